Context: an optimization exercise on an open-source flow, tuned for small area, a short achievable clock period and few clock cycles. The choices shown serve that exercise and are no tape-out recipe.
Where RTL was checked, it was by simulation tests only, not by an equivalence proof against the original.
Order is by start time. A run may have started before the one above it ended, and the first run may already hold edits.
Some runs may be left out. An edit can pass the tests and still lose a function that they never use.
For runs 2, 3, 5 to 11, 13, 15, 17 and 19 to 27, only the layout was checked, not whether the RTL still works.
Power figures rest on the tool's default switching activity, not on a simulated workload.

**design/flow/design.v**
```verilog
module jel_cap (
    input  wire        clk,
    input  wire        rst,           
    input  wire        cmd_valid,
    output wire        cmd_ready,
    input  wire [2:0]  cmd_op,
    input  wire [31:0] cmd_arg,
    input  wire [7:0]  cmd_b,         
    input  wire [31:0] cmd_wb,        
    input  wire [31:0] cmd_hb,        
    input  wire        cmd_ecc,       
    input  wire        cmd_elen,      
    output reg         rsp_valid,
    output reg  [7:0]  rsp_code,      
    output reg  [31:0] rsp_value
);
    localparam OP_ECCLEN  = 3'd0;
    localparam OP_ECCCEIL = 3'd1;
    localparam OP_CAPECC  = 3'd2;
    localparam OP_RAWCAP  = 3'd3;
    localparam OP_CAP     = 3'd4;
    localparam [63:0] LEN_MAX = 64'h0000_0000_7FFF_FFFF;
    localparam E_BLOCKLEN = 8'h12;
    localparam E_OPCODE   = 8'h16;
    localparam E_FRAME    = 8'h18;
    localparam E_CAPACITY = 8'h22;
    localparam E_RESOURCE = 8'h52;
    localparam S_IDLE = 3'd0;
    localparam S_MUL  = 3'd1;
    localparam S_DIV  = 3'd2;
    localparam S_FIN  = 3'd3;
    localparam S_DONE = 3'd4;
    reg [2:0]  state;
    reg [2:0]  op;
    reg [7:0]  b;
    reg        ecc;
    reg        elen;
    reg        cap_div;       
    reg [5:0]  step;
    reg [63:0] mul_a;
    reg [31:0] mul_b;
    reg [63:0] prod;
    reg [31:0] quo;
    reg [8:0]  rem;
    reg [7:0]  div;
    wire [8:0] rem_sh  = {rem[7:0], quo[31]};
    wire       rem_ge  = (rem_sh >= {1'b0, div});
    wire [8:0] rem_sub = rem_sh - {1'b0, div};
    wire [7:0] m_minus_1 = b - 8'd5;    
    wire [40:0] v_ecclen  = ({9'd0, quo} + 41'd1) * {33'd0, b};
    wire [40:0] v_eccceil = ({9'd0, quo} + {40'd0, (rem != 9'd0)}) * {33'd0, b};
    wire [40:0] v_capecc  = {9'd0, quo} * {33'd0, m_minus_1};
    assign cmd_ready = (state == S_IDLE) || (state == S_DONE);
    wire   accept    = cmd_valid && cmd_ready;
    task automatic respond(input [7:0] code, input [31:0] value);
        begin
            rsp_code  <= code;
            rsp_value <= value;
            rsp_valid <= 1'b1;
            state     <= S_DONE;
        end
    endtask
    task automatic cap_finish(input [31:0] c);
        begin
            if (elen) begin
                if (c <= 32'd4) respond(E_CAPACITY, 32'd0);
                else            respond(8'd0, c - 32'd4);
            end else begin
                if (c == 32'd0) respond(E_CAPACITY, 32'd0);
                else            respond(8'd0, c);
            end
        end
    endtask
    always @(posedge clk) begin
        if (rst) begin
            state     <= S_IDLE;
            rsp_valid <= 1'b0;
            rsp_code  <= 8'd0;
            rsp_value <= 32'd0;
            op        <= 3'd0;
            b         <= 8'd0;
            ecc       <= 1'b0;
            elen      <= 1'b0;
            cap_div   <= 1'b0;
            step      <= 6'd0;
            mul_a     <= 64'd0;
            mul_b     <= 32'd0;
            prod      <= 64'd0;
            quo       <= 32'd0;
            rem       <= 9'd0;
            div       <= 8'd0;
        end else begin
            rsp_valid <= 1'b0;
            case (state)
            S_IDLE, S_DONE: begin
                state <= S_IDLE;
                if (accept) begin
                    op   <= cmd_op;
                    b    <= cmd_b;
                    ecc  <= cmd_ecc;
                    elen <= cmd_elen;
                    cap_div <= 1'b0;
                    step <= 6'd0;
                    rem  <= 9'd0;
                    quo  <= cmd_arg;
                    case (cmd_op)
                    OP_ECCLEN: begin
                        if (cmd_b <= 8'd4)      respond(E_BLOCKLEN, 32'd0);
                        else if (cmd_b < 8'd6)  respond(E_FRAME, 32'd0);
                        else begin
                            div   <= cmd_b - 8'd5;
                            state <= S_DIV;
                        end
                    end
                    OP_ECCCEIL, OP_CAPECC: begin
                        if (cmd_b <= 8'd4) respond(E_BLOCKLEN, 32'd0);
                        else begin
                            div   <= cmd_b;
                            state <= S_DIV;
                        end
                    end
                    OP_RAWCAP, OP_CAP: begin
                        if (cmd_op == OP_CAP && cmd_ecc && cmd_b <= 8'd4)
                            respond(E_BLOCKLEN, 32'd0);
                        else begin
                            div   <= cmd_b;
                            mul_a <= {32'd0, cmd_wb};
                            mul_b <= cmd_hb;
                            prod  <= 64'd0;
                            state <= S_MUL;
                        end
                    end
                    default: respond(E_OPCODE, 32'd0);
                    endcase
                end
            end
            S_MUL: begin
                if (mul_b[0])
                    prod <= prod + mul_a;
                mul_a <= mul_a << 1;
                mul_b <= mul_b >> 1;
                step  <= step + 6'd1;
                if (step == 6'd31)
                    state <= S_FIN;
            end
            S_DIV: begin
                rem  <= rem_ge ? rem_sub : rem_sh;
                quo  <= {quo[30:0], rem_ge};
                step <= step + 6'd1;
                if (step == 6'd31)
                    state <= S_FIN;
            end
            S_FIN: begin
                case (op)
                OP_ECCLEN:
                    if (v_ecclen > LEN_MAX[40:0]) respond(E_RESOURCE, 32'd0);
                    else                          respond(8'd0, v_ecclen[31:0]);
                OP_ECCCEIL:
                    if (v_eccceil > LEN_MAX[40:0]) respond(E_RESOURCE, 32'd0);
                    else                           respond(8'd0, v_eccceil[31:0]);
                OP_CAPECC:
                    if (v_capecc > LEN_MAX[40:0]) respond(E_RESOURCE, 32'd0);
                    else                          respond(8'd0, v_capecc[31:0]);
                OP_RAWCAP:
                    if (prod > LEN_MAX) respond(E_RESOURCE, 32'd0);
                    else                respond(8'd0, prod[31:0]);
                default: begin  
                    if (!cap_div) begin
                        if (prod > LEN_MAX) begin
                            respond(E_RESOURCE, 32'd0);
                        end else if (ecc) begin
                            quo     <= prod[31:0];
                            rem     <= 9'd0;
                            step    <= 6'd0;
                            cap_div <= 1'b1;
                            state   <= S_DIV;
                        end else begin
                            cap_finish(prod[31:0]);
                        end
                    end else begin
                        cap_finish(v_capecc[31:0]);
                    end
                end
                endcase
            end
            default: state <= S_IDLE;
            endcase
        end
    end
endmodule
```
**design/flow/run.sh**
```bash
#!/bin/bash
# synth_recipe.tcl (not shown) runs the flow's synth.tcl, then flattens the netlist and writes it again
# the make line also repeats each setting of config.mk as NAME=value (left out here)
make -C /OpenROAD-flow-scripts/flow DESIGN_CONFIG=/design/flow/config.mk WORK_HOME=/design/flow/orfs CLKGATE_MAP_FILE= SYNTH_SCRIPT=/design/flow/synth_recipe.tcl finish
```
**design/flow/config.mk**
```make
export PLATFORM = sky130hd
export DESIGN_NAME = jel_cap
export DESIGN_NICKNAME = jel_cap
export VERILOG_FILES = /design/flow/design.v
export SDC_FILE = /design/flow/constraint.sdc
export NUM_CORES = 4
export LEC_CHECK = 0
export CAP_MARGIN = 20
export CORE_MARGIN = 2
export CORE_UTILIZATION = 40
export SLEW_MARGIN = 20
```
**design/flow/constraint.sdc**
```tcl
create_clock -name core_clock -period 10.0 [get_ports {clk}]
set_input_delay 2.0000 -clock core_clock [delete_from_list [all_inputs] [get_ports {clk}]]
set_output_delay 2.0000 -clock core_clock [all_outputs]
set_load 0.01 [all_outputs]
```
==> results by group, run 1 <==
Setup path
  – Critical Path End Type: flop
  – Cell seen most often among critical-path stages: fa_1
  – Worst setup startpoint: rem[2]
  – Maximum fanout encountered on the critical timing path: 8
  – Reg-to-Reg Start: rem[2]
  – Startpoint types: flop
  – Crit path DAT: 9.71 ns
  – Critical Path Slowest Stage Cell: xnor2_1
  – Required time worst endpoint: 10.47 ns
  – Biggest cell delay along the critical path: 0.66 ns
  – Type of the worst setup path: flop to flop

Finish
  – Most frequent cells in the layout: 631 x inv_1, 589 x nand2_1, 554 x fa_1, 450 x nor2_1, 362 x a21oi_1
  – Post-route core utilization: 0.4425
  – Nets: 6661
  – Layout Area Growth over Synthesis: 9.446%
  – Final non-filler cell area: 49910 sq um
  – Most common cell after layout, fill and taps aside: inv_1
  – Post-Layout Cell Count: 7255
  – Layout cell share with drive strength beyond 1: 0.04953

Pwr
  – Highest ir drop seen on vdd: 0.1324 mV
  – Pint: 0.003710 W
  – Switch Pwr: 0.003881 W
  – Ratio of total power to cell area: 152.1 nW/um^2
  – Share of power burned in registers: 0.158
  – Fraction of power spent switching nets: 0.5113
  – Logic pwr share: 0.661
  – Clock network power share: 0.182
  – Leakage power: 22.24 nW

Timing
  – Total setup violations reported at the end of the flow: 0
  – Slew @ Worst Pin: 1.129 ns
  – Final count of hold timing violations: 0
  – Relative slew slack: 0.2435
  – Fmax: 108.2 MHz
  – Post-Route Setup TNS: 0 ns
  – Clock tree skew after final layout: 0.05364 ns
  – Worst Slack Setup Final: 0.7585 ns
  – Final count of pins violating max slew: 0
  – Final min period: 9.241 ns
  – Part of the cycle the worst path needs: 0.9241
  – Unrepaired setup endpoints after global routing: false

Synthesis
  – Async set-or-reset flop fraction in the synthesized netlist: 0
  – Number of enable flip-flop cells after synthesis: 0
  – Sequential element share of the synthesized area: 0.1190
  – Top cells by area, synth: fa_1 24%, dfxtp_1 12%, ha_1 7.3%
  – Library cells used by synthesis: 116
  – Avg Inst Size Synth: 7.900 sq um
  – Post-synthesis cell count: 5773
  – Number of register bits inferred by synthesis: 271
  – Yosys top cell area share: 0.2432
  – Synthesis warning total: 1
  – Netlist Area Pre-Place: 45600 sq um
  – Most frequently used flop master after synthesis: dfxtp_1
  – Cell taking the most area after synthesis: fa_1

Floorplanning
  – Die Footprint: 116700 sq um
  – Rows: 123
  – Die extent in x: 341.7 microns
  – Initial standard-cell utilization of the core: 0.4043
  – Height of the die: 341.7 microns
  – Placeable core region: 112800 sq um
  – Count of boundary I/O pins: 154

Placement
  – Dpl cells: 7192
  – Routability Congestion: 0.9873
  – Total cell area at the placement stage: 48680 sq um
  – Number of port buffers: 151
  – Pre-CTS setup slack: 0.7448 ns
  – Detailed placer's ending HPWL: 129000 microns

CTS
  – Cts-stage hold buffer count: 0
  – # H-tree levels: 2
  – CTS Root Cell: clkbuf_16
  – Bufs on Longest Clock Path: 3
  – Post-CTS Setup Inserts: 0
  – Number of sinks driven by the clock tree: 271
  – Clock tree from TritonCTS: done
  – Clock transition at the register clock pins on the worst setup and hold paths after CTS: 0.06 ns
  – Number of buffers created by CTS: 35
  – Quantity of gates resized following cts: 0
  – Source-to-sink clock delay at the later pin of the worst-skew pair: 0.60 ns

GRT
  – First-pass GRT wire length: 252700 microns
  – Number of antenna violations at the first check in global routing: 10
  – Vias in the first global route: 41330
  – Total gr overflow: 0
  – Total routing resource utilization after global routing: 0.2782
  – Pin count of the biggest net entering global routing: 151

Route
  – Total Routed Length: 163900 microns
  – Via count: 42330
  – Average via count per standard cell: 5.835
  – Drt initial violations: 4219
  – Post-detailed-route wirelength per cell: 22.58 microns
  – Highest routed metal layer: met5
  – Detail Route met3 WL: 15580 microns
  – Detailed-route wire length on metal 1: 71510 microns
  – Wire length on met2: 69130 microns
  – Post-route ant nets: 0
  – Iteration count of the initial detailed-routing pass: 9
  – Number of design rule violations left after detail routing: 0

Min path
  – Min-Delay Path Class: flop to flop
  – Min-delay src: rsp_code[5]

Run
  – Max-cap violation count: 0

Status
  – Run status: complete, no violations
-- state kept, by name, summed over array words and instances (netlist names), 3 cells and up --
name,flops
div,8
state,3
prod,64
step,6
mul_a,64
b,8
rsp_code,6
rem,9
quo,32
rsp_value,32
op,3
mul_b,32
-- cell usage after synthesis (30+ instances only) --
cell	number
nor2b_1	184
nor4_1	37
nand4_1	58
inv_1	631
a211oi_1	142
nand3_1	150
mux2i_1	106
fa_1	554
nand2b_1	98
o21bai_1	34
o211ai_1	36
nor3_1	108
clkbuf_1	315
xor2_1	96
a21o_1	91
a21oi_1	362
and2_1	304
a22oi_1	51
a31oi_1	48
and3_1	30
nand2_1	589
nor2_1	453
o21ai_0	167
dfxtp_1	271
xnor2_1	129
ha_1	266
-- final timing paths --
check,to,slack [ns],cells past startpoint
max,rsp_value[10],0.76,28
min,rsp_code[5],0.45,2
max reg2reg,rsp_value[10],0.76,28
min reg2reg,rsp_code[5],0.45,2
-- layer usage --
layer	vias to the layer above	GRT usage
li1	19290	-
met1	20930	0.3914
met2	1744	0.4104
met3	356	0.06511
met4	8	0.1098
met5	-	0
-- worst max-delay path, delay by kind of cell, from the launching register on --
kind                     cells  cell delay (ns)
buffers and inverters        3             0.27
XOR/XNOR                     1             0.66
adder cells (fa/ha/maj)      7             3.04
flip-flops                   1             0.34
AND/OR/NAND/NOR              9             2.60
AO/OA/AOI/OAI                8             2.25
-- layout make-up --
cell class,count,area [sq um]
repair buffers,278,2481
fillers,11440,62890
multi-input cells,4510,36520
diodes,1,2.502
well taps,1500,1877
clock buffers,45,983.4
flip-flops and latches,271,5438
inverters,633,2376
clock inverters,17,239.0
-- per-stage QoR --
stage / hold slack [ns] / power (W)
3_5_place_dp: 0.4519 / 0.006127
2_1_floorplan: 0.4402 / 0.004580
5_1_grt: 0.4944 / 0.008092
4_1_cts: 0.4589 / 0.007537
6_report: 0.4540 / 0.007591
3_3_place_gp: 0.4410 / 0.006095
-- power groups by stage --
stage / logic [W] / registers [W] / clock network (W)
floorplan: 0.00340 / 0.00118 / 0
global placement: 0.00488 / 0.00122 / 0
detailed placement: 0.00491 / 0.00122 / 0
CTS: 0.00494 / 0.00119 / 0.00140
global route: 0.00545 / 0.00120 / 0.00144
finish: 0.00501 / 0.00120 / 0.00138
-- cells by family after synthesis --
| logic type | synth area share |
|---|---|
| adders and majority gates | 0.3162 |
| muxes | 0.02401 |
| and+or+nand+nor | 0.2360 |
| DFF | 0.1190 |
| buffers and inverters | 0.08349 |
| other | 0.00008223 |
| AOI/OAI and AO/OA | 0.1781 |
| xor gates and xnor gates | 0.04321 |
Testbench counts, summed over its fixed seeds: cycles 60,306.
==> run 2: changes to the inputs <==
==> design/flow/design.v (replaced) <==
module jel_cap (
    input  wire        clk,
    input  wire        rst,           
    input  wire        cmd_valid,
    output wire        cmd_ready,
    input  wire [2:0]  cmd_op,
    input  wire [31:0] cmd_arg,
    input  wire [7:0]  cmd_b,         
    input  wire [31:0] cmd_wb,        
    input  wire [31:0] cmd_hb,        
    input  wire        cmd_ecc,       
    input  wire        cmd_elen,      
    output reg         rsp_valid,
    output reg  [7:0]  rsp_code,      
    output wire [31:0] rsp_value
);
    localparam OP_ECCLEN  = 3'd0;
    localparam OP_ECCCEIL = 3'd1;
    localparam OP_CAPECC  = 3'd2;
    localparam OP_RAWCAP  = 3'd3;
    localparam OP_CAP     = 3'd4;
    localparam E_BLOCKLEN = 8'h12;
    localparam E_OPCODE   = 8'h16;
    localparam E_FRAME    = 8'h18;
    localparam E_CAPACITY = 8'h22;
    localparam E_RESOURCE = 8'h52;
    localparam S_IDLE = 3'd0;
    localparam S_MUL  = 3'd1;
    localparam S_DIV  = 3'd2;
    localparam S_FIN  = 3'd3;
    localparam S_POST = 3'd4;
    reg [2:0]  state;
    reg        rdy;
    reg [2:0]  op;
    reg        ecc, elen;
    reg        divdone;       
    reg [31:0] acc;           
    reg        ovf;           
    reg [31:0] y;             
    reg        ybig;          
    reg [31:0] h;             
    reg [7:0]  d;             
    reg [7:0]  k;             
    reg [7:0]  rem;
    reg [3:0]  dq;            
    reg [2:0]  cnt;           
    assign cmd_ready = rdy;
    assign rsp_value = acc;
    wire accept = cmd_valid && rdy;
    function automatic [2:0] top_nib(input [31:0] x);
        begin
            if      (|x[31:28]) top_nib = 3'd7;
            else if (|x[27:24]) top_nib = 3'd6;
            else if (|x[23:20]) top_nib = 3'd5;
            else if (|x[19:16]) top_nib = 3'd4;
            else if (|x[15:12]) top_nib = 3'd3;
            else if (|x[11:8])  top_nib = 3'd2;
            else if (|x[7:4])   top_nib = 3'd1;
            else                top_nib = 3'd0;
        end
    endfunction
    wire [9:0] d1 = {2'b00, d};
    wire [9:0] d2 = {1'b0, d, 1'b0};
    wire [9:0] d3 = d1 + d2;
    function automatic [9:0] r4step(input [9:0] t, input [9:0] a1,
                                    input [9:0] a2, input [9:0] a3);
        reg [10:0] s1, s2, s3;
        begin
            s1 = {1'b0, t} - {1'b0, a1};
            s2 = {1'b0, t} - {1'b0, a2};
            s3 = {1'b0, t} - {1'b0, a3};
            if (!s3[10])      r4step = {2'd3, s3[7:0]};
            else if (!s2[10]) r4step = {2'd2, s2[7:0]};
            else if (!s1[10]) r4step = {2'd1, s1[7:0]};
            else              r4step = {2'd0, t[7:0]};
        end
    endfunction
    wire [3:0] nib = y[{cnt, 2'b00} +: 4];
    wire [9:0] stA = r4step({rem, nib[3:2]}, d1, d2, d3);
    wire [9:0] stB = r4step({stA[7:0], nib[1:0]}, d1, d2, d3);
    wire in_mul = (state == S_MUL);
    wire in_fin = (state == S_FIN);
    wire shl    = (state == S_DIV) || in_fin;
    wire inc    = in_fin && ((op == OP_ECCLEN) || ((op == OP_ECCCEIL) && (rem != 8'd0)));
    wire [31:0] ysel = in_mul ? y : {24'd0, k};
    wire        b0   = in_mul ? h[0] : (shl & dq[0]);
    wire        b1   = in_mul ? h[1] : (shl & dq[1]);
    wire        b2   = shl & dq[2];
    wire        b3   = shl & dq[3];
    wire [35:0] opa  = shl ? {acc, 4'b0000} : {4'b0000, acc};
    wire [35:0] row0 = b0 ? {4'd0, ysel} : 36'd0;
    wire [35:0] row1 = b1 ? {3'd0, ysel, 1'b0} : 36'd0;
    wire [35:0] row2 = b2 ? {26'd0, k, 2'b00} : 36'd0;
    wire [35:0] row3 = b3 ? {25'd0, k, 3'b000} : 36'd0;
    wire [35:0] row4 = inc ? {28'd0, k} : 36'd0;
    wire [35:0] sum  = opa + row0 + row1 + row2 + row3 + row4;
    wire ovf_n = ovf | (sum[35:31] != 5'd0) | (in_mul & ybig & (h[0] | h[1]));
    wire mul_last = (h[31:2] == 30'd0);
    wire        cap_bad = elen ? (acc[31:3] == 29'd0 && acc[2:0] <= 3'd4) : (acc == 32'd0);
    wire [31:0] cap_val = elen ? acc - 32'd4 : acc;
    task automatic respond(input [7:0] code);
        begin
            rsp_code  <= code;
            rsp_valid <= 1'b1;
            state     <= S_IDLE;
            rdy       <= 1'b1;
        end
    endtask
    always @(posedge clk) begin
        if (rst) begin
            state     <= S_IDLE;
            rdy       <= 1'b1;
            rsp_valid <= 1'b0;
        end else begin
            rsp_valid <= 1'b0;
            case (state)
            S_IDLE: begin
                if (accept) begin
                    op      <= cmd_op;
                    ecc     <= cmd_ecc;
                    elen    <= cmd_elen;
                    divdone <= 1'b0;
                    acc     <= 32'd0;
                    ovf     <= 1'b0;
                    ybig    <= 1'b0;
                    rem     <= 8'd0;
                    dq      <= 4'd0;
                    h       <= cmd_hb;
                    d       <= (cmd_op == OP_ECCLEN) ? cmd_b - 8'd5 : cmd_b;
                    k       <= (cmd_op == OP_ECCLEN || cmd_op == OP_ECCCEIL) ? cmd_b : cmd_b - 8'd5;
                    y       <= (cmd_op == OP_RAWCAP || cmd_op == OP_CAP) ? cmd_wb : cmd_arg;
                    cnt     <= top_nib(cmd_arg);
                    case (cmd_op)
                    OP_ECCLEN: begin
                        if (cmd_b <= 8'd4)      respond(E_BLOCKLEN);
                        else if (cmd_b < 8'd6)  respond(E_FRAME);
                        else begin state <= S_DIV; rdy <= 1'b0; end
                    end
                    OP_ECCCEIL, OP_CAPECC: begin
                        if (cmd_b <= 8'd4) respond(E_BLOCKLEN);
                        else begin state <= S_DIV; rdy <= 1'b0; end
                    end
                    OP_RAWCAP: begin
                        state <= S_MUL; rdy <= 1'b0;
                    end
                    OP_CAP: begin
                        if (cmd_ecc && cmd_b <= 8'd4) respond(E_BLOCKLEN);
                        else begin state <= S_MUL; rdy <= 1'b0; end
                    end
                    default: respond(E_OPCODE);
                    endcase
                end
            end
            S_MUL: begin
                acc  <= sum[31:0];
                ovf  <= ovf_n;
                ybig <= ybig | y[31] | y[30];
                y    <= {y[29:0], 2'b00};
                h    <= {2'b00, h[31:2]};
                if (mul_last) begin
                    if (op == OP_RAWCAP) begin
                        if (ovf_n) begin acc <= 32'd0; respond(E_RESOURCE); end
                        else respond(8'd0);
                    end else begin
                        state <= S_POST;
                    end
                end
            end
            S_DIV: begin
                acc <= sum[31:0];
                ovf <= ovf_n;
                rem <= stB[7:0];
                dq  <= {stA[9:8], stB[9:8]};
                cnt <= cnt - 3'd1;
                if (cnt == 3'd0) state <= S_FIN;
            end
            S_FIN: begin
                acc <= sum[31:0];
                if (op == OP_CAP) begin
                    divdone <= 1'b1;
                    state   <= S_POST;
                end else if (ovf_n) begin
                    acc <= 32'd0;
                    respond(E_RESOURCE);
                end else begin
                    respond(8'd0);
                end
            end
            S_POST: begin
                if (!divdone && ovf) begin
                    acc <= 32'd0;
                    respond(E_RESOURCE);
                end else if (!divdone && ecc) begin
                    y     <= acc;
                    cnt   <= top_nib(acc);
                    acc   <= 32'd0;
                    rem   <= 8'd0;
                    dq    <= 4'd0;
                    state <= S_DIV;
                end else if (cap_bad) begin
                    acc <= 32'd0;
                    respond(E_CAPACITY);
                end else begin
                    acc <= cap_val;
                    respond(8'd0);
                end
            end
            default: begin
                state <= S_IDLE;
                rdy   <= 1'b1;
            end
            endcase
        end
    end
endmodule
==> run 2 against run 1 <==
Compared with the run above: core utilization is 3.1 points higher; non-clock buffer count is 108 lower; count of clock-buffer cells in the layout is 28 lower; critical path depth is 7 lower; highest routed layer is now met4.
==> results by group, run 2 <==
Synthesis
  – Async set-or-reset flop fraction in the synthesized netlist: 0 (unchanged)
  – Top cells by area, synth: edfxtp_1 28%, ha_1 12%, fa_1 8.3%
  – Netlist Area Pre-Place: 15220 sq um (-67%)
  – Leading post-synthesis cells by instance count: 194 x nand2_1, 148 x ha_1, 141 x edfxtp_1
  – Yosys top cell area share: 0.2782 (+0.03499)
  – Most frequently used flop master after synthesis: edfxtp_1
  – Library cells used by synthesis: 75 (-35%)
  – Avg Inst Size Synth: 8.985 sq um (+14%)
  – Number of enable flip-flop cells after synthesis: 141 (+141)
  – Cell taking the most area after synthesis: edfxtp_1
  – Post-synthesis cell count: 1694 (-71%)
  – Synthesis warning total: 1 (unchanged)
  – Number of register bits inferred by synthesis: 146 (-46%)
  – Sequential element share of the synthesized area: 0.2848 (+0.1658)
  – Most frequent cell after synthesis: nand2_1

Floorplanning
  – Height of the die: 199.1 microns (-42%)
  – Rows: 71 (-42%)
  – Initial standard-cell utilization of the core: 0.4051 (+0.0007798)
  – Die extent in x: 199.1 microns (-42%)
  – Die Footprint: 39630 sq um (-66%)
  – Placeable core region: 37580 sq um (-67%)
  – Count of boundary I/O pins: 154 (unchanged)

CTS
  – Number of sinks driven by the clock tree: 146 (-46%)
  – # H-tree levels: 4 (+2)
  – Bufs on Longest Clock Path: 2 (-1)
  – CTS Root Cell: clkbuf_16
  – Clock transition at the register clock pins on the worst setup and hold paths after CTS: 0.07 ns (about the same)
  – Source-to-sink clock delay at the later pin of the worst-skew pair: 0.46 ns (-0.14 ns)
  – Cts-stage hold buffer count: 0 (unchanged)
  – Clock tree from TritonCTS: done
  – Post-CTS Setup Inserts: 0 (unchanged)
  – Number of buffers created by CTS: 17 (-51%)
  – Quantity of gates resized following cts: 0 (unchanged)

Route
  – Iteration count of the initial detailed-routing pass: 6 (-3)
  – Drt initial violations: 1064 (-75%)
  – Post-detailed-route wirelength per cell: 20.53 microns (-9.1%)
  – Post-route ant nets: 0 (unchanged)
  – Total Routed Length: 47710 microns (-71%)
  – Number of design rule violations left after detail routing: 0 (unchanged)
  – Average via count per standard cell: 5.737 (-1.7%)
  – Via count: 13330 (-69%)

GRT
  – Total routing resource utilization after global routing: 0.2462 (-0.03204)
  – First-pass GRT wire length: 74650 microns (-70%)
  – Vias in the first global route: 13130 (-68%)
  – Pin count of the biggest net entering global routing: 70 (-54%)
  – Number of antenna violations at the first check in global routing: 0 (-10)
  – Total gr overflow: 0 (unchanged)

Finish
  – FF+latch area: 4334 sq um (-20%)
  – Biggest registers after layout: acc x32, h x32, y x32
  – Antenna diodes: 0 (-1)
  – Most frequent cells in the layout: 194 x nand2_1, 151 x clkdlybuf4s50_1, 148 x ha_1, 141 x edfxtp_1, 134 x inv_1
  – Nets: 2123 (-68%)
  – Count of filler cells inserted in the layout: 3563 (-69%)
  – Post-route core utilization: 0.4739 (+0.03142)
  – Most common cell after layout, fill and taps aside: nand2_1
  – Layout cell share with drive strength beyond 1: 0.04799 (-0.001544)
  – Layout Area Growth over Synthesis: 16.99%
  – Area of combinational cells with multiple inputs: 10100 sq um (-72%)

Status
  – Run status: complete, no violations

Timing
  – Unrepaired setup endpoints after global routing: false
  – Worst Slack Setup Final: 2.339 ns (+1.580 ns)
  – Total setup violations reported at the end of the flow: 0 (unchanged)
  – Part of the cycle the worst path needs: 0.7661 (-0.1580)
  – Final count of pins violating max slew: 0 (unchanged)
  – Fmax: 130.5 MHz (+21%)
  – Clock tree skew after final layout: 0.01669 ns (-0.03695 ns)
  – Final min period: 7.661 ns (-1.580 ns)
  – Slew @ Worst Pin: 1.023 ns (-0.1061 ns)
  – Relative slew slack: 0.3161 (+0.07262)
  – Final count of hold timing violations: 0 (unchanged)
  – Post-Route Setup TNS: 0 ns (unchanged)

Setup path
  – Required time worst endpoint: 10.18 ns (-0.29 ns)
  – Cell seen most often among critical-path stages: fa_1
  – Biggest cell delay along the critical path: 0.82 ns (+0.16 ns)
  – Critical Path Slowest Stage Cell: nor2_4
  – Crit path DAT: 7.84 ns (-1.87 ns)
  – Critical Path End Type: flop
  – Startpoint types: flop
  – Maximum fanout encountered on the critical timing path: 44 (+36)
  – Cell chain of the critical path: nand2b_1 > nor2_4 > a22oi_1 > nor2_1 > fa_1 > fa_1 > inv_1 > fa_1 > inv_1 > ha_1 > a211oi_1 > o21ai_0 > o2111a_1 > o21ai_0 > a21oi_1 > o211a_1 > o2111ai_1 > o2111ai_1 > a22oi_2 > buf_4 > o22ai_1
  – Type of the worst setup path: flop to flop

Run
  – Max-cap violation count: 0 (unchanged)

Placement
  – Routability Congestion: 0.9770 (-1.0%)
  – Pre-CTS setup slack: 2.250 ns (+1.505 ns)
  – Number of port buffers: 151 (unchanged)
  – Detailed placer's ending HPWL: 37010 microns (-71%)

Min path
  – Min-Delay Path Class: flop to flop
## run 2: final timing paths
kind                 end  startpoint  slack [ns]  depth (start not counted)
setup / recovery  acc[3]    state[0]        2.34                         21
hold reg to reg    h[19]       h[21]        0.54                          2
setup reg to reg  acc[3]    state[0]        2.34                         21
hold / removal     h[19]       h[21]        0.54                          2
## run 2: cell type report
class	count	area share
inverter	135	0.02846
tap	511	0.03590
clock buffer	17	0.02389
sequential	146	0.2434
clock inverter	15	0.007589
multi-input combinational	1330	0.5670
timing repair buffer	170	0.09373
## run 2: worst max-delay path: cells and delay by family, from the launching register on
| kind | cells | cell delay [ns] |
|---|---|---|
| AO/OA/AOI/OAI | 11 | 2.96 |
| AND/OR/NAND/NOR | 3 | 1.32 |
| buffers and inverters | 3 | 0.49 |
| flip-flops | 1 | 0.64 |
| adder cells (fa/ha/maj) | 4 | 1.91 |
## run 2: kinds of logic after synthesis
group           share of synthesized area
buf+inv                           0.05672
compound gates                     0.1624
fa+ha+maj                          0.2045
mux                               0.06124
xor+xnor                          0.05869
other cells                     0.0002464
simple gates                       0.1714
flops                              0.2848
## run 2: routing by layer
metal  vias up  routed length [microns]  share of wire  global-route usage
li1       6309                        -              -                   -
met1      6492                    21350           0.45              0.3306
met2       464                    22450           0.47              0.4093
met3        68                     2802          0.059             0.03561
met4         0                     1113          0.023             0.07794
met5         -                        0              0                   0
## run 2: per-stage QoR
step,hold slack [ns],cell area (sq um),instances
2_1_floorplan,0.5101,15220,1695
3_3_place_gp,0.5205,17210,2290
3_5_place_dp,0.5280,17240,2292
4_1_cts,0.5441,17800,2324
5_1_grt,0.5649,17810,2324
6_report,0.5406,17810,2324
Power of run 2 is not shown: the default activity estimate is doubtful for this run.
==> run 3: changes to the inputs <==
--- a/design/flow/config.mk
+++ b/design/flow/config.mk
@@ -9,3 +9,4 @@
 export CORE_MARGIN = 2
 export CORE_UTILIZATION = 40
+export SETUP_SLACK_MARGIN = 5
 export SLEW_MARGIN = 20
==> run 3 against run 2 <==
Compared with the run above: fmax rose by 30%; first-iteration DRC count rose by 3.1%; core utilization rose by 6.1 points; count of clock-buffer cells in the layout did not move; non-clock buffer count rose by 124; global-route usage rose by 2.6 points; hold slack improved by 0.0078 ns; via count rose by 5.9%; critical path depth rose by 2; synthesized cell count did not move; register-to-register slack improved by 1.8 ns; critical endpoint is now acc[7]; largest cell class unchanged; highest routed layer unchanged.
==> results by group, run 3 <==
Synthesis
  – Cell taking the most area after synthesis: edfxtp_1
  – Most frequent cell after synthesis: nand2_1
  – Post-synthesis cell count: 1694 (unchanged)
  – Async set-or-reset flop fraction in the synthesized netlist: 0 (unchanged)
  – Netlist Area Pre-Place: 15220 sq um (unchanged)
  – Yosys top cell area share: 0.2782 (unchanged)
  – Most frequently used flop master after synthesis: edfxtp_1
  – Top cells by area, synth: edfxtp_1 28%, ha_1 12%, fa_1 8.3%
  – Sequential element share of the synthesized area: 0.2848 (unchanged)
  – Number of register bits inferred by synthesis: 146 (unchanged)
  – Leading post-synthesis cells by instance count: 194 x nand2_1, 148 x ha_1, 141 x edfxtp_1
  – Avg Inst Size Synth: 8.985 sq um (unchanged)
  – Synthesis warning total: 1 (unchanged)
  – Number of enable flip-flop cells after synthesis: 141 (unchanged)
  – Library cells used by synthesis: 75 (unchanged)

Placement
  – Total cell area at the placement stage: 17430 sq um (+1.1%)
  – Number of port buffers: 151 (unchanged)
  – Routability Congestion: 0.9429 (-3.5%)
  – Detailed placer's ending HPWL: 37520 microns (+1.4%)
  – Pre-CTS setup slack: 2.665 ns (+0.4150 ns)

Timing
  – Final count of pins violating max slew: 0 (unchanged)
  – Fmax: 169.3 MHz (+30%)
  – Worst Slack Setup Final: 4.093 ns (+1.755 ns)
  – Slew @ Worst Pin: 0.9726 ns (-0.05080 ns)
  – Final count of hold timing violations: 0 (unchanged)
  – Final min period: 5.907 ns (-1.755 ns)
  – Post-Route Setup TNS: 0 ns (unchanged)
  – Clock tree skew after final layout: 0.01201 ns (-0.004683 ns)
  – Relative slew slack: 0.3456 (+0.02951)
  – Total setup violations reported at the end of the flow: 0 (unchanged)
  – Unrepaired setup endpoints after global routing: true
  – Part of the cycle the worst path needs: 0.5907 (-0.1755)

GRT
  – First-pass GRT wire length: 81790 microns (+9.6%)
  – Total routing resource utilization after global routing: 0.2726 (+0.02641)
  – Total gr overflow: 0 (unchanged)
  – Pin count of the biggest net entering global routing: 40 (-43%)
  – Vias in the first global route: 14220 (+8.3%)
  – Number of antenna violations at the first check in global routing: 0 (unchanged)

Finish
  – Layout cell share with drive strength beyond 1: 0.1833 (+0.1353)
  – Nets: 2252 (+6.1%)
  – Layout Area Growth over Synthesis: 32.16%
  – FF+latch area: 4345 sq um (+0.26%)
  – Count of filler cells inserted in the layout: 3426 (-3.8%)
  – Biggest registers after layout: acc x32, h x32, y x32
  – Most frequent cells in the layout: 191 x nand2_1, 151 x clkdlybuf4s50_1, 141 x edfxtp_1, 135 x ha_1, 124 x inv_1
  – Final non-filler cell area: 20120 sq um (+13%)
  – Area of combinational cells with multiple inputs: 11060 sq um (+9.6%)
  – Post-route core utilization: 0.5353 (+0.06143)
  – Most common cell after layout, fill and taps aside: nand2_1
  – Antenna diodes: 0 (unchanged)

Route
  – Detailed-route wire length on metal 1: 22490 microns (+5.3%)
  – Iteration count of the initial detailed-routing pass: 5 (-1)
  – Detail Route met3 WL: 3153 microns (+13%)
  – Post-route ant nets: 0 (unchanged)
  – Highest routed metal layer: met4
  – Wire length on met2: 25930 microns (+16%)
  – Via count: 14110 (+5.9%)
  – Post-detailed-route wirelength per cell: 21.81 microns (+6.2%)
  – Average via count per standard cell: 5.753 (+0.28%)
  – Total Routed Length: 53500 microns (+12%)
  – Number of design rule violations left after detail routing: 0 (unchanged)
  – Drt initial violations: 1097 (+3.1%)

CTS
  – # H-tree levels: 4 (unchanged)
  – Bufs on Longest Clock Path: 2 (unchanged)
  – Number of sinks driven by the clock tree: 146 (unchanged)
  – Cts-stage hold buffer count: 0 (unchanged)
  – Clock transition at the register clock pins on the worst setup and hold paths after CTS: 0.07 ns (about the same)
  – Source-to-sink clock delay at the later pin of the worst-skew pair: 0.45 ns (about the same)
  – Number of buffers created by CTS: 17 (unchanged)
  – CTS Root Cell: clkbuf_16
  – Clock tree from TritonCTS: done

Status
  – Run status: complete, no violations

Setup path
  – Critical Path End Type: flop
  – Required time worst endpoint: 10.17 ns (about the same)
  – Startpoint types: flop
  – Type of the worst setup path: flop to flop
  – Critical Path Slowest Stage Cell: fa_1
  – Cell seen most often among critical-path stages: fa_1
  – Number of buffers and inverters on the critical path: 5 (+2)
  – Kind of cell adding the most delay to the critical path: compound AO/OA/AOI/OAI gates
  – Biggest cell delay along the critical path: 0.55 ns (-0.27 ns)
  – Crit path DAT: 6.08 ns (-1.76 ns)
  – Maximum fanout encountered on the critical timing path: 7 (-84%)
  – Cell chain of the critical path: nand2b_4 > nor2_4 > buf_4 > a22o_4 > and3_1 > fa_1 > fa_1 > inv_1 > fa_1 > inv_1 > ha_1 > a21o_1 > a21o_1 > o2111a_2 > o21ai_4 > a21oi_4 > o211a_1 > o2111ai_4 > o2111ai_2 > a22oi_2 > buf_6 > buf_12 > o22ai_1

Run
  – Max-cap violation count: 0 (unchanged)

Floorplanning
  – Placeable core region: 37580 sq um (unchanged)
  – Count of boundary I/O pins: 154 (unchanged)
  – Initial standard-cell utilization of the core: 0.4051 (unchanged)
  – Die extent in x: 199.1 microns (unchanged)
  – Die Footprint: 39630 sq um (unchanged)
  – Height of the die: 199.1 microns (unchanged)
  – Rows: 71 (unchanged)

Min path
  – Min-Delay Path Class: flop to flop
[run 3: cells by family after synthesis]
group / count (synthesis) / synth area share
adders and majority gates: 211 / 0.2045
muxes: 83 / 0.06124
AOI/OAI and AO/OA: 383 / 0.1624
DFF: 146 / 0.2848
and+or+nand+nor: 549 / 0.1714
buffers and inverters: 219 / 0.05672
xor gates and xnor gates: 102 / 0.05869
other: 1 / 0.0002464
[run 3: metrics by stage]
stage | hold WS [ns] | instances
final | 0.5484 | 2453
after global routing | 0.5756 | 2453
after global placement | 0.5202 | 2294
after detailed placement | 0.5310 | 2294
after CTS | 0.5484 | 2425
after floorplan | 0.5101 | 1695
[run 3: tightest hold or removal path, delay by kind of cell, from the launching register on]
| family | cells | cell delay, ns |
|---|---|---|
| AND/OR/NAND/NOR | 2 | 0.10 |
| flip-flops | 1 | 0.35 |
[run 3: final timing paths]
kind / slack, ns / end / cells after the start / start
max: 4.09 / acc[7] / 23 / state[2]
min reg2reg: 0.55 / h[22] / 2 / h[24]
max reg2reg: 4.09 / acc[7] / 23 / state[2]
min: 0.55 / h[22] / 2 / h[24]
[run 3: final cells by class]
cell class	count	area share
Timing Repair Buffer	294	0.1474
Clock inverter	15	0.008521
Multi-Input combinational cell	1335	0.5499
Tap cell	511	0.03178
Inverter	135	0.02519
Sequential cell	146	0.2160
Clock buffer	17	0.02115
[run 3: metal layers]
metal | global-route usage | up-vias
met5 | 0 | -
met4 | 0.09646 | 0
met3 | 0.04236 | 113
met2 | 0.4621 | 492
met1 | 0.3528 | 6930
li1 | - | 6578
[run 3: timing repair]
action                     CTS  global route
setup buffers               87            25
pin swaps                   65            77
gates resized for setup    132            66
gates cloned                12             3
setup endpoints to repair   52            52
Power of run 3 is not shown: the default activity estimate is doubtful for this run.
==> run 4: changes to the inputs <==
==> design/flow/design.v (replaced) <==
module jel_cap (
    input  wire        clk,
    input  wire        rst,           
    input  wire        cmd_valid,
    output wire        cmd_ready,
    input  wire [2:0]  cmd_op,
    input  wire [31:0] cmd_arg,
    input  wire [7:0]  cmd_b,         
    input  wire [31:0] cmd_wb,        
    input  wire [31:0] cmd_hb,        
    input  wire        cmd_ecc,       
    input  wire        cmd_elen,      
    output reg         rsp_valid,
    output reg  [7:0]  rsp_code,      
    output wire [31:0] rsp_value
);
    localparam OP_ECCLEN  = 3'd0;
    localparam OP_ECCCEIL = 3'd1;
    localparam OP_CAPECC  = 3'd2;
    localparam OP_RAWCAP  = 3'd3;
    localparam OP_CAP     = 3'd4;
    localparam E_BLOCKLEN = 8'h12;
    localparam E_OPCODE   = 8'h16;
    localparam E_FRAME    = 8'h18;
    localparam E_CAPACITY = 8'h22;
    localparam E_RESOURCE = 8'h52;
    reg        rdy;           
    reg        s_mul, s_div, s_fin, s_post, s_err;
    reg        first;         
    reg        f_ecclen, f_eccceil, f_raw, f_cap;
    reg        ecc, elen;
    reg        divdone;       
    reg [31:0] acc;           
    reg        ovf;           
    reg [31:0] y;             
    reg        ybig;          
    reg [31:0] h;             
    reg [7:0]  d;             
    reg [7:0]  k;             
    reg [7:0]  rem;
    reg [3:0]  dq;            
    reg [2:0]  cnt;           
    assign cmd_ready = rdy;
    assign rsp_value = acc;
    wire accept = cmd_valid && rdy;
    function automatic [2:0] top_nib(input [31:0] x);
        begin
            if      (|x[31:28]) top_nib = 3'd7;
            else if (|x[27:24]) top_nib = 3'd6;
            else if (|x[23:20]) top_nib = 3'd5;
            else if (|x[19:16]) top_nib = 3'd4;
            else if (|x[15:12]) top_nib = 3'd3;
            else if (|x[11:8])  top_nib = 3'd2;
            else if (|x[7:4])   top_nib = 3'd1;
            else                top_nib = 3'd0;
        end
    endfunction
    wire [9:0] d1 = {2'b00, d};
    wire [9:0] d2 = {1'b0, d, 1'b0};
    wire [9:0] d3 = d1 + d2;
    function automatic [9:0] r4step(input [9:0] t, input [9:0] a1,
                                    input [9:0] a2, input [9:0] a3);
        reg [10:0] s1, s2, s3;
        begin
            s1 = {1'b0, t} - {1'b0, a1};
            s2 = {1'b0, t} - {1'b0, a2};
            s3 = {1'b0, t} - {1'b0, a3};
            if (!s3[10])      r4step = {2'd3, s3[7:0]};
            else if (!s2[10]) r4step = {2'd2, s2[7:0]};
            else if (!s1[10]) r4step = {2'd1, s1[7:0]};
            else              r4step = {2'd0, t[7:0]};
        end
    endfunction
    wire [3:0] nib = acc[{cnt, 2'b00} +: 4];
    wire [9:0] stA = r4step({rem, nib[3:2]}, d1, d2, d3);
    wire [9:0] stB = r4step({stA[7:0], nib[1:0]}, d1, d2, d3);
    wire s_dq = s_div | s_fin;
    wire inc  = s_fin & (f_ecclen | (f_eccceil & (rem != 8'd0)));
    wire [31:0] ysel = s_mul ? y : s_post ? 32'hFFFF_FFFC : {24'd0, k};
    wire        b0   = (s_mul & h[0]) | (s_post & elen) | (s_dq & dq[0]);
    wire        b1   = (s_mul & h[1]) | (s_dq & dq[1]);
    wire        b2   = s_dq & dq[2];
    wire        b3   = s_dq & dq[3];
    wire [35:0] opa  = first ? 36'd0 : s_dq ? {h, 4'b0000} : {4'b0000, acc};
    wire [35:0] row0 = b0 ? {4'd0, ysel} : 36'd0;
    wire [35:0] row1 = b1 ? {3'd0, ysel, 1'b0} : 36'd0;
    wire [35:0] row2 = b2 ? {26'd0, k, 2'b00} : 36'd0;
    wire [35:0] row3 = b3 ? {25'd0, k, 3'b000} : 36'd0;
    wire [35:0] row4 = inc ? {28'd0, k} : 36'd0;
    wire [35:0] sum  = opa + row0 + row1 + row2 + row3 + row4;
    wire ovf_n = ovf | (sum[35:31] != 5'd0) | (s_mul & ybig & (h[0] | h[1]));
    wire mul_last = (h[31:2] == 30'd0);
    wire cap_bad = (acc[31:3] == 29'd0) && (elen ? (acc[2:0] <= 3'd4) : (acc[2:0] == 3'd0));
    wire       b_le4 = (cmd_b <= 8'd4);
    reg        imm_err;
    reg [7:0]  imm_code;
    always @(*) begin
        imm_err  = 1'b1;
        imm_code = E_OPCODE;
        case (cmd_op)
        OP_ECCLEN: begin
            imm_err  = (cmd_b <= 8'd5);
            imm_code = b_le4 ? E_BLOCKLEN : E_FRAME;
        end
        OP_ECCCEIL, OP_CAPECC: begin
            imm_err  = b_le4;
            imm_code = E_BLOCKLEN;
        end
        OP_RAWCAP: imm_err = 1'b0;
        OP_CAP: begin
            imm_err  = cmd_ecc & b_le4;
            imm_code = E_BLOCKLEN;
        end
        default: ;
        endcase
    end
    always @(posedge clk) begin
        if (rst) begin
            rdy       <= 1'b1;
            s_mul     <= 1'b0;
            s_div     <= 1'b0;
            s_fin     <= 1'b0;
            s_post    <= 1'b0;
            s_err     <= 1'b0;
            rsp_valid <= 1'b0;
        end else begin
            rsp_valid <= 1'b0;
            s_fin     <= 1'b0;
            s_err     <= 1'b0;
            if (rdy) begin
                if (accept) begin
                    rdy <= 1'b0;
                    if (imm_err) begin
                        s_err    <= 1'b1;
                        rsp_code <= imm_code;
                    end else if (cmd_op == OP_RAWCAP || cmd_op == OP_CAP) begin
                        s_mul <= 1'b1;
                    end else begin
                        s_div <= 1'b1;
                    end
                end
            end
            if (s_mul && mul_last) begin
                s_mul <= 1'b0;
                if (ovf_n) begin
                    s_err    <= 1'b1;
                    rsp_code <= E_RESOURCE;
                end else if (f_raw) begin
                    rdy       <= 1'b1;
                    rsp_valid <= 1'b1;
                    rsp_code  <= 8'd0;
                end else begin
                    s_post <= 1'b1;
                end
            end
            if (s_div && cnt == 3'd0) begin
                s_div <= 1'b0;
                s_fin <= 1'b1;
            end
            if (s_fin) begin
                if (f_cap) begin
                    s_post <= 1'b1;
                end else if (ovf_n) begin
                    s_err    <= 1'b1;
                    rsp_code <= E_RESOURCE;
                end else begin
                    rdy       <= 1'b1;
                    rsp_valid <= 1'b1;
                    rsp_code  <= 8'd0;
                end
            end
            if (s_post) begin
                s_post <= 1'b0;
                if (!divdone && ecc) begin
                    s_div <= 1'b1;
                end else if (cap_bad) begin
                    s_err    <= 1'b1;
                    rsp_code <= E_CAPACITY;
                end else begin
                    rdy       <= 1'b1;
                    rsp_valid <= 1'b1;
                    rsp_code  <= 8'd0;
                end
            end
            if (s_err) begin
                rdy       <= 1'b1;
                rsp_valid <= 1'b1;
            end
        end
    end
    always @(posedge clk) begin
        first <= 1'b0;
        if (rdy) begin
            f_ecclen  <= (cmd_op == OP_ECCLEN);
            f_eccceil <= (cmd_op == OP_ECCCEIL);
            f_raw     <= (cmd_op == OP_RAWCAP);
            f_cap     <= (cmd_op == OP_CAP);
            ecc       <= cmd_ecc;
            elen      <= cmd_elen;
            divdone   <= 1'b0;
            first     <= 1'b1;
            ovf       <= 1'b0;
            ybig      <= 1'b0;
            acc       <= cmd_arg;
            y         <= cmd_wb;
            h         <= cmd_hb;
            d         <= (cmd_op == OP_ECCLEN) ? cmd_b - 8'd5 : cmd_b;
            k         <= (cmd_op == OP_ECCLEN || cmd_op == OP_ECCCEIL) ? cmd_b : cmd_b - 8'd5;
            rem       <= 8'd0;
            dq        <= 4'd0;
            cnt       <= top_nib(cmd_arg);
        end
        if (s_mul) begin
            acc  <= sum[31:0];
            ovf  <= ovf_n;
            ybig <= ybig | y[31] | y[30];
            y    <= {y[29:0], 2'b00};
            h    <= {2'b00, h[31:2]};
        end
        if (s_div) begin
            h   <= sum[31:0];
            ovf <= ovf_n;
            rem <= stB[7:0];
            dq  <= {stA[9:8], stB[9:8]};
            cnt <= cnt - 3'd1;
        end
        if (s_fin) begin
            acc     <= sum[31:0];
            ovf     <= ovf_n;
            divdone <= 1'b1;
        end
        if (s_post) begin
            acc   <= sum[31:0];
            first <= 1'b1;
            rem   <= 8'd0;
            dq    <= 4'd0;
            cnt   <= top_nib(acc);
            if (!divdone && ecc) acc <= acc;
        end
        if (s_err)
            acc <= 32'd0;
    end
endmodule
--- a/design/flow/config.mk
+++ b/design/flow/config.mk
@@ -6,4 +6,5 @@
 export NUM_CORES = 4
 export LEC_CHECK = 0
+export ABC_AREA = 1
 export CAP_MARGIN = 20
 export CORE_MARGIN = 2
==> run 4 against run 3 <==
Compared with the run above: still clean on timing, DRC and antenna; sequential cell count grew 6; fmax rose by 18%; design area shrank 2.4%; die area is 1.2% higher; non-clock buffer count is 44 lower; critical path depth is 2 higher; area after synthesis is 1.2% higher; first-iteration DRC count is 27% higher; cell count increased by 17%; core utilization is 1.6 points lower; clock skew is 0.0070 ns higher; critical path type unchanged.
==> results by group, run 4 <==
Status
  – Run status: complete, no violations

Finish
  – Layout cell share with drive strength beyond 1: 0.1501 (-0.03317)
  – Nets: 2680 (+19%)
  – Most frequent cells in the layout: 486 x nand2_1, 272 x inv_1, 210 x nor2_1, 171 x a21oi_1, 153 x clkdlybuf4s50_1
  – Layout Area Growth over Synthesis: 27.46%
  – Antenna diodes: 0 (unchanged)
  – Biggest registers after layout: acc x32, h x32, y x32
  – Post-Layout Cell Count: 2882 (+17%)
  – Count of filler cells inserted in the layout: 3810 (+11%)
  – Most common cell after layout, fill and taps aside: nand2_1

Floorplanning
  – Initial standard-cell utilization of the core: 0.4072 (+0.002140)
  – Die Footprint: 40110 sq um (+1.2%)
  – Placeable core region: 37840 sq um (+0.71%)
  – Rows: 71 (unchanged)
  – Height of the die: 200.3 microns (+0.61%)
  – Count of boundary I/O pins: 154 (unchanged)
  – Die extent in x: 200.3 microns (+0.61%)

CTS
  – Clock transition at the register clock pins on the worst setup and hold paths after CTS: 0.08 ns (about the same)
  – Number of buffers created by CTS: 17 (unchanged)
  – CTS Root Cell: clkbuf_16
  – Bufs on Longest Clock Path: 2 (unchanged)
  – Cts-stage hold buffer count: 0 (unchanged)
  – Clock tree from TritonCTS: done
  – Number of sinks driven by the clock tree: 152 (+4.1%)
  – Source-to-sink clock delay at the later pin of the worst-skew pair: 0.46 ns (about the same)
  – # H-tree levels: 4 (unchanged)

Placement
  – Dpl cells: 2757 (+20%)
  – Routability Congestion: 0.9477 (+0.51%)
  – Detailed placer's ending HPWL: 45530 microns (+21%)
  – Number of port buffers: 153 (+1.3%)

Synthesis
  – Synthesized-area fraction occupied by xor and xnor cells: 0.03865 (-0.02004)
  – Most frequently used flop master after synthesis: edfxtp_1
  – Most frequent cell after synthesis: nand2_1
  – Mux contribution to synthesized area: 0 (-0.06124)
  – Number of enable flip-flop cells after synthesis: 97 (-31%)
  – Async set-or-reset flop fraction in the synthesized netlist: 0 (unchanged)
  – Leading post-synthesis cells by instance count: 516 x nand2_1, 284 x inv_1, 238 x nor2_1
  – Yosys top cell area share: 0.1890 (-0.08915)
  – Largest family of logic cells by synthesized area: simple AND/OR/NAND/NOR gates
  – Cell taking the most area after synthesis: edfxtp_1
  – Adder and majority gate portion of the synthesized area: 0.2012 (-0.003319)
  – Post-synthesis cell count: 2151 (+27%)
  – Netlist Area Pre-Place: 15410 sq um (+1.2%)
  – Sequential element share of the synthesized area: 0.2605 (-0.02428)
  – Avg Inst Size Synth: 7.164 sq um (-20%)
  – Top cells by area, synth: edfxtp_1 19%, nand2_1 13%, ha_1 12%
  – Synthesis warning total: 1 (unchanged)
  – Simple-Gate Fraction of Synth Area: 0.2565 (+0.08510)
  – Library cells used by synthesis: 58 (-23%)
  – Compound-gate portion of the synthesized area: 0.1509 (-0.01157)
  – Number of register bits inferred by synthesis: 152 (+4.1%)

Timing
  – Clock tree skew after final layout: 0.01904 ns (+0.007023 ns)
  – Final min period: 4.996 ns (-0.9103 ns)
  – Fmax: 200.2 MHz (+18%)
  – Final count of hold timing violations: 0 (unchanged)
  – Post-Route Setup TNS: 0 ns (unchanged)
  – Total setup violations reported at the end of the flow: 0 (unchanged)
  – Relative slew slack: 0.3718 (+0.02617)
  – Final count of pins violating max slew: 0 (unchanged)
  – Smallest hold slack: 0.4606 ns (-0.08783 ns)
  – Unrepaired setup endpoints after global routing: true
  – Slew @ Worst Pin: 0.9337 ns (-0.03889 ns)
  – Part of the cycle the worst path needs: 0.4996 (-0.09103)

Setup path
  – Crit path DAT: 5.19 ns (-0.89 ns)
  – Required time worst endpoint: 10.19 ns (+0.02 ns)
  – Maximum fanout encountered on the critical timing path: 8 (+1)
  – Startpoint types: flop
  – Critical Path Slowest Stage Cell: fa_1
  – Critical Path End Type: flop
  – Type of the worst setup path: flop to flop
  – Biggest cell delay along the critical path: 0.56 ns (about the same)

GRT
  – Number of antenna violations at the first check in global routing: 0 (unchanged)
  – First-pass GRT wire length: 89640 microns (+9.6%)
  – Pin count of the biggest net entering global routing: 52 (+30%)
  – Total routing resource utilization after global routing: 0.2936 (+0.02102)
  – Vias in the first global route: 15120 (+6.4%)
  – Total gr overflow: 0 (unchanged)

Route
  – Drt initial violations: 1398 (+27%)
  – Total Routed Length: 60300 microns (+13%)
  – Via count: 15790 (+12%)
  – Number of design rule violations left after detail routing: 0 (unchanged)
  – Post-route ant nets: 0 (unchanged)
  – Average via count per standard cell: 5.478 (-4.8%)
  – Iteration count of the initial detailed-routing pass: 5 (unchanged)
  – Post-detailed-route wirelength per cell: 20.92 microns (-4.1%)

Run
  – Max-cap violation count: 0 (unchanged)

Pwr
  – Leakage power: 9.455 nW
  – Ratio of total power to cell area: 197.7 nW/um^2
  – Highest ir drop seen on vdd: 0.1935 mV

Min path
  – Min-Delay Path Class: flop to flop
run 4: where the power goes:
part / internal (W) / switching, W
Sequential: 0.000769 / 0.000114
Combinational: 0.000955 / 0.00137
Clock: 0.000344 / 0.000329
run 4: logic make-up (layout without fill, tap and decap cells):
| kind of cell | count (synthesis) | count (layout) |
|---|---|---|
| AND/OR/NAND/NOR | 935 | 940 |
| XOR/XNOR | 68 | 68 |
| AO/OA/AOI/OAI | 417 | 417 |
| flip-flops | 152 | 152 |
| buffers and inverters | 369 | 584 |
| adder cells (fa/ha/maj) | 210 | 210 |
run 4: metal layers:
metal	routed length, microns	part of all wire	GRT usage	vias to the layer above
li1	-	-	-	7517
met5	0	0	0	-
met2	26710	0.44	0.4571	671
met1	26530	0.44	0.3951	7487
met4	2013	0.033	0.1095	0
met3	5054	0.084	0.07094	114
run 4: final cells by class:
cell class / instances / area (sq um) / share of cell area
clock buffer: 18 / 450.4 / 0.02293
clock inverter: 14 / 125.1 / 0.006370
inverter: 299 / 1167 / 0.05943
multi-input combinational: 1635 / 10810 / 0.5503
sequential: 152 / 4036 / 0.2055
tap: 511 / 639.4 / 0.03255
timing repair buffer: 250 / 2395 / 0.1219
timing repair inverter: 3 / 18.77 / 0.0009555
run 4: worst max-delay path: cells and delay by family (launching register included):
| family | cells | cell delay, ns |
|---|---|---|
| DFF | 1 | 0.39 |
| adders and majority gates | 5 | 2.09 |
| AOI/OAI and AO/OA | 2 | 0.23 |
| and+or+nand+nor | 15 | 1.55 |
| buffers and inverters | 3 | 0.44 |
run 4: timing repair:
action                                 in CTS  in global routing
endpoints found under the hold margin       0                  0
gates resized for setup                    91                148
setup endpoints to repair                  79                 37
pin swaps                                  27                 66
cloned                                      7                  4
setup buffers                              39                 43
run 4: final timing paths:
check	start	endpoint	slack, ns	cells past startpoint
setup / recovery	s_mul	rsp_code[4]	5.00	25
hold / removal	divdone	divdone	0.46	2
hold reg to reg	divdone	divdone	0.46	2
setup reg to reg	s_mul	rsp_code[4]	5.00	25
run 4: stage by stage:
stage | utilization | instance area (sq um) | power (W) | worst slack (ns)
CTS | 0.4940 | 18700 | 0.003551 | 5.003
global route | 0.5190 | 19640 | 0.004160 | 4.828
detailed placement | 0.4595 | 17390 | 0.002771 | 3.346
global placement | 0.4595 | 17390 | 0.002753 | 3.382
finish | 0.5190 | 19640 | 0.003883 | 5.004
floorplan | - | 15410 | 0.002261 | 5.064
Testbench counts for the RTL of run 4, summed over its fixed seeds: cycles 10,930.
==> run 5: changes to the inputs <==
--- a/design/flow/design.v
+++ b/design/flow/design.v
@@ -27,5 +27,4 @@
     reg        rdy;           
     reg        s_mul, s_div, s_fin, s_post, s_err;
-    reg        first;         
     reg        f_ecclen, f_eccceil, f_raw, f_cap;
     reg        ecc, elen;
@@ -36,60 +35,69 @@
     reg        ybig;          
     reg [31:0] h;             
+    reg [7:0]  ptr;           
     reg [7:0]  d;             
     reg [7:0]  k;             
+    reg [9:0]  k3;            
     reg [7:0]  rem;
     reg [3:0]  dq;            
-    reg [2:0]  cnt;           
     assign cmd_ready = rdy;
     assign rsp_value = acc;
     wire accept = cmd_valid && rdy;
-    function automatic [2:0] top_nib(input [31:0] x);
+    function automatic [7:0] top_nib(input [31:0] x);
+        reg [7:0] nz;
+        integer i;
         begin
-            if      (|x[31:28]) top_nib = 3'd7;
-            else if (|x[27:24]) top_nib = 3'd6;
-            else if (|x[23:20]) top_nib = 3'd5;
-            else if (|x[19:16]) top_nib = 3'd4;
-            else if (|x[15:12]) top_nib = 3'd3;
-            else if (|x[11:8])  top_nib = 3'd2;
-            else if (|x[7:4])   top_nib = 3'd1;
-            else                top_nib = 3'd0;
+            for (i = 0; i < 8; i = i + 1) nz[i] = |x[4*i +: 4];
+            nz[0] = 1'b1;
+            for (i = 0; i < 8; i = i + 1) top_nib[i] = nz[i] & ~|(nz >> (i + 1));
         end
     endfunction
     wire [9:0] d1 = {2'b00, d};
     wire [9:0] d2 = {1'b0, d, 1'b0};
-    wire [9:0] d3 = d1 + d2;
-    function automatic [9:0] r4step(input [9:0] t, input [9:0] a1,
-                                    input [9:0] a2, input [9:0] a3);
-        reg [10:0] s1, s2, s3;
-        begin
-            s1 = {1'b0, t} - {1'b0, a1};
-            s2 = {1'b0, t} - {1'b0, a2};
-            s3 = {1'b0, t} - {1'b0, a3};
-            if (!s3[10])      r4step = {2'd3, s3[7:0]};
-            else if (!s2[10]) r4step = {2'd2, s2[7:0]};
-            else if (!s1[10]) r4step = {2'd1, s1[7:0]};
-            else              r4step = {2'd0, t[7:0]};
-        end
-    endfunction
-    wire [3:0] nib = acc[{cnt, 2'b00} +: 4];
-    wire [9:0] stA = r4step({rem, nib[3:2]}, d1, d2, d3);
-    wire [9:0] stB = r4step({stA[7:0], nib[1:0]}, d1, d2, d3);
+    wire [9:0] d3;
+    wire       d3_co;
+    skadd #(.W(10)) u_d3 (.a(d1), .b(d2), .cin(1'b0), .s(d3), .cout(d3_co));
+    wire [3:0] nib;
+    genvar gi;
+    generate
+        for (gi = 0; gi < 4; gi = gi + 1) begin : g_nib
+            wire [7:0] col;
+            genvar gj;
+            for (gj = 0; gj < 8; gj = gj + 1) begin : g_col
+                assign col[gj] = h[4*gj + gi] & ptr[gj];
+            end
+            assign nib[gi] = |col;
+        end
+    endgenerate
+    wire [9:0] stA, stB;
+    r4step u_sa (.t({rem, nib[3:2]}), .a1(d1), .a2(d2), .a3(d3), .qr(stA));
+    r4step u_sb (.t({stA[7:0], nib[1:0]}), .a1(d1), .a2(d2), .a3(d3), .qr(stB));
     wire s_dq = s_div | s_fin;
     wire inc  = s_fin & (f_ecclen | (f_eccceil & (rem != 8'd0)));
-    wire [31:0] ysel = s_mul ? y : s_post ? 32'hFFFF_FFFC : {24'd0, k};
-    wire        b0   = (s_mul & h[0]) | (s_post & elen) | (s_dq & dq[0]);
-    wire        b1   = (s_mul & h[1]) | (s_dq & dq[1]);
-    wire        b2   = s_dq & dq[2];
-    wire        b3   = s_dq & dq[3];
-    wire [35:0] opa  = first ? 36'd0 : s_dq ? {h, 4'b0000} : {4'b0000, acc};
-    wire [35:0] row0 = b0 ? {4'd0, ysel} : 36'd0;
-    wire [35:0] row1 = b1 ? {3'd0, ysel, 1'b0} : 36'd0;
-    wire [35:0] row2 = b2 ? {26'd0, k, 2'b00} : 36'd0;
-    wire [35:0] row3 = b3 ? {25'd0, k, 3'b000} : 36'd0;
-    wire [35:0] row4 = inc ? {28'd0, k} : 36'd0;
-    wire [35:0] sum  = opa + row0 + row1 + row2 + row3 + row4;
+    wire [11:0] k1x = {4'd0, k};
+    wire [11:0] k2x = {3'd0, k, 1'b0};
+    wire [11:0] k3x = {2'd0, k3};
+    wire [11:0] k4x = {2'd0, k, 2'b00};
+    wire [1:0]  qa = dq[3:2];
+    wire [2:0]  qb = {1'b0, dq[1:0]} + {2'b00, inc};
+    wire [11:0] ma = ({12{qa == 2'd1}} & k1x) | ({12{qa == 2'd2}} & k2x) |
+                     ({12{qa == 2'd3}} & k3x);
+    wire [11:0] mb = ({12{qb == 3'd1}} & k1x) | ({12{qb == 3'd2}} & k2x) |
+                     ({12{qb == 3'd3}} & k3x) | ({12{qb == 3'd4}} & k4x);
+    wire [35:0] opa  = s_dq ? {acc, 4'b0000} : {4'b0000, acc};
+    wire [35:0] row0 = ({36{s_mul & h[0]}} & {4'd0, y}) |
+                       ({36{s_dq}} & {22'd0, ma, 2'b00}) |
+                       ({36{s_post & elen}} & {4'd0, 32'hFFFF_FFFC});
+    wire [35:0] row1 = ({36{s_mul & h[1]}} & {3'd0, y, 1'b0}) |
+                       ({36{s_dq}} & {24'd0, mb});
+    wire [35:0] cs_s = opa ^ row0 ^ row1;
+    wire [35:0] cs_c = (opa & row0) | (opa & row1) | (row0 & row1);
+    wire [35:0] sum;
+    wire        sum_co;
+    skadd #(.W(36)) u_add (.a(cs_s), .b({cs_c[34:0], 1'b0}), .cin(1'b0), .s(sum), .cout(sum_co));
     wire ovf_n = ovf | (sum[35:31] != 5'd0) | (s_mul & ybig & (h[0] | h[1]));
     wire mul_last = (h[31:2] == 30'd0);
     wire cap_bad = (acc[31:3] == 29'd0) && (elen ? (acc[2:0] <= 3'd4) : (acc[2:0] == 3'd0));
+    wire [7:0] k_n = f_ecclen ? d + 8'd5 : f_eccceil ? d : d - 8'd5;
     wire       b_le4 = (cmd_b <= 8'd4);
     reg        imm_err;
@@ -115,4 +123,5 @@
         endcase
     end
+    wire is_mulop = (cmd_op == OP_RAWCAP) || (cmd_op == OP_CAP);
     always @(posedge clk) begin
         if (rst) begin
@@ -128,15 +137,13 @@
             s_fin     <= 1'b0;
             s_err     <= 1'b0;
-            if (rdy) begin
-                if (accept) begin
+            s_post    <= 1'b0;
+            if (accept) begin
+                if (imm_err) begin
+                    rsp_valid <= 1'b1;
+                    rsp_code  <= imm_code;
+                end else begin
                     rdy <= 1'b0;
-                    if (imm_err) begin
-                        s_err    <= 1'b1;
-                        rsp_code <= imm_code;
-                    end else if (cmd_op == OP_RAWCAP || cmd_op == OP_CAP) begin
-                        s_mul <= 1'b1;
-                    end else begin
-                        s_div <= 1'b1;
-                    end
+                    if (is_mulop) s_mul <= 1'b1;
+                    else          s_div <= 1'b1;
                 end
             end
@@ -154,5 +161,5 @@
                 end
             end
-            if (s_div && cnt == 3'd0) begin
+            if (s_div && ptr[0]) begin
                 s_div <= 1'b0;
                 s_fin <= 1'b1;
@@ -171,5 +178,4 @@
             end
             if (s_post) begin
-                s_post <= 1'b0;
                 if (!divdone && ecc) begin
                     s_div <= 1'b1;
@@ -190,5 +196,6 @@
     end
     always @(posedge clk) begin
-        first <= 1'b0;
+        k  <= k_n;
+        k3 <= {2'b00, k_n} + {1'b0, k_n, 1'b0};
         if (rdy) begin
             f_ecclen  <= (cmd_op == OP_ECCLEN);
@@ -199,15 +206,13 @@
             elen      <= cmd_elen;
             divdone   <= 1'b0;
-            first     <= 1'b1;
             ovf       <= 1'b0;
             ybig      <= 1'b0;
-            acc       <= cmd_arg;
+            acc       <= 32'd0;
             y         <= cmd_wb;
-            h         <= cmd_hb;
+            h         <= is_mulop ? cmd_hb : cmd_arg;
+            ptr       <= top_nib(cmd_arg);
             d         <= (cmd_op == OP_ECCLEN) ? cmd_b - 8'd5 : cmd_b;
-            k         <= (cmd_op == OP_ECCLEN || cmd_op == OP_ECCCEIL) ? cmd_b : cmd_b - 8'd5;
             rem       <= 8'd0;
             dq        <= 4'd0;
-            cnt       <= top_nib(cmd_arg);
         end
         if (s_mul) begin
@@ -219,9 +224,9 @@
         end
         if (s_div) begin
-            h   <= sum[31:0];
+            acc <= sum[31:0];
             ovf <= ovf_n;
             rem <= stB[7:0];
             dq  <= {stA[9:8], stB[9:8]};
-            cnt <= cnt - 3'd1;
+            ptr <= {1'b0, ptr[7:1]};
         end
         if (s_fin) begin
@@ -231,10 +236,13 @@
         end
         if (s_post) begin
-            acc   <= sum[31:0];
-            first <= 1'b1;
-            rem   <= 8'd0;
-            dq    <= 4'd0;
-            cnt   <= top_nib(acc);
-            if (!divdone && ecc) acc <= acc;
+            if (!divdone && ecc) begin
+                h   <= acc;
+                ptr <= top_nib(acc);
+                acc <= 32'd0;
+                rem <= 8'd0;
+                dq  <= 4'd0;
+            end else begin
+                acc <= sum[31:0];
+            end
         end
         if (s_err)
@@ -242,2 +250,49 @@
     end
 endmodule
+module r4step (
+    input  wire [9:0] t,
+    input  wire [9:0] a1,
+    input  wire [9:0] a2,
+    input  wire [9:0] a3,
+    output wire [9:0] qr
+);
+    wire [9:0] s1, s2, s3;
+    wire       c1, c2, c3;    
+    skadd #(.W(10)) u1 (.a(t), .b(~a1), .cin(1'b1), .s(s1), .cout(c1));
+    skadd #(.W(10)) u2 (.a(t), .b(~a2), .cin(1'b1), .s(s2), .cout(c2));
+    skadd #(.W(10)) u3 (.a(t), .b(~a3), .cin(1'b1), .s(s3), .cout(c3));
+    assign qr = c3 ? {2'd3, s3[7:0]} :
+                c2 ? {2'd2, s2[7:0]} :
+                c1 ? {2'd1, s1[7:0]} :
+                     {2'd0, t[7:0]};
+endmodule
+module skadd #(parameter W = 36) (
+    input  wire [W-1:0] a,
+    input  wire [W-1:0] b,
+    input  wire         cin,
+    output wire [W-1:0] s,
+    output wire         cout
+);
+    localparam L = $clog2(W + 1);
+    wire [W:0] gg [0:L];
+    wire [W:0] pp [0:L];
+    assign gg[0] = {a & b, cin};
+    assign pp[0] = {a ^ b, 1'b0};
+    genvar l, i;
+    generate
+        for (l = 0; l < L; l = l + 1) begin : g_lv
+            for (i = 0; i <= W; i = i + 1) begin : g_bt
+                if ((i >> l) & 1) begin : g_op
+                    localparam integer J = ((i >> l) << l) - 1;
+                    assign gg[l+1][i] = gg[l][i] | (pp[l][i] & gg[l][J]);
+                    assign pp[l+1][i] = pp[l][i] & pp[l][J];
+                end else begin : g_pass
+                    assign gg[l+1][i] = gg[l][i];
+                    assign pp[l+1][i] = pp[l][i];
+                end
+            end
+        end
+    endgenerate
+    assign s    = (a ^ b) ^ gg[L][W-1:0];
+    assign cout = gg[L][W];
+endmodule
==> design/flow/flow/run.sh (new file) <==
#!/bin/bash
# Layout flow: the standard ORFS flow (standard.sh) with these make
# variables changed:
#   ADDER_MAP_FILE=   yosys leaves adders to abc instead of mapping them to
#                     the slow fa/ha cells (registers are unchanged)
#   ABC_AREA=1        abc's area script
#   SETUP_SLACK_MARGIN  repair_timing works on paths until this much slack
# The clock period and the constraints are the standard flow's, unchanged.
set -uo pipefail
bash standard.sh ADDER_MAP_FILE= ABC_AREA=1 SETUP_SLACK_MARGIN=6 finish > flow_make.log 2>&1
==> design/flow/standard.sh (new file) <==
#!/bin/bash
# synth_recipe.tcl (not shown) runs the flow's synth.tcl, then flattens the netlist and writes it again
# the make line also repeats each setting of config.mk as NAME=value (left out here)
make -C /OpenROAD-flow-scripts/flow DESIGN_CONFIG=/design/flow/config.mk WORK_HOME=/design/flow/orfs CLKGATE_MAP_FILE= SYNTH_SCRIPT=/design/flow/synth_recipe.tcl "${@:-finish}"
--- a/design/flow/config.mk
+++ b/design/flow/config.mk
@@ -6,8 +6,6 @@
 export NUM_CORES = 4
 export LEC_CHECK = 0
-export ABC_AREA = 1
 export CAP_MARGIN = 20
 export CORE_MARGIN = 2
 export CORE_UTILIZATION = 40
-export SETUP_SLACK_MARGIN = 5
 export SLEW_MARGIN = 20
removed: design/flow/run.sh
==> run 5 against run 4 <==
Compared with the run above: still clean on timing, DRC and antenna; area after synthesis is 2.7% lower; combinational power rose by 17%; register-to-register slack gained 1.2 ns; count of clock-buffer cells in the layout rose by 3; sequential share of layout area increased by 0.42 points; sequential cell count is 13 higher; routed wire length down 5.9%; critical path depth down 14.
==> results by group, run 5 <==
Floorplanning
  – Die Footprint: 39060 sq um (-2.6%)
  – Rows: 70 (-1.4%)
  – Initial standard-cell utilization of the core: 0.4078 (+0.0005608)
  – Height of the die: 197.6 microns (-1.3%)
  – Count of boundary I/O pins: 154 (unchanged)
  – Die extent in x: 197.6 microns (-1.3%)
  – Placeable core region: 36790 sq um (-2.8%)

Synthesis
  – Number of enable flip-flop cells after synthesis: 54 (-44%)
  – Yosys top cell area share: 0.1724 (-0.01660)
  – Sequential element share of the synthesized area: 0.2563 (-0.004218)
  – Netlist Area Pre-Place: 15000 sq um (-2.7%)
  – Most frequently used flop master after synthesis: dfxtp_1
  – Top cells by area, synth: nand2_1 17%, dfxtp_1 15%, edfxtp_1 11%
  – Post-synthesis cell count: 2477 (+15%)
  – Synthesis warning total: 3 (+2)
  – Library cells used by synthesis: 65 (+12%)
  – Async set-or-reset flop fraction in the synthesized netlist: 0 (unchanged)
  – Leading post-synthesis cells by instance count: 689 x nand2_1, 323 x inv_1, 272 x nor2_1
  – Most frequent cell after synthesis: nand2_1
  – Number of register bits inferred by synthesis: 165 (+8.6%)
  – Cell taking the most area after synthesis: nand2_1
  – Avg Inst Size Synth: 6.055 sq um (-15%)

Pwr
  – Highest ir drop seen on vdd: 0.1617 mV (-16%)
  – Switch Pwr: 0.002192 W (+21%)
  – Clock network power share: 0.158 (-0.015)
  – Leakage power: 8.704 nW (-7.9%)
  – Pint: 0.002142 W (+3.6%)
  – Ratio of total power to cell area: 235.1 nW/um^2 (+19%)
  – Fraction of power spent switching nets: 0.5058 (+0.03833)
  – Share of power burned in registers: 0.214 (-0.013)
  – Logic pwr share: 0.629 (+0.030)

Route
  – Drt initial violations: 1467 (+4.9%)
  – Number of design rule violations left after detail routing: 0 (unchanged)
  – Post-detailed-route wirelength per cell: 18.10 microns (-13%)
  – Post-route ant nets: 0 (unchanged)
  – Iteration count of the initial detailed-routing pass: 6 (+1)
  – Total Routed Length: 56770 microns (-5.9%)
  – Average via count per standard cell: 5.474 (about the same)
  – Via count: 17170 (+8.7%)

CTS
  – Number of sinks driven by the clock tree: 165 (+8.6%)
  – Bufs on Longest Clock Path: 2 (unchanged)
  – # H-tree levels: 4 (unchanged)
  – Cts-stage hold buffer count: 0 (unchanged)
  – CTS Root Cell: clkbuf_16
  – Clock tree from TritonCTS: done
  – Number of buffers created by CTS: 17 (unchanged)
  – Clock transition at the register clock pins on the worst setup and hold paths after CTS: 0.07 ns (about the same)
  – Source-to-sink clock delay at the later pin of the worst-skew pair: 0.46 ns (about the same)

Setup path
  – Number of buffers and inverters on the critical path: 2 (-1)
  – Worst-case register-to-register setup slack: 6.21 ns (+1.21 ns)
  – Startpoint types: input pin
  – Required time worst endpoint: 10.21 ns (+0.02 ns)
  – Biggest cell delay along the critical path: 0.55 ns (about the same)
  – Cell chain of the critical path: clkdlybuf4s50_1 > o21ai_0 > nand2_1 > nor2_1 > a311oi_2 > nor2_2 > clkbuf_2 > o21ai_0 > nand2_1 > a21oi_1 > nor2_1
  – Crit path DAT: 4.03 ns (-1.16 ns)
  – Maximum fanout encountered on the critical timing path: 6 (-2)
  – Type of the worst setup path: input pin to flop
  – Reg2Reg Capture Point: rsp_code[5]
  – Reg-to-Reg Start: f_ecclen
  – Critical Path Slowest Stage Cell: clkdlybuf4s50_1
  – Cells on worst reg2reg path: 25 (unchanged)
  – Kind of cell adding the most delay to the critical path: compound AO/OA/AOI/OAI gates
  – Critical Path End Type: flop

GRT
  – First-pass GRT wire length: 86880 microns (-3.1%)
  – Number of antenna violations at the first check in global routing: 2 (+2)
  – Vias in the first global route: 16130 (+6.7%)
  – Total gr overflow: 0 (unchanged)
  – Total routing resource utilization after global routing: 0.2859 (-0.007756)
  – Pin count of the biggest net entering global routing: 69 (+33%)

Placement
  – Detailed placer's ending HPWL: 42260 microns (-7.2%)
  – Number of port buffers: 153 (unchanged)
  – Total cell area at the placement stage: 16820 sq um (-3.3%)
  – Routability Congestion: 0.9386 (-0.96%)

Min path
  – Hold worst-path end: divdone
  – Min-Delay Path Class: flop to flop
  – Min-delay src: divdone
  – Number of cells on the worst hold path: 2 (unchanged)

Finish
  – Post-route core utilization: 0.5011 (-0.01792)
  – Most frequent cells in the layout: 667 x nand2_1, 319 x inv_1, 255 x nor2_1, 159 x o21ai_0, 153 x clkdlybuf4s50_1
  – Nets: 2765 (+3.2%)
  – Layout Area Growth over Synthesis: 22.89%
  – Most common cell after layout, fill and taps aside: nand2_1
  – Final non-filler cell area: 18430 sq um (-6.2%)
  – Biggest registers after layout: acc x32, h x32, y x32
  – Layout cell share with drive strength beyond 1: 0.1350 (-0.01511)

Timing
  – Part of the cycle the worst path needs: 0.3826 (-0.1170)
  – Unrepaired setup endpoints after global routing: true
  – Relative slew slack: 0.4160 (+0.04420)
  – Slew @ Worst Pin: 0.8760 ns (-0.05769 ns)
  – Post-Route Setup TNS: 0 ns (unchanged)
  – Fmax: 261.3 MHz (+31%)
  – Total setup violations reported at the end of the flow: 0 (unchanged)
  – Final count of pins violating max slew: 0 (unchanged)
  – Clock tree skew after final layout: 0.01870 ns (-0.0003321 ns)
  – Final count of hold timing violations: 0 (unchanged)
  – Final min period: 3.826 ns (-1.170 ns)

Status
  – Run status: complete, no violations

Run
  – Max-cap violation count: 0 (unchanged)
-- run 5: cell types whose count changed after synthesis, moves of 35 or more --
cell	change
a21oi_1	-81
dfxtp_1	+56
edfxtp_1	-43
fa_1	-63
ha_1	-147
inv_1	+39
nand2_1	+173
nand2_2	+40
nand3_1	+83
o21ai_0	+35
o22ai_1	+40
-- run 5: worst register-to-register path, delay by kind of cell (launching register included) --
family	cells	cell delay [ns]
flip-flops	1	0.53
AND/OR/NAND/NOR	22	2.48
buffers and inverters	1	0.14
AO/OA/AOI/OAI	2	0.42
-- run 5: area by class of cell --
class                           instances  area (sq um)
Antenna cell                            2         5.005
Clock buffer                           21         493.0
Timing Repair inverter                  2         12.51
Multi-Input combinational cell       1877          9793
Fill cell                            3838         18350
Inverter                              357          1374
Timing Repair Buffer                  233          2221
Tap cell                              468         585.6
Clock inverter                         11         83.83
Sequential cell                       165          3865
-- run 5: through the flow --
step	std cells	hold WS [ns]	worst slack, ns	power [W]
2_1_floorplan	2477	0.4355	6.271	0.002723
3_3_place_gp	3033	0.4530	5.202	0.003283
3_5_place_dp	3033	0.4657	5.324	0.003300
4_1_cts	3090	0.4729	5.967	0.004081
5_1_grt	3136	0.4962	5.923	0.004667
6_report	3136	0.4768	6.174	0.004334
-- run 5: kinds of logic (layout without fill, tap and decap cells) --
logic type | count (synthesis) | count (layout) | synth area share
buffers and inverters | 437 | 624 | 0.1185
xor gates and xnor gates | 72 | 72 | 0.04254
AOI/OAI and AO/OA | 473 | 473 | 0.1891
DFF | 165 | 165 | 0.2563
other | 0 | 2 | 0
and+or+nand+nor | 1330 | 1332 | 0.3936
-- run 5: how the worst max path moves through the flow --
| stage | from | end | depth (start not counted) |
|---|---|---|---|
| after floorplan | cmd_b[6] | rsp_code[1] | 14 |
| after global placement | cmd_op[1] | h[2] | 12 |
| after detailed placement | cmd_b[3] | rsp_code[1] | 15 |
| after CTS | f_ecclen | rsp_code[5] | 26 |
| after global routing | d[2] | rem[3] | 34 |
| final | cmd_b[1] | rsp_code[4] | 11 |
-- run 5: timing repair --
| action | in CTS | in global routing |
|---|---|---|
| pin swaps | 3 | 27 |
| resized for setup | 35 | 95 |
| gates cloned | 1 | 5 |
| setup endpoints to repair | 38 | 32 |
| setup buffers | 24 | 39 |
-- run 5: power groups by stage --
stage          Clock (W)  Combinational [W]  Sequential (W)
6_report        0.000683            0.00272        0.000926
5_1_grt         0.000716            0.00302        0.000936
4_1_cts         0.000691            0.00247        0.000918
3_5_place_dp           0            0.00236        0.000935
3_3_place_gp           0            0.00235        0.000936
2_1_floorplan          0            0.00184        0.000885
-- run 5: routing by layer --
layer  up-vias  wire [microns]  GRT usage
li1       8451               -          -
met1      7937           25790     0.3949
met2       676           25140     0.4546
met3       101            3957    0.03398
met4         0            1880     0.1111
met5         -               0          0
==> run 6: changes to the inputs <==
--- a/design/flow/design.v
+++ b/design/flow/design.v
@@ -27,7 +27,7 @@
     reg        rdy;           
     reg        s_mul, s_div, s_fin, s_post, s_err;
-    reg        f_ecclen, f_eccceil, f_raw, f_cap;
+    reg        f_ecclen, f_eccceil, f_capecc, f_raw, f_cap;
+    reg        first;         
     reg        ecc, elen;
-    reg        divdone;       
     reg [31:0] acc;           
     reg        ovf;           
@@ -100,27 +100,11 @@
     wire cap_bad = (acc[31:3] == 29'd0) && (elen ? (acc[2:0] <= 3'd4) : (acc[2:0] == 3'd0));
     wire [7:0] k_n = f_ecclen ? d + 8'd5 : f_eccceil ? d : d - 8'd5;
-    wire       b_le4 = (cmd_b <= 8'd4);
-    reg        imm_err;
-    reg [7:0]  imm_code;
-    always @(*) begin
-        imm_err  = 1'b1;
-        imm_code = E_OPCODE;
-        case (cmd_op)
-        OP_ECCLEN: begin
-            imm_err  = (cmd_b <= 8'd5);
-            imm_code = b_le4 ? E_BLOCKLEN : E_FRAME;
-        end
-        OP_ECCCEIL, OP_CAPECC: begin
-            imm_err  = b_le4;
-            imm_code = E_BLOCKLEN;
-        end
-        OP_RAWCAP: imm_err = 1'b0;
-        OP_CAP: begin
-            imm_err  = cmd_ecc & b_le4;
-            imm_code = E_BLOCKLEN;
-        end
-        default: ;
-        endcase
-    end
+    wire d_le4  = (d <= 8'd4);
+    wire b_err  = f_ecclen ? (d >= 8'd251 || d == 8'd0) :
+                  (f_eccceil | f_capecc) ? d_le4 :
+                  f_cap ? (ecc & d_le4) : 1'b0;
+    wire op_err = ~(f_ecclen | f_eccceil | f_capecc | f_raw | f_cap);
+    wire [7:0] err_code = op_err ? E_OPCODE :
+                          (f_ecclen && d == 8'd0) ? E_FRAME : E_BLOCKLEN;
     wire is_mulop = (cmd_op == OP_RAWCAP) || (cmd_op == OP_CAP);
     always @(posedge clk) begin
@@ -139,12 +123,7 @@
             s_post    <= 1'b0;
             if (accept) begin
-                if (imm_err) begin
-                    rsp_valid <= 1'b1;
-                    rsp_code  <= imm_code;
-                end else begin
-                    rdy <= 1'b0;
-                    if (is_mulop) s_mul <= 1'b1;
-                    else          s_div <= 1'b1;
-                end
+                rdy <= 1'b0;
+                if (is_mulop) s_mul <= 1'b1;
+                else          s_div <= 1'b1;
             end
             if (s_mul && mul_last) begin
@@ -157,4 +136,6 @@
                     rsp_valid <= 1'b1;
                     rsp_code  <= 8'd0;
+                end else if (ecc) begin
+                    s_div <= 1'b1;
                 end else begin
                     s_post <= 1'b1;
@@ -178,7 +159,5 @@
             end
             if (s_post) begin
-                if (!divdone && ecc) begin
-                    s_div <= 1'b1;
-                end else if (cap_bad) begin
+                if (cap_bad) begin
                     s_err    <= 1'b1;
                     rsp_code <= E_CAPACITY;
@@ -189,4 +168,14 @@
                 end
             end
+            if (first && (b_err || op_err)) begin
+                s_mul    <= 1'b0;
+                s_div    <= 1'b0;
+                s_fin    <= 1'b0;
+                s_post   <= 1'b0;
+                s_err    <= 1'b1;
+                rdy      <= 1'b0;
+                rsp_valid <= 1'b0;
+                rsp_code <= err_code;
+            end
             if (s_err) begin
                 rdy       <= 1'b1;
@@ -196,4 +185,5 @@
     end
     always @(posedge clk) begin
+        first <= accept && !rst;
         k  <= k_n;
         k3 <= {2'b00, k_n} + {1'b0, k_n, 1'b0};
@@ -201,9 +191,9 @@
             f_ecclen  <= (cmd_op == OP_ECCLEN);
             f_eccceil <= (cmd_op == OP_ECCCEIL);
+            f_capecc  <= (cmd_op == OP_CAPECC);
             f_raw     <= (cmd_op == OP_RAWCAP);
             f_cap     <= (cmd_op == OP_CAP);
             ecc       <= cmd_ecc;
             elen      <= cmd_elen;
-            divdone   <= 1'b0;
             ovf       <= 1'b0;
             ybig      <= 1'b0;
@@ -222,4 +212,9 @@
             y    <= {y[29:0], 2'b00};
             h    <= {2'b00, h[31:2]};
+            if (mul_last && f_cap && ecc) begin
+                h   <= sum[31:0];
+                ptr <= (y[31:30] != 2'b00) ? 8'h80 : top_nib({y[29:0], 2'b00});
+                acc <= 32'd0;
+            end
         end
         if (s_div) begin
@@ -233,16 +228,7 @@
             acc     <= sum[31:0];
             ovf     <= ovf_n;
-            divdone <= 1'b1;
         end
         if (s_post) begin
-            if (!divdone && ecc) begin
-                h   <= acc;
-                ptr <= top_nib(acc);
-                acc <= 32'd0;
-                rem <= 8'd0;
-                dq  <= 4'd0;
-            end else begin
-                acc <= sum[31:0];
-            end
+            acc <= sum[31:0];
         end
         if (s_err)
--- a/design/flow/flow/run.sh
+++ b/design/flow/flow/run.sh
@@ -8,3 +8,3 @@
 # The clock period and the constraints are the standard flow's, unchanged.
 set -uo pipefail
-bash standard.sh ADDER_MAP_FILE= ABC_AREA=1 SETUP_SLACK_MARGIN=6 finish > flow_make.log 2>&1
+bash standard.sh ADDER_MAP_FILE= ABC_AREA=1 SETUP_SLACK_MARGIN=6.5 finish > flow_make.log 2>&1
==> run 6 against run 5 <==
Compared with the run above: still clean on timing, DRC and antenna; routed wire length rose by 2.3%; first-iteration DRC count rose by 2.2%; area after synthesis shrank 2.6%; hold slack gained 0.026 ns; design area increased by 12%; non-clock buffer count rose by 88; clock skew up 0.0040 ns; sequential share of layout area rose by 0.056 points; register-to-register slack worse by 0.29 ns; global-route usage is essentially flat; clock power about the same; total power increased by 17%.
==> results by group, run 6 <==
Finish
  – Nets: 2661 (-3.8%)
  – Biggest registers after layout: acc x32, h x32, y x32
  – Antenna diodes: 0 (-2)
  – Count of filler cells inserted in the layout: 3300 (-14%)
  – Most common cell after layout, fill and taps aside: nand2_1
  – Post-Layout Cell Count: 3023 (-3.6%)
  – Post-route core utilization: 0.5796 (+0.07852)
  – Layout cell share with drive strength beyond 1: 0.2724 (+0.1374)
  – Layout Area Growth over Synthesis: 41.80%
  – Area of combinational cells with multiple inputs: 10860 sq um (+11%)
  – Final non-filler cell area: 20720 sq um (+12%)
  – Most frequent cells in the layout: 490 x nand2_1, 282 x inv_1, 205 x nor2_1, 146 x clkdlybuf4s50_1, 124 x buf_4
  – FF+latch area: 4355 sq um (+13%)

Synthesis
  – Avg Inst Size Synth: 6.439 sq um (+6.3%)
  – Yosys top cell area share: 0.2035 (+0.03107)
  – Number of register bits inferred by synthesis: 166 (+0.61%)
  – Library cells used by synthesis: 71 (+9.2%)
  – Most frequently used flop master after synthesis: edfxtp_1
  – Most frequent cell after synthesis: nand2_1
  – Cell taking the most area after synthesis: edfxtp_1
  – Top cells by area, synth: edfxtp_1 20%, nand2_1 15%, dfxtp_1 9.2%
  – Async set-or-reset flop fraction in the synthesized netlist: 0 (unchanged)
  – Sequential element share of the synthesized area: 0.2953 (+0.03905)
  – Leading post-synthesis cells by instance count: 594 x nand2_1, 298 x inv_1, 242 x nor2_1
  – Synthesis warning total: 3 (unchanged)
  – Post-synthesis cell count: 2269 (-8.4%)
  – Netlist Area Pre-Place: 14610 sq um (-2.6%)
  – Number of enable flip-flop cells after synthesis: 99 (+83%)

Timing
  – Final count of hold timing violations: 0 (unchanged)
  – Clock tree skew after final layout: 0.02275 ns (+0.004047 ns)
  – Final count of pins violating max slew: 0 (unchanged)
  – Final min period: 4.080 ns (+0.2539 ns)
  – Slew @ Worst Pin: 1.280 ns (+0.4037 ns)
  – Total setup violations reported at the end of the flow: 0 (unchanged)
  – Relative slew slack: 0.1390 (-0.2770)
  – Part of the cycle the worst path needs: 0.4080 (+0.02539)
  – Post-Route Setup TNS: 0 ns (unchanged)
  – Fmax: 245.1 MHz (-6.2%)
  – Unrepaired setup endpoints after global routing: true

Setup path
  – Critical Path Slowest Stage Cell: edfxtp_1
  – Crit path DAT: 4.29 ns (+0.26 ns)
  – Reg-to-Reg Start: d[3]
  – Required time worst endpoint: 10.21 ns (about the same)
  – Type of the worst setup path: flop to flop
  – Worst setup startpoint: d[3]
  – Critical Path End Type: flop
  – Biggest cell delay along the critical path: 0.52 ns (-0.03 ns)
  – Startpoint types: flop
  – Number of buffers and inverters on the critical path: 5 (+3)
  – Maximum fanout encountered on the critical timing path: 8 (+2)
  – Kind of cell adding the most delay to the critical path: simple AND/OR/NAND/NOR gates

Floorplanning
  – Initial standard-cell utilization of the core: 0.4087 (+0.0009825)
  – Die Footprint: 38070 sq um (-2.5%)
  – Count of boundary I/O pins: 154 (unchanged)
  – Die extent in x: 195.1 microns (-1.3%)
  – Placeable core region: 35740 sq um (-2.8%)
  – Height of the die: 195.1 microns (-1.3%)
  – Rows: 69 (-1.4%)

Route
  – Iteration count of the initial detailed-routing pass: 6 (unchanged)
  – Via count: 17060 (-0.60%)
  – Drt initial violations: 1499 (+2.2%)
  – Total Routed Length: 58080 microns (+2.3%)
  – Post-route ant nets: 0 (unchanged)
  – Average via count per standard cell: 5.644 (+3.1%)
  – Number of design rule violations left after detail routing: 0 (unchanged)
  – Post-detailed-route wirelength per cell: 19.21 microns (+6.1%)

Placement
  – Number of port buffers: 153 (unchanged)
  – Detailed placer's ending HPWL: 39640 microns (-6.2%)
  – Dpl cells: 2830 (-6.7%)
  – Total cell area at the placement stage: 16520 sq um (-1.8%)
  – Routability Congestion: 0.9345 (-0.44%)

GRT
  – Total routing resource utilization after global routing: 0.2856 (about the same)
  – First-pass GRT wire length: 85750 microns (-1.3%)
  – Number of antenna violations at the first check in global routing: 2 (unchanged)
  – Total gr overflow: 0 (unchanged)
  – Pin count of the biggest net entering global routing: 76 (+10%)
  – Vias in the first global route: 15520 (-3.8%)

CTS
  – Number of buffers created by CTS: 17 (unchanged)
  – Cts-stage hold buffer count: 0 (unchanged)
  – CTS Root Cell: clkbuf_16
  – Number of sinks driven by the clock tree: 166 (+0.61%)
  – Clock transition at the register clock pins on the worst setup and hold paths after CTS: 0.09 ns (+0.02 ns)
  – # H-tree levels: 4 (unchanged)
  – Source-to-sink clock delay at the later pin of the worst-skew pair: 0.46 ns (about the same)
  – Clock tree from TritonCTS: done
  – Bufs on Longest Clock Path: 2 (unchanged)

Status
  – Run status: complete, no violations

Min path
  – Min-delay src: acc[27]
  – Min-Delay Path Class: flop to flop

Pwr
  – Highest ir drop seen on vdd: 0.2111 mV (+31%)
  – Leakage power: 9.124 nW (+4.8%)
  – Ratio of total power to cell area: 245.1 nW/um^2 (+4.3%)

Run
  – Max-cap violation count: 0 (unchanged)
-- run 6: cell count changes after synthesis, sizes merged, moves of 8 or more --
cell and delta:
nor2 -43, inv -37, dfxtp -44, or2 +38, edfxtp +45, o21ai -27
buf -12, o22ai -29, o311ai +8, xor2 +19, nand2 -130, a21oi -15
-- run 6: worst paths after layout --
path / end / slack (ns) / cells past startpoint
worst max-delay path: rem[0] / 5.92 / 28
worst max register to register: rem[0] / 5.92 / 28
worst min register to register: acc[27] / 0.50 / 2
worst min-delay path: acc[27] / 0.50 / 2
-- run 6: routing by layer --
metal,track usage,wire (microns),up-vias
met5,0,13,-
met3,0.04819,5410,109
met4,0.08425,1521,2
met2,0.4430,26090,802
met1,0.4067,25050,8109
li1,-,-,8040
-- run 6: repair_timing --
action | 4_1_cts | 5_1_grt
pin swaps | 59 | 116
gates cloned | 7 | 2
endpoints found under the setup margin | 113 | 90
setup buffers | 82 | 70
hold endpoints to repair | 0 | 0
gates resized for setup | 236 | 332
-- run 6: tightest hold or removal path, cell delays in order, from the launching register on --
cell and delay (ns):
dfxtp_1 0.33, nand2_1 0.07, a21oi_1 0.06
-- run 6: logic make-up after synthesis --
group,after synthesis,share of synthesized area
AND/OR/NAND/NOR,1213,0.3695
AO/OA/AOI/OAI,404,0.1676
buffers and inverters,385,0.1040
flip-flops,166,0.2953
multiplexers,3,0.002056
XOR/XNOR,98,0.06158
-- run 6: cell type report --
type / instances / area share
clock inverter: 14 / 0.007670
sequential: 166 / 0.2102
clock buffer: 18 / 0.02120
multi-input combinational: 1724 / 0.5244
timing repair buffer: 321 / 0.1483
timing repair inverter: 1 / 0.0003624
tap: 461 / 0.02784
inverter: 318 / 0.05991
-- run 6: metrics by stage --
| step | hold WS [ns] | total power (W) | setup slack, ns |
|---|---|---|---|
| 3_5_place_dp | 0.4977 | 0.003094 | 5.367 |
| 5_1_grt | 0.5402 | 0.005356 | 5.630 |
| 6_report | 0.5024 | 0.005078 | 5.920 |
| 2_1_floorplan | 0.4807 | 0.002532 | 6.517 |
| 3_3_place_gp | 0.4884 | 0.003069 | 5.399 |
| 4_1_cts | 0.5093 | 0.004188 | 6.160 |
-- run 6: report_power, final --
group          internal [W]  switching, W  total [W]
logic               0.00135       0.00208    0.00342
clock network      0.000342      0.000339   0.000681
registers          0.000859      0.000114   0.000972
==> run 7: changes to the inputs <==
--- a/design/flow/flow/run.sh
+++ b/design/flow/flow/run.sh
@@ -8,3 +8,3 @@
 # The clock period and the constraints are the standard flow's, unchanged.
 set -uo pipefail
-bash standard.sh ADDER_MAP_FILE= ABC_AREA=1 SETUP_SLACK_MARGIN=6.5 finish > flow_make.log 2>&1
+bash standard.sh ADDER_MAP_FILE= ABC_AREA=1 SETUP_SLACK_MARGIN=7 finish > flow_make.log 2>&1
==> run 7 against run 6 <==
Compared with the run above: critical path depth shrank 2; die area unchanged; hold slack lost 0.017 ns; sequential power grew 0.6%; count of clock-buffer cells in the layout is 1 higher; first-iteration DRC count grew 14%; total power shrank 0.40%; cell count is 2.0% higher; global-route usage grew 0.97 points; highest routed layer is now met4.
==> results by group, run 7 <==
Synthesis
  – Most frequently used flop master after synthesis: edfxtp_1
  – Synthesis warning total: 3 (unchanged)
  – Post-synthesis cell count: 2269 (unchanged)
  – Sequential element share of the synthesized area: 0.2953 (unchanged)
  – Top cells by area, synth: edfxtp_1 20%, nand2_1 15%, dfxtp_1 9.2%
  – Async set-or-reset flop fraction in the synthesized netlist: 0 (unchanged)
  – Number of enable flip-flop cells after synthesis: 99 (unchanged)
  – Cell taking the most area after synthesis: edfxtp_1
  – Leading post-synthesis cells by instance count: 594 x nand2_1, 298 x inv_1, 242 x nor2_1
  – Library cells used by synthesis: 71 (unchanged)
  – Yosys top cell area share: 0.2035 (unchanged)
  – Avg Inst Size Synth: 6.439 sq um (unchanged)
  – Number of register bits inferred by synthesis: 166 (unchanged)
  – Netlist Area Pre-Place: 14610 sq um (unchanged)
  – Most frequent cell after synthesis: nand2_1

Finish
  – Nets: 2720 (+2.2%)
  – Biggest registers after layout: acc x32, h x32, y x32
  – Post-route core utilization: 0.5941 (+0.01453)
  – Layout cell share with drive strength beyond 1: 0.3197 (+0.04728)
  – Most frequent cells in the layout: 483 x nand2_1, 267 x inv_1, 195 x nor2_1, 179 x buf_4, 119 x nand3_1
  – Layout Area Growth over Synthesis: 45.36%
  – Most common cell after layout, fill and taps aside: nand2_1

GRT
  – Global routing's busiest layer: met2
  – Number of antenna violations at the first check in global routing: 2 (unchanged)
  – Vias in the first global route: 16080 (+3.6%)
  – Met3 Track Usage GR: 0.04750 (-0.0006908)
  – GR met1 Demand/Resource: 0.4223 (+0.01559)
  – Met2 Track Usage GR: 0.4615 (+0.01852)
  – Total routing resource utilization after global routing: 0.2954 (+0.009746)
  – First-pass GRT wire length: 88440 microns (+3.1%)
  – Pin count of the biggest net entering global routing: 76 (unchanged)
  – Total gr overflow: 0 (unchanged)

CTS
  – Bufs on Longest Clock Path: 2 (unchanged)
  – Number of buffers created by CTS: 17 (unchanged)
  – Number of sinks driven by the clock tree: 166 (unchanged)
  – Source-to-sink clock delay at the later pin of the worst-skew pair: 0.46 ns (about the same)
  – CTS Root Cell: clkbuf_16
  – Cts-stage hold buffer count: 0 (unchanged)
  – # H-tree levels: 4 (unchanged)
  – Clock transition at the register clock pins on the worst setup and hold paths after CTS: 0.07 ns (-0.02 ns)
  – Clock tree from TritonCTS: done

Floorplanning
  – Count of boundary I/O pins: 154 (unchanged)
  – Initial standard-cell utilization of the core: 0.4087 (unchanged)
  – Die extent in x: 195.1 microns (unchanged)
  – Die Footprint: 38070 sq um (unchanged)
  – Rows: 69 (unchanged)
  – Height of the die: 195.1 microns (unchanged)
  – Placeable core region: 35740 sq um (unchanged)

Timing
  – Total setup violations reported at the end of the flow: 0 (unchanged)
  – Clock tree skew after final layout: 0.01829 ns (-0.004462 ns)
  – Final count of hold timing violations: 0 (unchanged)
  – Final count of pins violating max slew: 0 (unchanged)
  – Slew @ Worst Pin: 1.171 ns (-0.1085 ns)
  – Post-Route Setup TNS: 0 ns (unchanged)
  – Part of the cycle the worst path needs: 0.3960 (-0.01205)
  – Unrepaired setup endpoints after global routing: true
  – Fmax: 252.5 MHz (+3.0%)
  – Final min period: 3.960 ns (-0.1205 ns)
  – Relative slew slack: 0.2120 (+0.07303)

Setup path
  – Cell seen most often among critical-path stages: nand2_2
  – Critical Path End Type: flop
  – Maximum fanout encountered on the critical timing path: 8 (unchanged)
  – Biggest cell delay along the critical path: 0.50 ns (-0.02 ns)
  – Cells on worst reg2reg path: 26 (-7.1%)
  – Startpoint types: flop
  – Crit path DAT: 4.23 ns (-0.06 ns)
  – Critical Path Slowest Stage Cell: edfxtp_1
  – Type of the worst setup path: flop to flop
  – Required time worst endpoint: 10.27 ns (+0.06 ns)

Pwr
  – Ratio of total power to cell area: 238.2 nW/um^2 (-2.8%)
  – Highest ir drop seen on vdd: 0.2126 mV (+0.70%)
  – Leakage power: 9.555 nW (+4.7%)

Placement
  – Routability Congestion: 0.9658 (+3.3%)
  – Detailed placer's ending HPWL: 40170 microns (+1.3%)
  – Number of port buffers: 153 (unchanged)

Min path
  – Min-Delay Path Class: flop to flop
  – Number of cells on the worst hold path: 2 (unchanged)

Route
  – Iteration count of the initial detailed-routing pass: 6 (unchanged)
  – Average via count per standard cell: 5.665 (+0.37%)
  – Number of design rule violations left after detail routing: 0 (unchanged)
  – Total Routed Length: 59340 microns (+2.2%)
  – Via count: 17470 (+2.4%)
  – Drt initial violations: 1710 (+14%)
  – Post-detailed-route wirelength per cell: 19.24 microns (+0.14%)
  – Post-route ant nets: 0 (unchanged)

Run
  – Max-cap violation count: 0 (unchanged)

Status
  – Run status: complete, no violations
run 7: cell type report:
class | instances | area, sq um
clock inverters | 13 | 92.59
well taps | 461 | 576.8
clock buffers | 19 | 464.2
inverters | 318 | 1289
repair buffers | 379 | 3381
flip-flops and latches | 166 | 4433
fillers | 3285 | 14510
diodes | 2 | 5.005
multi-input cells | 1726 | 10990
run 7: final timing paths:
kind              slack, ns     from      end
hold / removal         0.49  acc[29]  acc[29]
setup reg to reg       6.04   rem[5]    h[22]
setup / recovery       6.04   rem[5]    h[22]
hold reg to reg        0.49  acc[29]  acc[29]
run 7: timing repair:
action | CTS | global route
resized for setup | 563 | 253
endpoints found under the setup margin | 148 | 126
gates cloned | 9 | 2
pin swaps | 110 | 102
setup buffers | 143 | 66
run 7: kinds of logic after synthesis:
family | count (synthesis) | share of synthesized area
buf+inv | 385 | 0.1040
simple gates | 1213 | 0.3695
xor+xnor | 98 | 0.06158
flops | 166 | 0.2953
mux | 3 | 0.002056
compound gates | 404 | 0.1676
run 7: power by group:
part	switching, W	internal, W
clock network	0.000315	0.000341
registers	0.000119	0.000859
logic	0.00206	0.00137
total	0.00249	0.00257
run 7: critical path, delay by kind of cell (launching register included):
family	cells	cell delay [ns]
AOI/OAI and AO/OA	5	0.70
xor gates and xnor gates	1	0.31
buffers and inverters	4	0.49
DFF	1	0.50
and+or+nand+nor	16	1.76
run 7: per-stage QoR:
step / power, W / std cells / instance area, sq um / setup slack, ns / hold slack (ns)
floorplan: 0.002620 / 2269 / 14950 / 6.602 / 0.4807
global placement: 0.003151 / 2829 / 16790 / 5.341 / 0.4824
detailed placement: 0.003182 / 2830 / 16790 / 5.251 / 0.4955
CTS: 0.004481 / 3014 / 19750 / 6.177 / 0.4903
global route: 0.005337 / 3084 / 21240 / 5.861 / 0.5081
finish: 0.005058 / 3084 / 21240 / 6.040 / 0.4851
run 7: per-layer routing:
metal | part of all wire | routed length (microns) | vias to the layer above
met1 | 0.44 | 26100 | 8400
met5 | 0 | 0 | -
li1 | - | - | 8155
met4 | 0.023 | 1358 | 0
met3 | 0.089 | 5310 | 92
met2 | 0.45 | 26580 | 823
==> run 8: changes to the inputs <==
--- a/design/flow/design.v
+++ b/design/flow/design.v
@@ -12,5 +12,5 @@
     input  wire        cmd_elen,      
     output reg         rsp_valid,
-    output reg  [7:0]  rsp_code,      
+    output wire [7:0]  rsp_code,      
     output wire [31:0] rsp_value
 );
@@ -20,14 +20,16 @@
     localparam OP_RAWCAP  = 3'd3;
     localparam OP_CAP     = 3'd4;
-    localparam E_BLOCKLEN = 8'h12;
-    localparam E_OPCODE   = 8'h16;
-    localparam E_FRAME    = 8'h18;
-    localparam E_CAPACITY = 8'h22;
-    localparam E_RESOURCE = 8'h52;
+    localparam C_OK       = 3'd0;     
+    localparam C_BLOCKLEN = 3'd1;     
+    localparam C_OPCODE   = 3'd2;     
+    localparam C_FRAME    = 3'd3;     
+    localparam C_CAPACITY = 3'd4;     
+    localparam C_RESOURCE = 3'd5;     
     reg        rdy;           
     reg        s_mul, s_div, s_fin, s_post, s_err;
+    reg        first;         
     reg        f_ecclen, f_eccceil, f_capecc, f_raw, f_cap;
-    reg        first;         
     reg        ecc, elen;
+    reg [2:0]  code;
     reg [31:0] acc;           
     reg        ovf;           
@@ -43,4 +45,12 @@
     assign cmd_ready = rdy;
     assign rsp_value = acc;
+    assign rsp_code  = {1'b0,
+                        code == C_RESOURCE,
+                        code == C_CAPACITY,
+                        code == C_BLOCKLEN || code == C_OPCODE || code == C_FRAME || code == C_RESOURCE,
+                        code == C_FRAME,
+                        code == C_OPCODE,
+                        code == C_BLOCKLEN || code == C_OPCODE || code == C_CAPACITY || code == C_RESOURCE,
+                        1'b0};
     wire accept = cmd_valid && rdy;
     function automatic [7:0] top_nib(input [31:0] x);
@@ -85,16 +95,18 @@
     wire [11:0] mb = ({12{qb == 3'd1}} & k1x) | ({12{qb == 3'd2}} & k2x) |
                      ({12{qb == 3'd3}} & k3x) | ({12{qb == 3'd4}} & k4x);
-    wire [35:0] opa  = s_dq ? {acc, 4'b0000} : {4'b0000, acc};
-    wire [35:0] row0 = ({36{s_mul & h[0]}} & {4'd0, y}) |
-                       ({36{s_dq}} & {22'd0, ma, 2'b00}) |
-                       ({36{s_post & elen}} & {4'd0, 32'hFFFF_FFFC});
-    wire [35:0] row1 = ({36{s_mul & h[1]}} & {3'd0, y, 1'b0}) |
-                       ({36{s_dq}} & {24'd0, mb});
-    wire [35:0] cs_s = opa ^ row0 ^ row1;
-    wire [35:0] cs_c = (opa & row0) | (opa & row1) | (row0 & row1);
-    wire [35:0] sum;
+    wire [31:0] opa  = s_dq ? {acc[27:0], 4'b0000} : acc;
+    wire [31:0] row0 = ({32{s_mul & h[0]}} & {1'b0, y[30:0]}) |
+                       ({32{s_dq}} & {18'd0, ma, 2'b00}) |
+                       ({32{s_post & elen}} & 32'hFFFF_FFFC);
+    wire [31:0] row1 = ({32{s_mul & h[1]}} & {1'b0, y[29:0], 1'b0}) |
+                       ({32{s_dq}} & {20'd0, mb});
+    wire pre_ovf = s_mul ? (((h[0] | h[1]) & (ybig | y[31])) | (h[1] & y[30]))
+                         : (acc[31:27] != 5'd0);
+    wire [31:0] cs_s = opa ^ row0 ^ row1;
+    wire [31:0] cs_c = (opa & row0) | (opa & row1) | (row0 & row1);
+    wire [32:0] sum;
     wire        sum_co;
-    skadd #(.W(36)) u_add (.a(cs_s), .b({cs_c[34:0], 1'b0}), .cin(1'b0), .s(sum), .cout(sum_co));
-    wire ovf_n = ovf | (sum[35:31] != 5'd0) | (s_mul & ybig & (h[0] | h[1]));
+    skadd #(.W(33)) u_add (.a({1'b0, cs_s}), .b({cs_c, 1'b0}), .cin(1'b0), .s(sum), .cout(sum_co));
+    wire ovf_n = ovf | pre_ovf | sum[32] | sum[31];
     wire mul_last = (h[31:2] == 30'd0);
     wire cap_bad = (acc[31:3] == 29'd0) && (elen ? (acc[2:0] <= 3'd4) : (acc[2:0] == 3'd0));
@@ -105,6 +117,6 @@
                   f_cap ? (ecc & d_le4) : 1'b0;
     wire op_err = ~(f_ecclen | f_eccceil | f_capecc | f_raw | f_cap);
-    wire [7:0] err_code = op_err ? E_OPCODE :
-                          (f_ecclen && d == 8'd0) ? E_FRAME : E_BLOCKLEN;
+    wire [2:0] err_code = op_err ? C_OPCODE :
+                          (f_ecclen && d == 8'd0) ? C_FRAME : C_BLOCKLEN;
     wire is_mulop = (cmd_op == OP_RAWCAP) || (cmd_op == OP_CAP);
     always @(posedge clk) begin
@@ -130,10 +142,10 @@
                 s_mul <= 1'b0;
                 if (ovf_n) begin
-                    s_err    <= 1'b1;
-                    rsp_code <= E_RESOURCE;
+                    s_err <= 1'b1;
+                    code  <= C_RESOURCE;
                 end else if (f_raw) begin
                     rdy       <= 1'b1;
                     rsp_valid <= 1'b1;
-                    rsp_code  <= 8'd0;
+                    code      <= C_OK;
                 end else if (ecc) begin
                     s_div <= 1'b1;
@@ -150,31 +162,31 @@
                     s_post <= 1'b1;
                 end else if (ovf_n) begin
-                    s_err    <= 1'b1;
-                    rsp_code <= E_RESOURCE;
+                    s_err <= 1'b1;
+                    code  <= C_RESOURCE;
                 end else begin
                     rdy       <= 1'b1;
                     rsp_valid <= 1'b1;
-                    rsp_code  <= 8'd0;
+                    code      <= C_OK;
                 end
             end
             if (s_post) begin
                 if (cap_bad) begin
-                    s_err    <= 1'b1;
-                    rsp_code <= E_CAPACITY;
+                    s_err <= 1'b1;
+                    code  <= C_CAPACITY;
                 end else begin
                     rdy       <= 1'b1;
                     rsp_valid <= 1'b1;
-                    rsp_code  <= 8'd0;
+                    code      <= C_OK;
                 end
             end
             if (first && (b_err || op_err)) begin
-                s_mul    <= 1'b0;
-                s_div    <= 1'b0;
-                s_fin    <= 1'b0;
-                s_post   <= 1'b0;
-                s_err    <= 1'b1;
-                rdy      <= 1'b0;
+                s_mul     <= 1'b0;
+                s_div     <= 1'b0;
+                s_fin     <= 1'b0;
+                s_post    <= 1'b0;
+                s_err     <= 1'b1;
+                rdy       <= 1'b0;
                 rsp_valid <= 1'b0;
-                rsp_code <= err_code;
+                code      <= err_code;
             end
             if (s_err) begin
@@ -186,6 +198,15 @@
     always @(posedge clk) begin
         first <= accept && !rst;
-        k  <= k_n;
-        k3 <= {2'b00, k_n} + {1'b0, k_n, 1'b0};
+        k     <= k_n;
+        k3    <= {2'b00, k_n} + {1'b0, k_n, 1'b0};
+        acc <= sum[31:0];
+        rem <= stB[7:0];
+        dq  <= {stA[9:8], stB[9:8]};
+        if (rdy || s_err || (s_mul && mul_last && f_cap && ecc))
+            acc <= 32'd0;
+        if (rdy || s_mul) begin
+            rem <= 8'd0;
+            dq  <= 4'd0;
+        end
         if (rdy) begin
             f_ecclen  <= (cmd_op == OP_ECCLEN);
@@ -198,14 +219,10 @@
             ovf       <= 1'b0;
             ybig      <= 1'b0;
-            acc       <= 32'd0;
             y         <= cmd_wb;
             h         <= is_mulop ? cmd_hb : cmd_arg;
             ptr       <= top_nib(cmd_arg);
             d         <= (cmd_op == OP_ECCLEN) ? cmd_b - 8'd5 : cmd_b;
-            rem       <= 8'd0;
-            dq        <= 4'd0;
         end
         if (s_mul) begin
-            acc  <= sum[31:0];
             ovf  <= ovf_n;
             ybig <= ybig | y[31] | y[30];
@@ -215,23 +232,10 @@
                 h   <= sum[31:0];
                 ptr <= (y[31:30] != 2'b00) ? 8'h80 : top_nib({y[29:0], 2'b00});
-                acc <= 32'd0;
             end
         end
         if (s_div) begin
-            acc <= sum[31:0];
             ovf <= ovf_n;
-            rem <= stB[7:0];
-            dq  <= {stA[9:8], stB[9:8]};
             ptr <= {1'b0, ptr[7:1]};
         end
-        if (s_fin) begin
-            acc     <= sum[31:0];
-            ovf     <= ovf_n;
-        end
-        if (s_post) begin
-            acc <= sum[31:0];
-        end
-        if (s_err)
-            acc <= 32'd0;
     end
 endmodule
--- a/design/flow/flow/run.sh
+++ b/design/flow/flow/run.sh
@@ -8,3 +8,3 @@
 # The clock period and the constraints are the standard flow's, unchanged.
 set -uo pipefail
-bash standard.sh ADDER_MAP_FILE= ABC_AREA=1 SETUP_SLACK_MARGIN=7 finish > flow_make.log 2>&1
+bash standard.sh ADDER_MAP_FILE= ABC_AREA=1 SETUP_SLACK_MARGIN=6 finish > flow_make.log 2>&1
==> run 8 against run 7 <==
Compared with the run above: total power fell by 25%; core utilization fell by 7.8 points; hold slack better by 0.015 ns; still clean on timing, DRC and antenna; critical path type unchanged; critical endpoint is now rem[4]; synthesized cell count about the same; count of clock-buffer cells in the layout is 2 higher; register-to-register slack improved by 0.09 ns; area after synthesis shrank 5.2%.
==> results by group, run 8 <==
GRT
  – Total gr overflow: 0 (unchanged)
  – First-pass GRT wire length: 77800 microns (-12%)
  – Vias in the first global route: 14400 (-10%)
  – Total routing resource utilization after global routing: 0.2777 (-0.01772)
  – Pin count of the biggest net entering global routing: 95 (+25%)
  – Number of antenna violations at the first check in global routing: 0 (-2)

Setup path
  – Maximum fanout encountered on the critical timing path: 9 (+1)
  – Crit path DAT: 4.23 ns (about the same)
  – Reg-to-Reg Start: d[2]
  – Reg2Reg Capture Point: rem[4]
  – Critical Path Slowest Stage Cell: edfxtp_1
  – Type of the worst setup path: flop to flop
  – Cell seen most often among critical-path stages: nand2_2
  – Biggest cell delay along the critical path: 0.52 ns (+0.02 ns)
  – Critical Path End Type: flop
  – Required time worst endpoint: 10.37 ns (+0.10 ns)
  – Cells on worst reg2reg path: 26 (unchanged)
  – Worst-case register-to-register setup slack: 6.13 ns (+0.09 ns)
  – Startpoint types: flop

CTS
  – Cts-stage hold buffer count: 0 (unchanged)
  – Bufs on Longest Clock Path: 2 (unchanged)
  – # H-tree levels: 4 (unchanged)
  – Number of buffers created by CTS: 17 (unchanged)
  – Clock transition at the register clock pins on the worst setup and hold paths after CTS: 0.07 ns (about the same)
  – CTS Root Cell: clkbuf_16
  – Source-to-sink clock delay at the later pin of the worst-skew pair: 0.44 ns (-0.02 ns)
  – Number of sinks driven by the clock tree: 161 (-3.0%)
  – Clock tree from TritonCTS: done

Run
  – Max-cap violation count: 0 (unchanged)

Floorplanning
  – Die Footprint: 36110 sq um (-5.1%)
  – Count of boundary I/O pins: 154 (unchanged)
  – Placeable core region: 34290 sq um (-4.1%)
  – Height of the die: 190.0 microns (-2.6%)
  – Rows: 68 (-1.4%)
  – Initial standard-cell utilization of the core: 0.4037 (-0.005001)
  – Die extent in x: 190.0 microns (-2.6%)

Finish
  – Layout Area Growth over Synthesis: 27.81%
  – Biggest registers after layout: acc x32, h x32, y x32
  – Antenna diodes: 0 (-2)
  – Most frequent cells in the layout: 602 x nand2_1, 322 x inv_1, 230 x nor2_1, 202 x o21ai_0, 150 x clkdlybuf4s50_1
  – Count of filler cells inserted in the layout: 3475 (+5.8%)
  – Layout cell share with drive strength beyond 1: 0.1332 (-0.1866)
  – Most common cell after layout, fill and taps aside: nand2_1
  – Nets: 2577 (-5.3%)

Timing
  – Smallest hold slack: 0.4997 ns (+0.01458 ns)
  – Post-Route Setup TNS: 0 ns (unchanged)
  – Slew @ Worst Pin: 1.167 ns (-0.003897 ns)
  – Clock tree skew after final layout: 0.01162 ns (-0.006665 ns)
  – Total setup violations reported at the end of the flow: 0 (unchanged)
  – Final count of pins violating max slew: 0 (unchanged)
  – Relative slew slack: 0.2146 (+0.002622)
  – Unrepaired setup endpoints after global routing: true
  – Final min period: 3.865 ns (-0.09472 ns)
  – Final count of hold timing violations: 0 (unchanged)
  – Fmax: 258.7 MHz (+2.5%)
  – Part of the cycle the worst path needs: 0.3865 (-0.009472)

Route
  – Drt initial violations: 1440 (-16%)
  – Post-detailed-route wirelength per cell: 17.97 microns (-6.6%)
  – Average via count per standard cell: 5.380 (-5.0%)
  – Iteration count of the initial detailed-routing pass: 6 (unchanged)
  – Total Routed Length: 52710 microns (-11%)
  – Via count: 15780 (-9.7%)
  – Number of design rule violations left after detail routing: 0 (unchanged)
  – Post-route ant nets: 0 (unchanged)

Min path
  – Min-Delay Path Class: flop to flop
  – Hold worst-path end: rdy
  – Min-delay src: s_err
  – Number of cells on the worst hold path: 2 (unchanged)

Synthesis
  – Simple-Gate Fraction of Synth Area: 0.3675 (-0.001978)
  – Sequential element share of the synthesized area: 0.2921 (-0.003188)
  – Largest family of logic cells by synthesized area: simple AND/OR/NAND/NOR gates
  – Mux contribution to synthesized area: 0.002169 (+0.0001137)
  – Netlist Area Pre-Place: 13840 sq um (-5.2%)
  – Post-synthesis cell count: 2268 (-0.044%)
  – Leading post-synthesis cells by instance count: 651 x nand2_1, 340 x inv_1, 246 x nor2_1
  – Top cells by area, synth: edfxtp_1 18%, nand2_1 18%, dfxtp_1 11%
  – Cell taking the most area after synthesis: edfxtp_1
  – Synthesized-area fraction occupied by xor and xnor cells: 0.05757 (-0.004005)
  – Most frequent cell after synthesis: nand2_1
  – Number of register bits inferred by synthesis: 161 (-3.0%)
  – Yosys top cell area share: 0.1779 (-0.02562)
  – Library cells used by synthesis: 59 (-17%)
  – Synthesis warning total: 3 (unchanged)
  – Async set-or-reset flop fraction in the synthesized netlist: 0 (unchanged)
  – Most frequently used flop master after synthesis: edfxtp_1
  – Number of enable flip-flop cells after synthesis: 82 (-17%)
  – Avg Inst Size Synth: 6.104 sq um (-5.2%)
  – Compound-gate portion of the synthesized area: 0.1621 (-0.005461)
  – Adder and majority gate portion of the synthesized area: 0 (unchanged)

Placement
  – Detailed placer's ending HPWL: 38930 microns (-3.1%)
  – Routability Congestion: 0.9764 (+1.1%)
  – Number of port buffers: 151 (-1.3%)

Pwr
  – Ratio of total power to cell area: 215.1 nW/um^2 (-9.7%)
  – Highest ir drop seen on vdd: 0.2501 mV (+18%)
  – Leakage power: 8.378 nW (-12%)

Status
  – Run status: complete, no violations
==> run 8: repair_timing <==
item                                    4_1_cts  5_1_grt
endpoints found under the setup margin       72       63
resized for setup                            41      177
setup buffers                                26       46
gates cloned                                  2        7
pin swaps                                     4       38
==> run 8: area by class of cell <==
type / count / area, sq um / share of cell area
timing repair buffer: 243 / 2416 / 0.1366
sequential: 161 / 4068 / 0.2299
clock inverter: 11 / 76.32 / 0.004314
inverter: 344 / 1319 / 0.07453
tap: 455 / 569.3 / 0.03218
multi-input combinational: 1697 / 8746 / 0.4943
clock buffer: 21 / 491.7 / 0.02779
timing repair inverter: 1 / 7.507 / 0.0004243
==> run 8: report_power, final <==
group / leakage [nW] / internal, W / switching, W / total [W]
registers: 1.50 / 0.000812 / 0.000112 / 0.000925
clock network: 0.289 / 0.000353 / 0.000293 / 0.000646
logic: 6.59 / 0.000825 / 0.00141 / 0.00224
total: 8.38 / 0.00199 / 0.00182 / 0.00381
==> run 8: routing by layer <==
layer / GRT usage / routed length [microns] / vias to the layer above / share of wire
met4: 0.1377 / 2813 / 0 / 0.053
met5: 0 / 0 / - / 0
met3: 0.03302 / 3928 / 126 / 0.075
met2: 0.4471 / 23490 / 690 / 0.45
met1: 0.3684 / 22480 / 7227 / 0.43
li1: - / - / 7737 / -
==> run 8: worst max-delay path: cells and delay by family (launching register included) <==
family                 cells  cell delay (ns)
AOI/OAI and AO/OA          6             0.81
DFF                        1             0.52
buffers and inverters      4             0.61
and+or+nand+nor           16             1.85
==> run 8: cell families after synthesis <==
kind of cell / Yosys count
buffers and inverters: 414
multiplexers: 3
XOR/XNOR: 91
AND/OR/NAND/NOR: 1198
flip-flops: 161
other: 1
AO/OA/AOI/OAI: 400
==> run 8: how the worst max path moves through the flow <==
stage / from / slack [ns] / endpoint
2_1_floorplan: cmd_op[1] / 6.55 / d[7]
3_3_place_gp: cmd_op[1] / 5.21 / h[11]
3_5_place_dp: cmd_op[1] / 5.21 / h[11]
4_1_cts: code[1] / 6.01 / rsp_code[1]
5_1_grt: h[0] / 5.92 / h[27]
6_report: d[2] / 6.13 / rem[4]
==> run 8: through the flow <==
step / setup slack (ns) / total power (W) / util / cell area, sq um / instances
finish: 6.135 / 0.003806 / 0.5160 / 17690 / 2933
detailed placement: 5.212 / 0.002687 / 0.4578 / 15700 / 2820
global placement: 5.206 / 0.002669 / 0.4578 / 15700 / 2820
global route: 5.925 / 0.004062 / 0.5160 / 17690 / 2933
CTS: 6.013 / 0.003431 / 0.4847 / 16620 / 2880
floorplan: 6.552 / 0.002205 / - / 13850 / 2269
==> run 9: changes to the inputs <==
--- a/design/flow/flow/run.sh
+++ b/design/flow/flow/run.sh
@@ -8,3 +8,3 @@
 # The clock period and the constraints are the standard flow's, unchanged.
 set -uo pipefail
-bash standard.sh ADDER_MAP_FILE= ABC_AREA=1 SETUP_SLACK_MARGIN=6 finish > flow_make.log 2>&1
+bash standard.sh ADDER_MAP_FILE= ABC_AREA=1 SETUP_SLACK_MARGIN=6.3 finish > flow_make.log 2>&1
==> run 9 against run 8 <==
Compared with the run above: critical endpoint is now h[27]; routed wire length up 6.9%; core utilization up 5.1 points; design area increased by 9.8%; largest cell class unchanged; combinational power rose by 25%; critical path type unchanged; fmax down 0.72%; via count increased by 3.9%; count of clock-buffer cells in the layout stayed put; register-to-register slack worse by 0.03 ns; still clean; cell count up 2.1%; total power is 15% higher.
==> results by group, run 9 <==
Timing
  – Slew @ Worst Pin: 1.211 ns (+0.04383 ns)
  – Unrepaired setup endpoints after global routing: true
  – Post-Route Setup TNS: 0 ns (unchanged)
  – Final min period: 3.893 ns (+0.02788 ns)
  – Part of the cycle the worst path needs: 0.3893 (+0.002788)
  – Final count of hold timing violations: 0 (unchanged)
  – Final count of pins violating max slew: 0 (unchanged)
  – Relative slew slack: 0.1851 (-0.02949)
  – Smallest hold slack: 0.4988 ns (-0.0008510 ns)
  – Clock tree skew after final layout: 0.01246 ns (+0.0008336 ns)
  – Fmax: 256.9 MHz (-0.72%)
  – Total setup violations reported at the end of the flow: 0 (unchanged)

Route
  – Iteration count of the initial detailed-routing pass: 5 (-1)
  – Number of design rule violations left after detail routing: 0 (unchanged)
  – Drt initial violations: 1619 (+12%)
  – Via count: 16390 (+3.9%)
  – Average via count per standard cell: 5.474 (+1.7%)
  – Post-route ant nets: 0 (unchanged)
  – Total Routed Length: 56360 microns (+6.9%)
  – Post-detailed-route wirelength per cell: 18.82 microns (+4.8%)

Synthesis
  – Sequential element share of the synthesized area: 0.2921 (unchanged)
  – Compound-gate portion of the synthesized area: 0.1621 (unchanged)
  – Yosys top cell area share: 0.1779 (unchanged)
  – Cell taking the most area after synthesis: edfxtp_1
  – Adder and majority gate portion of the synthesized area: 0 (unchanged)
  – Top cells by area, synth: edfxtp_1 18%, nand2_1 18%, dfxtp_1 11%
  – Synthesis warning total: 3 (unchanged)
  – Largest family of logic cells by synthesized area: simple AND/OR/NAND/NOR gates
  – Most frequently used flop master after synthesis: edfxtp_1
  – Avg Inst Size Synth: 6.104 sq um (unchanged)
  – Async set-or-reset flop fraction in the synthesized netlist: 0 (unchanged)
  – Simple-Gate Fraction of Synth Area: 0.3675 (unchanged)
  – Number of enable flip-flop cells after synthesis: 82 (unchanged)
  – Number of register bits inferred by synthesis: 161 (unchanged)
  – Post-synthesis cell count: 2268 (unchanged)
  – Mux contribution to synthesized area: 0.002169 (unchanged)
  – Netlist Area Pre-Place: 13840 sq um (unchanged)
  – Leading post-synthesis cells by instance count: 651 x nand2_1, 340 x inv_1, 246 x nor2_1
  – Most frequent cell after synthesis: nand2_1
  – Library cells used by synthesis: 59 (unchanged)
  – Synthesized-area fraction occupied by xor and xnor cells: 0.05757 (unchanged)

Pwr
  – Logic pwr share: 0.639 (+0.052)
  – Switch Pwr: 0.002090 W (+15%)
  – Highest ir drop seen on vdd: 0.2961 mV (+18%)
  – Pint: 0.002284 W (+15%)
  – Leakage power: 9.154 nW (+9.3%)
  – Clock network power share: 0.148 (-0.022)
  – Ratio of total power to cell area: 225.1 nW/um^2 (+4.6%)
  – Fraction of power spent switching nets: 0.4778 (+0.0008120)
  – Share of power burned in registers: 0.213 (-0.030)

Setup path
  – Startpoint types: flop
  – Type of the worst setup path: flop to flop
  – Critical Path Slowest Stage Cell: dfxtp_4
  – Maximum fanout encountered on the critical timing path: 19 (+10)
  – Biggest cell delay along the critical path: 0.36 ns (-0.16 ns)
  – Required time worst endpoint: 10.20 ns (-0.17 ns)
  – Critical Path End Type: flop
  – Crit path DAT: 4.09 ns (-0.14 ns)

Floorplanning
  – Height of the die: 190.0 microns (unchanged)
  – Count of boundary I/O pins: 154 (unchanged)
  – Initial standard-cell utilization of the core: 0.4037 (unchanged)
  – Die extent in x: 190.0 microns (unchanged)
  – Placeable core region: 34290 sq um (unchanged)
  – Rows: 68 (unchanged)
  – Die Footprint: 36110 sq um (unchanged)

GRT
  – Global routing's busiest layer: met2
  – Vias in the first global route: 15030 (+4.3%)
  – Number of antenna violations at the first check in global routing: 0 (unchanged)
  – Met2 Track Usage GR: 0.4780 (+0.03088)
  – Total routing resource utilization after global routing: 0.2928 (+0.01510)
  – GR met1 Demand/Resource: 0.3816 (+0.01323)
  – Total gr overflow: 0 (unchanged)
  – Met3 Track Usage GR: 0.03523 (+0.002214)
  – First-pass GRT wire length: 81810 microns (+5.2%)
  – Pin count of the biggest net entering global routing: 95 (unchanged)

Finish
  – Nets: 2638 (+2.4%)
  – Biggest registers after layout: acc x32, h x32, y x32
  – Antenna diodes: 0 (unchanged)
  – Count of filler cells inserted in the layout: 3230 (-7.1%)
  – Layout cell share with drive strength beyond 1: 0.2257 (+0.09251)
  – Final non-filler cell area: 19430 sq um (+9.8%)
  – Most common cell after layout, fill and taps aside: nand2_1
  – Most frequent cells in the layout: 521 x nand2_1, 315 x inv_1, 215 x nor2_1, 169 x o21ai_0, 142 x clkdlybuf4s50_1
  – Layout Area Growth over Synthesis: 40.37%

CTS
  – Bufs on Longest Clock Path: 2 (unchanged)
  – CTS Root Cell: clkbuf_16
  – Clock transition at the register clock pins on the worst setup and hold paths after CTS: 0.07 ns (about the same)
  – Number of sinks driven by the clock tree: 161 (unchanged)
  – # H-tree levels: 4 (unchanged)
  – Source-to-sink clock delay at the later pin of the worst-skew pair: 0.44 ns (about the same)
  – Clock tree from TritonCTS: done
  – Cts-stage hold buffer count: 0 (unchanged)
  – Number of buffers created by CTS: 17 (unchanged)

Min path
  – Min-Delay Path Class: flop to flop

Placement
  – Total cell area at the placement stage: 15700 sq um (unchanged)
  – Number of port buffers: 151 (unchanged)
  – Detailed placer's ending HPWL: 38930 microns (unchanged)
  – Routability Congestion: 0.9764 (unchanged)

Status
  – Run status: complete, no violations

Run
  – Max-cap violation count: 0 (unchanged)
## run 9: cell counts after synthesis
Identical to the previous run, type by type.
## run 9: logic make-up (layout without fill, tap and decap cells)
family	count (synthesis)	count (layout)
other cells	1	2
buf+inv	414	682
mux	3	3
xor+xnor	91	91
simple gates	1198	1200
flops	161	161
compound gates	400	400
## run 9: final cells by class
type / count / area (sq um) / area share
Multi-Input combinational cell: 1696 / 9763 / 0.5024
Timing Repair inverter: 1 / 7.507 / 0.0003863
Tap cell: 455 / 569.3 / 0.02930
Clock buffer: 21 / 491.7 / 0.02530
Timing Repair Buffer: 305 / 3107 / 0.1599
Inverter: 344 / 1344 / 0.06915
Clock inverter: 11 / 76.32 / 0.003928
Sequential cell: 161 / 4074 / 0.2096
## run 9: final timing paths
check        start  endpoint  slack, ns  cells after the start
max          s_mul     h[27]       6.11                     26
min          s_div    ptr[7]       0.50                      1
max reg2reg  s_mul     h[27]       6.11                     26
min reg2reg  s_div    ptr[7]       0.50                      1
## run 9: layer usage
layer | routed length, microns | vias to the layer above
met5 | 0 | -
met4 | 3093 | 0
met3 | 4188 | 152
met2 | 25810 | 744
met1 | 23270 | 7628
li1 | - | 7864
## run 9: metrics by stage
stage | total power, W | std cells | worst slack (ns) | util
after global placement | 0.002669 | 2820 | 5.206 | 0.4578
after CTS | 0.003699 | 2933 | 6.290 | 0.5146
after detailed placement | 0.002687 | 2820 | 5.212 | 0.4578
after global routing | 0.004634 | 2994 | 5.909 | 0.5667
after floorplan | 0.002205 | 2269 | 6.552 | -
final | 0.004374 | 2994 | 6.107 | 0.5667
## run 9: power by group through the flow
stage	Combinational [W]	Clock [W]	Sequential [W]
2_1_floorplan	0.00132	0	0.000882
6_report	0.00280	0.000649	0.000929
4_1_cts	0.00212	0.000657	0.000920
3_5_place_dp	0.00175	0	0.000936
5_1_grt	0.00301	0.000682	0.000937
3_3_place_gp	0.00173	0	0.000937
## run 9: critical path, delay by kind of cell (launching register included)
| family | cells | cell delay [ns] |
|---|---|---|
| simple gates | 14 | 1.53 |
| buf+inv | 6 | 0.63 |
| compound gates | 5 | 0.88 |
| flops | 1 | 0.36 |
| xor+xnor | 1 | 0.23 |
## run 9: repair_timing
| item | in CTS | in global routing |
|---|---|---|
| setup endpoints to repair | 85 | 69 |
| resized for setup | 183 | 352 |
| setup buffers | 72 | 55 |
| gates cloned | 9 | 6 |
| pin swaps | 40 | 123 |
==> run 10: changes to the inputs <==
==> design/flow/flow/run.sh (replaced) <==
#!/bin/bash
# Layout flow: the standard ORFS flow (standard.sh), with these make
# variables changed (the clock period and the constraints are the standard flow's):
#   ADDER_MAP_FILE=     yosys leaves adders to abc instead of mapping them to
#                       the fa/ha cells (the registers are the same)
#   ABC_AREA=1          abc's area script
#   SETUP_SLACK_MARGIN  repair_timing works on paths until this much slack
#   BUFFER_PORTS_ARGS   the cell that buffers each input and output port
#   CTS_BUF_LIST        the clock tree's buffers
# Each step's full log is in orfs/logs/, make's own output in flow_make.log.
set -uo pipefail
bash standard.sh ADDER_MAP_FILE= ABC_AREA=1 SETUP_SLACK_MARGIN=6 'BUFFER_PORTS_ARGS=-buffer_cell sky130_fd_sc_hd__buf_1' CTS_BUF_LIST=sky130_fd_sc_hd__clkbuf_8 finish > flow_make.log 2>&1
==> run 10 against run 9 <==
Compared with the run above: cell count decreased by 2.6%; routed wire length decreased by 7.0%; clock power decreased by 19%; combinational power decreased by 25%; highest routed layer unchanged; fmax increased by 0.34%; global-route usage decreased by 1.9 points; total power decreased by 19%; setup slack improved by 0.013 ns; still clean; critical path type unchanged.
==> results by group, run 10 <==
Run
  – Max-cap violation count: 0 (unchanged)

Placement
  – Detailed placer's ending HPWL: 38240 microns (-1.8%)
  – Pre-CTS setup slack: 5.358 ns (+0.1469 ns)
  – Total cell area at the placement stage: 14730 sq um (-6.2%)
  – Routability Congestion: 0.9875 (+1.1%)
  – Number of port buffers: 151 (unchanged)

GRT
  – Pin count of the biggest net entering global routing: 95 (unchanged)
  – Global routing's busiest layer: met2
  – Number of antenna violations at the first check in global routing: 1 (+1)
  – Met3 Track Usage GR: 0.04427 (+0.009039)
  – GR met1 Demand/Resource: 0.3688 (-0.01283)
  – Vias in the first global route: 14240 (-5.3%)
  – First-pass GRT wire length: 76570 microns (-6.4%)
  – Met2 Track Usage GR: 0.4319 (-0.04604)
  – Total gr overflow: 0 (unchanged)
  – Total routing resource utilization after global routing: 0.2736 (-0.01913)

Synthesis
  – Async set-or-reset flop fraction in the synthesized netlist: 0 (unchanged)
  – Top cells by area, synth: edfxtp_1 18%, nand2_1 18%, dfxtp_1 11%
  – Avg Inst Size Synth: 6.104 sq um (unchanged)
  – Netlist Area Pre-Place: 13840 sq um (unchanged)
  – Library cells used by synthesis: 59 (unchanged)
  – Sequential element share of the synthesized area: 0.2921 (unchanged)
  – Post-synthesis cell count: 2268 (unchanged)
  – Number of enable flip-flop cells after synthesis: 82 (unchanged)
  – Leading post-synthesis cells by instance count: 651 x nand2_1, 340 x inv_1, 246 x nor2_1
  – Most frequent cell after synthesis: nand2_1
  – Number of register bits inferred by synthesis: 161 (unchanged)
  – Cell taking the most area after synthesis: edfxtp_1
  – Synthesis warning total: 3 (unchanged)
  – Yosys top cell area share: 0.1779 (unchanged)
  – Most frequently used flop master after synthesis: edfxtp_1

Timing
  – Fmax: 257.8 MHz (+0.34%)
  – Final count of pins violating max slew: 0 (unchanged)
  – Part of the cycle the worst path needs: 0.3880 (-0.001316)
  – Worst Slack Setup Final: 6.120 ns (+0.01316 ns)
  – Total setup violations reported at the end of the flow: 0 (unchanged)
  – Post-Route Setup TNS: 0 ns (unchanged)
  – Unrepaired setup endpoints after global routing: true
  – Relative slew slack: 0.1599 (-0.02523)
  – Clock tree skew after final layout: 0.02375 ns (+0.01130 ns)
  – Slew @ Worst Pin: 1.249 ns (+0.03750 ns)
  – Final count of hold timing violations: 0 (unchanged)
  – Final min period: 3.880 ns (-0.01316 ns)

Finish
  – Final non-filler cell area: 16510 sq um (-15%)
  – Antenna diodes: 0 (unchanged)
  – Nets: 2561 (-2.9%)
  – Biggest registers after layout: acc x32, h x32, y x32
  – Layout cell share with drive strength beyond 1: 0.1292 (-0.09652)
  – Most common cell after layout, fill and taps aside: nand2_1
  – Most frequent cells in the layout: 598 x nand2_1, 325 x inv_1, 229 x nor2_1, 205 x o21ai_0, 151 x buf_1
  – Layout Area Growth over Synthesis: 19.30%

Route
  – Total Routed Length: 52400 microns (-7.0%)
  – Post-detailed-route wirelength per cell: 17.97 microns (-4.6%)
  – Iteration count of the initial detailed-routing pass: 8 (+3)
  – Average via count per standard cell: 5.424 (-0.91%)
  – Via count: 15820 (-3.5%)
  – Number of design rule violations left after detail routing: 0 (unchanged)
  – Post-route ant nets: 0 (unchanged)
  – Drt initial violations: 1430 (-12%)

CTS
  – Bufs on Longest Clock Path: 2 (unchanged)
  – Source-to-sink clock delay at the later pin of the worst-skew pair: 0.51 ns (+0.07 ns)
  – # H-tree levels: 4 (unchanged)
  – Number of sinks driven by the clock tree: 161 (unchanged)
  – Number of buffers created by CTS: 17 (unchanged)
  – Clock tree from TritonCTS: done
  – Cts-stage hold buffer count: 0 (unchanged)
  – Clock transition at the register clock pins on the worst setup and hold paths after CTS: 0.10 ns (+0.03 ns)
  – CTS Root Cell: clkbuf_8

Floorplanning
  – Initial standard-cell utilization of the core: 0.4037 (unchanged)
  – Placeable core region: 34290 sq um (unchanged)
  – Height of the die: 190.0 microns (unchanged)
  – Die Footprint: 36110 sq um (unchanged)
  – Count of boundary I/O pins: 154 (unchanged)
  – Die extent in x: 190.0 microns (unchanged)
  – Rows: 68 (unchanged)

Setup path
  – Required time worst endpoint: 10.26 ns (+0.06 ns)
  – Number of buffers and inverters on the critical path: 7 (+1)
  – Biggest cell delay along the critical path: 0.39 ns (+0.03 ns)
  – Type of the worst setup path: flop to flop
  – Startpoint types: flop
  – Critical Path Slowest Stage Cell: dfxtp_4
  – Crit path DAT: 4.14 ns (+0.05 ns)
  – Critical Path End Type: flop
  – Kind of cell adding the most delay to the critical path: simple AND/OR/NAND/NOR gates
  – Cell seen most often among critical-path stages: nand2_1
  – Maximum fanout encountered on the critical timing path: 19 (unchanged)

Pwr
  – Post-route total power: 0.003547 W (-19%)
  – Leakage power: 7.846 nW (-14%)
  – Highest ir drop seen on vdd: 0.2210 mV (-25%)
  – Ratio of total power to cell area: 214.8 nW/um^2 (-4.6%)

Min path
  – Min-Delay Path Class: flop to flop

Status
  – Run status: complete, no violations
-- run 10: cell counts after synthesis --
Identical to the previous run, type by type.
-- run 10: final timing paths --
kind / cells after the start / endpoint / slack [ns] / startpoint
worst max register to register: 28 / h[18] / 6.12 / s_mul
worst min register to register: 2 / rdy / 0.51 / s_err
worst max-delay path: 28 / h[18] / 6.12 / s_mul
worst min-delay path: 2 / rdy / 0.51 / s_err
-- run 10: repair_timing --
| action | 4_1_cts | 5_1_grt |
|---|---|---|
| setup buffers | 25 | 35 |
| cloned | 1 | 7 |
| setup endpoints to repair | 61 | 55 |
| endpoints found under the hold margin | 0 | 0 |
| gates resized for setup | 47 | 173 |
| pin swaps | 4 | 39 |
-- run 10: cell type report --
| cell class | instances | area [sq um] |
|---|---|---|
| Fill cell | 3646 | 17770 |
| Multi-Input combinational cell | 1695 | 8778 |
| Sequential cell | 161 | 4074 |
| Timing Repair Buffer | 229 | 1371 |
| Inverter | 344 | 1309 |
| Tap cell | 455 | 569.3 |
| Clock buffer | 17 | 234.0 |
| Clock inverter | 15 | 171.4 |
| Timing Repair inverter | 1 | 7.507 |
-- run 10: worst reg2reg max path: cells and delay by family (launching register included) --
family	cells	cell delay [ns]
xor gates and xnor gates	2	0.33
AOI/OAI and AO/OA	2	0.56
buffers and inverters	7	0.69
and+or+nand+nor	17	1.67
DFF	1	0.39
-- run 10: cells by family after synthesis --
group | synth area share
compound gates | 0.1621
flops | 0.2921
mux | 0.002169
other cells | 0.0002709
simple gates | 0.3675
buf+inv | 0.1182
xor+xnor | 0.05757
-- run 10: metal layers --
| layer | vias to the layer above | part of all wire |
|---|---|---|
| li1 | 7694 | - |
| met2 | 678 | 0.45 |
| met3 | 98 | 0.076 |
| met4 | 0 | 0.038 |
| met5 | - | 0 |
| met1 | 7351 | 0.44 |
-- run 10: stage by stage --
step	hold WS, ns	utilization	std cells
floorplan	0.4259	-	2269
global placement	0.4748	0.4296	2817
detailed placement	0.4798	0.4296	2817
CTS	0.5126	0.4521	2875
global route	0.5273	0.4816	2917
finish	0.5116	0.4816	2917
-- run 10: power breakdown --
group	switching, W	internal, W
registers	0.000120	0.000812
logic	0.00135	0.000736
clock network	0.000295	0.000230
total	0.00177	0.00178
==> run 11: changes to the inputs <==
==> design/flow/flow/run.sh (replaced) <==
#!/bin/bash
# Layout flow: the standard ORFS flow (standard.sh), with these make
# variables changed (the clock period and the constraints are the standard flow's):
#   ADDER_MAP_FILE=     yosys leaves adders to abc instead of mapping them to
#                       the fa/ha cells (the registers are the same)
#   ABC_AREA=1          abc's area script, here replaced by the one below
#   SCRIPTS_DIR         a copy of ORFS's scripts with only that abc script
#                       changed
#   SETUP_SLACK_MARGIN  repair_timing works on paths until this much slack
#   BUFFER_PORTS_ARGS   the cell that buffers each input and output port
#   CTS_BUF_LIST        the clock tree's buffers
# Each step's full log is in orfs/logs/, make's own output in flow_make.log.
set -uo pipefail
rm -rf scripts_own
cp -r "$FLOW_HOME/scripts" scripts_own
cp flow/abc_area.script scripts_own/abc_area.script
bash standard.sh ADDER_MAP_FILE= ABC_AREA=1 SCRIPTS_DIR=$PWD/scripts_own SETUP_SLACK_MARGIN=6 'BUFFER_PORTS_ARGS=-buffer_cell sky130_fd_sc_hd__buf_1' CTS_BUF_LIST=sky130_fd_sc_hd__clkbuf_8 finish > flow_make.log 2>&1
==> design/flow/flow/abc_area.script (new file) <==
strash
dch
amap
topo
stime -c
buffer -c
upsize -c
dnsize -c
==> run 11 against run 10 <==
Compared with the run above: still clean; setup slack got worse by 1.6 ns; area after synthesis shrank 11%; core utilization rose by 5.3 points; register-to-register slack got worse by 1.6 ns; via count is 9.5% lower; sequential cell count did not move; clock skew increased by 0.0020 ns; design area shrank 1.7%; die area shrank 11%; hold slack lost 0.0070 ns; cell count fell by 16%; largest cell class unchanged.
==> results by group, run 11 <==
Floorplanning
  – Count of boundary I/O pins: 154 (unchanged)
  – Die Footprint: 32060 sq um (-11%)
  – Placeable core region: 30350 sq um (-11%)
  – Initial standard-cell utilization of the core: 0.4039 (about the same)
  – Height of the die: 179.1 microns (-5.8%)
  – Rows: 64 (-5.9%)
  – Die extent in x: 179.1 microns (-5.8%)

Synthesis
  – Avg Inst Size Synth: 6.969 sq um (+14%)
  – Top cells by area, synth: edfxtp_1 20%, nor2_1 13%, dfxtp_1 13%
  – Number of register bits inferred by synthesis: 161 (unchanged)
  – Compound-gate portion of the synthesized area: 0.3283 (+0.1662)
  – Library cells used by synthesis: 81 (+37%)
  – Cell taking the most area after synthesis: edfxtp_1
  – Async set-or-reset flop fraction in the synthesized netlist: 0 (unchanged)
  – Most frequently used flop master after synthesis: edfxtp_1
  – Adder and majority gate portion of the synthesized area: 0 (unchanged)
  – Sequential element share of the synthesized area: 0.3299 (+0.03774)
  – Number of enable flip-flop cells after synthesis: 82 (unchanged)
  – Yosys top cell area share: 0.2009 (+0.02298)
  – Post-synthesis cell count: 1759 (-22%)
  – Largest family of logic cells by synthesized area: compound AO/OA/AOI/OAI gates
  – Netlist Area Pre-Place: 12260 sq um (-11%)
  – Synthesized-area fraction occupied by xor and xnor cells: 0.002143 (-0.05543)
  – Simple-Gate Fraction of Synth Area: 0.2674 (-0.1001)
  – Leading post-synthesis cells by instance count: 431 x nor2_1, 183 x o21ai_0, 148 x nand2_1
  – Most frequent cell after synthesis: nor2_1
  – Synthesis warning total: 3 (unchanged)
  – Mux contribution to synthesized area: 0 (-0.002169)

Route
  – Drt initial violations: 1319 (-7.8%)
  – Total Routed Length: 45730 microns (-13%)
  – Iteration count of the initial detailed-routing pass: 6 (-2)
  – Number of design rule violations left after detail routing: 0 (unchanged)
  – Post-detailed-route wirelength per cell: 18.72 microns (+4.2%)
  – Via count: 14320 (-9.5%)
  – Post-route ant nets: 0 (unchanged)
  – Average via count per standard cell: 5.860 (+8.1%)

Setup path
  – Crit path DAT: 5.64 ns (+1.50 ns)
  – Type of the worst setup path: flop to flop
  – Biggest cell delay along the critical path: 0.38 ns (about the same)
  – Required time worst endpoint: 10.21 ns (-0.05 ns)
  – Maximum fanout encountered on the critical timing path: 6 (-13)
  – Critical Path End Type: flop
  – Startpoint types: flop
  – Worst-case register-to-register setup slack: 4.57 ns (-1.55 ns)
  – Critical Path Slowest Stage Cell: dfxtp_4

Pwr
  – Fraction of power spent switching nets: 0.4539 (-0.04470)
  – Clock network power share: 0.150 (+0.002)
  – Logic pwr share: 0.596 (+0.007)
  – Share of power burned in registers: 0.255 (-0.008)
  – Ratio of total power to cell area: 217.0 nW/um^2 (+1.0%)
  – Leakage power: 5.951 nW (-24%)
  – Highest ir drop seen on vdd: 0.1830 mV (-17%)
  – Switch Pwr: 0.001599 W (-9.6%)
  – Pint: 0.001923 W (+8.1%)

GRT
  – Total gr overflow: 0 (unchanged)
  – Total routing resource utilization after global routing: 0.2622 (-0.01143)
  – Vias in the first global route: 12020 (-16%)
  – First-pass GRT wire length: 65230 microns (-15%)
  – Pin count of the biggest net entering global routing: 93 (-2.1%)
  – Number of antenna violations at the first check in global routing: 0 (-1)

Timing
  – Fmax: 184.0 MHz (-29%)
  – Slew @ Worst Pin: 1.362 ns (+0.1133 ns)
  – Part of the cycle the worst path needs: 0.5434 (+0.1554)
  – Final count of pins violating max slew: 0 (unchanged)
  – Worst Slack Setup Final: 4.566 ns (-1.554 ns)
  – Post-Route Setup TNS: 0 ns (unchanged)
  – Final min period: 5.434 ns (+1.554 ns)
  – Relative slew slack: 0.09206 (-0.06784)
  – Unrepaired setup endpoints after global routing: true
  – Final count of hold timing violations: 0 (unchanged)
  – Clock tree skew after final layout: 0.02574 ns (+0.001991 ns)
  – Total setup violations reported at the end of the flow: 0 (unchanged)

Placement
  – Pre-CTS setup slack: 3.989 ns (-1.370 ns)
  – Number of port buffers: 151 (unchanged)
  – Detailed placer's ending HPWL: 32140 microns (-16%)
  – Routability Congestion: 0.8932 (-9.5%)

Run
  – Max-cap violation count: 0 (unchanged)

Finish
  – Biggest registers after layout: acc x32, h x32, y x32
  – Layout Area Growth over Synthesis: 32.39%
  – Nets: 2146 (-16%)
  – Layout cell share with drive strength beyond 1: 0.2452 (+0.1161)
  – Most common cell after layout, fill and taps aside: nor2_1
  – Most frequent cells in the layout: 364 x nor2_1, 151 x o21ai_0, 151 x buf_1, 133 x nand2_1, 126 x inv_1
  – Antenna diodes: 0 (unchanged)

CTS
  – CTS Root Cell: clkbuf_8
  – Number of sinks driven by the clock tree: 161 (unchanged)
  – Clock transition at the register clock pins on the worst setup and hold paths after CTS: 0.12 ns (+0.02 ns)
  – Clock tree from TritonCTS: done
  – Source-to-sink clock delay at the later pin of the worst-skew pair: 0.50 ns (about the same)
  – # H-tree levels: 4 (unchanged)
  – Cts-stage hold buffer count: 0 (unchanged)
  – Bufs on Longest Clock Path: 2 (unchanged)
  – Number of buffers created by CTS: 17 (unchanged)

Status
  – Run status: complete, no violations

Min path
  – Min-Delay Path Class: flop to flop
run 11: cell count changes after synthesis, sizes merged, moves of 23 or more:
| cell | change |
|---|---|
| a21oi | +52 |
| inv | -196 |
| nand2 | -519 |
| nand3 | -113 |
| nand4 | -23 |
| nor2 | +191 |
| o21ai | -25 |
| o22ai | +46 |
| o32ai | +44 |
| xnor2 | -27 |
| xor2 | -61 |
run 11: worst paths after layout:
| kind | from | endpoint | cells past startpoint |
|---|---|---|---|
| hold reg to reg | s_err | rdy | 2 |
| setup reg to reg | rem[5] | h[29] | 36 |
| hold / removal | s_err | rdy | 2 |
| setup / recovery | rem[5] | h[29] | 36 |
run 11: kinds of logic (layout without fill, tap and decap cells):
group | count (synthesis) | count (layout)
buffers and inverters | 224 | 511
AOI/OAI and AO/OA | 612 | 612
DFF | 161 | 161
other | 1 | 2
xor gates and xnor gates | 3 | 3
and+or+nand+nor | 758 | 758
run 11: final cells by class:
class | count | area [sq um]
fillers | 2913 | 14120
repair buffers | 324 | 2100
clock buffers | 18 | 247.7
clock inverters | 14 | 190.2
well taps | 396 | 495.5
repair inverters | 1 | 7.507
multi-input cells | 1375 | 8506
inverters | 154 | 629.4
flip-flops and latches | 161 | 4055
run 11: critical path, delay by kind of cell, from the launching register on:
family                 cells  cell delay [ns]
buffers and inverters      5             0.47
flip-flops                 1             0.38
AO/OA/AOI/OAI             15             1.88
AND/OR/NAND/NOR           16             2.40
run 11: per-layer routing:
metal	up-vias	track usage	part of all wire
met4	0	0.05217	0.015
li1	6910	-	-
met5	-	0	0
met2	675	0.3768	0.42
met1	6678	0.4072	0.47
met3	54	0.04368	0.087
run 11: power by group through the flow:
stage                     Combinational [W]  Sequential [W]  Clock [W]
final                               0.00210        0.000896   0.000527
after CTS                           0.00179        0.000889   0.000532
after global placement              0.00137        0.000909          0
after floorplan                     0.00112        0.000866          0
after detailed placement            0.00138        0.000908          0
after global routing                0.00225        0.000905   0.000552
run 11: stage by stage:
step	utilization	total power [W]	instance area (sq um)	instances	hold slack, ns
2_1_floorplan	-	0.001988	12360	1760	0.4313
3_3_place_gp	0.4347	0.002280	13190	2246	0.4740
4_1_cts	0.4833	0.003211	14670	2376	0.5063
6_report	0.5348	0.003522	16230	2443	0.5046
3_5_place_dp	0.4349	0.002292	13200	2247	0.4724
5_1_grt	0.5348	0.003711	16230	2443	0.5432
run 11: repair_timing:
action,4_1_cts,5_1_grt
setup endpoints to repair,75,77
cloned,2,1
setup buffers,95,66
gates resized for setup,72,263
pin swaps,41,121
==> run 12: changes to the inputs <==
--- a/design/flow/design.v
+++ b/design/flow/design.v
@@ -264,5 +264,6 @@
     output wire         cout
 );
-    localparam L = $clog2(W + 1);
+    localparam L = (W + 1 <= 2) ? 1 : (W + 1 <= 4) ? 2 : (W + 1 <= 8) ? 3 :
+                   (W + 1 <= 16) ? 4 : (W + 1 <= 32) ? 5 : 6;
     wire [W:0] gg [0:L];
     wire [W:0] pp [0:L];
==> design/flow/flow/run.sh (replaced) <==
#!/bin/bash
# Layout flow: the standard ORFS flow (standard.sh), with these make
# variables changed (the clock period and the constraints are the standard flow's):
#   ADDER_MAP_FILE=     yosys leaves adders to abc instead of mapping them to
#                       the fa/ha cells (the registers are the same)
#   ABC_AREA=1          abc's area script
#   SETUP_SLACK_MARGIN  repair_timing works on paths until this much slack
#   BUFFER_PORTS_ARGS   the cell that buffers each input and output port
#   CTS_BUF_LIST        the clock tree's buffers
# Each step's full log is in orfs/logs/, make's own output in flow_make.log.
set -uo pipefail
bash standard.sh ADDER_MAP_FILE= ABC_AREA=1 SETUP_SLACK_MARGIN=6 'BUFFER_PORTS_ARGS=-buffer_cell sky130_fd_sc_hd__buf_1' CTS_BUF_LIST=sky130_fd_sc_hd__clkbuf_8 finish > flow_make.log 2>&1
removed: design/flow/flow/abc_area.script
==> run 12 against run 11 <==
Compared with the run above: clock skew down 0.0020 ns; register-to-register slack better by 1.6 ns; global-route usage up 1.1 points; highest routed layer unchanged.
==> results by group, run 12 <==
Floorplanning
  – Initial standard-cell utilization of the core: 0.4037 (about the same)
  – Die extent in x: 190.0 microns (+6.1%)
  – Height of the die: 190.0 microns (+6.1%)
  – Count of boundary I/O pins: 154 (unchanged)
  – Rows: 68 (+6.3%)
  – Die Footprint: 36110 sq um (+13%)
  – Placeable core region: 34290 sq um (+13%)

Route
  – Post-route ant nets: 0 (unchanged)
  – Average via count per standard cell: 5.424 (-7.5%)
  – Detailed-route wire length on metal 1: 22820 microns (+5.1%)
  – Detail Route met3 WL: 3991 microns (about the same)
  – Drt initial violations: 1430 (+8.4%)
  – Highest routed metal layer: met4
  – Number of design rule violations left after detail routing: 0 (unchanged)
  – Total Routed Length: 52400 microns (+15%)
  – Iteration count of the initial detailed-routing pass: 8 (+2)
  – Wire length on met2: 23570 microns (+22%)
  – Via count: 15820 (+11%)
  – Post-detailed-route wirelength per cell: 17.97 microns (-4.0%)

Run
  – Max-cap violation count: 0 (unchanged)

GRT
  – Pin count of the biggest net entering global routing: 95 (+2.2%)
  – Vias in the first global route: 14240 (+18%)
  – Total gr overflow: 0 (unchanged)
  – First-pass GRT wire length: 76570 microns (+17%)
  – Total routing resource utilization after global routing: 0.2736 (+0.01143)
  – Number of antenna violations at the first check in global routing: 1 (+1)

Timing
  – Worst Slack Setup Final: 6.120 ns (+1.554 ns)
  – Post-Route Setup TNS: 0 ns (unchanged)
  – Final min period: 3.880 ns (-1.554 ns)
  – Relative slew slack: 0.1599 (+0.06784)
  – Unrepaired setup endpoints after global routing: true
  – Slew @ Worst Pin: 1.249 ns (-0.1133 ns)
  – Final count of pins violating max slew: 0 (unchanged)
  – Total setup violations reported at the end of the flow: 0 (unchanged)
  – Fmax: 257.8 MHz (+40%)
  – Final count of hold timing violations: 0 (unchanged)
  – Part of the cycle the worst path needs: 0.3880 (-0.1554)
  – Clock tree skew after final layout: 0.02375 ns (-0.001991 ns)

CTS
  – Number of sinks driven by the clock tree: 161 (unchanged)
  – Clock tree from TritonCTS: done
  – Number of buffers created by CTS: 17 (unchanged)
  – # H-tree levels: 4 (unchanged)
  – Bufs on Longest Clock Path: 2 (unchanged)
  – CTS Root Cell: clkbuf_8
  – Source-to-sink clock delay at the later pin of the worst-skew pair: 0.51 ns (about the same)
  – Clock transition at the register clock pins on the worst setup and hold paths after CTS: 0.10 ns (-0.02 ns)

Placement
  – Total cell area at the placement stage: 14730 sq um (+12%)
  – Pre-CTS setup slack: 5.358 ns (+1.370 ns)
  – Number of port buffers: 151 (unchanged)
  – Detailed placer's ending HPWL: 38240 microns (+19%)
  – Routability Congestion: 0.9875 (+11%)

Setup path
  – Reg2Reg Capture Point: h[18]
  – Cells on worst reg2reg path: 28 (-22%)
  – Reg-to-Reg Start: s_mul
  – Biggest cell delay along the critical path: 0.39 ns (about the same)
  – Cell seen most often among critical-path stages: nand2_1
  – Type of the worst setup path: flop to flop
  – Worst setup startpoint: s_mul
  – Startpoint types: flop
  – Critical Path End Type: flop
  – Crit path DAT: 4.14 ns (-1.50 ns)
  – Maximum fanout encountered on the critical timing path: 19 (+13)
  – Worst-case register-to-register setup slack: 6.12 ns (+1.55 ns)
  – Critical Path Slowest Stage Cell: dfxtp_4
  – Required time worst endpoint: 10.26 ns (+0.05 ns)

Synthesis
  – Sequential element share of the synthesized area: 0.2921 (-0.03774)
  – Top cells by area, synth: edfxtp_1 18%, nand2_1 18%, dfxtp_1 11%
  – Number of enable flip-flop cells after synthesis: 82 (unchanged)
  – Library cells used by synthesis: 59 (-27%)
  – Async set-or-reset flop fraction in the synthesized netlist: 0 (unchanged)
  – Avg Inst Size Synth: 6.104 sq um (-12%)
  – Yosys top cell area share: 0.1779 (-0.02298)
  – Most frequent cell after synthesis: nand2_1
  – Cell taking the most area after synthesis: edfxtp_1
  – Leading post-synthesis cells by instance count: 651 x nand2_1, 340 x inv_1, 246 x nor2_1
  – Synthesis warning total: 3 (unchanged)
  – Number of register bits inferred by synthesis: 161 (unchanged)
  – Post-synthesis cell count: 2268 (+29%)
  – Netlist Area Pre-Place: 13840 sq um (+13%)
  – Most frequently used flop master after synthesis: edfxtp_1

Pwr
  – Logic pwr share: 0.589 (-0.007)
  – Ratio of total power to cell area: 214.8 nW/um^2 (-1.0%)
  – Pint: 0.001779 W (-7.5%)
  – Leakage power: 7.846 nW (+32%)
  – Highest ir drop seen on vdd: 0.2210 mV (+21%)
  – Switch Pwr: 0.001769 W (+11%)
  – Share of power burned in registers: 0.263 (+0.008)
  – Clock network power share: 0.148 (-0.002)
  – Fraction of power spent switching nets: 0.4986 (+0.04470)

Min path
  – Hold worst-path end: rdy
  – Min-delay src: s_err
  – Min-Delay Path Class: flop to flop
  – Number of cells on the worst hold path: 2 (unchanged)

Finish
  – Layout cell share with drive strength beyond 1: 0.1292 (-0.1161)
  – Antenna diodes: 0 (unchanged)
  – Nets: 2561 (+19%)
  – Biggest registers after layout: acc x32, h x32, y x32
  – Layout Area Growth over Synthesis: 19.30%
  – Most frequent cells in the layout: 598 x nand2_1, 325 x inv_1, 229 x nor2_1, 205 x o21ai_0, 151 x buf_1
  – Most common cell after layout, fill and taps aside: nand2_1
  – Final non-filler cell area: 16510 sq um (+1.7%)

Status
  – Run status: complete, no violations
## run 12: cell type report
type	instances	area, sq um
tap	455	569.3
timing repair buffer	229	1371
fill	3646	17770
clock buffer	17	234.0
multi-input combinational	1695	8778
timing repair inverter	1	7.507
inverter	344	1309
sequential	161	4074
clock inverter	15	171.4
## run 12: cell families after synthesis
group | share of synthesized area
xor gates and xnor gates | 0.05757
and+or+nand+nor | 0.3675
muxes | 0.002169
DFF | 0.2921
buffers and inverters | 0.1182
AOI/OAI and AO/OA | 0.1621
other | 0.0002709
## run 12: through the flow
stage | power, W | util | hold WS (ns) | cells
floorplan | 0.002205 | - | 0.4259 | 2269
global placement | 0.002613 | 0.4296 | 0.4748 | 2817
detailed placement | 0.002629 | 0.4296 | 0.4798 | 2817
CTS | 0.003208 | 0.4521 | 0.5126 | 2875
global route | 0.003790 | 0.4816 | 0.5273 | 2917
finish | 0.003547 | 0.4816 | 0.5116 | 2917
## run 12: critical path, delay by kind of cell, from the launching register on
| kind | cells | cell delay (ns) |
|---|---|---|
| and+or+nand+nor | 17 | 1.65 |
| AOI/OAI and AO/OA | 2 | 0.56 |
| xor gates and xnor gates | 2 | 0.33 |
| buffers and inverters | 7 | 0.68 |
| DFF | 1 | 0.39 |
## run 12: worst max-delay path by stage
stage	end	slack [ns]	depth (start not counted)
4_1_cts	h[27]	6.00	24
5_1_grt	code[0]	5.91	29
3_3_place_gp	h[27]	5.42	19
2_1_floorplan	d[7]	6.55	10
6_report	h[18]	6.12	28
3_5_place_dp	h[27]	5.36	19
## run 12: timing repair
item                                    CTS  global route
resized for setup                        47           173
pin swaps                                 4            39
gates cloned                              1             7
hold buffers                              0             0
endpoints found under the setup margin   61            55
setup buffers                            25            35
## run 12: power groups by stage
stage	logic [W]	registers, W	clock network (W)
floorplan	0.00132	0.000882	0
global placement	0.00167	0.000941	0
detailed placement	0.00169	0.000940	0
CTS	0.00176	0.000921	0.000530
global route	0.00229	0.000942	0.000555
finish	0.00209	0.000933	0.000525
## run 12: routing by layer
layer,vias to the layer above,global-route usage
li1,7694,-
met1,7351,0.3688
met4,0,0.1202
met3,98,0.04427
met2,678,0.4319
met5,-,0
Testbench counts for the RTL of run 12, summed over its fixed seeds: cycles 10,805.
==> run 13: changes to the inputs <==
--- a/design/flow/design.v
+++ b/design/flow/design.v
@@ -31,4 +31,5 @@
     reg        f_ecclen, f_eccceil, f_capecc, f_raw, f_cap;
     reg        ecc, elen;
+    reg        divdone;       
     reg [2:0]  code;
     reg [31:0] acc;           
@@ -55,10 +56,31 @@
     wire accept = cmd_valid && rdy;
     function automatic [7:0] top_nib(input [31:0] x);
-        reg [7:0] nz;
+        reg [3:0] bz, tb, nh;
+        integer j;
+        begin
+            for (j = 0; j < 4; j = j + 1) begin
+                bz[j] = |x[8*j +: 8];
+                nh[j] = |x[8*j+4 +: 4];
+            end
+            tb[3] = bz[3];
+            tb[2] = bz[2] & ~bz[3];
+            tb[1] = bz[1] & ~(bz[3] | bz[2]);
+            tb[0] = ~(bz[3] | bz[2] | bz[1]);
+            for (j = 0; j < 4; j = j + 1) begin
+                top_nib[2*j+1] = tb[j] & nh[j];
+                top_nib[2*j]   = tb[j] & ~nh[j];
+            end
+        end
+    endfunction
+    function automatic [3:0] top_val(input [31:0] x);
+        begin
+            top_val = nib_at(x, top_nib(x));
+        end
+    endfunction
+    function automatic [3:0] nib_at(input [31:0] x, input [7:0] p);
         integer i;
         begin
-            for (i = 0; i < 8; i = i + 1) nz[i] = |x[4*i +: 4];
-            nz[0] = 1'b1;
-            for (i = 0; i < 8; i = i + 1) top_nib[i] = nz[i] & ~|(nz >> (i + 1));
+            nib_at = 4'd0;
+            for (i = 0; i < 8; i = i + 1) nib_at = nib_at | (x[4*i +: 4] & {4{p[i]}});
         end
     endfunction
@@ -68,16 +90,5 @@
     wire       d3_co;
     skadd #(.W(10)) u_d3 (.a(d1), .b(d2), .cin(1'b0), .s(d3), .cout(d3_co));
-    wire [3:0] nib;
-    genvar gi;
-    generate
-        for (gi = 0; gi < 4; gi = gi + 1) begin : g_nib
-            wire [7:0] col;
-            genvar gj;
-            for (gj = 0; gj < 8; gj = gj + 1) begin : g_col
-                assign col[gj] = h[4*gj + gi] & ptr[gj];
-            end
-            assign nib[gi] = |col;
-        end
-    endgenerate
+    wire [3:0] nib = nib_at(h, ptr);
     wire [9:0] stA, stB;
     r4step u_sa (.t({rem, nib[3:2]}), .a1(d1), .a2(d2), .a3(d3), .qr(stA));
@@ -95,10 +106,9 @@
     wire [11:0] mb = ({12{qb == 3'd1}} & k1x) | ({12{qb == 3'd2}} & k2x) |
                      ({12{qb == 3'd3}} & k3x) | ({12{qb == 3'd4}} & k4x);
+    wire        sel0 = (s_mul & h[0]) | s_post;
+    wire        sel1 = s_mul & h[1];
     wire [31:0] opa  = s_dq ? {acc[27:0], 4'b0000} : acc;
-    wire [31:0] row0 = ({32{s_mul & h[0]}} & {1'b0, y[30:0]}) |
-                       ({32{s_dq}} & {18'd0, ma, 2'b00}) |
-                       ({32{s_post & elen}} & 32'hFFFF_FFFC);
-    wire [31:0] row1 = ({32{s_mul & h[1]}} & {1'b0, y[29:0], 1'b0}) |
-                       ({32{s_dq}} & {20'd0, mb});
+    wire [31:0] row0 = ({32{sel0}} & y) | ({32{s_dq}} & {18'd0, ma, 2'b00});
+    wire [31:0] row1 = ({32{sel1}} & {y[30:0], 1'b0}) | ({32{s_dq}} & {20'd0, mb});
     wire pre_ovf = s_mul ? (((h[0] | h[1]) & (ybig | y[31])) | (h[1] & y[30]))
                          : (acc[31:27] != 5'd0);
@@ -120,4 +130,12 @@
                           (f_ecclen && d == 8'd0) ? C_FRAME : C_BLOCKLEN;
     wire is_mulop = (cmd_op == OP_RAWCAP) || (cmd_op == OP_CAP);
+    wire [7:0] in_top   = top_nib(cmd_arg);
+    wire       in_big   = (cmd_op == OP_ECCLEN) ? (cmd_b > 8'd20) : (cmd_b > 8'd15);
+    wire       in_skip  = in_big && (|cmd_arg[31:4]);
+    wire [7:0] in_ptr   = in_big ? {1'b0, in_top[7:2], in_top[1] | in_top[0]} : in_top;
+    wire [7:0] acc_top  = top_nib(acc);
+    wire       acc_big  = (d > 8'd15);
+    wire       acc_skip = acc_big && (|acc[31:4]);
+    wire [7:0] acc_ptr  = acc_big ? {1'b0, acc_top[7:2], acc_top[1] | acc_top[0]} : acc_top;
     always @(posedge clk) begin
         if (rst) begin
@@ -148,6 +166,4 @@
                     rsp_valid <= 1'b1;
                     code      <= C_OK;
-                end else if (ecc) begin
-                    s_div <= 1'b1;
                 end else begin
                     s_post <= 1'b1;
@@ -171,5 +187,7 @@
             end
             if (s_post) begin
-                if (cap_bad) begin
+                if (ecc && !divdone) begin
+                    s_div <= 1'b1;
+                end else if (cap_bad) begin
                     s_err <= 1'b1;
                     code  <= C_CAPACITY;
@@ -203,10 +221,14 @@
         rem <= stB[7:0];
         dq  <= {stA[9:8], stB[9:8]};
-        if (rdy || s_err || (s_mul && mul_last && f_cap && ecc))
+        if (rdy || s_err || (s_post && ecc && !divdone))
             acc <= 32'd0;
-        if (rdy || s_mul) begin
+        if (rdy || s_mul || s_post) begin
             rem <= 8'd0;
             dq  <= 4'd0;
         end
+        if (rdy && in_skip)
+            rem <= {4'd0, nib_at(cmd_arg, in_top)};
+        if (s_post && acc_skip)
+            rem <= {4'd0, nib_at(acc, acc_top)};
         if (rdy) begin
             f_ecclen  <= (cmd_op == OP_ECCLEN);
@@ -217,9 +239,10 @@
             ecc       <= cmd_ecc;
             elen      <= cmd_elen;
+            divdone   <= 1'b0;
             ovf       <= 1'b0;
             ybig      <= 1'b0;
             y         <= cmd_wb;
             h         <= is_mulop ? cmd_hb : cmd_arg;
-            ptr       <= top_nib(cmd_arg);
+            ptr       <= in_ptr;
             d         <= (cmd_op == OP_ECCLEN) ? cmd_b - 8'd5 : cmd_b;
         end
@@ -229,12 +252,16 @@
             y    <= {y[29:0], 2'b00};
             h    <= {2'b00, h[31:2]};
-            if (mul_last && f_cap && ecc) begin
-                h   <= sum[31:0];
-                ptr <= (y[31:30] != 2'b00) ? 8'h80 : top_nib({y[29:0], 2'b00});
-            end
+            if (mul_last)
+                y <= elen ? 32'hFFFF_FFFC : 32'd0;    
         end
         if (s_div) begin
-            ovf <= ovf_n;
-            ptr <= {1'b0, ptr[7:1]};
+            ovf  <= ovf_n;
+            ptr  <= {1'b0, ptr[7:1]};
+        end
+        if (s_fin)
+            divdone <= 1'b1;
+        if (s_post && ecc && !divdone) begin
+            h    <= acc;
+            ptr  <= acc_ptr;
         end
     end
==> run 13 against run 12 <==
Compared with the run above: first-iteration DRC count decreased by 4.4%; sequential share of layout area decreased by 0.20 points; count of clock-buffer cells in the layout increased by 2; non-clock buffer count increased by 15; cell count increased by 2.4%; core utilization decreased by 0.17 points; largest cell class unchanged.
==> results by group, run 13 <==
Synthesis
  – Simple-Gate Fraction of Synth Area: 0.3769 (+0.009416)
  – Mux contribution to synthesized area: 0 (-0.002169)
  – Most frequent cell after synthesis: nand2_1
  – Adder and majority gate portion of the synthesized area: 0 (unchanged)
  – Leading post-synthesis cells by instance count: 632 x nand2_1, 284 x inv_1, 261 x nor2_1
  – Most frequently used flop master after synthesis: edfxtp_1
  – Largest family of logic cells by synthesized area: simple AND/OR/NAND/NOR gates
  – Netlist Area Pre-Place: 14550 sq um (+5.1%)
  – Cell taking the most area after synthesis: edfxtp_1
  – Library cells used by synthesis: 68 (+15%)
  – Top cells by area, synth: edfxtp_1 19%, nand2_1 16%, dfxtp_1 9.6%
  – Sequential element share of the synthesized area: 0.2863 (-0.005864)
  – Compound-gate portion of the synthesized area: 0.1900 (+0.02786)
  – Yosys top cell area share: 0.1899 (+0.01204)
  – Number of register bits inferred by synthesis: 162 (+0.62%)
  – Post-synthesis cell count: 2307 (+1.7%)
  – Number of enable flip-flop cells after synthesis: 92 (+12%)
  – Async set-or-reset flop fraction in the synthesized netlist: 0 (unchanged)
  – Synthesized-area fraction occupied by xor and xnor cells: 0.04146 (-0.01612)
  – Avg Inst Size Synth: 6.305 sq um (+3.3%)
  – Synthesis warning total: 3 (unchanged)

Pwr
  – Clock network power share: 0.125 (-0.023)
  – Fraction of power spent switching nets: 0.5075 (+0.008897)
  – Switch Pwr: 0.002040 W (+15%)
  – Pint: 0.001979 W (+11%)
  – Ratio of total power to cell area: 234.8 nW/um^2 (+9.3%)
  – Highest ir drop seen on vdd: 0.1442 mV (-35%)
  – Logic pwr share: 0.631 (+0.042)
  – Leakage power: 7.981 nW (+1.7%)
  – Share of power burned in registers: 0.244 (-0.019)

Floorplanning
  – Initial standard-cell utilization of the core: 0.4080 (+0.004236)
  – Count of boundary I/O pins: 154 (unchanged)
  – Die Footprint: 37910 sq um (+5.0%)
  – Die extent in x: 194.7 microns (+2.5%)
  – Placeable core region: 35660 sq um (+4.0%)
  – Rows: 69 (+1.5%)
  – Height of the die: 194.7 microns (+2.5%)

GRT
  – Total gr overflow: 0 (unchanged)
  – Total routing resource utilization after global routing: 0.2763 (+0.002687)
  – First-pass GRT wire length: 81440 microns (+6.4%)
  – GR met1 Demand/Resource: 0.3603 (-0.008452)
  – Pin count of the biggest net entering global routing: 71 (-25%)
  – Global routing's busiest layer: met2
  – Number of antenna violations at the first check in global routing: 1 (unchanged)
  – Met2 Track Usage GR: 0.4669 (+0.03496)
  – Met3 Track Usage GR: 0.04130 (-0.002974)
  – Vias in the first global route: 14760 (+3.7%)

Timing
  – Slew @ Worst Pin: 1.040 ns (-0.2085 ns)
  – Part of the cycle the worst path needs: 0.3967 (+0.008760)
  – Final count of pins violating max slew: 0 (unchanged)
  – Clock tree skew after final layout: 0.02003 ns (-0.003719 ns)
  – Total setup violations reported at the end of the flow: 0 (unchanged)
  – Post-Route Setup TNS: 0 ns (unchanged)
  – Final min period: 3.967 ns (+0.08760 ns)
  – Final count of hold timing violations: 0 (unchanged)
  – Unrepaired setup endpoints after global routing: true
  – Fmax: 252.1 MHz (-2.2%)
  – Relative slew slack: 0.3058 (+0.1459)

Route
  – Via count: 16570 (+4.7%)
  – Drt initial violations: 1367 (-4.4%)
  – Post-route ant nets: 0 (unchanged)
  – Iteration count of the initial detailed-routing pass: 6 (-2)
  – Number of design rule violations left after detail routing: 0 (unchanged)
  – Post-detailed-route wirelength per cell: 18.59 microns (+3.5%)
  – Total Routed Length: 55520 microns (+5.9%)
  – Average via count per standard cell: 5.550 (+2.3%)

Finish
  – Nets: 2624 (+2.5%)
  – Final non-filler cell area: 17110 sq um (+3.6%)
  – Post-Layout Cell Count: 2986 (+2.4%)
  – Layout cell share with drive strength beyond 1: 0.1390 (+0.009847)
  – Layout Area Growth over Synthesis: 17.65%
  – Antenna diodes: 0 (unchanged)
  – Biggest registers after layout: acc x32, h x32, y x32
  – Most common cell after layout, fill and taps aside: nand2_1
  – Post-route core utilization: 0.4800 (-0.001665)
  – Area of combinational cells with multiple inputs: 9383 sq um (+6.9%)
  – FF+latch area: 4188 sq um (+2.8%)
  – Most frequent cells in the layout: 600 x nand2_1, 283 x inv_1, 246 x nor2_1
  – Count of filler cells inserted in the layout: 3660 (+0.38%)

Setup path
  – Required time worst endpoint: 10.23 ns (-0.03 ns)
  – Critical Path End Type: flop
  – Maximum fanout encountered on the critical timing path: 35 (+16)
  – Crit path DAT: 4.20 ns (+0.06 ns)
  – Type of the worst setup path: input pin to flop
  – Startpoint types: input pin

Run
  – Max-cap violation count: 0 (unchanged)

CTS
  – Clock transition at the register clock pins on the worst setup and hold paths after CTS: 0.10 ns (about the same)
  – # H-tree levels: 4 (unchanged)
  – Number of buffers created by CTS: 17 (unchanged)
  – Bufs on Longest Clock Path: 2 (unchanged)
  – Source-to-sink clock delay at the later pin of the worst-skew pair: 0.50 ns (about the same)
  – Cts-stage hold buffer count: 0 (unchanged)
  – CTS Root Cell: clkbuf_8
  – Clock tree from TritonCTS: done
  – Number of sinks driven by the clock tree: 162 (+0.62%)

Status
  – Run status: complete, no violations

Min path
  – Min-Delay Path Class: flop to flop

Placement
  – Routability Congestion: 0.9337 (-5.4%)
  – Number of port buffers: 151 (unchanged)
  – Detailed placer's ending HPWL: 41320 microns (+8.0%)
  – Total cell area at the placement stage: 15420 sq um (+4.7%)
  – Dpl cells: 2865 (+1.7%)
-- run 13: cell types whose count changed after synthesis, moves of 14 or more --
cell      before  now
o21ai_0      224  154
inv_1        340  284
a21oi_1       82  128
o221ai_1       4   29
nand2_2       20   41
nand2_1      651  632
o21ai_1        6   25
inv_2          3   21
nor2_1       246  261
xor2_1        64   50
-- run 13: power by group through the flow --
stage | registers [W] | clock network (W) | logic (W)
finish | 0.000981 | 0.000503 | 0.00253
global route | 0.000990 | 0.000532 | 0.00279
CTS | 0.000968 | 0.000506 | 0.00214
detailed placement | 0.000987 | 0 | 0.00207
global placement | 0.000992 | 0 | 0.00204
floorplan | 0.000917 | 0 | 0.00164
-- run 13: path summary, 6_finish.rpt --
path	from	to	slack, ns	cells past startpoint
worst max-delay path	cmd_op[1]	h[12]	6.03	9
worst min-delay path	divdone	divdone	0.46	2
worst max register to register	d[2]	rem[0]	6.15	29
worst min register to register	divdone	divdone	0.46	2
-- run 13: area by class of cell --
type | count | area share
Timing Repair inverter | 1 | 0.0004387
Clock inverter | 13 | 0.007019
Sequential cell | 162 | 0.2447
Timing Repair Buffer | 244 | 0.08101
Tap cell | 461 | 0.03370
Multi-Input combinational cell | 1778 | 0.5483
Clock buffer | 19 | 0.01528
Inverter | 308 | 0.06960
-- run 13: critical path: stages --
cell	delay (ns)
buf_1	0.15
inv_1	0.07
nor3_1	0.26
inv_1	0.07
nand2_1	0.06
buf_4	0.33
inv_1	0.47
o21ai_0	0.60
o221ai_1	0.17
-- run 13: metrics by stage --
step	power, W	hold slack, ns	setup slack, ns
4_1_cts	0.003614	0.4560	6.016
3_3_place_gp	0.003031	0.4345	5.346
3_5_place_dp	0.003061	0.4386	5.283
6_report	0.004019	0.4581	6.033
2_1_floorplan	0.002562	0.4195	6.120
5_1_grt	0.004315	0.4762	5.863
-- run 13: metal layers --
layer | up-vias | wire length [microns]
met5 | - | 0
met4 | 0 | 1830
met3 | 111 | 3966
met2 | 696 | 26260
met1 | 7705 | 23460
li1 | 8060 | -
-- run 13: repair_timing --
item / CTS / global route
pin swaps: 2 / 45
gates cloned: 3 / 5
resized for setup: 18 / 128
setup endpoints to repair: 28 / 29
setup buffers: 22 / 59
-- run 13: logic make-up after synthesis --
group                  Yosys count
other                            1
buffers and inverters          373
AND/OR/NAND/NOR               1246
flip-flops                     162
AO/OA/AOI/OAI                  457
XOR/XNOR                        68
==> run 14: changes to the inputs <==
--- a/design/flow/design.v
+++ b/design/flow/design.v
@@ -31,5 +31,5 @@
     reg        f_ecclen, f_eccceil, f_capecc, f_raw, f_cap;
     reg        ecc, elen;
-    reg        divdone;       
+    reg        nzero;         
     reg [2:0]  code;
     reg [31:0] acc;           
@@ -106,7 +106,8 @@
     wire [11:0] mb = ({12{qb == 3'd1}} & k1x) | ({12{qb == 3'd2}} & k2x) |
                      ({12{qb == 3'd3}} & k3x) | ({12{qb == 3'd4}} & k4x);
+    wire [3:0]  fill = (f_cap & elen) ? (s_fin ? 4'd12 : 4'd15) : 4'd0;
     wire        sel0 = (s_mul & h[0]) | s_post;
     wire        sel1 = s_mul & h[1];
-    wire [31:0] opa  = s_dq ? {acc[27:0], 4'b0000} : acc;
+    wire [31:0] opa  = s_dq ? {acc[27:0], fill} : acc;
     wire [31:0] row0 = ({32{sel0}} & y) | ({32{s_dq}} & {18'd0, ma, 2'b00});
     wire [31:0] row1 = ({32{sel1}} & {y[30:0], 1'b0}) | ({32{s_dq}} & {20'd0, mb});
@@ -120,5 +121,9 @@
     wire ovf_n = ovf | pre_ovf | sum[32] | sum[31];
     wire mul_last = (h[31:2] == 30'd0);
-    wire cap_bad = (acc[31:3] == 29'd0) && (elen ? (acc[2:0] <= 3'd4) : (acc[2:0] == 3'd0));
+    wire cap_bad = (acc[31:3] == 29'd0) && (acc[2:0] <= 3'd4);    
+    wire dk_zero = (dq == 4'd0) || (k == 8'd0);
+    wire dk_le4  = dk_zero || (dq == 4'd1 && k <= 8'd4) || (dq == 4'd2 && k <= 8'd2) ||
+                   ((dq == 4'd3 || dq == 4'd4) && k == 8'd1);
+    wire fin_bad = elen ? ((&acc) && dk_le4) : ((acc == 32'd0) && dk_zero);
     wire [7:0] k_n = f_ecclen ? d + 8'd5 : f_eccceil ? d : d - 8'd5;
     wire d_le4  = (d <= 8'd4);
@@ -162,8 +167,13 @@
                     s_err <= 1'b1;
                     code  <= C_RESOURCE;
-                end else if (f_raw) begin
-                    rdy       <= 1'b1;
-                    rsp_valid <= 1'b1;
-                    code      <= C_OK;
+                end else if (f_raw || !(ecc || elen)) begin
+                    if (f_cap && nzero) begin
+                        s_err <= 1'b1;
+                        code  <= C_CAPACITY;
+                    end else begin
+                        rdy       <= 1'b1;
+                        rsp_valid <= 1'b1;
+                        code      <= C_OK;
+                    end
                 end else begin
                     s_post <= 1'b1;
@@ -176,5 +186,12 @@
             if (s_fin) begin
                 if (f_cap) begin
-                    s_post <= 1'b1;
+                    if (fin_bad) begin
+                        s_err <= 1'b1;
+                        code  <= C_CAPACITY;
+                    end else begin
+                        rdy       <= 1'b1;
+                        rsp_valid <= 1'b1;
+                        code      <= C_OK;
+                    end
                 end else if (ovf_n) begin
                     s_err <= 1'b1;
@@ -187,5 +204,5 @@
             end
             if (s_post) begin
-                if (ecc && !divdone) begin
+                if (ecc) begin
                     s_div <= 1'b1;
                 end else if (cap_bad) begin
@@ -221,6 +238,8 @@
         rem <= stB[7:0];
         dq  <= {stA[9:8], stB[9:8]};
-        if (rdy || s_err || (s_post && ecc && !divdone))
+        if (rdy || s_err || (s_post && ecc && !elen))
             acc <= 32'd0;
+        if (s_post && ecc && elen)
+            acc <= 32'hFFFF_FFFF;
         if (rdy || s_mul || s_post) begin
             rem <= 8'd0;
@@ -239,5 +258,5 @@
             ecc       <= cmd_ecc;
             elen      <= cmd_elen;
-            divdone   <= 1'b0;
+            nzero     <= (cmd_wb == 32'd0) || (cmd_hb == 32'd0);
             ovf       <= 1'b0;
             ybig      <= 1'b0;
@@ -259,7 +278,5 @@
             ptr  <= {1'b0, ptr[7:1]};
         end
-        if (s_fin)
-            divdone <= 1'b1;
-        if (s_post && ecc && !divdone) begin
+        if (s_post && ecc) begin
             h    <= acc;
             ptr  <= acc_ptr;
--- a/design/flow/flow/run.sh
+++ b/design/flow/flow/run.sh
@@ -10,3 +10,3 @@
 # Each step's full log is in orfs/logs/, make's own output in flow_make.log.
 set -uo pipefail
-bash standard.sh ADDER_MAP_FILE= ABC_AREA=1 SETUP_SLACK_MARGIN=6 'BUFFER_PORTS_ARGS=-buffer_cell sky130_fd_sc_hd__buf_1' CTS_BUF_LIST=sky130_fd_sc_hd__clkbuf_8 finish > flow_make.log 2>&1
+bash standard.sh ADDER_MAP_FILE= ABC_AREA=1 SETUP_SLACK_MARGIN=6.2 'BUFFER_PORTS_ARGS=-buffer_cell sky130_fd_sc_hd__buf_1' CTS_BUF_LIST=sky130_fd_sc_hd__clkbuf_8 finish > flow_make.log 2>&1
==> run 14 against run 13 <==
Compared with the run above: critical path depth is 5 lower; core utilization up 1.5 points; register-to-register slack improved by 0.13 ns; sequential share of layout area decreased by 1.8 points; count of clock-buffer cells in the layout shrank 2; highest routed layer unchanged; critical endpoint is now rsp_code[1]; total power rose by 8.2%.
==> results by group, run 14 <==
Status
  – Run status: complete, no violations

GRT
  – Pin count of the biggest net entering global routing: 73 (+2.8%)
  – Total routing resource utilization after global routing: 0.2905 (+0.01423)
  – Number of antenna violations at the first check in global routing: 0 (-1)
  – First-pass GRT wire length: 87110 microns (+7.0%)
  – Total gr overflow: 0 (unchanged)
  – Vias in the first global route: 15790 (+6.9%)

Finish
  – Area of combinational cells with multiple inputs: 10150 sq um (+8.2%)
  – Nets: 2773 (+5.7%)
  – Biggest registers after layout: acc x32, h x32, y x32
  – Layout cell share with drive strength beyond 1: 0.1724 (+0.03339)
  – Antenna diodes: 0 (unchanged)
  – FF+latch area: 4193 sq um (+0.12%)
  – Most common cell after layout, fill and taps aside: nand2_1
  – Count of filler cells inserted in the layout: 3928 (+7.3%)
  – Final non-filler cell area: 18460 sq um (+7.8%)
  – Layout Area Growth over Synthesis: 22.75%
  – Post-Layout Cell Count: 3148 (+5.4%)
  – Most frequent cells in the layout: 649 x nand2_1, 309 x inv_1, 230 x nor2_1, 151 x buf_1, 148 x nand3_1

Floorplanning
  – Placeable core region: 37310 sq um (+4.6%)
  – Rows: 71 (+2.9%)
  – Die extent in x: 197.9 microns (+1.6%)
  – Die Footprint: 39150 sq um (+3.3%)
  – Height of the die: 197.9 microns (+1.6%)
  – Initial standard-cell utilization of the core: 0.4030 (-0.005022)
  – Count of boundary I/O pins: 154 (unchanged)

Timing
  – Post-Route Setup TNS: 0 ns (unchanged)
  – Worst Slack Setup Final: 6.265 ns (+0.2320 ns)
  – Final count of hold timing violations: 0 (unchanged)
  – Slew @ Worst Pin: 1.125 ns (+0.08437 ns)
  – Total setup violations reported at the end of the flow: 0 (unchanged)
  – Smallest hold slack: 0.5607 ns (+0.1027 ns)
  – Clock tree skew after final layout: 0.02409 ns (+0.004055 ns)
  – Final min period: 3.735 ns (-0.2320 ns)
  – Relative slew slack: 0.2309 (-0.07487)
  – Unrepaired setup endpoints after global routing: true
  – Part of the cycle the worst path needs: 0.3735 (-0.02320)
  – Fmax: 267.7 MHz (+6.2%)
  – Final count of pins violating max slew: 0 (unchanged)

Synthesis
  – Most frequent cell after synthesis: nand2_1
  – Netlist Area Pre-Place: 15030 sq um (+3.4%)
  – Most frequently used flop master after synthesis: edfxtp_1
  – Synthesis warning total: 3 (unchanged)
  – Yosys top cell area share: 0.1858 (-0.004167)
  – Largest family of logic cells by synthesized area: simple AND/OR/NAND/NOR gates
  – Post-synthesis cell count: 2423 (+5.0%)
  – Number of enable flip-flop cells after synthesis: 93 (+1.1%)
  – Leading post-synthesis cells by instance count: 724 x nand2_1, 324 x inv_1, 256 x nor2_1
  – Cell taking the most area after synthesis: edfxtp_1
  – Compound-gate portion of the synthesized area: 0.1656 (-0.02439)
  – Simple-Gate Fraction of Synth Area: 0.3948 (+0.01789)
  – Avg Inst Size Synth: 6.205 sq um (-1.6%)
  – Mux contribution to synthesized area: 0.007989 (+0.007989)
  – Adder and majority gate portion of the synthesized area: 0.0006658 (+0.0006658)
  – Number of register bits inferred by synthesis: 162 (unchanged)
  – Async set-or-reset flop fraction in the synthesized netlist: 0 (unchanged)
  – Sequential element share of the synthesized area: 0.2776 (-0.008625)
  – Library cells used by synthesis: 67 (-1.5%)
  – Synthesized-area fraction occupied by xor and xnor cells: 0.04710 (+0.005645)
  – Top cells by area, synth: edfxtp_1 19%, nand2_1 18%, dfxtp_1 9.2%

Setup path
  – Required time worst endpoint: 8.00 ns (-2.23 ns)
  – Critical Path Slowest Stage Cell: or3b_2
  – Worst setup startpoint: code[1]
  – Maximum fanout encountered on the critical timing path: 3 (-91%)
  – Cell chain of the critical path: inv_1 > nand2_1 > or3b_2 > buf_1
  – Biggest cell delay along the critical path: 0.45 ns (-0.15 ns)
  – Reg-to-Reg Start: f_eccceil
  – Critical Path End Type: output pin
  – Type of the worst setup path: flop to output pin
  – Crit path DAT: 1.74 ns (-2.46 ns)
  – Startpoint types: flop

Route
  – Total Routed Length: 58940 microns (+6.2%)
  – Via count: 17420 (+5.1%)
  – Detailed-route wire length on metal 1: 23910 microns (+1.9%)
  – Highest routed metal layer: met4
  – Post-route ant nets: 0 (unchanged)
  – Detail Route met3 WL: 4143 microns (+4.5%)
  – Number of design rule violations left after detail routing: 0 (unchanged)
  – Post-detailed-route wirelength per cell: 18.72 microns (+0.70%)
  – Average via count per standard cell: 5.532 (-0.32%)
  – Drt initial violations: 1463 (+7.0%)
  – Iteration count of the initial detailed-routing pass: 6 (unchanged)
  – Wire length on met2: 27900 microns (+6.2%)

Placement
  – Total cell area at the placement stage: 16030 sq um (+3.9%)
  – Detailed placer's ending HPWL: 43180 microns (+4.5%)
  – Number of port buffers: 151 (unchanged)
  – Pre-CTS setup slack: 5.109 ns (-0.1744 ns)
  – Dpl cells: 3000 (+4.7%)
  – Routability Congestion: 0.9553 (+2.3%)

Pwr
  – Highest ir drop seen on vdd: 0.1432 mV (-0.69%)
  – Ratio of total power to cell area: 235.5 nW/um^2 (+0.29%)
  – Leakage power: 8.705 nW (+9.1%)

CTS
  – Cts-stage hold buffer count: 0 (unchanged)
  – Number of sinks driven by the clock tree: 162 (unchanged)
  – Clock tree from TritonCTS: done
  – Clock transition at the register clock pins on the worst setup and hold paths after CTS: 0.11 ns (about the same)
  – # H-tree levels: 4 (unchanged)
  – Bufs on Longest Clock Path: 2 (unchanged)
  – Source-to-sink clock delay at the later pin of the worst-skew pair: 0.52 ns (+0.02 ns)
  – Number of buffers created by CTS: 17 (unchanged)
  – CTS Root Cell: clkbuf_8

Min path
  – Min-Delay Path Class: flop to flop
  – Min-delay src: first

Run
  – Max-cap violation count: 0 (unchanged)
==> run 14: cells by family (layout without fill, tap and decap cells) <==
logic type               count (synthesis)  count (layout)
AND/OR/NAND/NOR                       1356            1357
flip-flops                             162             162
AO/OA/AOI/OAI                          411             411
other                                    1               2
buffers and inverters                  400             649
XOR/XNOR                                80              80
adder cells (fa/ha/maj)                  1               1
multiplexers                            12              12
==> run 14: metal layers <==
layer,GRT usage,up-vias
li1,-,8487
met1,0.3597,8049
met2,0.4944,724
met3,0.04020,155
met4,0.1459,0
met5,0,-
==> run 14: metrics by stage <==
step | power, W | utilization
after floorplan | 0.002657 | -
after global placement | 0.003181 | 0.4295
after detailed placement | 0.003208 | 0.4295
after CTS | 0.003874 | 0.4578
after global routing | 0.004658 | 0.4946
final | 0.004346 | 0.4946
==> run 14: critical path, delay by kind of cell (launching register included) <==
kind / cells / cell delay, ns
buf+inv: 2 / 0.24
flops: 1 / 0.42
simple gates: 2 / 0.55
==> run 14: where the power goes <==
group / internal (W) / leakage [nW] / switching [W]
registers: 0.000835 / 1.52 / 0.000159
clock network: 0.000234 / 0.214 / 0.000313
logic: 0.00104 / 6.97 / 0.00177
==> run 14: layout make-up <==
cell class,instances,area share
Clock buffer,17,0.01268
Clock inverter,15,0.01010
Inverter,338,0.07030
Multi-Input combinational cell,1863,0.5500
Sequential cell,162,0.2272
Tap cell,474,0.03214
Timing Repair Buffer,277,0.09675
Timing Repair inverter,2,0.0008136
==> run 14: what timing repair did <==
item | 4_1_cts | 5_1_grt
gates resized for setup | 46 | 242
hold endpoints to repair | 0 | 0
setup buffers | 37 | 67
endpoints found under the setup margin | 43 | 41
gates cloned | 6 | 5
pin swaps | 4 | 88
==> run 14: worst paths after layout <==
kind,to,slack (ns),cells after the start
min reg2reg,rdy,0.56,3
min,rdy,0.56,3
max,rsp_code[1],6.26,4
max reg2reg,code[2],6.28,29
Testbench counts for the RTL of run 14, summed over its fixed seeds: cycles 9,637.
==> run 15: changes to the inputs <==
--- a/design/flow/design.v
+++ b/design/flow/design.v
@@ -20,10 +20,10 @@
     localparam OP_RAWCAP  = 3'd3;
     localparam OP_CAP     = 3'd4;
-    localparam C_OK       = 3'd0;     
-    localparam C_BLOCKLEN = 3'd1;     
-    localparam C_OPCODE   = 3'd2;     
-    localparam C_FRAME    = 3'd3;     
-    localparam C_CAPACITY = 3'd4;     
-    localparam C_RESOURCE = 3'd5;     
+    localparam C_OK       = 6'h00;    
+    localparam C_BLOCKLEN = 6'h09;    
+    localparam C_OPCODE   = 6'h0B;    
+    localparam C_FRAME    = 6'h0C;    
+    localparam C_CAPACITY = 6'h11;    
+    localparam C_RESOURCE = 6'h29;    
     reg        rdy;           
     reg        s_mul, s_div, s_fin, s_post, s_err;
@@ -32,5 +32,5 @@
     reg        ecc, elen;
     reg        nzero;         
-    reg [2:0]  code;
+    reg [5:0]  code;
     reg [31:0] acc;           
     reg        ovf;           
@@ -46,12 +46,5 @@
     assign cmd_ready = rdy;
     assign rsp_value = acc;
-    assign rsp_code  = {1'b0,
-                        code == C_RESOURCE,
-                        code == C_CAPACITY,
-                        code == C_BLOCKLEN || code == C_OPCODE || code == C_FRAME || code == C_RESOURCE,
-                        code == C_FRAME,
-                        code == C_OPCODE,
-                        code == C_BLOCKLEN || code == C_OPCODE || code == C_CAPACITY || code == C_RESOURCE,
-                        1'b0};
+    assign rsp_code  = {1'b0, code, 1'b0};
     wire accept = cmd_valid && rdy;
     function automatic [7:0] top_nib(input [31:0] x);
@@ -132,7 +125,7 @@
                   f_cap ? (ecc & d_le4) : 1'b0;
     wire op_err = ~(f_ecclen | f_eccceil | f_capecc | f_raw | f_cap);
-    wire [2:0] err_code = op_err ? C_OPCODE :
+    wire [5:0] err_code = op_err ? C_OPCODE :
                           (f_ecclen && d == 8'd0) ? C_FRAME : C_BLOCKLEN;
-    wire is_mulop = (cmd_op == OP_RAWCAP) || (cmd_op == OP_CAP);
+    wire is_mulop = cmd_op[2] | (cmd_op[1] & cmd_op[0]);
     wire [7:0] in_top   = top_nib(cmd_arg);
     wire       in_big   = (cmd_op == OP_ECCLEN) ? (cmd_b > 8'd20) : (cmd_b > 8'd15);
--- a/design/flow/flow/run.sh
+++ b/design/flow/flow/run.sh
@@ -10,3 +10,3 @@
 # Each step's full log is in orfs/logs/, make's own output in flow_make.log.
 set -uo pipefail
-bash standard.sh ADDER_MAP_FILE= ABC_AREA=1 SETUP_SLACK_MARGIN=6.2 'BUFFER_PORTS_ARGS=-buffer_cell sky130_fd_sc_hd__buf_1' CTS_BUF_LIST=sky130_fd_sc_hd__clkbuf_8 finish > flow_make.log 2>&1
+bash standard.sh ADDER_MAP_FILE= ABC_AREA=1 SETUP_SLACK_MARGIN=6 'BUFFER_PORTS_ARGS=-buffer_cell sky130_fd_sc_hd__buf_1' CTS_BUF_LIST=sky130_fd_sc_hd__clkbuf_8 finish > flow_make.log 2>&1
==> run 15 against run 14 <==
Compared with the run above: still clean on timing, DRC and antenna; register-to-register slack got worse by 0.11 ns; total power fell by 6.1%; sequential share of layout area rose by 1.4 points; global-route usage fell by 0.50 points; critical path type is now input pin to flop.
==> results by group, run 15 <==
Status
  – Run status: complete, no violations

Timing
  – Total setup violations reported at the end of the flow: 0 (unchanged)
  – Part of the cycle the worst path needs: 0.3853 (+0.01173)
  – Post-Route Setup TNS: 0 ns (unchanged)
  – Clock tree skew after final layout: 0.02467 ns (+0.0005797 ns)
  – Unrepaired setup endpoints after global routing: true
  – Relative slew slack: 0.2455 (+0.01455)
  – Smallest hold slack: 0.5557 ns (-0.005039 ns)
  – Worst Slack Setup Final: 6.147 ns (-0.1173 ns)
  – Slew @ Worst Pin: 1.121 ns (-0.003080 ns)
  – Final min period: 3.853 ns (+0.1173 ns)
  – Fmax: 259.6 MHz (-3.0%)
  – Final count of hold timing violations: 0 (unchanged)
  – Final count of pins violating max slew: 0 (unchanged)

Synthesis
  – Netlist Area Pre-Place: 15200 sq um (+1.1%)
  – Post-synthesis cell count: 2428 (+0.21%)
  – Leading post-synthesis cells by instance count: 681 x nand2_1, 304 x inv_1, 273 x nor2_1
  – Cell taking the most area after synthesis: edfxtp_1
  – Library cells used by synthesis: 63 (-6.0%)
  – Avg Inst Size Synth: 6.260 sq um (+0.88%)
  – Largest family of logic cells by synthesized area: simple AND/OR/NAND/NOR gates
  – Synthesis warning total: 3 (unchanged)
  – Adder and majority gate portion of the synthesized area: 0 (-0.0006658)
  – Most frequently used flop master after synthesis: edfxtp_1
  – Synthesized-area fraction occupied by xor and xnor cells: 0.04487 (-0.002237)
  – Number of register bits inferred by synthesis: 165 (+1.9%)
  – Compound-gate portion of the synthesized area: 0.1768 (+0.01122)
  – Async set-or-reset flop fraction in the synthesized netlist: 0 (unchanged)
  – Simple-Gate Fraction of Synth Area: 0.3923 (-0.002529)
  – Top cells by area, synth: edfxtp_1 19%, nand2_1 17%, dfxtp_1 9.1%
  – Number of enable flip-flop cells after synthesis: 96 (+3.2%)
  – Yosys top cell area share: 0.1897 (+0.003924)
  – Sequential element share of the synthesized area: 0.2806 (+0.002933)
  – Most frequent cell after synthesis: nand2_1
  – Mux contribution to synthesized area: 0 (-0.007989)

Finish
  – Count of filler cells inserted in the layout: 3970 (+1.1%)
  – Biggest registers after layout: acc x32, h x32, y x32
  – Most common cell after layout, fill and taps aside: nand2_1
  – Final non-filler cell area: 17780 sq um (-3.7%)
  – Layout Area Growth over Synthesis: 16.98%
  – Post-Layout Cell Count: 3139 (-0.29%)
  – Nets: 2727 (-1.7%)
  – Antenna diodes: 0 (unchanged)
  – Most frequent cells in the layout: 645 x nand2_1, 302 x inv_1, 259 x nor2_1, 162 x nand3_1, 154 x o21ai_0
  – Layout cell share with drive strength beyond 1: 0.1313 (-0.04112)

Route
  – Total Routed Length: 58470 microns (-0.81%)
  – Iteration count of the initial detailed-routing pass: 5 (-1)
  – Post-detailed-route wirelength per cell: 18.63 microns (-0.52%)
  – Post-route ant nets: 0 (unchanged)
  – Via count: 17560 (+0.80%)
  – Number of design rule violations left after detail routing: 0 (unchanged)
  – Drt initial violations: 1498 (+2.4%)
  – Average via count per standard cell: 5.593 (+1.1%)

CTS
  – Cts-stage hold buffer count: 0 (unchanged)
  – Number of buffers created by CTS: 17 (unchanged)
  – Bufs on Longest Clock Path: 2 (unchanged)
  – CTS Root Cell: clkbuf_8
  – Clock tree from TritonCTS: done
  – Source-to-sink clock delay at the later pin of the worst-skew pair: 0.52 ns (about the same)
  – # H-tree levels: 4 (unchanged)
  – Clock transition at the register clock pins on the worst setup and hold paths after CTS: 0.10 ns (about the same)
  – Number of sinks driven by the clock tree: 165 (+1.9%)

Pwr
  – Ratio of total power to cell area: 229.5 nW/um^2 (-2.5%)
  – Leakage power: 8.178 nW (-6.1%)
  – Clock network power share: 0.122 (-0.004)
  – Share of power burned in registers: 0.252 (+0.023)
  – Pint: 0.001964 W (-6.8%)
  – Highest ir drop seen on vdd: 0.1703 mV (+19%)
  – Switch Pwr: 0.002117 W (-5.5%)
  – Logic pwr share: 0.627 (-0.018)
  – Fraction of power spent switching nets: 0.5187 (+0.003460)

Floorplanning
  – Count of boundary I/O pins: 154 (unchanged)
  – Height of the die: 198.9 microns (+0.53%)
  – Rows: 71 (unchanged)
  – Initial standard-cell utilization of the core: 0.4045 (+0.001504)
  – Die Footprint: 39570 sq um (+1.1%)
  – Placeable core region: 37580 sq um (+0.71%)
  – Die extent in x: 198.9 microns (+0.53%)

Setup path
  – Cell seen most often among critical-path stages: inv_1
  – Type of the worst setup path: input pin to flop
  – Required time worst endpoint: 10.33 ns (+2.33 ns)
  – Startpoint types: input pin
  – Critical Path Slowest Stage Cell: nor4_4
  – Biggest cell delay along the critical path: 0.40 ns (-0.05 ns)
  – Crit path DAT: 4.18 ns (+2.44 ns)
  – Cell chain of the critical path: buf_1 > nor4_4 > inv_1 > nor2_1 > inv_1 > nor2_1 > inv_1 > nor2_1 > inv_1 > nor3_1 > a21oi_1 > o21ai_0 > a22oi_1 > o31ai_1
  – Maximum fanout encountered on the critical timing path: 6 (+3)
  – Critical Path End Type: flop

Placement
  – Number of port buffers: 151 (unchanged)
  – Total cell area at the placement stage: 16110 sq um (+0.55%)
  – Pre-CTS setup slack: 5.047 ns (-0.06185 ns)
  – Dpl cells: 3031 (+1.0%)
  – Routability Congestion: 0.9880 (+3.4%)
  – Detailed placer's ending HPWL: 43370 microns (+0.45%)

GRT
  – Vias in the first global route: 15760 (-0.13%)
  – Total routing resource utilization after global routing: 0.2856 (-0.004981)
  – Pin count of the biggest net entering global routing: 74 (+1.4%)
  – Number of antenna violations at the first check in global routing: 0 (unchanged)
  – First-pass GRT wire length: 87080 microns (about the same)
  – Total gr overflow: 0 (unchanged)

Run
  – Max-cap violation count: 0 (unchanged)

Min path
  – Min-Delay Path Class: flop to flop
run 15: cells by family after synthesis:
family	Yosys count
simple gates	1356
compound gates	438
buf+inv	391
flops	165
xor+xnor	77
other cells	1
run 15: worst max-delay path, delay by kind of cell:
kind / cells / cell delay (ns)
buffers and inverters: 5 / 0.53
AOI/OAI and AO/OA: 4 / 0.59
and+or+nand+nor: 5 / 1.07
run 15: final timing paths:
check                                 start   endpoint  slack, ns  cells past startpoint
worst min register to register        s_err  rsp_valid       0.56                      2
worst max-delay path            cmd_arg[31]     ptr[2]       6.15                     14
worst max register to register         d[5]     rem[0]       6.17                     25
worst min-delay path                  s_err  rsp_valid       0.56                      2
run 15: routing by layer:
metal | vias up | track usage | wire (microns)
met5 | - | 0 | 0
met2 | 800 | 0.4696 | 27010
met3 | 116 | 0.03137 | 4351
met4 | 0 | 0.1186 | 2221
li1 | 8462 | - | -
met1 | 8177 | 0.3810 | 24890
run 15: area by class of cell:
| class | count | area, sq um | share of cell area |
|---|---|---|---|
| inverters | 320 | 1216 | 0.06841 |
| multi-input cells | 1880 | 9968 | 0.5607 |
| flip-flops and latches | 165 | 4288 | 0.2412 |
| clock buffers | 19 | 261.5 | 0.01471 |
| repair buffers | 230 | 1291 | 0.07263 |
| clock inverters | 13 | 106.4 | 0.005982 |
| repair inverters | 1 | 7.507 | 0.0004223 |
| well taps | 511 | 639.4 | 0.03596 |
run 15: power by group through the flow:
| stage | clock [W] | sequential, W | combinational [W] |
|---|---|---|---|
| global placement | 0 | 0.00103 | 0.00208 |
| CTS | 0.000503 | 0.00101 | 0.00219 |
| finish | 0.000497 | 0.00103 | 0.00256 |
| floorplan | 0 | 0.000939 | 0.00168 |
| detailed placement | 0 | 0.00103 | 0.00210 |
| global route | 0.000527 | 0.00104 | 0.00281 |
run 15: repair_timing:
action / CTS / global route
gates cloned: 3 / 7
resized for setup: 22 / 133
setup endpoints to repair: 44 / 31
pin swaps: 2 / 40
setup buffers: 21 / 45
run 15: per-stage QoR:
step | total power (W) | utilization
2_1_floorplan | 0.002619 | -
3_3_place_gp | 0.003111 | 0.4288
3_5_place_dp | 0.003131 | 0.4288
4_1_cts | 0.003701 | 0.4464
5_1_grt | 0.004377 | 0.4731
6_report | 0.004081 | 0.4731
==> run 16: changes to the inputs <==
--- a/design/flow/design.v
+++ b/design/flow/design.v
@@ -20,10 +20,10 @@
     localparam OP_RAWCAP  = 3'd3;
     localparam OP_CAP     = 3'd4;
-    localparam C_OK       = 6'h00;    
-    localparam C_BLOCKLEN = 6'h09;    
-    localparam C_OPCODE   = 6'h0B;    
-    localparam C_FRAME    = 6'h0C;    
-    localparam C_CAPACITY = 6'h11;    
-    localparam C_RESOURCE = 6'h29;    
+    localparam C_OK       = 3'd0;     
+    localparam C_BLOCKLEN = 3'd1;     
+    localparam C_OPCODE   = 3'd2;     
+    localparam C_FRAME    = 3'd3;     
+    localparam C_CAPACITY = 3'd4;     
+    localparam C_RESOURCE = 3'd5;     
     reg        rdy;           
     reg        s_mul, s_div, s_fin, s_post, s_err;
@@ -32,5 +32,5 @@
     reg        ecc, elen;
     reg        nzero;         
-    reg [5:0]  code;
+    reg [2:0]  code;
     reg [31:0] acc;           
     reg        ovf;           
@@ -46,5 +46,12 @@
     assign cmd_ready = rdy;
     assign rsp_value = acc;
-    assign rsp_code  = {1'b0, code, 1'b0};
+    assign rsp_code  = {1'b0,
+                        code == C_RESOURCE,
+                        code == C_CAPACITY,
+                        code == C_BLOCKLEN || code == C_OPCODE || code == C_FRAME || code == C_RESOURCE,
+                        code == C_FRAME,
+                        code == C_OPCODE,
+                        code == C_BLOCKLEN || code == C_OPCODE || code == C_CAPACITY || code == C_RESOURCE,
+                        1'b0};
     wire accept = cmd_valid && rdy;
     function automatic [7:0] top_nib(input [31:0] x);
@@ -125,7 +132,7 @@
                   f_cap ? (ecc & d_le4) : 1'b0;
     wire op_err = ~(f_ecclen | f_eccceil | f_capecc | f_raw | f_cap);
-    wire [5:0] err_code = op_err ? C_OPCODE :
+    wire [2:0] err_code = op_err ? C_OPCODE :
                           (f_ecclen && d == 8'd0) ? C_FRAME : C_BLOCKLEN;
-    wire is_mulop = cmd_op[2] | (cmd_op[1] & cmd_op[0]);
+    wire is_mulop = (cmd_op == OP_RAWCAP) || (cmd_op == OP_CAP);
     wire [7:0] in_top   = top_nib(cmd_arg);
     wire       in_big   = (cmd_op == OP_ECCLEN) ? (cmd_b > 8'd20) : (cmd_b > 8'd15);
==> run 16 against run 15 <==
Compared with the run above: core utilization fell by 0.091 points; design area fell by 0.90%; critical path type is now flop to flop; sequential cell count shrank 3; die area decreased by 1.1%; non-clock buffer count up 11; total power fell by 0.37%; critical path depth rose by 14; global-route usage down 0.28 points; area after synthesis shrank 1.1%; via count shrank 2.4%; sequential power hardly changed.
==> results by group, run 16 <==
GRT
  – Vias in the first global route: 15500 (-1.7%)
  – First-pass GRT wire length: 85140 microns (-2.2%)
  – Number of antenna violations at the first check in global routing: 0 (unchanged)
  – Total gr overflow: 0 (unchanged)
  – Pin count of the biggest net entering global routing: 73 (-1.4%)
  – Total routing resource utilization after global routing: 0.2827 (-0.002826)

Synthesis
  – Library cells used by synthesis: 67 (+6.3%)
  – Synthesized-area fraction occupied by xor and xnor cells: 0.04710 (+0.002237)
  – Compound-gate portion of the synthesized area: 0.1656 (-0.01122)
  – Top cells by area, synth: edfxtp_1 19%, nand2_1 18%, dfxtp_1 9.2%
  – Mux contribution to synthesized area: 0.007989 (+0.007989)
  – Netlist Area Pre-Place: 15030 sq um (-1.1%)
  – Sequential element share of the synthesized area: 0.2776 (-0.002933)
  – Number of register bits inferred by synthesis: 162 (-1.8%)
  – Leading post-synthesis cells by instance count: 724 x nand2_1, 324 x inv_1, 256 x nor2_1
  – Post-synthesis cell count: 2423 (-0.21%)
  – Synthesis warning total: 3 (unchanged)
  – Cell taking the most area after synthesis: edfxtp_1
  – Simple-Gate Fraction of Synth Area: 0.3948 (+0.002529)
  – Yosys top cell area share: 0.1858 (-0.003924)
  – Async set-or-reset flop fraction in the synthesized netlist: 0 (unchanged)
  – Most frequently used flop master after synthesis: edfxtp_1
  – Most frequent cell after synthesis: nand2_1
  – Number of enable flip-flop cells after synthesis: 93 (-3.1%)
  – Adder and majority gate portion of the synthesized area: 0.0006658 (+0.0006658)
  – Largest family of logic cells by synthesized area: simple AND/OR/NAND/NOR gates
  – Avg Inst Size Synth: 6.205 sq um (-0.87%)

Timing
  – Clock tree skew after final layout: 0.02286 ns (-0.001810 ns)
  – Total setup violations reported at the end of the flow: 0 (unchanged)
  – Slew @ Worst Pin: 1.072 ns (-0.04972 ns)
  – Final min period: 3.805 ns (-0.04790 ns)
  – Final count of pins violating max slew: 0 (unchanged)
  – Part of the cycle the worst path needs: 0.3805 (-0.004790)
  – Final count of hold timing violations: 0 (unchanged)
  – Unrepaired setup endpoints after global routing: true
  – Post-Route Setup TNS: 0 ns (unchanged)
  – Fmax: 262.8 MHz (+1.3%)
  – Relative slew slack: 0.2670 (+0.02156)

Finish
  – Most frequent cells in the layout: 690 x nand2_1, 317 x inv_1, 237 x nor2_1, 164 x nand3_1, 151 x buf_1
  – Layout cell share with drive strength beyond 1: 0.1277 (-0.003530)
  – Post-route core utilization: 0.4722 (-0.0009130)
  – Layout Area Growth over Synthesis: 17.19%
  – Final non-filler cell area: 17620 sq um (-0.90%)
  – Biggest registers after layout: acc x32, h x32, y x32
  – Nets: 2737 (+0.37%)
  – Most common cell after layout, fill and taps aside: nand2_1
  – Antenna diodes: 0 (unchanged)

Floorplanning
  – Die Footprint: 39150 sq um (-1.1%)
  – Height of the die: 197.9 microns (-0.53%)
  – Die extent in x: 197.9 microns (-0.53%)
  – Initial standard-cell utilization of the core: 0.4030 (-0.001504)
  – Rows: 71 (unchanged)
  – Count of boundary I/O pins: 154 (unchanged)
  – Placeable core region: 37310 sq um (-0.71%)

Route
  – Total Routed Length: 57770 microns (-1.2%)
  – Iteration count of the initial detailed-routing pass: 6 (+1)
  – Average via count per standard cell: 5.505 (-1.6%)
  – Drt initial violations: 1377 (-8.1%)
  – Number of design rule violations left after detail routing: 0 (unchanged)
  – Detail Route met3 WL: 3608 microns (-17%)
  – Detailed-route wire length on metal 1: 24220 microns (-2.7%)
  – Highest routed metal layer: met4
  – Post-detailed-route wirelength per cell: 18.56 microns (-0.34%)
  – Wire length on met2: 27730 microns (+2.7%)
  – Post-route ant nets: 0 (unchanged)
  – Via count: 17130 (-2.4%)

Setup path
  – Maximum fanout encountered on the critical timing path: 8 (+2)
  – Required time worst endpoint: 10.38 ns (+0.05 ns)
  – Crit path DAT: 4.18 ns (about the same)
  – Critical Path Slowest Stage Cell: edfxtp_1
  – Biggest cell delay along the critical path: 0.53 ns (+0.13 ns)
  – Type of the worst setup path: flop to flop
  – Critical Path End Type: flop
  – Cell seen most often among critical-path stages: nand2_1
  – Startpoint types: flop

Placement
  – Number of port buffers: 151 (unchanged)
  – Total cell area at the placement stage: 16010 sq um (-0.65%)
  – Routability Congestion: 0.9433 (-4.5%)
  – Detailed placer's ending HPWL: 43370 microns (about the same)

CTS
  – Number of buffers created by CTS: 17 (unchanged)
  – Clock transition at the register clock pins on the worst setup and hold paths after CTS: 0.11 ns (about the same)
  – Bufs on Longest Clock Path: 2 (unchanged)
  – Cts-stage hold buffer count: 0 (unchanged)
  – Source-to-sink clock delay at the later pin of the worst-skew pair: 0.52 ns (about the same)
  – CTS Root Cell: clkbuf_8
  – # H-tree levels: 4 (unchanged)
  – Clock tree from TritonCTS: done
  – Number of sinks driven by the clock tree: 162 (-1.8%)

Pwr
  – Leakage power: 8.312 nW (+1.6%)
  – Ratio of total power to cell area: 230.8 nW/um^2 (+0.54%)
  – Highest ir drop seen on vdd: 0.1311 mV (-23%)
  – Post-route total power: 0.004066 W (-0.37%)

Min path
  – Min-Delay Path Class: flop to flop

Status
  – Run status: complete, no violations

Run
  – Max-cap violation count: 0 (unchanged)
run 16: cell count changes after synthesis, moves of 9 or more:
cell	before	now
o21ai_1	19	10
nor2_1	273	256
nand2_1	681	724
nand2_2	51	31
inv_1	304	324
mux2i_1	0	12
run 16: kinds of logic after synthesis:
family / count (synthesis)
compound gates: 411
buf+inv: 400
mux: 12
xor+xnor: 80
simple gates: 1356
flops: 162
other cells: 1
fa+ha+maj: 1
run 16: area by class of cell:
| cell class | count | area, sq um |
|---|---|---|
| clock buffer | 17 | 234.0 |
| timing repair buffer | 241 | 1409 |
| tap | 474 | 593.1 |
| timing repair inverter | 1 | 7.507 |
| sequential | 162 | 4193 |
| clock inverter | 15 | 133.9 |
| multi-input combinational | 1864 | 9757 |
| inverter | 338 | 1291 |
| fill | 3977 | 19690 |
run 16: timing repair:
| item | in CTS | in global routing |
|---|---|---|
| pin swaps | 3 | 25 |
| cloned | 1 | 8 |
| hold endpoints to repair | 0 | 0 |
| setup endpoints to repair | 38 | 31 |
| setup buffers | 14 | 58 |
| gates resized for setup | 21 | 127 |
run 16: power breakdown:
| part | leakage (nW) | switching [W] | internal, W |
|---|---|---|---|
| Clock | 0.184 | 0.000313 | 0.000183 |
| Sequential | 1.52 | 0.000164 | 0.000835 |
| Combinational | 6.61 | 0.00168 | 0.000895 |
| Total | 8.31 | 0.00215 | 0.00191 |
run 16: critical path, delay by kind of cell, from the launching register on:
kind / cells / cell delay, ns
AND/OR/NAND/NOR: 20 / 2.12
flip-flops: 1 / 0.53
buffers and inverters: 6 / 0.73
AO/OA/AOI/OAI: 2 / 0.29
run 16: worst paths after layout:
path,startpoint,end,slack (ns),depth (start not counted)
hold / removal,s_div,s_div,0.53,1
setup reg to reg,d[2],rem[1],6.20,28
hold reg to reg,s_div,s_div,0.53,1
setup / recovery,d[2],rem[1],6.20,28
run 16: layer usage:
layer,vias to the layer above,track usage
met1,7946,0.3580
li1,8413,-
met3,120,0.04565
met5,-,0
met2,653,0.4833
met4,0,0.1058
run 16: stage by stage:
stage / hold slack, ns / setup slack [ns] / instances
after global placement: 0.5207 / 5.252 / 2999
after CTS: 0.5528 / 5.944 / 3046
after floorplan: 0.4381 / 6.041 / 2424
after detailed placement: 0.5371 / 5.127 / 2999
final: 0.5345 / 6.195 / 3112
after global routing: 0.5503 / 5.934 / 3112
Testbench counts for the RTL of run 16, summed over its fixed seeds: cycles 9,637.
==> run 17: changes to the inputs <==
--- a/design/flow/design.v
+++ b/design/flow/design.v
@@ -20,10 +20,10 @@
     localparam OP_RAWCAP  = 3'd3;
     localparam OP_CAP     = 3'd4;
-    localparam C_OK       = 3'd0;     
-    localparam C_BLOCKLEN = 3'd1;     
-    localparam C_OPCODE   = 3'd2;     
-    localparam C_FRAME    = 3'd3;     
-    localparam C_CAPACITY = 3'd4;     
-    localparam C_RESOURCE = 3'd5;     
+    localparam C_OK       = 6'h00;    
+    localparam C_BLOCKLEN = 6'h09;    
+    localparam C_OPCODE   = 6'h0B;    
+    localparam C_FRAME    = 6'h0C;    
+    localparam C_CAPACITY = 6'h11;    
+    localparam C_RESOURCE = 6'h29;    
     reg        rdy;           
     reg        s_mul, s_div, s_fin, s_post, s_err;
@@ -32,5 +32,5 @@
     reg        ecc, elen;
     reg        nzero;         
-    reg [2:0]  code;
+    reg [5:0]  code;
     reg [31:0] acc;           
     reg        ovf;           
@@ -46,12 +46,5 @@
     assign cmd_ready = rdy;
     assign rsp_value = acc;
-    assign rsp_code  = {1'b0,
-                        code == C_RESOURCE,
-                        code == C_CAPACITY,
-                        code == C_BLOCKLEN || code == C_OPCODE || code == C_FRAME || code == C_RESOURCE,
-                        code == C_FRAME,
-                        code == C_OPCODE,
-                        code == C_BLOCKLEN || code == C_OPCODE || code == C_CAPACITY || code == C_RESOURCE,
-                        1'b0};
+    assign rsp_code  = {1'b0, code, 1'b0};
     wire accept = cmd_valid && rdy;
     function automatic [7:0] top_nib(input [31:0] x);
@@ -90,5 +83,5 @@
     wire       d3_co;
     skadd #(.W(10)) u_d3 (.a(d1), .b(d2), .cin(1'b0), .s(d3), .cout(d3_co));
-    wire [3:0] nib = nib_at(h, ptr);
+    wire [3:0] nib = nib_at(acc, ptr);
     wire [9:0] stA, stB;
     r4step u_sa (.t({rem, nib[3:2]}), .a1(d1), .a2(d2), .a3(d3), .qr(stA));
@@ -109,9 +102,9 @@
     wire        sel0 = (s_mul & h[0]) | s_post;
     wire        sel1 = s_mul & h[1];
-    wire [31:0] opa  = s_dq ? {acc[27:0], fill} : acc;
+    wire [31:0] opa  = first ? 32'd0 : s_dq ? {y[27:0], fill} : acc;
     wire [31:0] row0 = ({32{sel0}} & y) | ({32{s_dq}} & {18'd0, ma, 2'b00});
     wire [31:0] row1 = ({32{sel1}} & {y[30:0], 1'b0}) | ({32{s_dq}} & {20'd0, mb});
     wire pre_ovf = s_mul ? (((h[0] | h[1]) & (ybig | y[31])) | (h[1] & y[30]))
-                         : (acc[31:27] != 5'd0);
+                         : (!first && y[31:27] != 5'd0);
     wire [31:0] cs_s = opa ^ row0 ^ row1;
     wire [31:0] cs_c = (opa & row0) | (opa & row1) | (row0 & row1);
@@ -125,5 +118,5 @@
     wire dk_le4  = dk_zero || (dq == 4'd1 && k <= 8'd4) || (dq == 4'd2 && k <= 8'd2) ||
                    ((dq == 4'd3 || dq == 4'd4) && k == 8'd1);
-    wire fin_bad = elen ? ((&acc) && dk_le4) : ((acc == 32'd0) && dk_zero);
+    wire fin_bad = elen ? ((&y) && dk_le4) : ((y == 32'd0) && dk_zero);
     wire [7:0] k_n = f_ecclen ? d + 8'd5 : f_eccceil ? d : d - 8'd5;
     wire d_le4  = (d <= 8'd4);
@@ -132,7 +125,7 @@
                   f_cap ? (ecc & d_le4) : 1'b0;
     wire op_err = ~(f_ecclen | f_eccceil | f_capecc | f_raw | f_cap);
-    wire [2:0] err_code = op_err ? C_OPCODE :
+    wire [5:0] err_code = op_err ? C_OPCODE :
                           (f_ecclen && d == 8'd0) ? C_FRAME : C_BLOCKLEN;
-    wire is_mulop = (cmd_op == OP_RAWCAP) || (cmd_op == OP_CAP);
+    wire is_mulop = cmd_op[2] | (cmd_op[1] & cmd_op[0]);
     wire [7:0] in_top   = top_nib(cmd_arg);
     wire       in_big   = (cmd_op == OP_ECCLEN) ? (cmd_b > 8'd20) : (cmd_b > 8'd15);
@@ -235,11 +228,12 @@
         k     <= k_n;
         k3    <= {2'b00, k_n} + {1'b0, k_n, 1'b0};
-        acc <= sum[31:0];
         rem <= stB[7:0];
         dq  <= {stA[9:8], stB[9:8]};
-        if (rdy || s_err || (s_post && ecc && !elen))
+        if (rdy)
+            acc <= cmd_arg;
+        if (s_mul || s_fin || (s_post && !ecc))
+            acc <= sum[31:0];
+        if (s_err)
             acc <= 32'd0;
-        if (s_post && ecc && elen)
-            acc <= 32'hFFFF_FFFF;
         if (rdy || s_mul || s_post) begin
             rem <= 8'd0;
@@ -262,5 +256,5 @@
             ybig      <= 1'b0;
             y         <= cmd_wb;
-            h         <= is_mulop ? cmd_hb : cmd_arg;
+            h         <= cmd_hb;
             ptr       <= in_ptr;
             d         <= (cmd_op == OP_ECCLEN) ? cmd_b - 8'd5 : cmd_b;
@@ -276,8 +270,9 @@
         if (s_div) begin
             ovf  <= ovf_n;
+            y    <= sum[31:0];                    
             ptr  <= {1'b0, ptr[7:1]};
         end
         if (s_post && ecc) begin
-            h    <= acc;
+            y    <= elen ? 32'hFFFF_FFFF : 32'd0;
             ptr  <= acc_ptr;
         end
==> run 17 against run 16 <==
Compared with the run above: cell count grew 6.3%; design area up 8.3%; clock power increased by 4%; hold slack got worse by 0.054 ns; core utilization up 2.2 points; critical path depth down 18; fmax down 3.0%; clock skew rose by 0.0095 ns; synthesized cell count increased by 5.7%; highest routed layer unchanged.
==> results by group, run 17 <==
Placement
  – Routability Congestion: 0.9751 (+3.4%)
  – Pre-CTS setup slack: 5.254 ns (+0.1274 ns)
  – Detailed placer's ending HPWL: 47980 microns (+11%)
  – Number of port buffers: 151 (unchanged)

CTS
  – Bufs on Longest Clock Path: 2 (unchanged)
  – Cts-stage hold buffer count: 0 (unchanged)
  – Clock tree from TritonCTS: done
  – Number of sinks driven by the clock tree: 165 (+1.9%)
  – Clock transition at the register clock pins on the worst setup and hold paths after CTS: 0.10 ns (about the same)
  – Number of buffers created by CTS: 17 (unchanged)
  – Source-to-sink clock delay at the later pin of the worst-skew pair: 0.54 ns (+0.02 ns)
  – CTS Root Cell: clkbuf_8
  – # H-tree levels: 4 (unchanged)

Synthesis
  – Cell taking the most area after synthesis: nand2_1
  – Most frequent cell after synthesis: nand2_1
  – Number of register bits inferred by synthesis: 165 (+1.9%)
  – Post-synthesis cell count: 2560 (+5.7%)
  – Most frequently used flop master after synthesis: edfxtp_1
  – Top cells by area, synth: nand2_1 19%, edfxtp_1 18%, dfxtp_1 9.1%
  – Library cells used by synthesis: 63 (-6.0%)
  – Netlist Area Pre-Place: 15650 sq um (+4.1%)
  – Number of enable flip-flop cells after synthesis: 94 (+1.1%)
  – Sequential element share of the synthesized area: 0.2712 (-0.006400)
  – Avg Inst Size Synth: 6.112 sq um (-1.5%)
  – Async set-or-reset flop fraction in the synthesized netlist: 0 (unchanged)
  – Leading post-synthesis cells by instance count: 774 x nand2_1, 288 x inv_1, 257 x nor2_1
  – Yosys top cell area share: 0.1857 (about the same)
  – Synthesis warning total: 3 (unchanged)

Timing
  – Unrepaired setup endpoints after global routing: true
  – Slew @ Worst Pin: 1.010 ns (-0.06142 ns)
  – Worst Slack Setup Final: 6.077 ns (-0.1181 ns)
  – Total setup violations reported at the end of the flow: 0 (unchanged)
  – Clock tree skew after final layout: 0.03239 ns (+0.009526 ns)
  – Final count of hold timing violations: 0 (unchanged)
  – Part of the cycle the worst path needs: 0.3923 (+0.01181)
  – Fmax: 254.9 MHz (-3.0%)
  – Post-Route Setup TNS: 0 ns (unchanged)
  – Final min period: 3.923 ns (+0.1181 ns)
  – Final count of pins violating max slew: 0 (unchanged)
  – Relative slew slack: 0.3257 (+0.05868)

Setup path
  – Cells on worst reg2reg path: 29 (+3.6%)
  – Critical Path End Type: flop
  – Maximum fanout encountered on the critical timing path: 7 (-1)
  – Crit path DAT: 4.38 ns (+0.20 ns)
  – Reg-to-Reg Start: d[3]
  – Type of the worst setup path: input pin to flop
  – Startpoint types: input pin
  – Required time worst endpoint: 10.46 ns (+0.08 ns)
  – Worst setup startpoint: cmd_arg[26]

Run
  – Max-cap violation count: 0 (unchanged)

Finish
  – Nets: 2890 (+5.6%)
  – Layout cell share with drive strength beyond 1: 0.1666 (+0.03886)
  – Count of filler cells inserted in the layout: 4089 (+2.8%)
  – Most frequent cells in the layout: 703 x nand2_1, 276 x inv_1, 224 x nor2_1, 159 x a21oi_1, 151 x buf_1
  – Post-route core utilization: 0.4939 (+0.02171)
  – Most common cell after layout, fill and taps aside: nand2_1
  – Biggest registers after layout: acc x32, h x32, y x32
  – Antenna diodes: 0 (unchanged)
  – Area of combinational cells with multiple inputs: 10770 sq um (+10%)
  – Layout Area Growth over Synthesis: 21.99%
  – FF+latch area: 4265 sq um (+1.7%)

Status
  – Run status: complete, no violations

Route
  – Average via count per standard cell: 5.663 (+2.9%)
  – Via count: 18740 (+9.4%)
  – Post-detailed-route wirelength per cell: 19.71 microns (+6.2%)
  – Number of design rule violations left after detail routing: 0 (unchanged)
  – Total Routed Length: 65230 microns (+13%)
  – Drt initial violations: 1844 (+34%)
  – Post-route ant nets: 0 (unchanged)
  – Iteration count of the initial detailed-routing pass: 8 (+2)

Pwr
  – Post-route total power: 0.004535 W (+12%)
  – Logic pwr share: 0.647 (+0.015)
  – Switch Pwr: 0.002367 W (+10%)
  – Ratio of total power to cell area: 237.6 nW/um^2 (+3.0%)
  – Pint: 0.002168 W (+13%)
  – Clock network power share: 0.114 (-0.008)
  – Highest ir drop seen on vdd: 0.1796 mV (+37%)
  – Fraction of power spent switching nets: 0.5220 (-0.007546)
  – Share of power burned in registers: 0.239 (-0.007)
  – Leakage power: 8.749 nW (+5.3%)

GRT
  – Number of antenna violations at the first check in global routing: 0 (unchanged)
  – Global routing's busiest layer: met2
  – Vias in the first global route: 16720 (+7.9%)
  – First-pass GRT wire length: 96240 microns (+13%)
  – Met3 Track Usage GR: 0.04499 (-0.0006626)
  – Total gr overflow: 0 (unchanged)
  – Pin count of the biggest net entering global routing: 43 (-41%)
  – GR met1 Demand/Resource: 0.4199 (+0.06189)
  – Total routing resource utilization after global routing: 0.3064 (+0.02369)
  – Met2 Track Usage GR: 0.4783 (-0.005030)

Floorplanning
  – Rows: 72 (+1.4%)
  – Initial standard-cell utilization of the core: 0.4049 (+0.001931)
  – Placeable core region: 38650 sq um (+3.6%)
  – Count of boundary I/O pins: 154 (unchanged)
  – Die Footprint: 40720 sq um (+4.0%)
  – Height of the die: 201.8 microns (+2.0%)
  – Die extent in x: 201.8 microns (+2.0%)

Min path
  – Min-Delay Path Class: flop to flop
  – Min-delay src: s_err
  – Number of cells on the worst hold path: 2 (+1)
## run 17: changes by cell type in the layout (fill, tap and decap cells not counted), moves of 23 or more
| cell | before | now |
|---|---|---|
| nand2_2 | 52 | 82 |
| a31oi_1 | 10 | 42 |
| buf_4 | 77 | 100 |
| a21oi_1 | 108 | 159 |
| inv_1 | 317 | 276 |
| o221ai_1 | 33 | 3 |
## run 17: final timing paths
kind,end,slack (ns)
worst max-delay path,rem[1],6.08
worst min-delay path,rsp_valid,0.48
worst max register to register,rem[0],6.13
worst min register to register,rsp_valid,0.48
## run 17: layer usage
metal	vias to the layer above	wire length, microns
met3	150	5318
met5	-	0
met4	0	2725
li1	8935	-
met2	883	29310
met1	8771	27870
## run 17: logic make-up (layout without fill, tap and decap cells)
group | count (synthesis) | in the layout | synth area share
xor gates and xnor gates | 97 | 97 | 0.05429
DFF | 165 | 165 | 0.2712
buffers and inverters | 390 | 618 | 0.1009
AOI/OAI and AO/OA | 486 | 486 | 0.1787
and+or+nand+nor | 1421 | 1423 | 0.3946
other | 1 | 2 | 0.0002397
## run 17: worst max-delay path, stage by stage
cell and delay [ns]:
buf_1 0.17, nor4_2 0.54, nand3_1 0.24, a21oi_1 0.48, nand2_1 0.21, nor2_1 0.14
a31oi_1 0.05, a41oi_1 0.28, nor2_1 0.08, a21oi_2 0.18
## run 17: power groups by stage
stage,clock [W],combinational (W),sequential (W)
after floorplan,0,0.00176,0.000986
after global placement,0,0.00224,0.00109
after detailed placement,0,0.00225,0.00109
after CTS,0.000527,0.00231,0.00107
after global routing,0.000550,0.00321,0.00109
final,0.000516,0.00293,0.00108
## run 17: final cells by class
class | count | share of cell area
multi-input cells | 2008 | 0.5642
clock inverters | 15 | 0.008259
repair inverters | 3 | 0.001639
flip-flops and latches | 165 | 0.2235
well taps | 518 | 0.03395
repair buffers | 276 | 0.09157
inverters | 307 | 0.06470
clock buffers | 17 | 0.01226
## run 17: what timing repair did
action | 4_1_cts | 5_1_grt
setup buffers | 24 | 79
gates resized for setup | 43 | 276
setup endpoints to repair | 71 | 52
gates cloned | 4 | 6
pin swaps | 4 | 89
## run 17: per-stage QoR
stage | instance area [sq um] | hold slack, ns | std cells
5_1_grt | 19090 | 0.5084 | 3309
3_3_place_gp | 16580 | 0.4678 | 3164
4_1_cts | 17390 | 0.4959 | 3224
3_5_place_dp | 16580 | 0.4802 | 3164
2_1_floorplan | 15660 | 0.4666 | 2561
6_report | 19090 | 0.4809 | 3309
==> run 18: changes to the inputs <==
==> design/flow/design.v: back to that of run 14 <==
--- a/design/flow/flow/run.sh
+++ b/design/flow/flow/run.sh
@@ -10,3 +10,3 @@
 # Each step's full log is in orfs/logs/, make's own output in flow_make.log.
 set -uo pipefail
-bash standard.sh ADDER_MAP_FILE= ABC_AREA=1 SETUP_SLACK_MARGIN=6 'BUFFER_PORTS_ARGS=-buffer_cell sky130_fd_sc_hd__buf_1' CTS_BUF_LIST=sky130_fd_sc_hd__clkbuf_8 finish > flow_make.log 2>&1
+bash standard.sh ADDER_MAP_FILE= ABC_AREA=1 SETUP_SLACK_MARGIN=6 'BUFFER_PORTS_ARGS=-buffer_cell sky130_fd_sc_hd__buf_1' CTS_BUF_LIST=sky130_fd_sc_hd__clkbuf_8 GPL_TIMING_DRIVEN=1 finish > flow_make.log 2>&1
==> run 18 against run 17 <==
Compared with the run above: via count decreased by 8.6%; critical endpoint unchanged; core utilization decreased by 2.2 points; critical path depth increased by 18; largest power group unchanged.
==> results by group, run 18 <==
Status
  – Run status: complete, no violations

Finish
  – Layout cell share with drive strength beyond 1: 0.1277 (-0.03886)
  – Most common cell after layout, fill and taps aside: nand2_1
  – Most frequent cells in the layout: 690 x nand2_1, 317 x inv_1, 237 x nor2_1, 164 x nand3_1, 151 x buf_1
  – Biggest registers after layout: acc x32, h x32, y x32
  – Final non-filler cell area: 17620 sq um (-7.7%)
  – Nets: 2737 (-5.3%)
  – Post-Layout Cell Count: 3112 (-6.0%)
  – Antenna diodes: 0 (unchanged)
  – Layout Area Growth over Synthesis: 17.19%

CTS
  – # H-tree levels: 4 (unchanged)
  – Clock tree from TritonCTS: done
  – Clock transition at the register clock pins on the worst setup and hold paths after CTS: 0.11 ns (about the same)
  – CTS Root Cell: clkbuf_8
  – Bufs on Longest Clock Path: 2 (unchanged)
  – Cts-stage hold buffer count: 0 (unchanged)
  – Number of buffers created by CTS: 17 (unchanged)
  – Number of sinks driven by the clock tree: 162 (-1.8%)
  – Source-to-sink clock delay at the later pin of the worst-skew pair: 0.52 ns (-0.02 ns)

GRT
  – Vias in the first global route: 15500 (-7.3%)
  – Pin count of the biggest net entering global routing: 73 (+70%)
  – Number of antenna violations at the first check in global routing: 0 (unchanged)
  – Total gr overflow: 0 (unchanged)
  – First-pass GRT wire length: 85140 microns (-12%)
  – Total routing resource utilization after global routing: 0.2827 (-0.02369)

Min path
  – Min-delay src: s_div
  – Min-Delay Path Class: flop to flop

Synthesis
  – Leading post-synthesis cells by instance count: 724 x nand2_1, 324 x inv_1, 256 x nor2_1
  – Avg Inst Size Synth: 6.205 sq um (+1.5%)
  – Post-synthesis cell count: 2423 (-5.4%)
  – Sequential element share of the synthesized area: 0.2776 (+0.006400)
  – Library cells used by synthesis: 67 (+6.3%)
  – Yosys top cell area share: 0.1858 (about the same)
  – Cell taking the most area after synthesis: edfxtp_1
  – Most frequently used flop master after synthesis: edfxtp_1
  – Async set-or-reset flop fraction in the synthesized netlist: 0 (unchanged)
  – Top cells by area, synth: edfxtp_1 19%, nand2_1 18%, dfxtp_1 9.2%
  – Netlist Area Pre-Place: 15030 sq um (-3.9%)
  – Most frequent cell after synthesis: nand2_1
  – Number of register bits inferred by synthesis: 162 (-1.8%)
  – Number of enable flip-flop cells after synthesis: 93 (-1.1%)
  – Synthesis warning total: 3 (unchanged)

Floorplanning
  – Count of boundary I/O pins: 154 (unchanged)
  – Die Footprint: 39150 sq um (-3.8%)
  – Initial standard-cell utilization of the core: 0.4030 (-0.001931)
  – Height of the die: 197.9 microns (-1.9%)
  – Rows: 71 (-1.4%)
  – Placeable core region: 37310 sq um (-3.5%)
  – Die extent in x: 197.9 microns (-1.9%)

Route
  – Average via count per standard cell: 5.505 (-2.8%)
  – Via count: 17130 (-8.6%)
  – Post-detailed-route wirelength per cell: 18.56 microns (-5.8%)
  – Total Routed Length: 57770 microns (-11%)
  – Number of design rule violations left after detail routing: 0 (unchanged)
  – Post-route ant nets: 0 (unchanged)
  – Drt initial violations: 1377 (-25%)
  – Iteration count of the initial detailed-routing pass: 6 (-2)

Setup path
  – Maximum fanout encountered on the critical timing path: 8 (+1)
  – Cell seen most often among critical-path stages: nand2_1
  – Worst setup startpoint: d[2]
  – Required time worst endpoint: 10.38 ns (-0.08 ns)
  – Critical Path End Type: flop
  – Startpoint types: flop
  – Critical Path Slowest Stage Cell: edfxtp_1
  – Crit path DAT: 4.18 ns (-0.20 ns)
  – Reg-to-Reg Start: d[2]
  – Type of the worst setup path: flop to flop
  – Biggest cell delay along the critical path: 0.53 ns (about the same)

Timing
  – Total setup violations reported at the end of the flow: 0 (unchanged)
  – Final count of pins violating max slew: 0 (unchanged)
  – Relative slew slack: 0.2670 (-0.05868)
  – Fmax: 262.8 MHz (+3.1%)
  – Smallest hold slack: 0.5345 ns (+0.05362 ns)
  – Slew @ Worst Pin: 1.072 ns (+0.06142 ns)
  – Clock tree skew after final layout: 0.02286 ns (-0.009526 ns)
  – Final min period: 3.805 ns (-0.1181 ns)
  – Unrepaired setup endpoints after global routing: true
  – Part of the cycle the worst path needs: 0.3805 (-0.01181)
  – Post-Route Setup TNS: 0 ns (unchanged)
  – Final count of hold timing violations: 0 (unchanged)

Pwr
  – Post-route total power: 0.004066 W (-10%)
  – Ratio of total power to cell area: 230.8 nW/um^2 (-2.9%)
  – Leakage power: 8.312 nW (-5.0%)
  – Highest ir drop seen on vdd: 0.1311 mV (-27%)

Placement
  – Routability Congestion: 0.9433 (-3.3%)
  – Number of port buffers: 151 (unchanged)
  – Total cell area at the placement stage: 16010 sq um (-3.5%)
  – Dpl cells: 2999 (-5.2%)
  – Detailed placer's ending HPWL: 43370 microns (-9.6%)

Run
  – Max-cap violation count: 0 (unchanged)
run 18: changes by cell type after synthesis, moves of 13 or more:
cell | before | now
o221ai_1 | 3 | 33
xnor2_1 | 41 | 26
clkbuf_1 | 47 | 34
nand2_1 | 774 | 724
a31oi_1 | 42 | 11
inv_1 | 288 | 324
a21oi_1 | 171 | 113
run 18: layer usage:
layer,wire length (microns),share of wire,global-route usage,up-vias
li1,-,-,-,8413
met1,24220,0.42,0.3580,7946
met2,27730,0.48,0.4833,653
met3,3608,0.062,0.04565,120
met4,2206,0.038,0.1058,0
met5,0,0,0,-
run 18: timing repair:
| action | 4_1_cts | 5_1_grt |
|---|---|---|
| gates resized for setup | 21 | 127 |
| setup buffers | 14 | 58 |
| cloned | 1 | 8 |
| pin swaps | 3 | 25 |
| endpoints found under the setup margin | 38 | 31 |
run 18: cell families after synthesis:
| group | after synthesis | share of synthesized area |
|---|---|---|
| buf+inv | 400 | 0.1059 |
| fa+ha+maj | 1 | 0.0006658 |
| xor+xnor | 80 | 0.04710 |
| mux | 12 | 0.007990 |
| simple gates | 1356 | 0.3948 |
| flops | 162 | 0.2776 |
| other cells | 1 | 0.0002494 |
| compound gates | 411 | 0.1656 |
run 18: metrics by stage:
step / utilization / setup WS, ns
final: 0.4722 / 6.195
after global routing: 0.4722 / 5.934
after CTS: 0.4441 / 5.944
after detailed placement: 0.4291 / 5.127
after global placement: 0.4291 / 5.252
after floorplan: - / 6.041
run 18: path summary, 6_finish.rpt:
| kind | slack [ns] | depth (start not counted) | endpoint |
|---|---|---|---|
| max | 6.20 | 28 | rem[1] |
| min | 0.53 | 1 | s_div |
| min reg2reg | 0.53 | 1 | s_div |
| max reg2reg | 6.20 | 28 | rem[1] |
run 18: cell type report:
| type | instances | area (sq um) |
|---|---|---|
| clock buffers | 17 | 234.0 |
| well taps | 474 | 593.1 |
| repair buffers | 241 | 1409 |
| multi-input cells | 1864 | 9757 |
| repair inverters | 1 | 7.507 |
| clock inverters | 15 | 133.9 |
| inverters | 338 | 1291 |
| fillers | 3977 | 19690 |
| flip-flops and latches | 162 | 4193 |
run 18: worst max-delay path: cells and delay by family (launching register included):
family | cells | cell delay (ns)
compound gates | 2 | 0.29
flops | 1 | 0.53
simple gates | 20 | 2.12
buf+inv | 6 | 0.73
run 18: report_power, final:
part	internal (W)	leakage, nW	switching (W)	total (W)
sequential	0.000835	1.52	0.000164	0.000999
combinational	0.000895	6.61	0.00168	0.00257
clock	0.000183	0.184	0.000313	0.000496
Testbench counts for the RTL of run 18, summed over its fixed seeds: cycles 9,637.
==> run 19: changes to the inputs <==
--- a/design/flow/design.v
+++ b/design/flow/design.v
@@ -235,5 +235,9 @@
         k     <= k_n;
         k3    <= {2'b00, k_n} + {1'b0, k_n, 1'b0};
-        acc <= sum[31:0];
+        acc  <= sum[31:0];
+        y    <= {y[29:0], 2'b00};
+        ybig <= ybig | y[31] | y[30];
+        ptr  <= {1'b0, ptr[7:1]};
+        ovf  <= ovf_n;
         rem <= stB[7:0];
         dq  <= {stA[9:8], stB[9:8]};
@@ -267,15 +271,8 @@
         end
         if (s_mul) begin
-            ovf  <= ovf_n;
-            ybig <= ybig | y[31] | y[30];
-            y    <= {y[29:0], 2'b00};
             h    <= {2'b00, h[31:2]};
             if (mul_last)
                 y <= elen ? 32'hFFFF_FFFC : 32'd0;    
         end
-        if (s_div) begin
-            ovf  <= ovf_n;
-            ptr  <= {1'b0, ptr[7:1]};
-        end
         if (s_post && ecc) begin
             h    <= acc;
--- a/design/flow/flow/run.sh
+++ b/design/flow/flow/run.sh
@@ -10,3 +10,3 @@
 # Each step's full log is in orfs/logs/, make's own output in flow_make.log.
 set -uo pipefail
-bash standard.sh ADDER_MAP_FILE= ABC_AREA=1 SETUP_SLACK_MARGIN=6 'BUFFER_PORTS_ARGS=-buffer_cell sky130_fd_sc_hd__buf_1' CTS_BUF_LIST=sky130_fd_sc_hd__clkbuf_8 GPL_TIMING_DRIVEN=1 finish > flow_make.log 2>&1
+bash standard.sh ADDER_MAP_FILE= ABC_AREA=1 SETUP_SLACK_MARGIN=6 'BUFFER_PORTS_ARGS=-buffer_cell sky130_fd_sc_hd__buf_1' CTS_BUF_LIST=sky130_fd_sc_hd__clkbuf_8 finish > flow_make.log 2>&1
==> run 19 against run 18 <==
Compared with the run above: fmax shrank 1.5%; global-route usage grew 0.49 points; critical path type is now input pin to flop; count of clock-buffer cells in the layout is the same.
==> results by group, run 19 <==
CTS
  – Number of buffers created by CTS: 17 (unchanged)
  – Cts-stage hold buffer count: 0 (unchanged)
  – Source-to-sink clock delay at the later pin of the worst-skew pair: 0.51 ns (about the same)
  – # H-tree levels: 4 (unchanged)
  – Clock tree from TritonCTS: done
  – Bufs on Longest Clock Path: 2 (unchanged)
  – CTS Root Cell: clkbuf_8
  – Clock transition at the register clock pins on the worst setup and hold paths after CTS: 0.11 ns (about the same)
  – Number of sinks driven by the clock tree: 162 (unchanged)

GRT
  – Pin count of the biggest net entering global routing: 73 (unchanged)
  – Number of antenna violations at the first check in global routing: 0 (unchanged)
  – Total gr overflow: 0 (unchanged)
  – Total routing resource utilization after global routing: 0.2876 (+0.004898)
  – First-pass GRT wire length: 85200 microns (about the same)
  – Vias in the first global route: 15520 (+0.13%)

Timing
  – Slew @ Worst Pin: 1.252 ns (+0.1806 ns)
  – Fmax: 258.8 MHz (-1.5%)
  – Final min period: 3.865 ns (+0.05986 ns)
  – Relative slew slack: 0.1587 (-0.1084)
  – Final count of hold timing violations: 0 (unchanged)
  – Part of the cycle the worst path needs: 0.3865 (+0.005986)
  – Worst Slack Setup Final: 6.135 ns (-0.05986 ns)
  – Post-Route Setup TNS: 0 ns (unchanged)
  – Clock tree skew after final layout: 0.02166 ns (-0.001201 ns)
  – Unrepaired setup endpoints after global routing: true
  – Total setup violations reported at the end of the flow: 0 (unchanged)
  – Final count of pins violating max slew: 0 (unchanged)

Setup path
  – Critical Path End Type: flop
  – Crit path DAT: 4.09 ns (-0.09 ns)
  – Type of the worst setup path: input pin to flop
  – Maximum fanout encountered on the critical timing path: 35 (+27)
  – Required time worst endpoint: 10.23 ns (-0.15 ns)
  – Cells on worst reg2reg path: 31 (+11%)
  – Startpoint types: input pin

Finish
  – Layout cell share with drive strength beyond 1: 0.1261 (-0.001660)
  – Biggest registers after layout: acc x32, h x32, y x32
  – Post-route core utilization: 0.4838 (+0.01162)
  – Antenna diodes: 0 (unchanged)
  – Most frequent cells in the layout: 692 x nand2_1, 322 x inv_1, 237 x nor2_1, 165 x nand3_1, 151 x buf_1
  – Final non-filler cell area: 17210 sq um (-2.3%)
  – Layout Area Growth over Synthesis: 19.39%
  – Most common cell after layout, fill and taps aside: nand2_1
  – Nets: 2740 (+0.11%)

Floorplanning
  – Count of boundary I/O pins: 154 (unchanged)
  – Die extent in x: 193.8 microns (-2.0%)
  – Rows: 69 (-2.8%)
  – Initial standard-cell utilization of the core: 0.4052 (+0.002283)
  – Die Footprint: 37570 sq um (-4.0%)
  – Height of the die: 193.8 microns (-2.0%)
  – Placeable core region: 35570 sq um (-4.7%)

Synthesis
  – Sequential element share of the synthesized area: 0.2604 (-0.01721)
  – Avg Inst Size Synth: 5.927 sq um (-4.5%)
  – Most frequently used flop master after synthesis: dfxtp_1
  – Post-synthesis cell count: 2432 (+0.37%)
  – Synthesis warning total: 3 (unchanged)
  – Most frequent cell after synthesis: nand2_1
  – Leading post-synthesis cells by instance count: 743 x nand2_1, 327 x inv_1, 264 x nor2_1
  – Async set-or-reset flop fraction in the synthesized netlist: 0 (unchanged)
  – Yosys top cell area share: 0.1935 (+0.007737)
  – Library cells used by synthesis: 61 (-9.0%)
  – Cell taking the most area after synthesis: nand2_1
  – Top cells by area, synth: nand2_1 19%, dfxtp_1 15%, edfxtp_1 11%
  – Number of enable flip-flop cells after synthesis: 51 (-45%)
  – Netlist Area Pre-Place: 14410 sq um (-4.1%)
  – Number of register bits inferred by synthesis: 162 (unchanged)

Min path
  – Number of cells on the worst hold path: 2 (+1)
  – Min-Delay Path Class: flop to flop

Route
  – Average via count per standard cell: 5.512 (+0.13%)
  – Number of design rule violations left after detail routing: 0 (unchanged)
  – Post-detailed-route wirelength per cell: 18.21 microns (-1.9%)
  – Drt initial violations: 1383 (+0.44%)
  – Via count: 17100 (-0.19%)
  – Iteration count of the initial detailed-routing pass: 5 (-1)
  – Post-route ant nets: 0 (unchanged)
  – Total Routed Length: 56470 microns (-2.2%)

Placement
  – Routability Congestion: 0.9799 (+3.9%)
  – Total cell area at the placement stage: 15410 sq um (-3.7%)
  – Number of port buffers: 151 (unchanged)
  – Detailed placer's ending HPWL: 43290 microns (-0.19%)
  – Pre-CTS setup slack: 4.979 ns (-0.1482 ns)

Pwr
  – Highest ir drop seen on vdd: 0.3977 mV (+200%)
  – Ratio of total power to cell area: 235.6 nW/um^2 (+2.1%)
  – Leakage power: 8.090 nW (-2.7%)

Run
  – Max-cap violation count: 0 (unchanged)

Status
  – Run status: complete, no violations
## run 19: final timing paths
path	start	end	slack, ns
max	cmd_op[2]	h[0]	6.14
min reg2reg	y[27]	y[29]	0.52
max reg2reg	d[3]	rem[3]	6.16
min	y[27]	y[29]	0.52
## run 19: worst max-delay path, stage by stage
cell	delay [ns]
buf_1	0.20
inv_1	0.06
nor3_1	0.26
inv_1	0.08
nand2_1	0.08
buf_4	0.37
inv_1	0.43
o21ai_0	0.39
o221ai_1	0.20
## run 19: power breakdown
part | switching [W] | internal [W] | leakage, nW | total (W)
logic | 0.00163 | 0.000940 | 6.44 | 0.00257
registers | 0.000155 | 0.000790 | 1.44 | 0.000945
clock network | 0.000304 | 0.000235 | 0.209 | 0.000538
total | 0.00209 | 0.00196 | 8.09 | 0.00405
## run 19: logic make-up after synthesis
group	share of synthesized area
multiplexers	0.002083
AND/OR/NAND/NOR	0.4028
AO/OA/AOI/OAI	0.1785
buffers and inverters	0.1092
flip-flops	0.2604
XOR/XNOR	0.04679
other	0.0002602
## run 19: repair_timing
| item | 4_1_cts | 5_1_grt |
|---|---|---|
| gates resized for setup | 33 | 170 |
| endpoints found under the setup margin | 41 | 27 |
| cloned | 3 | 5 |
| pin swaps | 4 | 50 |
| setup buffers | 25 | 45 |
## run 19: metal layers
layer / global-route usage / part of all wire / up-vias
met3: 0.04105 / 0.059 / 141
li1: - / - / 8429
met4: 0.1366 / 0.051 / 0
met1: 0.3687 / 0.43 / 7892
met2: 0.4767 / 0.46 / 637
met5: 0 / 0 / -
## run 19: stage by stage
stage                     power, W  cells  hold WS (ns)
after global routing      0.004359   3102        0.5363
after global placement    0.002928   2991        0.4971
after CTS                 0.003556   3052        0.5210
final                     0.004054   3102        0.5196
after detailed placement  0.002945   2992        0.4961
after floorplan           0.002421   2433        0.4381
## run 19: cell type report
type | instances | area (sq um)
fillers | 3792 | 18360
multi-input cells | 1869 | 9738
flip-flops and latches | 162 | 3770
repair buffers | 238 | 1388
inverters | 338 | 1294
well taps | 461 | 576.8
clock buffers | 17 | 234.0
clock inverters | 15 | 193.9
repair inverters | 2 | 15.01
==> run 20: changes to the inputs <==
--- a/design/flow/flow/run.sh
+++ b/design/flow/flow/run.sh
@@ -10,3 +10,3 @@
 # Each step's full log is in orfs/logs/, make's own output in flow_make.log.
 set -uo pipefail
-bash standard.sh ADDER_MAP_FILE= ABC_AREA=1 SETUP_SLACK_MARGIN=6 'BUFFER_PORTS_ARGS=-buffer_cell sky130_fd_sc_hd__buf_1' CTS_BUF_LIST=sky130_fd_sc_hd__clkbuf_8 finish > flow_make.log 2>&1
+bash standard.sh ADDER_MAP_FILE= ABC_AREA=1 SETUP_SLACK_MARGIN=5.7 'BUFFER_PORTS_ARGS=-buffer_cell sky130_fd_sc_hd__buf_1' CTS_BUF_LIST=sky130_fd_sc_hd__clkbuf_8 finish > flow_make.log 2>&1
==> run 20 against run 19 <==
Compared with the run above: critical path depth is 14 higher; register-to-register slack worse by 0.17 ns; fmax fell by 3.6%; count of clock-buffer cells in the layout is the same; core utilization down 2.3 points; synthesized cell count unchanged; clock power about the same; area after synthesis is the same; largest cell class unchanged; largest power group unchanged.
==> results by group, run 20 <==
Timing
  – Part of the cycle the worst path needs: 0.4008 (+0.01435)
  – Clock tree skew after final layout: 0.02268 ns (+0.001024 ns)
  – Post-Route Setup TNS: 0 ns (unchanged)
  – Unrepaired setup endpoints after global routing: true
  – Final min period: 4.008 ns (+0.1435 ns)
  – Slew @ Worst Pin: 1.137 ns (-0.1150 ns)
  – Relative slew slack: 0.2359 (+0.07722)
  – Final count of hold timing violations: 0 (unchanged)
  – Fmax: 249.5 MHz (-3.6%)
  – Total setup violations reported at the end of the flow: 0 (unchanged)
  – Final count of pins violating max slew: 0 (unchanged)

Floorplanning
  – Die Footprint: 37570 sq um (unchanged)
  – Placeable core region: 35570 sq um (unchanged)
  – Die extent in x: 193.8 microns (unchanged)
  – Count of boundary I/O pins: 154 (unchanged)
  – Rows: 69 (unchanged)
  – Initial standard-cell utilization of the core: 0.4052 (unchanged)
  – Height of the die: 193.8 microns (unchanged)

Setup path
  – Worst setup startpoint: d[1]
  – Type of the worst setup path: flop to flop
  – Cell seen most often among critical-path stages: nand2_1
  – Kind of cell adding the most delay to the critical path: simple AND/OR/NAND/NOR gates
  – Number of buffers and inverters on the critical path: 5 (unchanged)
  – Required time worst endpoint: 10.37 ns (+0.14 ns)
  – Reg-to-Reg Start: d[1]
  – Critical Path Slowest Stage Cell: edfxtp_1
  – Critical Path End Type: flop
  – Startpoint types: flop
  – Crit path DAT: 4.38 ns (+0.29 ns)
  – Biggest cell delay along the critical path: 0.51 ns (+0.08 ns)
  – Cell chain of the critical path: inv_1 > nand2_1 > nand2_1 > o21ai_2 > nand3_1 > nand2_1 > nand2_1 > o21ai_4 > clkinvlp_2 > buf_4 > o211ai_1 > nand2_1 > nand2_1 > nand2_1 > nor2_1 > a21oi_4 > buf_12 > inv_2 > nand2_1 > nand2_1 > nand2_1 > nand2_1 > a21oi_1
  – Maximum fanout encountered on the critical timing path: 10 (-71%)

Status
  – Run status: complete, no violations

CTS
  – Cts-stage hold buffer count: 0 (unchanged)
  – Bufs on Longest Clock Path: 2 (unchanged)
  – CTS Root Cell: clkbuf_8
  – Source-to-sink clock delay at the later pin of the worst-skew pair: 0.51 ns (about the same)
  – Number of buffers created by CTS: 17 (unchanged)
  – Number of sinks driven by the clock tree: 162 (unchanged)
  – Clock transition at the register clock pins on the worst setup and hold paths after CTS: 0.11 ns (about the same)
  – Clock tree from TritonCTS: done
  – # H-tree levels: 4 (unchanged)

Synthesis
  – Number of enable flip-flop cells after synthesis: 51 (unchanged)
  – Leading post-synthesis cells by instance count: 743 x nand2_1, 327 x inv_1, 264 x nor2_1
  – Synthesis warning total: 3 (unchanged)
  – Async set-or-reset flop fraction in the synthesized netlist: 0 (unchanged)
  – Netlist Area Pre-Place: 14410 sq um (unchanged)
  – Most frequent cell after synthesis: nand2_1
  – Yosys top cell area share: 0.1935 (unchanged)
  – Top cells by area, synth: nand2_1 19%, dfxtp_1 15%, edfxtp_1 11%
  – Sequential element share of the synthesized area: 0.2604 (unchanged)
  – Number of register bits inferred by synthesis: 162 (unchanged)
  – Avg Inst Size Synth: 5.927 sq um (unchanged)
  – Most frequently used flop master after synthesis: dfxtp_1
  – Cell taking the most area after synthesis: nand2_1
  – Post-synthesis cell count: 2432 (unchanged)
  – Library cells used by synthesis: 61 (unchanged)

GRT
  – Total gr overflow: 0 (unchanged)
  – Vias in the first global route: 15310 (-1.3%)
  – Number of antenna violations at the first check in global routing: 0 (unchanged)
  – First-pass GRT wire length: 83950 microns (-1.5%)
  – Pin count of the biggest net entering global routing: 73 (unchanged)
  – Total routing resource utilization after global routing: 0.2833 (-0.004383)

Pwr
  – Leakage power: 7.775 nW (-3.9%)
  – Ratio of total power to cell area: 225.0 nW/um^2 (-4.5%)
  – Highest ir drop seen on vdd: 0.3540 mV (-11%)

Finish
  – Layout Area Growth over Synthesis: 13.78%
  – Most frequent cells in the layout: 729 x nand2_1, 324 x inv_1, 254 x nor2_1, 181 x nand3_1, 151 x buf_1
  – Biggest registers after layout: acc x32, h x32, y x32
  – Final non-filler cell area: 16400 sq um (-4.7%)
  – Layout cell share with drive strength beyond 1: 0.07769 (-0.04840)
  – Antenna diodes: 0 (unchanged)
  – Most common cell after layout, fill and taps aside: nand2_1
  – Count of filler cells inserted in the layout: 3852 (+1.6%)
  – Nets: 2699 (-1.5%)

Route
  – Via count: 16840 (-1.5%)
  – Wire length on met2: 25170 microns (-2.5%)
  – Post-detailed-route wirelength per cell: 18.03 microns (-0.95%)
  – Detail Route met3 WL: 3426 microns (+2.6%)
  – Drt initial violations: 1245 (-10%)
  – Number of design rule violations left after detail routing: 0 (unchanged)
  – Detailed-route wire length on metal 1: 24080 microns (-1.5%)
  – Highest routed metal layer: met4
  – Post-route ant nets: 0 (unchanged)
  – Average via count per standard cell: 5.500 (-0.21%)
  – Total Routed Length: 55200 microns (-2.3%)
  – Iteration count of the initial detailed-routing pass: 6 (+1)

Placement
  – Total cell area at the placement stage: 15410 sq um (unchanged)
  – Number of port buffers: 151 (unchanged)
  – Detailed placer's ending HPWL: 43290 microns (unchanged)
  – Routability Congestion: 0.9799 (unchanged)

Min path
  – Min-delay src: y[27]
  – Min-Delay Path Class: flop to flop

Run
  – Max-cap violation count: 0 (unchanged)
[run 20: cells by family after synthesis]
logic type	synth area share
simple gates	0.4028
flops	0.2604
compound gates	0.1785
other cells	0.0002602
buf+inv	0.1092
mux	0.002083
xor+xnor	0.04679
[run 20: per-stage QoR]
| step | hold slack (ns) | setup slack (ns) | util | power (W) | cells |
|---|---|---|---|---|---|
| after floorplan | 0.4381 | 6.079 | - | 0.002421 | 2433 |
| after global placement | 0.4971 | 5.192 | 0.4325 | 0.002928 | 2991 |
| after detailed placement | 0.4961 | 4.979 | 0.4332 | 0.002945 | 2992 |
| after CTS | 0.5210 | 5.678 | 0.4458 | 0.003490 | 3024 |
| after global routing | 0.5363 | 5.631 | 0.4611 | 0.004000 | 3061 |
| final | 0.5208 | 5.992 | 0.4611 | 0.003689 | 3061 |
[run 20: per-layer routing]
| metal | track usage | vias up |
|---|---|---|
| met5 | 0 | - |
| met4 | 0.1316 | 0 |
| met3 | 0.04105 | 136 |
| met2 | 0.4708 | 625 |
| met1 | 0.3628 | 7737 |
| li1 | - | 8339 |
[run 20: path summary, 6_finish.rpt]
kind,slack [ns],cells past startpoint,endpoint
worst max-delay path,5.99,23,rem[3]
worst min-delay path,0.52,2,y[29]
worst max register to register,5.99,23,rem[3]
worst min register to register,0.52,2,y[29]
[run 20: power by group]
part	internal [W]	switching [W]
logic	0.000760	0.00145
clock network	0.000235	0.000305
registers	0.000789	0.000153
total	0.00178	0.00191
[run 20: layout make-up]
cell class                 instances  area [sq um]  area share
clock buffer                      17         234.0     0.01427
clock inverter                    15         193.9     0.01183
inverter                         338          1286     0.07843
multi-input combinational       1866          9325      0.5686
sequential                       162          3757      0.2291
tap                              461         576.8     0.03517
timing repair buffer             201          1021     0.06226
timing repair inverter             1         5.005   0.0003052
[run 20: timing repair]
action,4_1_cts,5_1_grt
gates resized for setup,5,63
pin swaps,0,8
cloned,0,3
setup buffers,0,34
endpoints found under the setup margin,28,26
[run 20: worst register-to-register path: cells and delay by family, from the launching register on]
kind | cells | cell delay [ns]
AO/OA/AOI/OAI | 5 | 0.98
flip-flops | 1 | 0.51
buffers and inverters | 5 | 0.96
AND/OR/NAND/NOR | 13 | 1.40
==> run 21: changes to the inputs <==
--- a/design/flow/design.v
+++ b/design/flow/design.v
@@ -20,10 +20,10 @@
     localparam OP_RAWCAP  = 3'd3;
     localparam OP_CAP     = 3'd4;
-    localparam C_OK       = 3'd0;     
-    localparam C_BLOCKLEN = 3'd1;     
-    localparam C_OPCODE   = 3'd2;     
-    localparam C_FRAME    = 3'd3;     
-    localparam C_CAPACITY = 3'd4;     
-    localparam C_RESOURCE = 3'd5;     
+    localparam C_OK       = 6'h00;    
+    localparam C_BLOCKLEN = 6'h09;    
+    localparam C_OPCODE   = 6'h0B;    
+    localparam C_FRAME    = 6'h0C;    
+    localparam C_CAPACITY = 6'h11;    
+    localparam C_RESOURCE = 6'h29;    
     reg        rdy;           
     reg        s_mul, s_div, s_fin, s_post, s_err;
@@ -32,5 +32,5 @@
     reg        ecc, elen;
     reg        nzero;         
-    reg [2:0]  code;
+    reg [5:0]  code;
     reg [31:0] acc;           
     reg        ovf;           
@@ -46,12 +46,5 @@
     assign cmd_ready = rdy;
     assign rsp_value = acc;
-    assign rsp_code  = {1'b0,
-                        code == C_RESOURCE,
-                        code == C_CAPACITY,
-                        code == C_BLOCKLEN || code == C_OPCODE || code == C_FRAME || code == C_RESOURCE,
-                        code == C_FRAME,
-                        code == C_OPCODE,
-                        code == C_BLOCKLEN || code == C_OPCODE || code == C_CAPACITY || code == C_RESOURCE,
-                        1'b0};
+    assign rsp_code  = {1'b0, code, 1'b0};
     wire accept = cmd_valid && rdy;
     function automatic [7:0] top_nib(input [31:0] x);
@@ -132,7 +125,7 @@
                   f_cap ? (ecc & d_le4) : 1'b0;
     wire op_err = ~(f_ecclen | f_eccceil | f_capecc | f_raw | f_cap);
-    wire [2:0] err_code = op_err ? C_OPCODE :
+    wire [5:0] err_code = op_err ? C_OPCODE :
                           (f_ecclen && d == 8'd0) ? C_FRAME : C_BLOCKLEN;
-    wire is_mulop = (cmd_op == OP_RAWCAP) || (cmd_op == OP_CAP);
+    wire is_mulop = cmd_op[2] | (cmd_op[1] & cmd_op[0]);
     wire [7:0] in_top   = top_nib(cmd_arg);
     wire       in_big   = (cmd_op == OP_ECCLEN) ? (cmd_b > 8'd20) : (cmd_b > 8'd15);
--- a/design/flow/flow/run.sh
+++ b/design/flow/flow/run.sh
@@ -10,3 +10,3 @@
 # Each step's full log is in orfs/logs/, make's own output in flow_make.log.
 set -uo pipefail
-bash standard.sh ADDER_MAP_FILE= ABC_AREA=1 SETUP_SLACK_MARGIN=5.7 'BUFFER_PORTS_ARGS=-buffer_cell sky130_fd_sc_hd__buf_1' CTS_BUF_LIST=sky130_fd_sc_hd__clkbuf_8 finish > flow_make.log 2>&1
+bash standard.sh ADDER_MAP_FILE= ABC_AREA=1 SETUP_SLACK_MARGIN=6 'BUFFER_PORTS_ARGS=-buffer_cell sky130_fd_sc_hd__buf_1' CTS_BUF_LIST=sky130_fd_sc_hd__clkbuf_8 finish > flow_make.log 2>&1
==> run 21 against run 20 <==
Compared with the run above: register-to-register slack better by 0.18 ns; sequential share of layout area is 0.79 points lower; count of clock-buffer cells in the layout stayed put; first-iteration DRC count rose by 28%; design area is 6.6% higher; global-route usage rose by 0.46 points; hold slack lost 0.049 ns; sequential cell count increased by 3; routed wire length rose by 3.7%; combinational power up 9%; largest power group unchanged.
==> results by group, run 21 <==
Floorplanning
  – Count of boundary I/O pins: 154 (unchanged)
  – Die Footprint: 38450 sq um (+2.4%)
  – Die extent in x: 196.1 microns (+1.2%)
  – Height of the die: 196.1 microns (+1.2%)
  – Rows: 70 (+1.4%)
  – Initial standard-cell utilization of the core: 0.4051 (about the same)
  – Placeable core region: 36430 sq um (+2.4%)

Finish
  – Biggest registers after layout: acc x32, h x32, y x32
  – Layout Area Growth over Synthesis: 18.44%
  – Layout cell share with drive strength beyond 1: 0.1351 (+0.05745)
  – Most common cell after layout, fill and taps aside: nand2_1
  – Antenna diodes: 0 (unchanged)
  – Most frequent cells in the layout: 675 x nand2_1, 298 x inv_1, 249 x nor2_1, 187 x nand3_1, 151 x buf_1
  – Post-route core utilization: 0.4798 (+0.01871)
  – Nets: 2785 (+3.2%)

Route
  – Iteration count of the initial detailed-routing pass: 6 (unchanged)
  – Drt initial violations: 1597 (+28%)
  – Post-detailed-route wirelength per cell: 18.16 microns (+0.69%)
  – Number of design rule violations left after detail routing: 0 (unchanged)
  – Total Routed Length: 57270 microns (+3.7%)
  – Post-route ant nets: 0 (unchanged)
  – Via count: 17500 (+3.9%)
  – Average via count per standard cell: 5.549 (+0.87%)

Synthesis
  – Library cells used by synthesis: 66 (+8.2%)
  – Netlist Area Pre-Place: 14760 sq um (+2.4%)
  – Avg Inst Size Synth: 5.990 sq um (+1.1%)
  – Sequential element share of the synthesized area: 0.2604 (about the same)
  – Cell taking the most area after synthesis: nand2_1
  – Synthesis warning total: 3 (unchanged)
  – Most frequent cell after synthesis: nand2_1
  – Most frequently used flop master after synthesis: dfxtp_1
  – Post-synthesis cell count: 2464 (+1.3%)
  – Leading post-synthesis cells by instance count: 714 x nand2_1, 304 x inv_1, 273 x nor2_1
  – Top cells by area, synth: nand2_1 18%, dfxtp_1 15%, edfxtp_1 11%
  – Number of enable flip-flop cells after synthesis: 54 (+5.9%)
  – Number of register bits inferred by synthesis: 165 (+1.9%)
  – Yosys top cell area share: 0.1816 (-0.01190)
  – Async set-or-reset flop fraction in the synthesized netlist: 0 (unchanged)

Timing
  – Clock tree skew after final layout: 0.02153 ns (-0.001154 ns)
  – Post-Route Setup TNS: 0 ns (unchanged)
  – Final count of hold timing violations: 0 (unchanged)
  – Smallest hold slack: 0.4720 ns (-0.04881 ns)
  – Relative slew slack: 0.3274 (+0.09148)
  – Final min period: 3.837 ns (-0.1707 ns)
  – Part of the cycle the worst path needs: 0.3837 (-0.01707)
  – Slew @ Worst Pin: 1.001 ns (-0.1362 ns)
  – Unrepaired setup endpoints after global routing: true
  – Total setup violations reported at the end of the flow: 0 (unchanged)
  – Final count of pins violating max slew: 0 (unchanged)
  – Fmax: 260.6 MHz (+4.4%)

Setup path
  – Reg2Reg Capture Point: rem[0]
  – Maximum fanout encountered on the critical timing path: 6 (-4)
  – Critical Path End Type: flop
  – Crit path DAT: 4.29 ns (-0.09 ns)
  – Worst setup startpoint: cmd_arg[26]
  – Type of the worst setup path: input pin to flop
  – Cells on worst reg2reg path: 31 (+35%)
  – Worst setup path endpoint: rem[2]
  – Required time worst endpoint: 10.46 ns (+0.09 ns)
  – Reg-to-Reg Start: d[2]
  – Startpoint types: input pin
  – Worst-case register-to-register setup slack: 6.17 ns (+0.18 ns)

Placement
  – Number of port buffers: 151 (unchanged)
  – Routability Congestion: 0.9413 (-3.9%)
  – Detailed placer's ending HPWL: 42940 microns (-0.81%)

GRT
  – Vias in the first global route: 15940 (+4.1%)
  – Total gr overflow: 0 (unchanged)
  – Total routing resource utilization after global routing: 0.2878 (+0.004567)
  – Number of antenna violations at the first check in global routing: 0 (unchanged)
  – First-pass GRT wire length: 86680 microns (+3.3%)
  – Pin count of the biggest net entering global routing: 76 (+4.1%)

CTS
  – Cts-stage hold buffer count: 0 (unchanged)
  – Number of buffers created by CTS: 17 (unchanged)
  – Source-to-sink clock delay at the later pin of the worst-skew pair: 0.52 ns (about the same)
  – CTS Root Cell: clkbuf_8
  – Bufs on Longest Clock Path: 2 (unchanged)
  – # H-tree levels: 4 (unchanged)
  – Clock transition at the register clock pins on the worst setup and hold paths after CTS: 0.11 ns (about the same)
  – Number of sinks driven by the clock tree: 165 (+1.9%)
  – Clock tree from TritonCTS: done

Pwr
  – Leakage power: 8.231 nW (+5.9%)
  – Ratio of total power to cell area: 221.3 nW/um^2 (-1.6%)
  – Highest ir drop seen on vdd: 0.1349 mV (-62%)

Min path
  – Min-delay src: y[9]
  – Min-Delay Path Class: flop to flop

Status
  – Run status: complete, no violations

Run
  – Max-cap violation count: 0 (unchanged)
-- run 21: cell types whose count changed in the layout (fill, tap and decap cells not counted), moves of 8 or more --
cell and change:
nand2_4 +15, dfxtp_1 -11, dfxtp_2 +9, nand2_1 -54, a21oi_1 +59, nand2_2 +21, inv_2 +9, o21ai_1 +8
nor2_2 +14, inv_1 -26, a31oi_1 -26, buf_4 +57
-- run 21: how the worst min path moves through the flow --
stage                     depth (start not counted)  slack [ns]  endpoint
after floorplan                                   2        0.44       rdy
after global placement                            2        0.45     y[11]
after detailed placement                          2        0.46     y[11]
after CTS                                         2        0.47     y[11]
after global routing                              2        0.49     y[11]
final                                             2        0.47     y[11]
-- run 21: final cells by class --
type                            instances  area, sq um
Sequential cell                       165         3866
Inverter                              325         1251
Tap cell                              468        585.6
Timing Repair Buffer                  260         1500
Timing Repair inverter                  1        5.005
Clock inverter                         15        150.1
Clock buffer                           17        234.0
Multi-Input combinational cell       1903         9888
Fill cell                            3892        18950
-- run 21: cell families (layout without fill, tap and decap cells) --
| kind of cell | count (synthesis) | in the layout | share of synthesized area |
|---|---|---|---|
| and+or+nand+nor | 1378 | 1380 | 0.4051 |
| AOI/OAI and AO/OA | 439 | 440 | 0.1775 |
| buffers and inverters | 400 | 618 | 0.1079 |
| DFF | 165 | 165 | 0.2604 |
| xor gates and xnor gates | 79 | 79 | 0.04739 |
| adders and majority gates | 2 | 2 | 0.001356 |
| other | 1 | 2 | 0.0002541 |
-- run 21: critical path, cell delays in order --
cell	delay [ns]
buf_1	0.14
nor4_2	0.44
nand3_1	0.31
a21oi_4	0.27
nand2_1	0.10
inv_1	0.17
nand2_1	0.07
nand4_1	0.12
a221oi_1	0.06
a31oi_1	0.34
nor2_1	0.11
a21oi_1	0.17
-- run 21: where the power goes --
| part | total [W] | leakage, nW | internal, W | switching [W] |
|---|---|---|---|---|
| sequential | 0.000975 | 1.47 | 0.000811 | 0.000163 |
| clock | 0.000498 | 0.182 | 0.000203 | 0.000295 |
| combinational | 0.00240 | 6.57 | 0.000867 | 0.00153 |
-- run 21: stage by stage --
step | total power, W | setup WS, ns | instances | cell area, sq um
after global placement | 0.002968 | 5.377 | 3026 | 15710
after CTS | 0.003522 | 5.978 | 3075 | 16310
after floorplan | 0.002502 | 6.211 | 2465 | 14770
after global routing | 0.004152 | 5.867 | 3154 | 17480
final | 0.003868 | 6.163 | 3154 | 17480
after detailed placement | 0.002993 | 5.407 | 3026 | 15710
-- run 21: repair_timing --
item	4_1_cts	5_1_grt
setup buffers	16	73
pin swaps	2	42
cloned	1	6
setup endpoints to repair	33	33
resized for setup	22	143
-- run 21: metal layers --
| layer | part of all wire | vias to the layer above | routed length (microns) | GRT usage |
|---|---|---|---|---|
| met5 | 0 | - | 0 | 0 |
| met4 | 0.039 | 0 | 2215 | 0.1198 |
| met3 | 0.072 | 140 | 4101 | 0.03851 |
| met2 | 0.47 | 762 | 26980 | 0.4875 |
| met1 | 0.42 | 8041 | 23970 | 0.3687 |
| li1 | - | 8557 | - | - |
==> run 22: changes to the inputs <==
--- a/design/flow/design.v
+++ b/design/flow/design.v
@@ -40,4 +40,5 @@
     reg [7:0]  ptr;           
     reg [7:0]  d;             
+    reg [9:0]  d3;            
     reg [7:0]  k;             
     reg [9:0]  k3;            
@@ -80,7 +81,4 @@
     wire [9:0] d1 = {2'b00, d};
     wire [9:0] d2 = {1'b0, d, 1'b0};
-    wire [9:0] d3;
-    wire       d3_co;
-    skadd #(.W(10)) u_d3 (.a(d1), .b(d2), .cin(1'b0), .s(d3), .cout(d3_co));
     wire [3:0] nib = nib_at(h, ptr);
     wire [9:0] stA, stB;
@@ -128,4 +126,8 @@
                           (f_ecclen && d == 8'd0) ? C_FRAME : C_BLOCKLEN;
     wire is_mulop = cmd_op[2] | (cmd_op[1] & cmd_op[0]);
+    wire [7:0] in_d = (cmd_op == OP_ECCLEN) ? cmd_b - 8'd5 : cmd_b;
+    wire [9:0] in_d3;
+    wire       in_d3_co;
+    skadd #(.W(10)) u_d3 (.a({2'b00, in_d}), .b({1'b0, in_d, 1'b0}), .cin(1'b0), .s(in_d3), .cout(in_d3_co));
     wire [7:0] in_top   = top_nib(cmd_arg);
     wire       in_big   = (cmd_op == OP_ECCLEN) ? (cmd_b > 8'd20) : (cmd_b > 8'd15);
@@ -261,5 +263,6 @@
             h         <= is_mulop ? cmd_hb : cmd_arg;
             ptr       <= in_ptr;
-            d         <= (cmd_op == OP_ECCLEN) ? cmd_b - 8'd5 : cmd_b;
+            d         <= in_d;
+            d3        <= in_d3;
         end
         if (s_mul) begin
==> run 22 against run 21 <==
Compared with the run above: still clean; clock power rose by 5.6%; clock skew fell by 0.0034 ns; total power fell by 0.85%; register-to-register slack barely moved; design area fell by 1.9%; sequential share of layout area rose by 2.0 points; cell count fell by 2.5%; count of clock-buffer cells in the layout rose by 3; fmax rose by 0.37%; highest routed layer unchanged.
==> results by group, run 22 <==
Status
  – Run status: complete, no violations

Synthesis
  – Leading post-synthesis cells by instance count: 695 x nand2_1, 291 x inv_1, 254 x nor2_1
  – Library cells used by synthesis: 68 (+3.0%)
  – Most frequently used flop master after synthesis: dfxtp_1
  – Yosys top cell area share: 0.1741 (-0.007532)
  – Number of register bits inferred by synthesis: 174 (+5.5%)
  – Sequential element share of the synthesized area: 0.2745 (+0.01405)
  – Most frequent cell after synthesis: nand2_1
  – Number of enable flip-flop cells after synthesis: 63 (+17%)
  – Avg Inst Size Synth: 6.217 sq um (+3.8%)
  – Async set-or-reset flop fraction in the synthesized netlist: 0 (unchanged)
  – Netlist Area Pre-Place: 14990 sq um (+1.6%)
  – Top cells by area, synth: nand2_1 17%, dfxtp_1 15%, edfxtp_1 13%
  – Cell taking the most area after synthesis: nand2_1
  – Post-synthesis cell count: 2411 (-2.2%)
  – Synthesis warning total: 3 (unchanged)

Placement
  – Number of port buffers: 151 (unchanged)
  – Routability Congestion: 0.9857 (+4.7%)
  – Dpl cells: 2973 (-1.8%)
  – Detailed placer's ending HPWL: 42430 microns (-1.2%)
  – Total cell area at the placement stage: 15870 sq um (+1.1%)

CTS
  – # H-tree levels: 4 (unchanged)
  – Clock tree from TritonCTS: done
  – Number of buffers created by CTS: 17 (unchanged)
  – Cts-stage hold buffer count: 0 (unchanged)
  – Source-to-sink clock delay at the later pin of the worst-skew pair: 0.51 ns (about the same)
  – Bufs on Longest Clock Path: 2 (unchanged)
  – CTS Root Cell: clkbuf_8
  – Number of sinks driven by the clock tree: 174 (+5.5%)
  – Clock transition at the register clock pins on the worst setup and hold paths after CTS: 0.10 ns (about the same)

Pwr
  – Ratio of total power to cell area: 223.6 nW/um^2 (+1.0%)
  – Fraction of power spent switching nets: 0.4990 (-0.01470)
  – Switch Pwr: 0.001914 W (-3.7%)
  – Leakage power: 7.932 nW (-3.6%)
  – Logic pwr share: 0.591 (-0.028)
  – Pint: 0.001922 W (+2.2%)
  – Highest ir drop seen on vdd: 0.1231 mV (-8.8%)
  – Share of power burned in registers: 0.272 (+0.020)
  – Clock network power share: 0.137 (+0.008)

Finish
  – Most common cell after layout, fill and taps aside: nand2_1
  – Biggest registers after layout: acc x32, h x32, y x32
  – Most frequent cells in the layout: 681 x nand2_1, 293 x inv_1, 242 x nor2_1, 167 x nand3_1, 151 x buf_1
  – Post-Layout Cell Count: 3076 (-2.5%)
  – Nets: 2707 (-2.8%)
  – Layout cell share with drive strength beyond 1: 0.1074 (-0.02778)
  – Layout Area Growth over Synthesis: 14.44%
  – Antenna diodes: 0 (unchanged)
  – Final non-filler cell area: 17150 sq um (-1.9%)

GRT
  – Pin count of the biggest net entering global routing: 75 (-1.3%)
  – Vias in the first global route: 15290 (-4.1%)
  – First-pass GRT wire length: 84190 microns (-2.9%)
  – Total routing resource utilization after global routing: 0.2789 (-0.008934)
  – Total gr overflow: 0 (unchanged)
  – Number of antenna violations at the first check in global routing: 0 (unchanged)

Floorplanning
  – Height of the die: 197.6 microns (+0.75%)
  – Initial standard-cell utilization of the core: 0.4074 (+0.002367)
  – Die Footprint: 39030 sq um (+1.5%)
  – Placeable core region: 36790 sq um (+0.96%)
  – Die extent in x: 197.6 microns (+0.75%)
  – Count of boundary I/O pins: 154 (unchanged)
  – Rows: 70 (unchanged)

Setup path
  – Critical Path End Type: flop
  – Reg-to-Reg Start: d[3]
  – Maximum fanout encountered on the critical timing path: 9 (+3)
  – Type of the worst setup path: flop to flop
  – Required time worst endpoint: 10.38 ns (-0.08 ns)
  – Startpoint types: flop
  – Worst setup startpoint: d[3]
  – Crit path DAT: 4.20 ns (-0.09 ns)

Timing
  – Slew @ Worst Pin: 1.286 ns (+0.2851 ns)
  – Part of the cycle the worst path needs: 0.3823 (-0.001404)
  – Total setup violations reported at the end of the flow: 0 (unchanged)
  – Fmax: 261.5 MHz (+0.37%)
  – Relative slew slack: 0.1202 (-0.2071)
  – Final count of pins violating max slew: 0 (unchanged)
  – Final count of hold timing violations: 0 (unchanged)
  – Final min period: 3.823 ns (-0.01404 ns)
  – Clock tree skew after final layout: 0.01812 ns (-0.003407 ns)
  – Unrepaired setup endpoints after global routing: true
  – Post-Route Setup TNS: 0 ns (unchanged)

Route
  – Post-route ant nets: 0 (unchanged)
  – Drt initial violations: 1601 (+0.25%)
  – Total Routed Length: 56200 microns (-1.9%)
  – Iteration count of the initial detailed-routing pass: 9 (+3)
  – Number of design rule violations left after detail routing: 0 (unchanged)
  – Average via count per standard cell: 5.541 (-0.14%)
  – Via count: 17040 (-2.6%)
  – Post-detailed-route wirelength per cell: 18.27 microns (+0.62%)

Run
  – Max-cap violation count: 0 (unchanged)

Min path
  – Min-Delay Path Class: flop to flop
  – Min-delay src: y[9]
run 22: changes by cell type after synthesis, sizes merged, moves of 6 or more:
cell,previous run,this run
a21oi,149,107
nand2,753,722
a31oi,14,39
nand3,203,179
nor2,282,270
edfxtp,54,63
nand4,34,43
o21a,3,9
o21ai,165,159
run 22: worst paths after layout:
| kind | end | slack (ns) | cells past startpoint |
|---|---|---|---|
| worst max-delay path | rem[2] | 6.18 | 26 |
| worst min register to register | y[11] | 0.50 | 2 |
| worst min-delay path | y[11] | 0.50 | 2 |
| worst max register to register | rem[2] | 6.18 | 26 |
run 22: critical path, cell delays in order (launching register included):
cell      delay, ns
edfxtp_1       0.52
buf_4          0.21
nor2_2         0.14
nor2_1         0.08
a31oi_1        0.24
inv_1          0.10
a21oi_2        0.12
nand2_1        0.09
nand2_1        0.11
nand2_4        0.13
inv_6          0.13
nand2_1        0.07
nand2_1        0.11
nand2_1        0.08
nand2_2        0.10
nand2_4        0.09
nor2_2         0.16
a21oi_4        0.05
nand3_1        0.11
nand3_2        0.11
nand2_2        0.15
nand2_4        0.10
clkbuf_2       0.19
o211ai_1       0.19
nand2_1        0.08
nand2_1        0.10
a21oi_1        0.08
run 22: area by class of cell:
class / instances / area [sq um]
fillers: 3939 / 19630
multi-input cells: 1848 / 9563
flip-flops and latches: 174 / 4131
repair buffers: 233 / 1252
inverters: 321 / 1224
well taps: 468 / 585.6
clock buffers: 20 / 275.3
clock inverters: 12 / 121.4
run 22: timing repair:
| action | 4_1_cts | 5_1_grt |
|---|---|---|
| cloned | 1 | 5 |
| resized for setup | 5 | 75 |
| endpoints found under the setup margin | 18 | 33 |
| pin swaps | 1 | 25 |
| setup buffers | 5 | 60 |
run 22: logic make-up (layout without fill, tap and decap cells):
group / after synthesis / count (layout) / synth area share
muxes: 2 / 2 / 0.001336
and+or+nand+nor: 1321 / 1325 / 0.3861
buffers and inverters: 394 / 586 / 0.1070
xor gates and xnor gates: 85 / 85 / 0.05117
other: 1 / 2 / 0.0002502
DFF: 174 / 174 / 0.2745
AOI/OAI and AO/OA: 434 / 434 / 0.1796
run 22: power by group through the flow:
stage | Clock, W | Sequential [W] | Combinational (W)
floorplan | 0 | 0.000965 | 0.00155
global placement | 0 | 0.00105 | 0.00195
detailed placement | 0 | 0.00105 | 0.00197
CTS | 0.000534 | 0.00104 | 0.00199
global route | 0.000561 | 0.00105 | 0.00251
finish | 0.000526 | 0.00104 | 0.00227
run 22: stage by stage:
stage	power [W]	util	hold slack, ns	setup WS [ns]
global placement	0.003000	0.4315	0.4755	5.682
CTS	0.003561	0.4441	0.4964	5.998
global route	0.004129	0.4663	0.5250	5.953
finish	0.003836	0.4663	0.4991	6.177
detailed placement	0.003022	0.4315	0.4814	5.502
floorplan	0.002516	-	0.4381	6.052
run 22: metal layers:
metal  GRT usage  routed length, microns
met1      0.3632                   24370
met3     0.03756                    3816
met2      0.4652                   25610
met5           0                       0
met4      0.1139                    2401
==> run 23: changes to the inputs <==
==> design/flow/design.v: back to that of run 19 <==
--- a/design/flow/flow/run.sh
+++ b/design/flow/flow/run.sh
@@ -10,3 +10,3 @@
 # Each step's full log is in orfs/logs/, make's own output in flow_make.log.
 set -uo pipefail
-bash standard.sh ADDER_MAP_FILE= ABC_AREA=1 SETUP_SLACK_MARGIN=6 'BUFFER_PORTS_ARGS=-buffer_cell sky130_fd_sc_hd__buf_1' CTS_BUF_LIST=sky130_fd_sc_hd__clkbuf_8 finish > flow_make.log 2>&1
+bash standard.sh ADDER_MAP_FILE= ABC_AREA=1 SETUP_SLACK_MARGIN=5.4 'BUFFER_PORTS_ARGS=-buffer_cell sky130_fd_sc_hd__buf_1' CTS_BUF_LIST=sky130_fd_sc_hd__clkbuf_8 finish > flow_make.log 2>&1
==> run 23 against run 22 <==
Compared with the run above: critical path depth stayed put; largest power group unchanged; highest routed layer unchanged; largest cell class unchanged; sequential cell count is 12 lower; total power shrank 7.3%; setup slack got worse by 0.41 ns.
==> results by group, run 23 <==
Status
  – Run status: complete, no violations

Route
  – Via count: 16620 (-2.5%)
  – Average via count per standard cell: 5.466 (-1.3%)
  – Post-detailed-route wirelength per cell: 17.91 microns (-2.0%)
  – Drt initial violations: 1339 (-16%)
  – Iteration count of the initial detailed-routing pass: 5 (-4)
  – Number of design rule violations left after detail routing: 0 (unchanged)
  – Post-route ant nets: 0 (unchanged)
  – Total Routed Length: 54470 microns (-3.1%)

Synthesis
  – Leading post-synthesis cells by instance count: 743 x nand2_1, 327 x inv_1, 264 x nor2_1
  – Number of enable flip-flop cells after synthesis: 51 (-19%)
  – Sequential element share of the synthesized area: 0.2604 (-0.01406)
  – Avg Inst Size Synth: 5.927 sq um (-4.7%)
  – Cell taking the most area after synthesis: nand2_1
  – Most frequently used flop master after synthesis: dfxtp_1
  – Top cells by area, synth: nand2_1 19%, dfxtp_1 15%, edfxtp_1 11%
  – Netlist Area Pre-Place: 14410 sq um (-3.8%)
  – Number of register bits inferred by synthesis: 162 (-6.9%)
  – Async set-or-reset flop fraction in the synthesized netlist: 0 (unchanged)
  – Library cells used by synthesis: 61 (-10%)
  – Post-synthesis cell count: 2432 (+0.87%)
  – Most frequent cell after synthesis: nand2_1
  – Synthesis warning total: 3 (unchanged)
  – Yosys top cell area share: 0.1935 (+0.01943)

Timing
  – Final min period: 4.229 ns (+0.4054 ns)
  – Final count of pins violating max slew: 0 (unchanged)
  – Part of the cycle the worst path needs: 0.4229 (+0.04054)
  – Fmax: 236.5 MHz (-9.6%)
  – Post-Route Setup TNS: 0 ns (unchanged)
  – Unrepaired setup endpoints after global routing: true
  – Worst Slack Setup Final: 5.771 ns (-0.4054 ns)
  – Total setup violations reported at the end of the flow: 0 (unchanged)
  – Relative slew slack: 0.2308 (+0.1106)
  – Clock tree skew after final layout: 0.02401 ns (+0.005891 ns)
  – Final count of hold timing violations: 0 (unchanged)
  – Slew @ Worst Pin: 1.145 ns (-0.1414 ns)

Finish
  – Count of filler cells inserted in the layout: 3897 (-1.1%)
  – Nets: 2679 (-1.0%)
  – FF+latch area: 3757 sq um (-9.1%)
  – Layout cell share with drive strength beyond 1: 0.06008 (-0.04728)
  – Layout Area Growth over Synthesis: 11.32%
  – Area of combinational cells with multiple inputs: 9174 sq um (-4.1%)
  – Most common cell after layout, fill and taps aside: nand2_1
  – Antenna diodes: 0 (unchanged)
  – Biggest registers after layout: acc x32, h x32, y x32
  – Most frequent cells in the layout: 739 x nand2_1, 326 x inv_1, 260 x nor2_1, 186 x nand3_1, 151 x buf_1

CTS
  – Clock transition at the register clock pins on the worst setup and hold paths after CTS: 0.11 ns (about the same)
  – CTS Root Cell: clkbuf_8
  – Number of sinks driven by the clock tree: 162 (-6.9%)
  – Bufs on Longest Clock Path: 2 (unchanged)
  – Number of buffers created by CTS: 17 (unchanged)
  – Clock tree from TritonCTS: done
  – # H-tree levels: 4 (unchanged)
  – Source-to-sink clock delay at the later pin of the worst-skew pair: 0.51 ns (about the same)

GRT
  – Total routing resource utilization after global routing: 0.2833 (+0.004367)
  – First-pass GRT wire length: 83910 microns (-0.34%)
  – Vias in the first global route: 15300 (+0.098%)
  – Number of antenna violations at the first check in global routing: 0 (unchanged)
  – Pin count of the biggest net entering global routing: 73 (-2.7%)
  – Total gr overflow: 0 (unchanged)

Floorplanning
  – Initial standard-cell utilization of the core: 0.4052 (-0.002215)
  – Rows: 69 (-1.4%)
  – Die extent in x: 193.8 microns (-1.9%)
  – Placeable core region: 35570 sq um (-3.3%)
  – Count of boundary I/O pins: 154 (unchanged)
  – Die Footprint: 37570 sq um (-3.8%)
  – Height of the die: 193.8 microns (-1.9%)

Setup path
  – Maximum fanout encountered on the critical timing path: 36 (+27)
  – Crit path DAT: 4.50 ns (+0.30 ns)
  – Critical Path End Type: flop
  – Type of the worst setup path: flop to flop
  – Required time worst endpoint: 10.27 ns (-0.11 ns)
  – Startpoint types: flop

Run
  – Max-cap violation count: 0 (unchanged)

Pwr
  – Post-route total power: 0.003556 W (-7.3%)
  – Ratio of total power to cell area: 221.6 nW/um^2 (-0.91%)
  – Leakage power: 7.637 nW (-3.7%)
  – Highest ir drop seen on vdd: 0.3594 mV (+190%)

Placement
  – Number of port buffers: 151 (unchanged)
  – Routability Congestion: 0.9799 (-0.59%)
  – Detailed placer's ending HPWL: 43290 microns (+2.0%)
  – Pre-CTS setup slack: 4.979 ns (-0.5236 ns)

Min path
  – Min-Delay Path Class: flop to flop
[run 23: changes by cell type after synthesis, sizes merged, moves of 4 or more]
cell	delta
a32oi	-4
inv	+18
nand3	+12
nand2	+49
nand4	-8
buf	-7
a21oi	-21
or2	-7
o21a	-6
a21o	+4
xor2	-10
edfxtp	-12
[run 23: per-layer routing]
layer,up-vias,wire length (microns),global-route usage
met5,-,0,0
met4,0,2530,0.1322
met3,130,2946,0.04209
li1,8285,-,-
met1,7628,24210,0.3627
met2,580,24780,0.4698
[run 23: power breakdown]
group | total (W) | internal (W) | switching, W | leakage [nW]
Clock | 0.000540 | 0.000235 | 0.000305 | 0.209
Combinational | 0.00207 | 0.000682 | 0.00139 | 5.99
Sequential | 0.000942 | 0.000789 | 0.000154 | 1.44
Total | 0.00356 | 0.00171 | 0.00185 | 7.64
[run 23: kinds of logic (layout without fill, tap and decap cells)]
group	after synthesis	count (layout)	share of synthesized area
flip-flops	162	162	0.2604
AND/OR/NAND/NOR	1366	1366	0.4028
XOR/XNOR	77	77	0.04679
buffers and inverters	406	553	0.1092
other	1	2	0.0002602
AO/OA/AOI/OAI	417	417	0.1785
multiplexers	3	3	0.002083
[run 23: critical path: stages (launching register included)]
cell and delay (ns):
dfxtp_1 0.33, buf_4 0.40, a21oi_4 0.23, inv_4 0.33
nand2_1 0.11, or2_2 0.30, nand2_1 0.07, xor2_1 0.07
or2_2 0.29, nand2_1 0.11, inv_1 0.06, nand3_1 0.09
o221ai_1 0.14, nand2_1 0.09, nand3_1 0.12, a21oi_1 0.24
nand2_1 0.11, nand2_1 0.08, nand2_1 0.07, nor2_1 0.15
nand3_2 0.14, nand2_1 0.14, nand2_1 0.09, nand2_1 0.06
nand3_1 0.07, nand2_1 0.06, inv_1 0.03
[run 23: area by class of cell]
type / count / share of cell area
Timing Repair inverter: 1 / 0.0003119
Timing Repair Buffer: 182 / 0.05154
Sequential cell: 162 / 0.2342
Clock buffer: 17 / 0.01458
Tap cell: 461 / 0.03595
Clock inverter: 15 / 0.01209
Multi-Input combinational cell: 1865 / 0.5717
Inverter: 338 / 0.07962
[run 23: path summary, 6_finish.rpt]
check | from | depth (start not counted) | slack, ns | endpoint
worst max-delay path | s_mul | 26 | 5.77 | code[2]
worst max register to register | s_mul | 26 | 5.77 | code[2]
worst min-delay path | y[27] | 2 | 0.52 | y[29]
worst min register to register | y[27] | 2 | 0.52 | y[29]
[run 23: through the flow]
stage | hold WS, ns | util | instance area [sq um] | cells
final | 0.5193 | 0.4511 | 16050 | 3041
after CTS | 0.5210 | 0.4454 | 15840 | 3024
after global routing | 0.5363 | 0.4511 | 16050 | 3041
after global placement | 0.4971 | 0.4325 | 15380 | 2991
after floorplan | 0.4381 | - | 14420 | 2433
after detailed placement | 0.4961 | 0.4332 | 15410 | 2992
[run 23: timing repair]
item / CTS / global route
pin swaps: 0 / 0
setup buffers: 0 / 16
endpoints found under the setup margin: 11 / 16
gates cloned: 0 / 1
hold endpoints to repair: 0 / 0
hold buffers: 0 / 0
gates resized for setup: 2 / 23
==> run 24: changes to the inputs <==
--- a/design/flow/flow/run.sh
+++ b/design/flow/flow/run.sh
@@ -10,3 +10,3 @@
 # Each step's full log is in orfs/logs/, make's own output in flow_make.log.
 set -uo pipefail
-bash standard.sh ADDER_MAP_FILE= ABC_AREA=1 SETUP_SLACK_MARGIN=5.4 'BUFFER_PORTS_ARGS=-buffer_cell sky130_fd_sc_hd__buf_1' CTS_BUF_LIST=sky130_fd_sc_hd__clkbuf_8 finish > flow_make.log 2>&1
+bash standard.sh ADDER_MAP_FILE= ABC_AREA=1 SETUP_SLACK_MARGIN=5.0 'BUFFER_PORTS_ARGS=-buffer_cell sky130_fd_sc_hd__buf_1' CTS_BUF_LIST=sky130_fd_sc_hd__clkbuf_8 finish > flow_make.log 2>&1
==> run 24 against run 23 <==
Compared with the run above: critical path depth stayed put; clock skew is 0.0010 ns higher; count of clock-buffer cells in the layout stayed put; setup slack worse by 0.21 ns; sequential share of layout area is 0.27 points higher; cell count is 0.56% lower; via count is 0.62% lower; global-route usage hardly changed; total power is 1.2% lower; hold slack better by 0.00093 ns; non-clock buffer count is 16 lower.
==> results by group, run 24 <==
Timing
  – Post-Route Setup TNS: 0 ns (unchanged)
  – Worst Slack Setup Final: 5.565 ns (-0.2061 ns)
  – Part of the cycle the worst path needs: 0.4435 (+0.02061)
  – Clock tree skew after final layout: 0.02505 ns (+0.001035 ns)
  – Unrepaired setup endpoints after global routing: false
  – Total setup violations reported at the end of the flow: 0 (unchanged)
  – Relative slew slack: 0.3413 (+0.1105)
  – Smallest hold slack: 0.5202 ns (+0.0009260 ns)
  – Final count of hold timing violations: 0 (unchanged)
  – Final count of pins violating max slew: 0 (unchanged)
  – Slew @ Worst Pin: 0.9631 ns (-0.1819 ns)
  – Fmax: 225.5 MHz (-4.6%)
  – Final min period: 4.435 ns (+0.2061 ns)

Synthesis
  – Sequential element share of the synthesized area: 0.2604 (unchanged)
  – Avg Inst Size Synth: 5.927 sq um (unchanged)
  – Top cells by area, synth: nand2_1 19%, dfxtp_1 15%, edfxtp_1 11%
  – Async set-or-reset flop fraction in the synthesized netlist: 0 (unchanged)
  – Number of enable flip-flop cells after synthesis: 51 (unchanged)
  – Most frequent cell after synthesis: nand2_1
  – Netlist Area Pre-Place: 14410 sq um (unchanged)
  – Post-synthesis cell count: 2432 (unchanged)
  – Number of register bits inferred by synthesis: 162 (unchanged)
  – Synthesis warning total: 3 (unchanged)
  – Most frequently used flop master after synthesis: dfxtp_1
  – Cell taking the most area after synthesis: nand2_1
  – Leading post-synthesis cells by instance count: 743 x nand2_1, 327 x inv_1, 264 x nor2_1
  – Library cells used by synthesis: 61 (unchanged)
  – Yosys top cell area share: 0.1935 (unchanged)

Setup path
  – Startpoint types: flop
  – Crit path DAT: 4.70 ns (+0.20 ns)
  – Cell seen most often among critical-path stages: nand2_1
  – Critical Path Slowest Stage Cell: inv_2
  – Number of buffers and inverters on the critical path: 4 (unchanged)
  – Critical Path End Type: flop
  – Required time worst endpoint: 10.26 ns (about the same)
  – Worst setup startpoint: s_mul
  – Kind of cell adding the most delay to the critical path: simple AND/OR/NAND/NOR gates
  – Maximum fanout encountered on the critical timing path: 36 (unchanged)
  – Biggest cell delay along the critical path: 0.46 ns (+0.06 ns)
  – Type of the worst setup path: flop to flop
  – Reg-to-Reg Start: s_mul

Placement
  – Routability Congestion: 0.9799 (unchanged)
  – Number of port buffers: 151 (unchanged)
  – Detailed placer's ending HPWL: 43290 microns (unchanged)
  – Pre-CTS setup slack: 4.979 ns (unchanged)
  – Dpl cells: 2992 (unchanged)

Status
  – Run status: complete, no violations

Finish
  – Post-Layout Cell Count: 3024 (-0.56%)
  – Area of combinational cells with multiple inputs: 9121 sq um (-0.57%)
  – FF+latch area: 3755 sq um (about the same)
  – Most frequent cells in the layout: 741 x nand2_1, 327 x inv_1, 263 x nor2_1, 188 x nand3_1
  – Biggest registers after layout: acc x32, h x32, y x32
  – Nets: 2662 (-0.63%)
  – Layout cell share with drive strength beyond 1: 0.04916 (-0.01092)
  – Count of filler cells inserted in the layout: 3897 (unchanged)
  – Most common cell after layout, fill and taps aside: nand2_1
  – Layout Area Growth over Synthesis: 9.974%
  – Antenna diodes: 0 (unchanged)

Route
  – Iteration count of the initial detailed-routing pass: 6 (+1)
  – Via count: 16520 (-0.62%)
  – Post-detailed-route wirelength per cell: 17.90 microns (about the same)
  – Drt initial violations: 1270 (-5.2%)
  – Average via count per standard cell: 5.463 (about the same)
  – Post-route ant nets: 0 (unchanged)
  – Number of design rule violations left after detail routing: 0 (unchanged)
  – Total Routed Length: 54120 microns (-0.63%)

Pwr
  – Fraction of power spent switching nets: 0.5208 (about the same)
  – Post-route total power: 0.003513 W (-1.2%)
  – Ratio of total power to cell area: 221.6 nW/um^2 (about the same)
  – Highest ir drop seen on vdd: 0.3605 mV (+0.32%)
  – Pint: 0.001683 W (-1.3%)
  – Switch Pwr: 0.001829 W (-1.1%)
  – Clock network power share: 0.154 (+0.002)
  – Share of power burned in registers: 0.269 (+0.004)
  – Leakage power: 7.542 nW (-1.2%)
  – Logic pwr share: 0.577 (-0.006)

CTS
  – Clock tree from TritonCTS: done
  – Source-to-sink clock delay at the later pin of the worst-skew pair: 0.51 ns (about the same)
  – Number of sinks driven by the clock tree: 162 (unchanged)
  – # H-tree levels: 4 (unchanged)
  – Bufs on Longest Clock Path: 2 (unchanged)
  – CTS Root Cell: clkbuf_8
  – Quantity of gates resized following cts: 1 (-1)
  – Post-CTS Setup Inserts: 0 (unchanged)
  – Cts-stage hold buffer count: 0 (unchanged)
  – Number of buffers created by CTS: 17 (unchanged)
  – Clock transition at the register clock pins on the worst setup and hold paths after CTS: 0.12 ns (about the same)

GRT
  – Vias in the first global route: 15300 (-0.013%)
  – Number of antenna violations at the first check in global routing: 0 (unchanged)
  – Total routing resource utilization after global routing: 0.2832 (about the same)
  – Total gr overflow: 0 (unchanged)
  – Pin count of the biggest net entering global routing: 73 (unchanged)
  – First-pass GRT wire length: 83910 microns (unchanged)

Floorplanning
  – Die Footprint: 37570 sq um (unchanged)
  – Initial standard-cell utilization of the core: 0.4052 (unchanged)
  – Height of the die: 193.8 microns (unchanged)
  – Rows: 69 (unchanged)
  – Placeable core region: 35570 sq um (unchanged)
  – Die extent in x: 193.8 microns (unchanged)
  – Count of boundary I/O pins: 154 (unchanged)

Min path
  – Min-delay src: y[27]
  – Min-Delay Path Class: flop to flop

Run
  – Max-cap violation count: 0 (unchanged)
[run 24: cell counts after synthesis]
No cell type changed its count.
[run 24: metal layers]
layer	track usage	vias to the layer above	wire length (microns)
li1	-	8255	-
met1	0.3627	7551	23930
met2	0.4710	590	24670
met3	0.04192	124	3065
met4	0.1296	0	2466
met5	0	-	0
[run 24: power by group through the flow]
| stage | sequential [W] | combinational (W) | clock [W] |
|---|---|---|---|
| after global routing | 0.000954 | 0.00230 | 0.000573 |
| final | 0.000946 | 0.00203 | 0.000539 |
| after detailed placement | 0.000954 | 0.00199 | 0 |
| after CTS | 0.000941 | 0.00200 | 0.000547 |
| after global placement | 0.000956 | 0.00197 | 0 |
| after floorplan | 0.000876 | 0.00154 | 0 |
[run 24: kinds of logic after synthesis]
| group | count (synthesis) | share of synthesized area |
|---|---|---|
| XOR/XNOR | 77 | 0.04679 |
| multiplexers | 3 | 0.002083 |
| AND/OR/NAND/NOR | 1366 | 0.4028 |
| flip-flops | 162 | 0.2604 |
| buffers and inverters | 406 | 0.1092 |
| other | 1 | 0.0002602 |
| AO/OA/AOI/OAI | 417 | 0.1785 |
[run 24: final timing paths]
check / to / slack (ns) / cells after the start
worst max-delay path: code[2] / 5.57 / 26
worst min-delay path: y[29] / 0.52 / 2
worst max register to register: code[2] / 5.57 / 26
worst min register to register: y[29] / 0.52 / 2
[run 24: area by class of cell]
class	instances	share of cell area
clock buffer	17	0.01476
inverter	338	0.08020
timing repair buffer	166	0.04412
tap	461	0.03639
sequential	162	0.2369
clock inverter	15	0.01223
multi-input combinational	1865	0.5754
[run 24: worst register-to-register path: cells and delay by family, from the launching register on]
family	cells	cell delay [ns]
compound gates	3	0.61
xor+xnor	1	0.07
buf+inv	4	0.95
flops	1	0.33
simple gates	18	2.24
[run 24: stage by stage]
stage                     utilization  area (sq um)
after detailed placement       0.4332         15410
after global placement         0.4325         15380
after global routing           0.4457         15850
after CTS                      0.4454         15840
after floorplan                     -         14420
final                          0.4457         15850
==> run 25: changes to the inputs <==
==> design/flow/design.v: back to that of run 22 <==
--- a/design/flow/flow/run.sh
+++ b/design/flow/flow/run.sh
@@ -10,3 +10,3 @@
 # Each step's full log is in orfs/logs/, make's own output in flow_make.log.
 set -uo pipefail
-bash standard.sh ADDER_MAP_FILE= ABC_AREA=1 SETUP_SLACK_MARGIN=5.0 'BUFFER_PORTS_ARGS=-buffer_cell sky130_fd_sc_hd__buf_1' CTS_BUF_LIST=sky130_fd_sc_hd__clkbuf_8 finish > flow_make.log 2>&1
+bash standard.sh ADDER_MAP_FILE= ABC_AREA=1 SETUP_SLACK_MARGIN=5.7 'BUFFER_PORTS_ARGS=-buffer_cell sky130_fd_sc_hd__buf_1' CTS_BUF_LIST=sky130_fd_sc_hd__clkbuf_8 finish > flow_make.log 2>&1
==> run 25 against run 24 <==
Compared with the run above: still clean; clock power is 3% lower; first-iteration DRC count is 22% higher; area after synthesis is 4.0% higher; count of clock-buffer cells in the layout is 3 higher; combinational power hardly changed; sequential cell count is 12 higher.
==> results by group, run 25 <==
CTS
  – Clock transition at the register clock pins on the worst setup and hold paths after CTS: 0.10 ns (-0.02 ns)
  – Number of sinks driven by the clock tree: 174 (+7.4%)
  – Clock tree from TritonCTS: done
  – # H-tree levels: 4 (unchanged)
  – Source-to-sink clock delay at the later pin of the worst-skew pair: 0.51 ns (about the same)
  – Cts-stage hold buffer count: 0 (unchanged)
  – CTS Root Cell: clkbuf_8
  – Bufs on Longest Clock Path: 2 (unchanged)
  – Number of buffers created by CTS: 17 (unchanged)

Pwr
  – Fraction of power spent switching nets: 0.5066 (-0.01423)
  – Ratio of total power to cell area: 219.0 nW/um^2 (-1.2%)
  – Pint: 0.001775 W (+5.4%)
  – Leakage power: 7.560 nW (+0.23%)
  – Clock network power share: 0.146 (-0.008)
  – Highest ir drop seen on vdd: 0.1184 mV (-67%)
  – Share of power burned in registers: 0.290 (+0.021)
  – Logic pwr share: 0.564 (-0.013)
  – Switch Pwr: 0.001822 W (-0.40%)

Route
  – Total Routed Length: 54470 microns (+0.64%)
  – Iteration count of the initial detailed-routing pass: 6 (unchanged)
  – Via count: 16710 (+1.2%)
  – Average via count per standard cell: 5.542 (+1.4%)
  – Post-detailed-route wirelength per cell: 18.06 microns (+0.91%)
  – Drt initial violations: 1554 (+22%)
  – Number of design rule violations left after detail routing: 0 (unchanged)
  – Post-route ant nets: 0 (unchanged)

Finish
  – Most frequent cells in the layout: 693 x nand2_1, 293 x inv_1, 252 x nor2_1, 168 x nand3_1, 151 x buf_1
  – Count of filler cells inserted in the layout: 3997 (+2.6%)
  – Most common cell after layout, fill and taps aside: nand2_1
  – Post-route core utilization: 0.4464 (+0.0007430)
  – Layout cell share with drive strength beyond 1: 0.07300 (+0.02384)
  – Final non-filler cell area: 16420 sq um (+3.6%)
  – Biggest registers after layout: acc x32, h x32, y x32
  – Antenna diodes: 0 (unchanged)
  – Layout Area Growth over Synthesis: 9.558%
  – Post-Layout Cell Count: 3016 (-0.26%)
  – Nets: 2647 (-0.56%)

Timing
  – Fmax: 251.6 MHz (+12%)
  – Smallest hold slack: 0.4951 ns (-0.02518 ns)
  – Total setup violations reported at the end of the flow: 0 (unchanged)
  – Clock tree skew after final layout: 0.01721 ns (-0.007839 ns)
  – Final count of pins violating max slew: 0 (unchanged)
  – Final min period: 3.975 ns (-0.4597 ns)
  – Slew @ Worst Pin: 1.016 ns (+0.05254 ns)
  – Post-Route Setup TNS: 0 ns (unchanged)
  – Part of the cycle the worst path needs: 0.3975 (-0.04597)
  – Relative slew slack: 0.3167 (-0.02467)
  – Final count of hold timing violations: 0 (unchanged)
  – Unrepaired setup endpoints after global routing: true

Setup path
  – Worst setup startpoint: h[22]
  – Reg2Reg Capture Point: rem[0]
  – Critical Path End Type: flop
  – Required time worst endpoint: 10.37 ns (+0.11 ns)
  – Type of the worst setup path: flop to flop
  – Worst-case register-to-register setup slack: 6.02 ns (+0.46 ns)
  – Worst setup path endpoint: rem[0]
  – Crit path DAT: 4.34 ns (-0.36 ns)
  – Startpoint types: flop
  – Maximum fanout encountered on the critical timing path: 10 (-72%)
  – Reg-to-Reg Start: h[22]
  – Cells on worst reg2reg path: 26 (unchanged)

Synthesis
  – Yosys top cell area share: 0.1741 (-0.01943)
  – Sequential element share of the synthesized area: 0.2745 (+0.01406)
  – Post-synthesis cell count: 2411 (-0.86%)
  – Netlist Area Pre-Place: 14990 sq um (+4.0%)
  – Number of enable flip-flop cells after synthesis: 63 (+24%)
  – Number of register bits inferred by synthesis: 174 (+7.4%)
  – Synthesis warning total: 3 (unchanged)
  – Avg Inst Size Synth: 6.217 sq um (+4.9%)
  – Library cells used by synthesis: 68 (+11%)
  – Most frequent cell after synthesis: nand2_1
  – Top cells by area, synth: nand2_1 17%, dfxtp_1 15%, edfxtp_1 13%
  – Leading post-synthesis cells by instance count: 695 x nand2_1, 291 x inv_1, 254 x nor2_1
  – Cell taking the most area after synthesis: nand2_1
  – Async set-or-reset flop fraction in the synthesized netlist: 0 (unchanged)
  – Most frequently used flop master after synthesis: dfxtp_1

GRT
  – Total routing resource utilization after global routing: 0.2786 (-0.004623)
  – Pin count of the biggest net entering global routing: 75 (+2.7%)
  – Total gr overflow: 0 (unchanged)
  – Number of antenna violations at the first check in global routing: 0 (unchanged)
  – First-pass GRT wire length: 84080 microns (+0.21%)
  – Vias in the first global route: 15270 (-0.20%)

Placement
  – Routability Congestion: 0.9857 (+0.59%)
  – Dpl cells: 2973 (-0.64%)
  – Total cell area at the placement stage: 15870 sq um (+3.0%)
  – Number of port buffers: 151 (unchanged)
  – Detailed placer's ending HPWL: 42430 microns (-2.0%)

Floorplanning
  – Die Footprint: 39030 sq um (+3.9%)
  – Die extent in x: 197.6 microns (+1.9%)
  – Placeable core region: 36790 sq um (+3.4%)
  – Rows: 70 (+1.4%)
  – Initial standard-cell utilization of the core: 0.4074 (+0.002215)
  – Count of boundary I/O pins: 154 (unchanged)
  – Height of the die: 197.6 microns (+1.9%)

Min path
  – Min-delay src: y[9]
  – Min-Delay Path Class: flop to flop

Run
  – Max-cap violation count: 0 (unchanged)

Status
  – Run status: complete, no violations
run 25: cell count changes in the layout (fill, tap and decap cells not counted), moves of 9 or more:
cell,change
inv_1,-34
nor2_2,+12
edfxtp_1,+12
nand3_1,-20
a21oi_1,+17
nor2_1,-11
or2_2,-9
nand2_1,-48
o21ai_0,-23
o21ai_1,+16
inv_2,+18
or2_1,+14
run 25: how the worst min path moves through the flow:
stage	to	depth (start not counted)
2_1_floorplan	rdy	2
3_3_place_gp	y[11]	2
3_5_place_dp	y[11]	2
4_1_cts	y[11]	2
5_1_grt	y[11]	2
6_report	y[11]	2
run 25: critical path, cell delays in order, from the launching register on:
cell,delay (ns)
edfxtp_1,0.47
nand2_1,0.12
nand2_1,0.05
nor2_1,0.21
nand4_1,0.17
buf_4,0.19
nand4_1,0.08
nand3b_1,0.21
nand2_1,0.15
nand2_2,0.09
nand2_4,0.11
nand2_4,0.10
nand2_1,0.11
nand2_1,0.09
nand3b_1,0.13
nand2_2,0.12
nand2_1,0.10
nand2_1,0.05
nand2_1,0.14
nand3b_1,0.14
nand3_2,0.14
a21oi_4,0.37
nand2_1,0.14
nand2_1,0.07
nand2_1,0.05
nand3_1,0.13
a21oi_1,0.08
run 25: power by group through the flow:
stage / registers (W) / clock network [W] / logic (W)
after detailed placement: 0.00105 / 0 / 0.00197
after global placement: 0.00105 / 0 / 0.00195
final: 0.00104 / 0.000524 / 0.00203
after CTS: 0.00104 / 0.000534 / 0.00198
after floorplan: 0.000965 / 0 / 0.00155
after global routing: 0.00105 / 0.000560 / 0.00228
run 25: cell type report:
| cell class | count | area [sq um] | area share |
|---|---|---|---|
| Multi-Input combinational cell | 1846 | 9335 | 0.5685 |
| Clock inverter | 12 | 121.4 | 0.007391 |
| Timing Repair Buffer | 175 | 767.0 | 0.04671 |
| Clock buffer | 20 | 275.3 | 0.01676 |
| Tap cell | 468 | 585.6 | 0.03566 |
| Inverter | 321 | 1212 | 0.07383 |
| Sequential cell | 174 | 4124 | 0.2511 |
run 25: stage by stage:
| stage | worst slack (ns) | power, W |
|---|---|---|
| 4_1_cts | 5.719 | 0.003554 |
| 3_3_place_gp | 5.682 | 0.003000 |
| 2_1_floorplan | 6.052 | 0.002516 |
| 3_5_place_dp | 5.502 | 0.003022 |
| 5_1_grt | 5.654 | 0.003894 |
| 6_report | 6.025 | 0.003597 |
run 25: kinds of logic (layout without fill, tap and decap cells):
| family | after synthesis | after routing | synth area share |
|---|---|---|---|
| AO/OA/AOI/OAI | 434 | 434 | 0.1796 |
| XOR/XNOR | 85 | 85 | 0.05117 |
| buffers and inverters | 394 | 528 | 0.1070 |
| flip-flops | 174 | 174 | 0.2745 |
| multiplexers | 2 | 2 | 0.001336 |
| other | 1 | 2 | 0.0002502 |
| AND/OR/NAND/NOR | 1321 | 1323 | 0.3861 |
run 25: routing by layer:
| metal | global-route usage | vias to the layer above | wire length [microns] |
|---|---|---|---|
| li1 | - | 8262 | - |
| met1 | 0.3624 | 7703 | 23830 |
| met2 | 0.4669 | 634 | 25030 |
| met3 | 0.03466 | 115 | 3499 |
| met4 | 0.1147 | 0 | 2111 |
| met5 | 0 | - | 0 |
run 25: timing repair:
action,CTS,global route
gates resized for setup,0,18
endpoints found under the setup margin,4,27
pin swaps,1,3
setup buffers,0,9
gates cloned,1,1
==> run 26: changes to the inputs <==
--- a/design/flow/flow/run.sh
+++ b/design/flow/flow/run.sh
@@ -10,3 +10,3 @@
 # Each step's full log is in orfs/logs/, make's own output in flow_make.log.
 set -uo pipefail
-bash standard.sh ADDER_MAP_FILE= ABC_AREA=1 SETUP_SLACK_MARGIN=5.7 'BUFFER_PORTS_ARGS=-buffer_cell sky130_fd_sc_hd__buf_1' CTS_BUF_LIST=sky130_fd_sc_hd__clkbuf_8 finish > flow_make.log 2>&1
+bash standard.sh ADDER_MAP_FILE= ABC_AREA=1 SETUP_SLACK_MARGIN=6.0 TNS_END_PERCENT=0 'BUFFER_PORTS_ARGS=-buffer_cell sky130_fd_sc_hd__buf_1' CTS_BUF_LIST=sky130_fd_sc_hd__clkbuf_8 finish > flow_make.log 2>&1
==> run 26 against run 25 <==
Compared with the run above: still clean on timing, DRC and antenna; core utilization is 1.9 points higher; global-route usage about the same; die area did not move; design area rose by 4.2%; first-iteration DRC count grew 8.8%; critical endpoint is now rem[2].
==> results by group, run 26 <==
Status
  – Run status: complete, no violations

CTS
  – Bufs on Longest Clock Path: 2 (unchanged)
  – CTS Root Cell: clkbuf_8
  – Number of sinks driven by the clock tree: 174 (unchanged)
  – Cts-stage hold buffer count: 0 (unchanged)
  – # H-tree levels: 4 (unchanged)
  – Clock transition at the register clock pins on the worst setup and hold paths after CTS: 0.10 ns (about the same)
  – Source-to-sink clock delay at the later pin of the worst-skew pair: 0.51 ns (about the same)
  – Number of buffers created by CTS: 17 (unchanged)
  – Clock tree from TritonCTS: done

Synthesis
  – Cell taking the most area after synthesis: nand2_1
  – Sequential element share of the synthesized area: 0.2745 (unchanged)
  – Most frequent cell after synthesis: nand2_1
  – Mux contribution to synthesized area: 0.001336 (unchanged)
  – Simple-Gate Fraction of Synth Area: 0.3861 (unchanged)
  – Number of register bits inferred by synthesis: 174 (unchanged)
  – Library cells used by synthesis: 68 (unchanged)
  – Most frequently used flop master after synthesis: dfxtp_1
  – Avg Inst Size Synth: 6.217 sq um (unchanged)
  – Top cells by area, synth: nand2_1 17%, dfxtp_1 15%, edfxtp_1 13%
  – Synthesized-area fraction occupied by xor and xnor cells: 0.05117 (unchanged)
  – Yosys top cell area share: 0.1741 (unchanged)
  – Async set-or-reset flop fraction in the synthesized netlist: 0 (unchanged)
  – Netlist Area Pre-Place: 14990 sq um (unchanged)
  – Leading post-synthesis cells by instance count: 695 x nand2_1, 291 x inv_1, 254 x nor2_1
  – Adder and majority gate portion of the synthesized area: 0 (unchanged)
  – Synthesis warning total: 3 (unchanged)
  – Compound-gate portion of the synthesized area: 0.1796 (unchanged)
  – Number of enable flip-flop cells after synthesis: 63 (unchanged)
  – Largest family of logic cells by synthesized area: simple AND/OR/NAND/NOR gates
  – Post-synthesis cell count: 2411 (unchanged)

Run
  – Max-cap violation count: 0 (unchanged)

Pwr
  – Ratio of total power to cell area: 223.4 nW/um^2 (+2.0%)
  – Highest ir drop seen on vdd: 0.1243 mV (+5.0%)
  – Leakage power: 7.916 nW (+4.7%)

Finish
  – Nets: 2704 (+2.2%)
  – Most frequent cells in the layout: 682 x nand2_1, 293 x inv_1, 243 x nor2_1, 167 x nand3_1, 151 x buf_1
  – Count of filler cells inserted in the layout: 3939 (-1.5%)
  – Antenna diodes: 0 (unchanged)
  – Post-Layout Cell Count: 3073 (+1.9%)
  – Layout cell share with drive strength beyond 1: 0.1052 (+0.03218)
  – Biggest registers after layout: acc x32, h x32, y x32
  – Layout Area Growth over Synthesis: 14.16%
  – Post-route core utilization: 0.4651 (+0.01874)
  – Most common cell after layout, fill and taps aside: nand2_1

GRT
  – First-pass GRT wire length: 84190 microns (+0.13%)
  – Total gr overflow: 0 (unchanged)
  – Number of antenna violations at the first check in global routing: 0 (unchanged)
  – Total routing resource utilization after global routing: 0.2789 (+0.0002926)
  – Vias in the first global route: 15290 (+0.11%)
  – Pin count of the biggest net entering global routing: 75 (unchanged)

Floorplanning
  – Placeable core region: 36790 sq um (unchanged)
  – Count of boundary I/O pins: 154 (unchanged)
  – Die Footprint: 39030 sq um (unchanged)
  – Rows: 70 (unchanged)
  – Height of the die: 197.6 microns (unchanged)
  – Initial standard-cell utilization of the core: 0.4074 (unchanged)
  – Die extent in x: 197.6 microns (unchanged)

Setup path
  – Critical Path End Type: flop
  – Type of the worst setup path: flop to flop
  – Required time worst endpoint: 10.38 ns (about the same)
  – Maximum fanout encountered on the critical timing path: 9 (-1)
  – Startpoint types: flop
  – Crit path DAT: 4.19 ns (-0.15 ns)

Route
  – Post-detailed-route wirelength per cell: 18.24 microns (+1.0%)
  – Average via count per standard cell: 5.566 (+0.44%)
  – Post-route ant nets: 0 (unchanged)
  – Number of design rule violations left after detail routing: 0 (unchanged)
  – Drt initial violations: 1690 (+8.8%)
  – Via count: 17100 (+2.3%)
  – Total Routed Length: 56070 microns (+2.9%)
  – Iteration count of the initial detailed-routing pass: 7 (+1)

Timing
  – Unrepaired setup endpoints after global routing: true
  – Total setup violations reported at the end of the flow: 0 (unchanged)
  – Slew @ Worst Pin: 1.254 ns (+0.2381 ns)
  – Part of the cycle the worst path needs: 0.3808 (-0.01674)
  – Final count of pins violating max slew: 0 (unchanged)
  – Smallest hold slack: 0.4998 ns (+0.004711 ns)
  – Final min period: 3.808 ns (-0.1674 ns)
  – Final count of hold timing violations: 0 (unchanged)
  – Post-Route Setup TNS: 0 ns (unchanged)
  – Clock tree skew after final layout: 0.01786 ns (+0.0006560 ns)
  – Relative slew slack: 0.1426 (-0.1741)
  – Fmax: 262.6 MHz (+4.4%)
  – Worst Slack Setup Final: 6.192 ns (+0.1674 ns)

Placement
  – Number of port buffers: 151 (unchanged)
  – Dpl cells: 2973 (unchanged)
  – Detailed placer's ending HPWL: 42430 microns (unchanged)
  – Pre-CTS setup slack: 5.502 ns (unchanged)
  – Routability Congestion: 0.9857 (unchanged)

Min path
  – Min-Delay Path Class: flop to flop
[run 26: changes by cell type in the layout (fill, tap and decap cells not counted), moves of 3 or more]
cell     change
buf_4       +51
nand2_1     -11
nor2_1       -9
nand2_4      +8
nor2_4       +6
nand2_2      +4
nor2_2       +4
a21oi_1      -3
[run 26: what timing repair did]
action                                  4_1_cts  5_1_grt
endpoints found under the setup margin       18       33
gates resized for setup                       5       70
pin swaps                                     1       25
setup buffers                                 5       57
cloned                                        1        5
[run 26: worst max-delay path, stage by stage (launching register included)]
cell and delay [ns]:
edfxtp_1 0.46, nand2_1 0.12, nand2_1 0.06, nor2_2 0.16, nand4_1 0.16, buf_4 0.19
nand4_1 0.08, nand3b_1 0.17, nand2_1 0.13, nand2_2 0.08, nand2_4 0.12, nand2_4 0.10
nand2_1 0.10, nand3_1 0.08, nand3_1 0.14, nand2_1 0.14, nand2_1 0.12, o21ai_1 0.14
nand2_1 0.12, nand3_2 0.12, a21oi_4 0.30, inv_2 0.15, a21oi_1 0.17, nand2_1 0.08
nand2_1 0.11, a21oi_1 0.09
[run 26: cells by family (layout without fill, tap and decap cells)]
logic type | after synthesis | count (layout)
and+or+nand+nor | 1321 | 1325
AOI/OAI and AO/OA | 434 | 434
buffers and inverters | 394 | 583
DFF | 174 | 174
xor gates and xnor gates | 85 | 85
muxes | 2 | 2
other | 1 | 2
[run 26: layer usage]
layer | part of all wire | global-route usage
met5 | 0 | 0
met4 | 0.041 | 0.1139
met3 | 0.068 | 0.03756
met2 | 0.46 | 0.4652
met1 | 0.43 | 0.3632
[run 26: final cells by class]
class                   count  area [sq um]  share of cell area
clock inverters            12         121.4            0.007093
well taps                 468         585.6             0.03422
repair buffers            230          1230             0.07188
multi-input cells        1848          9545              0.5579
flip-flops and latches    174          4131              0.2415
inverters                 321          1221             0.07137
clock buffers              20         275.3             0.01609
[run 26: report_power, final]
| part | switching [W] | internal (W) | leakage [nW] |
|---|---|---|---|
| Clock | 0.000286 | 0.000239 | 0.201 |
| Combinational | 0.00144 | 0.000812 | 6.15 |
| Sequential | 0.000176 | 0.000866 | 1.56 |
| Total | 0.00191 | 0.00192 | 7.92 |
[run 26: path summary, 6_finish.rpt]
kind	start	end	slack (ns)	cells past startpoint
setup / recovery	h[22]	rem[2]	6.19	25
hold / removal	y[9]	y[11]	0.50	2
hold reg to reg	y[9]	y[11]	0.50	2
setup reg to reg	h[22]	rem[2]	6.19	25
[run 26: through the flow]
stage          area (sq um)  power [W]
2_1_floorplan         14990   0.002516
3_3_place_gp          15870   0.003000
6_report              17110   0.003823
5_1_grt               17110   0.004118
3_5_place_dp          15870   0.003022
4_1_cts               16340   0.003561
==> run 27: changes to the inputs <==
--- a/design/flow/flow/run.sh
+++ b/design/flow/flow/run.sh
@@ -10,3 +10,3 @@
 # Each step's full log is in orfs/logs/, make's own output in flow_make.log.
 set -uo pipefail
-bash standard.sh ADDER_MAP_FILE= ABC_AREA=1 SETUP_SLACK_MARGIN=6.0 TNS_END_PERCENT=0 'BUFFER_PORTS_ARGS=-buffer_cell sky130_fd_sc_hd__buf_1' CTS_BUF_LIST=sky130_fd_sc_hd__clkbuf_8 finish > flow_make.log 2>&1
+bash standard.sh ADDER_MAP_FILE= ABC_AREA=1 SETUP_SLACK_MARGIN=5.7 TNS_END_PERCENT=0 'BUFFER_PORTS_ARGS=-buffer_cell sky130_fd_sc_hd__buf_1' CTS_BUF_LIST=sky130_fd_sc_hd__clkbuf_8 finish > flow_make.log 2>&1
==> run 27 against run 26 <==
Compared with the run above: still clean; sequential cell count did not move; register-to-register slack got worse by 0.20 ns; synthesized cell count did not move; critical path type unchanged; routed wire length fell by 2.9%; cell count fell by 1.9%; design area fell by 4.1%; sequential share of layout area rose by 0.98 points.
==> results by group, run 27 <==
CTS
  – Bufs on Longest Clock Path: 2 (unchanged)
  – CTS Root Cell: clkbuf_8
  – Clock tree from TritonCTS: done
  – Number of buffers created by CTS: 17 (unchanged)
  – Number of sinks driven by the clock tree: 174 (unchanged)
  – Source-to-sink clock delay at the later pin of the worst-skew pair: 0.51 ns (about the same)
  – Cts-stage hold buffer count: 0 (unchanged)
  – # H-tree levels: 4 (unchanged)
  – Clock transition at the register clock pins on the worst setup and hold paths after CTS: 0.10 ns (about the same)

Synthesis
  – Netlist Area Pre-Place: 14990 sq um (unchanged)
  – Async set-or-reset flop fraction in the synthesized netlist: 0 (unchanged)
  – Leading post-synthesis cells by instance count: 695 x nand2_1, 291 x inv_1, 254 x nor2_1
  – Top cells by area, synth: nand2_1 17%, dfxtp_1 15%, edfxtp_1 13%
  – Number of enable flip-flop cells after synthesis: 63 (unchanged)
  – Yosys top cell area share: 0.1741 (unchanged)
  – Library cells used by synthesis: 68 (unchanged)
  – Cell taking the most area after synthesis: nand2_1
  – Synthesis warning total: 3 (unchanged)
  – Avg Inst Size Synth: 6.217 sq um (unchanged)
  – Most frequently used flop master after synthesis: dfxtp_1
  – Post-synthesis cell count: 2411 (unchanged)
  – Number of register bits inferred by synthesis: 174 (unchanged)
  – Sequential element share of the synthesized area: 0.2745 (unchanged)
  – Most frequent cell after synthesis: nand2_1

Route
  – Via count: 16700 (-2.4%)
  – Average via count per standard cell: 5.535 (-0.55%)
  – Number of design rule violations left after detail routing: 0 (unchanged)
  – Drt initial violations: 1552 (-8.2%)
  – Iteration count of the initial detailed-routing pass: 7 (unchanged)
  – Post-detailed-route wirelength per cell: 18.05 microns (-1.1%)
  – Post-route ant nets: 0 (unchanged)
  – Total Routed Length: 54440 microns (-2.9%)

Finish
  – Area of combinational cells with multiple inputs: 9328 sq um (-2.3%)
  – Layout Area Growth over Synthesis: 9.508%
  – Post-Layout Cell Count: 3016 (-1.9%)
  – FF+latch area: 4124 sq um (-0.18%)
  – Biggest registers after layout: acc x32, h x32, y x32
  – Nets: 2647 (-2.1%)
  – Most frequent cells in the layout: 694 x nand2_1, 293 x inv_1, 252 x nor2_1, 168 x nand3_1, 151 x buf_1
  – Antenna diodes: 0 (unchanged)
  – Most common cell after layout, fill and taps aside: nand2_1
  – Count of filler cells inserted in the layout: 3997 (+1.5%)
  – Layout cell share with drive strength beyond 1: 0.07261 (-0.03258)

Floorplanning
  – Height of the die: 197.6 microns (unchanged)
  – Die Footprint: 39030 sq um (unchanged)
  – Count of boundary I/O pins: 154 (unchanged)
  – Initial standard-cell utilization of the core: 0.4074 (unchanged)
  – Die extent in x: 197.6 microns (unchanged)
  – Placeable core region: 36790 sq um (unchanged)
  – Rows: 70 (unchanged)

Timing
  – Fmax: 249.5 MHz (-5.0%)
  – Part of the cycle the worst path needs: 0.4009 (+0.02010)
  – Final count of pins violating max slew: 0 (unchanged)
  – Total setup violations reported at the end of the flow: 0 (unchanged)
  – Smallest hold slack: 0.4954 ns (-0.004394 ns)
  – Final count of hold timing violations: 0 (unchanged)
  – Final min period: 4.009 ns (+0.2010 ns)
  – Relative slew slack: 0.3102 (+0.1676)
  – Clock tree skew after final layout: 0.01694 ns (-0.0009245 ns)
  – Slew @ Worst Pin: 1.025 ns (-0.2284 ns)
  – Unrepaired setup endpoints after global routing: true
  – Post-Route Setup TNS: 0 ns (unchanged)

Pwr
  – Post-route total power: 0.003594 W (-6.0%)
  – Highest ir drop seen on vdd: 0.1190 mV (-4.3%)
  – Leakage power: 7.559 nW (-4.5%)
  – Ratio of total power to cell area: 219.0 nW/um^2 (-2.0%)

Setup path
  – Crit path DAT: 4.38 ns (+0.19 ns)
  – Maximum fanout encountered on the critical timing path: 10 (+1)
  – Startpoint types: flop
  – Required time worst endpoint: 10.37 ns (about the same)
  – Type of the worst setup path: flop to flop
  – Critical Path End Type: flop

Placement
  – Dpl cells: 2973 (unchanged)
  – Number of port buffers: 151 (unchanged)
  – Routability Congestion: 0.9857 (unchanged)
  – Detailed placer's ending HPWL: 42430 microns (unchanged)

Min path
  – Min-Delay Path Class: flop to flop

GRT
  – Vias in the first global route: 15270 (-0.11%)
  – First-pass GRT wire length: 84080 microns (-0.13%)
  – Number of antenna violations at the first check in global routing: 0 (unchanged)
  – Total routing resource utilization after global routing: 0.2786 (-0.0002926)
  – Total gr overflow: 0 (unchanged)
  – Pin count of the biggest net entering global routing: 75 (unchanged)

Run
  – Max-cap violation count: 0 (unchanged)

Status
  – Run status: complete, no violations
## run 27: cell counts after synthesis
No cell type changed its count.
## run 27: worst max-delay path, cell delays in order, from the launching register on
cell      delay (ns)
edfxtp_1        0.49
nand2_1         0.11
nand2_1         0.06
nor2_1          0.20
nand4_1         0.17
buf_4           0.19
nand4_1         0.08
nand3b_1        0.21
nand2_1         0.15
nand2_2         0.09
nand2_4         0.11
nand2_4         0.10
nand2_1         0.11
nand2_1         0.09
nand3b_1        0.13
nand2_2         0.12
nand2_1         0.10
nand2_1         0.05
nand2_1         0.14
nand3b_1        0.14
nand3_2         0.15
a21oi_4         0.38
nand2_1         0.14
nand2_1         0.07
nand2_1         0.06
nand3_1         0.13
a21oi_1         0.08
## run 27: path summary, 6_finish.rpt
check        cells after the start  start      to  slack (ns)
max                             26  h[30]  rem[0]        5.99
min reg2reg                      2   y[9]   y[11]        0.50
min                              2   y[9]   y[11]        0.50
max reg2reg                     26  h[30]  rem[0]        5.99
## run 27: final cells by class
class,instances,area share
Inverter,321,0.07387
Clock buffer,20,0.01677
Sequential cell,174,0.2513
Tap cell,468,0.03568
Clock inverter,12,0.007394
Timing Repair Buffer,175,0.04673
Multi-Input combinational cell,1846,0.5683
## run 27: logic make-up (layout without fill, tap and decap cells)
| family | after synthesis | in the layout | synth area share |
|---|---|---|---|
| flip-flops | 174 | 174 | 0.2745 |
| buffers and inverters | 394 | 528 | 0.1070 |
| AO/OA/AOI/OAI | 434 | 434 | 0.1796 |
| AND/OR/NAND/NOR | 1321 | 1323 | 0.3861 |
| multiplexers | 2 | 2 | 0.001336 |
| XOR/XNOR | 85 | 85 | 0.05117 |
| other | 1 | 2 | 0.0002502 |
## run 27: metrics by stage
step | util | setup slack, ns | area [sq um]
after floorplan | - | 6.052 | 14990
after global placement | 0.4315 | 5.682 | 15870
after detailed placement | 0.4315 | 5.502 | 15870
after CTS | 0.4426 | 5.719 | 16280
after global routing | 0.4462 | 5.642 | 16410
final | 0.4462 | 5.991 | 16410
## run 27: where the power goes
group	switching, W	internal, W
Sequential	0.000177	0.000865
Combinational	0.00136	0.000669
Clock	0.000286	0.000239
## run 27: timing repair
item | CTS | global route
cloned | 1 | 1
gates resized for setup | 0 | 16
setup buffers | 0 | 9
setup endpoints to repair | 4 | 27
pin swaps | 1 | 2
## run 27: per-layer routing
layer,up-vias,GRT usage,part of all wire
met5,-,0,0
met4,0,0.1147,0.038
met3,101,0.03466,0.066
li1,8264,-,-
met2,625,0.4669,0.46
met1,7705,0.3624,0.44
==> run 28: changes to the inputs <==
--- a/design/flow/design.v
+++ b/design/flow/design.v
@@ -67,9 +67,4 @@
         end
     endfunction
-    function automatic [3:0] top_val(input [31:0] x);
-        begin
-            top_val = nib_at(x, top_nib(x));
-        end
-    endfunction
     function automatic [3:0] nib_at(input [31:0] x, input [7:0] p);
         integer i;
--- a/design/flow/flow/run.sh
+++ b/design/flow/flow/run.sh
@@ -10,3 +10,3 @@
 # Each step's full log is in orfs/logs/, make's own output in flow_make.log.
 set -uo pipefail
-bash standard.sh ADDER_MAP_FILE= ABC_AREA=1 SETUP_SLACK_MARGIN=5.7 TNS_END_PERCENT=0 'BUFFER_PORTS_ARGS=-buffer_cell sky130_fd_sc_hd__buf_1' CTS_BUF_LIST=sky130_fd_sc_hd__clkbuf_8 finish > flow_make.log 2>&1
+bash standard.sh ADDER_MAP_FILE= ABC_AREA=1 SETUP_SLACK_MARGIN=6 'BUFFER_PORTS_ARGS=-buffer_cell sky130_fd_sc_hd__buf_1' CTS_BUF_LIST=sky130_fd_sc_hd__clkbuf_8 finish > flow_make.log 2>&1
==> run 28 against run 27 <==
Compared with the run above: largest cell class unchanged; fmax is 4.8% higher; via count is 2.1% higher; setup slack better by 0.19 ns; global-route usage is essentially flat; clock power is essentially flat; routed wire length grew 3.2%; critical path type unchanged; non-clock buffer count is 58 higher; sequential cell count is the same.
==> results by group, run 28 <==
Setup path
  – Worst setup path endpoint: rem[2]
  – Number of buffers and inverters on the critical path: 4 (+3)
  – Reg2Reg Capture Point: rem[2]
  – Critical Path Slowest Stage Cell: edfxtp_1
  – Kind of cell adding the most delay to the critical path: simple AND/OR/NAND/NOR gates
  – Crit path DAT: 4.20 ns (-0.18 ns)
  – Maximum fanout encountered on the critical timing path: 9 (-1)
  – Worst-case register-to-register setup slack: 6.18 ns (+0.19 ns)
  – Cells on worst reg2reg path: 26 (unchanged)
  – Critical Path End Type: flop
  – Type of the worst setup path: flop to flop
  – Required time worst endpoint: 10.38 ns (about the same)
  – Cell seen most often among critical-path stages: nand2_1
  – Reg-to-Reg Start: d[3]
  – Number of cells on the critical path: 26 (unchanged)
  – Startpoint types: flop
  – Biggest cell delay along the critical path: 0.52 ns (+0.03 ns)
  – Worst setup startpoint: d[3]

Route
  – Number of design rule violations left after detail routing: 0 (unchanged)
  – Post-route ant nets: 0 (unchanged)
  – Total Routed Length: 56200 microns (+3.2%)
  – Average via count per standard cell: 5.541 (about the same)
  – Drt initial violations: 1601 (+3.2%)
  – Iteration count of the initial detailed-routing pass: 9 (+2)
  – Post-detailed-route wirelength per cell: 18.27 microns (+1.2%)
  – Via count: 17040 (+2.1%)

Finish
  – FF+latch area: 4131 sq um (+0.18%)
  – Layout cell share with drive strength beyond 1: 0.1074 (+0.03476)
  – Antenna diodes: 0 (unchanged)
  – Nets: 2707 (+2.3%)
  – Biggest registers after layout: acc x32, h x32, y x32
  – Most frequent cells in the layout: 681 x nand2_1, 293 x inv_1, 242 x nor2_1, 167 x nand3_1, 151 x buf_1
  – Most common cell after layout, fill and taps aside: nand2_1
  – Count of filler cells inserted in the layout: 3939 (-1.5%)
  – Layout Area Growth over Synthesis: 14.44%
  – Area of combinational cells with multiple inputs: 9563 sq um (+2.5%)

CTS
  – Clock tree from TritonCTS: done
  – Clock transition at the register clock pins on the worst setup and hold paths after CTS: 0.10 ns (about the same)
  – Source-to-sink clock delay at the later pin of the worst-skew pair: 0.51 ns (about the same)
  – CTS Root Cell: clkbuf_8
  – # H-tree levels: 4 (unchanged)
  – Number of sinks driven by the clock tree: 174 (unchanged)
  – Number of buffers created by CTS: 17 (unchanged)
  – Cts-stage hold buffer count: 0 (unchanged)
  – Bufs on Longest Clock Path: 2 (unchanged)

Pwr
  – Leakage power: 7.932 nW (+4.9%)
  – Highest ir drop seen on vdd: 0.1231 mV (+3.5%)
  – Ratio of total power to cell area: 223.6 nW/um^2 (+2.1%)

Timing
  – Part of the cycle the worst path needs: 0.3823 (-0.01853)
  – Worst Slack Setup Final: 6.177 ns (+0.1853 ns)
  – Total setup violations reported at the end of the flow: 0 (unchanged)
  – Slew @ Worst Pin: 1.286 ns (+0.2611 ns)
  – Unrepaired setup endpoints after global routing: true
  – Post-Route Setup TNS: 0 ns (unchanged)
  – Clock tree skew after final layout: 0.01812 ns (+0.001182 ns)
  – Fmax: 261.5 MHz (+4.8%)
  – Final min period: 3.823 ns (-0.1853 ns)
  – Relative slew slack: 0.1202 (-0.1900)
  – Final count of hold timing violations: 0 (unchanged)
  – Final count of pins violating max slew: 0 (unchanged)

Synthesis
  – Most frequent cell after synthesis: nand2_1
  – Number of enable flip-flop cells after synthesis: 63 (unchanged)
  – Post-synthesis cell count: 2411 (unchanged)
  – Simple-Gate Fraction of Synth Area: 0.3861 (unchanged)
  – Mux contribution to synthesized area: 0.001336 (unchanged)
  – Synthesis warning total: 3 (unchanged)
  – Synthesized-area fraction occupied by xor and xnor cells: 0.05117 (unchanged)
  – Netlist Area Pre-Place: 14990 sq um (unchanged)
  – Largest family of logic cells by synthesized area: simple AND/OR/NAND/NOR gates
  – Avg Inst Size Synth: 6.217 sq um (unchanged)
  – Top cells by area, synth: nand2_1 17%, dfxtp_1 15%, edfxtp_1 13%
  – Compound-gate portion of the synthesized area: 0.1796 (unchanged)
  – Yosys top cell area share: 0.1741 (unchanged)
  – Leading post-synthesis cells by instance count: 695 x nand2_1, 291 x inv_1, 254 x nor2_1
  – Async set-or-reset flop fraction in the synthesized netlist: 0 (unchanged)
  – Sequential element share of the synthesized area: 0.2745 (unchanged)
  – Library cells used by synthesis: 68 (unchanged)
  – Cell taking the most area after synthesis: nand2_1
  – Number of register bits inferred by synthesis: 174 (unchanged)
  – Most frequently used flop master after synthesis: dfxtp_1
  – Adder and majority gate portion of the synthesized area: 0 (unchanged)

GRT
  – Pin count of the biggest net entering global routing: 75 (unchanged)
  – Total gr overflow: 0 (unchanged)
  – Total routing resource utilization after global routing: 0.2789 (+0.0002926)
  – Number of antenna violations at the first check in global routing: 0 (unchanged)
  – First-pass GRT wire length: 84190 microns (+0.13%)
  – Vias in the first global route: 15290 (+0.11%)

Floorplanning
  – Die Footprint: 39030 sq um (unchanged)
  – Rows: 70 (unchanged)
  – Initial standard-cell utilization of the core: 0.4074 (unchanged)
  – Placeable core region: 36790 sq um (unchanged)
  – Height of the die: 197.6 microns (unchanged)
  – Die extent in x: 197.6 microns (unchanged)
  – Count of boundary I/O pins: 154 (unchanged)

Run
  – Max-cap violation count: 0 (unchanged)

Placement
  – Routability Congestion: 0.9857 (unchanged)
  – Detailed placer's ending HPWL: 42430 microns (unchanged)
  – Pre-CTS setup slack: 5.502 ns (unchanged)
  – Number of port buffers: 151 (unchanged)

Min path
  – Min-Delay Path Class: flop to flop

Status
  – Run status: complete, no violations
## run 28: cells by family after synthesis
group / Yosys count
flops: 174
xor+xnor: 85
mux: 2
compound gates: 434
other cells: 1
buf+inv: 394
simple gates: 1321
## run 28: worst min path at each step
stage | start | endpoint | slack (ns) | cells past startpoint
2_1_floorplan | s_err | rdy | 0.44 | 2
3_3_place_gp | y[9] | y[11] | 0.48 | 2
3_5_place_dp | y[9] | y[11] | 0.48 | 2
4_1_cts | y[9] | y[11] | 0.50 | 2
5_1_grt | y[9] | y[11] | 0.52 | 2
6_report | y[9] | y[11] | 0.50 | 2
## run 28: per-stage QoR
step | area (sq um) | power, W | cells | util | hold slack, ns
4_1_cts | 16340 | 0.003561 | 3011 | 0.4441 | 0.4964
3_3_place_gp | 15870 | 0.003000 | 2973 | 0.4315 | 0.4755
6_report | 17150 | 0.003836 | 3076 | 0.4663 | 0.4991
5_1_grt | 17150 | 0.004129 | 3076 | 0.4663 | 0.5250
2_1_floorplan | 14990 | 0.002516 | 2412 | - | 0.4381
3_5_place_dp | 15870 | 0.003022 | 2973 | 0.4315 | 0.4814
## run 28: report_power, final
part / internal [W] / total (W) / switching, W
clock network: 0.000239 / 0.000526 / 0.000287
logic: 0.000816 / 0.00227 / 0.00145
registers: 0.000866 / 0.00104 / 0.000176
## run 28: area by class of cell
cell class	count	share of cell area
multi-input combinational	1848	0.5575
sequential	174	0.2409
timing repair buffer	233	0.07302
inverter	321	0.07134
tap	468	0.03414
clock buffer	20	0.01605
clock inverter	12	0.007076
## run 28: repair_timing
action,CTS,global route
setup endpoints to repair,18,33
hold endpoints to repair,0,0
setup buffers,5,60
cloned,1,5
gates resized for setup,5,75
pin swaps,1,25
## run 28: worst min-delay path, stage by stage, from the launching register on
cell and delay, ns:
dfxtp_1 0.32, nand2_1 0.06, a31oi_1 0.07
## run 28: per-layer routing
| metal | wire length [microns] | track usage |
|---|---|---|
| met1 | 24370 | 0.3632 |
| met2 | 25610 | 0.4652 |
| met3 | 3816 | 0.03756 |
| met4 | 2401 | 0.1139 |
| met5 | 0 | 0 |
Testbench counts for the RTL of run 28, summed over its fixed seeds: cycles 9,637.
==> run 29: changes to the inputs <==
--- a/design/flow/flow/run.sh
+++ b/design/flow/flow/run.sh
@@ -10,3 +10,3 @@
 # Each step's full log is in orfs/logs/, make's own output in flow_make.log.
 set -uo pipefail
-bash standard.sh ADDER_MAP_FILE= ABC_AREA=1 SETUP_SLACK_MARGIN=6 'BUFFER_PORTS_ARGS=-buffer_cell sky130_fd_sc_hd__buf_1' CTS_BUF_LIST=sky130_fd_sc_hd__clkbuf_8 finish > flow_make.log 2>&1
+bash standard.sh ADDER_MAP_FILE= ABC_AREA=1 SETUP_SLACK_MARGIN=6 'BUFFER_PORTS_ARGS=-buffer_cell sky130_fd_sc_hd__buf_1' CTS_BUF_LIST=sky130_fd_sc_hd__clkbuf_8 CORE_UTILIZATION=50 finish > flow_make.log 2>&1
==> run 29 against run 28 <==
Compared with the run above: clock skew increased by 0.0049 ns; combinational power fell by 2%; total power shrank 1.0%; sequential share of layout area up 0.33 points; via count up 0.67%; first-iteration DRC count is 1.6% higher; die area fell by 20%; sequential cell count unchanged; cell count fell by 3.1%; largest cell class unchanged; highest routed layer unchanged.
==> results by group, run 29 <==
Run
  – Max-cap violation count: 0 (unchanged)

Timing
  – Final min period: 3.796 ns (-0.02718 ns)
  – Clock tree skew after final layout: 0.02304 ns (+0.004916 ns)
  – Total setup violations reported at the end of the flow: 0 (unchanged)
  – Slew @ Worst Pin: 0.8534 ns (-0.4330 ns)
  – Fmax: 263.4 MHz (+0.72%)
  – Part of the cycle the worst path needs: 0.3796 (-0.002718)
  – Post-Route Setup TNS: 0 ns (unchanged)
  – Unrepaired setup endpoints after global routing: true
  – Relative slew slack: 0.4290 (+0.3087)
  – Final count of pins violating max slew: 0 (unchanged)
  – Final count of hold timing violations: 0 (unchanged)

Route
  – Average via count per standard cell: 5.754 (+3.8%)
  – Post-detailed-route wirelength per cell: 18.71 microns (+2.4%)
  – Drt initial violations: 1627 (+1.6%)
  – Iteration count of the initial detailed-routing pass: 6 (-3)
  – Via count: 17160 (+0.67%)
  – Post-route ant nets: 0 (unchanged)
  – Total Routed Length: 55810 microns (-0.69%)
  – Number of design rule violations left after detail routing: 0 (unchanged)

Synthesis
  – Yosys top cell area share: 0.1741 (unchanged)
  – Post-synthesis cell count: 2411 (unchanged)
  – Number of enable flip-flop cells after synthesis: 63 (unchanged)
  – Most frequent cell after synthesis: nand2_1
  – Avg Inst Size Synth: 6.217 sq um (unchanged)
  – Most frequently used flop master after synthesis: dfxtp_1
  – Cell taking the most area after synthesis: nand2_1
  – Top cells by area, synth: nand2_1 17%, dfxtp_1 15%, edfxtp_1 13%
  – Async set-or-reset flop fraction in the synthesized netlist: 0 (unchanged)
  – Sequential element share of the synthesized area: 0.2745 (unchanged)
  – Leading post-synthesis cells by instance count: 695 x nand2_1, 291 x inv_1, 254 x nor2_1
  – Synthesis warning total: 3 (unchanged)
  – Number of register bits inferred by synthesis: 174 (unchanged)
  – Library cells used by synthesis: 68 (unchanged)
  – Netlist Area Pre-Place: 14990 sq um (unchanged)

GRT
  – Total gr overflow: 0 (unchanged)
  – Pin count of the biggest net entering global routing: 75 (unchanged)
  – Total routing resource utilization after global routing: 0.3460 (+0.06707)
  – Number of antenna violations at the first check in global routing: 0 (unchanged)
  – First-pass GRT wire length: 83890 microns (-0.36%)
  – Vias in the first global route: 15240 (-0.31%)

Floorplanning
  – Die extent in x: 177.1 microns (-10%)
  – Height of the die: 177.1 microns (-10%)
  – Rows: 63 (-10%)
  – Die Footprint: 31380 sq um (-20%)
  – Count of boundary I/O pins: 154 (unchanged)
  – Initial standard-cell utilization of the core: 0.5070 (+0.09960)
  – Placeable core region: 29560 sq um (-20%)

Finish
  – Most frequent cells in the layout: 681 x nand2_1, 289 x inv_1, 244 x nor2_1, 164 x nand3_1, 150 x buf_1
  – Nets: 2691 (-0.59%)
  – Count of filler cells inserted in the layout: 2975 (-24%)
  – Most common cell after layout, fill and taps aside: nand2_1
  – Antenna diodes: 0 (unchanged)
  – Layout Area Growth over Synthesis: 12.81%
  – Biggest registers after layout: acc x32, h x32, y x32
  – Layout cell share with drive strength beyond 1: 0.1019 (-0.005510)
  – Post-route core utilization: 0.5720 (+0.1057)

Min path
  – Hold worst-path end: y[11]
  – Min-Delay Path Class: flop to flop
  – Number of cells on the worst hold path: 2 (unchanged)
  – Min-delay src: y[9]

Setup path
  – Critical Path End Type: flop
  – Cell chain of the critical path: buf_1 > nor4_1 > nand2_1 > inv_1 > nand3_1 > nor2_1 > inv_1 > nor2_1 > a32oi_1 > a41oi_1 > nor2_1 > a21oi_1
  – Worst-case register-to-register setup slack: 6.23 ns (+0.05 ns)
  – Cell seen most often among critical-path stages: nor2_1
  – Kind of cell adding the most delay to the critical path: simple AND/OR/NAND/NOR gates
  – Critical Path Slowest Stage Cell: nor4_1
  – Number of buffers and inverters on the critical path: 3 (-1)
  – Type of the worst setup path: input pin to flop
  – Reg-to-Reg Start: d[3]
  – Cells on worst reg2reg path: 26 (unchanged)
  – Startpoint types: input pin
  – Maximum fanout encountered on the critical timing path: 6 (-3)
  – Biggest cell delay along the critical path: 0.49 ns (-0.03 ns)
  – Reg2Reg Capture Point: rem[0]
  – Crit path DAT: 4.23 ns (+0.03 ns)
  – Required time worst endpoint: 10.43 ns (+0.05 ns)

Pwr
  – Leakage power: 7.832 nW (-1.3%)
  – Highest ir drop seen on vdd: 0.1756 mV (+43%)
  – Ratio of total power to cell area: 224.6 nW/um^2 (+0.43%)

Placement
  – Number of port buffers: 151 (unchanged)
  – Detailed placer's ending HPWL: 42270 microns (-0.37%)
  – Routability Congestion: 0.9573 (-2.9%)

CTS
  – Number of sinks driven by the clock tree: 174 (unchanged)
  – CTS Root Cell: clkbuf_8
  – # H-tree levels: 4 (unchanged)
  – Clock transition at the register clock pins on the worst setup and hold paths after CTS: 0.10 ns (about the same)
  – Number of buffers created by CTS: 17 (unchanged)
  – Source-to-sink clock delay at the later pin of the worst-skew pair: 0.52 ns (about the same)
  – Bufs on Longest Clock Path: 2 (unchanged)
  – Clock tree from TritonCTS: done

Status
  – Run status: complete, no violations
[run 29: final cells by class]
type | instances | area (sq um) | share of cell area
multi-input combinational | 1849 | 9542 | 0.5643
sequential | 174 | 4128 | 0.2441
inverter | 321 | 1224 | 0.07237
timing repair buffer | 216 | 1135 | 0.06712
tap | 390 | 488.0 | 0.02886
clock buffer | 17 | 234.0 | 0.01384
clock inverter | 15 | 158.9 | 0.009398
[run 29: routing by layer]
metal	up-vias	routed length, microns	global-route usage
li1	8367	-	-
met1	7952	23330	0.4367
met2	701	25760	0.5757
met3	138	4350	0.06744
met4	0	2367	0.1446
met5	-	0	0
[run 29: how the worst max path moves through the flow]
stage,cells after the start,from,endpoint
6_report,12,cmd_arg[23],rem[3]
5_1_grt,28,h[11],rem[2]
4_1_cts,30,rem[2],code[2]
3_5_place_dp,26,s_fin,code[0]
3_3_place_gp,26,s_fin,code[0]
2_1_floorplan,9,cmd_arg[30],rem[3]
[run 29: logic make-up after synthesis]
group / synth area share
and+or+nand+nor: 0.3861
AOI/OAI and AO/OA: 0.1796
buffers and inverters: 0.1070
DFF: 0.2745
xor gates and xnor gates: 0.05117
muxes: 0.001336
other: 0.0002502
[run 29: worst min-delay path, stage by stage, from the launching register on]
cell     delay (ns)
dfxtp_1        0.33
nand2_1        0.06
a31oi_1        0.07
[run 29: what timing repair did]
item	CTS	global route
endpoints found under the hold margin	0	0
cloned	1	5
hold buffers	0	0
resized for setup	2	70
pin swaps	1	19
setup endpoints to repair	11	32
setup buffers	3	46
[run 29: per-stage QoR]
stage / area (sq um) / setup slack [ns] / cells / hold slack, ns / power (W)
2_1_floorplan: 14990 / 6.052 / 2412 / 0.4381 / 0.002516
3_3_place_gp: 15770 / 5.786 / 2894 / 0.4922 / 0.002995
3_5_place_dp: 15800 / 5.693 / 2895 / 0.4865 / 0.003013
4_1_cts: 16230 / 6.006 / 2931 / 0.5085 / 0.003552
5_1_grt: 16910 / 5.940 / 2982 / 0.5133 / 0.004086
6_report: 16910 / 6.204 / 2982 / 0.5029 / 0.003798
[run 29: power by group]
part | internal (W) | switching, W | total (W)
logic | 0.000780 | 0.00145 | 0.00223
clock network | 0.000225 | 0.000308 | 0.000533
registers | 0.000866 | 0.000172 | 0.00104
total | 0.00187 | 0.00193 | 0.00380
==> run 30: changes to the inputs <==
--- a/design/flow/flow/run.sh
+++ b/design/flow/flow/run.sh
@@ -10,3 +10,3 @@
 # Each step's full log is in orfs/logs/, make's own output in flow_make.log.
 set -uo pipefail
-bash standard.sh ADDER_MAP_FILE= ABC_AREA=1 SETUP_SLACK_MARGIN=6 'BUFFER_PORTS_ARGS=-buffer_cell sky130_fd_sc_hd__buf_1' CTS_BUF_LIST=sky130_fd_sc_hd__clkbuf_8 CORE_UTILIZATION=50 finish > flow_make.log 2>&1
+bash standard.sh ADDER_MAP_FILE= ABC_AREA=1 SETUP_SLACK_MARGIN=6 'BUFFER_PORTS_ARGS=-buffer_cell sky130_fd_sc_hd__buf_1' CTS_BUF_LIST=sky130_fd_sc_hd__clkbuf_8 CORE_UTILIZATION=30 finish > flow_make.log 2>&1
==> run 30 against run 29 <==
Compared with the run above: hold slack got worse by 0.010 ns; design area increased by 2.3%; fmax grew 1.7%; cell count grew 9.5%; clock skew shrank 0.0016 ns; critical path depth increased by 12; combinational power decreased by 3%; global-route usage shrank 13 points; largest cell class unchanged.
==> results by group, run 30 <==
Status
  – Run status: complete, no violations

CTS
  – Source-to-sink clock delay at the later pin of the worst-skew pair: 0.52 ns (about the same)
  – Number of buffers created by CTS: 17 (unchanged)
  – Bufs on Longest Clock Path: 2 (unchanged)
  – Clock transition at the register clock pins on the worst setup and hold paths after CTS: 0.11 ns (about the same)
  – Clock tree from TritonCTS: done
  – # H-tree levels: 4 (unchanged)
  – CTS Root Cell: clkbuf_8
  – Number of sinks driven by the clock tree: 174 (unchanged)
  – Cts-stage hold buffer count: 0 (unchanged)

Synthesis
  – Number of enable flip-flop cells after synthesis: 63 (unchanged)
  – Cell taking the most area after synthesis: nand2_1
  – Sequential element share of the synthesized area: 0.2745 (unchanged)
  – Number of register bits inferred by synthesis: 174 (unchanged)
  – Async set-or-reset flop fraction in the synthesized netlist: 0 (unchanged)
  – Library cells used by synthesis: 68 (unchanged)
  – Leading post-synthesis cells by instance count: 695 x nand2_1, 291 x inv_1, 254 x nor2_1
  – Most frequent cell after synthesis: nand2_1
  – Post-synthesis cell count: 2411 (unchanged)
  – Netlist Area Pre-Place: 14990 sq um (unchanged)
  – Avg Inst Size Synth: 6.217 sq um (unchanged)
  – Most frequently used flop master after synthesis: dfxtp_1
  – Top cells by area, synth: nand2_1 17%, dfxtp_1 15%, edfxtp_1 13%
  – Yosys top cell area share: 0.1741 (unchanged)
  – Synthesis warning total: 3 (unchanged)

Floorplanning
  – Die Footprint: 51770 sq um (+65%)
  – Height of the die: 227.5 microns (+28%)
  – Count of boundary I/O pins: 154 (unchanged)
  – Initial standard-cell utilization of the core: 0.3049 (-0.2021)
  – Placeable core region: 49150 sq um (+66%)
  – Rows: 81 (+29%)
  – Die extent in x: 227.5 microns (+28%)

Route
  – Iteration count of the initial detailed-routing pass: 6 (unchanged)
  – Post-detailed-route wirelength per cell: 17.51 microns (-6.4%)
  – Drt initial violations: 1621 (-0.37%)
  – Post-route ant nets: 0 (unchanged)
  – Average via count per standard cell: 5.172 (-10%)
  – Number of design rule violations left after detail routing: 0 (unchanged)
  – Total Routed Length: 57180 microns (+2.5%)
  – Via count: 16890 (-1.6%)

GRT
  – Pin count of the biggest net entering global routing: 70 (-6.7%)
  – First-pass GRT wire length: 85370 microns (+1.8%)
  – Total gr overflow: 0 (unchanged)
  – Met3 Track Usage GR: 0.02956 (-0.03788)
  – Total routing resource utilization after global routing: 0.2150 (-0.1309)
  – Global routing's busiest layer: met2
  – Met2 Track Usage GR: 0.3579 (-0.2178)
  – Vias in the first global route: 15050 (-1.3%)
  – GR met1 Demand/Resource: 0.2779 (-0.1588)
  – Number of antenna violations at the first check in global routing: 2 (+2)

Setup path
  – Crit path DAT: 4.07 ns (-0.16 ns)
  – Cell seen most often among critical-path stages: nand2_1
  – Biggest cell delay along the critical path: 0.56 ns (+0.07 ns)
  – Cell chain of the critical path: inv_2 > nor2_1 > nor2_1 > nand4_1 > nand3b_1 > nand2_1 > nand2_2 > nand2_4 > nand2_4 > nand2_1 > nand3_1 > nand3_1 > nand2_2 > nand2_1 > o21ai_0 > nand2_1 > nand3_2 > a21oi_4 > nand2_1 > nand2_1 > nand2_1 > nand2_1 > nand3_1 > a21oi_1
  – Type of the worst setup path: flop to flop
  – Maximum fanout encountered on the critical timing path: 9 (+3)
  – Critical Path End Type: flop
  – Startpoint types: flop
  – Required time worst endpoint: 10.34 ns (-0.09 ns)
  – Critical Path Slowest Stage Cell: edfxtp_1

Placement
  – Number of port buffers: 151 (unchanged)
  – Detailed placer's ending HPWL: 43740 microns (+3.5%)
  – Total cell area at the placement stage: 16130 sq um (+2.1%)
  – Routability Congestion: 0.9460 (-1.2%)
  – Dpl cells: 3170 (+9.5%)

Run
  – Max-cap violation count: 0 (unchanged)

Timing
  – Fmax: 267.9 MHz (+1.7%)
  – Unrepaired setup endpoints after global routing: true
  – Total setup violations reported at the end of the flow: 0 (unchanged)
  – Final count of pins violating max slew: 0 (unchanged)
  – Final min period: 3.732 ns (-0.06414 ns)
  – Clock tree skew after final layout: 0.02142 ns (-0.001615 ns)
  – Final count of hold timing violations: 0 (unchanged)
  – Slew @ Worst Pin: 1.281 ns (+0.4271 ns)
  – Relative slew slack: 0.1243 (-0.3047)
  – Post-Route Setup TNS: 0 ns (unchanged)
  – Part of the cycle the worst path needs: 0.3732 (-0.006414)

Finish
  – Area of combinational cells with multiple inputs: 9498 sq um (-0.46%)
  – Post-Layout Cell Count: 3265 (+9.5%)
  – Layout cell share with drive strength beyond 1: 0.1027 (+0.0008010)
  – Nets: 2700 (+0.33%)
  – Count of filler cells inserted in the layout: 5387 (+81%)
  – Antenna diodes: 0 (unchanged)
  – Biggest registers after layout: acc x32, h x32, y x32
  – Layout Area Growth over Synthesis: 15.42%
  – Most common cell after layout, fill and taps aside: nand2_1
  – FF+latch area: 4138 sq um (+0.24%)
  – Final non-filler cell area: 17300 sq um (+2.3%)
  – Most frequent cells in the layout: 682 x nand2_1, 293 x inv_1, 244 x nor2_1, 167 x nand3_1, 151 x buf_1

Pwr
  – Leakage power: 7.899 nW (+0.86%)
  – Post-route total power: 0.003785 W (-0.33%)
  – Highest ir drop seen on vdd: 0.1459 mV (-17%)
  – Ratio of total power to cell area: 218.8 nW/um^2 (-2.6%)

Min path
  – Min-Delay Path Class: flop to flop
## run 30: cell counts after synthesis
Identical to the previous run, type by type.
## run 30: per-layer routing
layer / vias to the layer above / wire length, microns
met3: 126 / 3513
met1: 7732 / 25000
li1: 8375 / -
met4: 2 / 2279
met5: - / 13
met2: 651 / 26370
## run 30: power by group
part | switching [W] | leakage (nW) | internal [W]
clock | 0.000296 | 0.231 | 0.000273
sequential | 0.000174 | 1.56 | 0.000867
combinational | 0.00141 | 6.10 | 0.000765
total | 0.00188 | 7.90 | 0.00190
## run 30: critical path, delay by kind of cell, from the launching register on
family / cells / cell delay [ns]
compound gates: 3 / 0.48
buf+inv: 1 / 0.23
simple gates: 20 / 2.27
flops: 1 / 0.56
## run 30: metrics by stage
| stage | hold WS, ns | util | worst slack [ns] |
|---|---|---|---|
| floorplan | 0.4381 | - | 6.052 |
| global placement | 0.4747 | 0.3281 | 5.757 |
| detailed placement | 0.4817 | 0.3281 | 5.687 |
| CTS | 0.4951 | 0.3384 | 5.978 |
| global route | 0.5212 | 0.3519 | 5.952 |
| finish | 0.4928 | 0.3519 | 6.268 |
## run 30: layout make-up
class	count	share of cell area
Inverter	321	0.07030
Multi-Input combinational cell	1848	0.5490
Sequential cell	174	0.2392
Clock inverter	15	0.01114
Clock buffer	17	0.01353
Tap cell	664	0.04803
Timing Repair Buffer	226	0.06878
## run 30: worst paths after layout
| path | slack, ns | depth (start not counted) | endpoint | start |
|---|---|---|---|---|
| max | 6.27 | 24 | rem[0] | d[2] |
| min | 0.49 | 2 | y[22] | y[20] |
| max reg2reg | 6.27 | 24 | rem[0] | d[2] |
| min reg2reg | 0.49 | 2 | y[22] | y[20] |
## run 30: kinds of logic after synthesis
| kind of cell | share of synthesized area |
|---|---|
| multiplexers | 0.001336 |
| XOR/XNOR | 0.05117 |
| buffers and inverters | 0.1070 |
| AND/OR/NAND/NOR | 0.3861 |
| other | 0.0002502 |
| AO/OA/AOI/OAI | 0.1796 |
| flip-flops | 0.2745 |
## run 30: timing repair
action                                 CTS  global route
setup buffers                            7            50
resized for setup                        4            62
gates cloned                             1             5
pin swaps                                3            15
endpoints found under the hold margin    0             0
setup endpoints to repair               14            34
==> run 31: changes to the inputs <==
--- a/design/flow/flow/run.sh
+++ b/design/flow/flow/run.sh
@@ -10,3 +10,3 @@
 # Each step's full log is in orfs/logs/, make's own output in flow_make.log.
 set -uo pipefail
-bash standard.sh ADDER_MAP_FILE= ABC_AREA=1 SETUP_SLACK_MARGIN=6 'BUFFER_PORTS_ARGS=-buffer_cell sky130_fd_sc_hd__buf_1' CTS_BUF_LIST=sky130_fd_sc_hd__clkbuf_8 CORE_UTILIZATION=30 finish > flow_make.log 2>&1
+bash standard.sh ADDER_MAP_FILE= ABC_AREA=1 SETUP_SLACK_MARGIN=6 'BUFFER_PORTS_ARGS=-buffer_cell sky130_fd_sc_hd__buf_1' CTS_BUF_LIST=sky130_fd_sc_hd__clkbuf_8 CORE_UTILIZATION=20 finish > flow_make.log 2>&1
==> run 31 against run 30 <==
Compared with the run above: routed wire length grew 8.2%; sequential share of layout area down 0.44 points; hold slack improved by 0.0097 ns; non-clock buffer count decreased by 15; die area increased by 49%; highest routed layer unchanged.
==> results by group, run 31 <==
Status
  – Run status: complete, no violations

Pwr
  – Fraction of power spent switching nets: 0.5015 (+0.004715)
  – Pint: 0.001907 W (+0.12%)
  – Share of power burned in registers: 0.273 (-0.002)
  – Switch Pwr: 0.001919 W (+2.0%)
  – Logic pwr share: 0.576 (about the same)
  – Leakage power: 7.839 nW (-0.76%)
  – Highest ir drop seen on vdd: 0.1472 mV (+0.87%)
  – Post-route total power: 0.003826 W (+1.1%)
  – Clock network power share: 0.151 (about the same)
  – Ratio of total power to cell area: 217.0 nW/um^2 (-0.83%)

GRT
  – Total gr overflow: 0 (unchanged)
  – First-pass GRT wire length: 92010 microns (+7.8%)
  – Vias in the first global route: 15460 (+2.7%)
  – Number of antenna violations at the first check in global routing: 5 (+3)
  – Pin count of the biggest net entering global routing: 73 (+4.3%)
  – Total routing resource utilization after global routing: 0.1529 (-0.06219)

Floorplanning
  – Count of boundary I/O pins: 154 (unchanged)
  – Die extent in x: 277.8 microns (+22%)
  – Height of the die: 277.8 microns (+22%)
  – Initial standard-cell utilization of the core: 0.2017 (-0.1033)
  – Rows: 100 (+23%)
  – Placeable core region: 74320 sq um (+51%)
  – Die Footprint: 77150 sq um (+49%)

Route
  – Average via count per standard cell: 4.782 (-7.5%)
  – Post-route ant nets: 0 (unchanged)
  – Iteration count of the initial detailed-routing pass: 6 (unchanged)
  – Post-detailed-route wirelength per cell: 17.40 microns (-0.66%)
  – Via count: 17010 (+0.71%)
  – Total Routed Length: 61870 microns (+8.2%)
  – Number of design rule violations left after detail routing: 0 (unchanged)
  – Drt initial violations: 1752 (+8.1%)

Timing
  – Unrepaired setup endpoints after global routing: true
  – Final min period: 3.866 ns (+0.1340 ns)
  – Total setup violations reported at the end of the flow: 0 (unchanged)
  – Clock tree skew after final layout: 0.03227 ns (+0.01085 ns)
  – Slew @ Worst Pin: 0.9311 ns (-0.3494 ns)
  – Fmax: 258.7 MHz (-3.5%)
  – Final count of hold timing violations: 0 (unchanged)
  – Relative slew slack: 0.3777 (+0.2535)
  – Part of the cycle the worst path needs: 0.3866 (+0.01340)
  – Final count of pins violating max slew: 0 (unchanged)
  – Post-Route Setup TNS: 0 ns (unchanged)

Setup path
  – Kind of cell adding the most delay to the critical path: simple AND/OR/NAND/NOR gates
  – Critical Path End Type: flop
  – Cell seen most often among critical-path stages: nand2_1
  – Biggest cell delay along the critical path: 0.46 ns (-0.10 ns)
  – Number of buffers and inverters on the critical path: 1 (unchanged)
  – Type of the worst setup path: flop to flop
  – Required time worst endpoint: 10.37 ns (+0.03 ns)
  – Startpoint types: flop
  – Maximum fanout encountered on the critical timing path: 9 (unchanged)
  – Crit path DAT: 4.24 ns (+0.17 ns)
  – Critical Path Slowest Stage Cell: edfxtp_1

CTS
  – # H-tree levels: 4 (unchanged)
  – Number of sinks driven by the clock tree: 174 (unchanged)
  – CTS Root Cell: clkbuf_8
  – Source-to-sink clock delay at the later pin of the worst-skew pair: 0.54 ns (+0.02 ns)
  – Clock transition at the register clock pins on the worst setup and hold paths after CTS: 0.10 ns (about the same)
  – Clock tree from TritonCTS: done
  – Number of buffers created by CTS: 17 (unchanged)
  – Bufs on Longest Clock Path: 2 (unchanged)

Finish
  – Nets: 2686 (-0.52%)
  – Post-Layout Cell Count: 3556 (+8.9%)
  – Most common cell after layout, fill and taps aside: nand2_1
  – Area of combinational cells with multiple inputs: 9539 sq um (+0.43%)
  – Count of filler cells inserted in the layout: 8523 (+58%)
  – Layout cell share with drive strength beyond 1: 0.1005 (-0.002150)
  – Antenna diodes: 0 (unchanged)
  – Layout Area Growth over Synthesis: 17.63%
  – Most frequent cells in the layout: 678 x nand2_1, 290 x inv_1, 245 x nor2_1, 167 x nand3_1, 151 x buf_1
  – Biggest registers after layout: acc x32, h x32, y x32
  – Post-route core utilization: 0.2372 (-0.1147)
  – FF+latch area: 4139 sq um (about the same)

Synthesis
  – Leading post-synthesis cells by instance count: 695 x nand2_1, 291 x inv_1, 254 x nor2_1
  – Number of enable flip-flop cells after synthesis: 63 (unchanged)
  – Post-synthesis cell count: 2411 (unchanged)
  – Cell taking the most area after synthesis: nand2_1
  – Async set-or-reset flop fraction in the synthesized netlist: 0 (unchanged)
  – Yosys top cell area share: 0.1741 (unchanged)
  – Top cells by area, synth: nand2_1 17%, dfxtp_1 15%, edfxtp_1 13%
  – Netlist Area Pre-Place: 14990 sq um (unchanged)
  – Avg Inst Size Synth: 6.217 sq um (unchanged)
  – Most frequent cell after synthesis: nand2_1
  – Sequential element share of the synthesized area: 0.2745 (unchanged)
  – Most frequently used flop master after synthesis: dfxtp_1
  – Number of register bits inferred by synthesis: 174 (unchanged)
  – Synthesis warning total: 3 (unchanged)
  – Library cells used by synthesis: 68 (unchanged)

Placement
  – Routability Congestion: 0.9287 (-1.8%)
  – Detailed placer's ending HPWL: 47690 microns (+9.0%)
  – Dpl cells: 3474 (+9.6%)
  – Number of port buffers: 151 (unchanged)

Min path
  – Min-Delay Path Class: flop to flop

Run
  – Max-cap violation count: 0 (unchanged)
## run 31: changes by cell type in the layout (fill, tap and decap cells not counted), moves of 2 or more
cell,before,now
clkinv_4,1,3
nand2_1,682,678
buf_4,71,55
nor4_1,41,43
clkbuf_8,17,20
inv_1,293,290
nand2_2,29,33
nor4_2,3,0
## run 31: logic make-up after synthesis
logic type / synth area share
other: 0.0002502
AND/OR/NAND/NOR: 0.3861
XOR/XNOR: 0.05117
flip-flops: 0.2745
AO/OA/AOI/OAI: 0.1796
multiplexers: 0.001336
buffers and inverters: 0.1070
## run 31: routing by layer
layer  up-vias  wire [microns]  GRT usage
met1      7865           26280     0.1891
met4         8            2331    0.05946
met2       654           28290     0.2530
met5         -              46          0
li1       8348               -          -
met3       131            4911    0.03942
## run 31: final timing paths
| check | slack, ns | depth (start not counted) | end | start |
|---|---|---|---|---|
| setup / recovery | 6.13 | 25 | rem[0] | h[22] |
| setup reg to reg | 6.13 | 25 | rem[0] | h[22] |
| hold reg to reg | 0.50 | 2 | y[11] | y[9] |
| hold / removal | 0.50 | 2 | y[11] | y[9] |
## run 31: area by class of cell
cell class              instances  share of cell area
flip-flops and latches        174              0.2348
repair buffers                211             0.06181
clock buffers                  20             0.01561
well taps                     969             0.06877
multi-input cells            1849              0.5411
clock inverters                12            0.008942
inverters                     321             0.06905
## run 31: metrics by stage
stage	setup WS (ns)	hold slack [ns]	cell area (sq um)
floorplan	6.052	0.4381	14990
global placement	5.555	0.4748	16500
detailed placement	5.490	0.4894	16500
CTS	6.008	0.5083	16980
global route	5.887	0.5381	17630
finish	6.134	0.5025	17630
## run 31: power groups by stage
stage	Combinational (W)	Sequential [W]	Clock (W)
after floorplan	0.00155	0.000965	0
after global placement	0.00197	0.00105	0
after detailed placement	0.00198	0.00105	0
after CTS	0.00199	0.00104	0.000582
after global routing	0.00245	0.00106	0.000607
final	0.00220	0.00105	0.000578
## run 31: repair_timing
action	4_1_cts	5_1_grt
hold endpoints to repair	0	0
cloned	1	6
setup buffers	3	40
endpoints found under the setup margin	12	35
pin swaps	1	15
hold buffers	0	0
resized for setup	4	72
## run 31: tightest hold or removal path: stages (launching register included)
cell	delay [ns]
dfxtp_1	0.33
nand2_1	0.06
a31oi_1	0.07
==> run 32: changes to the inputs <==
--- a/design/flow/flow/run.sh
+++ b/design/flow/flow/run.sh
@@ -10,3 +10,3 @@
 # Each step's full log is in orfs/logs/, make's own output in flow_make.log.
 set -uo pipefail
-bash standard.sh ADDER_MAP_FILE= ABC_AREA=1 SETUP_SLACK_MARGIN=6 'BUFFER_PORTS_ARGS=-buffer_cell sky130_fd_sc_hd__buf_1' CTS_BUF_LIST=sky130_fd_sc_hd__clkbuf_8 CORE_UTILIZATION=20 finish > flow_make.log 2>&1
+bash standard.sh ADDER_MAP_FILE= ABC_AREA=1 SETUP_SLACK_MARGIN=6 'BUFFER_PORTS_ARGS=-buffer_cell sky130_fd_sc_hd__buf_1' CTS_BUF_LIST=sky130_fd_sc_hd__clkbuf_8 CORE_UTILIZATION=25 finish > flow_make.log 2>&1
==> run 32 against run 31 <==
Compared with the run above: die area shrank 20%; critical path depth is the same; still clean; cell count shrank 5.5%; area after synthesis is the same; synthesized cell count is the same; combinational power is essentially flat; hold slack gained 0.0094 ns; clock power grew 0.7%; setup slack gained 0.041 ns; largest power group unchanged.
==> results by group, run 32 <==
Pwr
  – Ratio of total power to cell area: 218.2 nW/um^2 (+0.58%)
  – Leakage power: 7.818 nW (-0.26%)
  – Fraction of power spent switching nets: 0.4980 (-0.003541)
  – Highest ir drop seen on vdd: 0.1323 mV (-10%)
  – Logic pwr share: 0.572 (-0.004)
  – Clock network power share: 0.153 (+0.002)
  – Pint: 0.001902 W (-0.24%)
  – Share of power burned in registers: 0.274 (about the same)
  – Switch Pwr: 0.001887 W (-1.6%)

Synthesis
  – Top cells by area, synth: nand2_1 17%, dfxtp_1 15%, edfxtp_1 13%
  – Cell taking the most area after synthesis: nand2_1
  – Yosys top cell area share: 0.1741 (unchanged)
  – Number of enable flip-flop cells after synthesis: 63 (unchanged)
  – Most frequent cell after synthesis: nand2_1
  – Leading post-synthesis cells by instance count: 695 x nand2_1, 291 x inv_1, 254 x nor2_1
  – Most frequently used flop master after synthesis: dfxtp_1
  – Library cells used by synthesis: 68 (unchanged)
  – Post-synthesis cell count: 2411 (unchanged)
  – Async set-or-reset flop fraction in the synthesized netlist: 0 (unchanged)
  – Avg Inst Size Synth: 6.217 sq um (unchanged)
  – Synthesis warning total: 3 (unchanged)
  – Sequential element share of the synthesized area: 0.2745 (unchanged)
  – Netlist Area Pre-Place: 14990 sq um (unchanged)
  – Number of register bits inferred by synthesis: 174 (unchanged)

Floorplanning
  – Rows: 89 (-11%)
  – Die Footprint: 61930 sq um (-20%)
  – Height of the die: 248.9 microns (-10%)
  – Die extent in x: 248.9 microns (-10%)
  – Initial standard-cell utilization of the core: 0.2535 (+0.05181)
  – Count of boundary I/O pins: 154 (unchanged)
  – Placeable core region: 59130 sq um (-20%)

Timing
  – Post-Route Setup TNS: 0 ns (unchanged)
  – Final count of pins violating max slew: 0 (unchanged)
  – Final count of hold timing violations: 0 (unchanged)
  – Relative slew slack: 0.2444 (-0.1334)
  – Unrepaired setup endpoints after global routing: true
  – Worst Slack Setup Final: 6.175 ns (+0.04099 ns)
  – Slew @ Worst Pin: 1.105 ns (+0.1738 ns)
  – Part of the cycle the worst path needs: 0.3825 (-0.004099)
  – Total setup violations reported at the end of the flow: 0 (unchanged)
  – Fmax: 261.4 MHz (+1.1%)
  – Final min period: 3.825 ns (-0.04099 ns)
  – Clock tree skew after final layout: 0.01700 ns (-0.01527 ns)

Finish
  – Layout Area Growth over Synthesis: 15.85%
  – Biggest registers after layout: acc x32, h x32, y x32
  – Most common cell after layout, fill and taps aside: nand2_1
  – Antenna diodes: 0 (unchanged)
  – Nets: 2688 (+0.074%)
  – Most frequent cells in the layout: 683 x nand2_1, 290 x inv_1, 244 x nor2_1, 166 x nand3_1, 151 x buf_1
  – Count of filler cells inserted in the layout: 6603 (-23%)
  – Layout cell share with drive strength beyond 1: 0.1000 (-0.0004639)

Route
  – Post-route ant nets: 0 (unchanged)
  – Post-detailed-route wirelength per cell: 17.58 microns (+1.0%)
  – Number of design rule violations left after detail routing: 0 (unchanged)
  – Drt initial violations: 1589 (-9.3%)
  – Total Routed Length: 59090 microns (-4.5%)
  – Via count: 16880 (-0.75%)
  – Average via count per standard cell: 5.021 (+5.0%)
  – Iteration count of the initial detailed-routing pass: 7 (+1)

Placement
  – Routability Congestion: 0.9493 (+2.2%)
  – Detailed placer's ending HPWL: 45480 microns (-4.6%)
  – Pre-CTS setup slack: 5.499 ns (+0.009060 ns)
  – Number of port buffers: 151 (unchanged)

CTS
  – Bufs on Longest Clock Path: 2 (unchanged)
  – Clock tree from TritonCTS: done
  – Number of sinks driven by the clock tree: 174 (unchanged)
  – Source-to-sink clock delay at the later pin of the worst-skew pair: 0.52 ns (-0.02 ns)
  – CTS Root Cell: clkbuf_8
  – Number of buffers created by CTS: 17 (unchanged)
  – Clock transition at the register clock pins on the worst setup and hold paths after CTS: 0.11 ns (about the same)
  – # H-tree levels: 4 (unchanged)
  – Cts-stage hold buffer count: 0 (unchanged)

Setup path
  – Maximum fanout encountered on the critical timing path: 15 (+6)
  – Critical Path End Type: flop
  – Type of the worst setup path: flop to flop
  – Startpoint types: flop
  – Biggest cell delay along the critical path: 0.45 ns (about the same)
  – Cell seen most often among critical-path stages: nand2_1
  – Critical Path Slowest Stage Cell: edfxtp_1
  – Required time worst endpoint: 10.39 ns (+0.02 ns)
  – Crit path DAT: 4.22 ns (-0.02 ns)

GRT
  – Total routing resource utilization after global routing: 0.1819 (+0.02903)
  – First-pass GRT wire length: 88300 microns (-4.0%)
  – Vias in the first global route: 15220 (-1.6%)
  – Total gr overflow: 0 (unchanged)
  – Number of antenna violations at the first check in global routing: 1 (-4)
  – Pin count of the biggest net entering global routing: 75 (+2.7%)

Min path
  – Min-Delay Path Class: flop to flop

Run
  – Max-cap violation count: 0 (unchanged)

Status
  – Run status: complete, no violations
[run 32: cell counts after synthesis]
Identical to the previous run, type by type.
[run 32: metal layers]
| metal | track usage | part of all wire | vias to the layer above |
|---|---|---|---|
| met1 | 0.2349 | 0.43 | 7808 |
| li1 | - | - | 8347 |
| met2 | 0.3062 | 0.46 | 629 |
| met4 | 0.06113 | 0.032 | 2 |
| met3 | 0.03072 | 0.072 | 93 |
| met5 | 0 | 0.00022 | - |
[run 32: path summary, 6_finish.rpt]
check / slack, ns / from / cells after the start / endpoint
setup / recovery: 6.17 / h[22] / 25 / rem[2]
hold / removal: 0.51 / y[9] / 2 / y[11]
setup reg to reg: 6.17 / h[22] / 25 / rem[2]
hold reg to reg: 0.51 / y[9] / 2 / y[11]
[run 32: power by group through the flow]
| stage | clock network [W] | registers [W] | logic (W) |
|---|---|---|---|
| after floorplan | 0 | 0.000965 | 0.00155 |
| after global placement | 0 | 0.00105 | 0.00196 |
| after detailed placement | 0 | 0.00105 | 0.00196 |
| after CTS | 0.000590 | 0.00103 | 0.00198 |
| after global routing | 0.000611 | 0.00105 | 0.00243 |
| final | 0.000582 | 0.00104 | 0.00217 |
[run 32: metrics by stage]
step	instances	instance area, sq um	total power [W]	util	hold WS (ns)
floorplan	2412	14990	0.002516	-	0.4381
global placement	3277	16250	0.003008	0.2748	0.4878
detailed placement	3277	16250	0.003008	0.2748	0.4963
CTS	3313	16730	0.003599	0.2829	0.5163
global route	3362	17360	0.004090	0.2937	0.5409
finish	3362	17360	0.003790	0.2937	0.5119
[run 32: area by class of cell]
| class | instances | area [sq um] | share of cell area |
|---|---|---|---|
| Multi-Input combinational cell | 1848 | 9525 | 0.5486 |
| Sequential cell | 174 | 4133 | 0.2380 |
| Inverter | 321 | 1225 | 0.07054 |
| Timing Repair Buffer | 214 | 1074 | 0.06182 |
| Tap cell | 773 | 967.2 | 0.05570 |
| Clock buffer | 17 | 234.0 | 0.01347 |
| Clock inverter | 15 | 206.4 | 0.01189 |
[run 32: what timing repair did]
action | CTS | global route
pin swaps | 1 | 14
setup endpoints to repair | 11 | 33
setup buffers | 3 | 45
cloned | 1 | 4
gates resized for setup | 2 | 66
[run 32: cells by family (layout without fill, tap and decap cells)]
kind of cell,after synthesis,after routing,share of synthesized area
flip-flops,174,174,0.2745
buffers and inverters,394,567,0.1070
other,1,2,0.0002502
multiplexers,2,2,0.001336
AND/OR/NAND/NOR,1321,1325,0.3861
XOR/XNOR,85,85,0.05117
AO/OA/AOI/OAI,434,434,0.1796
[run 32: worst max-delay path: cells and delay by family (launching register included)]
| family | cells | cell delay, ns |
|---|---|---|
| buffers and inverters | 3 | 0.50 |
| AO/OA/AOI/OAI | 4 | 0.61 |
| flip-flops | 1 | 0.45 |
| AND/OR/NAND/NOR | 18 | 2.13 |
==> run 33: changes to the inputs <==
--- a/design/flow/flow/run.sh
+++ b/design/flow/flow/run.sh
@@ -8,5 +8,6 @@
 #   BUFFER_PORTS_ARGS   the cell that buffers each input and output port
 #   CTS_BUF_LIST        the clock tree's buffers
+#   CORE_UTILIZATION    a roomier floorplan (it does not change the cells' area)
 # Each step's full log is in orfs/logs/, make's own output in flow_make.log.
 set -uo pipefail
-bash standard.sh ADDER_MAP_FILE= ABC_AREA=1 SETUP_SLACK_MARGIN=6 'BUFFER_PORTS_ARGS=-buffer_cell sky130_fd_sc_hd__buf_1' CTS_BUF_LIST=sky130_fd_sc_hd__clkbuf_8 CORE_UTILIZATION=25 finish > flow_make.log 2>&1
+bash standard.sh ADDER_MAP_FILE= ABC_AREA=1 SETUP_SLACK_MARGIN=6 'BUFFER_PORTS_ARGS=-buffer_cell sky130_fd_sc_hd__buf_1' CTS_BUF_LIST=sky130_fd_sc_hd__clkbuf_8 CORE_UTILIZATION=30 finish > flow_make.log 2>&1
==> run 33 against run 32 <==
Compared with the run above: hold slack worse by 0.019 ns; sequential cell count stayed put; still clean on timing, DRC and antenna; sequential power hardly changed; design area is 0.37% lower; count of clock-buffer cells in the layout stayed put; synthesized cell count stayed put; critical endpoint is now rem[0]; sequential share of layout area is 0.12 points higher; non-clock buffer count is 12 higher; largest power group unchanged; first-iteration DRC count is 2.0% higher; total power is 0.12% lower; highest routed layer unchanged; global-route usage is 3.3 points higher; critical path depth is 1 lower.
==> results by group, run 33 <==
Status
  – Run status: complete, no violations

Setup path
  – Critical Path Slowest Stage Cell: edfxtp_1
  – Cell chain of the critical path: inv_2 > nor2_1 > nor2_1 > nand4_1 > nand3b_1 > nand2_1 > nand2_2 > nand2_4 > nand2_4 > nand2_1 > nand3_1 > nand3_1 > nand2_2 > nand2_1 > o21ai_0 > nand2_1 > nand3_2 > a21oi_4 > nand2_1 > nand2_1 > nand2_1 > nand2_1 > nand3_1 > a21oi_1
  – Biggest cell delay along the critical path: 0.56 ns (+0.11 ns)
  – Number of buffers and inverters on the critical path: 1 (-2)
  – Type of the worst setup path: flop to flop
  – Kind of cell adding the most delay to the critical path: simple AND/OR/NAND/NOR gates
  – Crit path DAT: 4.07 ns (-0.15 ns)
  – Startpoint types: flop
  – Critical Path End Type: flop
  – Cell seen most often among critical-path stages: nand2_1
  – Required time worst endpoint: 10.34 ns (-0.05 ns)
  – Maximum fanout encountered on the critical timing path: 9 (-6)

Route
  – Post-route ant nets: 0 (unchanged)
  – Total Routed Length: 57180 microns (-3.2%)
  – Average via count per standard cell: 5.172 (+3.0%)
  – Post-detailed-route wirelength per cell: 17.51 microns (-0.35%)
  – Iteration count of the initial detailed-routing pass: 6 (-1)
  – Number of design rule violations left after detail routing: 0 (unchanged)
  – Drt initial violations: 1621 (+2.0%)
  – Via count: 16890 (+0.041%)

Floorplanning
  – Rows: 81 (-9.0%)
  – Die extent in x: 227.5 microns (-8.6%)
  – Initial standard-cell utilization of the core: 0.3049 (+0.05145)
  – Height of the die: 227.5 microns (-8.6%)
  – Die Footprint: 51770 sq um (-16%)
  – Count of boundary I/O pins: 154 (unchanged)
  – Placeable core region: 49150 sq um (-17%)

Finish
  – Post-route core utilization: 0.3519 (+0.05828)
  – Most common cell after layout, fill and taps aside: nand2_1
  – Count of filler cells inserted in the layout: 5387 (-18%)
  – Nets: 2700 (+0.45%)
  – FF+latch area: 4138 sq um (+0.12%)
  – Most frequent cells in the layout: 682 x nand2_1, 293 x inv_1, 244 x nor2_1, 167 x nand3_1, 151 x buf_1
  – Biggest registers after layout: acc x32, h x32, y x32
  – Antenna diodes: 0 (unchanged)
  – Layout cell share with drive strength beyond 1: 0.1027 (+0.002614)
  – Layout Area Growth over Synthesis: 15.42%
  – Area of combinational cells with multiple inputs: 9498 sq um (-0.29%)

Pwr
  – Highest ir drop seen on vdd: 0.1459 mV (+10%)
  – Switch Pwr: 0.001881 W (-0.35%)
  – Clock network power share: 0.150 (-0.003)
  – Leakage power: 7.899 nW (+1.0%)
  – Ratio of total power to cell area: 218.8 nW/um^2 (+0.26%)
  – Share of power burned in registers: 0.275 (about the same)
  – Fraction of power spent switching nets: 0.4968 (-0.001174)
  – Pint: 0.001905 W (+0.12%)
  – Logic pwr share: 0.575 (+0.003)

Synthesis
  – Most frequent cell after synthesis: nand2_1
  – Library cells used by synthesis: 68 (unchanged)
  – Top cells by area, synth: nand2_1 17%, dfxtp_1 15%, edfxtp_1 13%
  – Sequential element share of the synthesized area: 0.2745 (unchanged)
  – Yosys top cell area share: 0.1741 (unchanged)
  – Cell taking the most area after synthesis: nand2_1
  – Async set-or-reset flop fraction in the synthesized netlist: 0 (unchanged)
  – Most frequently used flop master after synthesis: dfxtp_1
  – Number of register bits inferred by synthesis: 174 (unchanged)
  – Synthesis warning total: 3 (unchanged)
  – Avg Inst Size Synth: 6.217 sq um (unchanged)
  – Number of enable flip-flop cells after synthesis: 63 (unchanged)
  – Netlist Area Pre-Place: 14990 sq um (unchanged)
  – Leading post-synthesis cells by instance count: 695 x nand2_1, 291 x inv_1, 254 x nor2_1
  – Post-synthesis cell count: 2411 (unchanged)

CTS
  – Cts-stage hold buffer count: 0 (unchanged)
  – Bufs on Longest Clock Path: 2 (unchanged)
  – Number of buffers created by CTS: 17 (unchanged)
  – Source-to-sink clock delay at the later pin of the worst-skew pair: 0.52 ns (about the same)
  – Number of sinks driven by the clock tree: 174 (unchanged)
  – CTS Root Cell: clkbuf_8
  – Clock transition at the register clock pins on the worst setup and hold paths after CTS: 0.11 ns (about the same)
  – # H-tree levels: 4 (unchanged)
  – Clock tree from TritonCTS: done

GRT
  – Number of antenna violations at the first check in global routing: 2 (+1)
  – First-pass GRT wire length: 85370 microns (-3.3%)
  – Total routing resource utilization after global routing: 0.2150 (+0.03316)
  – Met3 Track Usage GR: 0.02956 (-0.001165)
  – Vias in the first global route: 15050 (-1.1%)
  – Pin count of the biggest net entering global routing: 70 (-6.7%)
  – Met2 Track Usage GR: 0.3579 (+0.05169)
  – Global routing's busiest layer: met2
  – GR met1 Demand/Resource: 0.2779 (+0.04298)
  – Total gr overflow: 0 (unchanged)

Timing
  – Unrepaired setup endpoints after global routing: true
  – Total setup violations reported at the end of the flow: 0 (unchanged)
  – Clock tree skew after final layout: 0.02142 ns (+0.004426 ns)
  – Slew @ Worst Pin: 1.281 ns (+0.1756 ns)
  – Relative slew slack: 0.1243 (-0.1201)
  – Post-Route Setup TNS: 0 ns (unchanged)
  – Final count of pins violating max slew: 0 (unchanged)
  – Worst Slack Setup Final: 6.268 ns (+0.09304 ns)
  – Final min period: 3.732 ns (-0.09304 ns)
  – Fmax: 267.9 MHz (+2.5%)
  – Final count of hold timing violations: 0 (unchanged)
  – Part of the cycle the worst path needs: 0.3732 (-0.009304)

Min path
  – Min-Delay Path Class: flop to flop

Run
  – Max-cap violation count: 0 (unchanged)

Placement
  – Pre-CTS setup slack: 5.687 ns (+0.1884 ns)
  – Number of port buffers: 151 (unchanged)
  – Detailed placer's ending HPWL: 43740 microns (-3.8%)
  – Routability Congestion: 0.9460 (-0.35%)
==> run 33: cell counts after synthesis <==
No cell type changed its count.
==> run 33: metrics by stage <==
stage	area, sq um	hold WS (ns)	power [W]	instances
2_1_floorplan	14990	0.4381	0.002516	2412
3_3_place_gp	16130	0.4747	0.003020	3170
3_5_place_dp	16130	0.4817	0.003014	3170
4_1_cts	16630	0.4951	0.003628	3210
5_1_grt	17300	0.5212	0.004084	3265
6_report	17300	0.4928	0.003785	3265
==> run 33: final cells by class <==
class / instances / share of cell area
timing repair buffer: 226 / 0.06878
tap: 664 / 0.04803
clock buffer: 17 / 0.01353
inverter: 321 / 0.07030
sequential: 174 / 0.2392
clock inverter: 15 / 0.01114
multi-input combinational: 1848 / 0.5490
==> run 33: repair_timing <==
action,in CTS,in global routing
setup buffers,7,50
cloned,1,5
gates resized for setup,4,62
endpoints found under the setup margin,14,34
pin swaps,3,15
==> run 33: final timing paths <==
check         from  depth (start not counted)  endpoint  slack [ns]
max           d[2]                         24    rem[0]        6.27
min          y[20]                          2     y[22]        0.49
max reg2reg   d[2]                         24    rem[0]        6.27
min reg2reg  y[20]                          2     y[22]        0.49
==> run 33: worst reg2reg max path, delay by kind of cell, from the launching register on <==
kind                   cells  cell delay [ns]
DFF                        1             0.56
AOI/OAI and AO/OA          3             0.48
and+or+nand+nor           20             2.27
buffers and inverters      1             0.23
==> run 33: logic make-up (layout without fill, tap and decap cells) <==
group	count (synthesis)	after routing	synth area share
buffers and inverters	394	579	0.1070
other	1	2	0.0002502
flip-flops	174	174	0.2745
AND/OR/NAND/NOR	1321	1325	0.3861
AO/OA/AOI/OAI	434	434	0.1796
multiplexers	2	2	0.001336
XOR/XNOR	85	85	0.05117
==> run 33: power by group through the flow <==
stage / sequential (W) / combinational, W / clock, W
2_1_floorplan: 0.000965 / 0.00155 / 0
3_3_place_gp: 0.00105 / 0.00197 / 0
3_5_place_dp: 0.00105 / 0.00197 / 0
4_1_cts: 0.00103 / 0.00201 / 0.000581
5_1_grt: 0.00105 / 0.00243 / 0.000602
6_report: 0.00104 / 0.00217 / 0.000569
==> run 33: metal layers <==
layer,routed length [microns],share of wire
met3,3513,0.061
met4,2279,0.040
met5,13,0.00023
met2,26370,0.46
met1,25000,0.44
==> run 34: changes to the inputs <==
--- a/design/flow/flow/run.sh
+++ b/design/flow/flow/run.sh
@@ -8,6 +8,5 @@
 #   BUFFER_PORTS_ARGS   the cell that buffers each input and output port
 #   CTS_BUF_LIST        the clock tree's buffers
-#   CORE_UTILIZATION    a roomier floorplan (it does not change the cells' area)
 # Each step's full log is in orfs/logs/, make's own output in flow_make.log.
 set -uo pipefail
-bash standard.sh ADDER_MAP_FILE= ABC_AREA=1 SETUP_SLACK_MARGIN=6 'BUFFER_PORTS_ARGS=-buffer_cell sky130_fd_sc_hd__buf_1' CTS_BUF_LIST=sky130_fd_sc_hd__clkbuf_8 CORE_UTILIZATION=30 finish > flow_make.log 2>&1
+bash standard.sh ADDER_MAP_FILE= ABC_AREA=1 SETUP_SLACK_MARGIN=6.2 'BUFFER_PORTS_ARGS=-buffer_cell sky130_fd_sc_hd__buf_1' CTS_BUF_LIST=sky130_fd_sc_hd__clkbuf_8 CORE_UTILIZATION=30 finish > flow_make.log 2>&1
==> run 34 against run 33 <==
Compared with the run above: routed wire length grew 1.5%; clock skew shrank 0.0021 ns; count of clock-buffer cells in the layout is the same; sequential power is essentially flat; area after synthesis is the same; sequential cell count is the same; core utilization grew 1.4 points; still clean; cell count grew 0.83%; design area grew 3.9%; clock power shrank 3.9%; sequential share of layout area shrank 0.88 points.
==> results by group, run 34 <==
Timing
  – Final count of pins violating max slew: 0 (unchanged)
  – Part of the cycle the worst path needs: 0.3628 (-0.01037)
  – Fmax: 275.6 MHz (+2.9%)
  – Post-Route Setup TNS: 0 ns (unchanged)
  – Final count of hold timing violations: 0 (unchanged)
  – Final min period: 3.628 ns (-0.1037 ns)
  – Relative slew slack: 0.2099 (+0.08568)
  – Total setup violations reported at the end of the flow: 0 (unchanged)
  – Clock tree skew after final layout: 0.01937 ns (-0.002055 ns)
  – Slew @ Worst Pin: 1.155 ns (-0.1253 ns)
  – Unrepaired setup endpoints after global routing: true
  – Worst Slack Setup Final: 6.372 ns (+0.1037 ns)

Floorplanning
  – Count of boundary I/O pins: 154 (unchanged)
  – Height of the die: 227.5 microns (unchanged)
  – Die Footprint: 51770 sq um (unchanged)
  – Die extent in x: 227.5 microns (unchanged)
  – Initial standard-cell utilization of the core: 0.3049 (unchanged)
  – Rows: 81 (unchanged)
  – Placeable core region: 49150 sq um (unchanged)

Route
  – Post-detailed-route wirelength per cell: 17.62 microns (+0.62%)
  – Via count: 17060 (+1.0%)
  – Total Routed Length: 58010 microns (+1.5%)
  – Drt initial violations: 1602 (-1.2%)
  – Iteration count of the initial detailed-routing pass: 5 (-1)
  – Average via count per standard cell: 5.182 (+0.20%)
  – Number of design rule violations left after detail routing: 0 (unchanged)
  – Post-route ant nets: 0 (unchanged)

Synthesis
  – Most frequent cell after synthesis: nand2_1
  – Library cells used by synthesis: 68 (unchanged)
  – Number of enable flip-flop cells after synthesis: 63 (unchanged)
  – Number of register bits inferred by synthesis: 174 (unchanged)
  – Yosys top cell area share: 0.1741 (unchanged)
  – Leading post-synthesis cells by instance count: 695 x nand2_1, 291 x inv_1, 254 x nor2_1
  – Post-synthesis cell count: 2411 (unchanged)
  – Avg Inst Size Synth: 6.217 sq um (unchanged)
  – Most frequently used flop master after synthesis: dfxtp_1
  – Cell taking the most area after synthesis: nand2_1
  – Async set-or-reset flop fraction in the synthesized netlist: 0 (unchanged)
  – Netlist Area Pre-Place: 14990 sq um (unchanged)
  – Sequential element share of the synthesized area: 0.2745 (unchanged)
  – Synthesis warning total: 3 (unchanged)
  – Top cells by area, synth: nand2_1 17%, dfxtp_1 15%, edfxtp_1 13%

Setup path
  – Critical Path End Type: flop
  – Crit path DAT: 4.00 ns (-0.07 ns)
  – Cell seen most often among critical-path stages: nand2_1
  – Critical Path Slowest Stage Cell: edfxtp_1
  – Biggest cell delay along the critical path: 0.45 ns (-0.11 ns)
  – Type of the worst setup path: flop to flop
  – Maximum fanout encountered on the critical timing path: 9 (unchanged)
  – Startpoint types: flop
  – Required time worst endpoint: 10.38 ns (+0.04 ns)

Finish
  – Most frequent cells in the layout: 644 x nand2_1, 289 x inv_1, 227 x nor2_1, 157 x nand3_1, 149 x buf_1
  – FF+latch area: 4143 sq um (+0.12%)
  – Layout Area Growth over Synthesis: 19.96%
  – Count of filler cells inserted in the layout: 5348 (-0.72%)
  – Biggest registers after layout: acc x32, h x32, y x32
  – Post-Layout Cell Count: 3292 (+0.83%)
  – Layout cell share with drive strength beyond 1: 0.1462 (+0.04352)
  – Area of combinational cells with multiple inputs: 9910 sq um (+4.3%)
  – Nets: 2726 (+0.96%)
  – Most common cell after layout, fill and taps aside: nand2_1

Run
  – Max-cap violation count: 0 (unchanged)

CTS
  – # H-tree levels: 4 (unchanged)
  – CTS Root Cell: clkbuf_8
  – Number of sinks driven by the clock tree: 174 (unchanged)
  – Clock transition at the register clock pins on the worst setup and hold paths after CTS: 0.10 ns (about the same)
  – Clock tree from TritonCTS: done
  – Number of buffers created by CTS: 17 (unchanged)
  – Bufs on Longest Clock Path: 2 (unchanged)
  – Source-to-sink clock delay at the later pin of the worst-skew pair: 0.52 ns (about the same)

Placement
  – Dpl cells: 3168 (-0.063%)
  – Number of port buffers: 151 (unchanged)
  – Pre-CTS setup slack: 5.701 ns (+0.01345 ns)
  – Detailed placer's ending HPWL: 43550 microns (-0.44%)
  – Routability Congestion: 0.9456 (about the same)

Pwr
  – Leakage power: 8.156 nW (+3.3%)
  – Ratio of total power to cell area: 222.0 nW/um^2 (+1.5%)
  – Highest ir drop seen on vdd: 0.1352 mV (-7.4%)

GRT
  – Total routing resource utilization after global routing: 0.2169 (+0.001826)
  – Pin count of the biggest net entering global routing: 74 (+5.7%)
  – Number of antenna violations at the first check in global routing: 2 (unchanged)
  – First-pass GRT wire length: 86220 microns (+0.99%)
  – Vias in the first global route: 15110 (+0.40%)
  – Total gr overflow: 0 (unchanged)

Status
  – Run status: complete, no violations

Min path
  – Min-Delay Path Class: flop to flop
run 34: cell count changes in the layout (fill, tap and decap cells not counted), sizes merged, moves of 3 or more:
| cell | before | now |
|---|---|---|
| buf | 224 | 247 |
| clkbuf | 19 | 22 |
| clkinvlp | 1 | 4 |
| inv | 326 | 323 |
run 34: critical path: cells and delay by family, from the launching register on:
kind / cells / cell delay [ns]
flops: 1 / 0.45
simple gates: 21 / 2.05
compound gates: 3 / 0.64
buf+inv: 2 / 0.33
run 34: kinds of logic after synthesis:
kind of cell	after synthesis	share of synthesized area
AO/OA/AOI/OAI	434	0.1796
XOR/XNOR	85	0.05117
buffers and inverters	394	0.1070
flip-flops	174	0.2745
multiplexers	2	0.001336
other	1	0.0002502
AND/OR/NAND/NOR	1321	0.3861
run 34: where the power goes:
group	leakage [nW]	internal [W]	total [W]	switching, W
combinational	6.38	0.000881	0.00240	0.00152
sequential	1.57	0.000867	0.00104	0.000176
clock	0.215	0.000247	0.000547	0.000300
run 34: stage by stage:
stage | hold WS (ns) | power, W | area [sq um] | util
after CTS | 0.4966 | 0.003628 | 16730 | 0.3404
after global placement | 0.4752 | 0.003021 | 16130 | 0.3281
after detailed placement | 0.4846 | 0.003013 | 16130 | 0.3281
final | 0.4922 | 0.003992 | 17980 | 0.3658
after floorplan | 0.4381 | 0.002516 | 15010 | -
after global routing | 0.5113 | 0.004283 | 17980 | 0.3658
run 34: cell type report:
cell class | count | area share
multi-input cells | 1848 | 0.5511
repair buffers | 252 | 0.08086
inverters | 321 | 0.06862
well taps | 664 | 0.04621
diodes | 1 | 0.0001392
clock buffers | 17 | 0.01301
clock inverters | 15 | 0.009603
flip-flops and latches | 174 | 0.2304
run 34: final timing paths:
kind | from | endpoint | slack [ns] | cells after the start
hold reg to reg | y[9] | y[11] | 0.49 | 2
hold / removal | y[9] | y[11] | 0.49 | 2
setup / recovery | h[18] | rem[3] | 6.37 | 26
setup reg to reg | h[18] | rem[3] | 6.37 | 26
run 34: layer usage:
metal,track usage,vias up,routed length [microns]
met1,0.2842,7838,25300
li1,-,8435,-
met3,0.03201,107,3832
met4,0.09235,2,2183
met2,0.3549,677,26690
met5,0,-,11
run 34: what timing repair did:
action	4_1_cts	5_1_grt
hold buffers	0	0
gates cloned	2	4
setup buffers	15	70
pin swaps	4	48
gates resized for setup	20	170
setup endpoints to repair	32	40

## port drivers added, routing unchanged
In the flow no input, the clock included, has a driving cell. The finished layouts below were timed again as built, in two steps. Step 1 assumes that a clkbuf_16 drives the clock port and a buf_2 every other input. Step 2 times the ports against the registers' clock, not the clock port: input delays grow and output delays shrink by t, the midpoint of the rising clock arrivals with the driver on. a / b / c = no drivers / after step 1 / after step 2; a / b = the first two.
run | t (ns) | slack for setup (ns) | worst setup path after step 2 | pins driven straight from the clock port
run 1 | 0.646 | 0.759 / 0.759 / 0.759 | register to register | 1
run 2 | 0.504 | 2.339 / 2.339 / 2.339 | register to register | 1
run 3 | 0.501 | 4.093 / 4.093 / 4.093 | register to register | 1
run 4 | 0.509 | 5.004 / 5.004 / 5.004 | register to register | 1
run 5 | 0.509 | 6.174 / 6.197 / 5.688 | input to register | 1
run 6 | 0.501 | 5.920 / 5.920 / 5.920 | register to register | 1
run 7 | 0.506 | 6.040 / 6.040 / 6.040 | register to register | 1
run 8 | 0.490 | 6.135 / 6.097 / 5.716 | input to register | 1
run 9 | 0.491 | 6.107 / 6.107 / 5.938 | input to register | 1
run 10 | 0.544 | 6.120 / 6.120 / 5.693 | input to register | 1
run 11 | 0.532 | 4.566 / 4.566 / 4.566 | register to register | 1
run 12 | 0.544 | 6.120 / 6.120 / 5.693 | input to register | 1
run 13 | 0.545 | 6.033 / 6.064 / 5.519 | input to register | 1
run 14 | 0.560 | 6.265 / 6.217 / 5.822 | input to register | 1
run 15 | 0.553 | 6.147 / 6.166 / 5.622 | input to register | 1
run 16 | 0.564 | 6.195 / 6.190 / 5.691 | input to register | 1
run 17 | 0.573 | 6.077 / 6.105 / 5.532 | input to register | 1
run 18 | 0.564 | 6.195 / 6.190 / 5.691 | input to register | 1
run 19 | 0.548 | 6.135 / 6.138 / 5.608 | input to register | 1
run 20 | 0.550 | 5.992 / 5.992 / 5.583 | input to register | 1
run 21 | 0.562 | 6.163 / 6.167 / 5.633 | input to register | 1
run 22 | 0.555 | 6.177 / 6.177 / 5.673 | input to register | 1
run 23 | 0.549 | 5.771 / 5.771 / 5.613 | input to register | 1
run 24 | 0.548 | 5.565 / 5.565 / 5.565 | register to register | 1
run 25 | 0.556 | 6.025 / 6.025 / 5.626 | input to register | 1
run 26 | 0.553 | 6.192 / 6.192 / 5.676 | input to register | 1
run 27 | 0.558 | 5.991 / 5.991 / 5.625 | input to register | 1
run 28 | 0.555 | 6.177 / 6.177 / 5.673 | input to register | 1
run 29 | 0.556 | 6.204 / 6.226 / 5.678 | input to register | 1
run 30 | 0.554 | 6.268 / 6.245 / 5.691 | input to register | 1
run 31 | 0.572 | 6.134 / 6.134 / 5.575 | input to register | 1
run 32 | 0.565 | 6.175 / 6.175 / 5.663 | input to register | 1
run 33 | 0.554 | 6.268 / 6.245 / 5.691 | input to register | 1
run 34 | 0.569 | 6.372 / 6.343 / 5.774 | input to register | 1
After both steps setup and hold are still met in every run listed. The setup slack of run 34, which loses most, moves by -0.029 ns with the drivers and by -0.598 ns with both steps.
